This is an optimization exercise on Yosys and OpenROAD, whose aim is small area, a short achievable clock period and few clock cycles, not a production implementation.
At most, simulation tests tie the RTL to the original design; equivalence was not proved.
Order is by start time. A run may have started before the one above it ended, and the first run may already hold edits.
The series may have gaps, and a smaller design here may also do less where the tests do not look.
No functional check of the RTL was part of runs 5 to 8, 23 and 29.
Power figures rest on the tool's default switching activity, not on a simulated workload.

## design/flow/config.mk

```make
export PLATFORM = sky130hd
export DESIGN_NAME = ice_rx
export DESIGN_NICKNAME = ice_rx
export VERILOG_FILES = /design/flow/design.v
export SDC_FILE = /design/flow/constraint.sdc
export NUM_CORES = 4
export LEC_CHECK = 0
export CAP_MARGIN = 20
export CORE_MARGIN = 2
export CORE_UTILIZATION = 40
export PLACE_DENSITY = 0.6
export SLEW_MARGIN = 20
```

## design/flow/constraint.sdc

```tcl
create_clock -name core_clock -period 6.5 [get_ports {clk}]
set_input_delay 1.3000 -clock core_clock [delete_from_list [all_inputs] [get_ports {clk}]]
set_output_delay 1.3000 -clock core_clock [all_outputs]
set_load 0.01 [all_outputs]
```

## design/flow/design.v

```verilog
module ice_rx #(
    parameter [7:0]  PRE_GOC   = 8'h47,
    parameter [7:0]  PRE_EIN   = 8'h45,
    parameter [7:0]  PRE_MBUS  = 8'h4D,
    parameter [23:0] T_SHORT   = 24'd10,
    parameter [23:0] T_LONG    = 24'd30,
    parameter [23:0] T_GAP     = 24'd10,
    parameter [23:0] T_START   = 24'd60,
    parameter [23:0] T_STOP    = 24'd90,
    parameter [23:0] TOL_SHORT = 24'd4,
    parameter [23:0] TOL_LONG  = 24'd4,
    parameter [23:0] TOL_GAP   = 24'd4,
    parameter [23:0] TOL_START = 24'd4,
    parameter [23:0] TOL_STOP  = 24'd4
) (
    input  wire        clk,
    input  wire        rst,
    input  wire        in_valid,
    input  wire [7:0]  in_data,
    output wire        in_ready,
    output reg         bit_valid,
    output reg         bit_data,
    output reg         pay_valid,
    output reg  [7:0]  pay_data,
    output reg         res_valid,
    output reg  [1:0]  res_tag,
    output reg  [3:0]  res_code,
    output reg  [16:0] res_count,
    output reg  [7:0]  res_f0,
    output reg  [7:0]  res_f1,
    output reg  [7:0]  res_f2,
    output reg  [7:0]  res_f3,
    output reg  [7:0]  res_f4,
    output reg  [7:0]  res_decl
);
    localparam [1:0] TAG_UNREC = 2'd0, TAG_GOC = 2'd1, TAG_EIN = 2'd2, TAG_MBUS = 2'd3;
    localparam [3:0] C_OK         = 4'd0,
                     C_LEN_SHORT  = 4'd1,
                     C_LEN_DIFF   = 4'd2,
                     C_CHECKSUM   = 4'd3,
                     C_MALFORMED  = 4'd4,
                     C_TRAILING   = 4'd5,
                     C_OUT_OF_BAND= 4'd6,
                     C_AMBIGUOUS  = 4'd7,
                     C_UNEXPECTED = 4'd8,
                     C_TRUNCATED  = 4'd9;
    localparam [1:0] P_IDLE = 2'd0, P_LEN_HI = 2'd1, P_LEN_LO = 2'd2, P_BODY = 2'd3;
    function [15:0] crc16_byte;
        input [15:0] c;
        input [7:0]  b;
        integer i;
        reg [15:0] x;
        begin
            x = c ^ {b, 8'h00};
            for (i = 0; i < 8; i = i + 1)
                x = x[15] ? ({x[14:0], 1'b0} ^ 16'h1021) : {x[14:0], 1'b0};
            crc16_byte = x;
        end
    endfunction
    function in_window;
        input [23:0] d;
        input [23:0] t;
        input [23:0] tol;
        reg   [24:0] lo;
        begin
            lo = (tol > t) ? 25'd0 : ({1'b0, t} - {1'b0, tol});
            in_window = ({1'b0, d} >= lo) && ({1'b0, d} <= ({1'b0, t} + {1'b0, tol}));
        end
    endfunction
    assign in_ready = 1'b1;
    wire take = in_valid & in_ready;
    reg [1:0]  phase;
    reg [1:0]  chan;         
    reg [7:0]  len_hi;
    reg [15:0] body_len;
    reg [15:0] off;          
    reg [7:0]  hdr0, hdr1, hdr2, hdr3, hdr4, decl;
    reg [7:0]  sum;
    reg [15:0] crc;
    reg        crc_hi_ok;
    reg        not_goc;      
    reg        edge_rise;    
    reg [15:0] dur_hi;       
    reg [13:0] evt_idx;      
    reg        goc_done;     
    reg        goc_err;
    reg [3:0]  goc_code;
    reg [13:0] goc_err_idx;
    reg [12:0] bit_cnt;
    wire [15:0] len_now   = (phase == P_LEN_LO) ? {len_hi, in_data} : body_len;
    wire        last_byte = (phase == P_BODY) && (off == body_len - 16'd1);
    wire [23:0] dur       = {dur_hi, in_data};
    wire        word_end  = (phase == P_BODY) && (chan == TAG_GOC) && (off[1:0] == 2'd3);
    wire        k_odd     = evt_idx[0];
    wire        w_gap     = in_window(dur, T_GAP,   TOL_GAP);
    wire        w_short   = in_window(dur, T_SHORT, TOL_SHORT);
    wire        w_long    = in_window(dur, T_LONG,  TOL_LONG);
    wire        w_start   = in_window(dur, T_START, TOL_START);
    wire        w_stop    = in_window(dur, T_STOP,  TOL_STOP);
    wire [2:0]  n_class   = {2'd0, w_short} + {2'd0, w_long} + {2'd0, w_start} + {2'd0, w_stop};
    reg         ev_err;
    reg [3:0]   ev_code;
    reg         ev_bit;
    reg         ev_bit_val;
    reg         ev_stop;
    always @(*) begin
        ev_err     = 1'b0;
        ev_code    = C_OK;
        ev_bit     = 1'b0;
        ev_bit_val = 1'b0;
        ev_stop    = 1'b0;
        if (edge_rise == k_odd) begin
            ev_err  = 1'b1;
            ev_code = C_MALFORMED;
        end else if (goc_done) begin
            ev_err  = 1'b1;
            ev_code = C_TRAILING;
        end else if (k_odd) begin
            if (!w_gap) begin
                ev_err  = 1'b1;
                ev_code = C_OUT_OF_BAND;
            end
        end else if (n_class == 3'd0) begin
            ev_err  = 1'b1;
            ev_code = C_OUT_OF_BAND;
        end else if (n_class != 3'd1) begin
            ev_err  = 1'b1;
            ev_code = C_AMBIGUOUS;
        end else if (evt_idx == 14'd0) begin
            if (!w_start) begin
                ev_err  = 1'b1;
                ev_code = C_UNEXPECTED;
            end
        end else if (w_short) begin
            ev_bit_val = 1'b1;
            ev_bit     = 1'b0;
        end else if (w_long) begin
            ev_bit_val = 1'b1;
            ev_bit     = 1'b1;
        end else if (w_stop) begin
            ev_stop = 1'b1;
        end else begin
            ev_err  = 1'b1;
            ev_code = C_UNEXPECTED;
        end
    end
    wire        n_not_goc  = not_goc | ((chan == TAG_GOC) && (off[1:0] == 2'd0) && (in_data > 8'h01));
    wire        n_goc_err  = goc_err | (word_end & ev_err);
    wire [3:0]  n_goc_code = goc_err ? goc_code : ev_code;
    wire [13:0] n_err_idx  = goc_err ? goc_err_idx : evt_idx;
    wire        n_done     = goc_done | (word_end & ~goc_err & ev_stop);
    wire [12:0] n_bit_cnt  = bit_cnt + ((word_end & ~goc_err & ev_bit_val) ? 13'd1 : 13'd0);
    wire [15:0] ein_actual  = body_len - 16'd4;
    wire [15:0] mbus_actual = body_len - 16'd8;
    always @(posedge clk) begin
        if (rst) begin
            phase     <= P_IDLE;
            chan      <= TAG_GOC;
            len_hi    <= 8'd0;
            body_len  <= 16'd0;
            off       <= 16'd0;
            hdr0      <= 8'd0;
            hdr1      <= 8'd0;
            hdr2      <= 8'd0;
            hdr3      <= 8'd0;
            hdr4      <= 8'd0;
            decl      <= 8'd0;
            sum       <= 8'd0;
            crc       <= 16'hFFFF;
            crc_hi_ok <= 1'b0;
            not_goc   <= 1'b0;
            edge_rise <= 1'b0;
            dur_hi    <= 16'd0;
            evt_idx   <= 14'd0;
            goc_done  <= 1'b0;
            goc_err   <= 1'b0;
            goc_code  <= C_OK;
            goc_err_idx <= 14'd0;
            bit_cnt   <= 13'd0;
            bit_valid <= 1'b0;
            bit_data  <= 1'b0;
            pay_valid <= 1'b0;
            pay_data  <= 8'd0;
            res_valid <= 1'b0;
            res_tag   <= TAG_UNREC;
            res_code  <= C_OK;
            res_count <= 17'd0;
            res_f0    <= 8'd0;
            res_f1    <= 8'd0;
            res_f2    <= 8'd0;
            res_f3    <= 8'd0;
            res_f4    <= 8'd0;
            res_decl  <= 8'd0;
        end else begin
            bit_valid <= 1'b0;
            pay_valid <= 1'b0;
            res_valid <= 1'b0;
            if (take) begin
                case (phase)
                P_IDLE: begin
                    if (in_data == PRE_GOC || in_data == PRE_EIN || in_data == PRE_MBUS) begin
                        chan  <= (in_data == PRE_GOC) ? TAG_GOC :
                                 (in_data == PRE_EIN) ? TAG_EIN : TAG_MBUS;
                        phase <= P_LEN_HI;
                    end else begin
                        res_valid <= 1'b1;
                        res_tag   <= TAG_UNREC;
                        res_code  <= C_OK;
                        res_count <= 17'd1;
                        res_f0    <= in_data;
                    end
                end
                P_LEN_HI: begin
                    len_hi <= in_data;
                    phase  <= P_LEN_LO;
                end
                P_LEN_LO: begin
                    body_len  <= len_now;
                    off       <= 16'd0;
                    sum       <= 8'd0;
                    crc       <= 16'hFFFF;
                    crc_hi_ok <= 1'b0;
                    not_goc   <= (len_now[1:0] != 2'd0);
                    evt_idx   <= 14'd0;
                    goc_done  <= 1'b0;
                    goc_err   <= 1'b0;
                    goc_code  <= C_OK;
                    goc_err_idx <= 14'd0;
                    bit_cnt   <= 13'd0;
                    if (len_now == 16'd0) begin
                        phase     <= P_IDLE;
                        res_valid <= 1'b1;
                        res_tag   <= chan;
                        res_count <= 17'd0;
                        res_code  <= (chan == TAG_GOC) ? C_TRUNCATED : C_LEN_SHORT;
                    end else begin
                        phase <= P_BODY;
                    end
                end
                P_BODY: begin
                    off <= off + 16'd1;
                    if (off == 16'd0) hdr0 <= in_data;
                    if (off == 16'd1) hdr1 <= in_data;
                    if (off == 16'd2) hdr2 <= in_data;
                    if (off == 16'd3) hdr3 <= in_data;
                    if (off == 16'd4) hdr4 <= in_data;
                    if ((chan == TAG_EIN && off == 16'd2) || (chan == TAG_MBUS && off == 16'd5))
                        decl <= in_data;
                    if (off < body_len - 16'd1) sum <= sum + in_data;
                    if (off < body_len - 16'd2) crc <= crc16_byte(crc, in_data);
                    if (off == body_len - 16'd2) crc_hi_ok <= (in_data == crc[15:8]);
                    if (chan == TAG_EIN && off >= 16'd3 && off < body_len - 16'd1) begin
                        pay_valid <= 1'b1;
                        pay_data  <= in_data;
                    end
                    if (chan == TAG_MBUS && off >= 16'd6 && off < body_len - 16'd2) begin
                        pay_valid <= 1'b1;
                        pay_data  <= in_data;
                    end
                    if (chan == TAG_GOC) begin
                        case (off[1:0])
                        2'd0: edge_rise <= (in_data == 8'h01);
                        2'd1: dur_hi[15:8] <= in_data;
                        2'd2: dur_hi[7:0]  <= in_data;
                        default: ;
                        endcase
                        not_goc <= n_not_goc;
                        if (word_end) begin
                            evt_idx     <= evt_idx + 14'd1;
                            goc_err     <= n_goc_err;
                            goc_code    <= n_goc_code;
                            goc_err_idx <= n_err_idx;
                            goc_done    <= n_done;
                            bit_cnt     <= n_bit_cnt;
                            if (!goc_err && ev_bit_val) begin
                                bit_valid <= 1'b1;
                                bit_data  <= ev_bit;
                            end
                        end
                    end
                    if (last_byte) begin
                        phase     <= P_IDLE;
                        res_valid <= 1'b1;
                        res_tag   <= chan;
                        res_code  <= C_OK;
                        res_f0    <= hdr0;
                        res_f1    <= hdr1;
                        res_f2    <= hdr2;
                        res_f3    <= hdr3;
                        res_f4    <= hdr4;
                        res_decl  <= decl;
                        case (chan)
                        TAG_GOC: begin
                            if (n_not_goc) begin
                                res_tag   <= TAG_UNREC;
                                res_count <= {1'b0, body_len} + 17'd3;
                                res_f0    <= PRE_GOC;
                            end else if (n_goc_err) begin
                                res_code  <= n_goc_code;
                                res_count <= {3'd0, n_err_idx};
                            end else if (!n_done) begin
                                res_code  <= C_TRUNCATED;
                                res_count <= {3'd0, evt_idx + 14'd1};
                            end else begin
                                res_count <= {4'd0, n_bit_cnt};
                            end
                        end
                        TAG_EIN: begin
                            res_count <= {1'b0, ein_actual};
                            if (body_len < 16'd4) begin
                                res_code  <= C_LEN_SHORT;
                                res_count <= {1'b0, body_len};
                            end else if ({8'd0, decl} != ein_actual)
                                res_code <= C_LEN_DIFF;
                            else if (in_data != sum)
                                res_code <= C_CHECKSUM;
                        end
                        default: begin  
                            res_count <= {1'b0, mbus_actual};
                            if (body_len < 16'd8) begin
                                res_code  <= C_LEN_SHORT;
                                res_count <= {1'b0, body_len};
                            end else if ({8'd0, decl} != mbus_actual)
                                res_code <= C_LEN_DIFF;
                            else if (!crc_hi_ok || in_data != crc[7:0])
                                res_code <= C_CHECKSUM;
                        end
                        endcase
                    end
                end
                endcase
            end
        end
    end
endmodule
```

## design/flow/run.sh

```bash
#!/bin/bash
# synth_recipe.tcl (not shown) runs the flow's synth.tcl, then flattens the netlist and writes it again
# the make line also repeats each setting of config.mk as NAME=value (left out here)
make -C /OpenROAD-flow-scripts/flow DESIGN_CONFIG=/design/flow/config.mk WORK_HOME=/design/flow/orfs CLKGATE_MAP_FILE= SYNTH_SCRIPT=/design/flow/synth_recipe.tcl finish
```

==> flow_summary.yaml, run 1 <==
run_status:
  status: "complete, no violations"
timing:
  fmax_mhz: 159
  fin_crit_ns: 6.28
  setup_viol: 0
  finalHoldViolations: 0
  drv_slew: 0
  worst_hold_slack_ns: 0.453
  tightest_slew_ns: 1.12
  post-route-period-util: 0.966
  relSlewSlack: 0.254
  skew_ns: 0.00980
layout:
  fin_area_sq_mm: 0.0176
  diodes: 0
  nets: 2020
  area_growth_pct: 17.5
  drive_gt1_frac: 0.0762
routing:
  drc: 0
  firstDrtPassIters: 8
  via_per_inst: 5.72
  routedWlPerCell_um: 19.9
  vias: 13900
  drt_iter0_markers: 1319
  routed_wl_um: 48500
  final_antenna_net_count: 0
power:
  p_int_mw: 2.82
  swShare: 0.230
  p_sw_mw: 0.843
  leakagePower_nw: 6.92
  seqPwrFrac: 0.446
  p_per_area_mw_per_mm2: 208
  p_comb_frac: 0.041
  pwr-share-clk: 0.513
  max-vdd-ir-drop_uv: 202
worst_setup_path:
  end_kind: "flop"
  crit_path_start_kind: "primary input"
  r2r-start: "dur_hi[8]$_SDFFE_PP0P_"
  crit_fanout: 4
  worst_ep_required_time_ns: 6.97
  crit_type: "in -> reg"
  crit_start: "in_data[2]"
  critical_path_arrival_ns: 6.76
global_route:
  antenna_found_initial: 0
  grt_overflow: 0
  grt_max_degree: 108
  grt_pass1_wl_um: 75100
  grt_pass1_vias: 13200
  grt_util_all_layers: 0.243
floorplanning:
  die_h_um: 198
  dieArea_sq_mm: 0.0390
  die_w_um: 198
  core_area_sq_mm: 0.0368
  io-pin-count: 95
  initial_core_util: 0.407
  rows: 70
clocking:
  path_clk_slew_ns: 0.06
  cts.sinks: 265
  cts_buffers: 31
  holdBufCountCts: 0
  root_buffer: "clkbuf_16"
  cts_buffer_depth: 3
  cts_max_level: 1
  worstSkewPairLatency_ns: 0.59
  cts_tree: "built"
synth:
  ys.flop_type: "dfxtp_1"
  ys_types: 78
  synthCells: 1899
  synth_warnings: 1
  synth_async_sr_flop_share: 0
  synth_area_per_cell_sq_um: 7.89
  ys_seq_area_frac: 0.354
  ys_ff_latch: 265
  synth-edff-count: 0
  synth_area_sq_mm: 0.0150
  synthesis.nets: 1975
placed_design:
  dp_hpwl_um: 34400
  place_area_sq_mm: 0.0164
  place.gp.congestion: 0.891
  port_buffers: 93
min_path:
  min_from: "res_f3[6]$_SDFFE_PP0P_"
  min_path_type: "reg -> reg"
run:
  maxCapViolations: 0
[area by class of cell]
type | instances | area [sq um]
inverters | 33 | 124
well taps | 468 | 586
fillers | 3623 | 19200
repair buffers | 158 | 1440
clock buffers | 46 | 922
flip-flops and latches | 265 | 5310
clock inverters | 12 | 186
multi-input cells | 1455 | 9040
[cells in the mapped netlist (all sizes together) (9+ instances only)]
cell type / instances / area [sq um]
nor4: 23 / 159
or3: 20 / 125
a211oi: 10 / 75.1
nor3: 38 / 195
nand3: 55 / 275
and2: 15 / 93.8
nand2: 272 / 1030
o211ai: 14 / 110
and3: 17 / 106
and4: 9 / 78.8
buf: 19 / 93.8
clkbuf: 127 / 477
ha: 63 / 788
a21oi: 166 / 831
inv: 33 / 124
xor2: 62 / 543
mux2i: 100 / 1000
dfxtp: 265 / 5310
a22oi: 39 / 293
nor2b: 12 / 75.1
nor2: 233 / 882
o21ai: 76 / 380
nand4: 22 / 138
xnor2: 70 / 613
[path summary, 6_finish.rpt]
path	to	cells past startpoint	slack (ns)
worst max register to register	res_count[10]$_SDFFE_PP0P_	24	1.09
worst min-delay path	res_f3[6]$_SDFFE_PP0P_	2	0.45
worst max-delay path	res_count[10]$_SDFFE_PP0P_	25	0.22
worst min register to register	res_f3[6]$_SDFFE_PP0P_	2	0.45
[cell families after synthesis]
| family | after synthesis | share of synthesized area |
|---|---|---|
| XOR/XNOR | 132 | 0.0772 |
| multiplexers | 102 | 0.0683 |
| other | 1 | 0.000250 |
| AND/OR/NAND/NOR | 761 | 0.234 |
| buffers and inverters | 179 | 0.0463 |
| AO/OA/AOI/OAI | 394 | 0.165 |
| flip-flops | 265 | 0.354 |
| adder cells (fa/ha/maj) | 65 | 0.0553 |
[worst max-delay path: stages]
cell	delay [ns]
clkdlybuf4s50_1	0.46
or4_4	0.54
o41a_1	0.44
or3_4	0.36
fa_1	0.51
inv_1	0.04
ha_1	0.20
buf_4	0.13
ha_1	0.20
nor4b_4	0.29
and2_4	0.19
nand3_1	0.08
a211oi_2	0.16
buf_4	0.14
ha_2	0.19
and4_4	0.24
nand2_2	0.08
nor2_4	0.14
buf_4	0.13
nand4_1	0.13
xnor2_1	0.16
mux2i_1	0.13
mux2i_1	0.08
a221oi_1	0.31
o21ai_1	0.10
[timing repair]
item	4_1_cts	5_1_grt
endpoints found under the setup margin	0	3
setup buffers	0	3
gates resized for setup	0	8
[cell usage in the layout (no fill, tap or decap), types with 13 or more instances in the layout]
master | Yosys | final
mux2i_1 | 100 | 100
nand4_1 | 22 | 22
or3_1 | 20 | 19
nor4_1 | 22 | 22
nor2_1 | 232 | 231
and2_1 | 15 | 14
xor2_1 | 62 | 62
nand3_1 | 55 | 54
dfxtp_1 | 265 | 265
a21oi_1 | 166 | 166
nand2_1 | 271 | 270
buf_4 | 1 | 64
clkbuf_16 | 0 | 31
nor3_1 | 37 | 36
clkdlybuf4s50_1 | 0 | 91
ha_1 | 63 | 62
inv_1 | 33 | 33
and3_1 | 17 | 17
a22oi_1 | 39 | 39
o211ai_1 | 13 | 13
o21ai_0 | 72 | 72
xnor2_1 | 70 | 70
[sequential cells by signal (all words and copies together) (netlist names), 13 cells and up]
register / cells
bit_cnt: 13
crc: 16
off: 16
evt_idx: 14
res_count: 17
body_len: 16
dur_hi: 16
goc_err_idx: 14
[metrics by stage]
stage | setup TNS (ns) | setup slack [ns] | power, mW | std cells | util
finish | 0 | 0.218 | 3.66 | 2437 | 0.479
global route | -0.00377 | -0.00377 | 3.76 | 2437 | 0.479
CTS | 0 | 0.126 | 3.69 | 2433 | 0.476
detailed placement | -1.56 | -0.458 | 1.82 | 2375 | 0.446
global placement | -1.13 | -0.399 | 1.82 | 2375 | 0.446
floorplan | 0 | 0.0341 | 1.76 | 1899 | -
[metal layers]
layer	global-route usage	up-vias	routed length [um]
li1	-	6713	-
met3	0.0420	96	3360
met5	0	-	0
met1	0.332	6673	21800
met2	0.387	460	21700
met4	0.0838	0	1680
[power by group through the flow]
stage	registers [mW]	logic [mW]	clock network, mW
floorplan	1.67	0.0867	0
global placement	1.67	0.146	0
detailed placement	1.67	0.147	0
CTS	1.63	0.148	1.91
global route	1.63	0.161	1.97
finish	1.63	0.150	1.88
Testbench counts, summed over its fixed seeds: cycles 66,728.
==> run 2: changes to the inputs <==
==> design/flow/design.v (replaced) <==
module ice_rx (
    input  wire        clk,
    input  wire        rst,
    input  wire        in_valid,
    input  wire [7:0]  in_data,
    output wire        in_ready,
    output reg         bit_valid,
    output reg         bit_data,
    output wire        pay_valid,
    output wire [7:0]  pay_data,
    output reg         res_valid,
    output wire [1:0]  res_tag,
    output wire [3:0]  res_code,
    output wire [16:0] res_count,
    output wire [7:0]  res_f0,
    output wire [7:0]  res_f1,
    output wire [7:0]  res_f2,
    output wire [7:0]  res_f3,
    output wire [7:0]  res_f4,
    output wire [7:0]  res_decl
);
    localparam [1:0] TAG_UNREC = 2'd0, TAG_GOC = 2'd1, TAG_EIN = 2'd2, TAG_MBUS = 2'd3;
    localparam [1:0] P_IDLE = 2'd0, P_LEN_HI = 2'd1, P_LEN_LO = 2'd2, P_BODY = 2'd3;
    function [15:0] crc16_byte;
        input [15:0] c;
        input [7:0]  b;
        integer i;
        reg [15:0] x;
        begin
            x = c ^ {b, 8'h00};
            for (i = 0; i < 8; i = i + 1)
                x = x[15] ? ({x[14:0], 1'b0} ^ 16'h1021) : {x[14:0], 1'b0};
            crc16_byte = x;
        end
    endfunction
    assign in_ready = 1'b1;
    reg        v_q;
    reg [7:0]  d_q;
    reg [1:0]  phase;
    reg [1:0]  chan;
    reg [15:0] r;            
    reg [16:0] c;            
    reg [7:0]  hdr0, hdr1, hdr2, hdr3, hdr4, decl;
    reg [15:0] ck;           
    reg [3:0]  code;
    reg        ng;           
    reg        eok;          
    reg        hz;           
    reg        done;         
    reg        err;          
    reg [1:0]  ec;           
    assign res_tag   = chan;
    assign res_code  = code;
    assign res_count = c;
    assign res_f0    = hdr0;
    assign res_f1    = hdr1;
    assign res_f2    = hdr2;
    assign res_f3    = hdr3;
    assign res_f4    = hdr4;
    assign res_decl  = decl;
    assign pay_data  = d_q;
    wire is_goc  = (chan == TAG_GOC);
    wire is_ein  = (chan == TAG_EIN);
    wire is_mbus = (chan == TAG_MBUS);
    wire body    = (phase == P_BODY);
    wire r_hi0   = (r[15:2] == 14'd0);
    wire last    = r_hi0 & (r[1:0] == 2'd1);
    wire last2   = r_hi0 & (r[1:0] == 2'd2);
    wire u       = &c[16:3];
    wire [2:0] cl = c[2:0];
    assign pay_valid = v_q & body & ~last &
                       ((is_ein  & (~c[16] | (u & cl == 3'd7))) |
                        (is_mbus & ~last2 & (~c[16] | (u & cl[2:1] == 2'b11))));
    wire [7:0] b = d_q;
    wire w_s  = hz & (b >= 8'd6)  & (b <= 8'd14);
    wire w_l  = hz & (b >= 8'd26) & (b <= 8'd34);
    wire w_st = hz & (b >= 8'd56) & (b <= 8'd64);
    wire w_sp = hz & (b >= 8'd86) & (b <= 8'd94);
    wire k_odd = ~c[2];
    wire first = (c[16:3] == 14'd0);
    reg       ev_err;
    reg [1:0] ev_ec;
    reg       ev_bit;
    reg       ev_stop;
    always @(*) begin
        ev_err  = 1'b0;
        ev_ec   = 2'd0;
        ev_bit  = 1'b0;
        ev_stop = 1'b0;
        if (!eok) begin
            ev_err = 1'b1; ev_ec = 2'd0;
        end else if (done) begin
            ev_err = 1'b1; ev_ec = 2'd1;
        end else if (k_odd) begin
            if (!w_s) begin ev_err = 1'b1; ev_ec = 2'd2; end
        end else if (!(w_s | w_l | w_st | w_sp)) begin
            ev_err = 1'b1; ev_ec = 2'd2;
        end else if (first) begin
            if (!w_st) begin ev_err = 1'b1; ev_ec = 2'd3; end
        end else if (w_s | w_l) begin
            ev_bit = 1'b1;
        end else if (w_sp) begin
            ev_stop = 1'b1;
        end else begin
            ev_err = 1'b1; ev_ec = 2'd3;
        end
    end
    wire        word_end = (cl[1:0] == 2'd2);
    wire [13:0] dec3     = c[16:3] - 14'd1;
    wire [13:0] kidx     = c[2] ? {c[15:3], 1'b0} : {dec3[12:0], 1'b1};
    wire        n_ng     = ng | ((cl[1:0] == 2'd3) & (b[7:1] != 7'd0));
    wire        n_err    = err | (word_end & ev_err);
    wire [1:0]  n_ec     = err ? ec : ev_ec;
    wire        n_done   = done | (word_end & ev_stop);
    wire [16:0] c_inc    = c + 17'd1;
    wire        len_diff = (c_inc[16:8] != 9'd0) | (c_inc[7:0] != decl);
    wire [7:0]  sum_n    = ck[7:0] + b;
    wire [15:0] crc_n    = crc16_byte(ck, b);
    wire [15:0] len      = {r[15:8], b};
    wire        short_e  = (len[15:2] == 14'd0);
    wire        short_m  = (len[15:3] == 13'd0);
    always @(posedge clk) begin
        v_q <= in_valid & ~rst;
        d_q <= in_data;
    end
    always @(posedge clk) begin
        if (rst) begin
            phase     <= P_IDLE;
            res_valid <= 1'b0;
            bit_valid <= 1'b0;
        end else begin
            res_valid <= 1'b0;
            bit_valid <= 1'b0;
            if (v_q) begin
                case (phase)
                P_IDLE: begin
                    hdr0 <= b;
                    if (b == 8'h47 || b == 8'h45 || b == 8'h4D) begin
                        chan  <= (b == 8'h47) ? TAG_GOC : (b == 8'h45) ? TAG_EIN : TAG_MBUS;
                        phase <= P_LEN_HI;
                    end else begin
                        chan      <= TAG_UNREC;
                        code      <= 4'd0;
                        c         <= 17'd1;
                        res_valid <= 1'b1;
                    end
                end
                P_LEN_HI: begin
                    r[15:8] <= b;
                    phase   <= P_LEN_LO;
                end
                P_LEN_LO: begin
                    r[7:0] <= b;
                    err    <= 1'b0;
                    done   <= 1'b0;
                    ck     <= is_ein ? 16'h0000 : 16'hFFFF;
                    case (chan)
                    TAG_GOC:  begin ng <= (b[1:0] != 2'd0); c <= 17'd3; end
                    TAG_EIN:  begin ng <= short_e; c <= short_e ? 17'd0 : 17'h1FFFC; end
                    default:  begin ng <= short_m; c <= short_m ? 17'd0 : 17'h1FFF8; end
                    endcase
                    if (len == 16'd0) begin
                        phase     <= P_IDLE;
                        res_valid <= 1'b1;
                        c         <= 17'd0;
                        code      <= is_goc ? 4'd9 : 4'd1;
                    end else begin
                        phase <= P_BODY;
                    end
                end
                default: begin  
                    r <= r - 16'd1;
                    c <= c_inc;
                    ck <= is_ein ? {ck[15:8], sum_n} : crc_n;
                    if (u) begin
                        if (is_ein) begin
                            if (cl == 3'd4) hdr0 <= b;
                            if (cl == 3'd5) hdr1 <= b;
                            if (cl == 3'd6) decl <= b;
                        end else begin
                            if (cl == 3'd0) hdr0 <= b;
                            if (cl == 3'd1) hdr1 <= b;
                            if (cl == 3'd2) hdr2 <= b;
                            if (cl == 3'd3) hdr3 <= b;
                            if (cl == 3'd4) hdr4 <= b;
                            if (cl == 3'd5) decl <= b;
                        end
                    end
                    if (is_goc) begin
                        ng <= n_ng;
                        if (cl[1:0] == 2'd3) eok <= b[0] ^ c[2];
                        if (cl[1:0] == 2'd0) hz  <= (b == 8'd0);
                        if (cl[1:0] == 2'd1) hz  <= hz & (b == 8'd0);
                        if (word_end) begin
                            err  <= n_err;
                            ec   <= n_ec;
                            done <= n_done;
                            if (!err && ev_err) {hdr2[5:0], hdr1} <= kidx;
                            if (!err && ev_bit) begin
                                bit_valid <= 1'b1;
                                bit_data  <= w_l;
                            end
                        end
                    end
                    if (last) begin
                        phase     <= P_IDLE;
                        res_valid <= 1'b1;
                        code      <= 4'd0;
                        case (chan)
                        TAG_GOC: begin
                            if (n_ng) begin
                                chan <= TAG_UNREC;
                            end else if (n_err) begin
                                code <= (n_ec == 2'd3) ? 4'd8 : {2'b01, n_ec};
                                c    <= err ? {3'd0, hdr2[5:0], hdr1} : {3'd0, kidx};
                            end else if (!n_done) begin
                                code <= 4'd9;
                                c    <= {2'd0, c[16:2]};
                            end else begin
                                c    <= {3'd0, dec3};
                            end
                        end
                        TAG_EIN: begin
                            if (ng)            code <= 4'd1;
                            else if (len_diff) code <= 4'd2;
                            else if (b != ck[7:0]) code <= 4'd3;
                        end
                        default: begin
                            if (ng)            code <= 4'd1;
                            else if (len_diff) code <= 4'd2;
                            else if (crc_n != 16'd0) code <= 4'd3;
                        end
                        endcase
                    end
                end
                endcase
            end
        end
    end
endmodule
==> flow_summary.yaml, run 2 <==
run_status:
  status: "complete, no violations"
routing:
  final_antenna_net_count: 0
  drt_iter0_markers: 584
  drc: 0
  firstDrtPassIters: 7
  vias: 6848
  via_per_inst: 5.88
  routedWlPerCell_um: 22.2
  routed_wl_um: 25800
global_route:
  grt_pass1_wl_um: 39300
  grt_overflow: 0
  antenna_found_initial: 0
  grt_util_all_layers: 0.240
  grt_max_degree: 34
  grt_pass1_vias: 6581
worst_setup_path:
  r2r-start: "c[4]$_DFFE_PP_"
  crit_path_start_kind: "flop"
  crit_type: "reg -> out"
  r2r_slack_ns: 2.49
  reg2regPathDepth: 9
  worst_ep_required_time_ns: 5.20
  crit_fanout: 16
  crit_start: "c[6]$_DFFE_PP_"
  critical_path_arrival_ns: 3.46
  reg2reg_to: "c[0]$_DFFE_PP_"
  crit_end: "pay_valid"
  end_kind: "output pin"
timing:
  skew_ns: 0.00683
  tns_ns: 0
  fmax_mhz: 210
  relSlewSlack: 0.189
  setup_slack_ns: 1.74
  rsz0062_at_grt: "no"
  post-route-period-util: 0.732
  drv_slew: 0
  fin_crit_ns: 4.76
  finalHoldViolations: 0
  tightest_slew_ns: 1.21
  setup_viol: 0
synth:
  synth_compound_area_frac: 0.144
  yosysMostFrequentCell: "edfxtp_1"
  ys_seq_area_frac: 0.445
  synth.largest_area_cell: "edfxtp_1"
  synthCells: 822
  synth_xor_area_frac: 0.0918
  ys.flop_type: "edfxtp_1"
  synthAdderAreaFrac: 0.0443
  synth_area_per_cell_sq_um: 9.82
  netlist.area_leader.share: 0.413
  ys_ff_latch: 124
  synth_comb_area_leader: "simple AND/OR/NAND/NOR gates"
  synth_async_sr_flop_share: 0
  synth-edff-count: 111
  synthesis.nets: 861
  muxShareOfSynthArea: 0.0415
  synth_area_leaders: "edfxtp_1 (41%), xnor2_1 (5.4%), ha_1 (4.2%)"
  synth_warnings: 1
  yosys.area_share.simple: 0.181
  synth_area_sq_mm: 0.00807
  ys_types: 80
  synth.top_cells.by_count: "edfxtp_1 (111), nand2_1 (66), nor2_1 (61), o21ai_0 (50), xnor2_1 (50)"
floorplanning:
  dieArea_sq_mm: 0.0213
  die_w_um: 146
  initial_core_util: 0.411
  die_h_um: 146
  rows: 51
  core_area_sq_mm: 0.0197
  io-pin-count: 95
power:
  p_int_mw: 1.44
  max-vdd-ir-drop_uv: 189
  seqPwrFrac: 0.464
  p_per_area_mw_per_mm2: 197
  swShare: 0.249
  p_comb_frac: 0.071
  leakagePower_nw: 3.35
  pwr-share-clk: 0.465
  p_sw_mw: 0.477
layout:
  final_cell_mix: "edfxtp_1 (111), clkdlybuf4s50_1 (93), nand2_1 (66)"
  drive_gt1_frac: 0.0700
  fin_util: 0.496
  final_common_cell: "edfxtp_1"
  regMostFlops: "c"
  top_regs: "c: 17 flops, ck: 16 flops, r: 16 flops"
  nets: 926
  diodes: 0
  largest_reg_flops: 17
  area_growth_pct: 20.7
clocking:
  cts_max_level: 4
  path_clk_slew_ns: 0.06
  cts_resized: 0
  cts_tree: "built"
  root_buffer: "clkbuf_16"
  cts_buffers: 17
  cts_buffer_depth: 2
  worstSkewPairLatency_ns: 0.42
  cts.sinks: 124
  cts_setup_buffers: 0
  holdBufCountCts: 0
placed_design:
  place.gp.congestion: 0.933
  port_buffers: 93
  dp_hpwl_um: 18100
  dp_slack_ns: 1.98
min_path:
  min_from: "d_q[0]$_DFF_P_"
  min_path_type: "reg -> reg"
run:
  maxCapViolations: 0
==> run 2: through the flow <==
step / cell area (sq um) / power (mW) / cells / hold slack, ns
6_report: 9740 / 1.91 / 1165 / 0.570
5_1_grt: 9740 / 1.97 / 1165 / 0.589
4_1_cts: 9740 / 1.92 / 1165 / 0.584
3_5_place_dp: 9190 / 1.04 / 1133 / 0.574
3_3_place_gp: 9190 / 1.04 / 1133 / 0.568
2_1_floorplan: 8070 / 0.985 / 822 / 0.509
==> run 2: kinds of logic after synthesis <==
group | count (synthesis)
muxes | 33
other | 1
and+or+nand+nor | 279
adders and majority gates | 28
buffers and inverters | 97
xor gates and xnor gates | 83
DFF | 124
AOI/OAI and AO/OA | 177
==> run 2: layout make-up <==
| cell class | count | area [sq um] |
|---|---|---|
| clock buffer | 20 | 457 |
| multi-input combinational | 601 | 4080 |
| timing repair buffer | 110 | 1060 |
| clock inverter | 12 | 92.6 |
| inverter | 33 | 124 |
| sequential | 124 | 3590 |
| tap | 265 | 332 |
| fill | 1861 | 9910 |
==> run 2: power by group through the flow <==
| stage | registers (mW) | clock network (mW) | logic (mW) |
|---|---|---|---|
| finish | 0.889 | 0.890 | 0.135 |
| floorplan | 0.900 | 0 | 0.0841 |
| global route | 0.890 | 0.935 | 0.147 |
| detailed placement | 0.906 | 0 | 0.134 |
| global placement | 0.906 | 0 | 0.134 |
| CTS | 0.889 | 0.899 | 0.135 |
==> run 2: per-layer routing <==
metal | global-route usage | routed length (um)
met3 | 0.0409 | 1500
met1 | 0.320 | 11300
met2 | 0.391 | 12200
met5 | 0 | 0
met4 | 0.0922 | 766
==> run 2: how the worst min path moves through the flow <==
stage	endpoint	slack, ns	cells past startpoint
6_report	hdr0[0]$_DFFE_PP_	0.57	0
5_1_grt	hdr0[0]$_DFFE_PP_	0.59	0
4_1_cts	hdr0[0]$_DFFE_PP_	0.58	0
3_5_place_dp	hdr3[0]$_DFFE_PP_	0.57	0
3_3_place_gp	hdr3[0]$_DFFE_PP_	0.57	0
2_1_floorplan	decl[3]$_DFFE_PP_	0.51	0
==> run 2: critical path: stages, from the launching register on <==
cell	delay (ns)
edfxtp_1	0.69
nand2_1	0.25
nor3_1	0.30
nand4_1	0.36
o31ai_1	0.40
a32oi_1	0.15
nor3_1	0.29
clkdlybuf4s50_1	0.60
Testbench counts for the RTL of run 2, summed over its fixed seeds: cycles 66,736.
==> run 3: changes to the inputs <==
--- a/design/flow/config.mk
+++ b/design/flow/config.mk
@@ -11,2 +11,3 @@
 export PLACE_DENSITY = 0.6
+export SETUP_SLACK_MARGIN = 4.0
 export SLEW_MARGIN = 20
==> flow_summary.yaml, run 3 <==
layout:
  largest_reg_flops: 17
  diodes: 0
  regMostFlops: "c"
  top_regs: "c: 17 flops, ck: 16 flops, r: 16 flops"
  drive_gt1_frac: 0.293
  final_common_cell: "edfxtp_1"
  nets: 1058
  final_cell_mix: "edfxtp_1 (111), buf_4 (85), nand2_1 (62)"
  area_growth_pct: 45.5
  nFillCells: 1664
synth:
  synth_warnings: 1
  synth.largest_area_cell: "edfxtp_1"
  synth_area_per_cell_sq_um: 9.82
  yosysMostFrequentCell: "edfxtp_1"
  ys_seq_area_frac: 0.445
  synthCells: 822
  synth_area_sq_mm: 0.00807
  synthesis.nets: 861
  synth_area_leaders: "edfxtp_1 (41%), xnor2_1 (5.4%), ha_1 (4.2%)"
  ys_ff_latch: 124
  netlist.area_leader.share: 0.413
  ys_types: 80
  synth-edff-count: 111
  synth_async_sr_flop_share: 0
  synth.top_cells.by_count: "edfxtp_1 (111), nand2_1 (66), nor2_1 (61), o21ai_0 (50), xnor2_1 (50)"
  ys.flop_type: "edfxtp_1"
worst_setup_path:
  crit_fanout: 2
  crit_type: "reg -> out"
  r2r-start: "c[4]$_DFFE_PP_"
  reg2regPathDepth: 16
  r2r_slack_ns: 2.95
  crit_path_start_kind: "flop"
  critical_path_arrival_ns: 2.46
  reg2reg_to: "c[6]$_DFFE_PP_"
  crit_start: "r[8]$_DFFE_PP_"
  worst_ep_required_time_ns: 5.20
  crit_end: "pay_valid"
  end_kind: "output pin"
clocking:
  worstSkewPairLatency_ns: 0.44
  root_buffer: "clkbuf_16"
  cts.sinks: 124
  cts_buffer_depth: 2
  cts_max_level: 4
  holdBufCountCts: 0
  cts_buffers: 17
  path_clk_slew_ns: 0.06
  cts_tree: "built"
global_route:
  grt_pass1_vias: 7282
  grt_max_degree: 34
  grt_util_all_layers: 0.261
  antenna_found_initial: 0
  grt_overflow: 0
  grt_pass1_wl_um: 43100
timing:
  relSlewSlack: 0.224
  finalHoldViolations: 0
  skew_ns: 0.0161
  drv_slew: 0
  rsz0062_at_grt: "yes"
  tightest_slew_ns: 1.15
  post-route-period-util: 0.578
  setup_viol: 0
  fmax_mhz: 266
  tns_ns: 0
  fin_crit_ns: 3.76
floorplanning:
  die_h_um: 146
  initial_core_util: 0.411
  die_w_um: 146
  rows: 51
  io-pin-count: 95
  dieArea_sq_mm: 0.0213
  core_area_sq_mm: 0.0197
power:
  p_total_mw: 2.07
  p_per_area_mw_per_mm2: 176
  leakagePower_nw: 4.48
  max-vdd-ir-drop_uv: 185
placed_design:
  port_buffers: 93
  place.gp.congestion: 0.953
  dp_hpwl_um: 17800
routing:
  final_antenna_net_count: 0
  drt_iter0_markers: 772
  drc: 0
  via_per_inst: 5.87
  routedWlPerCell_um: 22.0
  routed_wl_um: 28500
  vias: 7612
  firstDrtPassIters: 5
min_path:
  hold_path_depth: 2
  min_path_type: "reg -> reg"
  min_from: "v_q$_DFF_P_"
run_status:
  status: "complete, no violations"
run:
  maxCapViolations: 0
## run 3: worst min path at each step
stage,slack (ns),endpoint
floorplan,0.51,decl[3]$_DFFE_PP_
global placement,0.64,res_valid$_SDFF_PN0_
detailed placement,0.64,res_valid$_SDFF_PN0_
CTS,0.61,res_valid$_SDFF_PN0_
global route,0.62,res_valid$_SDFF_PN0_
finish,0.62,res_valid$_SDFF_PN0_
## run 3: repair_timing
action                                  in CTS  in global routing
cloned                                       2                  0
resized for setup                          288                 67
endpoints found under the hold margin        0                  0
pin swaps                                   21                 11
endpoints found under the setup margin     231                 99
setup buffers                              100                 30
## run 3: cell type report
| cell class | instances | area [sq um] | area share |
|---|---|---|---|
| multi-input cells | 601 | 4570 | 0.389 |
| flip-flops and latches | 124 | 3620 | 0.308 |
| repair buffers | 242 | 2490 | 0.212 |
| clock buffers | 17 | 425 | 0.0362 |
| well taps | 265 | 332 | 0.0282 |
| clock inverters | 15 | 170 | 0.0145 |
| inverters | 33 | 138 | 0.0117 |
## run 3: logic make-up (layout without fill, tap and decap cells)
| logic type | after synthesis | count (layout) | synth area share |
|---|---|---|---|
| flip-flops | 124 | 124 | 0.445 |
| AND/OR/NAND/NOR | 279 | 279 | 0.181 |
| XOR/XNOR | 83 | 83 | 0.0918 |
| buffers and inverters | 97 | 307 | 0.0518 |
| other | 1 | 1 | 0.000465 |
| multiplexers | 33 | 33 | 0.0415 |
| adder cells (fa/ha/maj) | 28 | 28 | 0.0443 |
| AO/OA/AOI/OAI | 177 | 177 | 0.144 |
## run 3: layer usage
layer | up-vias | global-route usage | wire [um]
met5 | - | 0 | 0
met4 | 0 | 0.113 | 1240
met3 | 75 | 0.0425 | 2220
met2 | 418 | 0.421 | 13200
met1 | 3668 | 0.349 | 11900
li1 | 3451 | - | -
## run 3: report_power, final
group	switching (mW)	internal, mW	total (mW)
Combinational	0.107	0.0937	0.201
Sequential	0.00754	0.871	0.879
Clock	0.441	0.549	0.991
## run 3: critical path, cell delays in order (launching register included)
cell	delay [ns]
edfxtp_1	0.38
or4_4	0.55
or3_4	0.36
nor2_4	0.11
nand4b_1	0.14
a32oi_2	0.26
nor3_2	0.08
buf_2	0.14
## run 3: metrics by stage
| step | hold WS, ns | utilization | instance area [sq um] | setup WS [ns] | cells |
|---|---|---|---|---|---|
| floorplan | 0.509 | - | 8300 | 3.31 | 822 |
| finish | 0.617 | 0.598 | 11700 | 2.74 | 1297 |
| CTS | 0.607 | 0.571 | 11200 | 2.73 | 1267 |
| global placement | 0.638 | 0.477 | 9380 | 2.37 | 1132 |
| global route | 0.620 | 0.598 | 11700 | 2.67 | 1297 |
| detailed placement | 0.639 | 0.478 | 9390 | 2.29 | 1133 |
==> run 4: changes to the inputs <==
--- a/design/flow/config.mk
+++ b/design/flow/config.mk
@@ -11,3 +11,3 @@
 export PLACE_DENSITY = 0.6
-export SETUP_SLACK_MARGIN = 4.0
+export SETUP_SLACK_MARGIN = 3.0
 export SLEW_MARGIN = 20
==> flow_summary.yaml, run 4 <==
timing:
  rsz0062_at_grt: "yes"
  drv_slew: 0
  fin_crit_ns: 3.75
  post-route-period-util: 0.577
  tightest_slew_ns: 1.05
  setup_slack_ns: 2.75
  skew_ns: 0.0115
  finalHoldViolations: 0
  relSlewSlack: 0.297
  fmax_mhz: 267
  setup_viol: 0
  tns_ns: 0
power:
  leakagePower_nw: 3.56
  p_per_area_mw_per_mm2: 199
  p_int_mw: 1.54
  p_total_mw: 2.01
  pwr-share-clk: 0.488
  seqPwrFrac: 0.440
  max-vdd-ir-drop_uv: 190
  swShare: 0.236
  p_comb_frac: 0.072
  p_sw_mw: 0.475
layout:
  fin_util: 0.515
  largest_reg_flops: 17
  final_common_cell: "edfxtp_1"
  drive_gt1_frac: 0.118
  multi_input_area_sq_mm: 0.00419
  final_cell_mix: "edfxtp_1 (111), clkdlybuf4s50_1 (92), nand2_1 (65)"
  fin_area_sq_mm: 0.0101
  area_growth_pct: 25.4
  regMostFlops: "c"
  diodes: 0
  top_regs: "c: 17 flops, ck: 16 flops, r: 16 flops"
  regArea_sq_mm: 0.00359
  nFillCells: 1848
  nets: 956
synth:
  synth_area_per_cell_sq_um: 9.82
  ys.flop_type: "edfxtp_1"
  synthCells: 822
  synth-edff-count: 111
  netlist.area_leader.share: 0.413
  synth_warnings: 1
  synth.largest_area_cell: "edfxtp_1"
  ys_types: 80
  yosysMostFrequentCell: "edfxtp_1"
  synth.top_cells.by_count: "edfxtp_1 (111), nand2_1 (66), nor2_1 (61), o21ai_0 (50), xnor2_1 (50)"
  synth_async_sr_flop_share: 0
  ys_ff_latch: 124
  synth_area_sq_mm: 0.00807
  synth_area_leaders: "edfxtp_1 (41%), xnor2_1 (5.4%), ha_1 (4.2%)"
  ys_seq_area_frac: 0.445
  synthesis.nets: 861
worst_setup_path:
  crit_path_start_kind: "flop"
  crit_end: "pay_valid"
  critical_path_arrival_ns: 2.45
  worst_ep_required_time_ns: 5.20
  crit_type: "reg -> out"
  cp_top_family: "simple AND/OR/NAND/NOR gates"
  end_kind: "output pin"
  critPathBufInv: 1
  r2r_slack_ns: 3.09
  worst_path_max_delay_cell: "or4_4"
  crit_cells: 7
  reg2reg_to: "code[0]$_DFFE_PP_"
  reg2regPathDepth: 12
  r2r-start: "c[4]$_DFFE_PP_"
  critPathMaxStageDelay_ns: 0.56
  crit_fanout: 3
  crit_start: "r[11]$_DFFE_PP_"
  crit_chain: "or4_4 -> or3_4 -> nor2_4 -> nand4b_1 -> a32oi_1 -> nor3_2 -> buf_2"
floorplanning:
  die_h_um: 146
  die_w_um: 146
  core_area_sq_mm: 0.0197
  initial_core_util: 0.411
  io-pin-count: 95
  dieArea_sq_mm: 0.0213
  rows: 51
placed_design:
  port_buffers: 93
  place_area_sq_mm: 0.00918
  dp_hpwl_um: 17900
  dp_slack_ns: 1.99
  place.gp.congestion: 0.954
clocking:
  path_clk_slew_ns: 0.06
  cts_buffers: 17
  cts_tree: "built"
  cts.sinks: 124
  root_buffer: "clkbuf_16"
  worstSkewPairLatency_ns: 0.43
  cts_buffer_depth: 2
  cts_max_level: 4
global_route:
  grt_max_degree: 34
  grt_util_all_layers: 0.243
  grt_pass1_vias: 6798
  grt_overflow: 0
  antenna_found_initial: 0
  grt_pass1_wl_um: 40100
routing:
  drc: 0
  via_per_inst: 5.93
  vias: 7091
  routedWlPerCell_um: 22.2
  final_antenna_net_count: 0
  firstDrtPassIters: 6
  drt_iter0_markers: 552
  routed_wl_um: 26500
min_path:
  min_path_type: "reg -> reg"
run:
  maxCapViolations: 0
run_status:
  status: "complete, no violations"
run 4: how the worst min path moves through the flow:
stage / depth (start not counted) / endpoint / startpoint / slack [ns]
2_1_floorplan: 0 / decl[3]$_DFFE_PP_ / d_q[3]$_DFF_P_ / 0.51
3_3_place_gp: 2 / r[11]$_DFFE_PP_ / r[11]$_DFFE_PP_ / 0.64
3_5_place_dp: 2 / r[4]$_DFFE_PP_ / r[4]$_DFFE_PP_ / 0.66
4_1_cts: 2 / r[4]$_DFFE_PP_ / r[4]$_DFFE_PP_ / 0.68
5_1_grt: 0 / hdr3[2]$_DFFE_PP_ / d_q[2]$_DFF_P_ / 0.71
6_report: 2 / r[4]$_DFFE_PP_ / r[4]$_DFFE_PP_ / 0.67
run 4: cells by family after synthesis:
group           Yosys count  share of synthesized area
simple gates            279                      0.181
compound gates          177                      0.144
flops                   124                      0.445
buf+inv                  97                     0.0518
xor+xnor                 83                     0.0918
mux                      33                     0.0415
fa+ha+maj                28                     0.0443
other cells               1                   0.000465
run 4: worst min-delay path, stage by stage (launching register included):
cell      delay (ns)
edfxtp_1        0.35
xor2_1          0.07
o21ai_0         0.14
run 4: power by group through the flow:
stage / sequential (mW) / combinational, mW / clock [mW]
finish: 0.886 / 0.144 / 0.982
global route: 0.887 / 0.154 / 1.03
CTS: 0.886 / 0.140 / 0.993
detailed placement: 0.908 / 0.130 / 0
global placement: 0.908 / 0.130 / 0
floorplan: 0.900 / 0.0844 / 0
run 4: per-layer routing:
metal / wire [um] / vias up / global-route usage
met5: 0 / - / 0
met4: 939 / 0 / 0.104
met3: 1990 / 65 / 0.0444
met2: 12500 / 326 / 0.395
met1: 11100 / 3460 / 0.319
li1: - / 3240 / -
run 4: what timing repair did:
action | in CTS | in global routing
cloned | 0 | 3
pin swaps | 6 | 5
endpoints found under the setup margin | 42 | 51
setup buffers | 20 | 8
hold endpoints to repair | 0 | 0
hold buffers | 0 | 0
resized for setup | 18 | 17
run 4: through the flow:
stage | std cells | hold slack [ns]
after floorplan | 822 | 0.509
after global placement | 1132 | 0.642
final | 1195 | 0.672
after detailed placement | 1132 | 0.662
after global routing | 1195 | 0.714
after CTS | 1184 | 0.681
run 4: layout make-up:
cell class / instances / share of cell area
multi-input combinational: 602 / 0.414
tap: 265 / 0.0327
clock inverter: 13 / 0.0164
sequential: 124 / 0.355
inverter: 33 / 0.0126
clock buffer: 19 / 0.0428
timing repair buffer: 139 / 0.126
==> run 5: changes to the inputs <==
--- a/design/flow/design.v
+++ b/design/flow/design.v
@@ -45,2 +45,4 @@
     reg [3:0]  code;
+    reg        last;         
+    reg        pv;           
     reg        ng;           
@@ -66,9 +68,8 @@
     wire r_hi0   = (r[15:2] == 14'd0);
-    wire last    = r_hi0 & (r[1:0] == 2'd1);
-    wire last2   = r_hi0 & (r[1:0] == 2'd2);
+    wire r_is2   = r_hi0 & (r[1:0] == 2'd2);
     wire u       = &c[16:3];
     wire [2:0] cl = c[2:0];
-    assign pay_valid = v_q & body & ~last &
-                       ((is_ein  & (~c[16] | (u & cl == 3'd7))) |
-                        (is_mbus & ~last2 & (~c[16] | (u & cl[2:1] == 2'b11))));
+    assign pay_valid = v_q & pv;
+    wire pv_n = (is_ein  & ~r_is2 & (~c[16] | (u & cl == 3'd7))) |
+                (is_mbus & ~r_hi0 & (~c[16] | (u & cl[2:1] == 2'b11)));
     wire [7:0] b = d_q;
@@ -107,6 +108,6 @@
     end
-    wire        word_end = (cl[1:0] == 2'd2);
+    wire        word_end = (cl[1:0] == 2'd3);
     wire [13:0] dec3     = c[16:3] - 14'd1;
     wire [13:0] kidx     = c[2] ? {c[15:3], 1'b0} : {dec3[12:0], 1'b1};
-    wire        n_ng     = ng | ((cl[1:0] == 2'd3) & (b[7:1] != 7'd0));
+    wire        n_ng     = ng | ((cl[1:0] == 2'd0) & (b[7:1] != 7'd0));
     wire        n_err    = err | (word_end & ev_err);
@@ -115,3 +116,3 @@
     wire [16:0] c_inc    = c + 17'd1;
-    wire        len_diff = (c_inc[16:8] != 9'd0) | (c_inc[7:0] != decl);
+    wire        len_diff = (c[16:8] != 9'd0) | (c[7:0] != decl);
     wire [7:0]  sum_n    = ck[7:0] + b;
@@ -128,2 +129,3 @@
             phase     <= P_IDLE;
+            pv        <= 1'b0;
             res_valid <= 1'b0;
@@ -149,2 +151,3 @@
                     r[15:8] <= b;
+                    pv      <= 1'b0;
                     phase   <= P_LEN_LO;
@@ -153,2 +156,3 @@
                     r[7:0] <= b;
+                    last   <= (len == 16'd1);
                     err    <= 1'b0;
@@ -157,5 +161,5 @@
                     case (chan)
-                    TAG_GOC:  begin ng <= (b[1:0] != 2'd0); c <= 17'd3; end
-                    TAG_EIN:  begin ng <= short_e; c <= short_e ? 17'd0 : 17'h1FFFC; end
-                    default:  begin ng <= short_m; c <= short_m ? 17'd0 : 17'h1FFF8; end
+                    TAG_GOC:  begin ng <= (b[1:0] != 2'd0); c <= 17'd4; end
+                    TAG_EIN:  begin ng <= short_e; c <= short_e ? 17'd1 : 17'h1FFFD; end
+                    default:  begin ng <= short_m; c <= short_m ? 17'd1 : 17'h1FFF9; end
                     endcase
@@ -171,4 +175,6 @@
                 default: begin  
-                    r <= r - 16'd1;
-                    c <= c_inc;
+                    r    <= r - 16'd1;
+                    c    <= c_inc;
+                    last <= r_is2;
+                    pv   <= pv_n & ~last;
                     ck <= is_ein ? {ck[15:8], sum_n} : crc_n;
@@ -176,12 +182,12 @@
                         if (is_ein) begin
-                            if (cl == 3'd4) hdr0 <= b;
-                            if (cl == 3'd5) hdr1 <= b;
+                            if (cl == 3'd5) hdr0 <= b;
+                            if (cl == 3'd6) hdr1 <= b;
+                            if (cl == 3'd7) decl <= b;
+                        end else begin
+                            if (cl == 3'd1) hdr0 <= b;
+                            if (cl == 3'd2) hdr1 <= b;
+                            if (cl == 3'd3) hdr2 <= b;
+                            if (cl == 3'd4) hdr3 <= b;
+                            if (cl == 3'd5) hdr4 <= b;
                             if (cl == 3'd6) decl <= b;
-                        end else begin
-                            if (cl == 3'd0) hdr0 <= b;
-                            if (cl == 3'd1) hdr1 <= b;
-                            if (cl == 3'd2) hdr2 <= b;
-                            if (cl == 3'd3) hdr3 <= b;
-                            if (cl == 3'd4) hdr4 <= b;
-                            if (cl == 3'd5) decl <= b;
                         end
@@ -190,5 +196,5 @@
                         ng <= n_ng;
-                        if (cl[1:0] == 2'd3) eok <= b[0] ^ c[2];
-                        if (cl[1:0] == 2'd0) hz  <= (b == 8'd0);
-                        if (cl[1:0] == 2'd1) hz  <= hz & (b == 8'd0);
+                        if (cl[1:0] == 2'd0) eok <= ~(b[0] ^ c[2]);
+                        if (cl[1:0] == 2'd1) hz  <= (b == 8'd0);
+                        if (cl[1:0] == 2'd2) hz  <= hz & (b == 8'd0);
                         if (word_end) begin
@@ -208,2 +214,3 @@
                         code      <= 4'd0;
+                        c         <= c;
                         case (chan)
==> flow_summary.yaml, run 5 <==
run_status:
  status: "complete, no violations"
routing:
  drc: 0
  vias: 6521
  final_antenna_net_count: 0
  routedWlPerCell_um: 20.7
  routed_wl_um: 23800
  firstDrtPassIters: 5
  via_per_inst: 5.68
  drt_iter0_markers: 558
clocking:
  holdBufCountCts: 0
  root_buffer: "clkbuf_16"
  cts.sinks: 126
  cts_buffer_depth: 2
  path_clk_slew_ns: 0.06
  cts_buffers: 17
  worstSkewPairLatency_ns: 0.43
  cts_tree: "built"
  cts_max_level: 4
layout:
  diodes: 0
  top_regs: "c: 17 flops, ck: 16 flops, r: 16 flops"
  regMostFlops: "c"
  final_cell_mix: "edfxtp_1 (112), clkdlybuf4s50_1 (93), nand2_1 (73)"
  drive_gt1_frac: 0.0882
  nFillCells: 1864
  area_growth_pct: 21.9
  final_common_cell: "edfxtp_1"
  fin_area_sq_mm: 0.00983
  largest_reg_flops: 17
  nets: 908
min_path:
  min_path_type: "reg -> reg"
  holdPathEnd: "pv$_SDFFE_PP0P_"
  min_from: "pv$_SDFFE_PP0P_"
  hold_path_depth: 2
worst_setup_path:
  r2r-start: "c[4]$_DFFE_PP_"
  crit_type: "reg -> reg"
  worst_path_max_delay_cell: "edfxtp_1"
  critPathMaxStageDelay_ns: 0.55
  crit_fanout: 10
  end_kind: "flop"
  reg2regPathDepth: 10
  crit_path_start_kind: "flop"
  crit_chain: "clkinv_1 -> ha_1 -> nor4b_2 -> nand4_2 -> nor3_4 -> a211oi_4 -> buf_4 -> nor2_4 -> mux2i_1 -> o21ai_0"
  worst_ep_required_time_ns: 6.65
  critical_path_arrival_ns: 3.58
  reg2reg_to: "c[2]$_DFFE_PP_"
  r2r_slack_ns: 3.08
global_route:
  grt_pass1_wl_um: 37000
  grt_util_all_layers: 0.223
  antenna_found_initial: 0
  grt_pass1_vias: 6328
  grt_overflow: 0
  grt_max_degree: 35
synth:
  ys_types: 78
  synth-edff-count: 112
  synth.largest_area_cell: "edfxtp_1"
  synth_area_leaders: "edfxtp_1 (42%), xnor2_1 (5.9%), mux2i_1 (5.2%)"
  synth_warnings: 1
  ys_ff_latch: 126
  yosysMostFrequentCell: "edfxtp_1"
  synth_area_per_cell_sq_um: 10.1
  netlist.area_leader.share: 0.417
  synthCells: 802
  synthesis.nets: 839
  synth.top_cells.by_count: "edfxtp_1 (112), nand2_1 (73), nor2_1 (57), xnor2_1 (54), o21ai_0 (47)"
  synth_area_sq_mm: 0.00807
  ys.flop_type: "edfxtp_1"
  ys_seq_area_frac: 0.452
  synth_async_sr_flop_share: 0
timing:
  tightest_slew_ns: 0.923
  tns_ns: 0
  worst_hold_slack_ns: 0.510
  drv_slew: 0
  setup_viol: 0
  fmax_mhz: 292
  post-route-period-util: 0.527
  setup_slack_ns: 3.08
  fin_crit_ns: 3.42
  rsz0062_at_grt: "yes"
  finalHoldViolations: 0
  relSlewSlack: 0.384
  skew_ns: 0.0101
floorplanning:
  die_h_um: 146
  die_w_um: 146
  initial_core_util: 0.410
  core_area_sq_mm: 0.0197
  dieArea_sq_mm: 0.0213
  rows: 51
  io-pin-count: 95
power:
  p_per_area_mw_per_mm2: 203
  max-vdd-ir-drop_uv: 181
  p_total_mw: 2.00
  leakagePower_nw: 3.32
run:
  maxCapViolations: 0
placed_design:
  dp_hpwl_um: 16400
  dp_slack_ns: 2.73
  place_area_sq_mm: 0.00915
  port_buffers: 93
  place.gp.congestion: 0.844
run 5: cell count changes after synthesis, sizes merged, moves of 5 or more:
cell and change:
nand2 +7, buf +10, o22ai -5, inv -5, nor3 +11, o221ai -5
clkbuf -11, mux2i +13, nor4 -7
run 5: power breakdown:
part | total, mW | switching (mW) | internal, mW
clock | 0.967 | 0.420 | 0.547
sequential | 0.907 | 0.0211 | 0.886
combinational | 0.124 | 0.0688 | 0.0552
total | 2.00 | 0.510 | 1.49
run 5: final cells by class:
cell class                      count  area (sq um)  share of cell area
Clock buffer                       17           425              0.0433
Clock inverter                     15           171              0.0174
Inverter                           29           109              0.0111
Multi-Input combinational cell    585          4070               0.413
Sequential cell                   126          3640               0.371
Tap cell                          265           332              0.0337
Timing Repair Buffer              112          1090               0.110
run 5: repair_timing:
action | CTS | global route
endpoints found under the setup margin | 14 | 46
resized for setup | 0 | 7
pin swaps | 1 | 2
gates cloned | 0 | 1
setup buffers | 1 | 3
run 5: logic make-up after synthesis:
| group | after synthesis | share of synthesized area |
|---|---|---|
| buffers and inverters | 92 | 0.0510 |
| adder cells (fa/ha/maj) | 26 | 0.0413 |
| flip-flops | 126 | 0.452 |
| XOR/XNOR | 82 | 0.0890 |
| AND/OR/NAND/NOR | 273 | 0.179 |
| multiplexers | 43 | 0.0535 |
| other | 1 | 0.000465 |
| AO/OA/AOI/OAI | 159 | 0.134 |
run 5: metal layers:
| layer | global-route usage | share of wire | wire (um) | up-vias |
|---|---|---|---|---|
| met5 | 0 | 0 | 0 | - |
| met4 | 0.0879 | 0.029 | 680 | 0 |
| met3 | 0.0379 | 0.051 | 1200 | 40 |
| met2 | 0.348 | 0.46 | 10900 | 208 |
| met1 | 0.309 | 0.46 | 11000 | 3196 |
| li1 | - | - | - | 3077 |
run 5: worst max path at each step:
stage                   start                end  slack (ns)
2_1_floorplan             rst  hdr3[0]$_DFFE_PP_        3.36
3_3_place_gp              rst  hdr3[0]$_DFFE_PP_        2.76
3_5_place_dp              rst  hdr3[3]$_DFFE_PP_        2.73
4_1_cts        c[5]$_DFFE_PP_  hdr2[4]$_DFFE_PP_        3.02
5_1_grt        c[4]$_DFFE_PP_  code[1]$_DFFE_PP_        2.91
6_report       c[4]$_DFFE_PP_     c[2]$_DFFE_PP_        3.08
run 5: through the flow:
step                      utilization  cells
after floorplan                     -    802
after global routing            0.500   1149
after global placement          0.466   1112
after CTS                       0.497   1145
after detailed placement        0.466   1112
final                           0.500   1149
run 5: worst max-delay path: cells and delay by family, from the launching register on:
kind / cells / cell delay, ns
AND/OR/NAND/NOR: 4 / 1.46
AO/OA/AOI/OAI: 2 / 0.16
multiplexers: 1 / 0.30
adder cells (fa/ha/maj): 1 / 0.28
buffers and inverters: 2 / 0.40
flip-flops: 1 / 0.55
==> run 6: changes to the inputs <==
--- a/design/flow/config.mk
+++ b/design/flow/config.mk
@@ -11,3 +11,3 @@
 export PLACE_DENSITY = 0.6
-export SETUP_SLACK_MARGIN = 3.0
+export SETUP_SLACK_MARGIN = 4.0
 export SLEW_MARGIN = 20
==> flow_summary.yaml, run 6 <==
global_route:
  grt_util_all_layers: 0.256
  antenna_found_initial: 1
  grt_pass1_wl_um: 41600
  grt_max_degree: 35
  grt_overflow: 0
  grt_pass1_vias: 7095
power:
  pwr-share-clk: 0.478
  max-vdd-ir-drop_uv: 185
  p_comb_frac: 0.093
  p_per_area_mw_per_mm2: 180
  p_sw_mw: 0.551
  swShare: 0.265
  leakagePower_nw: 4.33
  seqPwrFrac: 0.429
  p_int_mw: 1.53
synth:
  ys_types: 78
  ys_seq_area_frac: 0.452
  synth-edff-count: 112
  synth_async_sr_flop_share: 0
  synth_area_per_cell_sq_um: 10.1
  synth.top_cells.by_count: "edfxtp_1 (112), nand2_1 (73), nor2_1 (57), xnor2_1 (54), o21ai_0 (47)"
  synthCells: 802
  synth_area_leaders: "edfxtp_1 (42%), xnor2_1 (5.9%), mux2i_1 (5.2%)"
  synthesis.nets: 839
  yosysMostFrequentCell: "edfxtp_1"
  ys_ff_latch: 126
  synth.largest_area_cell: "edfxtp_1"
  ys.flop_type: "edfxtp_1"
  synth_area_sq_mm: 0.00807
  netlist.area_leader.share: 0.417
  synth_warnings: 1
layout:
  final_common_cell: "edfxtp_1"
  area_growth_pct: 43.2
  drive_gt1_frac: 0.284
  multi_input_area_sq_mm: 0.00452
  stdcell_count: 1280
  nFillCells: 1700
  nets: 1039
  diodes: 0
  regMostFlops: "c"
  largest_reg_flops: 17
  top_regs: "c: 17 flops, ck: 16 flops, r: 16 flops"
  fin_util: 0.588
  regArea_sq_mm: 0.00367
  final_cell_mix: "edfxtp_1 (112), buf_4 (109), nand2_1 (69)"
clocking:
  worstSkewPairLatency_ns: 0.44
  cts_tree: "built"
  cts_buffer_depth: 2
  cts_buffers: 17
  root_buffer: "clkbuf_16"
  path_clk_slew_ns: 0.07
  holdBufCountCts: 0
  cts.sinks: 126
  cts_max_level: 4
worst_setup_path:
  crit_end: "c[9]$_DFFE_PP_"
  reg2reg_to: "c[9]$_DFFE_PP_"
  reg2regPathDepth: 11
  crit_fanout: 5
  crit_start: "c[4]$_DFFE_PP_"
  end_kind: "flop"
  r2r-start: "c[4]$_DFFE_PP_"
  critical_path_arrival_ns: 3.05
  crit_path_start_kind: "flop"
  crit_type: "reg -> reg"
  r2r_slack_ns: 3.72
  worst_ep_required_time_ns: 6.77
routing:
  drc: 0
  firstDrtPassIters: 5
  vias: 7255
  routed_wl_um: 27400
  drt_iter0_markers: 685
  routedWlPerCell_um: 21.4
  final_antenna_net_count: 0
  via_per_inst: 5.67
timing:
  drv_slew: 0
  rsz0062_at_grt: "yes"
  setup_viol: 0
  tightest_slew_ns: 0.890
  fin_crit_ns: 2.78
  tns_ns: 0
  post-route-period-util: 0.428
  finalHoldViolations: 0
  relSlewSlack: 0.406
  fmax_mhz: 360
  skew_ns: 0.0155
floorplanning:
  initial_core_util: 0.410
  core_area_sq_mm: 0.0197
  io-pin-count: 95
  dieArea_sq_mm: 0.0213
  die_w_um: 146
  rows: 51
  die_h_um: 146
run:
  maxCapViolations: 0
run_status:
  status: "complete, no violations"
min_path:
  min_path_type: "reg -> reg"
  hold_path_depth: 2
placed_design:
  port_buffers: 93
  place.gp.congestion: 0.860
  dp.cells: 1109
  dp_hpwl_um: 16400
## run 6: changes by cell type in the layout (fill, tap and decap cells not counted), sizes merged, moves of 2 or more
cell	before	now
dlygate4sd2	0	60
clkdlybuf4s15	0	13
bufbuf	0	2
clkbuf	17	19
clkdlybuf4s50	93	9
buf	19	154
## run 6: cell type report
type	count	area share
multi-input cells	587	0.392
clock buffers	17	0.0368
well taps	265	0.0287
flip-flops and latches	126	0.317
inverters	29	0.0101
clock inverters	15	0.0169
repair buffers	241	0.198
## run 6: worst min-delay path by stage
stage                     slack (ns)                end            start
final                           0.50    pv$_SDFFE_PP0P_  pv$_SDFFE_PP0P_
after global routing            0.51  hdr4[1]$_DFFE_PP_   d_q[1]$_DFF_P_
after CTS                       0.50  hdr0[1]$_DFFE_PP_   d_q[1]$_DFF_P_
after global placement          0.48    pv$_SDFFE_PP0P_  pv$_SDFFE_PP0P_
after floorplan                 0.45    pv$_SDFFE_PP0P_  pv$_SDFFE_PP0P_
after detailed placement        0.48    pv$_SDFFE_PP0P_  pv$_SDFFE_PP0P_
## run 6: repair_timing
item	CTS	global route
pin swaps	22	20
gates cloned	6	0
gates resized for setup	204	51
setup endpoints to repair	225	122
setup buffers	108	25
## run 6: cells by family after synthesis
kind of cell / share of synthesized area
other: 0.000465
xor gates and xnor gates: 0.0890
AOI/OAI and AO/OA: 0.134
DFF: 0.452
muxes: 0.0535
and+or+nand+nor: 0.179
buffers and inverters: 0.0510
adders and majority gates: 0.0413
## run 6: critical path: stages, from the launching register on
cell and delay [ns]:
edfxtp_1 0.40, buf_6 0.15, clkinv_4 0.05, ha_4 0.13, or4b_4 0.50, nor3_4 0.18
a221oi_4 0.10, a211oi_4 0.29, buf_6 0.17, nor2_4 0.07, o32a_1 0.39, o221ai_2 0.20
## run 6: metal layers
| layer | share of wire | vias up | wire [um] | track usage |
|---|---|---|---|---|
| met1 | 0.42 | 3511 | 11600 | 0.335 |
| met2 | 0.47 | 334 | 12900 | 0.403 |
| met5 | 0.00044 | - | 12 | 0 |
| met4 | 0.031 | 2 | 837 | 0.104 |
| li1 | - | 3345 | - | - |
| met3 | 0.076 | 63 | 2080 | 0.0674 |
## run 6: metrics by stage
stage	hold WS (ns)	power, mW	cell area (sq um)	worst slack, ns
after CTS	0.504	2.08	11200	3.72
final	0.497	2.08	11500	3.72
after global routing	0.514	2.14	11500	3.61
after floorplan	0.452	1.00	8230	3.71
after detailed placement	0.481	1.05	9250	2.87
after global placement	0.477	1.05	9250	2.91
## run 6: power groups by stage
stage,registers (mW),logic (mW),clock network (mW)
2_1_floorplan,0.913,0.0894,0
3_3_place_gp,0.919,0.134,0
3_5_place_dp,0.919,0.134,0
4_1_cts,0.892,0.179,1.00
5_1_grt,0.892,0.206,1.04
6_report,0.891,0.193,0.995
==> run 7: changes to the inputs <==
--- a/design/flow/design.v
+++ b/design/flow/design.v
@@ -49,2 +49,3 @@
     reg        eok;          
+    reg        fst;          
     reg        hz;           
@@ -66,3 +67,2 @@
     wire is_mbus = (chan == TAG_MBUS);
-    wire body    = (phase == P_BODY);
     wire r_hi0   = (r[15:2] == 14'd0);
@@ -79,4 +79,3 @@
     wire w_sp = hz & (b >= 8'd86) & (b <= 8'd94);
-    wire k_odd = ~c[2];
-    wire first = (c[16:3] == 14'd0);
+    wire k_odd = c[0];
     reg       ev_err;
@@ -98,3 +97,3 @@
             ev_err = 1'b1; ev_ec = 2'd2;
-        end else if (first) begin
+        end else if (fst) begin
             if (!w_st) begin ev_err = 1'b1; ev_ec = 2'd3; end
@@ -108,10 +107,11 @@
     end
-    wire        word_end = (cl[1:0] == 2'd3);
-    wire [13:0] dec3     = c[16:3] - 14'd1;
-    wire [13:0] kidx     = c[2] ? {c[15:3], 1'b0} : {dec3[12:0], 1'b1};
-    wire        n_ng     = ng | ((cl[1:0] == 2'd0) & (b[7:1] != 7'd0));
-    wire        n_err    = err | (word_end & ev_err);
-    wire [1:0]  n_ec     = err ? ec : ev_ec;
-    wire        n_done   = done | (word_end & ev_stop);
+    wire        edge_byte = (r[1:0] == 2'd0);
+    wire        word_end  = (r[1:0] == 2'd1);
+    wire        n_ng      = ng | (edge_byte & (b[7:1] != 7'd0));
+    wire        n_err     = err | (word_end & ev_err);
+    wire [1:0]  n_ec      = err ? ec : ev_ec;
+    wire        n_done    = done | (word_end & ev_stop);
     wire [16:0] c_inc    = c + 17'd1;
+    wire [16:0] l_p3     = {1'b0, hdr2, hdr1} + 17'd3;
+    wire [12:0] nbits    = c[13:1] - 13'd1;
     wire        len_diff = (c[16:8] != 9'd0) | (c[7:0] != decl);
@@ -151,2 +151,3 @@
                     r[15:8] <= b;
+                    hdr2    <= b;
                     pv      <= 1'b0;
@@ -156,2 +157,3 @@
                     r[7:0] <= b;
+                    hdr1   <= b;
                     last   <= (len == 16'd1);
@@ -161,3 +163,3 @@
                     case (chan)
-                    TAG_GOC:  begin ng <= (b[1:0] != 2'd0); c <= 17'd4; end
+                    TAG_GOC:  begin ng <= (b[1:0] != 2'd0); c <= 17'd0; end
                     TAG_EIN:  begin ng <= short_e; c <= short_e ? 17'd1 : 17'h1FFFD; end
@@ -176,6 +178,6 @@
                     r    <= r - 16'd1;
-                    c    <= c_inc;
                     last <= r_is2;
                     pv   <= pv_n & ~last;
-                    ck <= is_ein ? {ck[15:8], sum_n} : crc_n;
+                    ck   <= is_ein ? {ck[15:8], sum_n} : crc_n;
+                    if (!is_goc && !last) c <= c_inc;
                     if (u) begin
@@ -196,5 +198,8 @@
                         ng <= n_ng;
-                        if (cl[1:0] == 2'd0) eok <= ~(b[0] ^ c[2]);
-                        if (cl[1:0] == 2'd1) hz  <= (b == 8'd0);
-                        if (cl[1:0] == 2'd2) hz  <= hz & (b == 8'd0);
+                        if (edge_byte) begin
+                            eok <= b[0] ^ c[0];
+                            fst <= (c[13:0] == 14'd0);
+                        end
+                        if (r[1:0] == 2'd3) hz <= (b == 8'd0);
+                        if (r[1:0] == 2'd2) hz <= hz & (b == 8'd0);
                         if (word_end) begin
@@ -203,3 +208,3 @@
                             done <= n_done;
-                            if (!err && ev_err) {hdr2[5:0], hdr1} <= kidx;
+                            if (!n_err) c <= c_inc;
                             if (!err && ev_bit) begin
@@ -214,3 +219,2 @@
                         code      <= 4'd0;
-                        c         <= c;
                         case (chan)
@@ -219,10 +223,9 @@
                                 chan <= TAG_UNREC;
+                                c    <= l_p3;
                             end else if (n_err) begin
                                 code <= (n_ec == 2'd3) ? 4'd8 : {2'b01, n_ec};
-                                c    <= err ? {3'd0, hdr2[5:0], hdr1} : {3'd0, kidx};
                             end else if (!n_done) begin
                                 code <= 4'd9;
-                                c    <= {2'd0, c[16:2]};
                             end else begin
-                                c    <= {3'd0, dec3};
+                                c    <= {4'd0, nbits};
                             end
==> flow_summary.yaml, run 7 <==
layout:
  final_common_cell: "buf_4"
  fin_area_sq_mm: 0.0116
  regMostFlops: "c"
  diodes: 0
  fin_util: 0.614
  area_growth_pct: 49.4
  final_cell_mix: "buf_4 (125), edfxtp_1 (113), dlygate4sd2_1 (67)"
  drive_gt1_frac: 0.322
  top_regs: "c: 17 flops, ck: 16 flops, r: 16 flops"
  nets: 1023
  largest_reg_flops: 17
run:
  maxCapViolations: 0
synth:
  synth.top_cells.by_count: "edfxtp_1 (113), nor2_1 (74), xnor2_1 (60), nand2_1 (59), o21ai_0 (37)"
  synth-edff-count: 113
  synth_area_sq_mm: 0.00774
  synth_warnings: 1
  yosys.area_share.simple: 0.183
  ys_ff_latch: 127
  ys.flop_type: "edfxtp_1"
  synthCells: 761
  synth_xor_area_frac: 0.111
  synth_comb_area_leader: "simple AND/OR/NAND/NOR gates"
  synthesis.nets: 800
  synth.largest_area_cell: "edfxtp_1"
  synth_area_per_cell_sq_um: 10.2
  yosysMostFrequentCell: "edfxtp_1"
  ys_types: 75
  muxShareOfSynthArea: 0.00679
  synth_compound_area_frac: 0.132
  ys_seq_area_frac: 0.474
  synth_area_leaders: "edfxtp_1 (44%), xnor2_1 (6.8%), ha_1 (4.4%)"
  synth_async_sr_flop_share: 0
  synthAdderAreaFrac: 0.0462
  netlist.area_leader.share: 0.438
min_path:
  min_path_type: "reg -> reg"
  min_from: "d_q[1]$_DFF_P_"
  holdPathEnd: "hdr3[1]$_DFFE_PP_"
  hold_path_depth: 0
global_route:
  grt_pass1_wl_um: 42200
  grt_pass1_vias: 7183
  grt_util_all_layers: 0.277
  grt_max_degree: 38
  antenna_found_initial: 0
  grt_overflow: 0
clocking:
  worstSkewPairLatency_ns: 0.44
  cts_buffer_depth: 2
  cts_tree: "built"
  root_buffer: "clkbuf_16"
  holdBufCountCts: 0
  cts_buffers: 17
  path_clk_slew_ns: 0.07
  cts.sinks: 127
  cts_max_level: 4
placed_design:
  port_buffers: 93
  dp_hpwl_um: 17000
  place_area_sq_mm: 0.00893
  place.gp.congestion: 0.933
timing:
  fmax_mhz: 367
  relSlewSlack: 0.421
  worst_hold_slack_ns: 0.500
  skew_ns: 0.0109
  fin_crit_ns: 2.72
  post-route-period-util: 0.419
  setup_viol: 0
  finalHoldViolations: 0
  drv_slew: 0
  tns_ns: 0
  tightest_slew_ns: 0.869
  rsz0062_at_grt: "yes"
worst_setup_path:
  end_kind: "flop"
  crit_fanout: 7
  critPathMaxStageDelay_ns: 0.58
  reg2regPathDepth: 9
  critical_path_arrival_ns: 2.91
  crit_path_start_kind: "flop"
  r2r_slack_ns: 3.78
  crit_chain: "buf_12 -> or4_4 -> nor4_4 -> nand4_1 -> a21o_4 -> buf_6 -> xor2_1 -> o22a_1 -> nand2_1"
  r2r-start: "d_q[4]$_DFF_P_"
  worst_ep_required_time_ns: 6.69
  crit_type: "reg -> reg"
  reg2reg_to: "c[3]$_DFFE_PP_"
  worst_path_max_delay_cell: "or4_4"
floorplanning:
  die_h_um: 143
  core_area_sq_mm: 0.0188
  rows: 50
  die_w_um: 143
  io-pin-count: 95
  dieArea_sq_mm: 0.0205
  initial_core_util: 0.411
routing:
  vias: 7384
  routed_wl_um: 28300
  via_per_inst: 5.87
  final_antenna_net_count: 0
  drt_iter0_markers: 861
  firstDrtPassIters: 6
  routedWlPerCell_um: 22.5
  drc: 0
power:
  leakagePower_nw: 4.40
  max-vdd-ir-drop_uv: 172
  p_per_area_mw_per_mm2: 179
run_status:
  status: "complete, no violations"
[run 7: cell count changes in the layout (fill, tap and decap cells not counted), moves of 10 or more]
| cell | delta |
|---|---|
| a31oi_1 | +11 |
| mux2i_1 | -39 |
| buf_4 | +16 |
| o21ai_0 | -14 |
| nand2_1 | -12 |
| a21oi_1 | -13 |
| nor2_1 | +10 |
[run 7: logic make-up after synthesis]
| kind of cell | count (synthesis) |
|---|---|
| buf+inv | 80 |
| flops | 127 |
| fa+ha+maj | 28 |
| compound gates | 153 |
| other cells | 1 |
| simple gates | 272 |
| xor+xnor | 95 |
| mux | 5 |
[run 7: power breakdown]
part / switching, mW / internal, mW / total [mW] / leakage (nW)
registers: 0.00836 / 0.892 / 0.900 / 1.15
clock network: 0.439 / 0.539 / 0.978 / 0.300
logic: 0.0978 / 0.0910 / 0.189 / 2.95
total: 0.545 / 1.52 / 2.07 / 4.40
[run 7: worst max path at each step]
stage / start / end / slack [ns] / depth (start not counted)
5_1_grt: d_q[4]$_DFF_P_ / c[3]$_DFFE_PP_ / 3.74 / 9
6_report: d_q[4]$_DFF_P_ / c[3]$_DFFE_PP_ / 3.78 / 9
3_5_place_dp: rst / code[2]$_DFFE_PP_ / 2.86 / 5
3_3_place_gp: rst / code[0]$_DFFE_PP_ / 2.90 / 5
2_1_floorplan: rst / code[0]$_DFFE_PP_ / 3.81 / 4
4_1_cts: d_q[1]$_DFF_P_ / c[6]$_DFFE_PP_ / 3.81 / 8
[run 7: critical path: cells and delay by family (launching register included)]
family,cells,cell delay [ns]
xor gates and xnor gates,1,0.20
DFF,1,0.36
AOI/OAI and AO/OA,2,0.55
buffers and inverters,2,0.27
and+or+nand+nor,4,1.08
[run 7: through the flow]
stage                     std cells  power, mW  worst slack, ns
after floorplan                 761       1.00             3.81
after global placement         1077       1.04             2.90
after detailed placement       1077       1.04             2.86
after CTS                      1235       2.06             3.81
after global routing           1257       2.12             3.74
final                          1257       2.07             3.78
[run 7: layout make-up]
cell class	instances	area, sq um
clock buffer	18	450
clock inverter	14	158
fill	1515	7260
inverter	33	131
multi-input combinational	555	4470
sequential	127	3700
tap	260	325
timing repair buffer	250	2330
[run 7: timing repair]
action                                  4_1_cts  5_1_grt
pin swaps                                    41       54
endpoints found under the setup margin      217       82
gates cloned                                  6        0
resized for setup                           228       67
setup buffers                               120       22
[run 7: metal layers]
layer | global-route usage | vias to the layer above | wire, um
li1 | - | 3254 | -
met1 | 0.360 | 3598 | 11300
met2 | 0.465 | 446 | 13500
met3 | 0.0500 | 86 | 2540
met4 | 0.0943 | 0 | 959
met5 | 0 | - | 0
==> run 8: changes to the inputs <==
--- a/design/flow/config.mk
+++ b/design/flow/config.mk
@@ -7,2 +7,3 @@
 export LEC_CHECK = 0
+export ABC_CLOCK_PERIOD_IN_PS = 2500
 export CAP_MARGIN = 20
==> flow_summary.yaml, run 8 <==
routing:
  final_antenna_net_count: 0
  vias: 7384
  routed_wl_um: 28300
  drc: 0
  routedWlPerCell_um: 22.5
  via_per_inst: 5.87
  firstDrtPassIters: 6
  drt_iter0_markers: 861
synth:
  synth_area_leaders: "edfxtp_1 (44%), xnor2_1 (6.8%), ha_1 (4.4%)"
  synth_area_per_cell_sq_um: 10.2
  ys_types: 75
  synth_async_sr_flop_share: 0
  synth.largest_area_cell: "edfxtp_1"
  yosysMostFrequentCell: "edfxtp_1"
  synthesis.nets: 800
  netlist.area_leader.share: 0.438
  ys_seq_area_frac: 0.474
  synth_area_sq_mm: 0.00774
  ys.flop_type: "edfxtp_1"
  synthCells: 761
  ys_ff_latch: 127
  synth_warnings: 1
  synth.top_cells.by_count: "edfxtp_1 (113), nor2_1 (74), xnor2_1 (60), nand2_1 (59), o21ai_0 (37)"
  synth-edff-count: 113
clocking:
  path_clk_slew_ns: 0.07
  cts_max_level: 4
  cts.sinks: 127
  root_buffer: "clkbuf_16"
  cts_tree: "built"
  holdBufCountCts: 0
  cts_buffer_depth: 2
  cts_buffers: 17
  worstSkewPairLatency_ns: 0.44
worst_setup_path:
  end_kind: "flop"
  worst_ep_required_time_ns: 6.69
  crit_path_start_kind: "flop"
  critical_path_arrival_ns: 2.91
  r2r-start: "d_q[4]$_DFF_P_"
  reg2reg_to: "c[3]$_DFFE_PP_"
  reg2regPathDepth: 9
  crit_fanout: 7
  crit_type: "reg -> reg"
  r2r_slack_ns: 3.78
layout:
  area_growth_pct: 49.4
  multi_input_area_sq_mm: 0.00447
  stdcell_count: 1257
  drive_gt1_frac: 0.322
  largest_reg_flops: 17
  top_regs: "c: 17 flops, ck: 16 flops, r: 16 flops"
  nets: 1023
  diodes: 0
  nFillCells: 1515
  final_cell_mix: "buf_4 (125), edfxtp_1 (113), dlygate4sd2_1 (67)"
  regMostFlops: "c"
  regArea_sq_mm: 0.00370
  final_common_cell: "buf_4"
global_route:
  grt_max_degree: 38
  grt_overflow: 0
  grt_util_all_layers: 0.277
  grt_pass1_vias: 7183
  antenna_found_initial: 0
  grt_pass1_wl_um: 42200
power:
  max-vdd-ir-drop_uv: 172
  leakagePower_nw: 4.40
  p_per_area_mw_per_mm2: 179
floorplanning:
  io-pin-count: 95
  dieArea_sq_mm: 0.0205
  die_h_um: 143
  die_w_um: 143
  initial_core_util: 0.411
  core_area_sq_mm: 0.0188
  rows: 50
timing:
  rsz0062_at_grt: "yes"
  tns_ns: 0
  relSlewSlack: 0.421
  fin_crit_ns: 2.72
  post-route-period-util: 0.419
  skew_ns: 0.0109
  finalHoldViolations: 0
  setup_viol: 0
  drv_slew: 0
  tightest_slew_ns: 0.869
  fmax_mhz: 367
placed_design:
  dp.cells: 1077
  port_buffers: 93
  dp_hpwl_um: 17000
  place.gp.congestion: 0.933
run_status:
  status: "complete, no violations"
min_path:
  min_from: "d_q[1]$_DFF_P_"
  hold_path_depth: 0
  min_path_type: "reg -> reg"
  holdPathEnd: "hdr3[1]$_DFFE_PP_"
run:
  maxCapViolations: 0
-- run 8: cell counts after synthesis --
No cell type changed its count.
-- run 8: layer usage --
metal  vias to the layer above  part of all wire  track usage
met4                         0             0.034       0.0943
li1                       3254                 -            -
met5                         -                 0            0
met1                      3598              0.40        0.360
met3                        86             0.090       0.0500
met2                       446              0.48        0.465
-- run 8: area by class of cell --
cell class	instances	area share
clock buffer	18	0.0389
sequential	127	0.320
multi-input combinational	555	0.386
timing repair buffer	250	0.201
clock inverter	14	0.0136
tap	260	0.0281
inverter	33	0.0114
-- run 8: power by group --
part / total, mW / internal, mW / switching (mW)
Sequential: 0.900 / 0.892 / 0.00836
Combinational: 0.189 / 0.0910 / 0.0978
Clock: 0.978 / 0.539 / 0.439
-- run 8: worst max-delay path, cell delays in order, from the launching register on --
cell,delay [ns]
dfxtp_4,0.36
buf_12,0.14
or4_4,0.58
nor4_4,0.22
nand4_1,0.23
a21o_4,0.35
buf_6,0.13
xor2_1,0.20
o22a_1,0.20
nand2_1,0.05
-- run 8: what timing repair did --
item,in CTS,in global routing
setup endpoints to repair,217,82
resized for setup,228,67
cloned,6,0
pin swaps,41,54
setup buffers,120,22
-- run 8: through the flow --
step | utilization | worst slack [ns] | hold WS (ns) | power [mW] | instance area, sq um
6_report | 0.614 | 3.78 | 0.500 | 2.07 | 11600
5_1_grt | 0.614 | 3.74 | 0.509 | 2.12 | 11600
4_1_cts | 0.591 | 3.81 | 0.499 | 2.06 | 11100
3_5_place_dp | 0.474 | 2.86 | 0.577 | 1.04 | 8930
3_3_place_gp | 0.474 | 2.90 | 0.541 | 1.04 | 8930
2_1_floorplan | - | 3.81 | 0.491 | 1.00 | 7860
-- run 8: worst max-delay path by stage --
stage,from,end,slack [ns]
2_1_floorplan,rst,code[0]$_DFFE_PP_,3.81
3_3_place_gp,rst,code[0]$_DFFE_PP_,2.90
3_5_place_dp,rst,code[2]$_DFFE_PP_,2.86
4_1_cts,d_q[1]$_DFF_P_,c[6]$_DFFE_PP_,3.81
5_1_grt,d_q[4]$_DFF_P_,c[3]$_DFFE_PP_,3.74
6_report,d_q[4]$_DFF_P_,c[3]$_DFFE_PP_,3.78
-- run 8: kinds of logic after synthesis --
group,after synthesis,share of synthesized area
buffers and inverters,80,0.0462
AOI/OAI and AO/OA,153,0.132
xor gates and xnor gates,95,0.111
muxes,5,0.00679
and+or+nand+nor,272,0.183
DFF,127,0.474
adders and majority gates,28,0.0462
other,1,0.000484
==> run 9: changes to the inputs <==
--- a/design/flow/design.v
+++ b/design/flow/design.v
@@ -38,2 +38,5 @@
     reg [7:0]  d_q;
+    reg        ws_q, wl_q, wst_q, wsp_q;    
+    reg        z_q;                         
+    reg        g1_q;                        
     reg [1:0]  phase;
@@ -44,3 +47,3 @@
     reg [15:0] ck;           
-    reg [3:0]  code;
+    reg [3:0]  code;         
     reg        last;         
@@ -52,4 +55,2 @@
     reg        done;         
-    reg        err;          
-    reg [1:0]  ec;           
     assign res_tag   = chan;
@@ -75,9 +76,10 @@
     wire [7:0] b = d_q;
-    wire w_s  = hz & (b >= 8'd6)  & (b <= 8'd14);
-    wire w_l  = hz & (b >= 8'd26) & (b <= 8'd34);
-    wire w_st = hz & (b >= 8'd56) & (b <= 8'd64);
-    wire w_sp = hz & (b >= 8'd86) & (b <= 8'd94);
+    wire w_s  = hz & ws_q;
+    wire w_l  = hz & wl_q;
+    wire w_st = hz & wst_q;
+    wire w_sp = hz & wsp_q;
     wire k_odd = c[0];
+    wire      err = code[3] | code[2];
     reg       ev_err;
-    reg [1:0] ev_ec;
+    reg [3:0] ev_code;
     reg       ev_bit;
@@ -86,3 +88,3 @@
         ev_err  = 1'b0;
-        ev_ec   = 2'd0;
+        ev_code = 4'd0;
         ev_bit  = 1'b0;
@@ -90,11 +92,11 @@
         if (!eok) begin
-            ev_err = 1'b1; ev_ec = 2'd0;
+            ev_err = 1'b1; ev_code = 4'd4;
         end else if (done) begin
-            ev_err = 1'b1; ev_ec = 2'd1;
+            ev_err = 1'b1; ev_code = 4'd5;
         end else if (k_odd) begin
-            if (!w_s) begin ev_err = 1'b1; ev_ec = 2'd2; end
+            if (!w_s) begin ev_err = 1'b1; ev_code = 4'd6; end
         end else if (!(w_s | w_l | w_st | w_sp)) begin
-            ev_err = 1'b1; ev_ec = 2'd2;
+            ev_err = 1'b1; ev_code = 4'd6;
         end else if (fst) begin
-            if (!w_st) begin ev_err = 1'b1; ev_ec = 2'd3; end
+            if (!w_st) begin ev_err = 1'b1; ev_code = 4'd8; end
         end else if (w_s | w_l) begin
@@ -104,3 +106,3 @@
         end else begin
-            ev_err = 1'b1; ev_ec = 2'd3;
+            ev_err = 1'b1; ev_code = 4'd8;
         end
@@ -109,5 +111,4 @@
     wire        word_end  = (r[1:0] == 2'd1);
-    wire        n_ng      = ng | (edge_byte & (b[7:1] != 7'd0));
+    wire        n_ng      = ng | (edge_byte & g1_q);
     wire        n_err     = err | (word_end & ev_err);
-    wire [1:0]  n_ec      = err ? ec : ev_ec;
     wire        n_done    = done | (word_end & ev_stop);
@@ -117,4 +118,5 @@
     wire        len_diff = (c[16:8] != 9'd0) | (c[7:0] != decl);
-    wire [7:0]  sum_n    = ck[7:0] + b;
+    wire [7:0]  sum_n    = ck[15:8] + b;
     wire [15:0] crc_n    = crc16_byte(ck, b);
+    wire        ck_bad   = (b != ck[15:8]) | (ck[7:0] != 8'd0);
     wire [15:0] len      = {r[15:8], b};
@@ -123,4 +125,10 @@
     always @(posedge clk) begin
-        v_q <= in_valid & ~rst;
-        d_q <= in_data;
+        v_q   <= in_valid & ~rst;
+        d_q   <= in_data;
+        ws_q  <= (in_data >= 8'd6)  & (in_data <= 8'd14);
+        wl_q  <= (in_data >= 8'd26) & (in_data <= 8'd34);
+        wst_q <= (in_data >= 8'd56) & (in_data <= 8'd64);
+        wsp_q <= (in_data >= 8'd86) & (in_data <= 8'd94);
+        z_q   <= (in_data == 8'd0);
+        g1_q  <= (in_data[7:1] != 7'd0);
     end
@@ -159,3 +167,3 @@
                     last   <= (len == 16'd1);
-                    err    <= 1'b0;
+                    code   <= 4'd0;
                     done   <= 1'b0;
@@ -180,3 +188,3 @@
                     pv   <= pv_n & ~last;
-                    ck   <= is_ein ? {ck[15:8], sum_n} : crc_n;
+                    ck   <= is_ein ? {sum_n, ck[7:0]} : crc_n;
                     if (!is_goc && !last) c <= c_inc;
@@ -202,7 +210,6 @@
                         end
-                        if (r[1:0] == 2'd3) hz <= (b == 8'd0);
-                        if (r[1:0] == 2'd2) hz <= hz & (b == 8'd0);
+                        if (r[1:0] == 2'd3) hz <= z_q;
+                        if (r[1:0] == 2'd2) hz <= hz & z_q;
                         if (word_end) begin
-                            err  <= n_err;
-                            ec   <= n_ec;
+                            if (!err) code <= ev_code;
                             done <= n_done;
@@ -218,3 +225,2 @@
                         res_valid <= 1'b1;
-                        code      <= 4'd0;
                         case (chan)
@@ -224,4 +230,4 @@
                                 c    <= l_p3;
+                                code <= 4'd0;
                             end else if (n_err) begin
-                                code <= (n_ec == 2'd3) ? 4'd8 : {2'b01, n_ec};
                             end else if (!n_done) begin
@@ -233,10 +239,12 @@
                         TAG_EIN: begin
+                            code <= 4'd0;
                             if (ng)            code <= 4'd1;
                             else if (len_diff) code <= 4'd2;
-                            else if (b != ck[7:0]) code <= 4'd3;
+                            else if (ck_bad)   code <= 4'd3;
                         end
                         default: begin
+                            code <= 4'd0;
                             if (ng)            code <= 4'd1;
                             else if (len_diff) code <= 4'd2;
-                            else if (crc_n != 16'd0) code <= 4'd3;
+                            else if (ck_bad)   code <= 4'd3;
                         end
--- a/design/flow/config.mk
+++ b/design/flow/config.mk
@@ -7,3 +7,2 @@
 export LEC_CHECK = 0
-export ABC_CLOCK_PERIOD_IN_PS = 2500
 export CAP_MARGIN = 20
@@ -14 +13,2 @@
 export SLEW_MARGIN = 20
+export TNS_END_PERCENT = 10
==> flow_summary.yaml, run 9 <==
min_path:
  min_path_type: "reg -> reg"
placed_design:
  dp_slack_ns: 3.07
  port_buffers: 93
  dp_hpwl_um: 16000
  place.gp.congestion: 0.904
  dp.cells: 1017
synth:
  synth_async_sr_flop_share: 0
  ys_seq_area_frac: 0.485
  netlist.area_leader.share: 0.433
  yosysMostFrequentCell: "edfxtp_1"
  synth_area_per_cell_sq_um: 10.4
  ys_ff_latch: 130
  synth_warnings: 1
  synth.largest_area_cell: "edfxtp_1"
  synth_area_leaders: "edfxtp_1 (43%), dfxtp_1 (5.2%), xnor2_1 (4.9%)"
  synthesis.nets: 770
  synth-edff-count: 110
  ys.flop_type: "edfxtp_1"
  synthCells: 731
  synth.top_cells.by_count: "edfxtp_1 (110), nand2_1 (67), nor2_1 (51), xnor2_1 (43), o21ai_0 (37)"
  ys_types: 79
  synth_area_sq_mm: 0.00763
clocking:
  path_clk_slew_ns: 0.06
  cts_max_level: 4
  root_buffer: "clkbuf_16"
  cts_tree: "built"
  cts_buffer_depth: 2
  worstSkewPairLatency_ns: 0.43
  cts_buffers: 17
  cts.sinks: 130
routing:
  via_per_inst: 5.81
  drc: 0
  met1_length_um: 9950
  final_antenna_net_count: 0
  routed_wl_um: 23500
  wl_met3_um: 1240
  vias: 6444
  wl_met2_um: 11500
  firstDrtPassIters: 7
  routedWlPerCell_um: 21.2
  routed.top_layer: "met4"
  drt_iter0_markers: 578
floorplanning:
  die_h_um: 142
  die_w_um: 142
  io-pin-count: 95
  core_area_sq_mm: 0.0187
  rows: 50
  initial_core_util: 0.408
  dieArea_sq_mm: 0.0202
layout:
  nFillCells: 1638
  largest_reg_flops: 17
  area_growth_pct: 30.0
  fin_util: 0.531
  final_common_cell: "edfxtp_1"
  regMostFlops: "c"
  final_cell_mix: "edfxtp_1 (110), clkdlybuf4s50_1 (75), nand2_1 (66)"
  top_regs: "c: 17 flops, ck: 16 flops, r: 16 flops"
  stdcell_count: 1109
  nets: 901
  diodes: 0
  drive_gt1_frac: 0.177
worst_setup_path:
  crit_fanout: 2
  critical_path_arrival_ns: 1.40
  crit_path_start_kind: "flop"
  worst_path_max_delay_cell: "clkdlybuf4s50_1"
  crit_type: "reg -> out"
  critPathBufInv: 1
  critPathMaxStageDelay_ns: 0.56
  cp_top_family: "buffers and inverters"
  worst_ep_required_time_ns: 5.20
  end_kind: "output pin"
  crit_chain: "clkdlybuf4s50_1"
timing:
  tightest_slew_ns: 0.962
  setup_slack_ns: 3.80
  finalHoldViolations: 0
  rsz0062_at_grt: "yes"
  drv_slew: 0
  post-route-period-util: 0.415
  skew_ns: 0.0125
  relSlewSlack: 0.358
  setup_viol: 0
  tns_ns: 0
  fin_crit_ns: 2.70
  fmax_mhz: 370
global_route:
  grt_pass1_wl_um: 36300
  grt_overflow: 0
  grt_max_degree: 27
  grt_pass1_vias: 6344
  antenna_found_initial: 0
  grt_util_all_layers: 0.238
run:
  maxCapViolations: 0
power:
  p_per_area_mw_per_mm2: 209
  max-vdd-ir-drop_uv: 187
  leakagePower_nw: 3.46
run_status:
  status: "complete, no violations"
## run 9: changes by cell type after synthesis, moves of 6 or more
cell,delta
a211oi_1,+7
a31oi_1,-12
buf_2,+6
clkbuf_1,-12
dfxtp_1,+6
inv_1,-12
nand2_1,+8
nand3_1,+9
nor2_1,-23
o211ai_1,+8
o22ai_1,-6
xnor2_1,-17
## run 9: cell type report
cell class	instances	area (sq um)	area share
Clock buffer	17	425	0.0429
Clock inverter	15	206	0.0208
Inverter	21	82.6	0.00832
Multi-Input combinational cell	534	3760	0.379
Sequential cell	130	3730	0.376
Tap cell	234	293	0.0295
Timing Repair Buffer	158	1420	0.143
## run 9: metal layers
metal  global-route usage  up-vias
li1                     -     2967
met1                0.303     3187
met2                0.389      233
met3               0.0498       57
met4                0.112        0
met5                    0        -
## run 9: per-stage QoR
step | area (sq um) | hold WS (ns) | power (mW)
after floorplan | 7690 | 0.468 | 1.01
after global placement | 8670 | 0.485 | 1.05
after detailed placement | 8670 | 0.521 | 1.05
after CTS | 9790 | 0.535 | 2.08
after global routing | 9930 | 0.581 | 2.13
final | 9930 | 0.537 | 2.07
## run 9: cells by family (layout without fill, tap and decap cells)
kind of cell / Yosys count / count (layout) / synth area share
muxes: 5 / 5 / 0.00672
and+or+nand+nor: 267 / 268 / 0.185
adders and majority gates: 28 / 28 / 0.0469
DFF: 130 / 130 / 0.485
xor gates and xnor gates: 79 / 79 / 0.0906
other: 1 / 1 / 0.000491
buffers and inverters: 68 / 211 / 0.0469
AOI/OAI and AO/OA: 153 / 153 / 0.138
## run 9: timing repair
| action | CTS | global route |
|---|---|---|
| setup buffers | 52 | 7 |
| setup endpoints to repair | 212 | 207 |
| hold buffers | 0 | 0 |
| gates resized for setup | 52 | 15 |
| pin swaps | 1 | 4 |
| endpoints found under the hold margin | 0 | 0 |
| gates cloned | 1 | 0 |
## run 9: path summary, 6_finish.rpt
path	from	endpoint	slack [ns]	cells past startpoint
max	hdr1[1]$_DFFE_PP_	res_f1[1]	3.80	1
min	phase[0]$_SDFFE_PP0P_	phase[0]$_SDFFE_PP0P_	0.54	2
max reg2reg	d_q[4]$_DFF_P_	code[1]$_DFFE_PP_	3.89	8
min reg2reg	phase[0]$_SDFFE_PP0P_	phase[0]$_SDFFE_PP0P_	0.54	2
## run 9: power breakdown
part           switching, mW  internal [mW]  leakage [nW]
Clock                  0.432          0.592         0.305
Sequential           0.00746          0.909          1.17
Combinational         0.0758         0.0539          1.98
Testbench counts for the RTL of run 9, summed over its fixed seeds: cycles 66,736.
==> run 10: changes to the inputs <==
--- a/design/flow/config.mk
+++ b/design/flow/config.mk
@@ -11,4 +11,3 @@
 export PLACE_DENSITY = 0.6
-export SETUP_SLACK_MARGIN = 4.0
+export SETUP_SLACK_MARGIN = 4.3
 export SLEW_MARGIN = 20
-export TNS_END_PERCENT = 10
==> flow_summary.yaml, run 10 <==
power:
  max-vdd-ir-drop_uv: 223
  p_per_area_mw_per_mm2: 183
  leakagePower_nw: 4.13
worst_setup_path:
  crit_start: "hdr2[7]$_DFFE_PP_"
  end_kind: "output pin"
  crit_path_start_kind: "flop"
  crit_end: "res_f2[7]"
  r2r_slack_ns: 4.11
  reg2reg_to: "code[1]$_DFFE_PP_"
  crit_type: "reg -> out"
  critPathMaxStageDelay_ns: 0.49
  crit_chain: "buf_2"
  critPathBufInv: 1
  cp_top_family: "flip-flops"
  worst_ep_required_time_ns: 5.20
  r2r-start: "c[10]$_DFFE_PP_"
  reg2regPathDepth: 7
  worst_path_max_delay_cell: "edfxtp_1"
  critical_path_arrival_ns: 1.12
  crit_cells: 1
  crit_fanout: 3
layout:
  top_regs: "c: 17 flops, ck: 16 flops, r: 16 flops"
  regMostFlops: "c"
  final_cell_mix: "buf_4 (138), edfxtp_1 (110), buf_2 (70)"
  drive_gt1_frac: 0.444
  final_common_cell: "buf_4"
  diodes: 0
  stdcell_count: 1218
  area_growth_pct: 47.0
  nFillCells: 1461
  largest_reg_flops: 17
  nets: 1010
floorplanning:
  rows: 50
  core_area_sq_mm: 0.0187
  io-pin-count: 95
  dieArea_sq_mm: 0.0202
  die_h_um: 142
  initial_core_util: 0.408
  die_w_um: 142
timing:
  finalHoldViolations: 0
  rsz0062_at_grt: "yes"
  worst_hold_slack_ns: 0.545
  tns_ns: 0
  fmax_mhz: 414
  post-route-period-util: 0.372
  setup_viol: 0
  fin_crit_ns: 2.42
  relSlewSlack: 0.513
  tightest_slew_ns: 0.730
  skew_ns: 0.0145
  drv_slew: 0
synth:
  synth_area_sq_mm: 0.00763
  netlist.area_leader.share: 0.433
  synth_area_leaders: "edfxtp_1 (43%), dfxtp_1 (5.2%), xnor2_1 (4.9%)"
  ys_ff_latch: 130
  synthAdderAreaFrac: 0.0469
  ys_seq_area_frac: 0.485
  synth-edff-count: 110
  synthCells: 731
  synth_area_per_cell_sq_um: 10.4
  synth_xor_area_frac: 0.0906
  ys_types: 79
  synth_compound_area_frac: 0.138
  synth_async_sr_flop_share: 0
  muxShareOfSynthArea: 0.00672
  yosysMostFrequentCell: "edfxtp_1"
  yosys.area_share.simple: 0.185
  synthesis.nets: 770
  synth_comb_area_leader: "simple AND/OR/NAND/NOR gates"
  synth_warnings: 1
  synth.largest_area_cell: "edfxtp_1"
  synth.top_cells.by_count: "edfxtp_1 (110), nand2_1 (67), nor2_1 (51), xnor2_1 (43), o21ai_0 (37)"
  ys.flop_type: "edfxtp_1"
global_route:
  grt_max_degree: 39
  busiest_layer: "met2"
  grt_pass1_vias: 6827
  antenna_found_initial: 0
  met1_usage: 0.331
  gr-usage-met2: 0.430
  grt_util_all_layers: 0.257
  grt_pass1_wl_um: 39200
  grt_overflow: 0
  use_met3: 0.0387
clocking:
  cts_tree: "built"
  cts_buffers: 17
  cts_max_level: 4
  cts_buffer_depth: 2
  path_clk_slew_ns: 0.07
  worstSkewPairLatency_ns: 0.43
  cts.sinks: 130
  root_buffer: "clkbuf_16"
routing:
  drc: 0
  firstDrtPassIters: 5
  via_per_inst: 5.83
  final_antenna_net_count: 0
  vias: 7096
  drt_iter0_markers: 788
  routed_wl_um: 26900
  routedWlPerCell_um: 22.1
min_path:
  hold_path_depth: 2
  min_path_type: "reg -> reg"
run:
  maxCapViolations: 0
placed_design:
  dp_hpwl_um: 16000
  port_buffers: 93
  place.gp.congestion: 0.888
  dp.cells: 1014
run_status:
  status: "complete, no violations"
## run 10: kinds of logic (layout without fill, tap and decap cells)
group	count (synthesis)	in the layout
AOI/OAI and AO/OA	153	153
buffers and inverters	68	318
DFF	130	130
xor gates and xnor gates	79	79
muxes	5	5
adders and majority gates	28	28
other	1	1
and+or+nand+nor	267	270
## run 10: what timing repair did
| action | 4_1_cts | 5_1_grt |
|---|---|---|
| resized for setup | 473 | 80 |
| setup buffers | 108 | 60 |
| hold buffers | 0 | 0 |
| pin swaps | 39 | 46 |
| gates cloned | 4 | 0 |
| endpoints found under the setup margin | 222 | 209 |
| hold endpoints to repair | 0 | 0 |
## run 10: area by class of cell
| type | count | area (sq um) | area share |
|---|---|---|---|
| Tap cell | 234 | 293 | 0.0261 |
| Timing Repair Buffer | 265 | 2120 | 0.189 |
| Clock inverter | 15 | 158 | 0.0141 |
| Multi-Input combinational cell | 536 | 4400 | 0.392 |
| Clock buffer | 17 | 425 | 0.0379 |
| Inverter | 21 | 92.6 | 0.00825 |
| Sequential cell | 130 | 3740 | 0.333 |
## run 10: routing by layer
metal  vias up  wire (um)
met5         -          0
met3        67       2060
met4         0        903
met1      3493      10400
li1       3187          -
met2       349      13500
## run 10: through the flow
stage          power (mW)  utilization  cell area (sq um)  setup slack, ns
2_1_floorplan        1.01            -               7720             3.99
3_3_place_gp         1.05        0.464               8670             3.22
3_5_place_dp         1.05        0.464               8680             3.15
4_1_cts              2.04        0.555              10400             4.09
5_1_grt              2.11        0.600              11200             4.06
6_report             2.05        0.600              11200             4.08
## run 10: worst min-delay path by stage
stage,endpoint,from
final,phase[0]$_SDFFE_PP0P_,phase[0]$_SDFFE_PP0P_
after global routing,phase[0]$_SDFFE_PP0P_,phase[0]$_SDFFE_PP0P_
after CTS,phase[0]$_SDFFE_PP0P_,phase[0]$_SDFFE_PP0P_
after detailed placement,phase[0]$_SDFFE_PP0P_,phase[0]$_SDFFE_PP0P_
after global placement,phase[0]$_SDFFE_PP0P_,phase[0]$_SDFFE_PP0P_
after floorplan,phase[0]$_SDFFE_PP0P_,phase[0]$_SDFFE_PP0P_
## run 10: report_power, final
part	internal, mW	leakage [nW]	switching (mW)	total, mW
logic	0.0718	2.66	0.0891	0.161
clock network	0.546	0.293	0.430	0.977
registers	0.908	1.17	0.00798	0.916
==> run 11: changes to the inputs <==
==> design/flow/flow/run.sh (new file) <==
#!/bin/bash
set -euo pipefail
bash standard.sh \
  "BUFFER_PORTS_ARGS=-buffer_cell sky130_fd_sc_hd__buf_2" \
  "MATCH_CELL_FOOTPRINT=0" \
  "CTS_ARGS=-sink_clustering_enable -repair_clock_nets -dont_use_dummy_load" \
  finish > standard.log 2>&1
==> design/flow/standard.sh (new file) <==
#!/bin/bash
# synth_recipe.tcl (not shown) runs the flow's synth.tcl, then flattens the netlist and writes it again
# the make line also repeats each setting of config.mk as NAME=value (left out here)
make -C /OpenROAD-flow-scripts/flow DESIGN_CONFIG=/design/flow/config.mk WORK_HOME=/design/flow/orfs CLKGATE_MAP_FILE= SYNTH_SCRIPT=/design/flow/synth_recipe.tcl "${@:-finish}"
removed: design/flow/run.sh
==> flow_summary.yaml, run 11 <==
run_status:
  status: "complete, no violations"
clocking:
  worstSkewPairLatency_ns: 0.43
  cts_tree: "built"
  holdBufCountCts: 0
  path_clk_slew_ns: 0.06
  cts.sinks: 130
  root_buffer: "clkbuf_16"
  cts_buffer_depth: 2
  cts_buffers: 17
  cts_max_level: 4
worst_setup_path:
  cp_top_family: "flip-flops"
  crit_type: "reg -> out"
  crit_chain: "buf_6"
  crit_start: "c[0]$_DFFE_PP_"
  crit_cells: 1
  critical_path_arrival_ns: 1.10
  r2r_slack_ns: 4.12
  worst_ep_required_time_ns: 5.20
  crit_fanout: 4
  r2r-start: "c[1]$_DFFE_PP_"
  reg2reg_to: "c[9]$_DFFE_PP_"
  critPathMaxStageDelay_ns: 0.50
  crit_end: "res_count[0]"
  worst_path_max_delay_cell: "edfxtp_1"
  end_kind: "output pin"
  critPathBufInv: 1
  reg2regPathDepth: 7
  crit_path_start_kind: "flop"
run:
  maxCapViolations: 0
timing:
  setup_viol: 0
  skew_ns: 0.0240
  finalHoldViolations: 0
  tns_ns: 0
  tightest_slew_ns: 0.631
  rsz0062_at_grt: "yes"
  fin_crit_ns: 2.40
  post-route-period-util: 0.369
  fmax_mhz: 417
  drv_slew: 0
  relSlewSlack: 0.579
routing:
  routed_wl_um: 26300
  drt_iter0_markers: 664
  drc: 0
  firstDrtPassIters: 7
  vias: 7136
  routedWlPerCell_um: 21.9
  final_antenna_net_count: 0
  via_per_inst: 5.96
global_route:
  grt_pass1_vias: 6563
  met1_usage: 0.313
  busiest_layer: "met2"
  use_met3: 0.0585
  grt_overflow: 0
  antenna_found_initial: 0
  grt_util_all_layers: 0.248
  gr-usage-met2: 0.410
  grt_pass1_wl_um: 37400
  grt_max_degree: 39
synth:
  yosysMostFrequentCell: "edfxtp_1"
  synth_comb_area_leader: "simple AND/OR/NAND/NOR gates"
  synth-edff-count: 110
  ys_types: 79
  synthCells: 731
  muxShareOfSynthArea: 0.00672
  synthAdderAreaFrac: 0.0469
  synth_compound_area_frac: 0.138
  synth_async_sr_flop_share: 0
  netlist.area_leader.share: 0.433
  synth.largest_area_cell: "edfxtp_1"
  synthesis.nets: 770
  synth_area_per_cell_sq_um: 10.4
  synth_xor_area_frac: 0.0906
  ys_seq_area_frac: 0.485
  yosys.area_share.simple: 0.185
  synth_warnings: 1
  synth_area_sq_mm: 0.00763
  synth.top_cells.by_count: "edfxtp_1 (110), nand2_1 (67), nor2_1 (51), xnor2_1 (43), o21ai_0 (37)"
  synth_area_leaders: "edfxtp_1 (43%), dfxtp_1 (5.2%), xnor2_1 (4.9%)"
  ys.flop_type: "edfxtp_1"
  ys_ff_latch: 130
power:
  p_per_area_mw_per_mm2: 169
  leakagePower_nw: 4.00
  max-vdd-ir-drop_uv: 191
layout:
  largest_reg_flops: 17
  nFillCells: 1498
  area_growth_pct: 42.9
  final_common_cell: "buf_4"
  final_cell_mix: "buf_4 (142), edfxtp_1 (110), buf_2 (81)"
  regMostFlops: "c"
  top_regs: "c: 17 flops, ck: 16 flops, r: 16 flops"
  nets: 1004
  drive_gt1_frac: 0.440
  fin_area_sq_mm: 0.0109
  diodes: 0
floorplanning:
  dieArea_sq_mm: 0.0202
  core_area_sq_mm: 0.0187
  io-pin-count: 95
  die_h_um: 142
  rows: 50
  die_w_um: 142
  initial_core_util: 0.408
min_path:
  min_path_type: "reg -> reg"
placed_design:
  port_buffers: 93
  dp_hpwl_um: 15700
  place_area_sq_mm: 0.00822
  place.gp.congestion: 0.883
## run 11: cell counts after synthesis
No cell type changed its count.
## run 11: kinds of logic after synthesis
family                   count (synthesis)
flip-flops                             130
adder cells (fa/ha/maj)                 28
other                                    1
AO/OA/AOI/OAI                          153
buffers and inverters                   68
multiplexers                             5
XOR/XNOR                                79
AND/OR/NAND/NOR                        267
## run 11: routing by layer
metal / wire [um] / vias up
met2: 12900 / 382
met4: 1160 / 0
met5: 0 / -
met1: 10400 / 3511
met3: 1830 / 88
li1: - / 3155
## run 11: report_power, final
part	total, mW	internal, mW	switching [mW]
Combinational	0.155	0.0694	0.0860
Sequential	0.919	0.910	0.00931
Clock	0.767	0.451	0.316
Total	1.84	1.43	0.412
## run 11: layout make-up
class	count	area, sq um	share of cell area
multi-input cells	535	4410	0.404
clock buffers	17	425	0.0390
inverters	21	88.8	0.00815
well taps	234	293	0.0268
repair buffers	260	1950	0.179
flip-flops and latches	130	3740	0.343
## run 11: worst min-delay path by stage
stage	end	slack [ns]	start	cells after the start
after detailed placement	phase[0]$_SDFFE_PP0P_	0.52	phase[0]$_SDFFE_PP0P_	2
after CTS	hdr4[0]$_DFFE_PP_	0.51	d_q[0]$_DFF_P_	0
after global placement	phase[0]$_SDFFE_PP0P_	0.51	phase[0]$_SDFFE_PP0P_	2
final	hdr4[0]$_DFFE_PP_	0.51	d_q[0]$_DFF_P_	0
after floorplan	phase[0]$_SDFFE_PP0P_	0.47	phase[0]$_SDFFE_PP0P_	2
after global routing	hdr4[0]$_DFFE_PP_	0.51	d_q[0]$_DFF_P_	0
## run 11: repair_timing
| item | 4_1_cts | 5_1_grt |
|---|---|---|
| gates cloned | 1 | 1 |
| pin swaps | 20 | 49 |
| setup buffers | 125 | 38 |
| setup endpoints to repair | 216 | 195 |
| gates resized for setup | 110 | 96 |
## run 11: per-stage QoR
stage,hold slack (ns),util,setup slack (ns),instances,power [mW]
after floorplan,0.468,-,3.96,731,1.01
after global routing,0.507,0.583,4.01,1197,1.90
after global placement,0.514,0.439,3.59,1015,1.04
after detailed placement,0.515,0.439,3.55,1015,1.04
final,0.508,0.583,4.10,1197,1.84
after CTS,0.513,0.542,4.07,1158,1.83
==> run 12: changes to the inputs <==
==> design/flow/run.sh (new file) <==
#!/bin/bash
# synth_recipe.tcl (not shown) runs the flow's synth.tcl, then flattens the netlist and writes it again
# the make line also repeats each setting of config.mk as NAME=value (left out here)
make -C /OpenROAD-flow-scripts/flow DESIGN_CONFIG=/design/flow/config.mk WORK_HOME=/design/flow/orfs CLKGATE_MAP_FILE= SYNTH_SCRIPT=/design/flow/synth_recipe.tcl finish
--- a/design/flow/config.mk
+++ b/design/flow/config.mk
@@ -9,5 +9,8 @@
 export CORE_MARGIN = 2
-export CORE_UTILIZATION = 40
-export PLACE_DENSITY = 0.6
-export SETUP_SLACK_MARGIN = 4.3
+export CORE_UTILIZATION = 60
+export CTS_BUF_LIST = sky130_fd_sc_hd__clkbuf_8
+export CTS_CLUSTER_DIAMETER = 60
+export CTS_CLUSTER_SIZE = 30
+export PLACE_DENSITY = 0.7
+export SETUP_SLACK_MARGIN = 4.0
 export SLEW_MARGIN = 20
removed: design/flow/flow/run.sh
removed: design/flow/standard.sh
==> flow_summary.yaml, run 12 <==
run_status:
  status: "complete, no violations"
routing:
  vias: 6943
  via_per_inst: 6.44
  routed_wl_um: 24800
  final_antenna_net_count: 0
  drc: 0
  drt_iter0_markers: 1046
  routedWlPerCell_um: 23.0
  firstDrtPassIters: 6
floorplanning:
  die_h_um: 117
  initial_core_util: 0.610
  io-pin-count: 95
  core_area_sq_mm: 0.0125
  rows: 41
  dieArea_sq_mm: 0.0136
  die_w_um: 117
worst_setup_path:
  critPathBufInv: 1
  reg2reg_to: "code[1]$_DFFE_PP_"
  critical_path_arrival_ns: 1.19
  crit_type: "reg -> out"
  r2r_slack_ns: 4.06
  crit_chain: "dlygate4sd2_1"
  end_kind: "output pin"
  r2r-start: "d_q[5]$_DFF_P_"
  worst_path_max_delay_cell: "edfxtp_1"
  crit_path_start_kind: "flop"
  crit_fanout: 2
  critPathMaxStageDelay_ns: 0.41
  reg2regPathDepth: 8
  worst_ep_required_time_ns: 5.20
  cp_top_family: "flip-flops"
synth:
  synth.top_cells.by_count: "edfxtp_1 (110), nand2_1 (67), nor2_1 (51), xnor2_1 (43), o21ai_0 (37)"
  ys_seq_area_frac: 0.485
  synth.largest_area_cell: "edfxtp_1"
  ys_ff_latch: 130
  synth_warnings: 1
  synth_area_leaders: "edfxtp_1 (43%), dfxtp_1 (5.2%), xnor2_1 (4.9%)"
  netlist.area_leader.share: 0.433
  synth_area_sq_mm: 0.00763
  synthCells: 731
  synth-edff-count: 110
  yosysMostFrequentCell: "edfxtp_1"
  ys_types: 79
  ys.flop_type: "edfxtp_1"
  synthesis.nets: 770
  synth_area_per_cell_sq_um: 10.4
  synth_async_sr_flop_share: 0
timing:
  tns_ns: 0
  fin_crit_ns: 2.49
  worst_hold_slack_ns: 0.540
  drv_slew: 0
  tightest_slew_ns: 0.951
  setup_slack_ns: 4.01
  rsz0062_at_grt: "yes"
  relSlewSlack: 0.366
  post-route-period-util: 0.383
  fmax_mhz: 402
  finalHoldViolations: 0
  setup_viol: 0
  skew_ns: 0.0114
layout:
  regArea_sq_mm: 0.00372
  area_growth_pct: 30.0
  largest_reg_flops: 17
  top_regs: "c: 17 flops, ck: 16 flops, r: 16 flops"
  regMostFlops: "c"
  final_cell_mix: "edfxtp_1 (110), buf_4 (85), nand2_1 (66)"
  drive_gt1_frac: 0.225
  fin_util: 0.793
  nets: 931
  fin_area_sq_mm: 0.00992
  final_common_cell: "edfxtp_1"
  nFillCells: 845
  stdcell_count: 1078
  multi_input_area_sq_mm: 0.00385
power:
  p_per_area_mw_per_mm2: 179
  swShare: 0.242
  leakagePower_nw: 3.62
  p_sw_mw: 0.431
  seqPwrFrac: 0.514
  p_comb_frac: 0.086
  pwr-share-clk: 0.400
  max-vdd-ir-drop_uv: 175
  p_total_mw: 1.78
  p_int_mw: 1.35
placed_design:
  place_area_sq_mm: 0.00862
  dp_slack_ns: 3.07
  place.gp.congestion: 0.934
  dp.cells: 959
  port_buffers: 93
  dp_hpwl_um: 14700
clocking:
  cts_buffer_depth: 2
  cts_max_level: 4
  cts_buffers: 17
  holdBufCountCts: 0
  worstSkewPairLatency_ns: 0.47
  cts.sinks: 130
  path_clk_slew_ns: 0.08
  cts_tree: "built"
  root_buffer: "clkbuf_8"
global_route:
  grt_max_degree: 39
  grt_overflow: 0
  grt_pass1_vias: 6382
  antenna_found_initial: 2
  grt_pass1_wl_um: 36600
  grt_util_all_layers: 0.367
min_path:
  holdPathEnd: "phase[0]$_SDFFE_PP0P_"
  min_from: "phase[0]$_SDFFE_PP0P_"
  hold_path_depth: 2
  min_path_type: "reg -> reg"
run:
  maxCapViolations: 0
## run 12: cell counts after synthesis
No cell type changed its count.
## run 12: layout make-up
cell class              instances  area share
clock buffers                  17      0.0236
diodes                          1    0.000252
well taps                     172      0.0217
multi-input cells             534       0.388
clock inverters                15      0.0168
flip-flops and latches        130       0.375
repair buffers                188       0.167
inverters                      21     0.00832
## run 12: worst max path at each step
stage                               from           endpoint  slack, ns  cells after the start
after floorplan                      rst  hdr0[0]$_DFFE_PP_       3.91                      3
after global placement               rst  hdr2[6]$_DFFE_PP_       3.17                      3
after detailed placement             rst  hdr2[6]$_DFFE_PP_       3.07                      3
after CTS                 d_q[0]$_DFF_P_        pay_data[0]       3.79                      1
after global routing      d_q[5]$_DFF_P_     c[9]$_DFFE_PP_       3.93                      8
final                     c[5]$_DFFE_PP_       res_count[5]       4.01                      1
## run 12: power groups by stage
stage | combinational [mW] | sequential (mW) | clock (mW)
CTS | 0.142 | 0.915 | 0.712
finish | 0.154 | 0.916 | 0.712
global placement | 0.112 | 0.940 | 0
floorplan | 0.0677 | 0.940 | 0
global route | 0.163 | 0.916 | 0.740
detailed placement | 0.115 | 0.941 | 0
## run 12: per-layer routing
metal / vias to the layer above / share of wire / global-route usage / wire, um
met4: 4 / 0.066 / 0.202 / 1620
met5: - / 0.0011 / 0 / 27
met3: 115 / 0.10 / 0.0947 / 2580
met2: 469 / 0.45 / 0.566 / 11200
met1: 3321 / 0.38 / 0.477 / 9330
li1: 3034 / - / - / -
## run 12: kinds of logic (layout without fill, tap and decap cells)
family / after synthesis / count (layout) / synth area share
mux: 5 / 5 / 0.00672
other cells: 1 / 2 / 0.000491
buf+inv: 68 / 241 / 0.0469
simple gates: 267 / 268 / 0.185
flops: 130 / 130 / 0.485
fa+ha+maj: 28 / 28 / 0.0469
compound gates: 153 / 153 / 0.138
xor+xnor: 79 / 79 / 0.0906
## run 12: repair_timing
| action | in CTS | in global routing |
|---|---|---|
| hold endpoints to repair | 0 | 0 |
| setup buffers | 65 | 20 |
| cloned | 1 | 0 |
| endpoints found under the setup margin | 199 | 105 |
| gates resized for setup | 157 | 40 |
| pin swaps | 1 | 6 |
==> run 13: changes to the inputs <==
==> design/flow/flow/run.sh (new file) <==
#!/bin/bash
set -euo pipefail
bash standard.sh \
  "BUFFER_PORTS_ARGS=-buffer_cell sky130_fd_sc_hd__buf_1" \
  "MATCH_CELL_FOOTPRINT=0" \
  "CTS_ARGS=-sink_clustering_enable -repair_clock_nets -dont_use_dummy_load -sink_clustering_size 30 -sink_clustering_max_diameter 60 -buf_list sky130_fd_sc_hd__clkbuf_8" \
  finish > standard.log 2>&1
==> design/flow/standard.sh (new file) <==
#!/bin/bash
# synth_recipe.tcl (not shown) runs the flow's synth.tcl, then flattens the netlist and writes it again
# the make line also repeats each setting of config.mk as NAME=value (left out here)
make -C /OpenROAD-flow-scripts/flow DESIGN_CONFIG=/design/flow/config.mk WORK_HOME=/design/flow/orfs CLKGATE_MAP_FILE= SYNTH_SCRIPT=/design/flow/synth_recipe.tcl "${@:-finish}"
removed: design/flow/run.sh
==> flow_summary.yaml, run 13 <==
worst_setup_path:
  worst_path_max_delay_cell: "edfxtp_1"
  critPathMaxStageDelay_ns: 0.42
  crit_type: "reg -> out"
  crit_path_start_kind: "flop"
  worst_ep_required_time_ns: 5.20
  reg2regPathDepth: 8
  crit_fanout: 3
  crit_chain: "buf_4 -> buf_1"
  critical_path_arrival_ns: 1.18
  end_kind: "output pin"
global_route:
  grt_pass1_wl_um: 32300
  grt_util_all_layers: 0.318
  grt_max_degree: 39
  grt_pass1_vias: 5837
  grt_overflow: 0
  antenna_found_initial: 0
min_path:
  hold_path_depth: 2
  min_path_type: "reg -> reg"
synth:
  synth_warnings: 1
  yosysMostFrequentCell: "edfxtp_1"
  ys.flop_type: "edfxtp_1"
  synthCells: 731
  ys_types: 79
  synthesis.nets: 770
  synth.top_cells.by_count: "edfxtp_1 (110), nand2_1 (67), nor2_1 (51), xnor2_1 (43), o21ai_0 (37)"
  synth-edff-count: 110
  synth_area_per_cell_sq_um: 10.4
  synth_area_sq_mm: 0.00763
  synth_area_leaders: "edfxtp_1 (43%), dfxtp_1 (5.2%), xnor2_1 (4.9%)"
  ys_seq_area_frac: 0.485
  synth.largest_area_cell: "edfxtp_1"
  ys_ff_latch: 130
  synth_async_sr_flop_share: 0
  netlist.area_leader.share: 0.433
layout:
  top_regs: "c: 17 flops, ck: 16 flops, r: 16 flops"
  final_cell_mix: "edfxtp_1 (110), buf_1 (93), nand2_1 (66)"
  nFillCells: 973
  area_growth_pct: 13.8
  fin_util: 0.694
  final_common_cell: "edfxtp_1"
  regMostFlops: "c"
  largest_reg_flops: 17
  nets: 875
  diodes: 0
  drive_gt1_frac: 0.139
  fin_area_sq_mm: 0.00869
floorplanning:
  io-pin-count: 95
  die_h_um: 117
  initial_core_util: 0.610
  die_w_um: 117
  dieArea_sq_mm: 0.0136
  core_area_sq_mm: 0.0125
  rows: 41
routing:
  drt_iter0_markers: 788
  vias: 6422
  routedWlPerCell_um: 21.2
  routed_wl_um: 21400
  firstDrtPassIters: 9
  drc: 0
  via_per_inst: 6.38
  final_antenna_net_count: 0
placed_design:
  place_area_sq_mm: 0.00800
  port_buffers: 93
  place.gp.congestion: 0.955
  dp_hpwl_um: 14300
clocking:
  path_clk_slew_ns: 0.07
  cts_max_level: 4
  cts.sinks: 130
  worstSkewPairLatency_ns: 0.45
  cts_buffers: 17
  cts_tree: "built"
  holdBufCountCts: 0
  cts_buffer_depth: 2
  root_buffer: "clkbuf_8"
timing:
  skew_ns: 0.0218
  post-route-period-util: 0.381
  tightest_slew_ns: 0.764
  setup_viol: 0
  drv_slew: 0
  relSlewSlack: 0.490
  finalHoldViolations: 0
  tns_ns: 0
  fin_crit_ns: 2.48
  rsz0062_at_grt: "yes"
  fmax_mhz: 404
power:
  max-vdd-ir-drop_uv: 192
  p_per_area_mw_per_mm2: 177
  leakagePower_nw: 2.87
run:
  maxCapViolations: 0
run_status:
  status: "complete, no violations"
## run 13: kinds of logic (layout without fill, tap and decap cells)
kind of cell / after synthesis / in the layout / synth area share
fa+ha+maj: 28 / 28 / 0.0469
compound gates: 153 / 153 / 0.138
buf+inv: 68 / 171 / 0.0469
simple gates: 267 / 267 / 0.185
xor+xnor: 79 / 79 / 0.0906
mux: 5 / 5 / 0.00672
other cells: 1 / 1 / 0.000491
flops: 130 / 130 / 0.485
## run 13: repair_timing
item	in CTS	in global routing
gates resized for setup	28	18
pin swaps	0	5
endpoints found under the hold margin	0	0
setup buffers	18	15
cloned	0	1
endpoints found under the setup margin	99	46
## run 13: metrics by stage
stage | power [mW] | std cells | worst slack (ns) | hold slack (ns)
3_5_place_dp | 1.04 | 954 | 3.44 | 0.500
4_1_cts | 1.53 | 989 | 4.00 | 0.508
5_1_grt | 1.58 | 1006 | 3.95 | 0.530
6_report | 1.54 | 1006 | 4.02 | 0.507
2_1_floorplan | 1.01 | 731 | 3.93 | 0.468
3_3_place_gp | 1.04 | 954 | 3.54 | 0.489
## run 13: critical path: cells and delay by family (launching register included)
family	cells	cell delay, ns
buf+inv	2	0.32
flops	1	0.42
## run 13: layout make-up
cell class | count | area [sq um] | area share
timing repair buffer | 133 | 691 | 0.0795
inverter | 21 | 82.6 | 0.00950
clock buffer | 17 | 234 | 0.0269
sequential | 130 | 3730 | 0.429
multi-input combinational | 533 | 3740 | 0.430
tap | 172 | 215 | 0.0248
## run 13: report_power, final
part           internal [mW]  total (mW)  switching [mW]
registers              0.909       0.928          0.0188
logic                 0.0421       0.107          0.0646
clock network          0.230       0.502           0.273
## run 13: final timing paths
kind | start | end | slack [ns]
min | phase[0]$_SDFFE_PP0P_ | phase[0]$_SDFFE_PP0P_ | 0.51
max reg2reg | r[1]$_DFFE_PP_ | c[7]$_DFFE_PP_ | 4.05
min reg2reg | phase[0]$_SDFFE_PP0P_ | phase[0]$_SDFFE_PP0P_ | 0.51
max | c[0]$_DFFE_PP_ | res_count[0] | 4.02
## run 13: per-layer routing
metal | vias up | wire length [um] | global-route usage
met4 | 0 | 764 | 0.136
met2 | 359 | 9880 | 0.491
met3 | 66 | 2050 | 0.0767
li1 | 2896 | - | -
met1 | 3101 | 8660 | 0.433
met5 | - | 0 | 0
==> run 14: changes to the inputs <==
==> design/flow/run.sh (new file) <==
#!/bin/bash
# synth_recipe.tcl (not shown) runs the flow's synth.tcl, then flattens the netlist and writes it again
# the make line also repeats each setting of config.mk as NAME=value (left out here)
make -C /OpenROAD-flow-scripts/flow DESIGN_CONFIG=/design/flow/config.mk WORK_HOME=/design/flow/orfs CLKGATE_MAP_FILE= SYNTH_SCRIPT=/design/flow/synth_recipe.tcl finish
--- a/design/flow/config.mk
+++ b/design/flow/config.mk
@@ -9,7 +9,4 @@
 export CORE_MARGIN = 2
-export CORE_UTILIZATION = 60
-export CTS_BUF_LIST = sky130_fd_sc_hd__clkbuf_8
-export CTS_CLUSTER_DIAMETER = 60
-export CTS_CLUSTER_SIZE = 30
-export PLACE_DENSITY = 0.7
+export CORE_UTILIZATION = 40
+export PLACE_DENSITY = 0.6
 export SETUP_SLACK_MARGIN = 4.0
removed: design/flow/flow/run.sh
removed: design/flow/standard.sh
==> flow_summary.yaml, run 14 <==
run_status:
  status: "complete, no violations"
layout:
  nFillCells: 1657
  area_growth_pct: 30.6
  diodes: 0
  regArea_sq_mm: 0.00373
  multi_input_area_sq_mm: 0.00383
  final_common_cell: "edfxtp_1"
  top_regs: "c: 17 flops, ck: 16 flops, r: 16 flops"
  final_cell_mix: "edfxtp_1 (110), dlygate4sd2_1 (71), buf_4 (67)"
  fin_util: 0.533
  largest_reg_flops: 17
  regMostFlops: "c"
  drive_gt1_frac: 0.200
  nets: 907
  fin_area_sq_mm: 0.00997
worst_setup_path:
  crit_type: "reg -> reg"
  reg2regPathDepth: 8
  r2r_slack_ns: 4.01
  worst_ep_required_time_ns: 6.68
  r2r-start: "d_q[0]$_DFF_P_"
  crit_end: "code[1]$_DFFE_PP_"
  crit_cells: 8
  crit_path_start_kind: "flop"
  crit_chain: "buf_12 -> ha_4 -> or4_1 -> nor2_1 -> nand4_1 -> nor4_2 -> nor4_1 -> o21a_1"
  end_kind: "flop"
  reg2reg_to: "code[1]$_DFFE_PP_"
  critical_path_arrival_ns: 2.67
  crit_fanout: 4
  cp_top_family: "simple AND/OR/NAND/NOR gates"
  critPathBufInv: 1
  crit_start: "d_q[0]$_DFF_P_"
  worst_path_max_delay_cell: "or4_1"
  critPathMaxStageDelay_ns: 0.50
routing:
  final_antenna_net_count: 0
  routedWlPerCell_um: 21.3
  firstDrtPassIters: 5
  drc: 0
  drt_iter0_markers: 493
  routed_wl_um: 23700
  via_per_inst: 5.87
  vias: 6541
clocking:
  cts.sinks: 130
  cts_tree: "built"
  cts_max_level: 4
  worstSkewPairLatency_ns: 0.44
  cts_buffer_depth: 2
  cts_buffers: 17
  root_buffer: "clkbuf_16"
  path_clk_slew_ns: 0.07
synth:
  synth_async_sr_flop_share: 0
  ys_seq_area_frac: 0.485
  synthesis.nets: 770
  synth_area_per_cell_sq_um: 10.4
  synth_area_sq_mm: 0.00763
  synth_area_leaders: "edfxtp_1 (43%), dfxtp_1 (5.2%), xnor2_1 (4.9%)"
  ys.flop_type: "edfxtp_1"
  yosysMostFrequentCell: "edfxtp_1"
  synth-edff-count: 110
  ys_ff_latch: 130
  netlist.area_leader.share: 0.433
  synth_warnings: 1
  synth.top_cells.by_count: "edfxtp_1 (110), nand2_1 (67), nor2_1 (51), xnor2_1 (43), o21ai_0 (37)"
  synthCells: 731
  ys_types: 79
  synth.largest_area_cell: "edfxtp_1"
floorplanning:
  core_area_sq_mm: 0.0187
  rows: 50
  initial_core_util: 0.408
  die_h_um: 142
  dieArea_sq_mm: 0.0202
  io-pin-count: 95
  die_w_um: 142
timing:
  drv_slew: 0
  tns_ns: 0
  post-route-period-util: 0.383
  relSlewSlack: 0.373
  fmax_mhz: 402
  tightest_slew_ns: 0.941
  finalHoldViolations: 0
  skew_ns: 0.0171
  setup_slack_ns: 4.01
  rsz0062_at_grt: "yes"
  fin_crit_ns: 2.49
  setup_viol: 0
placed_design:
  dp_slack_ns: 3.07
  place_area_sq_mm: 0.00867
  port_buffers: 93
  place.gp.congestion: 0.916
  dp_hpwl_um: 15900
global_route:
  grt_util_all_layers: 0.238
  grt_overflow: 0
  grt_max_degree: 27
  grt_pass1_wl_um: 36200
  grt_pass1_vias: 6369
  antenna_found_initial: 0
run:
  maxCapViolations: 0
min_path:
  min_path_type: "reg -> reg"
power:
  leakagePower_nw: 3.57
  max-vdd-ir-drop_uv: 187
  p_per_area_mw_per_mm2: 203
## run 14: changes by cell type in the layout (fill, tap and decap cells not counted), moves of 4 or more
| cell | delta |
|---|---|
| clkbuf_16 | +16 |
| inv_6 | +4 |
| buf_1 | -93 |
| dlygate4sd2_1 | +71 |
| buf_4 | +31 |
| clkbuf_8 | -17 |
| clkdlybuf4s15_1 | +8 |
| clkinv_8 | +8 |
| clkdlybuf4s50_1 | +9 |
## run 14: worst min-delay path, delay by kind of cell, from the launching register on
kind	cells	cell delay (ns)
simple gates	1	0.07
flops	1	0.35
compound gates	1	0.06
## run 14: how the worst min path moves through the flow
| stage | startpoint | to | slack (ns) | depth (start not counted) |
|---|---|---|---|---|
| global route | phase[0]$_SDFFE_PP0P_ | phase[0]$_SDFFE_PP0P_ | 0.56 | 2 |
| finish | phase[0]$_SDFFE_PP0P_ | phase[0]$_SDFFE_PP0P_ | 0.53 | 2 |
| detailed placement | phase[0]$_SDFFE_PP0P_ | phase[0]$_SDFFE_PP0P_ | 0.52 | 2 |
| floorplan | phase[0]$_SDFFE_PP0P_ | phase[0]$_SDFFE_PP0P_ | 0.47 | 2 |
| CTS | phase[0]$_SDFFE_PP0P_ | phase[0]$_SDFFE_PP0P_ | 0.54 | 2 |
| global placement | phase[0]$_SDFFE_PP0P_ | phase[0]$_SDFFE_PP0P_ | 0.49 | 2 |
## run 14: per-stage QoR
stage                     hold slack, ns  power, mW  cells
after global routing               0.565       2.08   1115
after CTS                          0.537       2.03   1102
after global placement             0.487       1.05   1017
after detailed placement           0.521       1.05   1017
final                              0.532       2.02   1115
after floorplan                    0.468       1.01    731
## run 14: power by group
group	switching (mW)	internal, mW
logic	0.0779	0.0549
clock network	0.453	0.520
registers	0.00704	0.908
## run 14: logic make-up after synthesis
group	synth area share
compound gates	0.138
xor+xnor	0.0906
fa+ha+maj	0.0469
buf+inv	0.0469
flops	0.485
mux	0.00672
other cells	0.000491
simple gates	0.185
## run 14: final cells by class
cell class	count	share of cell area
inverter	21	0.00828
multi-input combinational	534	0.384
sequential	130	0.374
timing repair buffer	164	0.142
clock buffer	17	0.0427
tap	234	0.0294
clock inverter	15	0.0193
## run 14: per-layer routing
| metal | vias to the layer above | wire (um) | global-route usage |
|---|---|---|---|
| li1 | 2981 | - | - |
| met1 | 3203 | 10000 | 0.307 |
| met2 | 307 | 11600 | 0.395 |
| met3 | 50 | 1360 | 0.0414 |
| met4 | 0 | 709 | 0.104 |
| met5 | - | 0 | 0 |
## run 14: what timing repair did
action,4_1_cts,5_1_grt
gates resized for setup,137,30
cloned,1,0
setup buffers,52,13
hold buffers,0,0
setup endpoints to repair,213,68
pin swaps,2,9
endpoints found under the hold margin,0,0
==> run 15: changes to the inputs <==
--- a/design/flow/design.v
+++ b/design/flow/design.v
@@ -115,3 +115,3 @@
     wire [16:0] c_inc    = c + 17'd1;
-    wire [16:0] l_p3     = {1'b0, hdr2, hdr1} + 17'd3;
+    wire [16:0] l_p3     = {1'b0, hdr2, hdr1[7:2], 2'b11};    
     wire [12:0] nbits    = c[13:1] - 13'd1;
@@ -171,3 +171,3 @@
                     case (chan)
-                    TAG_GOC:  begin ng <= (b[1:0] != 2'd0); c <= 17'd0; end
+                    TAG_GOC:  begin ng <= (b[1:0] != 2'd0); c <= (b[1:0] != 2'd0) ? 17'd4 : 17'd0; end
                     TAG_EIN:  begin ng <= short_e; c <= short_e ? 17'd1 : 17'h1FFFD; end
@@ -189,3 +189,3 @@
                     ck   <= is_ein ? {sum_n, ck[7:0]} : crc_n;
-                    if (!is_goc && !last) c <= c_inc;
+                    if ((!is_goc || ng) && !last) c <= c_inc;
                     if (u) begin
@@ -229,3 +229,3 @@
                                 chan <= TAG_UNREC;
-                                c    <= l_p3;
+                                c    <= (hdr1[1:0] != 2'd0) ? c : l_p3;
                                 code <= 4'd0;
==> design/flow/flow/run.sh (new file) <==
#!/bin/bash
set -euo pipefail
bash standard.sh \
  "BUFFER_PORTS_ARGS=-buffer_cell sky130_fd_sc_hd__buf_1" \
  "MATCH_CELL_FOOTPRINT=0" \
  "CTS_ARGS=-sink_clustering_enable -repair_clock_nets -dont_use_dummy_load -sink_clustering_size 30 -sink_clustering_max_diameter 60 -buf_list sky130_fd_sc_hd__clkbuf_8" \
  finish > standard.log 2>&1
==> design/flow/standard.sh (new file) <==
#!/bin/bash
# synth_recipe.tcl (not shown) runs the flow's synth.tcl, then flattens the netlist and writes it again
# the make line also repeats each setting of config.mk as NAME=value (left out here)
make -C /OpenROAD-flow-scripts/flow DESIGN_CONFIG=/design/flow/config.mk WORK_HOME=/design/flow/orfs CLKGATE_MAP_FILE= SYNTH_SCRIPT=/design/flow/synth_recipe.tcl "${@:-finish}"
--- a/design/flow/config.mk
+++ b/design/flow/config.mk
@@ -9,5 +9,5 @@
 export CORE_MARGIN = 2
-export CORE_UTILIZATION = 40
-export PLACE_DENSITY = 0.6
-export SETUP_SLACK_MARGIN = 4.0
+export CORE_UTILIZATION = 60
+export PLACE_DENSITY = 0.7
+export SETUP_SLACK_MARGIN = 4.2
 export SLEW_MARGIN = 20
removed: design/flow/run.sh
==> flow_summary.yaml, run 15 <==
worst_setup_path:
  crit_type: "reg -> reg"
  worst_ep_required_time_ns: 6.77
  critical_path_arrival_ns: 3.01
  crit_fanout: 8
  crit_cells: 6
  crit_end: "c[5]$_DFFE_PP_"
  crit_start: "c[2]$_DFFE_PP_"
  critPathMaxStageDelay_ns: 0.66
  reg2regPathDepth: 6
  reg2reg_to: "c[5]$_DFFE_PP_"
  r2r_slack_ns: 3.76
  crit_path_start_kind: "flop"
  cp_top_family: "simple AND/OR/NAND/NOR gates"
  end_kind: "flop"
  worst_path_max_delay_cell: "xnor2_1"
  crit_chain: "buf_4 -> nor3_1 -> nand2_1 -> xnor2_1 -> a22oi_1 -> o221ai_4"
  critPathBufInv: 1
  r2r-start: "c[2]$_DFFE_PP_"
power:
  max-vdd-ir-drop_uv: 169
  p_per_area_mw_per_mm2: 160
  leakagePower_nw: 3.61
layout:
  diodes: 0
  nFillCells: 588
  regMostFlops: "c"
  final_cell_mix: "buf_4 (124), edfxtp_1 (110), nor2_1 (54)"
  area_growth_pct: 36.3
  drive_gt1_frac: 0.347
  final_common_cell: "buf_4"
  top_regs: "c: 17 flops, ck: 16 flops, r: 16 flops"
  largest_reg_flops: 17
  nets: 936
placed_design:
  place.gp.congestion: 0.958
  dp_slack_ns: 3.25
  dp_hpwl_um: 13800
  port_buffers: 93
clocking:
  cts_buffer_depth: 2
  cts_buffers: 17
  cts_tree: "built"
  cts.sinks: 130
  path_clk_slew_ns: 0.07
  root_buffer: "clkbuf_8"
  worstSkewPairLatency_ns: 0.45
  cts_max_level: 4
min_path:
  min_path_type: "reg -> reg"
floorplanning:
  die_w_um: 113
  rows: 39
  io-pin-count: 95
  dieArea_sq_mm: 0.0129
  initial_core_util: 0.621
  core_area_sq_mm: 0.0116
  die_h_um: 113
routing:
  final_antenna_net_count: 0
  via_per_inst: 6.82
  drc: 0
  routedWlPerCell_um: 25.1
  drt_iter0_markers: 1157
  routed_wl_um: 26100
  vias: 7090
  firstDrtPassIters: 7
timing:
  tightest_slew_ns: 0.835
  worst_hold_slack_ns: 0.498
  skew_ns: 0.0259
  fmax_mhz: 365
  setup_slack_ns: 3.76
  rsz0062_at_grt: "yes"
  drv_slew: 0
  fin_crit_ns: 2.74
  relSlewSlack: 0.443
  setup_viol: 0
  tns_ns: 0
  post-route-period-util: 0.421
  finalHoldViolations: 0
global_route:
  grt_pass1_vias: 6101
  antenna_found_initial: 0
  grt_max_degree: 40
  grt_util_all_layers: 0.344
  grt_pass1_wl_um: 33400
  grt_overflow: 0
synth:
  ys_seq_area_frac: 0.516
  synth_area_sq_mm: 0.00718
  ys_ff_latch: 130
  netlist.area_leader.share: 0.460
  synthCells: 681
  synth_area_leaders: "edfxtp_1 (46%), dfxtp_1 (5.6%), ha_1 (4.5%)"
  synth-edff-count: 110
  synth_async_sr_flop_share: 0
  synth_warnings: 1
  ys_types: 74
  synthesis.nets: 719
  synth.top_cells.by_count: "edfxtp_1 (110), nor2_1 (61), nand2_1 (50), o21ai_0 (38), xnor2_1 (37)"
  yosysMostFrequentCell: "edfxtp_1"
  synth_area_per_cell_sq_um: 10.5
  ys.flop_type: "edfxtp_1"
  synth.largest_area_cell: "edfxtp_1"
run_status:
  status: "complete, no violations"
run:
  maxCapViolations: 0
## run 15: changes by cell type in the layout (fill, tap and decap cells not counted), moves of 21 or more
cell,change
dlygate4sd2_1,-71
clkbuf_2,+35
buf_4,+57
buf_6,+21
buf_1,+45
## run 15: logic make-up (layout without fill, tap and decap cells)
logic type,count (synthesis),count (layout),synth area share
other,1,1,0.000522
buffers and inverters,66,280,0.0415
AO/OA/AOI/OAI,149,149,0.138
flip-flops,130,130,0.516
XOR/XNOR,69,69,0.0842
AND/OR/NAND/NOR,234,235,0.165
multiplexers,5,5,0.00697
adder cells (fa/ha/maj),27,27,0.0481
## run 15: report_power, final
group,switching [mW],internal [mW]
registers,0.00998,0.909
logic,0.0864,0.0637
clock network,0.269,0.229
## run 15: worst min path at each step
stage / from / to / slack (ns) / cells past startpoint
after global routing: pv$_SDFFE_PP0P_ / pv$_SDFFE_PP0P_ / 0.55 / 2
after global placement: pv$_SDFFE_PP0P_ / pv$_SDFFE_PP0P_ / 0.48 / 2
after detailed placement: pv$_SDFFE_PP0P_ / pv$_SDFFE_PP0P_ / 0.49 / 2
after floorplan: pv$_SDFFE_PP0P_ / pv$_SDFFE_PP0P_ / 0.45 / 2
final: pv$_SDFFE_PP0P_ / pv$_SDFFE_PP0P_ / 0.50 / 2
after CTS: pv$_SDFFE_PP0P_ / pv$_SDFFE_PP0P_ / 0.51 / 2
## run 15: area by class of cell
class / count / area (sq um) / area share
Clock buffer: 17 / 234 / 0.0239
Inverter: 26 / 105 / 0.0107
Multi-Input combinational cell: 486 / 3820 / 0.390
Sequential cell: 130 / 3740 / 0.382
Tap cell: 143 / 179 / 0.0183
Timing Repair Buffer: 237 / 1710 / 0.175
## run 15: per-stage QoR
stage	area [sq um]	power (mW)	utilization	std cells
6_report	9790	1.57	0.846	1039
5_1_grt	9790	1.60	0.846	1039
4_1_cts	8970	1.54	0.775	993
3_5_place_dp	7610	1.04	0.658	879
3_3_place_gp	7610	1.03	0.658	879
2_1_floorplan	7280	1.01	-	681
## run 15: routing by layer
layer | wire length, um | vias to the layer above | GRT usage
met5 | 0 | - | 0
met4 | 1600 | 0 | 0.136
met3 | 2820 | 175 | 0.0632
met2 | 12400 | 613 | 0.569
met1 | 9320 | 3356 | 0.453
li1 | - | 2946 | -
## run 15: what timing repair did
action	in CTS	in global routing
gates cloned	1	1
hold buffers	0	0
pin swaps	21	35
resized for setup	103	109
endpoints found under the setup margin	175	161
setup buffers	96	45
## run 15: worst min-delay path, cell delays in order (launching register included)
cell	delay [ns]
dfxtp_2	0.32
nand3b_1	0.07
o21ai_0	0.07
Testbench counts for the RTL of run 15, summed over its fixed seeds: cycles 66,736.
==> run 16: changes to the inputs <==
--- a/design/flow/config.mk
+++ b/design/flow/config.mk
@@ -11,3 +11,3 @@
 export PLACE_DENSITY = 0.7
-export SETUP_SLACK_MARGIN = 4.2
+export SETUP_SLACK_MARGIN = 4.0
 export SLEW_MARGIN = 20
==> flow_summary.yaml, run 16 <==
run_status:
  status: "complete, no violations"
timing:
  finalHoldViolations: 0
  tns_ns: 0
  relSlewSlack: 0.441
  fin_crit_ns: 2.55
  setup_slack_ns: 3.95
  tightest_slew_ns: 0.839
  worst_hold_slack_ns: 0.526
  fmax_mhz: 393
  drv_slew: 0
  rsz0062_at_grt: "yes"
  setup_viol: 0
  skew_ns: 0.0221
  post-route-period-util: 0.392
floorplanning:
  rows: 39
  io-pin-count: 95
  die_h_um: 113
  initial_core_util: 0.621
  dieArea_sq_mm: 0.0129
  die_w_um: 113
  core_area_sq_mm: 0.0116
layout:
  area_growth_pct: 19.4
  drive_gt1_frac: 0.173
  top_regs: "c: 17 flops, ck: 16 flops, r: 16 flops"
  final_common_cell: "edfxtp_1"
  fin_util: 0.741
  final_cell_mix: "edfxtp_1 (110), buf_1 (93), nor2_1 (57)"
  regMostFlops: "c"
  fin_area_sq_mm: 0.00857
  diodes: 0
  nets: 850
  largest_reg_flops: 17
synth:
  synth_xor_area_frac: 0.0842
  synth_async_sr_flop_share: 0
  synthAdderAreaFrac: 0.0481
  netlist.area_leader.share: 0.460
  yosys.area_share.simple: 0.165
  synth.largest_area_cell: "edfxtp_1"
  synth_area_per_cell_sq_um: 10.5
  yosysMostFrequentCell: "edfxtp_1"
  synth-edff-count: 110
  synth_area_sq_mm: 0.00718
  ys_ff_latch: 130
  ys.flop_type: "edfxtp_1"
  synthCells: 681
  synth_compound_area_frac: 0.138
  synthesis.nets: 719
  synth_area_leaders: "edfxtp_1 (46%), dfxtp_1 (5.6%), ha_1 (4.5%)"
  ys_seq_area_frac: 0.516
  ys_types: 74
  synth_comb_area_leader: "simple AND/OR/NAND/NOR gates"
  synth.top_cells.by_count: "edfxtp_1 (110), nor2_1 (61), nand2_1 (50), o21ai_0 (38), xnor2_1 (37)"
  synth_warnings: 1
  muxShareOfSynthArea: 0.00697
global_route:
  grt_pass1_wl_um: 30600
  grt_overflow: 0
  grt_max_degree: 40
  antenna_found_initial: 1
  grt_util_all_layers: 0.314
  grt_pass1_vias: 5711
clocking:
  cts_buffers: 17
  path_clk_slew_ns: 0.07
  root_buffer: "clkbuf_8"
  worstSkewPairLatency_ns: 0.44
  cts_buffer_depth: 2
  cts_max_level: 4
  cts_tree: "built"
  cts.sinks: 130
run:
  maxCapViolations: 0
worst_setup_path:
  r2r-start: "c[10]$_DFFE_PP_"
  worst_ep_required_time_ns: 6.80
  crit_fanout: 4
  crit_type: "reg -> reg"
  end_kind: "flop"
  crit_path_start_kind: "flop"
  critical_path_arrival_ns: 2.84
  crit_start: "c[10]$_DFFE_PP_"
routing:
  routedWlPerCell_um: 21.6
  routed_wl_um: 20600
  drc: 0
  vias: 6196
  drt_iter0_markers: 673
  final_antenna_net_count: 0
  firstDrtPassIters: 9
  via_per_inst: 6.50
placed_design:
  dp_hpwl_um: 14100
  dp_slack_ns: 3.19
  place_area_sq_mm: 0.00758
  place.gp.congestion: 0.972
  port_buffers: 93
power:
  swShare: 0.226
  p_sw_mw: 0.346
  p_int_mw: 1.18
  p_per_area_mw_per_mm2: 179
  seqPwrFrac: 0.606
  pwr-share-clk: 0.322
  p_comb_frac: 0.072
  leakagePower_nw: 2.90
  max-vdd-ir-drop_uv: 198
min_path:
  min_path_type: "reg -> reg"
  min_from: "pv$_SDFFE_PP0P_"
==> run 16: path summary, 6_finish.rpt <==
check | endpoint | slack [ns] | cells past startpoint
setup / recovery | code[0]$_DFFE_PP_ | 3.95 | 6
hold / removal | pv$_SDFFE_PP0P_ | 0.53 | 2
setup reg to reg | code[0]$_DFFE_PP_ | 3.95 | 6
hold reg to reg | pv$_SDFFE_PP0P_ | 0.53 | 2
==> run 16: layer usage <==
layer / global-route usage / share of wire / wire length, um / vias up
met1: 0.419 / 0.40 / 8140 / 3004
met5: 0 / 0 / 0 / -
met3: 0.0802 / 0.093 / 1920 / 62
met4: 0.153 / 0.034 / 699 / 0
met2: 0.485 / 0.48 / 9840 / 362
li1: - / - / - / 2768
==> run 16: layout make-up <==
cell class                 count  area (sq um)
fill                         824          2990
inverter                      26           105
tap                          143           179
timing repair buffer         151           845
sequential                   130          3720
multi-input combinational    486          3480
clock buffer                  17           234
==> run 16: metrics by stage <==
step,std cells,power (mW)
2_1_floorplan,681,1.01
3_3_place_gp,879,1.03
3_5_place_dp,879,1.04
4_1_cts,919,1.52
5_1_grt,953,1.57
6_report,953,1.53
==> run 16: cell families (layout without fill, tap and decap cells) <==
family | after synthesis | after routing
AND/OR/NAND/NOR | 234 | 235
buffers and inverters | 66 | 194
other | 1 | 1
flip-flops | 130 | 130
adder cells (fa/ha/maj) | 27 | 27
AO/OA/AOI/OAI | 149 | 149
XOR/XNOR | 69 | 69
multiplexers | 5 | 5
==> run 16: repair_timing <==
item | 4_1_cts | 5_1_grt
pin swaps | 4 | 10
gates cloned | 0 | 1
setup endpoints to repair | 102 | 86
hold buffers | 0 | 0
gates resized for setup | 36 | 34
setup buffers | 23 | 33
==> run 16: power groups by stage <==
| stage | Clock [mW] | Sequential, mW | Combinational [mW] |
|---|---|---|---|
| 3_3_place_gp | 0 | 0.949 | 0.0855 |
| 2_1_floorplan | 0 | 0.940 | 0.0664 |
| 5_1_grt | 0.524 | 0.928 | 0.119 |
| 6_report | 0.494 | 0.927 | 0.110 |
| 3_5_place_dp | 0 | 0.949 | 0.0871 |
| 4_1_cts | 0.498 | 0.929 | 0.0957 |
==> run 16: critical path: stages, from the launching register on <==
cell,delay [ns]
edfxtp_1,0.44
or4_4,0.58
nor3_4,0.22
nand4_1,0.21
or3b_1,0.41
a2111oi_2,0.38
a31o_1,0.15
==> run 17: changes to the inputs <==
--- a/design/flow/config.mk
+++ b/design/flow/config.mk
@@ -7,2 +7,3 @@
 export LEC_CHECK = 0
+export ABC_AREA = 1
 export CAP_MARGIN = 20
@@ -11,3 +12,3 @@
 export PLACE_DENSITY = 0.7
-export SETUP_SLACK_MARGIN = 4.0
+export SETUP_SLACK_MARGIN = 4.4
 export SLEW_MARGIN = 20
==> flow_summary.yaml, run 17 <==
run_status:
  status: "complete, no violations"
timing:
  drv_slew: 0
  post-route-period-util: 0.367
  finalHoldViolations: 0
  tightest_slew_ns: 0.643
  rsz0062_at_grt: "yes"
  setup_viol: 0
  fin_crit_ns: 2.38
  fmax_mhz: 419
  setup_slack_ns: 4.12
  skew_ns: 0.0300
  relSlewSlack: 0.571
  tns_ns: 0
synth:
  ys_ff_latch: 130
  synth.largest_area_cell: "edfxtp_1"
  ys.flop_type: "edfxtp_1"
  synth_area_per_cell_sq_um: 8.43
  synthCells: 924
  synth_warnings: 1
  netlist.area_leader.share: 0.424
  synthesis.nets: 962
  synth_area_sq_mm: 0.00779
  synth.top_cells.by_count: "nand2_1 (205), inv_1 (118), edfxtp_1 (110), nor2_1 (104), nand3_1 (56)"
  synth-edff-count: 110
  synth_area_leaders: "edfxtp_1 (42%), nand2_1 (9.9%), inv_1 (5.7%)"
  ys_seq_area_frac: 0.475
  ys_types: 56
  yosysMostFrequentCell: "nand2_1"
  synth_async_sr_flop_share: 0
worst_setup_path:
  critical_path_arrival_ns: 1.08
  worst_ep_required_time_ns: 5.20
  end_kind: "output pin"
  crit_chain: "buf_1"
  critPathBufInv: 1
  crit_type: "reg -> out"
  crit_path_start_kind: "flop"
  critPathMaxStageDelay_ns: 0.46
  cp_top_family: "flip-flops"
  crit_fanout: 2
  worst_path_max_delay_cell: "edfxtp_1"
floorplanning:
  die_h_um: 118
  initial_core_util: 0.615
  rows: 41
  core_area_sq_mm: 0.0127
  io-pin-count: 95
  dieArea_sq_mm: 0.0139
  die_w_um: 118
power:
  pwr-share-clk: 0.320
  max-vdd-ir-drop_uv: 179
  seqPwrFrac: 0.580
  p_per_area_mw_per_mm2: 153
  p_sw_mw: 0.378
  swShare: 0.240
  p_comb_frac: 0.099
  leakagePower_nw: 4.40
  p_int_mw: 1.20
layout:
  nFillCells: 830
  regMostFlops: "c"
  top_regs: "c: 17 flops, ck: 16 flops, r: 16 flops"
  drive_gt1_frac: 0.340
  area_growth_pct: 32.7
  diodes: 0
  final_cell_mix: "nand2_1 (185), buf_4 (114), edfxtp_1 (110)"
  nets: 1174
  stdcell_count: 1306
  largest_reg_flops: 17
  final_common_cell: "nand2_1"
placed_design:
  dp.cells: 1155
  port_buffers: 93
  dp_hpwl_um: 16100
  place.gp.congestion: 0.942
  dp_slack_ns: 3.06
clocking:
  cts_buffers: 17
  cts_tree: "built"
  root_buffer: "clkbuf_8"
  cts.sinks: 130
  path_clk_slew_ns: 0.07
  cts_buffer_depth: 2
  worstSkewPairLatency_ns: 0.47
  cts_max_level: 4
run:
  maxCapViolations: 0
global_route:
  antenna_found_initial: 0
  grt_util_all_layers: 0.338
  grt_pass1_wl_um: 36200
  grt_overflow: 0
  grt_pass1_vias: 6811
  grt_max_degree: 22
routing:
  drc: 0
  vias: 7682
  drt_iter0_markers: 972
  via_per_inst: 5.88
  firstDrtPassIters: 8
  routed_wl_um: 25300
  final_antenna_net_count: 0
  routedWlPerCell_um: 19.3
min_path:
  min_path_type: "reg -> reg"
run 17: cell type report:
type                    count  area [sq um]  share of cell area
multi-input cells         637          4020               0.389
flip-flops and latches    130          3740               0.362
repair buffers            225          1630               0.158
inverters                 125           495              0.0479
clock buffers              17           234              0.0226
well taps                 172           215              0.0208
run 17: kinds of logic (layout without fill, tap and decap cells):
family | after synthesis | after routing | synth area share
flops | 130 | 130 | 0.475
simple gates | 446 | 448 | 0.260
other cells | 1 | 1 | 0.000481
fa+ha+maj | 27 | 27 | 0.0443
buf+inv | 159 | 367 | 0.0862
xor+xnor | 34 | 34 | 0.0392
compound gates | 127 | 127 | 0.0944
run 17: power by group through the flow:
stage	registers (mW)	clock network, mW	logic [mW]
detailed placement	0.949	0	0.0905
global placement	0.949	0	0.0882
CTS	0.915	0.503	0.130
global route	0.915	0.542	0.167
floorplan	0.940	0	0.0686
finish	0.915	0.505	0.156
run 17: per-stage QoR:
stage	instance area [sq um]	utilization	hold WS [ns]	power (mW)
after global placement	8270	0.653	0.545	1.04
final	10300	0.816	0.553	1.58
after detailed placement	8270	0.653	0.539	1.04
after global routing	10300	0.816	0.580	1.62
after CTS	9420	0.744	0.543	1.55
after floorplan	7910	-	0.504	1.01
run 17: final timing paths:
check | to | slack (ns) | from | depth (start not counted)
max | res_decl[5] | 4.12 | decl[5]$_DFFE_PP_ | 1
min | pv$_SDFFE_PP0P_ | 0.55 | pv$_SDFFE_PP0P_ | 2
max reg2reg | code[1]$_DFFE_PP_ | 4.27 | c[10]$_DFFE_PP_ | 11
min reg2reg | pv$_SDFFE_PP0P_ | 0.55 | pv$_SDFFE_PP0P_ | 2
run 17: what timing repair did:
action	CTS	global route
setup buffers	73	59
resized for setup	129	135
gates cloned	0	2
pin swaps	13	38
endpoints found under the hold margin	0	0
endpoints found under the setup margin	234	198
hold buffers	0	0
run 17: routing by layer:
| layer | track usage | up-vias | wire [um] |
|---|---|---|---|
| li1 | - | 3478 | - |
| met1 | 0.443 | 3604 | 9630 |
| met2 | 0.546 | 485 | 12100 |
| met3 | 0.0761 | 115 | 2320 |
| met4 | 0.132 | 0 | 1220 |
| met5 | 0 | - | 0 |
==> run 18: changes to the inputs <==
--- a/design/flow/config.mk
+++ b/design/flow/config.mk
@@ -12,3 +12,3 @@
 export PLACE_DENSITY = 0.7
-export SETUP_SLACK_MARGIN = 4.4
+export SETUP_SLACK_MARGIN = 4.2
 export SLEW_MARGIN = 20
==> flow_summary.yaml, run 18 <==
synth:
  synth_area_per_cell_sq_um: 8.43
  synth.largest_area_cell: "edfxtp_1"
  synth.top_cells.by_count: "nand2_1 (205), inv_1 (118), edfxtp_1 (110), nor2_1 (104), nand3_1 (56)"
  synth_warnings: 1
  ys_types: 56
  ys_ff_latch: 130
  synth_async_sr_flop_share: 0
  yosysMostFrequentCell: "nand2_1"
  ys.flop_type: "edfxtp_1"
  synth_area_sq_mm: 0.00779
  ys_seq_area_frac: 0.475
  synthesis.nets: 962
  synth-edff-count: 110
  netlist.area_leader.share: 0.424
  synthCells: 924
  synth_area_leaders: "edfxtp_1 (42%), nand2_1 (9.9%), inv_1 (5.7%)"
timing:
  fmax_mhz: 424
  relSlewSlack: 0.557
  rsz0062_at_grt: "yes"
  setup_viol: 0
  tns_ns: 0
  drv_slew: 0
  setup_slack_ns: 4.14
  tightest_slew_ns: 0.662
  finalHoldViolations: 0
  skew_ns: 0.0320
  fin_crit_ns: 2.36
  post-route-period-util: 0.363
routing:
  vias: 7178
  drt_iter0_markers: 814
  firstDrtPassIters: 6
  final_antenna_net_count: 0
  routed_wl_um: 23200
  drc: 0
  via_per_inst: 5.71
  routedWlPerCell_um: 18.5
placed_design:
  dp.cells: 1156
  place.gp.congestion: 0.980
  dp_hpwl_um: 16400
  dp_slack_ns: 3.06
  place_area_sq_mm: 0.00827
  port_buffers: 93
global_route:
  met1_usage: 0.419
  grt_overflow: 0
  grt_pass1_vias: 6605
  antenna_found_initial: 0
  grt_max_degree: 22
  busiest_layer: "met2"
  use_met3: 0.0693
  grt_pass1_wl_um: 34600
  gr-usage-met2: 0.527
  grt_util_all_layers: 0.327
layout:
  nFillCells: 964
  fin_util: 0.746
  stdcell_count: 1256
  regMostFlops: "c"
  multi_input_area_sq_mm: 0.00366
  nets: 1124
  fin_area_sq_mm: 0.00945
  final_cell_mix: "nand2_1 (202), inv_1 (111), edfxtp_1 (110)"
  diodes: 0
  final_common_cell: "nand2_1"
  top_regs: "c: 17 flops, ck: 16 flops, r: 16 flops"
  drive_gt1_frac: 0.225
  largest_reg_flops: 17
  regArea_sq_mm: 0.00374
  area_growth_pct: 21.3
min_path:
  hold_path_depth: 2
  min_path_type: "reg -> reg"
worst_setup_path:
  critPathMaxStageDelay_ns: 0.45
  crit_cells: 1
  cp_top_family: "flip-flops"
  crit_path_start_kind: "flop"
  crit_chain: "clkbuf_2"
  reg2regPathDepth: 7
  crit_fanout: 2
  worst_path_max_delay_cell: "edfxtp_1"
  critical_path_arrival_ns: 1.06
  end_kind: "output pin"
  worst_ep_required_time_ns: 5.20
  critPathBufInv: 1
  crit_type: "reg -> out"
clocking:
  root_buffer: "clkbuf_8"
  cts_buffer_depth: 2
  cts.sinks: 130
  path_clk_slew_ns: 0.06
  cts_max_level: 4
  cts_buffers: 17
  cts_tree: "built"
  holdBufCountCts: 0
  worstSkewPairLatency_ns: 0.46
power:
  p_per_area_mw_per_mm2: 163
  seqPwrFrac: 0.594
  max-vdd-ir-drop_uv: 173
  swShare: 0.232
  pwr-share-clk: 0.321
  p_comb_frac: 0.085
  leakagePower_nw: 4.01
  p_sw_mw: 0.357
  p_int_mw: 1.18
floorplanning:
  initial_core_util: 0.615
  core_area_sq_mm: 0.0127
  rows: 41
  dieArea_sq_mm: 0.0139
  die_h_um: 118
  die_w_um: 118
  io-pin-count: 95
run:
  maxCapViolations: 0
run_status:
  status: "complete, no violations"
run 18: cell type report:
cell class,instances,share of cell area
clock buffers,17,0.0248
inverters,125,0.0516
multi-input cells,635,0.387
flip-flops and latches,130,0.395
well taps,172,0.0228
repair buffers,176,0.117
repair inverters,1,0.000794
run 18: worst paths after layout:
path	to	startpoint	slack, ns
setup / recovery	res_f2[0]	hdr2[0]$_DFFE_PP_	4.14
hold reg to reg	pv$_SDFFE_PP0P_	pv$_SDFFE_PP0P_	0.57
hold / removal	pv$_SDFFE_PP0P_	pv$_SDFFE_PP0P_	0.57
setup reg to reg	hdr1[3]$_DFFE_PP_	chan[0]$_SDFFCE_PN0P_	4.26
run 18: power groups by stage:
stage	clock network (mW)	logic [mW]	registers, mW
global route	0.535	0.143	0.915
detailed placement	0	0.0929	0.948
finish	0.495	0.131	0.915
CTS	0.498	0.122	0.915
floorplan	0	0.0685	0.940
global placement	0	0.0902	0.948
run 18: worst min-delay path: cells and delay by family (launching register included):
kind	cells	cell delay, ns
DFF	1	0.33
AOI/OAI and AO/OA	2	0.21
run 18: cell families after synthesis:
group,Yosys count,synth area share
xor+xnor,34,0.0392
other cells,1,0.000481
buf+inv,159,0.0862
flops,130,0.475
compound gates,127,0.0944
fa+ha+maj,27,0.0443
simple gates,446,0.260
run 18: routing by layer:
layer	wire length (um)	part of all wire	vias up
met5	0	0	-
met4	928	0.040	0
met3	1940	0.084	70
met2	11100	0.48	369
met1	9280	0.40	3361
li1	-	-	3378
run 18: timing repair:
item	CTS	global route
pin swaps	7	9
gates resized for setup	55	59
setup endpoints to repair	183	152
setup buffers	54	28
gates cloned	0	1
run 18: stage by stage:
stage	total power, mW	hold WS, ns
floorplan	1.01	0.504
CTS	1.53	0.554
global route	1.59	0.619
detailed placement	1.04	0.551
global placement	1.04	0.547
finish	1.54	0.567
==> run 19: changes to the inputs <==
--- a/design/flow/config.mk
+++ b/design/flow/config.mk
@@ -12,3 +12,3 @@
 export PLACE_DENSITY = 0.7
-export SETUP_SLACK_MARGIN = 4.2
+export SETUP_SLACK_MARGIN = 4.0
 export SLEW_MARGIN = 20
==> flow_summary.yaml, run 19 <==
worst_setup_path:
  critical_path_arrival_ns: 1.16
  worst_path_max_delay_cell: "dfxtp_2"
  end_kind: "output pin"
  reg2reg_to: "hdr1[5]$_DFFE_PP_"
  crit_path_start_kind: "flop"
  crit_cells: 1
  r2r-start: "chan[0]$_SDFFCE_PN0P_"
  critPathMaxStageDelay_ns: 0.51
  crit_fanout: 11
  crit_end: "pay_data[4]"
  cp_top_family: "flip-flops"
  crit_type: "reg -> out"
  crit_chain: "buf_1"
  critPathBufInv: 1
  worst_ep_required_time_ns: 5.20
  r2r_slack_ns: 4.15
  crit_start: "d_q[4]$_DFF_P_"
  reg2regPathDepth: 7
synth:
  ys_ff_latch: 130
  synth_area_leaders: "edfxtp_1 (42%), nand2_1 (9.9%), inv_1 (5.7%)"
  synthCells: 924
  ys_seq_area_frac: 0.475
  yosysMostFrequentCell: "nand2_1"
  synth_warnings: 1
  synth_async_sr_flop_share: 0
  synth_area_sq_mm: 0.00779
  ys_types: 56
  ys.flop_type: "edfxtp_1"
  netlist.area_leader.share: 0.424
  synthesis.nets: 962
  synth.largest_area_cell: "edfxtp_1"
  synth.top_cells.by_count: "nand2_1 (205), inv_1 (118), edfxtp_1 (110), nor2_1 (104), nand3_1 (56)"
  synth-edff-count: 110
  synth_area_per_cell_sq_um: 8.43
run:
  maxCapViolations: 0
timing:
  rsz0062_at_grt: "yes"
  relSlewSlack: 0.537
  tightest_slew_ns: 0.695
  finalHoldViolations: 0
  skew_ns: 0.0316
  tns_ns: 0
  setup_viol: 0
  fmax_mhz: 406
  fin_crit_ns: 2.46
  post-route-period-util: 0.378
  drv_slew: 0
clocking:
  cts_max_level: 4
  cts_buffer_depth: 2
  cts_tree: "built"
  cts_buffers: 17
  worstSkewPairLatency_ns: 0.46
  root_buffer: "clkbuf_8"
  holdBufCountCts: 0
  cts.sinks: 130
  path_clk_slew_ns: 0.08
power:
  max-vdd-ir-drop_uv: 198
  p_total_mw: 1.53
  leakagePower_nw: 3.53
  p_per_area_mw_per_mm2: 176
floorplanning:
  rows: 41
  dieArea_sq_mm: 0.0139
  initial_core_util: 0.615
  die_h_um: 118
  io-pin-count: 95
  core_area_sq_mm: 0.0127
  die_w_um: 118
layout:
  final_common_cell: "nand2_1"
  stdcell_count: 1192
  diodes: 0
  fin_util: 0.687
  nFillCells: 1098
  multi_input_area_sq_mm: 0.00356
  regArea_sq_mm: 0.00373
  final_cell_mix: "nand2_1 (205), inv_1 (116), edfxtp_1 (110)"
  nets: 1060
  area_growth_pct: 11.7
  largest_reg_flops: 17
  top_regs: "c: 17 flops, ck: 16 flops, r: 16 flops"
  fin_area_sq_mm: 0.00870
  drive_gt1_frac: 0.106
  regMostFlops: "c"
placed_design:
  place_area_sq_mm: 0.00823
  port_buffers: 93
  dp.cells: 1155
  dp_hpwl_um: 16300
  place.gp.congestion: 0.966
routing:
  firstDrtPassIters: 5
  drc: 0
  drt_iter0_markers: 847
  via_per_inst: 5.77
  routed_wl_um: 21900
  routedWlPerCell_um: 18.4
  vias: 6877
  final_antenna_net_count: 0
global_route:
  antenna_found_initial: 0
  grt_pass1_wl_um: 34200
  grt_pass1_vias: 6318
  grt_max_degree: 22
  grt_util_all_layers: 0.317
  grt_overflow: 0
run_status:
  status: "complete, no violations"
min_path:
  min_path_type: "reg -> reg"
## run 19: timing repair
item	4_1_cts	5_1_grt
cloned	0	0
gates resized for setup	20	6
setup buffers	12	8
pin swaps	3	1
endpoints found under the setup margin	117	64
## run 19: cell families after synthesis
logic type                 Yosys count  synth area share
buffers and inverters              159            0.0862
xor gates and xnor gates            34            0.0392
DFF                                130             0.475
and+or+nand+nor                    446             0.260
adders and majority gates           27            0.0443
AOI/OAI and AO/OA                  127            0.0944
other                                1          0.000481
## run 19: worst min-delay path by stage
stage	from	to	slack, ns	cells after the start
2_1_floorplan	pv$_SDFFE_PP0P_	pv$_SDFFE_PP0P_	0.50	2
3_3_place_gp	hdr2[7]$_DFFE_PP_	c[15]$_DFFE_PP_	0.55	2
3_5_place_dp	hdr2[7]$_DFFE_PP_	c[15]$_DFFE_PP_	0.55	2
4_1_cts	hdr2[7]$_DFFE_PP_	c[15]$_DFFE_PP_	0.56	2
5_1_grt	d_q[7]$_DFF_P_	hdr0[7]$_DFFE_PP_	0.58	0
6_report	hdr2[7]$_DFFE_PP_	c[15]$_DFFE_PP_	0.56	2
## run 19: metrics by stage
stage	setup WS, ns	hold WS [ns]
floorplan	3.69	0.504
global placement	3.15	0.546
detailed placement	3.11	0.547
CTS	4.00	0.563
global route	3.99	0.583
finish	4.04	0.560
## run 19: report_power, final
group          total (mW)  internal [mW]  switching, mW  leakage [nW]
registers           0.929          0.910         0.0191          1.17
logic              0.0994         0.0322         0.0672          2.23
clock network       0.500          0.229          0.271         0.122
## run 19: area by class of cell
cell class	count	area share
clock buffers	17	0.0269
inverters	125	0.0543
multi-input cells	635	0.409
flip-flops and latches	130	0.428
well taps	172	0.0247
repair buffers	113	0.0574
## run 19: per-layer routing
metal | vias to the layer above | track usage | part of all wire
li1 | 3255 | - | -
met1 | 3191 | 0.441 | 0.41
met2 | 378 | 0.510 | 0.47
met3 | 53 | 0.0494 | 0.084
met4 | 0 | 0.110 | 0.033
met5 | - | 0 | 0
==> run 20: changes to the inputs <==
--- a/design/flow/config.mk
+++ b/design/flow/config.mk
@@ -10,4 +10,4 @@
 export CORE_MARGIN = 2
-export CORE_UTILIZATION = 60
-export PLACE_DENSITY = 0.7
+export CORE_UTILIZATION = 70
+export PLACE_DENSITY = 0.8
 export SETUP_SLACK_MARGIN = 4.0
==> flow_summary.yaml, run 20 <==
run_status:
  status: "complete, no violations"
run:
  maxCapViolations: 0
synth:
  synth.largest_area_cell: "edfxtp_1"
  yosysMostFrequentCell: "nand2_1"
  synth_area_sq_mm: 0.00779
  ys_ff_latch: 130
  synth.top_cells.by_count: "nand2_1 (205), inv_1 (118), edfxtp_1 (110), nor2_1 (104), nand3_1 (56)"
  ys_seq_area_frac: 0.475
  synth_area_leaders: "edfxtp_1 (42%), nand2_1 (9.9%), inv_1 (5.7%)"
  synth_area_per_cell_sq_um: 8.43
  synthCells: 924
  synth-edff-count: 110
  synth_async_sr_flop_share: 0
  netlist.area_leader.share: 0.424
  ys_types: 56
  ys.flop_type: "edfxtp_1"
  synthesis.nets: 962
  synth_warnings: 1
power:
  p_per_area_mw_per_mm2: 174
  p_comb_frac: 0.067
  max-vdd-ir-drop_uv: 176
  p_sw_mw: 0.355
  swShare: 0.232
  p_int_mw: 1.17
  pwr-share-clk: 0.325
  seqPwrFrac: 0.608
  leakagePower_nw: 3.60
worst_setup_path:
  end_kind: "flop"
  crit_fanout: 8
  worst_ep_required_time_ns: 6.64
  critical_path_arrival_ns: 2.64
  crit_type: "in -> reg"
  crit_path_start_kind: "primary input"
clocking:
  cts_max_level: 4
  holdBufCountCts: 0
  worstSkewPairLatency_ns: 0.45
  path_clk_slew_ns: 0.09
  root_buffer: "clkbuf_8"
  cts_buffer_depth: 2
  cts_buffers: 17
  cts.sinks: 130
  cts_tree: "built"
layout:
  top_regs: "c: 17 flops, ck: 16 flops, r: 16 flops"
  nFillCells: 707
  nets: 1075
  regMostFlops: "c"
  final_cell_mix: "nand2_1 (205), inv_1 (116), edfxtp_1 (110)"
  final_common_cell: "nand2_1"
  diodes: 0
  drive_gt1_frac: 0.119
  largest_reg_flops: 17
  area_growth_pct: 12.7
timing:
  skew_ns: 0.0374
  post-route-period-util: 0.385
  tightest_slew_ns: 0.672
  setup_slack_ns: 4.00
  fin_crit_ns: 2.50
  relSlewSlack: 0.552
  drv_slew: 0
  fmax_mhz: 400
  rsz0062_at_grt: "no"
  finalHoldViolations: 0
  tns_ns: 0
  setup_viol: 0
routing:
  routed_wl_um: 22600
  routedWlPerCell_um: 19.2
  firstDrtPassIters: 6
  vias: 7215
  final_antenna_net_count: 0
  drc: 0
  drt_iter0_markers: 925
  via_per_inst: 6.14
floorplanning:
  core_area_sq_mm: 0.0108
  die_w_um: 110
  dieArea_sq_mm: 0.0120
  die_h_um: 110
  io-pin-count: 95
  rows: 38
  initial_core_util: 0.719
placed_design:
  dp_hpwl_um: 16100
  dp_slack_ns: 3.13
  place.gp.congestion: 1.01
  port_buffers: 93
global_route:
  grt_overflow: 0
  grt_max_degree: 22
  antenna_found_initial: 0
  grt_pass1_vias: 6670
  grt_pass1_wl_um: 34000
  grt_util_all_layers: 0.378
min_path:
  min_path_type: "reg -> reg"
[run 20: cell count changes in the layout (fill, tap and decap cells not counted), sizes merged]
cell    before  now
buf        112  128
clkbuf      18   17
[run 20: repair_timing]
action | CTS | global route
endpoints found under the setup margin | 108 | 99
resized for setup | 14 | 8
pin swaps | 5 | 1
setup buffers | 14 | 21
[run 20: critical path: stages]
cell and delay [ns]:
buf_1 0.20, nor4_2 0.38, nand3b_1 0.21, nor4_4 0.36, buf_12 0.18
[run 20: cell type report]
class | instances | area, sq um | share of cell area
clock buffers | 17 | 234 | 0.0266
inverters | 125 | 473 | 0.0538
multi-input cells | 635 | 3540 | 0.403
flip-flops and latches | 130 | 3720 | 0.424
well taps | 140 | 175 | 0.0199
repair buffers | 128 | 637 | 0.0725
[run 20: cells by family (layout without fill, tap and decap cells)]
family / after synthesis / count (layout) / synth area share
buffers and inverters: 159 / 270 / 0.0862
adder cells (fa/ha/maj): 27 / 27 / 0.0443
AO/OA/AOI/OAI: 127 / 127 / 0.0944
other: 1 / 1 / 0.000481
XOR/XNOR: 34 / 34 / 0.0392
AND/OR/NAND/NOR: 446 / 446 / 0.260
flip-flops: 130 / 130 / 0.475
[run 20: per-layer routing]
layer,up-vias,GRT usage,wire [um]
li1,3277,-,-
met4,0,0.199,1390
met3,134,0.0836,2530
met5,-,0,0
met2,512,0.620,10500
met1,3292,0.468,8150
[run 20: stage by stage]
stage	utilization	instance area (sq um)	hold WS (ns)	power, mW	std cells
after CTS	0.793	8600	0.558	1.52	1154
after floorplan	-	7870	0.504	1.01	924
final	0.810	8780	0.565	1.53	1175
after global placement	0.756	8190	0.546	1.03	1123
after detailed placement	0.756	8190	0.557	1.04	1123
after global routing	0.810	8780	0.574	1.57	1175
[run 20: path summary, 6_finish.rpt]
path,startpoint,end,slack (ns),cells past startpoint
worst max-delay path,rst,hdr4[0]$_DFFE_PP_,4.00,5
worst min-delay path,d_q[3]$_DFF_P_,hdr3[3]$_DFFE_PP_,0.57,0
worst max register to register,c[10]$_DFFE_PP_,hdr1[6]$_DFFE_PP_,4.08,8
worst min register to register,d_q[3]$_DFF_P_,hdr3[3]$_DFFE_PP_,0.57,0
[run 20: power groups by stage]
stage | combinational [mW] | clock (mW) | sequential, mW
after global placement | 0.0873 | 0 | 0.948
after global routing | 0.112 | 0.525 | 0.930
final | 0.103 | 0.497 | 0.930
after detailed placement | 0.0903 | 0 | 0.949
after CTS | 0.0942 | 0.493 | 0.931
after floorplan | 0.0679 | 0 | 0.940
==> run 21: changes to the inputs <==
--- a/design/flow/config.mk
+++ b/design/flow/config.mk
@@ -10,5 +10,5 @@
 export CORE_MARGIN = 2
-export CORE_UTILIZATION = 70
-export PLACE_DENSITY = 0.8
-export SETUP_SLACK_MARGIN = 4.0
+export CORE_UTILIZATION = 60
+export PLACE_DENSITY = 0.7
+export SETUP_SLACK_MARGIN = 4.1
 export SLEW_MARGIN = 20
==> flow_summary.yaml, run 21 <==
global_route:
  grt_util_all_layers: 0.320
  grt_pass1_vias: 6495
  antenna_found_initial: 0
  grt_overflow: 0
  grt_pass1_wl_um: 34400
  grt_max_degree: 22
worst_setup_path:
  crit_start: "chan[0]$_SDFFCE_PN0P_"
  crit_type: "reg -> out"
  end_kind: "output pin"
  critical_path_arrival_ns: 1.09
  crit_end: "res_tag[0]"
  cp_top_family: "flip-flops"
  reg2regPathDepth: 6
  r2r_slack_ns: 4.17
  worst_path_max_delay_cell: "edfxtp_1"
  r2r-start: "phase[1]$_SDFFE_PP0P_"
  crit_chain: "buf_1"
  crit_path_start_kind: "flop"
  worst_ep_required_time_ns: 5.20
  crit_cells: 1
  reg2reg_to: "c[15]$_DFFE_PP_"
  critPathBufInv: 1
  critPathMaxStageDelay_ns: 0.47
  crit_fanout: 4
layout:
  fin_util: 0.707
  fin_area_sq_mm: 0.00896
  regMostFlops: "c"
  area_growth_pct: 15.0
  stdcell_count: 1216
  multi_input_area_sq_mm: 0.00359
  nets: 1084
  drive_gt1_frac: 0.133
  final_cell_mix: "nand2_1 (205), inv_1 (115), edfxtp_1 (110)"
  diodes: 0
  final_common_cell: "nand2_1"
  top_regs: "c: 17 flops, ck: 16 flops, r: 16 flops"
  nFillCells: 1030
  largest_reg_flops: 17
  regArea_sq_mm: 0.00373
timing:
  fmax_mhz: 419
  tns_ns: 0
  setup_viol: 0
  fin_crit_ns: 2.39
  post-route-period-util: 0.367
  skew_ns: 0.0344
  rsz0062_at_grt: "yes"
  relSlewSlack: 0.555
  tightest_slew_ns: 0.667
  drv_slew: 0
  finalHoldViolations: 0
floorplanning:
  initial_core_util: 0.615
  io-pin-count: 95
  core_area_sq_mm: 0.0127
  die_w_um: 118
  dieArea_sq_mm: 0.0139
  die_h_um: 118
  rows: 41
clocking:
  cts_buffer_depth: 2
  root_buffer: "clkbuf_8"
  cts_max_level: 4
  worstSkewPairLatency_ns: 0.47
  cts_buffers: 17
  cts.sinks: 130
  path_clk_slew_ns: 0.09
  cts_tree: "built"
synth:
  synth.largest_area_cell: "edfxtp_1"
  synth_warnings: 1
  netlist.area_leader.share: 0.424
  ys_types: 56
  synth.top_cells.by_count: "nand2_1 (205), inv_1 (118), edfxtp_1 (110), nor2_1 (104), nand3_1 (56)"
  synthesis.nets: 962
  synth_area_leaders: "edfxtp_1 (42%), nand2_1 (9.9%), inv_1 (5.7%)"
  ys_ff_latch: 130
  ys.flop_type: "edfxtp_1"
  yosysMostFrequentCell: "nand2_1"
  synth_area_sq_mm: 0.00779
  synth_area_per_cell_sq_um: 8.43
  ys_seq_area_frac: 0.475
  synth-edff-count: 110
  synth_async_sr_flop_share: 0
  synthCells: 924
routing:
  firstDrtPassIters: 6
  routedWlPerCell_um: 18.3
  via_per_inst: 5.74
  drc: 0
  drt_iter0_markers: 799
  routed_wl_um: 22200
  vias: 6982
  final_antenna_net_count: 0
power:
  leakagePower_nw: 3.64
  max-vdd-ir-drop_uv: 191
  p_per_area_mw_per_mm2: 171
  p_total_mw: 1.53
placed_design:
  dp.cells: 1155
  dp_hpwl_um: 16200
  port_buffers: 93
  place_area_sq_mm: 0.00825
  place.gp.congestion: 0.982
min_path:
  min_path_type: "reg -> reg"
run:
  maxCapViolations: 0
run_status:
  status: "complete, no violations"
run 21: cell counts after synthesis:
Identical to the previous run, type by type.
run 21: layout make-up:
| type | instances | share of cell area |
|---|---|---|
| Sequential cell | 130 | 0.417 |
| Multi-Input combinational cell | 635 | 0.401 |
| Timing Repair Buffer | 137 | 0.0793 |
| Inverter | 125 | 0.0532 |
| Clock buffer | 17 | 0.0261 |
| Tap cell | 172 | 0.0240 |
run 21: logic make-up (layout without fill, tap and decap cells):
| family | Yosys count | count (layout) | share of synthesized area |
|---|---|---|---|
| AOI/OAI and AO/OA | 127 | 127 | 0.0944 |
| xor gates and xnor gates | 34 | 34 | 0.0392 |
| adders and majority gates | 27 | 27 | 0.0443 |
| buffers and inverters | 159 | 279 | 0.0862 |
| DFF | 130 | 130 | 0.475 |
| other | 1 | 1 | 0.000481 |
| and+or+nand+nor | 446 | 446 | 0.260 |
run 21: how the worst min path moves through the flow:
stage	start	to	slack, ns	cells after the start
after global placement	hdr2[6]$_DFFE_PP_	c[14]$_DFFE_PP_	0.55	2
after global routing	d_q[3]$_DFF_P_	hdr0[3]$_DFFE_PP_	0.46	0
after floorplan	pv$_SDFFE_PP0P_	pv$_SDFFE_PP0P_	0.50	2
after detailed placement	pv$_SDFFE_PP0P_	pv$_SDFFE_PP0P_	0.57	2
final	d_q[3]$_DFF_P_	hdr4[3]$_DFFE_PP_	0.45	0
after CTS	d_q[3]$_DFF_P_	hdr4[3]$_DFFE_PP_	0.55	0
run 21: timing repair:
action / CTS / global route
gates resized for setup: 24 / 14
pin swaps: 5 / 2
setup buffers: 31 / 13
endpoints found under the setup margin: 137 / 84
hold buffers: 0 / 0
run 21: per-layer routing:
layer	wire length, um	GRT usage	share of wire
met1	8950	0.423	0.40
met2	10300	0.509	0.46
met3	2030	0.0625	0.091
met4	929	0.149	0.042
met5	0	0	0
run 21: metrics by stage:
stage	setup slack [ns]	hold slack [ns]
3_3_place_gp	3.09	0.547
6_report	4.12	0.451
5_1_grt	4.06	0.465
2_1_floorplan	3.69	0.504
3_5_place_dp	3.09	0.566
4_1_cts	4.10	0.552
run 21: power by group:
| group | switching (mW) | leakage [nW] | internal, mW |
|---|---|---|---|
| combinational | 0.0777 | 2.35 | 0.0399 |
| clock | 0.267 | 0.122 | 0.229 |
| sequential | 0.0108 | 1.17 | 0.909 |
| total | 0.355 | 3.64 | 1.18 |
==> run 22: changes to the inputs <==
--- a/design/flow/config.mk
+++ b/design/flow/config.mk
@@ -8,3 +8,3 @@
 export ABC_AREA = 1
-export CAP_MARGIN = 20
+export CAP_MARGIN = 5
 export CORE_MARGIN = 2
@@ -12,3 +12,3 @@
 export PLACE_DENSITY = 0.7
-export SETUP_SLACK_MARGIN = 4.1
-export SLEW_MARGIN = 20
+export SETUP_SLACK_MARGIN = 4.0
+export SLEW_MARGIN = 5
==> flow_summary.yaml, run 22 <==
run_status:
  status: "complete, no violations"
power:
  seqPwrFrac: 0.608
  p_per_area_mw_per_mm2: 176
  swShare: 0.234
  p_sw_mw: 0.357
  max-vdd-ir-drop_uv: 198
  pwr-share-clk: 0.327
  leakagePower_nw: 3.53
  p_comb_frac: 0.065
  p_int_mw: 1.17
synth:
  synth_area_leaders: "edfxtp_1 (42%), nand2_1 (9.9%), inv_1 (5.7%)"
  ys_ff_latch: 130
  synthCells: 924
  synth_warnings: 1
  synthesis.nets: 962
  synth.top_cells.by_count: "nand2_1 (205), inv_1 (118), edfxtp_1 (110), nor2_1 (104), nand3_1 (56)"
  ys.flop_type: "edfxtp_1"
  synth_async_sr_flop_share: 0
  synth.largest_area_cell: "edfxtp_1"
  synth-edff-count: 110
  ys_seq_area_frac: 0.475
  synth_area_per_cell_sq_um: 8.43
  ys_types: 56
  yosysMostFrequentCell: "nand2_1"
  synth_area_sq_mm: 0.00779
  netlist.area_leader.share: 0.424
routing:
  met1_length_um: 8950
  drc: 0
  vias: 6877
  firstDrtPassIters: 5
  routed.top_layer: "met4"
  wl_met2_um: 10400
  routedWlPerCell_um: 18.4
  routed_wl_um: 21900
  drt_iter0_markers: 847
  wl_met3_um: 1850
  final_antenna_net_count: 0
  via_per_inst: 5.77
worst_setup_path:
  crit_type: "reg -> out"
  cp_top_family: "flip-flops"
  end_kind: "output pin"
  worst_ep_required_time_ns: 5.20
  critPathBufInv: 1
  crit_chain: "buf_1"
  critPathMaxStageDelay_ns: 0.51
  worst_path_max_delay_cell: "dfxtp_2"
  critical_path_arrival_ns: 1.16
  crit_fanout: 11
  crit_path_start_kind: "flop"
timing:
  setup_viol: 0
  rsz0062_at_grt: "yes"
  fmax_mhz: 406
  relSlewSlack: 0.537
  drv_slew: 0
  tns_ns: 0
  post-route-period-util: 0.378
  fin_crit_ns: 2.46
  finalHoldViolations: 0
  skew_ns: 0.0316
  setup_slack_ns: 4.04
  tightest_slew_ns: 0.695
global_route:
  antenna_found_initial: 0
  grt_util_all_layers: 0.317
  grt_overflow: 0
  grt_max_degree: 22
  grt_pass1_wl_um: 34200
  grt_pass1_vias: 6318
clocking:
  cts_buffers: 17
  cts_max_level: 4
  cts_buffer_depth: 2
  holdBufCountCts: 0
  root_buffer: "clkbuf_8"
  cts.sinks: 130
  cts_tree: "built"
  path_clk_slew_ns: 0.08
  worstSkewPairLatency_ns: 0.46
layout:
  nets: 1060
  top_regs: "c: 17 flops, ck: 16 flops, r: 16 flops"
  drive_gt1_frac: 0.106
  largest_reg_flops: 17
  regMostFlops: "c"
  diodes: 0
  area_growth_pct: 11.7
  final_common_cell: "nand2_1"
  nFillCells: 1098
  final_cell_mix: "nand2_1 (205), inv_1 (116), edfxtp_1 (110)"
placed_design:
  dp_slack_ns: 3.11
  place.gp.congestion: 0.966
  port_buffers: 93
  dp_hpwl_um: 16300
floorplanning:
  initial_core_util: 0.615
  dieArea_sq_mm: 0.0139
  die_w_um: 118
  io-pin-count: 95
  rows: 41
  die_h_um: 118
  core_area_sq_mm: 0.0127
min_path:
  min_path_type: "reg -> reg"
run:
  maxCapViolations: 0
## run 22: cell counts after synthesis
Identical to the previous run, type by type.
## run 22: layout make-up
cell class / instances / area, sq um / share of cell area
sequential: 130 / 3730 / 0.428
multi-input combinational: 635 / 3560 / 0.409
timing repair buffer: 113 / 499 / 0.0574
inverter: 125 / 473 / 0.0543
clock buffer: 17 / 234 / 0.0269
tap: 172 / 215 / 0.0247
## run 22: worst paths after layout
kind              cells after the start             startpoint                end  slack, ns
setup / recovery                      1         d_q[4]$_DFF_P_        pay_data[4]       4.04
hold / removal                        2      hdr2[7]$_DFFE_PP_    c[15]$_DFFE_PP_       0.56
setup reg to reg                      7  chan[0]$_SDFFCE_PN0P_  hdr1[5]$_DFFE_PP_       4.15
hold reg to reg                       2      hdr2[7]$_DFFE_PP_    c[15]$_DFFE_PP_       0.56
## run 22: cell families after synthesis
kind of cell    share of synthesized area
compound gates                     0.0944
xor+xnor                           0.0392
fa+ha+maj                          0.0443
buf+inv                            0.0862
flops                               0.475
other cells                      0.000481
simple gates                        0.260
## run 22: metrics by stage
step                      std cells  cell area, sq um   util  hold WS (ns)  total power, mW
after global routing           1192              8700  0.687         0.583             1.58
after global placement         1155              8230  0.650         0.546             1.04
after detailed placement       1155              8230  0.650         0.547             1.04
after CTS                      1184              8610  0.680         0.563             1.53
after floorplan                 924              7870      -         0.504             1.01
final                          1192              8700  0.687         0.560             1.53
## run 22: power groups by stage
stage          Combinational, mW  Clock [mW]  Sequential, mW
4_1_cts                   0.0950       0.506           0.930
3_5_place_dp              0.0903           0           0.950
3_3_place_gp              0.0883           0           0.949
2_1_floorplan             0.0679           0           0.940
6_report                  0.0994       0.500           0.929
5_1_grt                    0.110       0.537           0.929
## run 22: per-layer routing
metal,GRT usage,vias to the layer above
met1,0.441,3191
met3,0.0494,53
met2,0.510,378
met4,0.110,0
met5,0,-
li1,-,3255
## run 22: what timing repair did
action | CTS | global route
pin swaps | 3 | 1
gates resized for setup | 20 | 6
endpoints found under the setup margin | 117 | 64
setup buffers | 12 | 8
==> run 23: changes to the inputs <==
--- a/design/flow/design.v
+++ b/design/flow/design.v
@@ -39,4 +39,2 @@
     reg        ws_q, wl_q, wst_q, wsp_q;    
-    reg        z_q;                         
-    reg        g1_q;                        
     reg [1:0]  phase;
@@ -111,3 +109,4 @@
     wire        word_end  = (r[1:0] == 2'd1);
-    wire        n_ng      = ng | (edge_byte & g1_q);
+    wire        z_q       = (b == 8'd0);
+    wire        n_ng      = ng | (edge_byte & (b[7:1] != 7'd0));
     wire        n_err     = err | (word_end & ev_err);
@@ -131,4 +130,2 @@
         wsp_q <= (in_data >= 8'd86) & (in_data <= 8'd94);
-        z_q   <= (in_data == 8'd0);
-        g1_q  <= (in_data[7:1] != 7'd0);
     end
@@ -238,8 +235,2 @@
                         end
-                        TAG_EIN: begin
-                            code <= 4'd0;
-                            if (ng)            code <= 4'd1;
-                            else if (len_diff) code <= 4'd2;
-                            else if (ck_bad)   code <= 4'd3;
-                        end
                         default: begin
--- a/design/flow/config.mk
+++ b/design/flow/config.mk
@@ -8,3 +8,3 @@
 export ABC_AREA = 1
-export CAP_MARGIN = 5
+export CAP_MARGIN = 20
 export CORE_MARGIN = 2
@@ -13,2 +13,2 @@
 export SETUP_SLACK_MARGIN = 4.0
-export SLEW_MARGIN = 5
+export SLEW_MARGIN = 20
==> flow_summary.yaml, run 23 <==
run_status:
  status: "complete, no violations"
min_path:
  hold_path_depth: 2
  min_path_type: "reg -> reg"
  holdPathEnd: "pv$_SDFFE_PP0P_"
  min_from: "pv$_SDFFE_PP0P_"
power:
  p_comb_frac: 0.062
  p_int_mw: 1.16
  pwr-share-clk: 0.329
  p_per_area_mw_per_mm2: 175
  p_total_mw: 1.50
  leakagePower_nw: 3.49
  seqPwrFrac: 0.609
  max-vdd-ir-drop_uv: 188
  p_sw_mw: 0.346
  swShare: 0.230
clocking:
  cts_buffer_depth: 2
  holdBufCountCts: 0
  worstSkewPairLatency_ns: 0.48
  path_clk_slew_ns: 0.06
  cts_buffers: 17
  cts_max_level: 4
  cts.sinks: 128
  cts_tree: "built"
  root_buffer: "clkbuf_8"
timing:
  skew_ns: 0.0385
  drv_slew: 0
  relSlewSlack: 0.486
  finalHoldViolations: 0
  tns_ns: 0
  fin_crit_ns: 2.51
  setup_slack_ns: 3.99
  setup_viol: 0
  post-route-period-util: 0.387
  rsz0062_at_grt: "yes"
  fmax_mhz: 398
  tightest_slew_ns: 0.768
routing:
  routed_wl_um: 21500
  final_antenna_net_count: 0
  drt_iter0_markers: 779
  vias: 6669
  drc: 0
  via_per_inst: 5.75
  routedWlPerCell_um: 18.6
  firstDrtPassIters: 5
worst_setup_path:
  worst_ep_required_time_ns: 6.66
  r2r-start: "phase[0]$_SDFFE_PP0P_"
  cp_top_family: "simple AND/OR/NAND/NOR gates"
  crit_fanout: 8
  cp_common_cell: "buf_4"
  reg2reg_to: "r[8]$_DFFE_PP_"
  worst_path_max_delay_cell: "nor4_1"
  crit_type: "in -> reg"
  crit_chain: "buf_1 -> nor4_1 -> nand4_1 -> buf_4 -> nor4_4 -> buf_4"
  critPathMaxStageDelay_ns: 0.42
  critPathBufInv: 3
  reg2regPathDepth: 7
  end_kind: "flop"
  crit_start: "rst"
  critical_path_arrival_ns: 2.68
  crit_path_start_kind: "primary input"
  r2r_slack_ns: 4.09
placed_design:
  place.gp.congestion: 0.935
  port_buffers: 93
  dp_slack_ns: 3.42
  dp_hpwl_um: 16000
layout:
  nets: 1027
  final_common_cell: "nand2_1"
  multi_input_area_sq_mm: 0.00346
  nFillCells: 1049
  final_cell_mix: "nand2_1 (197), edfxtp_1 (110), inv_1 (102)"
  drive_gt1_frac: 0.111
  area_growth_pct: 12.9
  largest_reg_flops: 17
  regArea_sq_mm: 0.00369
  regMostFlops: "c"
  top_regs: "c: 17 flops, ck: 16 flops, r: 16 flops"
  diodes: 0
synth:
  synth.largest_area_cell: "edfxtp_1"
  ys.flop_type: "edfxtp_1"
  synth-edff-count: 110
  synth_area_sq_mm: 0.00762
  ys_ff_latch: 128
  synth_async_sr_flop_share: 0
  ys_seq_area_frac: 0.481
  yosysMostFrequentCell: "nand2_1"
  ys_types: 57
  synth.top_cells.by_count: "nand2_1 (199), edfxtp_1 (110), inv_1 (107), nor2_1 (86), nand3_1 (56)"
  synth_area_per_cell_sq_um: 8.61
  synthesis.nets: 923
  netlist.area_leader.share: 0.434
  synth_warnings: 1
  synthCells: 885
  synth_area_leaders: "edfxtp_1 (43%), nand2_1 (9.8%), inv_1 (5.3%)"
global_route:
  grt_pass1_wl_um: 32500
  grt_util_all_layers: 0.325
  grt_max_degree: 20
  grt_pass1_vias: 6117
  antenna_found_initial: 0
  grt_overflow: 0
floorplanning:
  die_h_um: 117
  rows: 41
  initial_core_util: 0.608
  core_area_sq_mm: 0.0125
  dieArea_sq_mm: 0.0136
  die_w_um: 117
  io-pin-count: 95
run:
  maxCapViolations: 0
[run 23: cell count changes after synthesis, moves of 4 or more]
cell / before / now
nand2_1: 205 / 199
nor2_1: 104 / 86
xor2_1: 23 / 36
o21ai_2: 7 / 1
a31oi_1: 8 / 4
inv_1: 118 / 107
[run 23: cell type report]
| type | count | area share |
|---|---|---|
| Multi-Input combinational cell | 609 | 0.402 |
| Clock buffer | 17 | 0.0272 |
| Sequential cell | 128 | 0.429 |
| Tap cell | 172 | 0.0250 |
| Timing Repair Buffer | 118 | 0.0643 |
| Inverter | 115 | 0.0521 |
[run 23: metrics by stage]
stage	instances	util	cell area (sq um)	hold WS (ns)
final	1159	0.687	8600	0.523
after global routing	1159	0.687	8600	0.527
after CTS	1145	0.673	8430	0.503
after detailed placement	1119	0.646	8080	0.496
after global placement	1119	0.646	8080	0.513
after floorplan	885	-	7680	0.448
[run 23: what timing repair did]
item                                    4_1_cts  5_1_grt
setup buffers                                 9       14
resized for setup                            19       16
endpoints found under the hold margin         0        0
endpoints found under the setup margin      108       99
pin swaps                                     3        3
[run 23: power by group through the flow]
| stage | registers (mW) | clock network (mW) | logic, mW |
|---|---|---|---|
| 6_report | 0.915 | 0.495 | 0.0925 |
| 5_1_grt | 0.916 | 0.530 | 0.103 |
| 4_1_cts | 0.916 | 0.499 | 0.0882 |
| 3_5_place_dp | 0.935 | 0 | 0.0861 |
| 3_3_place_gp | 0.934 | 0 | 0.0840 |
| 2_1_floorplan | 0.926 | 0 | 0.0636 |
[run 23: cells by family (layout without fill, tap and decap cells)]
logic type	count (synthesis)	after routing	share of synthesized area
and+or+nand+nor	420	420	0.251
AOI/OAI and AO/OA	114	114	0.0866
muxes	1	1	0.00131
buffers and inverters	148	250	0.0807
other	1	1	0.000492
xor gates and xnor gates	46	46	0.0539
DFF	128	128	0.481
adders and majority gates	27	27	0.0453
[run 23: how the worst max path moves through the flow]
stage | to | slack (ns) | cells after the start
after floorplan | c[0]$_DFFE_PP_ | 3.97 | 4
after global placement | hdr4[4]$_DFFE_PP_ | 3.46 | 4
after detailed placement | hdr4[2]$_DFFE_PP_ | 3.42 | 4
after CTS | ck[7]$_DFFE_PP_ | 4.01 | 6
after global routing | ck[7]$_DFFE_PP_ | 3.94 | 6
final | hdr4[7]$_DFFE_PP_ | 3.99 | 6
[run 23: worst reg2reg max path, stage by stage, from the launching register on]
cell and delay (ns):
dfxtp_1 0.40, inv_1 0.10, ha_2 0.28, buf_4 0.23, nor2_4 0.17, buf_4 0.14
nand2_1 0.11, nor2_1 0.61
[run 23: per-layer routing]
| layer | global-route usage | wire length (um) | up-vias |
|---|---|---|---|
| met3 | 0.0638 | 1810 | 65 |
| li1 | - | - | 3139 |
| met1 | 0.441 | 9010 | 3110 |
| met2 | 0.502 | 9810 | 355 |
| met5 | 0 | 0 | - |
| met4 | 0.162 | 881 | 0 |
==> run 24: changes to the inputs <==
--- a/design/flow/design.v
+++ b/design/flow/design.v
@@ -132,8 +132,3 @@
     always @(posedge clk) begin
-        if (rst) begin
-            phase     <= P_IDLE;
-            pv        <= 1'b0;
-            res_valid <= 1'b0;
-            bit_valid <= 1'b0;
-        end else begin
+        begin
             res_valid <= 1'b0;
@@ -247,2 +242,8 @@
         end
+        if (rst) begin
+            phase     <= P_IDLE;
+            pv        <= 1'b0;
+            res_valid <= 1'b0;
+            bit_valid <= 1'b0;
+        end
     end
==> flow_summary.yaml, run 24 <==
routing:
  vias: 7149
  via_per_inst: 5.82
  final_antenna_net_count: 0
  drt_iter0_markers: 989
  firstDrtPassIters: 7
  drc: 0
  routedWlPerCell_um: 18.4
  routed_wl_um: 22600
layout:
  final_common_cell: "nand2_1"
  fin_area_sq_mm: 0.00890
  fin_util: 0.700
  top_regs: "c: 17 flops, ck: 16 flops, r: 16 flops"
  nFillCells: 1075
  diodes: 0
  regArea_sq_mm: 0.00369
  nets: 1096
  final_cell_mix: "nand2_1 (215), edfxtp_1 (110), inv_1 (106)"
  multi_input_area_sq_mm: 0.00361
  largest_reg_flops: 17
  area_growth_pct: 13.2
  regMostFlops: "c"
  drive_gt1_frac: 0.126
synth:
  synth_area_leaders: "edfxtp_1 (42%), nand2_1 (10%), inv_1 (5.3%)"
  synth.largest_area_cell: "edfxtp_1"
  synth_compound_area_frac: 0.0869
  synthAdderAreaFrac: 0.0439
  synth_area_sq_mm: 0.00786
  netlist.area_leader.share: 0.420
  synth_comb_area_leader: "simple AND/OR/NAND/NOR gates"
  synth_async_sr_flop_share: 0
  ys.flop_type: "edfxtp_1"
  synthesis.nets: 982
  yosysMostFrequentCell: "nand2_1"
  ys_ff_latch: 128
  synth-edff-count: 110
  synth_warnings: 1
  synth.top_cells.by_count: "nand2_1 (216), inv_1 (111), edfxtp_1 (110), nor2_1 (97), nand3_1 (80)"
  ys_types: 55
  synth_area_per_cell_sq_um: 8.32
  muxShareOfSynthArea: 0
  synth_xor_area_frac: 0.0430
  synthCells: 944
  yosys.area_share.simple: 0.271
  ys_seq_area_frac: 0.466
timing:
  relSlewSlack: 0.394
  post-route-period-util: 0.376
  setup_slack_ns: 4.06
  fin_crit_ns: 2.44
  finalHoldViolations: 0
  skew_ns: 0.0207
  setup_viol: 0
  drv_slew: 0
  tightest_slew_ns: 0.907
  rsz0062_at_grt: "yes"
  tns_ns: 0
  fmax_mhz: 410
clocking:
  cts.sinks: 128
  path_clk_slew_ns: 0.07
  cts_buffer_depth: 2
  root_buffer: "clkbuf_8"
  holdBufCountCts: 0
  cts_tree: "built"
  cts_buffers: 17
  worstSkewPairLatency_ns: 0.46
  cts_max_level: 4
global_route:
  grt_util_all_layers: 0.324
  grt_overflow: 0
  antenna_found_initial: 0
  grt_pass1_vias: 6385
  grt_pass1_wl_um: 34600
  grt_max_degree: 22
worst_setup_path:
  r2r-start: "c[6]$_DFFE_PP_"
  reg2regPathDepth: 4
  worst_ep_required_time_ns: 5.20
  crit_fanout: 6
  critPathMaxStageDelay_ns: 0.51
  critPathBufInv: 1
  cp_top_family: "flip-flops"
  end_kind: "output pin"
  crit_cells: 1
  critical_path_arrival_ns: 1.14
  crit_chain: "buf_1"
  crit_start: "c[11]$_DFFE_PP_"
  crit_path_start_kind: "flop"
  crit_type: "reg -> out"
  worst_path_max_delay_cell: "edfxtp_1"
run:
  maxCapViolations: 0
placed_design:
  port_buffers: 93
  place_area_sq_mm: 0.00823
  dp_slack_ns: 2.81
  dp_hpwl_um: 16200
  place.gp.congestion: 0.944
floorplanning:
  dieArea_sq_mm: 0.0140
  initial_core_util: 0.618
  core_area_sq_mm: 0.0127
  io-pin-count: 95
  die_h_um: 118
  rows: 41
  die_w_um: 118
power:
  p_total_mw: 1.56
  p_per_area_mw_per_mm2: 176
  leakagePower_nw: 3.63
  max-vdd-ir-drop_uv: 161
run_status:
  status: "complete, no violations"
min_path:
  min_path_type: "reg -> reg"
  min_from: "pv$_SDFFE_PP0P_"
  hold_path_depth: 2
## run 24: cell types whose count changed in the layout (fill, tap and decap cells not counted), moves of 4 or more
cell,previous run,this run
nand3_1,56,80
nand2_1,197,215
buf_4,23,37
a31oi_1,4,15
xor2_1,36,25
nor2_1,83,93
o21ai_0,45,37
nand4_1,15,20
a21oi_1,33,29
inv_1,102,106
o21ai_1,3,7
## run 24: final cells by class
class                   count  share of cell area
clock buffers              17              0.0263
multi-input cells         654               0.406
flip-flops and latches    128               0.414
well taps                 172              0.0242
repair inverters            1            0.000562
repair buffers            133              0.0747
inverters                 123              0.0541
## run 24: tightest hold or removal path, cell delays in order, from the launching register on
cell and delay, ns:
dfxtp_1 0.33, nand2_1 0.08, a21oi_1 0.06
## run 24: metrics by stage
stage,hold WS [ns],cells
5_1_grt,0.526,1228
3_3_place_gp,0.492,1174
6_report,0.514,1228
4_1_cts,0.498,1207
2_1_floorplan,0.440,944
3_5_place_dp,0.490,1174
## run 24: kinds of logic (layout without fill, tap and decap cells)
| family | Yosys count | count (layout) |
|---|---|---|
| other | 1 | 1 |
| XOR/XNOR | 36 | 36 |
| flip-flops | 128 | 128 |
| AND/OR/NAND/NOR | 474 | 474 |
| AO/OA/AOI/OAI | 116 | 116 |
| buffers and inverters | 162 | 274 |
| adder cells (fa/ha/maj) | 27 | 27 |
## run 24: where the power goes
part	switching [mW]	internal (mW)	leakage, nW
logic	0.0964	0.0499	2.36
clock network	0.269	0.229	0.122
registers	0.0188	0.901	1.15
total	0.384	1.18	3.63
## run 24: path summary, 6_finish.rpt
| path | slack (ns) | to |
|---|---|---|
| worst max-delay path | 4.06 | res_count[11] |
| worst min-delay path | 0.51 | pv$_SDFFE_PP0P_ |
| worst max register to register | 4.13 | decl[1]$_DFFE_PP_ |
| worst min register to register | 0.51 | pv$_SDFFE_PP0P_ |
## run 24: repair_timing
item,4_1_cts,5_1_grt
endpoints found under the setup margin,120,68
cloned,0,1
setup buffers,16,20
pin swaps,2,2
gates resized for setup,29,13
## run 24: metal layers
layer / vias up / GRT usage / share of wire
met5: - / 0 / 0
met2: 453 / 0.446 / 0.41
met4: 0 / 0.0930 / 0.015
met3: 35 / 0.119 / 0.12
li1: 3360 / - / -
met1: 3301 / 0.478 / 0.45
Testbench counts for the RTL of run 24, summed over its fixed seeds: cycles 66,736.
==> run 25: changes to the inputs <==
--- a/design/flow/config.mk
+++ b/design/flow/config.mk
@@ -12,3 +12,3 @@
 export PLACE_DENSITY = 0.7
-export SETUP_SLACK_MARGIN = 4.0
+export SETUP_SLACK_MARGIN = 4.2
 export SLEW_MARGIN = 20
==> flow_summary.yaml, run 25 <==
layout:
  diodes: 0
  area_growth_pct: 21.2
  regMostFlops: "c"
  final_common_cell: "nand2_1"
  largest_reg_flops: 17
  drive_gt1_frac: 0.243
  top_regs: "c: 17 flops, ck: 16 flops, r: 16 flops"
  multi_input_area_sq_mm: 0.00375
  final_cell_mix: "nand2_1 (213), edfxtp_1 (110), inv_1 (101)"
  regArea_sq_mm: 0.00370
  stdcell_count: 1277
  nets: 1145
  nFillCells: 969
routing:
  routedWlPerCell_um: 19.0
  via_per_inst: 5.83
  drt_iter0_markers: 1130
  final_antenna_net_count: 0
  routed_wl_um: 24200
  vias: 7449
  drc: 0
  firstDrtPassIters: 6
worst_setup_path:
  worst_ep_required_time_ns: 5.20
  critPathBufInv: 1
  crit_type: "reg -> out"
  worst_path_max_delay_cell: "edfxtp_1"
  crit_path_start_kind: "flop"
  crit_start: "c[7]$_DFFE_PP_"
  critPathMaxStageDelay_ns: 0.46
  reg2regPathDepth: 9
  crit_chain: "buf_1"
  r2r-start: "d_q[3]$_DFF_P_"
  end_kind: "output pin"
  crit_cells: 1
  cp_top_family: "flip-flops"
  critical_path_arrival_ns: 1.09
  crit_fanout: 3
synth:
  synth_area_sq_mm: 0.00786
  ys.flop_type: "edfxtp_1"
  synthesis.nets: 982
  ys_seq_area_frac: 0.466
  synth-edff-count: 110
  synthCells: 944
  synth.largest_area_cell: "edfxtp_1"
  netlist.area_leader.share: 0.420
  synth_area_per_cell_sq_um: 8.32
  yosysMostFrequentCell: "nand2_1"
  synth_async_sr_flop_share: 0
  ys_ff_latch: 128
  synth_warnings: 1
  ys_types: 55
  synth_area_leaders: "edfxtp_1 (42%), nand2_1 (10%), inv_1 (5.3%)"
  synth.top_cells.by_count: "nand2_1 (216), inv_1 (111), edfxtp_1 (110), nor2_1 (97), nand3_1 (80)"
timing:
  tightest_slew_ns: 0.603
  setup_viol: 0
  post-route-period-util: 0.367
  drv_slew: 0
  fmax_mhz: 419
  tns_ns: 0
  rsz0062_at_grt: "yes"
  skew_ns: 0.0248
  relSlewSlack: 0.594
  fin_crit_ns: 2.39
  finalHoldViolations: 0
clocking:
  cts.sinks: 128
  cts_buffer_depth: 2
  path_clk_slew_ns: 0.07
  cts_max_level: 4
  cts_tree: "built"
  root_buffer: "clkbuf_8"
  cts_buffers: 17
  worstSkewPairLatency_ns: 0.47
  holdBufCountCts: 0
power:
  p_per_area_mw_per_mm2: 166
  p_comb_frac: 0.109
  p_total_mw: 1.58
  swShare: 0.248
  leakagePower_nw: 4.06
  p_int_mw: 1.19
  max-vdd-ir-drop_uv: 187
  seqPwrFrac: 0.574
  pwr-share-clk: 0.317
  p_sw_mw: 0.393
min_path:
  hold_path_depth: 2
  min_from: "pv$_SDFFE_PP0P_"
  min_path_type: "reg -> reg"
placed_design:
  dp_hpwl_um: 16100
  place.gp.congestion: 0.932
  dp.cells: 1170
  port_buffers: 93
floorplanning:
  dieArea_sq_mm: 0.0140
  core_area_sq_mm: 0.0127
  die_w_um: 118
  io-pin-count: 95
  die_h_um: 118
  rows: 41
  initial_core_util: 0.618
global_route:
  grt_max_degree: 23
  grt_pass1_vias: 6799
  grt_util_all_layers: 0.339
  grt_pass1_wl_um: 36100
  grt_overflow: 0
  antenna_found_initial: 0
run_status:
  status: "complete, no violations"
run:
  maxCapViolations: 0
-- run 25: cell count changes in the layout (fill, tap and decap cells not counted), moves of 4 or more --
cell	change
buf_1	-61
clkbuf_2	+57
buf_4	+48
ha_1	-6
inv_1	-5
dfxtp_1	-4
ha_4	+4
nor2_1	-4
-- run 25: layout make-up --
| cell class | instances | area share |
|---|---|---|
| clock buffer | 17 | 0.0246 |
| inverter | 123 | 0.0512 |
| multi-input combinational | 654 | 0.394 |
| sequential | 128 | 0.388 |
| tap | 172 | 0.0226 |
| timing repair buffer | 182 | 0.119 |
| timing repair inverter | 1 | 0.000525 |
-- run 25: path summary, 6_finish.rpt --
check | endpoint | slack [ns]
setup / recovery | res_count[7] | 4.11
hold / removal | pv$_SDFFE_PP0P_ | 0.51
setup reg to reg | code[1]$_DFFE_PP_ | 4.23
hold reg to reg | pv$_SDFFE_PP0P_ | 0.51
-- run 25: logic make-up after synthesis --
| family | share of synthesized area |
|---|---|
| AND/OR/NAND/NOR | 0.271 |
| buffers and inverters | 0.0888 |
| flip-flops | 0.466 |
| AO/OA/AOI/OAI | 0.0869 |
| XOR/XNOR | 0.0430 |
| adder cells (fa/ha/maj) | 0.0439 |
| other | 0.000477 |
-- run 25: repair_timing --
action | 4_1_cts | 5_1_grt
endpoints found under the setup margin | 182 | 160
resized for setup | 82 | 65
setup buffers | 69 | 20
cloned | 1 | 0
pin swaps | 5 | 9
-- run 25: worst register-to-register path: stages (launching register included) --
cell	delay, ns
dfxtp_4	0.37
buf_4	0.21
ha_2	0.36
nor2_1	0.12
nand3_1	0.08
nor3_2	0.12
nand4_1	0.22
nand3b_1	0.30
nand3_1	0.14
a21oi_1	0.09
-- run 25: power by group through the flow --
stage	Combinational, mW	Clock (mW)	Sequential (mW)
4_1_cts	0.157	0.502	0.910
6_report	0.172	0.502	0.910
5_1_grt	0.187	0.535	0.911
3_5_place_dp	0.115	0	0.946
2_1_floorplan	0.0871	0	0.935
3_3_place_gp	0.114	0	0.946
-- run 25: per-layer routing --
layer	track usage	vias up	wire length (um)
met2	0.491	487	10500
li1	-	3462	-
met5	0	-	0
met4	0.110	0	643
met3	0.0980	64	3230
met1	0.489	3436	9880
-- run 25: metrics by stage --
stage	utilization	instance area [sq um]	worst slack [ns]	hold slack, ns
after floorplan	-	7880	4.22	0.440
after global placement	0.646	8210	3.24	0.495
after detailed placement	0.646	8210	3.13	0.485
after CTS	0.722	9180	4.12	0.488
after global routing	0.749	9530	4.09	0.552
final	0.749	9530	4.11	0.509
==> run 26: changes to the inputs <==
--- a/design/flow/config.mk
+++ b/design/flow/config.mk
@@ -7,3 +7,2 @@
 export LEC_CHECK = 0
-export ABC_AREA = 1
 export CAP_MARGIN = 20
@@ -12,3 +11,3 @@
 export PLACE_DENSITY = 0.7
-export SETUP_SLACK_MARGIN = 4.2
+export SETUP_SLACK_MARGIN = 4.0
 export SLEW_MARGIN = 20
==> flow_summary.yaml, run 26 <==
timing:
  setup_viol: 0
  drv_slew: 0
  skew_ns: 0.0294
  fmax_mhz: 397
  tightest_slew_ns: 0.687
  worst_hold_slack_ns: 0.500
  rsz0062_at_grt: "yes"
  tns_ns: 0
  finalHoldViolations: 0
  relSlewSlack: 0.541
  fin_crit_ns: 2.52
  post-route-period-util: 0.387
global_route:
  antenna_found_initial: 0
  grt_util_all_layers: 0.303
  grt_pass1_vias: 5405
  grt_overflow: 0
  grt_pass1_wl_um: 29500
  grt_max_degree: 34
routing:
  wl_met2_um: 9470
  via_per_inst: 6.41
  wl_met3_um: 1420
  routed.top_layer: "met4"
  routed_wl_um: 19200
  vias: 5807
  final_antenna_net_count: 0
  routedWlPerCell_um: 21.2
  firstDrtPassIters: 7
  drt_iter0_markers: 765
  met1_length_um: 7840
  drc: 0
worst_setup_path:
  crit_chain: "inv_1 -> ha_1 -> buf_4 -> nor2_1 -> nand2_1 -> inv_1"
  worst_path_max_delay_cell: "nor2_1"
  reg2reg_to: "r[8]$_DFFE_PP_"
  critPathMaxStageDelay_ns: 0.54
  reg2regPathDepth: 6
  crit_type: "reg -> reg"
  worst_ep_required_time_ns: 6.61
  cp_common_cell: "inv_1"
  r2r_slack_ns: 3.98
  end_kind: "flop"
  crit_path_start_kind: "flop"
  crit_fanout: 33
  critical_path_arrival_ns: 2.62
  r2r-start: "phase[0]$_SDFFE_PP0P_"
layout:
  drive_gt1_frac: 0.140
  final_common_cell: "edfxtp_1"
  nFillCells: 851
  regMostFlops: "c"
  area_growth_pct: 15.1
  stdcell_count: 906
  top_regs: "c: 17 flops, ck: 16 flops, r: 16 flops"
  fin_area_sq_mm: 0.00810
  nets: 802
  final_cell_mix: "edfxtp_1 (110), buf_1 (93), nor2_1 (48), nand2_1 (48), xnor2_1 (47)"
  largest_reg_flops: 17
synth:
  synth.top_cells.by_count: "edfxtp_1 (110), nor2_1 (53), nand2_1 (49), xnor2_1 (47), a21oi_1 (39)"
  synth.largest_area_cell: "edfxtp_1"
  ys_types: 70
  synth_async_sr_flop_share: 0
  synth-edff-count: 110
  synth_warnings: 1
  yosysMostFrequentCell: "edfxtp_1"
  synthCells: 658
  netlist.area_leader.share: 0.469
  synth_area_per_cell_sq_um: 10.7
  ys_seq_area_frac: 0.520
  ys_ff_latch: 128
  synthesis.nets: 696
  ys.flop_type: "edfxtp_1"
  synth_area_leaders: "edfxtp_1 (47%), xnor2_1 (5.8%), dfxtp_1 (5.1%)"
  synth_area_sq_mm: 0.00704
clocking:
  cts_buffers: 17
  cts_tree: "built"
  path_clk_slew_ns: 0.06
  holdBufCountCts: 0
  worstSkewPairLatency_ns: 0.46
  cts_buffer_depth: 2
  cts.sinks: 128
  root_buffer: "clkbuf_8"
  cts_max_level: 4
power:
  p_comb_frac: 0.075
  leakagePower_nw: 2.64
  seqPwrFrac: 0.602
  p_per_area_mw_per_mm2: 188
  swShare: 0.230
  pwr-share-clk: 0.323
  max-vdd-ir-drop_uv: 199
  p_sw_mw: 0.350
  p_int_mw: 1.18
min_path:
  hold_path_depth: 2
  holdPathEnd: "phase[1]$_SDFFE_PP0P_"
  min_path_type: "reg -> reg"
  min_from: "phase[1]$_SDFFE_PP0P_"
floorplanning:
  io-pin-count: 95
  initial_core_util: 0.617
  core_area_sq_mm: 0.0114
  die_h_um: 112
  dieArea_sq_mm: 0.0126
  rows: 39
  die_w_um: 112
run_status:
  status: "complete, no violations"
run:
  maxCapViolations: 0
placed_design:
  dp.cells: 855
  place.gp.congestion: 0.970
  port_buffers: 93
  place_area_sq_mm: 0.00738
  dp_hpwl_um: 13400
## run 26: cell count changes after synthesis, moves of 11 or more
cell,before,now
a31oi_1,15,4
nand3_1,80,16
inv_1,111,28
xnor2_1,8,47
nor2_1,97,53
nand2_1,216,49
nor4_1,5,20
nand4_1,20,5
## run 26: timing repair
action / CTS / global route
setup buffers: 16 / 17
pin swaps: 1 / 3
endpoints found under the setup margin: 110 / 118
gates resized for setup: 31 / 26
## run 26: metrics by stage
stage / utilization / setup WS (ns) / total power, mW
floorplan: - / 4.05 / 1.01
global placement: 0.646 / 3.50 / 1.03
detailed placement: 0.646 / 3.25 / 1.04
CTS: 0.686 / 4.00 / 1.52
global route: 0.709 / 3.87 / 1.57
finish: 0.710 / 3.98 / 1.53
## run 26: how the worst max path moves through the flow
stage / cells after the start / slack (ns) / end / start
2_1_floorplan: 6 / 4.05 / code[1]$_DFFE_PP_ / c[10]$_DFFE_PP_
3_3_place_gp: 6 / 3.50 / c[13]$_DFFE_PP_ / d_q[1]$_DFF_P_
3_5_place_dp: 8 / 3.25 / c[11]$_DFFE_PP_ / r[0]$_DFFE_PP_
4_1_cts: 5 / 4.00 / code[1]$_DFFE_PP_ / c[11]$_DFFE_PP_
5_1_grt: 6 / 3.87 / r[8]$_DFFE_PP_ / phase[0]$_SDFFE_PP0P_
6_report: 6 / 3.98 / r[8]$_DFFE_PP_ / phase[0]$_SDFFE_PP0P_
## run 26: power groups by stage
stage	Sequential (mW)	Clock, mW	Combinational (mW)
2_1_floorplan	0.934	0	0.0717
3_3_place_gp	0.940	0	0.0940
3_5_place_dp	0.941	0	0.0959
4_1_cts	0.920	0.494	0.106
5_1_grt	0.921	0.524	0.126
6_report	0.919	0.492	0.115
## run 26: cell families after synthesis
group / synth area share
compound gates: 0.122
xor+xnor: 0.0833
fa+ha+maj: 0.0490
buf+inv: 0.0460
flops: 0.520
mux: 0.00711
other cells: 0.000533
simple gates: 0.171
## run 26: worst max-delay path: cells and delay by family, from the launching register on
kind	cells	cell delay, ns
adders and majority gates	1	0.21
buffers and inverters	3	0.68
DFF	1	0.41
and+or+nand+nor	2	0.86
## run 26: routing by layer
metal | vias up | global-route usage
li1 | 2623 | -
met1 | 2819 | 0.415
met2 | 317 | 0.493
met3 | 48 | 0.0583
met4 | 0 | 0.0976
met5 | - | 0
## run 26: cell type report
| class | instances | area (sq um) | area share |
|---|---|---|---|
| Antenna cell | 1 | 2.50 | 0.000309 |
| Timing Repair Buffer | 128 | 639 | 0.0789 |
| Multi-Input combinational cell | 461 | 3250 | 0.402 |
| Clock buffer | 17 | 234 | 0.0289 |
| Tap cell | 143 | 179 | 0.0221 |
| Sequential cell | 128 | 3680 | 0.455 |
| Inverter | 28 | 109 | 0.0134 |
==> run 27: changes to the inputs <==
--- a/design/flow/config.mk
+++ b/design/flow/config.mk
@@ -7,2 +7,3 @@
 export LEC_CHECK = 0
+export ABC_AREA = 1
 export CAP_MARGIN = 20
@@ -10,2 +11,3 @@
 export CORE_UTILIZATION = 60
+export GPL_ROUTABILITY_DRIVEN = 0
 export PLACE_DENSITY = 0.7
==> flow_summary.yaml, run 27 <==
worst_setup_path:
  crit_path_start_kind: "flop"
  crit_fanout: 6
  end_kind: "output pin"
  crit_type: "reg -> out"
  r2r-start: "phase[1]$_SDFFE_PP0P_"
  r2r_slack_ns: 4.06
  crit_cells: 1
  reg2regPathDepth: 6
  cp_top_family: "flip-flops"
  crit_end: "res_count[1]"
  critPathMaxStageDelay_ns: 0.52
  crit_chain: "buf_1"
  critical_path_arrival_ns: 1.17
  crit_start: "c[1]$_DFFE_PP_"
  worst_path_max_delay_cell: "edfxtp_1"
  worst_ep_required_time_ns: 5.20
  critPathBufInv: 1
  reg2reg_to: "c[15]$_DFFE_PP_"
layout:
  area_growth_pct: 12.1
  multi_input_area_sq_mm: 0.00363
  regMostFlops: "c"
  top_regs: "c: 17 flops, ck: 16 flops, r: 16 flops"
  regArea_sq_mm: 0.00369
  nFillCells: 1080
  final_cell_mix: "nand2_1 (215), edfxtp_1 (110), inv_1 (106)"
  diodes: 0
  final_common_cell: "nand2_1"
  nets: 1083
  drive_gt1_frac: 0.119
  largest_reg_flops: 17
global_route:
  grt_max_degree: 22
  grt_overflow: 0
  antenna_found_initial: 0
  grt_pass1_vias: 6419
  grt_util_all_layers: 0.318
  grt_pass1_wl_um: 34200
routing:
  drc: 0
  via_per_inst: 5.79
  vias: 7038
  routedWlPerCell_um: 18.3
  final_antenna_net_count: 0
  drt_iter0_markers: 924
  firstDrtPassIters: 8
  routed_wl_um: 22300
power:
  max-vdd-ir-drop_uv: 191
  p_per_area_mw_per_mm2: 176
  leakagePower_nw: 3.59
timing:
  setup_slack_ns: 4.03
  tightest_slew_ns: 0.620
  tns_ns: 0
  post-route-period-util: 0.379
  worst_hold_slack_ns: 0.510
  setup_viol: 0
  fin_crit_ns: 2.47
  finalHoldViolations: 0
  relSlewSlack: 0.586
  rsz0062_at_grt: "yes"
  skew_ns: 0.0284
  drv_slew: 0
  fmax_mhz: 406
synth:
  synth.top_cells.by_count: "nand2_1 (216), inv_1 (111), edfxtp_1 (110), nor2_1 (97), nand3_1 (80)"
  synth_area_leaders: "edfxtp_1 (42%), nand2_1 (10%), inv_1 (5.3%)"
  synth_area_per_cell_sq_um: 8.32
  ys_ff_latch: 128
  synth-edff-count: 110
  ys_types: 55
  synth_warnings: 1
  synth_area_sq_mm: 0.00786
  netlist.area_leader.share: 0.420
  ys_seq_area_frac: 0.466
  synthCells: 944
  yosysMostFrequentCell: "nand2_1"
  synth_async_sr_flop_share: 0
  synthesis.nets: 982
  synth.largest_area_cell: "edfxtp_1"
  ys.flop_type: "edfxtp_1"
floorplanning:
  io-pin-count: 95
  core_area_sq_mm: 0.0127
  die_h_um: 118
  dieArea_sq_mm: 0.0140
  rows: 41
  initial_core_util: 0.618
  die_w_um: 118
clocking:
  path_clk_slew_ns: 0.06
  holdBufCountCts: 0
  cts_max_level: 4
  cts_buffers: 17
  worstSkewPairLatency_ns: 0.45
  cts.sinks: 128
  root_buffer: "clkbuf_8"
  cts_buffer_depth: 2
  cts_tree: "built"
placed_design:
  port_buffers: 93
  dp_slack_ns: 2.86
  dp_hpwl_um: 16100
run_status:
  status: "complete, no violations"
min_path:
  min_path_type: "reg -> reg"
run:
  maxCapViolations: 0
[run 27: repair_timing]
| item | CTS | global route |
|---|---|---|
| cloned | 0 | 1 |
| pin swaps | 1 | 2 |
| gates resized for setup | 29 | 18 |
| endpoints found under the setup margin | 115 | 60 |
| endpoints found under the hold margin | 0 | 0 |
| setup buffers | 9 | 16 |
[run 27: through the flow]
step | power (mW) | instances | util | cell area [sq um]
floorplan | 1.02 | 944 | - | 7870
global placement | 1.06 | 1172 | 0.646 | 8220
detailed placement | 1.06 | 1172 | 0.646 | 8220
CTS | 1.55 | 1198 | 0.677 | 8610
global route | 1.60 | 1215 | 0.692 | 8810
finish | 1.55 | 1215 | 0.692 | 8810
[run 27: worst min-delay path by stage]
stage	startpoint	end	slack, ns	depth (start not counted)
detailed placement	pv$_SDFFE_PP0P_	pv$_SDFFE_PP0P_	0.50	2
finish	pv$_SDFFE_PP0P_	pv$_SDFFE_PP0P_	0.51	2
global route	pv$_SDFFE_PP0P_	pv$_SDFFE_PP0P_	0.54	2
CTS	pv$_SDFFE_PP0P_	pv$_SDFFE_PP0P_	0.51	2
floorplan	pv$_SDFFE_PP0P_	pv$_SDFFE_PP0P_	0.44	2
global placement	pv$_SDFFE_PP0P_	pv$_SDFFE_PP0P_	0.49	2
[run 27: final cells by class]
cell class | instances | share of cell area
repair buffers | 120 | 0.0631
clock buffers | 17 | 0.0266
repair inverters | 1 | 0.000568
well taps | 172 | 0.0244
multi-input cells | 654 | 0.412
inverters | 123 | 0.0541
flip-flops and latches | 128 | 0.419
[run 27: power breakdown]
part           switching [mW]  internal [mW]  total (mW)
clock                   0.265          0.229       0.494
combinational          0.0885         0.0448       0.133
sequential             0.0231          0.901       0.925
[run 27: cell families (layout without fill, tap and decap cells)]
logic type / after synthesis / count (layout) / synth area share
buf+inv: 162 / 261 / 0.0888
compound gates: 116 / 116 / 0.0869
flops: 128 / 128 / 0.466
fa+ha+maj: 27 / 27 / 0.0439
other cells: 1 / 1 / 0.000477
xor+xnor: 36 / 36 / 0.0430
simple gates: 474 / 474 / 0.271
[run 27: per-layer routing]
metal	wire [um]	up-vias	part of all wire	track usage
met2	9210	435	0.41	0.441
met4	466	0	0.021	0.0960
li1	-	3347	-	-
met3	2900	47	0.13	0.0830
met5	0	-	0	0
met1	9680	3209	0.43	0.486
==> run 28: changes to the inputs <==
--- a/design/flow/config.mk
+++ b/design/flow/config.mk
@@ -7,3 +7,2 @@
 export LEC_CHECK = 0
-export ABC_AREA = 1
 export CAP_MARGIN = 20
@@ -11,5 +10,4 @@
 export CORE_UTILIZATION = 60
-export GPL_ROUTABILITY_DRIVEN = 0
 export PLACE_DENSITY = 0.7
-export SETUP_SLACK_MARGIN = 4.0
+export SETUP_SLACK_MARGIN = 4.2
 export SLEW_MARGIN = 20
==> flow_summary.yaml, run 28 <==
clocking:
  worstSkewPairLatency_ns: 0.47
  cts_max_level: 4
  path_clk_slew_ns: 0.08
  cts_buffer_depth: 2
  cts_tree: "built"
  holdBufCountCts: 0
  root_buffer: "clkbuf_8"
  cts.sinks: 128
  cts_buffers: 17
synth:
  netlist.area_leader.share: 0.469
  yosysMostFrequentCell: "edfxtp_1"
  ys_ff_latch: 128
  ys_seq_area_frac: 0.520
  synth_area_per_cell_sq_um: 10.7
  synth_area_leaders: "edfxtp_1 (47%), xnor2_1 (5.8%), dfxtp_1 (5.1%)"
  synth.largest_area_cell: "edfxtp_1"
  synth-edff-count: 110
  ys.flop_type: "edfxtp_1"
  synth.top_cells.by_count: "edfxtp_1 (110), nor2_1 (53), nand2_1 (49), xnor2_1 (47), a21oi_1 (39)"
  synth_async_sr_flop_share: 0
  ys_types: 70
  synth_warnings: 1
  synth_area_sq_mm: 0.00704
  synthesis.nets: 696
  synthCells: 658
layout:
  stdcell_count: 1001
  fin_util: 0.817
  area_growth_pct: 32.5
  top_regs: "c: 17 flops, ck: 16 flops, r: 16 flops"
  drive_gt1_frac: 0.348
  largest_reg_flops: 17
  nFillCells: 662
  nets: 898
  diodes: 0
  final_cell_mix: "buf_4 (116), edfxtp_1 (110), clkbuf_2 (51)"
  fin_area_sq_mm: 0.00933
  final_common_cell: "buf_4"
  regMostFlops: "c"
worst_setup_path:
  crit_type: "reg -> out"
  worst_ep_required_time_ns: 5.20
  crit_fanout: 3
  critPathBufInv: 2
  critical_path_arrival_ns: 1.21
  crit_path_start_kind: "flop"
  critPathMaxStageDelay_ns: 0.46
  r2r-start: "c[8]$_DFFE_PP_"
  crit_chain: "buf_4 -> buf_6"
  worst_path_max_delay_cell: "edfxtp_1"
  reg2regPathDepth: 5
  end_kind: "output pin"
  cp_top_family: "flip-flops"
  reg2reg_to: "code[1]$_DFFE_PP_"
  r2r_slack_ns: 4.00
  crit_cells: 2
placed_design:
  dp_hpwl_um: 13300
  dp.cells: 856
  place.gp.congestion: 0.927
  dp_slack_ns: 3.27
  port_buffers: 93
  place_area_sq_mm: 0.00740
min_path:
  hold_path_depth: 2
  holdPathEnd: "phase[1]$_SDFFE_PP0P_"
  min_from: "phase[1]$_SDFFE_PP0P_"
  min_path_type: "reg -> reg"
timing:
  finalHoldViolations: 0
  relSlewSlack: 0.548
  fin_crit_ns: 2.51
  post-route-period-util: 0.386
  rsz0062_at_grt: "yes"
  tightest_slew_ns: 0.672
  skew_ns: 0.0321
  tns_ns: 0
  setup_slack_ns: 3.99
  drv_slew: 0
  fmax_mhz: 399
  setup_viol: 0
power:
  leakagePower_nw: 3.43
  p_per_area_mw_per_mm2: 168
  max-vdd-ir-drop_uv: 190
global_route:
  grt_util_all_layers: 0.332
  antenna_found_initial: 0
  grt_overflow: 0
  grt_pass1_vias: 5886
  grt_pass1_wl_um: 31700
  grt_max_degree: 34
routing:
  vias: 6325
  drt_iter0_markers: 730
  via_per_inst: 6.32
  routedWlPerCell_um: 22.4
  drc: 0
  routed_wl_um: 22400
  firstDrtPassIters: 5
  final_antenna_net_count: 0
floorplanning:
  die_h_um: 112
  core_area_sq_mm: 0.0114
  rows: 39
  io-pin-count: 95
  initial_core_util: 0.617
  dieArea_sq_mm: 0.0126
  die_w_um: 112
run:
  maxCapViolations: 0
run_status:
  status: "complete, no violations"
[run 28: cell types whose count changed in the layout (fill, tap and decap cells not counted), sizes merged, moves of 13 or more]
cell	previous run	this run
clkbuf	17	68
inv	118	26
buf	120	171
nor4	5	23
xnor2	10	47
nor2	104	53
nand4	20	5
nand2	229	49
o21ai	45	32
nand3	85	16
[run 28: layout make-up]
type                       count  area (sq um)  area share
tap                          143           179      0.0192
sequential                   128          3700       0.397
inverter                      28           113      0.0121
timing repair buffer         222          1510       0.162
clock buffer                  17           234      0.0251
multi-input combinational    463          3590       0.385
[run 28: what timing repair did]
item                       CTS  global route
hold endpoints to repair     0             0
cloned                       2             0
setup buffers               86            40
pin swaps                   19            36
setup endpoints to repair  176           137
gates resized for setup    119            89
[run 28: cell families (layout without fill, tap and decap cells)]
group / count (synthesis) / in the layout / synth area share
AO/OA/AOI/OAI: 132 / 133 / 0.122
XOR/XNOR: 67 / 67 / 0.0833
adder cells (fa/ha/maj): 27 / 27 / 0.0490
buffers and inverters: 69 / 267 / 0.0460
flip-flops: 128 / 128 / 0.520
multiplexers: 5 / 5 / 0.00711
other: 1 / 1 / 0.000533
AND/OR/NAND/NOR: 229 / 230 / 0.171
[run 28: per-stage QoR]
| stage | total power, mW | hold WS [ns] |
|---|---|---|
| finish | 1.57 | 0.536 |
| global route | 1.61 | 0.544 |
| CTS | 1.55 | 0.518 |
| detailed placement | 1.04 | 0.510 |
| global placement | 1.04 | 0.479 |
| floorplan | 1.01 | 0.459 |
[run 28: worst max path at each step]
| stage | from | endpoint | slack, ns |
|---|---|---|---|
| floorplan | c[10]$_DFFE_PP_ | code[1]$_DFFE_PP_ | 4.05 |
| global placement | d_q[1]$_DFF_P_ | c[11]$_DFFE_PP_ | 3.46 |
| detailed placement | d_q[1]$_DFF_P_ | c[11]$_DFFE_PP_ | 3.27 |
| CTS | c[10]$_DFFE_PP_ | code[1]$_DFFE_PP_ | 3.98 |
| global route | c[8]$_DFFE_PP_ | code[1]$_DFFE_PP_ | 3.93 |
| finish | c[8]$_DFFE_PP_ | res_count[8] | 3.99 |
[run 28: worst register-to-register path, delay by kind of cell, from the launching register on]
kind,cells,cell delay [ns]
simple gates,3,1.48
flops,1,0.46
compound gates,2,0.29
[run 28: routing by layer]
layer  vias up  global-route usage  wire length, um
li1       2813                   -                -
met1      3033               0.400             8320
met2       392               0.580            11500
met3        87              0.0653             1670
met4         0               0.149              913
met5         -                   0                0
[run 28: where the power goes]
group	switching [mW]	internal [mW]
logic	0.0890	0.0643
registers	0.0103	0.900
clock network	0.274	0.229
==> run 29: changes to the inputs <==
--- a/design/flow/design.v
+++ b/design/flow/design.v
@@ -22,3 +22,3 @@
     localparam [1:0] TAG_UNREC = 2'd0, TAG_GOC = 2'd1, TAG_EIN = 2'd2, TAG_MBUS = 2'd3;
-    localparam [1:0] P_IDLE = 2'd0, P_LEN_HI = 2'd1, P_LEN_LO = 2'd2, P_BODY = 2'd3;
+    localparam [3:0] P_IDLE = 4'b0001, P_LEN_HI = 4'b0010, P_LEN_LO = 4'b0100, P_BODY = 4'b1000;
     function [15:0] crc16_byte;
@@ -39,3 +39,3 @@
     reg        ws_q, wl_q, wst_q, wsp_q;    
-    reg [1:0]  phase;
+    reg [3:0]  phase;        
     reg [1:0]  chan;
@@ -136,4 +136,3 @@
             if (v_q) begin
-                case (phase)
-                P_IDLE: begin
+                if (phase[0]) begin
                     hdr0 <= b;
@@ -149,3 +148,3 @@
                 end
-                P_LEN_HI: begin
+                if (phase[1]) begin
                     r[15:8] <= b;
@@ -155,3 +154,3 @@
                 end
-                P_LEN_LO: begin
+                if (phase[2]) begin
                     r[7:0] <= b;
@@ -176,3 +175,3 @@
                 end
-                default: begin  
+                if (phase[3]) begin
                     r    <= r - 16'd1;
@@ -239,3 +238,2 @@
                 end
-                endcase
             end
--- a/design/flow/config.mk
+++ b/design/flow/config.mk
@@ -11,3 +11,3 @@
 export PLACE_DENSITY = 0.7
-export SETUP_SLACK_MARGIN = 4.2
+export SETUP_SLACK_MARGIN = 4.0
 export SLEW_MARGIN = 20
==> flow_summary.yaml, run 29 <==
global_route:
  grt_max_degree: 58
  grt_util_all_layers: 0.328
  grt_pass1_vias: 6367
  grt_pass1_wl_um: 35500
  antenna_found_initial: 0
  grt_overflow: 0
worst_setup_path:
  crit_start: "c[0]$_DFFE_PP_"
  crit_path_start_kind: "flop"
  crit_fanout: 11
  reg2reg_to: "c[16]$_DFFE_PP_"
  r2r-start: "c[0]$_DFFE_PP_"
  critPathBufInv: 1
  reg2regPathDepth: 7
  r2r_slack_ns: 3.85
  crit_chain: "nand2b_1 -> o31ai_2 -> a21oi_1 -> o311ai_2 -> buf_4 -> nor3_1 -> or3_1"
  crit_type: "reg -> reg"
  worst_ep_required_time_ns: 6.69
  crit_cells: 7
  crit_end: "c[16]$_DFFE_PP_"
  critical_path_arrival_ns: 2.84
  end_kind: "flop"
  worst_path_max_delay_cell: "edfxtp_1"
  cp_top_family: "compound AO/OA/AOI/OAI gates"
  critPathMaxStageDelay_ns: 0.49
synth:
  synth_area_per_cell_sq_um: 10.1
  synthCells: 776
  synth_area_sq_mm: 0.00784
  synth_async_sr_flop_share: 0
  synth_warnings: 1
  synthesis.nets: 810
  ys_ff_latch: 130
  netlist.area_leader.share: 0.422
  ys_types: 80
  yosysMostFrequentCell: "edfxtp_1"
  synth.top_cells.by_count: "edfxtp_1 (110), a21oi_1 (69), nor2_1 (59), nand2_1 (53), xor2_1 (38)"
  synth.largest_area_cell: "edfxtp_1"
  synth-edff-count: 110
  ys_seq_area_frac: 0.473
  ys.flop_type: "edfxtp_1"
  synth_area_leaders: "edfxtp_1 (42%), dfxtp_1 (5.1%), a21oi_1 (4.4%)"
timing:
  setup_slack_ns: 3.85
  rsz0062_at_grt: "yes"
  tns_ns: 0
  skew_ns: 0.0254
  setup_viol: 0
  finalHoldViolations: 0
  tightest_slew_ns: 0.780
  fin_crit_ns: 2.65
  relSlewSlack: 0.477
  worst_hold_slack_ns: 0.583
  drv_slew: 0
  fmax_mhz: 377
  post-route-period-util: 0.408
layout:
  final_cell_mix: "edfxtp_1 (110), buf_1 (91), buf_4 (67)"
  drive_gt1_frac: 0.210
  area_growth_pct: 19.4
  diodes: 0
  stdcell_count: 1078
  regArea_sq_mm: 0.00373
  nets: 942
  largest_reg_flops: 17
  regMostFlops: "c"
  final_common_cell: "edfxtp_1"
  top_regs: "c: 17 flops, ck: 16 flops, r: 16 flops"
  multi_input_area_sq_mm: 0.00410
  nFillCells: 974
  fin_util: 0.738
routing:
  drc: 0
  routed_wl_um: 23700
  firstDrtPassIters: 6
  via_per_inst: 6.53
  vias: 7034
  routedWlPerCell_um: 22.0
  final_antenna_net_count: 0
  drt_iter0_markers: 878
min_path:
  hold_path_depth: 0
  min_path_type: "reg -> reg"
clocking:
  root_buffer: "clkbuf_8"
  cts_buffers: 17
  holdBufCountCts: 0
  cts_buffer_depth: 2
  path_clk_slew_ns: 0.07
  cts_tree: "built"
  cts.sinks: 130
  worstSkewPairLatency_ns: 0.46
  cts_max_level: 4
run:
  maxCapViolations: 0
power:
  max-vdd-ir-drop_uv: 213
  leakagePower_nw: 3.15
  p_per_area_mw_per_mm2: 173
floorplanning:
  die_w_um: 118
  die_h_um: 118
  rows: 41
  io-pin-count: 95
  initial_core_util: 0.618
  core_area_sq_mm: 0.0127
  dieArea_sq_mm: 0.0140
placed_design:
  dp_hpwl_um: 15400
  port_buffers: 93
  dp_slack_ns: 3.36
  place.gp.congestion: 0.973
  dp.cells: 989
run_status:
  status: "complete, no violations"
==> run 29: cell types whose count changed after synthesis, moves of 11 or more <==
cell     change
a21oi_1     +30
mux2_2      +24
nand3_1     +13
o21ai_0     -11
xnor2_1     -21
xor2_1      +18
==> run 29: area by class of cell <==
| cell class | instances | share of cell area |
|---|---|---|
| Multi-Input combinational cell | 568 | 0.438 |
| Clock buffer | 17 | 0.0250 |
| Sequential cell | 130 | 0.399 |
| Inverter | 22 | 0.00963 |
| Tap cell | 172 | 0.0230 |
| Timing Repair Buffer | 169 | 0.105 |
==> run 29: power by group <==
group / internal, mW / switching [mW]
clock: 0.229 / 0.268
sequential: 0.921 / 0.0294
combinational: 0.0707 / 0.103
==> run 29: worst min-delay path by stage <==
stage	from	to	slack, ns
floorplan	d_q[0]$_DFF_P_	decl[0]$_DFFE_PP_	0.49
global placement	hdr0[7]$_DFFE_PP_	hdr0[7]$_DFFE_PP_	0.57
detailed placement	hdr0[5]$_DFFE_PP_	hdr0[5]$_DFFE_PP_	0.58
CTS	pv$_SDFFE_PP0P_	pv$_SDFFE_PP0P_	0.59
global route	d_q[6]$_DFF_P_	hdr3[6]$_DFFE_PP_	0.60
finish	d_q[1]$_DFF_P_	hdr4[1]$_DFFE_PP_	0.58
==> run 29: cells by family (layout without fill, tap and decap cells) <==
logic type      count (synthesis)  in the layout  synth area share
other cells                     1              1          0.000479
buf+inv                        78            208            0.0460
flops                         130            130             0.473
fa+ha+maj                      23             23            0.0377
simple gates                  276            276             0.185
compound gates                179            179             0.151
xor+xnor                       64             64            0.0715
mux                            25             25            0.0358
==> run 29: metrics by stage <==
| step | cell area (sq um) | total power [mW] |
|---|---|---|
| global placement | 8170 | 1.10 |
| global route | 9360 | 1.67 |
| finish | 9360 | 1.62 |
| CTS | 8950 | 1.60 |
| floorplan | 7860 | 1.06 |
| detailed placement | 8170 | 1.11 |
==> run 29: what timing repair did <==
| item | in CTS | in global routing |
|---|---|---|
| gates resized for setup | 51 | 42 |
| setup buffers | 42 | 30 |
| pin swaps | 3 | 13 |
| endpoints found under the setup margin | 128 | 53 |
| endpoints found under the hold margin | 0 | 0 |
==> run 29: metal layers <==
metal | part of all wire | GRT usage | vias to the layer above
met2 | 0.48 | 0.509 | 417
met5 | 0 | 0 | -
met3 | 0.096 | 0.0743 | 82
met4 | 0.035 | 0.136 | 0
li1 | - | - | 3153
met1 | 0.39 | 0.445 | 3382
==> run 30: changes to the inputs <==
--- a/design/flow/design.v
+++ b/design/flow/design.v
@@ -22,3 +22,3 @@
     localparam [1:0] TAG_UNREC = 2'd0, TAG_GOC = 2'd1, TAG_EIN = 2'd2, TAG_MBUS = 2'd3;
-    localparam [3:0] P_IDLE = 4'b0001, P_LEN_HI = 4'b0010, P_LEN_LO = 4'b0100, P_BODY = 4'b1000;
+    localparam [1:0] P_IDLE = 2'd0, P_LEN_HI = 2'd1, P_LEN_LO = 2'd2, P_BODY = 2'd3;
     function [15:0] crc16_byte;
@@ -39,3 +39,3 @@
     reg        ws_q, wl_q, wst_q, wsp_q;    
-    reg [3:0]  phase;        
+    reg [1:0]  phase;
     reg [1:0]  chan;
@@ -136,3 +136,4 @@
             if (v_q) begin
-                if (phase[0]) begin
+                case (phase)
+                P_IDLE: begin
                     hdr0 <= b;
@@ -148,3 +149,3 @@
                 end
-                if (phase[1]) begin
+                P_LEN_HI: begin
                     r[15:8] <= b;
@@ -154,3 +155,3 @@
                 end
-                if (phase[2]) begin
+                P_LEN_LO: begin
                     r[7:0] <= b;
@@ -175,3 +176,3 @@
                 end
-                if (phase[3]) begin
+                default: begin  
                     r    <= r - 16'd1;
@@ -238,2 +239,3 @@
                 end
+                endcase
             end
--- a/design/flow/config.mk
+++ b/design/flow/config.mk
@@ -11,3 +11,3 @@
 export PLACE_DENSITY = 0.7
-export SETUP_SLACK_MARGIN = 4.0
+export SETUP_SLACK_MARGIN = 4.1
 export SLEW_MARGIN = 20
==> flow_summary.yaml, run 30 <==
run_status:
  status: "complete, no violations"
synth:
  yosysMostFrequentCell: "edfxtp_1"
  netlist.area_leader.share: 0.469
  synthCells: 658
  synth-edff-count: 110
  synth_area_sq_mm: 0.00704
  synth_area_per_cell_sq_um: 10.7
  ys.flop_type: "edfxtp_1"
  synth_area_leaders: "edfxtp_1 (47%), xnor2_1 (5.8%), dfxtp_1 (5.1%)"
  synthesis.nets: 696
  synth.largest_area_cell: "edfxtp_1"
  ys_types: 70
  synth_async_sr_flop_share: 0
  ys_ff_latch: 128
  synth_warnings: 1
  synth.top_cells.by_count: "edfxtp_1 (110), nor2_1 (53), nand2_1 (49), xnor2_1 (47), a21oi_1 (39)"
  ys_seq_area_frac: 0.520
timing:
  post-route-period-util: 0.379
  finalHoldViolations: 0
  worst_hold_slack_ns: 0.487
  tns_ns: 0
  relSlewSlack: 0.588
  tightest_slew_ns: 0.616
  rsz0062_at_grt: "yes"
  fin_crit_ns: 2.46
  drv_slew: 0
  fmax_mhz: 406
  setup_viol: 0
  skew_ns: 0.0264
clocking:
  path_clk_slew_ns: 0.07
  cts_buffer_depth: 2
  cts_max_level: 4
  cts.sinks: 128
  cts_tree: "built"
  cts_buffers: 17
  worstSkewPairLatency_ns: 0.45
  holdBufCountCts: 0
  root_buffer: "clkbuf_8"
power:
  p_per_area_mw_per_mm2: 183
  pwr-share-clk: 0.323
  p_total_mw: 1.54
  p_int_mw: 1.18
  p_sw_mw: 0.362
  seqPwrFrac: 0.591
  swShare: 0.234
  max-vdd-ir-drop_uv: 143
  leakagePower_nw: 2.81
  p_comb_frac: 0.085
routing:
  drc: 0
  drt_iter0_markers: 757
  via_per_inst: 6.37
  firstDrtPassIters: 5
  routed_wl_um: 19900
  routedWlPerCell_um: 21.6
  vias: 5872
  final_antenna_net_count: 0
global_route:
  grt_max_degree: 34
  grt_pass1_vias: 5479
  grt_pass1_wl_um: 29500
  met1_usage: 0.408
  gr-usage-met2: 0.492
  grt_overflow: 0
  use_met3: 0.0632
  antenna_found_initial: 0
  busiest_layer: "met2"
  grt_util_all_layers: 0.304
run:
  maxCapViolations: 0
floorplanning:
  core_area_sq_mm: 0.0114
  die_h_um: 112
  io-pin-count: 95
  die_w_um: 112
  dieArea_sq_mm: 0.0126
  rows: 39
  initial_core_util: 0.617
layout:
  stdcell_count: 922
  drive_gt1_frac: 0.187
  top_regs: "c: 17 flops, ck: 16 flops, r: 16 flops"
  nFillCells: 798
  area_growth_pct: 19.8
  diodes: 0
  final_common_cell: "edfxtp_1"
  nets: 819
  regMostFlops: "c"
  largest_reg_flops: 17
  final_cell_mix: "edfxtp_1 (110), buf_1 (88), nand2_1 (48)"
worst_setup_path:
  crit_type: "reg -> out"
  r2r_slack_ns: 4.05
  crit_fanout: 3
  worst_ep_required_time_ns: 5.20
  r2r-start: "c[9]$_DFFE_PP_"
  reg2reg_to: "code[1]$_DFFE_PP_"
  end_kind: "output pin"
  crit_path_start_kind: "flop"
  critical_path_arrival_ns: 1.16
  reg2regPathDepth: 5
placed_design:
  place.gp.congestion: 0.966
  dp.cells: 854
  port_buffers: 93
  dp_hpwl_um: 13100
min_path:
  min_path_type: "reg -> reg"
  holdPathEnd: "hdr3[2]$_DFFE_PP_"
  min_from: "d_q[2]$_DFF_P_"
  hold_path_depth: 0
==> run 30: cell count changes after synthesis, sizes merged, moves of 7 or more <==
cell    change
mux2       -24
nand4       -7
nand3      -14
xor2       -18
buf         -8
xnor2      +21
inv         +8
nor4        +8
a21oi      -33
clkbuf      -7
nor3        -9
o21ai      +12
==> run 30: worst max-delay path by stage <==
stage                     from                end  slack, ns  cells after the start
5_1_grt         c[9]$_DFFE_PP_  code[1]$_DFFE_PP_       4.02                      5
3_5_place_dp    d_q[3]$_DFF_P_     c[7]$_DFFE_PP_       3.28                      6
4_1_cts        c[10]$_DFFE_PP_      res_count[10]       4.07                      2
3_3_place_gp    d_q[3]$_DFF_P_     c[7]$_DFFE_PP_       3.51                      6
2_1_floorplan  c[10]$_DFFE_PP_  code[1]$_DFFE_PP_       4.05                      6
6_report       c[10]$_DFFE_PP_      res_count[10]       4.04                      2
==> run 30: cell families (layout without fill, tap and decap cells) <==
family / after synthesis / after routing / synth area share
AND/OR/NAND/NOR: 229 / 229 / 0.171
AO/OA/AOI/OAI: 132 / 134 / 0.122
flip-flops: 128 / 128 / 0.520
buffers and inverters: 69 / 188 / 0.0460
XOR/XNOR: 67 / 67 / 0.0833
adder cells (fa/ha/maj): 27 / 27 / 0.0490
multiplexers: 5 / 5 / 0.00711
other: 1 / 1 / 0.000533
==> run 30: what timing repair did <==
| item | 4_1_cts | 5_1_grt |
|---|---|---|
| setup endpoints to repair | 142 | 99 |
| setup buffers | 30 | 19 |
| gates resized for setup | 57 | 42 |
| pin swaps | 5 | 12 |
| cloned | 0 | 2 |
==> run 30: critical path, stage by stage, from the launching register on <==
cell and delay [ns]:
edfxtp_1 0.45, buf_6 0.15, buf_6 0.11
==> run 30: final cells by class <==
class	instances	area [sq um]	share of cell area
Inverter	28	109	0.0129
Tap cell	143	179	0.0212
Clock buffer	17	234	0.0277
Multi-Input combinational cell	463	3420	0.406
Timing Repair Buffer	143	792	0.0939
Sequential cell	128	3700	0.438
==> run 30: power by group through the flow <==
stage	registers, mW	logic, mW	clock network [mW]
floorplan	0.934	0.0717	0
global placement	0.942	0.0916	0
detailed placement	0.943	0.0933	0
CTS	0.915	0.116	0.500
global route	0.914	0.142	0.532
finish	0.913	0.132	0.499
==> run 30: metal layers <==
layer,up-vias,share of wire
met3,59,0.078
li1,2649,-
met4,0,0.031
met5,-,0
met1,2828,0.40
met2,336,0.49
==> run 30: metrics by stage <==
step	setup slack, ns	area [sq um]	util
2_1_floorplan	4.05	7060	-
3_3_place_gp	3.51	7370	0.646
3_5_place_dp	3.28	7370	0.646
4_1_cts	4.07	8020	0.703
5_1_grt	4.02	8440	0.739
6_report	4.04	8440	0.739
Testbench counts for the RTL of run 30, summed over its fixed seeds: cycles 66,736.
==> run 31: changes to the inputs <==
==> design/flow/flow/run.sh (replaced) <==
#!/bin/bash
set -euo pipefail
bash standard.sh \
  "BUFFER_PORTS_ARGS=-buffer_cell sky130_fd_sc_hd__buf_1" \
  "MATCH_CELL_FOOTPRINT=0" \
  "CTS_ARGS=-sink_clustering_enable -repair_clock_nets -dont_use_dummy_load -sink_clustering_size 30 -sink_clustering_max_diameter 60 -buf_list sky130_fd_sc_hd__clkbuf_4 -root_buf sky130_fd_sc_hd__clkbuf_16" \
  finish > standard.log 2>&1
--- a/design/flow/config.mk
+++ b/design/flow/config.mk
@@ -11,3 +11,3 @@
 export PLACE_DENSITY = 0.7
-export SETUP_SLACK_MARGIN = 4.1
+export SETUP_SLACK_MARGIN = 4.0
 export SLEW_MARGIN = 20
==> flow_summary.yaml, run 31 <==
worst_setup_path:
  crit_type: "reg -> reg"
  worst_ep_required_time_ns: 6.57
  crit_path_start_kind: "flop"
  end_kind: "flop"
  crit_fanout: 17
  critical_path_arrival_ns: 2.58
layout:
  largest_reg_flops: 17
  final_cell_mix: "edfxtp_1 (110), buf_1 (93), nor2_1 (48), nand2_1 (48), xnor2_1 (47)"
  final_common_cell: "edfxtp_1"
  drive_gt1_frac: 0.149
  top_regs: "c: 17 flops, ck: 16 flops, r: 16 flops"
  area_growth_pct: 14.2
  diodes: 0
  regMostFlops: "c"
  stdcell_count: 910
  nets: 807
  fin_area_sq_mm: 0.00804
floorplanning:
  core_area_sq_mm: 0.0114
  rows: 39
  dieArea_sq_mm: 0.0126
  die_w_um: 112
  die_h_um: 112
  initial_core_util: 0.617
  io-pin-count: 95
global_route:
  grt_util_all_layers: 0.304
  met1_usage: 0.425
  grt_overflow: 0
  grt_max_degree: 34
  antenna_found_initial: 0
  grt_pass1_wl_um: 29600
  grt_pass1_vias: 5418
  use_met3: 0.0556
  busiest_layer: "met2"
  gr-usage-met2: 0.489
synth:
  synth_area_sq_mm: 0.00704
  yosys.area_share.simple: 0.171
  yosysMostFrequentCell: "edfxtp_1"
  synth_compound_area_frac: 0.122
  ys_types: 70
  synthAdderAreaFrac: 0.0490
  synth.top_cells.by_count: "edfxtp_1 (110), nor2_1 (53), nand2_1 (49), xnor2_1 (47), a21oi_1 (39)"
  synth_warnings: 1
  ys_ff_latch: 128
  ys_seq_area_frac: 0.520
  synth_comb_area_leader: "simple AND/OR/NAND/NOR gates"
  synth_xor_area_frac: 0.0833
  synth_async_sr_flop_share: 0
  synth-edff-count: 110
  ys.flop_type: "edfxtp_1"
  synthCells: 658
  synth_area_leaders: "edfxtp_1 (47%), xnor2_1 (5.8%), dfxtp_1 (5.1%)"
  synthesis.nets: 696
  netlist.area_leader.share: 0.469
  muxShareOfSynthArea: 0.00711
  synth_area_per_cell_sq_um: 10.7
  synth.largest_area_cell: "edfxtp_1"
clocking:
  cts_tree: "built"
  cts_buffer_depth: 2
  worstSkewPairLatency_ns: 0.38
  holdBufCountCts: 0
  path_clk_slew_ns: 0.08
  cts_max_level: 4
  root_buffer: "clkbuf_16"
  cts_buffers: 17
  cts.sinks: 128
timing:
  worst_hold_slack_ns: 0.503
  tns_ns: 0
  rsz0062_at_grt: "yes"
  tightest_slew_ns: 0.695
  setup_viol: 0
  fin_crit_ns: 2.51
  finalHoldViolations: 0
  post-route-period-util: 0.386
  fmax_mhz: 398
  drv_slew: 0
  relSlewSlack: 0.535
  skew_ns: 0.0436
routing:
  via_per_inst: 6.38
  routed_wl_um: 19100
  drc: 0
  firstDrtPassIters: 5
  routedWlPerCell_um: 21.0
  drt_iter0_markers: 752
  final_antenna_net_count: 0
  vias: 5803
power:
  max-vdd-ir-drop_uv: 149
  leakagePower_nw: 2.63
  p_per_area_mw_per_mm2: 176
  p_total_mw: 1.42
min_path:
  min_path_type: "reg -> reg"
run:
  maxCapViolations: 0
placed_design:
  place.gp.congestion: 0.970
  port_buffers: 93
  place_area_sq_mm: 0.00738
  dp.cells: 855
  dp_hpwl_um: 13400
run_status:
  status: "complete, no violations"
run 31: cells by family after synthesis:
family	Yosys count
adders and majority gates	27
other	1
DFF	128
buffers and inverters	69
AOI/OAI and AO/OA	132
and+or+nand+nor	229
muxes	5
xor gates and xnor gates	67
run 31: final timing paths:
kind / start / slack (ns) / to / cells past startpoint
max: done$_SDFFCE_PP0P_ / 3.99 / c[16]$_DFFE_PP_ / 6
min: phase[1]$_SDFFE_PP0P_ / 0.50 / phase[1]$_SDFFE_PP0P_ / 2
max reg2reg: done$_SDFFCE_PP0P_ / 3.99 / c[16]$_DFFE_PP_ / 6
min reg2reg: phase[1]$_SDFFE_PP0P_ / 0.50 / phase[1]$_SDFFE_PP0P_ / 2
run 31: final cells by class:
class | count | area, sq um
clock buffers | 17 | 145
inverters | 28 | 113
well taps | 143 | 179
flip-flops and latches | 128 | 3680
fillers | 866 | 3380
multi-input cells | 461 | 3250
repair buffers | 133 | 678
run 31: power by group:
part	total (mW)	internal, mW	leakage, nW	switching, mW
clock	0.385	0.143	0.0859	0.242
sequential	0.919	0.900	1.15	0.0191
combinational	0.113	0.0452	1.39	0.0682
total	1.42	1.09	2.63	0.329
run 31: layer usage:
| layer | wire length (um) | vias to the layer above |
|---|---|---|
| met2 | 9320 | 325 |
| met3 | 1520 | 44 |
| met5 | 0 | - |
| met1 | 7810 | 2811 |
| li1 | - | 2623 |
| met4 | 467 | 0 |
run 31: stage by stage:
step | worst slack, ns | util
final | 3.99 | 0.704
after global routing | 3.93 | 0.704
after CTS | 3.99 | 0.678
after detailed placement | 3.25 | 0.646
after global placement | 3.50 | 0.646
after floorplan | 4.05 | -
run 31: repair_timing:
| item | in CTS | in global routing |
|---|---|---|
| resized for setup | 32 | 21 |
| pin swaps | 1 | 3 |
| endpoints found under the setup margin | 103 | 100 |
| hold endpoints to repair | 0 | 0 |
| setup buffers | 14 | 24 |
run 31: worst max-delay path: stages, from the launching register on:
cell      delay (ns)
edfxtp_1        0.45
nand3b_1        0.25
or4_1           0.58
o22a_4          0.32
nor4_2          0.33
xnor2_1         0.20
o22ai_2         0.11
==> run 32: changes to the inputs <==
--- a/design/flow/config.mk
+++ b/design/flow/config.mk
@@ -11,3 +11,3 @@
 export PLACE_DENSITY = 0.7
-export SETUP_SLACK_MARGIN = 4.0
+export SETUP_SLACK_MARGIN = 4.2
 export SLEW_MARGIN = 20
==> flow_summary.yaml, run 32 <==
timing:
  tns_ns: 0
  setup_slack_ns: 4.03
  setup_viol: 0
  fin_crit_ns: 2.47
  finalHoldViolations: 0
  skew_ns: 0.0451
  tightest_slew_ns: 0.679
  post-route-period-util: 0.381
  fmax_mhz: 404
  drv_slew: 0
  rsz0062_at_grt: "yes"
  relSlewSlack: 0.546
placed_design:
  place.gp.congestion: 0.927
  dp_slack_ns: 3.27
  port_buffers: 93
  place_area_sq_mm: 0.00740
  dp.cells: 856
  dp_hpwl_um: 13300
synth:
  synth.top_cells.by_count: "edfxtp_1 (110), nor2_1 (53), nand2_1 (49), xnor2_1 (47), a21oi_1 (39)"
  muxShareOfSynthArea: 0.00711
  yosys.area_share.simple: 0.171
  ys_seq_area_frac: 0.520
  synth_warnings: 1
  synth_area_per_cell_sq_um: 10.7
  synth_xor_area_frac: 0.0833
  synthesis.nets: 696
  synthCells: 658
  ys_types: 70
  synth_area_leaders: "edfxtp_1 (47%), xnor2_1 (5.8%), dfxtp_1 (5.1%)"
  synthAdderAreaFrac: 0.0490
  netlist.area_leader.share: 0.469
  ys.flop_type: "edfxtp_1"
  ys_ff_latch: 128
  synth_async_sr_flop_share: 0
  yosysMostFrequentCell: "edfxtp_1"
  synth_area_sq_mm: 0.00704
  synth_compound_area_frac: 0.122
  synth_comb_area_leader: "simple AND/OR/NAND/NOR gates"
  synth.largest_area_cell: "edfxtp_1"
  synth-edff-count: 110
clocking:
  holdBufCountCts: 0
  path_clk_slew_ns: 0.12
  cts_tree: "built"
  cts_buffers: 17
  cts_buffer_depth: 2
  root_buffer: "clkbuf_16"
  worstSkewPairLatency_ns: 0.39
  cts.sinks: 128
  cts_max_level: 4
routing:
  drc: 0
  firstDrtPassIters: 5
  via_per_inst: 6.29
  routedWlPerCell_um: 22.0
  vias: 6011
  final_antenna_net_count: 0
  routed_wl_um: 21000
  drt_iter0_markers: 634
layout:
  fin_util: 0.761
  final_common_cell: "edfxtp_1"
  diodes: 0
  top_regs: "c: 17 flops, ck: 16 flops, r: 16 flops"
  largest_reg_flops: 17
  regMostFlops: "c"
  fin_area_sq_mm: 0.00869
  nets: 853
  drive_gt1_frac: 0.232
  area_growth_pct: 23.5
  stdcell_count: 956
  final_cell_mix: "edfxtp_1 (110), buf_1 (84), buf_4 (71)"
floorplanning:
  core_area_sq_mm: 0.0114
  initial_core_util: 0.617
  rows: 39
  io-pin-count: 95
  dieArea_sq_mm: 0.0126
  die_h_um: 112
  die_w_um: 112
run:
  maxCapViolations: 0
worst_setup_path:
  crit_start: "c[10]$_DFFE_PP_"
  end_kind: "flop"
  reg2regPathDepth: 5
  crit_end: "code[1]$_DFFE_PP_"
  crit_fanout: 6
  reg2reg_to: "code[1]$_DFFE_PP_"
  critPathMaxStageDelay_ns: 0.57
  cp_common_cell: "or4_4"
  crit_path_start_kind: "flop"
  r2r_slack_ns: 4.03
  worst_path_max_delay_cell: "or4_4"
  crit_type: "reg -> reg"
  crit_chain: "or4_4 -> or3_4 -> or4_4 -> o2111ai_2 -> o31ai_1"
  worst_ep_required_time_ns: 6.60
  r2r-start: "c[10]$_DFFE_PP_"
  critical_path_arrival_ns: 2.57
power:
  max-vdd-ir-drop_uv: 175
  p_int_mw: 1.10
  p_per_area_mw_per_mm2: 167
  p_comb_frac: 0.098
  pwr-share-clk: 0.274
  p_sw_mw: 0.350
  seqPwrFrac: 0.628
  leakagePower_nw: 2.96
  swShare: 0.241
global_route:
  grt_pass1_wl_um: 30900
  busiest_layer: "met2"
  met1_usage: 0.402
  grt_pass1_vias: 5663
  use_met3: 0.0686
  antenna_found_initial: 0
  grt_overflow: 0
  grt_util_all_layers: 0.321
  gr-usage-met2: 0.552
  grt_max_degree: 34
min_path:
  min_path_type: "reg -> reg"
  min_from: "d_q[3]$_DFF_P_"
run_status:
  status: "complete, no violations"
run 32: cell counts after synthesis:
No cell type changed its count.
run 32: cell families after synthesis:
| family | after synthesis |
|---|---|
| simple gates | 229 |
| compound gates | 132 |
| flops | 128 |
| buf+inv | 69 |
| xor+xnor | 67 |
| fa+ha+maj | 27 |
| mux | 5 |
| other cells | 1 |
run 32: metrics by stage:
stage          hold slack, ns  power, mW
2_1_floorplan           0.459       1.01
3_3_place_gp            0.479       1.04
6_report                0.513       1.45
4_1_cts                 0.506       1.44
3_5_place_dp            0.510       1.04
5_1_grt                 0.516       1.49
run 32: area by class of cell:
type                            instances  area [sq um]
Sequential cell                       128          3700
Timing Repair Buffer                  177          1080
Tap cell                              143           179
Fill cell                             797          2730
Multi-Input combinational cell        463          3480
Inverter                               28           113
Clock buffer                           17           145
run 32: power groups by stage:
stage / sequential (mW) / clock, mW / combinational [mW]
after floorplan: 0.934 / 0 / 0.0718
after global placement: 0.940 / 0 / 0.0947
after detailed placement: 0.941 / 0 / 0.0961
after CTS: 0.911 / 0.400 / 0.128
after global routing: 0.911 / 0.429 / 0.152
final: 0.910 / 0.397 / 0.142
run 32: worst min path at each step:
| stage | end | slack, ns | depth (start not counted) |
|---|---|---|---|
| 2_1_floorplan | phase[1]$_SDFFE_PP0P_ | 0.46 | 2 |
| 3_3_place_gp | phase[1]$_SDFFE_PP0P_ | 0.48 | 2 |
| 3_5_place_dp | phase[1]$_SDFFE_PP0P_ | 0.51 | 2 |
| 4_1_cts | hdr3[3]$_DFFE_PP_ | 0.51 | 0 |
| 5_1_grt | hdr3[3]$_DFFE_PP_ | 0.52 | 0 |
| 6_report | hdr3[3]$_DFFE_PP_ | 0.51 | 0 |
run 32: metal layers:
metal	part of all wire	vias to the layer above
li1	-	2729
met3	0.074	59
met5	0	-
met4	0.033	0
met1	0.39	2893
met2	0.50	330
run 32: repair_timing:
item / CTS / global route
setup buffers: 61 / 20
cloned: 1 / 1
pin swaps: 14 / 17
endpoints found under the setup margin: 148 / 98
gates resized for setup: 76 / 48
run 32: worst max-delay path, delay by kind of cell, from the launching register on:
| kind | cells | cell delay, ns |
|---|---|---|
| simple gates | 3 | 1.46 |
| flops | 1 | 0.49 |
| compound gates | 2 | 0.28 |
==> run 33: changes to the inputs <==
--- a/design/flow/config.mk
+++ b/design/flow/config.mk
@@ -11,3 +11,3 @@
 export PLACE_DENSITY = 0.7
-export SETUP_SLACK_MARGIN = 4.2
+export SETUP_SLACK_MARGIN = 4.1
 export SLEW_MARGIN = 20
==> flow_summary.yaml, run 33 <==
run_status:
  status: "complete, no violations"
timing:
  setup_slack_ns: 4.08
  worst_hold_slack_ns: 0.516
  tightest_slew_ns: 0.616
  skew_ns: 0.0446
  drv_slew: 0
  fin_crit_ns: 2.42
  rsz0062_at_grt: "yes"
  setup_viol: 0
  tns_ns: 0
  finalHoldViolations: 0
  relSlewSlack: 0.588
  post-route-period-util: 0.373
  fmax_mhz: 413
global_route:
  grt_max_degree: 34
  grt_pass1_wl_um: 29000
  grt_pass1_vias: 5490
  grt_overflow: 0
  antenna_found_initial: 0
  grt_util_all_layers: 0.298
worst_setup_path:
  worst_ep_required_time_ns: 6.62
  critical_path_arrival_ns: 2.55
  crit_type: "reg -> reg"
  crit_fanout: 3
  crit_path_start_kind: "flop"
  end_kind: "flop"
synth:
  ys_ff_latch: 128
  synthCells: 658
  ys_seq_area_frac: 0.520
  synth-edff-count: 110
  ys.flop_type: "edfxtp_1"
  synth.largest_area_cell: "edfxtp_1"
  synth_async_sr_flop_share: 0
  synthesis.nets: 696
  synth_area_leaders: "edfxtp_1 (47%), xnor2_1 (5.8%), dfxtp_1 (5.1%)"
  synth_area_per_cell_sq_um: 10.7
  yosysMostFrequentCell: "edfxtp_1"
  synth_area_sq_mm: 0.00704
  synth.top_cells.by_count: "edfxtp_1 (110), nor2_1 (53), nand2_1 (49), xnor2_1 (47), a21oi_1 (39)"
  synth_warnings: 1
  ys_types: 70
  netlist.area_leader.share: 0.469
min_path:
  min_path_type: "reg -> reg"
power:
  p_per_area_mw_per_mm2: 175
  p_total_mw: 1.42
  leakagePower_nw: 2.66
  max-vdd-ir-drop_uv: 141
clocking:
  worstSkewPairLatency_ns: 0.38
  root_buffer: "clkbuf_16"
  cts_tree: "built"
  cts_buffer_depth: 2
  cts.sinks: 128
  path_clk_slew_ns: 0.10
  cts_max_level: 4
  cts_buffers: 17
  holdBufCountCts: 0
floorplanning:
  die_w_um: 112
  rows: 39
  io-pin-count: 95
  die_h_um: 112
  initial_core_util: 0.617
  dieArea_sq_mm: 0.0126
  core_area_sq_mm: 0.0114
placed_design:
  dp_slack_ns: 3.28
  port_buffers: 93
  dp_hpwl_um: 13100
  place.gp.congestion: 0.966
routing:
  final_antenna_net_count: 0
  via_per_inst: 6.42
  drt_iter0_markers: 709
  drc: 0
  vias: 5836
  routed_wl_um: 19400
  routedWlPerCell_um: 21.4
  firstDrtPassIters: 6
layout:
  final_cell_mix: "edfxtp_1 (110), buf_1 (93), nand2_1 (48)"
  largest_reg_flops: 17
  area_growth_pct: 16.0
  diodes: 0
  fin_util: 0.715
  nets: 806
  drive_gt1_frac: 0.159
  top_regs: "c: 17 flops, ck: 16 flops, r: 16 flops"
  regMostFlops: "c"
  final_common_cell: "edfxtp_1"
run:
  maxCapViolations: 0
run 33: cell counts after synthesis:
Identical to the previous run, type by type.
run 33: critical path: stages, from the launching register on:
cell	delay (ns)
edfxtp_1	0.42
or4_4	0.56
or3_4	0.37
or4_4	0.53
o2111ai_4	0.21
o31ai_2	0.10
run 33: cell families after synthesis:
family,synth area share
flip-flops,0.520
AND/OR/NAND/NOR,0.171
buffers and inverters,0.0460
adder cells (fa/ha/maj),0.0490
other,0.000533
multiplexers,0.00711
AO/OA/AOI/OAI,0.122
XOR/XNOR,0.0833
run 33: per-layer routing:
layer | GRT usage | wire length (um) | up-vias
met5 | 0 | 0 | -
met4 | 0.126 | 793 | 0
met3 | 0.0632 | 1560 | 72
met2 | 0.469 | 9260 | 334
met1 | 0.405 | 7830 | 2800
li1 | - | - | 2630
run 33: worst paths after layout:
| check | end | startpoint | cells after the start | slack (ns) |
|---|---|---|---|---|
| min | phase[1]$_SDFFE_PP0P_ | phase[1]$_SDFFE_PP0P_ | 2 | 0.52 |
| max | code[1]$_DFFE_PP_ | c[9]$_DFFE_PP_ | 5 | 4.08 |
| max reg2reg | code[1]$_DFFE_PP_ | c[9]$_DFFE_PP_ | 5 | 4.08 |
| min reg2reg | phase[1]$_SDFFE_PP0P_ | phase[1]$_SDFFE_PP0P_ | 2 | 0.52 |
run 33: cell type report:
class	instances	area, sq um
Sequential cell	128	3700
Multi-Input combinational cell	462	3360
Fill cell	829	3250
Timing Repair Buffer	131	671
Tap cell	143	179
Clock buffer	17	145
Inverter	28	109
run 33: report_power, final:
group,internal [mW],total [mW],switching [mW]
sequential,0.899,0.918,0.0194
clock,0.143,0.390,0.247
combinational,0.0474,0.117,0.0692
run 33: timing repair:
item | CTS | global route
resized for setup | 41 | 40
setup endpoints to repair | 133 | 117
pin swaps | 4 | 7
setup buffers | 22 | 15
cloned | 0 | 1
run 33: per-stage QoR:
stage | instances | cell area, sq um
after detailed placement | 854 | 7370
after global placement | 854 | 7370
final | 909 | 8170
after floorplan | 658 | 7060
after CTS | 893 | 7810
after global routing | 909 | 8170
==> run 34: changes to the inputs <==
--- a/design/flow/config.mk
+++ b/design/flow/config.mk
@@ -9,4 +9,4 @@
 export CORE_MARGIN = 2
-export CORE_UTILIZATION = 60
-export PLACE_DENSITY = 0.7
+export CORE_UTILIZATION = 70
+export PLACE_DENSITY = 0.8
 export SETUP_SLACK_MARGIN = 4.1
==> flow_summary.yaml, run 34 <==
clocking:
  cts_buffer_depth: 2
  path_clk_slew_ns: 0.10
  holdBufCountCts: 0
  cts_buffers: 17
  cts.sinks: 128
  cts_tree: "built"
  worstSkewPairLatency_ns: 0.37
  root_buffer: "clkbuf_16"
  cts_max_level: 4
synth:
  synth_area_leaders: "edfxtp_1 (47%), xnor2_1 (5.8%), dfxtp_1 (5.1%)"
  synth_area_per_cell_sq_um: 10.7
  yosys.area_share.simple: 0.171
  ys.flop_type: "edfxtp_1"
  muxShareOfSynthArea: 0.00711
  netlist.area_leader.share: 0.469
  synth_comb_area_leader: "simple AND/OR/NAND/NOR gates"
  synth.top_cells.by_count: "edfxtp_1 (110), nor2_1 (53), nand2_1 (49), xnor2_1 (47), a21oi_1 (39)"
  ys_ff_latch: 128
  synth_area_sq_mm: 0.00704
  synthesis.nets: 696
  synth_warnings: 1
  synth_async_sr_flop_share: 0
  ys_types: 70
  synth_xor_area_frac: 0.0833
  yosysMostFrequentCell: "edfxtp_1"
  ys_seq_area_frac: 0.520
  synth_compound_area_frac: 0.122
  synth.largest_area_cell: "edfxtp_1"
  synthAdderAreaFrac: 0.0490
  synthCells: 658
  synth-edff-count: 110
power:
  p_total_mw: 1.42
  pwr-share-clk: 0.268
  swShare: 0.231
  leakagePower_nw: 2.75
  seqPwrFrac: 0.645
  p_sw_mw: 0.328
  p_comb_frac: 0.087
  p_int_mw: 1.09
  max-vdd-ir-drop_uv: 174
  p_per_area_mw_per_mm2: 173
worst_setup_path:
  cp_top_family: "simple AND/OR/NAND/NOR gates"
  worst_path_max_delay_cell: "or4_4"
  crit_end: "code[1]$_DFFE_PP_"
  crit_type: "reg -> reg"
  r2r_slack_ns: 4.04
  reg2reg_to: "code[1]$_DFFE_PP_"
  crit_chain: "or4_4 -> or3_4 -> or4_4 -> o2111ai_2 -> o31ai_2"
  end_kind: "flop"
  critPathBufInv: 0
  crit_start: "c[10]$_DFFE_PP_"
  crit_path_start_kind: "flop"
  critical_path_arrival_ns: 2.56
  cp_common_cell: "or4_4"
  r2r-start: "c[10]$_DFFE_PP_"
  reg2regPathDepth: 5
  crit_cells: 5
  crit_fanout: 3
  critPathMaxStageDelay_ns: 0.57
  worst_ep_required_time_ns: 6.59
timing:
  finalHoldViolations: 0
  skew_ns: 0.0369
  setup_viol: 0
  post-route-period-util: 0.379
  relSlewSlack: 0.594
  tightest_slew_ns: 0.607
  tns_ns: 0
  drv_slew: 0
  fin_crit_ns: 2.46
  fmax_mhz: 406
  rsz0062_at_grt: "yes"
min_path:
  min_path_type: "reg -> reg"
routing:
  drt_iter0_markers: 618
  vias: 5979
  routedWlPerCell_um: 20.9
  final_antenna_net_count: 0
  firstDrtPassIters: 6
  routed_wl_um: 19200
  drc: 0
  via_per_inst: 6.50
global_route:
  grt_util_all_layers: 0.350
  grt_pass1_vias: 5686
  grt_max_degree: 34
  antenna_found_initial: 0
  grt_pass1_wl_um: 29400
  grt_overflow: 0
run_status:
  status: "complete, no violations"
layout:
  nets: 827
  regArea_sq_mm: 0.00369
  final_common_cell: "edfxtp_1"
  diodes: 0
  multi_input_area_sq_mm: 0.00329
  nFillCells: 554
  largest_reg_flops: 17
  regMostFlops: "c"
  drive_gt1_frac: 0.182
  top_regs: "c: 17 flops, ck: 16 flops, r: 16 flops"
  final_cell_mix: "edfxtp_1 (110), buf_1 (92), buf_4 (55)"
  area_growth_pct: 17.0
floorplanning:
  io-pin-count: 95
  core_area_sq_mm: 0.00977
  dieArea_sq_mm: 0.0109
  die_w_um: 104
  initial_core_util: 0.720
  die_h_um: 104
  rows: 36
placed_design:
  place.gp.congestion: 1.03
  dp_hpwl_um: 13000
  port_buffers: 93
run:
  maxCapViolations: 0
-- run 34: cell counts after synthesis --
No cell type changed its count.
-- run 34: kinds of logic after synthesis --
group,count (synthesis)
and+or+nand+nor,229
xor gates and xnor gates,67
other,1
AOI/OAI and AO/OA,132
buffers and inverters,69
adders and majority gates,27
muxes,5
DFF,128
-- run 34: metal layers --
metal  global-route usage  wire, um
met1                0.454      7370
met2                0.562      9480
met3               0.0846      1720
met4                0.154       635
met5                    0         0
-- run 34: layout make-up --
cell class	count	area share
well taps	133	0.0202
inverters	28	0.0137
repair buffers	153	0.101
flip-flops and latches	128	0.448
multi-input cells	461	0.400
clock buffers	17	0.0176
-- run 34: worst min path at each step --
stage                                      from  cells past startpoint               endpoint  slack, ns
after floorplan           phase[1]$_SDFFE_PP0P_                      2  phase[1]$_SDFFE_PP0P_       0.46
after global placement    phase[1]$_SDFFE_PP0P_                      2  phase[1]$_SDFFE_PP0P_       0.48
after detailed placement  phase[1]$_SDFFE_PP0P_                      2  phase[1]$_SDFFE_PP0P_       0.49
after CTS                 phase[1]$_SDFFE_PP0P_                      2  phase[1]$_SDFFE_PP0P_       0.50
after global routing      phase[1]$_SDFFE_PP0P_                      2  phase[1]$_SDFFE_PP0P_       0.52
final                     phase[1]$_SDFFE_PP0P_                      2  phase[1]$_SDFFE_PP0P_       0.51
-- run 34: worst register-to-register path, stage by stage (launching register included) --
cell and delay (ns):
edfxtp_1 0.42, or4_4 0.57, or3_4 0.42, or4_4 0.51
o2111ai_2 0.19, o31ai_2 0.09
-- run 34: power groups by stage --
stage,sequential (mW),clock [mW],combinational [mW]
final,0.917,0.381,0.124
after global routing,0.919,0.419,0.134
after CTS,0.917,0.382,0.111
after detailed placement,0.941,0,0.0954
after global placement,0.940,0,0.0931
after floorplan,0.934,0,0.0717
-- run 34: what timing repair did --
action,4_1_cts,5_1_grt
cloned,0,1
resized for setup,45,30
endpoints found under the setup margin,131,106
setup buffers,28,29
pin swaps,3,12
-- run 34: per-stage QoR --
stage               setup slack [ns]  cell area [sq um]  hold slack (ns)   util  cells
global route                    3.94               8240            0.520  0.843    920
CTS                             4.07               7870            0.500  0.806    890
detailed placement              3.36               7370            0.490  0.754    845
floorplan                       4.05               7060            0.459      -    658
global placement                3.55               7370            0.482  0.754    845
finish                          4.04               8240            0.508  0.843    920
==> run 35: changes to the inputs <==
==> design/flow/flow/run.sh (replaced) <==
#!/bin/bash
set -euo pipefail
bash standard.sh \
  "BUFFER_PORTS_ARGS=-buffer_cell sky130_fd_sc_hd__buf_1" \
  "MATCH_CELL_FOOTPRINT=0" \
  "CTS_ARGS=-sink_clustering_enable -repair_clock_nets -dont_use_dummy_load -sink_clustering_size 30 -sink_clustering_max_diameter 60 -buf_list {sky130_fd_sc_hd__clkbuf_4 sky130_fd_sc_hd__clkbuf_8} -root_buf sky130_fd_sc_hd__clkbuf_16" \
  finish > standard.log 2>&1
--- a/design/flow/config.mk
+++ b/design/flow/config.mk
@@ -9,4 +9,4 @@
 export CORE_MARGIN = 2
-export CORE_UTILIZATION = 70
-export PLACE_DENSITY = 0.8
+export CORE_UTILIZATION = 60
+export PLACE_DENSITY = 0.7
 export SETUP_SLACK_MARGIN = 4.1
==> flow_summary.yaml, run 35 <==
clocking:
  cts_buffers: 17
  cts_buffer_depth: 2
  worstSkewPairLatency_ns: 0.38
  cts_max_level: 4
  path_clk_slew_ns: 0.07
  cts.sinks: 128
  cts_tree: "built"
  holdBufCountCts: 0
  root_buffer: "clkbuf_16"
timing:
  relSlewSlack: 0.592
  drv_slew: 0
  setup_viol: 0
  fin_crit_ns: 2.46
  post-route-period-util: 0.378
  rsz0062_at_grt: "yes"
  skew_ns: 0.0258
  fmax_mhz: 407
  finalHoldViolations: 0
  tns_ns: 0
  worst_hold_slack_ns: 0.511
  tightest_slew_ns: 0.611
worst_setup_path:
  reg2reg_to: "code[1]$_DFFE_PP_"
  crit_path_start_kind: "flop"
  cp_top_family: "simple AND/OR/NAND/NOR gates"
  critical_path_arrival_ns: 2.58
  end_kind: "flop"
  r2r_slack_ns: 4.04
  crit_type: "reg -> reg"
  r2r-start: "c[10]$_DFFE_PP_"
  critPathBufInv: 0
  worst_path_max_delay_cell: "or4_4"
  crit_chain: "or4_4 -> or3_4 -> or4_4 -> o2111ai_2 -> o31ai_2"
  reg2regPathDepth: 5
  crit_fanout: 3
  worst_ep_required_time_ns: 6.62
  cp_common_cell: "or4_4"
  critPathMaxStageDelay_ns: 0.56
synth:
  synth_compound_area_frac: 0.122
  ys_types: 70
  synthesis.nets: 696
  netlist.area_leader.share: 0.469
  yosysMostFrequentCell: "edfxtp_1"
  synth_async_sr_flop_share: 0
  synth_area_leaders: "edfxtp_1 (47%), xnor2_1 (5.8%), dfxtp_1 (5.1%)"
  ys_seq_area_frac: 0.520
  synth.top_cells.by_count: "edfxtp_1 (110), nor2_1 (53), nand2_1 (49), xnor2_1 (47), a21oi_1 (39)"
  synth_xor_area_frac: 0.0833
  synth-edff-count: 110
  synth.largest_area_cell: "edfxtp_1"
  synthAdderAreaFrac: 0.0490
  synth_comb_area_leader: "simple AND/OR/NAND/NOR gates"
  synth_warnings: 1
  yosys.area_share.simple: 0.171
  synth_area_per_cell_sq_um: 10.7
  synth_area_sq_mm: 0.00704
  muxShareOfSynthArea: 0.00711
  ys_ff_latch: 128
  ys.flop_type: "edfxtp_1"
  synthCells: 658
power:
  p_int_mw: 1.19
  p_per_area_mw_per_mm2: 188
  seqPwrFrac: 0.594
  leakagePower_nw: 2.69
  max-vdd-ir-drop_uv: 144
  p_comb_frac: 0.074
  pwr-share-clk: 0.331
  p_sw_mw: 0.355
  swShare: 0.229
routing:
  drt_iter0_markers: 603
  drc: 0
  via_per_inst: 6.40
  vias: 5809
  routedWlPerCell_um: 21.4
  firstDrtPassIters: 5
  final_antenna_net_count: 0
  routed_wl_um: 19400
global_route:
  grt_max_degree: 34
  grt_util_all_layers: 0.298
  grt_overflow: 0
  antenna_found_initial: 0
  grt_pass1_vias: 5387
  grt_pass1_wl_um: 29000
layout:
  largest_reg_flops: 17
  area_growth_pct: 16.8
  fin_util: 0.720
  nets: 805
  final_common_cell: "edfxtp_1"
  regMostFlops: "c"
  top_regs: "c: 17 flops, ck: 16 flops, r: 16 flops"
  diodes: 0
  final_cell_mix: "edfxtp_1 (110), buf_1 (93), nand2_1 (48)"
  drive_gt1_frac: 0.157
floorplanning:
  core_area_sq_mm: 0.0114
  initial_core_util: 0.617
  die_w_um: 112
  die_h_um: 112
  io-pin-count: 95
  dieArea_sq_mm: 0.0126
  rows: 39
min_path:
  min_path_type: "reg -> reg"
  holdPathEnd: "phase[1]$_SDFFE_PP0P_"
  min_from: "phase[1]$_SDFFE_PP0P_"
  hold_path_depth: 2
placed_design:
  port_buffers: 93
  place.gp.congestion: 0.966
  dp_hpwl_um: 13100
run_status:
  status: "complete, no violations"
run:
  maxCapViolations: 0
==> run 35: cell count changes in the layout (fill, tap and decap cells not counted), moves of 2 or more <==
cell,before,now
buf_4,55,31
clkbuf_4,16,0
clkbuf_8,0,16
and2_2,0,2
and2_4,3,1
dfxtp_2,7,5
nor4_4,2,4
o41ai_2,2,0
==> run 35: repair_timing <==
action,CTS,global route
gates cloned,0,1
pin swaps,4,5
setup buffers,21,15
gates resized for setup,42,30
setup endpoints to repair,131,98
==> run 35: power by group through the flow <==
| stage | combinational, mW | sequential, mW | clock (mW) |
|---|---|---|---|
| after floorplan | 0.0717 | 0.934 | 0 |
| after global placement | 0.0916 | 0.942 | 0 |
| after detailed placement | 0.0933 | 0.943 | 0 |
| after CTS | 0.107 | 0.920 | 0.514 |
| after global routing | 0.125 | 0.921 | 0.547 |
| final | 0.115 | 0.920 | 0.512 |
==> run 35: metrics by stage <==
| stage | power, mW | worst slack [ns] | std cells | cell area [sq um] |
|---|---|---|---|---|
| finish | 1.55 | 4.04 | 908 | 8220 |
| global route | 1.59 | 3.94 | 908 | 8220 |
| CTS | 1.54 | 4.10 | 892 | 7930 |
| detailed placement | 1.04 | 3.28 | 854 | 7370 |
| global placement | 1.03 | 3.51 | 854 | 7370 |
| floorplan | 1.01 | 4.05 | 658 | 7060 |
==> run 35: area by class of cell <==
cell class	count	area, sq um
multi-input cells	462	3330
inverters	28	109
repair buffers	130	667
well taps	143	179
fillers	825	3200
flip-flops and latches	128	3690
clock buffers	17	245
==> run 35: cell families after synthesis <==
| family | after synthesis |
|---|---|
| AOI/OAI and AO/OA | 132 |
| xor gates and xnor gates | 67 |
| adders and majority gates | 27 |
| buffers and inverters | 69 |
| DFF | 128 |
| muxes | 5 |
| other | 1 |
| and+or+nand+nor | 229 |
==> run 35: how the worst max path moves through the flow <==
stage / start / to / depth (start not counted)
floorplan: c[10]$_DFFE_PP_ / code[1]$_DFFE_PP_ / 6
CTS: r[2]$_DFFE_PP_ / r[12]$_DFFE_PP_ / 6
finish: c[10]$_DFFE_PP_ / code[1]$_DFFE_PP_ / 5
detailed placement: d_q[3]$_DFF_P_ / c[7]$_DFFE_PP_ / 6
global route: phase[0]$_SDFFE_PP0P_ / res_valid$_SDFF_PP0_ / 7
global placement: d_q[3]$_DFF_P_ / c[7]$_DFFE_PP_ / 6
==> run 35: tightest hold or removal path, stage by stage, from the launching register on <==
cell	delay, ns
dfxtp_1	0.34
nand2_1	0.07
a21oi_1	0.06
==> run 35: layer usage <==
metal	part of all wire	track usage	vias up	wire length, um
met5	0	0	-	0
met3	0.082	0.0664	52	1590
met4	0.033	0.100	0	648
li1	-	-	2623	-
met1	0.40	0.409	2831	7810
met2	0.48	0.477	303	9350
==> run 36: changes to the inputs <==
--- a/design/flow/config.mk
+++ b/design/flow/config.mk
@@ -11,3 +11,3 @@
 export PLACE_DENSITY = 0.7
-export SETUP_SLACK_MARGIN = 4.1
+export SETUP_SLACK_MARGIN = 4.2
 export SLEW_MARGIN = 20
==> flow_summary.yaml, run 36 <==
run_status:
  status: "complete, no violations"
routing:
  firstDrtPassIters: 5
  vias: 6116
  final_antenna_net_count: 0
  drt_iter0_markers: 771
  routedWlPerCell_um: 22.2
  via_per_inst: 6.32
  routed_wl_um: 21500
  drc: 0
floorplanning:
  rows: 39
  io-pin-count: 95
  core_area_sq_mm: 0.0114
  dieArea_sq_mm: 0.0126
  initial_core_util: 0.617
  die_w_um: 112
  die_h_um: 112
placed_design:
  port_buffers: 93
  dp_hpwl_um: 13300
  dp_slack_ns: 3.27
  place.gp.congestion: 0.927
min_path:
  min_path_type: "reg -> reg"
  holdPathEnd: "hdr3[3]$_DFFE_PP_"
  min_from: "d_q[3]$_DFF_P_"
  hold_path_depth: 0
synth:
  netlist.area_leader.share: 0.469
  synth_async_sr_flop_share: 0
  synth_area_leaders: "edfxtp_1 (47%), xnor2_1 (5.8%), dfxtp_1 (5.1%)"
  synth-edff-count: 110
  yosysMostFrequentCell: "edfxtp_1"
  synthesis.nets: 696
  synth_area_sq_mm: 0.00704
  ys_seq_area_frac: 0.520
  synth_area_per_cell_sq_um: 10.7
  synth_warnings: 1
  synth.top_cells.by_count: "edfxtp_1 (110), nor2_1 (53), nand2_1 (49), xnor2_1 (47), a21oi_1 (39)"
  synth.largest_area_cell: "edfxtp_1"
  ys_ff_latch: 128
  ys.flop_type: "edfxtp_1"
  synthCells: 658
  ys_types: 70
clocking:
  cts_tree: "built"
  root_buffer: "clkbuf_16"
  cts_buffer_depth: 2
  worstSkewPairLatency_ns: 0.38
  holdBufCountCts: 0
  path_clk_slew_ns: 0.08
  cts.sinks: 128
  cts_buffers: 17
  cts_max_level: 4
layout:
  area_growth_pct: 27.1
  diodes: 0
  largest_reg_flops: 17
  nets: 864
  nFillCells: 744
  final_common_cell: "edfxtp_1"
  drive_gt1_frac: 0.251
  final_cell_mix: "edfxtp_1 (110), buf_4 (85), buf_1 (82)"
  regMostFlops: "c"
  top_regs: "c: 17 flops, ck: 16 flops, r: 16 flops"
timing:
  setup_slack_ns: 4.01
  rsz0062_at_grt: "yes"
  relSlewSlack: 0.546
  fmax_mhz: 401
  skew_ns: 0.0297
  worst_hold_slack_ns: 0.519
  finalHoldViolations: 0
  tightest_slew_ns: 0.674
  tns_ns: 0
  drv_slew: 0
  setup_viol: 0
  post-route-period-util: 0.383
  fin_crit_ns: 2.49
global_route:
  grt_pass1_vias: 5641
  grt_util_all_layers: 0.321
  grt_max_degree: 34
  antenna_found_initial: 0
  grt_overflow: 0
  grt_pass1_wl_um: 30700
worst_setup_path:
  end_kind: "flop"
  critical_path_arrival_ns: 2.59
  r2r-start: "c[10]$_DFFE_PP_"
  r2r_slack_ns: 4.01
  crit_path_start_kind: "flop"
  reg2regPathDepth: 5
  worst_ep_required_time_ns: 6.60
  crit_type: "reg -> reg"
  reg2reg_to: "code[1]$_DFFE_PP_"
  crit_fanout: 5
power:
  p_per_area_mw_per_mm2: 175
  leakagePower_nw: 3.09
  max-vdd-ir-drop_uv: 209
run:
  maxCapViolations: 0
## run 36: worst max path at each step
stage                         start           endpoint  slack [ns]  cells after the start
finish              c[10]$_DFFE_PP_  code[1]$_DFFE_PP_        4.01                      5
global route        c[10]$_DFFE_PP_  code[1]$_DFFE_PP_        3.97                      5
CTS                 c[10]$_DFFE_PP_  code[1]$_DFFE_PP_        3.99                      5
detailed placement   d_q[1]$_DFF_P_    c[11]$_DFFE_PP_        3.27                      6
global placement     d_q[1]$_DFF_P_    c[11]$_DFFE_PP_        3.46                      6
floorplan           c[10]$_DFFE_PP_  code[1]$_DFFE_PP_        4.05                      6
## run 36: what timing repair did
item | CTS | global route
endpoints found under the hold margin | 0 | 0
pin swaps | 13 | 21
setup endpoints to repair | 142 | 117
setup buffers | 53 | 39
gates cloned | 2 | 0
gates resized for setup | 88 | 52
## run 36: routing by layer
layer,global-route usage,share of wire,vias to the layer above
met5,0,0,-
met1,0.402,0.39,2937
met3,0.0751,0.078,68
li1,-,-,2749
met2,0.531,0.50,362
met4,0.151,0.038,0
## run 36: kinds of logic after synthesis
logic type,share of synthesized area
and+or+nand+nor,0.171
buffers and inverters,0.0460
AOI/OAI and AO/OA,0.122
adders and majority gates,0.0490
xor gates and xnor gates,0.0833
other,0.000533
muxes,0.00711
DFF,0.520
## run 36: report_power, final
group | switching (mW) | internal, mW | total (mW)
clock | 0.267 | 0.246 | 0.513
sequential | 0.0140 | 0.900 | 0.914
combinational | 0.0822 | 0.0588 | 0.141
total | 0.363 | 1.20 | 1.57
## run 36: layout make-up
type                    count  area (sq um)  area share
multi-input cells         463          3550       0.397
flip-flops and latches    128          3700       0.413
well taps                 143           179      0.0200
inverters                  28           113      0.0126
repair buffers            188          1160       0.130
clock buffers              17           245      0.0274
## run 36: per-stage QoR
stage | cells | util | total power [mW] | instance area [sq um]
after floorplan | 658 | - | 1.01 | 7080
after global routing | 967 | 0.784 | 1.61 | 8950
after global placement | 856 | 0.648 | 1.04 | 7400
final | 967 | 0.784 | 1.57 | 8950
after detailed placement | 856 | 0.648 | 1.04 | 7400
after CTS | 928 | 0.734 | 1.56 | 8380
## run 36: critical path, stage by stage, from the launching register on
cell and delay (ns):
edfxtp_1 0.49, or4_4 0.59, or3_4 0.35, or4_4 0.50
o2111ai_2 0.20, o31ai_1 0.10
==> run 37: changes to the inputs <==
==> design/flow/flow/run.sh (replaced) <==
#!/bin/bash
set -euo pipefail
bash standard.sh \
  "BUFFER_PORTS_ARGS=-buffer_cell sky130_fd_sc_hd__buf_1" \
  "MATCH_CELL_FOOTPRINT=0" \
  "CTS_ARGS=-sink_clustering_enable -repair_clock_nets -dont_use_dummy_load -sink_clustering_size 30 -sink_clustering_max_diameter 60 -buf_list sky130_fd_sc_hd__clkbuf_4 -root_buf sky130_fd_sc_hd__clkbuf_16" \
  finish > standard.log 2>&1
--- a/design/flow/config.mk
+++ b/design/flow/config.mk
@@ -10,4 +10,4 @@
 export CORE_UTILIZATION = 60
-export PLACE_DENSITY = 0.7
-export SETUP_SLACK_MARGIN = 4.2
+export PLACE_DENSITY = 0.6
+export SETUP_SLACK_MARGIN = 4.1
 export SLEW_MARGIN = 20
==> flow_summary.yaml, run 37 <==
routing:
  routedWlPerCell_um: 21.4
  final_antenna_net_count: 0
  via_per_inst: 6.38
  firstDrtPassIters: 8
  vias: 5849
  routed_wl_um: 19600
  drt_iter0_markers: 707
  drc: 0
layout:
  final_cell_mix: "edfxtp_1 (110), buf_1 (92), nand2_1 (48)"
  regMostFlops: "c"
  regArea_sq_mm: 0.00369
  largest_reg_flops: 17
  nFillCells: 866
  multi_input_area_sq_mm: 0.00337
  drive_gt1_frac: 0.171
  top_regs: "c: 17 flops, ck: 16 flops, r: 16 flops"
  final_common_cell: "edfxtp_1"
  nets: 814
  area_growth_pct: 16.9
  diodes: 0
clocking:
  cts.sinks: 128
  holdBufCountCts: 0
  root_buffer: "clkbuf_16"
  cts_max_level: 4
  cts_tree: "built"
  cts_buffer_depth: 2
  path_clk_slew_ns: 0.10
  cts_buffers: 17
  worstSkewPairLatency_ns: 0.38
synth:
  ys.flop_type: "edfxtp_1"
  ys_types: 70
  synth.largest_area_cell: "edfxtp_1"
  synth.top_cells.by_count: "edfxtp_1 (110), nor2_1 (53), nand2_1 (49), xnor2_1 (47), a21oi_1 (39)"
  synth_area_sq_mm: 0.00704
  ys_seq_area_frac: 0.520
  synthesis.nets: 696
  netlist.area_leader.share: 0.469
  synth_warnings: 1
  synthCells: 658
  ys_ff_latch: 128
  synth_area_per_cell_sq_um: 10.7
  synth_async_sr_flop_share: 0
  synth_area_leaders: "edfxtp_1 (47%), xnor2_1 (5.8%), dfxtp_1 (5.1%)"
  synth-edff-count: 110
  yosysMostFrequentCell: "edfxtp_1"
floorplanning:
  initial_core_util: 0.617
  io-pin-count: 95
  die_h_um: 112
  dieArea_sq_mm: 0.0126
  rows: 39
  die_w_um: 112
  core_area_sq_mm: 0.0114
worst_setup_path:
  worst_ep_required_time_ns: 6.67
  critical_path_arrival_ns: 2.64
  crit_path_start_kind: "flop"
  crit_fanout: 14
  crit_type: "reg -> reg"
  end_kind: "flop"
global_route:
  grt_overflow: 0
  grt_pass1_wl_um: 29300
  grt_pass1_vias: 5431
  grt_max_degree: 34
  antenna_found_initial: 0
  grt_util_all_layers: 0.303
timing:
  drv_slew: 0
  post-route-period-util: 0.379
  setup_viol: 0
  tightest_slew_ns: 0.584
  skew_ns: 0.0411
  tns_ns: 0
  fin_crit_ns: 2.47
  finalHoldViolations: 0
  relSlewSlack: 0.609
  rsz0062_at_grt: "yes"
  fmax_mhz: 405
  setup_slack_ns: 4.03
run:
  maxCapViolations: 0
placed_design:
  dp_slack_ns: 3.22
  port_buffers: 93
  place.gp.congestion: 0.926
  dp_hpwl_um: 13300
power:
  leakagePower_nw: 2.72
  p_per_area_mw_per_mm2: 173
  max-vdd-ir-drop_uv: 205
run_status:
  status: "complete, no violations"
min_path:
  min_path_type: "reg -> reg"
## run 37: cell counts after synthesis
Identical to the previous run, type by type.
## run 37: kinds of logic (layout without fill, tap and decap cells)
logic type | count (synthesis) | after routing | synth area share
AO/OA/AOI/OAI | 132 | 133 | 0.122
XOR/XNOR | 67 | 67 | 0.0833
adder cells (fa/ha/maj) | 27 | 27 | 0.0490
buffers and inverters | 69 | 184 | 0.0460
flip-flops | 128 | 128 | 0.520
multiplexers | 5 | 5 | 0.00711
other | 1 | 1 | 0.000533
AND/OR/NAND/NOR | 229 | 229 | 0.171
## run 37: timing repair
item | 4_1_cts | 5_1_grt
pin swaps | 3 | 5
cloned | 0 | 1
gates resized for setup | 47 | 39
setup buffers | 28 | 16
endpoints found under the setup margin | 131 | 128
hold endpoints to repair | 0 | 0
## run 37: per-layer routing
metal / share of wire / track usage / up-vias / wire [um]
li1: - / - / 2648 / -
met1: 0.41 / 0.412 / 2832 / 7960
met2: 0.50 / 0.492 / 325 / 9740
met3: 0.073 / 0.0578 / 44 / 1440
met4: 0.024 / 0.108 / 0 / 480
met5: 0 / 0 / - / 0
## run 37: metrics by stage
step | area, sq um | utilization | hold slack (ns) | instances | power (mW)
2_1_floorplan | 7060 | - | 0.459 | 658 | 1.01
3_3_place_gp | 7380 | 0.646 | 0.479 | 855 | 1.03
3_5_place_dp | 7380 | 0.646 | 0.508 | 855 | 1.04
4_1_cts | 7910 | 0.693 | 0.516 | 900 | 1.42
5_1_grt | 8230 | 0.721 | 0.555 | 917 | 1.47
6_report | 8230 | 0.721 | 0.521 | 917 | 1.42
## run 37: worst paths after layout
path	from	to	slack, ns	cells past startpoint
max	r[0]$_DFFE_PP_	c[3]$_DFFE_PP_	4.03	8
min	phase[1]$_SDFFE_PP0P_	phase[1]$_SDFFE_PP0P_	0.52	2
max reg2reg	r[0]$_DFFE_PP_	c[3]$_DFFE_PP_	4.03	8
min reg2reg	phase[1]$_SDFFE_PP0P_	phase[1]$_SDFFE_PP0P_	0.52	2
## run 37: worst max-delay path, cell delays in order, from the launching register on
cell,delay [ns]
edfxtp_1,0.48
inv_1,0.12
ha_1,0.25
inv_1,0.15
a41oi_2,0.10
o21bai_2,0.28
o31a_1,0.30
nand2_2,0.27
o221ai_1,0.30
## run 37: layout make-up
type	instances	share of cell area
Clock buffer	17	0.0176
Tap cell	143	0.0217
Sequential cell	128	0.449
Multi-Input combinational cell	462	0.410
Inverter	28	0.0137
Timing Repair Buffer	139	0.0882
## run 37: power by group
group          switching [mW]  internal [mW]  total, mW
clock network           0.241          0.143      0.383
logic                  0.0690         0.0481      0.117
registers              0.0201          0.899      0.919
==> run 38: changes to the inputs <==
--- a/design/flow/config.mk
+++ b/design/flow/config.mk
@@ -10,3 +10,4 @@
 export CORE_UTILIZATION = 60
-export PLACE_DENSITY = 0.6
+export GPL_TIMING_DRIVEN = 0
+export PLACE_DENSITY = 0.7
 export SETUP_SLACK_MARGIN = 4.1
==> flow_summary.yaml, run 38 <==
clocking:
  cts.sinks: 128
  cts_max_level: 4
  cts_buffer_depth: 2
  cts_tree: "built"
  worstSkewPairLatency_ns: 0.38
  holdBufCountCts: 0
  path_clk_slew_ns: 0.12
  root_buffer: "clkbuf_16"
  cts_buffers: 17
layout:
  nets: 872
  area_growth_pct: 26.6
  final_cell_mix: "edfxtp_1 (110), buf_1 (93), buf_4 (59)"
  top_regs: "c: 17 flops, ck: 16 flops, r: 16 flops"
  diodes: 0
  largest_reg_flops: 17
  regMostFlops: "c"
  fin_area_sq_mm: 0.00892
  final_common_cell: "edfxtp_1"
  drive_gt1_frac: 0.238
floorplanning:
  die_w_um: 112
  rows: 39
  core_area_sq_mm: 0.0114
  initial_core_util: 0.617
  die_h_um: 112
  io-pin-count: 95
  dieArea_sq_mm: 0.0126
synth:
  synthesis.nets: 696
  synthAdderAreaFrac: 0.0490
  synthCells: 658
  synth-edff-count: 110
  ys_ff_latch: 128
  synth.top_cells.by_count: "edfxtp_1 (110), nor2_1 (53), nand2_1 (49), xnor2_1 (47), a21oi_1 (39)"
  muxShareOfSynthArea: 0.00711
  synth_async_sr_flop_share: 0
  yosys.area_share.simple: 0.171
  ys_seq_area_frac: 0.520
  synth.largest_area_cell: "edfxtp_1"
  netlist.area_leader.share: 0.469
  synth_area_sq_mm: 0.00704
  synth_warnings: 1
  synth_xor_area_frac: 0.0833
  synth_comb_area_leader: "simple AND/OR/NAND/NOR gates"
  yosysMostFrequentCell: "edfxtp_1"
  ys_types: 70
  ys.flop_type: "edfxtp_1"
  synth_area_per_cell_sq_um: 10.7
  synth_compound_area_frac: 0.122
  synth_area_leaders: "edfxtp_1 (47%), xnor2_1 (5.8%), dfxtp_1 (5.1%)"
placed_design:
  dp_slack_ns: 3.52
  port_buffers: 93
  place.gp.congestion: 0.997
  dp_hpwl_um: 14000
  place_area_sq_mm: 0.00758
routing:
  routedWlPerCell_um: 22.2
  final_antenna_net_count: 0
  via_per_inst: 6.30
  drt_iter0_markers: 728
  routed_wl_um: 21600
  firstDrtPassIters: 5
  vias: 6147
  drc: 0
timing:
  worst_hold_slack_ns: 0.478
  tns_ns: 0
  skew_ns: 0.0384
  fmax_mhz: 381
  tightest_slew_ns: 0.799
  finalHoldViolations: 0
  setup_slack_ns: 3.87
  relSlewSlack: 0.466
  post-route-period-util: 0.404
  fin_crit_ns: 2.63
  setup_viol: 0
  drv_slew: 0
  rsz0062_at_grt: "yes"
run_status:
  status: "complete, no violations"
power:
  leakagePower_nw: 3.05
  p_per_area_mw_per_mm2: 164
  max-vdd-ir-drop_uv: 205
global_route:
  grt_max_degree: 18
  grt_pass1_vias: 5779
  grt_overflow: 0
  grt_util_all_layers: 0.328
  grt_pass1_wl_um: 31600
  antenna_found_initial: 0
worst_setup_path:
  end_kind: "flop"
  crit_chain: "clkbuf_2 -> or4_4 -> or3_4 -> or4_4 -> o2111ai_4 -> o31ai_2"
  critical_path_arrival_ns: 2.73
  cp_top_family: "simple AND/OR/NAND/NOR gates"
  crit_fanout: 8
  crit_path_start_kind: "flop"
  worst_ep_required_time_ns: 6.60
  worst_path_max_delay_cell: "or4_4"
  critPathBufInv: 1
  cp_common_cell: "or4_4"
  critPathMaxStageDelay_ns: 0.53
  crit_type: "reg -> reg"
run:
  maxCapViolations: 0
min_path:
  min_path_type: "reg -> reg"
## run 38: changes by cell type in the layout (fill, tap and decap cells not counted), moves of 3 or more
cell,change
buf_12,+3
buf_4,+17
buf_6,+12
buf_8,+3
clkbuf_1,+12
clkbuf_2,+6
dfxtp_1,-3
nor3_1,-3
nor4_1,-3
nor4_4,+3
o221ai_1,-5
o221ai_2,+4
## run 38: power by group
part           leakage [nW]  total (mW)  internal, mW  switching, mW
Clock                0.0859       0.402         0.143          0.259
Combinational          1.81       0.148        0.0587         0.0893
Sequential             1.16       0.911         0.899         0.0120
## run 38: repair_timing
action / in CTS / in global routing
resized for setup: 81 / 95
setup buffers: 40 / 23
gates cloned: 0 / 1
pin swaps: 12 / 37
setup endpoints to repair: 127 / 110
## run 38: final cells by class
cell class,instances,area (sq um)
Inverter,28,113
Sequential cell,128,3700
Buffer,41,285
Timing Repair Buffer,157,937
Clock buffer,17,145
Multi-Input combinational cell,461,3560
Fill cell,763,2500
Tap cell,143,179
## run 38: logic make-up after synthesis
logic type | Yosys count
other cells | 1
fa+ha+maj | 27
buf+inv | 69
simple gates | 229
compound gates | 132
mux | 5
xor+xnor | 67
flops | 128
## run 38: layer usage
metal  global-route usage  share of wire  vias to the layer above
met5                    0              0                        -
met3               0.0605          0.083                       62
met1                0.432           0.39                     2968
met2                0.537           0.49                      363
met4                0.143          0.030                        0
li1                     -              -                     2754
## run 38: worst paths after layout
path / from / end / slack (ns) / cells after the start
setup reg to reg: c[8]$_DFFE_PP_ / code[1]$_DFFE_PP_ / 3.87 / 6
hold reg to reg: d_q[3]$_DFF_P_ / hdr3[3]$_DFFE_PP_ / 0.48 / 0
hold / removal: d_q[3]$_DFF_P_ / hdr3[3]$_DFFE_PP_ / 0.48 / 0
setup / recovery: c[8]$_DFFE_PP_ / code[1]$_DFFE_PP_ / 3.87 / 6
## run 38: per-stage QoR
| stage | util | power (mW) | cells |
|---|---|---|---|
| final | 0.781 | 1.46 | 975 |
| after detailed placement | 0.664 | 1.04 | 894 |
| after floorplan | - | 1.01 | 658 |
| after CTS | 0.727 | 1.44 | 951 |
| after global placement | 0.664 | 1.04 | 894 |
| after global routing | 0.781 | 1.49 | 975 |

[static timing again, ports no longer ideal]
No port has a modelled driver above. Below, the same layouts with a new extraction and two added sets of constraints. Step 1, drivers: a clkbuf_16 drives clk and a buf_2 each remaining input, both assumed. Step 2 adds t to the input delays and takes it off the output delays; t is the mean of the earliest and latest rising clock arrival at the registers after step 1. Input paths then give back, and output paths get back, about the clock's delay inside the block. Three values: ideal, step 1, step 2; two values: the first two.
run	t (ns)	setup slack, ns	worst hold slack (ns)	worst setup path at the end
run 1	0.635	0.218 / 0.247 / -0.388	0.453 / 0.453 / 0.453	input to register
run 2	0.466	1.739 / 1.693 / 2.159	0.570 / 0.570 / 0.570	register to output
run 3	0.470	2.741 / 2.699 / 2.946	0.617 / 0.617 / 0.617	register to register
run 4	0.467	2.748 / 2.704 / 2.721	0.672 / 0.672 / 0.672	input to register
run 5	0.477	3.077 / 3.077 / 2.775	0.510 / 0.510 / 0.510	input to register
run 6	0.478	3.720 / 3.720 / 3.720	0.497 / 0.497 / 0.497	register to register
run 7	0.479	3.777 / 3.777 / 3.618	0.500 / 0.500 / 0.500	input to register
run 8	0.479	3.777 / 3.777 / 3.618	0.500 / 0.500 / 0.500	input to register
run 9	0.470	3.800 / 3.758 / 3.670	0.537 / 0.537 / 0.537	input to register
run 10	0.476	4.084 / 4.035 / 3.886	0.545 / 0.545 / 0.545	input to register
run 11	0.463	4.102 / 4.056 / 3.834	0.508 / 0.508 / 0.508	input to register
run 12	0.502	4.010 / 3.972 / 3.598	0.540 / 0.540 / 0.540	input to register
run 13	0.479	4.022 / 3.984 / 3.624	0.507 / 0.507 / 0.507	input to register
run 14	0.475	4.013 / 3.975 / 3.693	0.532 / 0.532 / 0.532	input to register
run 15	0.473	3.763 / 3.763 / 3.739	0.498 / 0.498 / 0.498	input to register
run 16	0.471	3.955 / 3.955 / 3.610	0.526 / 0.526 / 0.526	input to register
run 17	0.493	4.116 / 4.078 / 3.853	0.553 / 0.553 / 0.553	input to register
run 18	0.480	4.141 / 4.102 / 3.780	0.567 / 0.567 / 0.567	input to register
run 19	0.481	4.040 / 4.002 / 3.603	0.560 / 0.560 / 0.560	input to register
run 20	0.466	4.000 / 3.997 / 3.545	0.565 / 0.565 / 0.565	input to register
run 21	0.486	4.115 / 4.077 / 3.679	0.451 / 0.451 / 0.451	input to register
run 22	0.481	4.040 / 4.002 / 3.603	0.560 / 0.560 / 0.560	input to register
run 23	0.495	3.986 / 3.999 / 3.507	0.523 / 0.523 / 0.523	input to register
run 24	0.485	4.059 / 4.021 / 4.132	0.514 / 0.514 / 0.514	register to register
run 25	0.492	4.111 / 4.075 / 4.229	0.509 / 0.509 / 0.509	register to register
run 26	0.483	3.983 / 3.983 / 3.954	0.500 / 0.500 / 0.500	input to register
run 27	0.480	4.035 / 3.993 / 4.063	0.510 / 0.510 / 0.510	register to register
run 28	0.489	3.994 / 3.961 / 3.981	0.536 / 0.536 / 0.536	input to register
run 29	0.481	3.850 / 3.850 / 3.850	0.583 / 0.583 / 0.583	register to register
run 30	0.478	4.039 / 4.003 / 4.049	0.487 / 0.487 / 0.487	register to register
run 31	0.397	3.989 / 3.989 / 3.988	0.503 / 0.503 / 0.503	input to register
run 32	0.407	4.026 / 3.993 / 3.957	0.513 / 0.513 / 0.513	input to register
run 33	0.400	4.078 / 4.067 / 4.078	0.516 / 0.516 / 0.516	register to register
run 34	0.386	4.037 / 4.037 / 4.005	0.508 / 0.508 / 0.508	input to register
run 35	0.407	4.042 / 4.015 / 4.042	0.511 / 0.511 / 0.511	register to register
run 36	0.406	4.009 / 3.969 / 3.959	0.519 / 0.519 / 0.519	input to register
run 37	0.398	4.033 / 4.033 / 4.033	0.521 / 0.521 / 0.521	register to register
run 38	0.406	3.874 / 3.874 / 3.874	0.478 / 0.478 / 0.478	register to register
With both steps, setup timing fails in run 1, where it was met with ideal ports. For run 1, which loses most, drivers alone change the setup slack by +0.029 ns; drivers and shift together by -0.606 ns.
